From an optimization exercise on the open Yosys and OpenROAD flow, aimed at small area, a short achievable clock period and few clock cycles per item; shortcuts taken in it are not production practice. RTL that was checked went through simulation tests only; none was proved equivalent to the original. Runs are listed by start time; runs that overlapped did not see each other's results, and the first one shown may already differ from the original design. Not every run is shown, and edits may drop behaviour that the tests do not exercise. The RTL of runs 3, 7 to 10, 14, 16 to 18, 20, 23, 27 to 34, 38, 40, 43 and 44 was laid out without a check of its function. Power figures rest on the tool's default switching activity, not on a simulated workload.

==> config.mk <==
export PLATFORM = sky130hd
export DESIGN_NAME = llf
export DESIGN_NICKNAME = llf
export VERILOG_FILES = /design/flow/design.v
export SDC_FILE = /design/flow/constraint.sdc
export NUM_CORES = 4
export LEC_CHECK = 0
export CAP_MARGIN = 20
export CORE_MARGIN = 2
export CORE_UTILIZATION = 40
export SLEW_MARGIN = 20
==> constraint.sdc <==
create_clock -name core_clock -period 4.0 [get_ports {clk}]
set_input_delay 0.8000 -clock core_clock [delete_from_list [all_inputs] [get_ports {clk}]]
set_output_delay 0.8000 -clock core_clock [all_outputs]
set_load 0.01 [all_outputs]
==> design.v <==
module llf_crc8 (
    input  wire [7:0] c,    
    input  wire [7:0] b,    
    output reg  [7:0] y     
);
    integer i;
    always @(*) begin
        y = c ^ b;
        for (i = 0; i < 8; i = i + 1) begin
            if (y[7])
                y = {y[6:0], 1'b0} ^ 8'h07;
            else
                y = {y[6:0], 1'b0};
        end
    end
endmodule
module llf_rx (
    input  wire        clk,
    input  wire        rst,
    input  wire        rx_req_valid,
    input  wire [15:0] rx_req_cap,
    output wire        rx_req_ready,
    input  wire        src_valid,
    input  wire        src_err,
    input  wire [7:0]  src_data,
    output wire        src_ready,
    output reg         rxbuf_we,
    output reg  [15:0] rxbuf_addr,
    output reg  [7:0]  rxbuf_data,
    output reg         rx_resp_valid,
    output reg  [1:0]  rx_resp_status,
    output reg  [15:0] rx_resp_len
);
    localparam [2:0] WAIT_START = 3'd0,
                     LEN_LOW    = 3'd1,
                     LEN_HIGH   = 3'd2,
                     HDR_CRC    = 3'd3,
                     DATA_START = 3'd4,
                     PAYLOAD    = 3'd5,
                     FULL_CRC   = 3'd6,
                     STOP       = 3'd7;
    localparam [7:0] START_M = 8'hFA,
                     DSTART_M = 8'hFB,
                     STOP_M  = 8'hFE;
    localparam [1:0] ST_OK = 2'd0,
                     ST_IO_ERROR = 2'd1;
    reg        armed;
    reg [2:0]  st;
    reg [15:0] len;
    reg [15:0] idx;
    reg [15:0] cap;
    reg [7:0]  hcrc;
    reg [7:0]  fcrc;
    wire [7:0] b = src_data;
    wire       step = src_valid & armed;
    assign rx_req_ready = ~armed;
    assign src_ready    = armed;
    wire [7:0] hcrc_next;
    wire [7:0] fcrc_next;
    llf_crc8 u_hcrc (
        .c (st == WAIT_START ? 8'h00 : hcrc),
        .b (b),
        .y (hcrc_next)
    );
    llf_crc8 u_fcrc (
        .c (fcrc),
        .b (b),
        .y (fcrc_next)
    );
    always @(posedge clk) begin
        if (rst) begin
            armed          <= 1'b0;
            st             <= WAIT_START;
            len            <= 16'd0;
            idx            <= 16'd0;
            cap            <= 16'd0;
            hcrc           <= 8'd0;
            fcrc           <= 8'd0;
            rxbuf_we       <= 1'b0;
            rxbuf_addr     <= 16'd0;
            rxbuf_data     <= 8'd0;
            rx_resp_valid  <= 1'b0;
            rx_resp_status <= 2'd0;
            rx_resp_len    <= 16'd0;
        end else begin
            rxbuf_we      <= 1'b0;
            rx_resp_valid <= 1'b0;
            if (rx_req_valid && !armed) begin
                cap   <= rx_req_cap;
                armed <= 1'b1;
                st    <= WAIT_START;
                len   <= 16'd0;
                idx   <= 16'd0;
                hcrc  <= 8'd0;
                fcrc  <= 8'd0;
            end else if (step) begin
                if (src_err) begin
                    rx_resp_valid  <= 1'b1;
                    rx_resp_status <= ST_IO_ERROR;
                    rx_resp_len    <= 16'd0;
                    armed <= 1'b0;
                    st    <= WAIT_START;
                    len   <= 16'd0;
                    idx   <= 16'd0;
                    hcrc  <= 8'd0;
                    fcrc  <= 8'd0;
                end else begin
                    case (st)
                        WAIT_START: begin
                            if (b == START_M) begin
                                st   <= LEN_LOW;
                                hcrc <= hcrc_next;
                                len  <= 16'd0;
                                idx  <= 16'd0;
                                fcrc <= 8'd0;
                            end
                        end
                        LEN_LOW: begin
                            len[7:0] <= b;
                            hcrc     <= hcrc_next;
                            st       <= LEN_HIGH;
                        end
                        LEN_HIGH: begin
                            len[15:8] <= b;
                            hcrc      <= hcrc_next;
                            st        <= HDR_CRC;
                        end
                        HDR_CRC: begin
                            if (b == hcrc) begin
                                fcrc <= 8'h00;
                                st   <= DATA_START;
                            end else begin
                                st   <= WAIT_START;
                                len  <= 16'd0;
                                idx  <= 16'd0;
                                hcrc <= 8'd0;
                                fcrc <= 8'd0;
                            end
                        end
                        DATA_START: begin
                            if (b == DSTART_M) begin
                                fcrc <= fcrc_next;
                                idx  <= 16'd0;
                                st   <= (len != 16'd0) ? PAYLOAD : FULL_CRC;
                            end else begin
                                st   <= WAIT_START;
                                len  <= 16'd0;
                                idx  <= 16'd0;
                                hcrc <= 8'd0;
                                fcrc <= 8'd0;
                            end
                        end
                        PAYLOAD: begin
                            if (idx < cap) begin
                                rxbuf_we   <= 1'b1;
                                rxbuf_addr <= idx;
                                rxbuf_data <= b;
                            end
                            fcrc <= fcrc_next;
                            idx  <= idx + 16'd1;
                            if (idx + 16'd1 == len)
                                st <= FULL_CRC;
                        end
                        FULL_CRC: begin
                            if (b == fcrc && len <= cap) begin
                                st <= STOP;
                            end else begin
                                st   <= WAIT_START;
                                len  <= 16'd0;
                                idx  <= 16'd0;
                                hcrc <= 8'd0;
                                fcrc <= 8'd0;
                            end
                        end
                        STOP: begin
                            if (b == STOP_M) begin
                                rx_resp_valid  <= 1'b1;
                                rx_resp_status <= ST_OK;
                                rx_resp_len    <= len;
                                armed <= 1'b0;
                            end
                            st   <= WAIT_START;
                            len  <= 16'd0;
                            idx  <= 16'd0;
                            hcrc <= 8'd0;
                            fcrc <= 8'd0;
                        end
                        default: st <= WAIT_START;
                    endcase
                end
            end
        end
    end
endmodule
module llf_tx #(
    parameter [16:0] TX_FRAME_MAX = 17'd65542
) (
    input  wire        clk,
    input  wire        rst,
    input  wire        tx_req_valid,
    input  wire        tx_req_pay,
    input  wire [15:0] tx_req_len,
    output wire        tx_req_ready,
    output wire        txpay_rd,
    output wire [15:0] txpay_addr,
    input  wire [7:0]  txpay_data,
    output reg         sink_valid,
    output reg  [7:0]  sink_data,
    output reg         sink_last,
    input  wire        sink_ready,
    input  wire        sink_resp_valid,
    input  wire        sink_resp_err,
    input  wire [16:0] sink_resp_count,
    output reg         tx_resp_valid,
    output reg  [2:0]  tx_resp_status
);
    localparam [2:0] T_IDLE    = 3'd0,
                     T_HDR     = 3'd1,    
                     T_PAY_RD  = 3'd2,    
                     T_PAY_LD  = 3'd3,    
                     T_FCRC    = 3'd4,
                     T_STOP    = 3'd5,
                     T_DRAIN   = 3'd6,    
                     T_WAIT    = 3'd7;    
    localparam [2:0] S_OK          = 3'd0,
                     S_NO_PAYLOAD  = 3'd1,
                     S_TOO_LARGE   = 3'd2,
                     S_SHORT_WRITE = 3'd3,
                     S_SINK_ERROR  = 3'd4;
    reg [2:0]  st;
    reg [2:0]  hpos;
    reg [15:0] len;
    reg [15:0] idx;
    reg [7:0]  crc;
    wire load = !sink_valid || sink_ready;
    assign tx_req_ready = (st == T_IDLE);
    assign txpay_rd     = (st == T_PAY_RD);
    assign txpay_addr   = idx;
    reg  [7:0] hdr_byte;
    always @(*) begin
        case (hpos)
            3'd0:    hdr_byte = 8'hFA;
            3'd1:    hdr_byte = len[7:0];
            3'd2:    hdr_byte = len[15:8];
            3'd3:    hdr_byte = crc;
            default: hdr_byte = 8'hFB;
        endcase
    end
    wire [7:0] crc_in = (st == T_PAY_LD) ? txpay_data : hdr_byte;
    wire [7:0] crc_next;
    llf_crc8 u_crc (
        .c (crc),
        .b (crc_in),
        .y (crc_next)
    );
    wire [16:0] frame_size = {1'b0, len} + 17'd7;
    wire [16:0] req_size   = {1'b0, tx_req_len} + 17'd7;
    always @(posedge clk) begin
        if (rst) begin
            st             <= T_IDLE;
            hpos           <= 3'd0;
            len            <= 16'd0;
            idx            <= 16'd0;
            crc            <= 8'd0;
            sink_valid     <= 1'b0;
            sink_data      <= 8'd0;
            sink_last      <= 1'b0;
            tx_resp_valid  <= 1'b0;
            tx_resp_status <= 3'd0;
        end else begin
            tx_resp_valid <= 1'b0;
            if (sink_valid && sink_ready)
                sink_valid <= 1'b0;
            case (st)
                T_IDLE: begin
                    if (tx_req_valid) begin
                        if (!tx_req_pay && tx_req_len != 16'd0) begin
                            tx_resp_valid  <= 1'b1;
                            tx_resp_status <= S_NO_PAYLOAD;
                        end else if (req_size > TX_FRAME_MAX) begin
                            tx_resp_valid  <= 1'b1;
                            tx_resp_status <= S_TOO_LARGE;
                        end else begin
                            len  <= tx_req_len;
                            idx  <= 16'd0;
                            hpos <= 3'd0;
                            crc  <= 8'd0;
                            st   <= T_HDR;
                        end
                    end
                end
                T_HDR: begin
                    if (load) begin
                        sink_valid <= 1'b1;
                        sink_data  <= hdr_byte;
                        sink_last  <= 1'b0;
                        crc        <= crc_next;
                        hpos       <= hpos + 3'd1;
                        if (hpos == 3'd4)
                            st <= (len != 16'd0) ? T_PAY_RD : T_FCRC;
                    end
                end
                T_PAY_RD: begin
                    st <= T_PAY_LD;
                end
                T_PAY_LD: begin
                    if (load) begin
                        sink_valid <= 1'b1;
                        sink_data  <= txpay_data;
                        sink_last  <= 1'b0;
                        crc        <= crc_next;
                        idx        <= idx + 16'd1;
                        st         <= (idx + 16'd1 == len) ? T_FCRC : T_PAY_RD;
                    end
                end
                T_FCRC: begin
                    if (load) begin
                        sink_valid <= 1'b1;
                        sink_data  <= crc;
                        sink_last  <= 1'b0;
                        st         <= T_STOP;
                    end
                end
                T_STOP: begin
                    if (load) begin
                        sink_valid <= 1'b1;
                        sink_data  <= 8'hFE;
                        sink_last  <= 1'b1;
                        st         <= T_DRAIN;
                    end
                end
                T_DRAIN: begin
                    if (sink_valid && sink_ready)
                        st <= T_WAIT;
                end
                T_WAIT: begin
                    if (sink_resp_valid) begin
                        tx_resp_valid <= 1'b1;
                        if (sink_resp_err)
                            tx_resp_status <= S_SINK_ERROR;
                        else if (sink_resp_count == frame_size)
                            tx_resp_status <= S_OK;
                        else
                            tx_resp_status <= S_SHORT_WRITE;
                        st <= T_IDLE;
                    end
                end
                default: st <= T_IDLE;
            endcase
        end
    end
endmodule
module llf (
    input  wire        clk,
    input  wire        rst,
    input  wire        rx_req_valid,
    input  wire [15:0] rx_req_cap,
    output wire        rx_req_ready,
    output wire        rx_resp_valid,
    output wire [1:0]  rx_resp_status,
    output wire [15:0] rx_resp_len,
    input  wire        src_valid,
    input  wire        src_err,
    input  wire [7:0]  src_data,
    output wire        src_ready,
    output wire        rxbuf_we,
    output wire [15:0] rxbuf_addr,
    output wire [7:0]  rxbuf_data,
    input  wire        tx_req_valid,
    input  wire        tx_req_pay,
    input  wire [15:0] tx_req_len,
    output wire        tx_req_ready,
    output wire        tx_resp_valid,
    output wire [2:0]  tx_resp_status,
    output wire        txpay_rd,
    output wire [15:0] txpay_addr,
    input  wire [7:0]  txpay_data,
    output wire        sink_valid,
    output wire [7:0]  sink_data,
    output wire        sink_last,
    input  wire        sink_ready,
    input  wire        sink_resp_valid,
    input  wire        sink_resp_err,
    input  wire [16:0] sink_resp_count
);
    llf_rx u_rx (
        .clk            (clk),
        .rst            (rst),
        .rx_req_valid   (rx_req_valid),
        .rx_req_cap     (rx_req_cap),
        .rx_req_ready   (rx_req_ready),
        .src_valid      (src_valid),
        .src_err        (src_err),
        .src_data       (src_data),
        .src_ready      (src_ready),
        .rxbuf_we       (rxbuf_we),
        .rxbuf_addr     (rxbuf_addr),
        .rxbuf_data     (rxbuf_data),
        .rx_resp_valid  (rx_resp_valid),
        .rx_resp_status (rx_resp_status),
        .rx_resp_len    (rx_resp_len)
    );
    llf_tx u_tx (
        .clk             (clk),
        .rst             (rst),
        .tx_req_valid    (tx_req_valid),
        .tx_req_pay      (tx_req_pay),
        .tx_req_len      (tx_req_len),
        .tx_req_ready    (tx_req_ready),
        .txpay_rd        (txpay_rd),
        .txpay_addr      (txpay_addr),
        .txpay_data      (txpay_data),
        .sink_valid      (sink_valid),
        .sink_data       (sink_data),
        .sink_last       (sink_last),
        .sink_ready      (sink_ready),
        .sink_resp_valid (sink_resp_valid),
        .sink_resp_err   (sink_resp_err),
        .sink_resp_count (sink_resp_count),
        .tx_resp_valid   (tx_resp_valid),
        .tx_resp_status  (tx_resp_status)
    );
endmodule
==> run.sh <==
#!/bin/bash
# synth_recipe.tcl (not shown) runs the flow's synth.tcl, then flattens the netlist and writes it again
# the make line also repeats each setting of config.mk as NAME=value (left out here)
make -C /OpenROAD-flow-scripts/flow DESIGN_CONFIG=/design/flow/config.mk WORK_HOME=/design/flow/orfs CLKGATE_MAP_FILE= SYNTH_SCRIPT=/design/flow/synth_recipe.tcl finish
==> flow_metrics.py, run 1 <==
metrics = {
    "setup_path": {
        "end_kind": "flop",
        "r2r-end": "u_rx.hcrc[3]$_SDFFE_PP0P_",
        "start_kind": "input port",
        "critPathMaxStageDelay_ps": 570,
        "crit_arrival_ps": 3680,
        "reg2reg_slack_ps": 760,
        "cp_slowest_cell": "nor4_1",
        "crit_fanout": 16,
        "crit_required_ps": 4320,
        "worstSetupStartpoint": "src_data[4]",
        "crit_end": "u_rx.hcrc[3]$_SDFFE_PP0P_",
        "reg2reg_from": "u_rx.len[13]$_SDFFE_PP0P_",
        "worst-setup-path-type": "input port to flop",
        "critical_path.cell_chain": "clkdlybuf4s50_1 > xnor2_1 > ha_1 > nand4_1 > nor4_1 > o31a_1 > o21ai_4 > nand2_2 > nor2_1 > a311o_1",
        "worst-r2r-cell-count": 9,
    },
    "cells_and_area": {
        "layout-drive-gt1-share": 0.06994,
        "syn_to_final_growth_pct": 21.64,
        "fill_cells": 2610,
        "multi_input_area_mm2": 0.006855,
        "seqCellArea_mm2": 0.003423,
        "insertedDiodeCount": 0,
        "layout.nets": 1595,
    },
    "yosys": {
        "synth.avg_cell_area_um2": 7.974,
        "async_flop_share": 0,
        "synth.distinct_cells": 82,
        "post_synth_instance_area_mm2": 0.01085,
        "synth_seq_area_share": 0.3154,
        "synth_common_cells": "dfxtp_1, nand2_1, nor2_1, a21oi_1, xnor2_1",
        "synth_top_area_share": 0.3154,
        "synth.most_common_cell": "dfxtp_1",
        "synth_edf_count": 0,
        "synth.net_count": 1482,
        "synth-seq-cells": 171,
        "synth_area_leaders": "dfxtp_1, xnor2_1, a21oi_1",
        "yosys.area.top_type": "dfxtp_1",
        "synthFlopType": "dfxtp_1",
        "netlist_instances": 1361,
        "ys_warn_count": 3,
    },
    "clock_network": {
        "clockBufferDepth": 2,
        "clock_sinks": 171,
        "worstSkewPairLatency_ps": 430,
        "cts_tree": "built",
        "cts_resized": 0,
        "h-tree-depth": 4,
        "clkTransAtPathRegs_ps": 80,
        "clockRootBuffer": "clkbuf_16",
        "cts_hold_buf": 0,
        "cts_setup_buffers": 0,
        "cts_buffers": 17,
    },
    "timing": {
        "clock-skew-final_ps": 15.37,
        "worstMarginPinSlew_ps": 885.9,
        "grt_setup_unrepaired": "no",
        "finalHoldViolCount": 0,
        "maxSlewViolCount": 0,
        "setup_viol": 0,
        "layout_min_cycle_time_ps": 3364,
        "fmax_ghz": 0.2973,
        "relSlewSlack": 0.4040,
        "finalCritPeriodShare": 0.8410,
        "setup-tns-final_ps": 0,
    },
    "worst_hold_path": {
        "min_path_type": "flop to flop",
    },
    "route": {
        "wirelength_um": 33790,
        "wire_per_inst_um": 18.48,
        "vias": 10310,
        "drtAntennaViolNets": 0,
        "firstDrtPassIters": 8,
        "remaining_drc_errors": 0,
        "avgViaCountPerCell": 5.639,
        "drt_iter0_drc": 823,
    },
    "placed_design": {
        "port_buffers": 151,
        "gp_congestion": 0.8820,
        "dp_hpwl_um": 24680,
    },
    "die": {
        "die_h_um": 168.7,
        "num_io_pins": 153,
        "initial_core_util": 0.4049,
        "die_x_um": 168.7,
        "dieArea_mm2": 0.02847,
        "core_region_area_mm2": 0.02680,
        "rows": 60,
    },
    "grt": {
        "antenna_found_initial": 0,
        "grt_usage": 0.2347,
        "grt_overflow": 0,
        "grt_max_degree": 47,
        "first_global_vias": 9760,
        "grt_pass1_wl_um": 53330,
    },
    "power_and_ir_drop": {
        "ir_drop_mv": 0.3163,
        "p_per_area_mw_per_mm2": 400.8,
        "p_leak_uw": 0.004662,
        "total_power_uw": 5291,
    },
    "status": {
        "status": "finished clean",
    },
    "run": {
        "drv_cap": 0,
    },
}
==> layer usage <==
metal  up-vias  routed length (um)  global-route usage  part of all wire
met1      4919               15940              0.3269              0.47
met2       316               15380              0.3763              0.46
li1       5031                   -                   -                 -
met5         -                   0                   0                 0
met4         0                 539             0.06034             0.016
met3        42                1930             0.04045             0.057
==> flip-flops by register name (all words and copies together) (netlist names), 3 cells and up <==
register / flops
u_tx.hpos: 3
u_tx.idx: 16
u_rx.hcrc: 8
u_tx.sink_data: 8
u_rx.rxbuf_data: 8
u_tx.tx_resp_status: 3
u_rx.len: 16
u_rx.cap: 16
u_tx.len: 16
u_tx.st: 3
u_rx.rxbuf_addr: 16
u_tx.crc: 8
u_rx.fcrc: 8
u_rx.rx_resp_len: 16
u_rx.idx: 16
u_rx.st: 3
==> cells in the final DEF (no fill, tap or decap), types with 5 or more instances in the layout <==
cell             instances
inv_6                    5
mux2i_1                 58
a31oi_1                  7
o31ai_1                  9
or4_1                    9
buf_4                   40
o21ai_0                 56
and4_1                   6
nand2_1                143
nand2b_1                19
nand4_1                 32
dfxtp_1                171
inv_1                   36
a21oi_1                118
a211oi_1                 5
clkbuf_16               17
o211ai_1                 8
xnor2_1                 88
nor3_1                  33
nand3_1                 35
nor2b_1                 16
a22o_1                  18
nor4_1                  17
xor2_1                  53
a22oi_1                 11
clkdlybuf4s50_1        150
nor2_1                 141
and3_1                  11
a21o_1                   7
or3_1                   26
ha_1                    46
==> power breakdown <==
part	switching (uW)	internal [uW]
Combinational	889	735
Clock	794	824
Sequential	213	1840
Total	1900	3390
==> metrics by stage <==
step	cells	utilization	setup slack (ps)	hold slack, ps	cell area, um^2
final	1828	0.4926	635.9	458.3	13200
after global routing	1828	0.4926	385.5	481.7	13200
after CTS	1828	0.4925	647.5	458.6	13200
after detailed placement	1796	0.4716	207.2	447.6	12640
after global placement	1796	0.4716	320.7	444.2	12640
after floorplan	1361	-	989.9	436.3	10850
==> worst max-delay path, delay by kind of cell <==
kind,cells,cell delay (ps)
buffers and inverters,1,500
XOR/XNOR,1,370
AND/OR/NAND/NOR,4,1110
AO/OA/AOI/OAI,3,680
adder cells (fa/ha/maj),1,220
==> final cells by class <==
type                    count  area share
clock buffers              18     0.03251
clock inverters            14    0.009857
inverters                  36     0.01024
multi-input cells        1058      0.5193
flip-flops and latches    171      0.2593
well taps                 341     0.03232
repair buffers            190      0.1365
==> kinds of logic (layout without fill, tap and decap cells) <==
| kind of cell | Yosys count | in the layout | synth area share |
|---|---|---|---|
| adders and majority gates | 46 | 46 | 0.05303 |
| xor gates and xnor gates | 141 | 141 | 0.1138 |
| DFF | 171 | 171 | 0.3154 |
| and+or+nand+nor | 524 | 524 | 0.2430 |
| buffers and inverters | 132 | 258 | 0.05315 |
| AOI/OAI and AO/OA | 288 | 288 | 0.1677 |
| other | 1 | 1 | 0.0003455 |
| muxes | 58 | 58 | 0.05349 |
==> worst min path at each step <==
stage | start | depth (start not counted) | slack (ps) | endpoint
6_report | u_tx.tx_resp_status[2]$_SDFFE_PP0P_ | 2 | 460 | u_tx.tx_resp_status[2]$_SDFFE_PP0P_
5_1_grt | u_tx.tx_resp_status[2]$_SDFFE_PP0P_ | 2 | 480 | u_tx.tx_resp_status[2]$_SDFFE_PP0P_
4_1_cts | u_rx.cap[8]$_SDFFE_PP0P_ | 2 | 460 | u_rx.cap[8]$_SDFFE_PP0P_
3_5_place_dp | u_rx.cap[8]$_SDFFE_PP0P_ | 2 | 450 | u_rx.cap[8]$_SDFFE_PP0P_
3_3_place_gp | u_rx.cap[14]$_SDFFE_PP0P_ | 2 | 440 | u_rx.cap[14]$_SDFFE_PP0P_
2_1_floorplan | u_rx.cap[10]$_SDFFE_PP0P_ | 2 | 440 | u_rx.cap[10]$_SDFFE_PP0P_
Testbench counts, summed over its fixed seeds: cycles 178,324, bytes 105,422.
==> inputs of run 2 (changes only) <==
==> design.v (replaced) <==
module llf_crc8 (
    input  wire [7:0] c,    
    input  wire [7:0] b,    
    output reg  [7:0] y     
);
    integer i;
    always @(*) begin
        y = c ^ b;
        for (i = 0; i < 8; i = i + 1) begin
            if (y[7])
                y = {y[6:0], 1'b0} ^ 8'h07;
            else
                y = {y[6:0], 1'b0};
        end
    end
endmodule
module llf_rx (
    input  wire        clk,
    input  wire        rst,
    input  wire        rx_req_valid,
    input  wire [15:0] rx_req_cap,
    output wire        rx_req_ready,
    input  wire        src_valid,
    input  wire        src_err,
    input  wire [7:0]  src_data,
    output wire        src_ready,
    output reg         rxbuf_we,
    output wire [15:0] rxbuf_addr,
    output reg  [7:0]  rxbuf_data,
    output reg         rx_resp_valid,
    output wire [1:0]  rx_resp_status,
    output wire [15:0] rx_resp_len
);
    localparam [7:0] START_M  = 8'hFA,
                     DSTART_M = 8'hFB,
                     STOP_M   = 8'hFE;
    localparam [7:0] CRC_FA = 8'hE8,
                     CRC_FB = 8'hEF;
    reg        armed;
    reg        s_wait, s_lo, s_hi, s_hc, s_ds, s_pay, s_fc, s_stop;
    reg [15:0] len;
    reg [15:0] idx;      
    reg [15:0] cap;
    reg [7:0]  crc;
    reg        err_st;
    wire [7:0] b    = src_data;
    wire       step = src_valid & armed;
    assign rx_req_ready   = ~armed;
    assign src_ready      = armed;
    assign rxbuf_addr     = idx;
    assign rx_resp_status = {1'b0, err_st};
    assign rx_resp_len    = len;
    wire [7:0] crc_upd;
    llf_crc8 u_crc (.c(crc), .b(b), .y(crc_upd));
    wire [15:0] idx1   = idx + 16'd1;
    wire [15:0] idx2   = idx + 16'd2;
    wire        wr_ok  = idx1 < cap;
    wire        last   = idx2 == len;
    wire        len_ok = len <= cap;
    wire        lenz   = len == 16'd0;
    wire        is_fa  = b == START_M;
    wire        is_fb  = b == DSTART_M;
    wire        is_fe  = b == STOP_M;
    wire        crc_eq = b == crc;
    always @(posedge clk) begin
        rxbuf_data <= b;
        if (step) begin
            if (s_lo)  len[7:0]  <= b;
            if (s_hi)  len[15:8] <= b;
            if (src_err) len <= 16'd0;
            crc <= s_wait ? CRC_FA : s_ds ? CRC_FB : crc_upd;
            if (s_ds)  idx <= 16'hFFFF;
            if (s_pay) idx <= idx1;
            err_st <= src_err;
        end
        if (rx_req_valid && !armed)
            cap <= rx_req_cap;
    end
    always @(posedge clk) begin
        if (rst) begin
            armed         <= 1'b0;
            s_wait        <= 1'b1;
            s_lo          <= 1'b0;
            s_hi          <= 1'b0;
            s_hc          <= 1'b0;
            s_ds          <= 1'b0;
            s_pay         <= 1'b0;
            s_fc          <= 1'b0;
            s_stop        <= 1'b0;
            rxbuf_we      <= 1'b0;
            rx_resp_valid <= 1'b0;
        end else begin
            rxbuf_we      <= step & ~src_err & s_pay & wr_ok;
            rx_resp_valid <= step & (src_err | (s_stop & is_fe));
            if (rx_req_valid && !armed) begin
                armed  <= 1'b1;
                s_wait <= 1'b1;
                s_lo   <= 1'b0;
                s_hi   <= 1'b0;
                s_hc   <= 1'b0;
                s_ds   <= 1'b0;
                s_pay  <= 1'b0;
                s_fc   <= 1'b0;
                s_stop <= 1'b0;
            end else if (step) begin
                if (src_err || (s_stop && is_fe))
                    armed <= 1'b0;
                if (src_err) begin
                    s_wait <= 1'b1;
                    s_lo   <= 1'b0;
                    s_hi   <= 1'b0;
                    s_hc   <= 1'b0;
                    s_ds   <= 1'b0;
                    s_pay  <= 1'b0;
                    s_fc   <= 1'b0;
                    s_stop <= 1'b0;
                end else begin
                    s_wait <= (s_wait & ~is_fa) | (s_hc & ~crc_eq) | (s_ds & ~is_fb)
                            | (s_fc & ~(crc_eq & len_ok)) | s_stop;
                    s_lo   <= s_wait & is_fa;
                    s_hi   <= s_lo;
                    s_hc   <= s_hi;
                    s_ds   <= s_hc & crc_eq;
                    s_pay  <= (s_ds & is_fb & ~lenz) | (s_pay & ~last);
                    s_fc   <= (s_ds & is_fb & lenz) | (s_pay & last);
                    s_stop <= s_fc & crc_eq & len_ok;
                end
            end
        end
    end
endmodule
module llf_tx (
    input  wire        clk,
    input  wire        rst,
    input  wire        tx_req_valid,
    input  wire        tx_req_pay,
    input  wire [15:0] tx_req_len,
    output wire        tx_req_ready,
    output reg         txpay_rd,
    output reg  [15:0] txpay_addr,
    input  wire [7:0]  txpay_data,
    output reg         sink_valid,
    output reg  [7:0]  sink_data,
    output wire        sink_last,
    input  wire        sink_ready,
    input  wire        sink_resp_valid,
    input  wire        sink_resp_err,
    input  wire [16:0] sink_resp_count,
    output reg         tx_resp_valid,
    output reg  [2:0]  tx_resp_status
);
    reg st_idle, st_h0, st_h1, st_h2, st_h3, st_h4, st_pay, st_fc, st_stp, st_wait;
    reg [15:0] len;
    reg [7:0]  crc;        
    reg        cur_last;   
    reg        mv, mt, kv, kt;
    reg [7:0]  k;
    assign tx_req_ready = st_idle;
    assign sink_last    = st_stp;
    wire tk    = sink_valid & sink_ready;
    wire hs    = tx_req_valid & st_idle;
    wire nopay = ~tx_req_pay & (tx_req_len != 16'd0);
    wire lenz  = len == 16'd0;
    wire [7:0] head   = kv ? k : txpay_data;
    wire       head_t = kv ? kt : mt;
    wire [7:0] crc_nx;
    llf_crc8 u_crc (.c(crc), .b(sink_data), .y(crc_nx));
    wire [15:0] raddr1 = txpay_addr + 16'd1;
    wire        rtag   = raddr1 == len;
    wire cons  = tk & ((st_h4 & ~lenz) | (st_pay & ~cur_last));
    wire kcons = cons & kv;
    wire mcons = cons & ~kv;
    wire m2k   = txpay_rd & mv & ~mcons;
    wire to_idle = st_wait & sink_resp_valid;
    wire idle_nx = (st_idle & ~(hs & ~nopay)) | to_idle;
    wire kv_nx = ~st_idle & ~to_idle & ((kv & ~kcons) | m2k);
    wire mv_nx = txpay_rd | (mv & ~mcons);
    wire [16:0] fsize = {1'b0, len} + 17'd7;
    wire        cnt_eq = sink_resp_count == fsize;
    always @(posedge clk) begin
        if (m2k) begin
            k  <= txpay_data;
            kt <= mt;
        end
        kv <= kv_nx;
        mv <= mv_nx;
        if (st_idle)
            mt <= tx_req_len == 16'd1;
        else if (txpay_rd)
            mt <= rtag;
        if (rst | idle_nx)
            txpay_addr <= 16'd0;
        else
            txpay_addr <= txpay_addr + {15'd0, txpay_rd};
        tx_resp_status <= st_idle ? 3'b001
                        : {sink_resp_err, {2{~sink_resp_err & ~cnt_eq}}};
        if (hs) begin
            len       <= tx_req_len;
            crc       <= 8'd0;
            sink_data <= 8'hFA;
        end
        if (tk) begin
            crc <= crc_nx;
            if (st_h0)  sink_data <= len[7:0];
            if (st_h1)  sink_data <= len[15:8];
            if (st_h2)  sink_data <= crc_nx;
            if (st_h3)  sink_data <= 8'hFB;
            if (st_h4 | st_pay)
                sink_data <= ((st_h4 & lenz) | (st_pay & cur_last)) ? crc_nx : head;
            if (st_fc)  sink_data <= 8'hFE;
            cur_last <= head_t;
        end
    end
    always @(posedge clk) begin
        if (rst) begin
            st_idle       <= 1'b1;
            st_h0         <= 1'b0;
            st_h1         <= 1'b0;
            st_h2         <= 1'b0;
            st_h3         <= 1'b0;
            st_h4         <= 1'b0;
            st_pay        <= 1'b0;
            st_fc         <= 1'b0;
            st_stp        <= 1'b0;
            st_wait       <= 1'b0;
            sink_valid    <= 1'b0;
            tx_resp_valid <= 1'b0;
            txpay_rd      <= 1'b1;
        end else begin
            txpay_rd      <= idle_nx | ~(mv_nx & kv_nx);
            tx_resp_valid <= (hs & nopay) | to_idle;
            st_idle       <= idle_nx;
            if (hs & ~nopay) begin
                st_h0      <= 1'b1;
                sink_valid <= 1'b1;
            end
            if (tk) begin
                st_h0  <= 1'b0;
                st_h1  <= st_h0;
                st_h2  <= st_h1;
                st_h3  <= st_h2;
                st_h4  <= st_h3;
                st_pay <= (st_h4 & ~lenz) | (st_pay & ~cur_last);
                st_fc  <= (st_h4 & lenz) | (st_pay & cur_last);
                st_stp <= st_fc;
                if (st_stp) begin
                    st_wait    <= 1'b1;
                    sink_valid <= 1'b0;
                end
            end
            if (to_idle)
                st_wait <= 1'b0;
        end
    end
endmodule
module llf (
    input  wire        clk,
    input  wire        rst,
    input  wire        rx_req_valid,
    input  wire [15:0] rx_req_cap,
    output wire        rx_req_ready,
    output wire        rx_resp_valid,
    output wire [1:0]  rx_resp_status,
    output wire [15:0] rx_resp_len,
    input  wire        src_valid,
    input  wire        src_err,
    input  wire [7:0]  src_data,
    output wire        src_ready,
    output wire        rxbuf_we,
    output wire [15:0] rxbuf_addr,
    output wire [7:0]  rxbuf_data,
    input  wire        tx_req_valid,
    input  wire        tx_req_pay,
    input  wire [15:0] tx_req_len,
    output wire        tx_req_ready,
    output wire        tx_resp_valid,
    output wire [2:0]  tx_resp_status,
    output wire        txpay_rd,
    output wire [15:0] txpay_addr,
    input  wire [7:0]  txpay_data,
    output wire        sink_valid,
    output wire [7:0]  sink_data,
    output wire        sink_last,
    input  wire        sink_ready,
    input  wire        sink_resp_valid,
    input  wire        sink_resp_err,
    input  wire [16:0] sink_resp_count
);
    llf_rx u_rx (
        .clk            (clk),
        .rst            (rst),
        .rx_req_valid   (rx_req_valid),
        .rx_req_cap     (rx_req_cap),
        .rx_req_ready   (rx_req_ready),
        .src_valid      (src_valid),
        .src_err        (src_err),
        .src_data       (src_data),
        .src_ready      (src_ready),
        .rxbuf_we       (rxbuf_we),
        .rxbuf_addr     (rxbuf_addr),
        .rxbuf_data     (rxbuf_data),
        .rx_resp_valid  (rx_resp_valid),
        .rx_resp_status (rx_resp_status),
        .rx_resp_len    (rx_resp_len)
    );
    llf_tx u_tx (
        .clk             (clk),
        .rst             (rst),
        .tx_req_valid    (tx_req_valid),
        .tx_req_pay      (tx_req_pay),
        .tx_req_len      (tx_req_len),
        .tx_req_ready    (tx_req_ready),
        .txpay_rd        (txpay_rd),
        .txpay_addr      (txpay_addr),
        .txpay_data      (txpay_data),
        .sink_valid      (sink_valid),
        .sink_data       (sink_data),
        .sink_last       (sink_last),
        .sink_ready      (sink_ready),
        .sink_resp_valid (sink_resp_valid),
        .sink_resp_err   (sink_resp_err),
        .sink_resp_count (sink_resp_count),
        .tx_resp_valid   (tx_resp_valid),
        .tx_resp_status  (tx_resp_status)
    );
endmodule
==> run 2 against run 1 <==
Still clean. Clock-buffer cell count up 1. Design area down 16%. Clock power is 6% lower. Hold slack about the same. First-iteration DRC count fell by 35%. Power decreased by 28%. Non-clock buffer count fell by 33. Via count fell by 31%. Routed wire length fell by 31%.
==> flow_metrics.py, run 2 <==
metrics = {
    "cells_and_area": {
        "insertedDiodeCount": 0,
        "final_cell_mix": "clkdlybuf4s50_1, nor2_1, edfxtp_1, xnor2_1",
        "fill_cells": 2035,
        "syn_to_final_growth_pct": 25.39,
        "layout.nets": 1156,
        "layout-drive-gt1-share": 0.06648,
        "layout_commonest_cell": "clkdlybuf4s50_1",
    },
    "setup_path": {
        "end_kind": "flop",
        "crit_fanout": 7,
        "crit_arrival_ps": 3510,
        "crit_required_ps": 4340,
        "start_kind": "flop",
        "worst-setup-path-type": "flop to flop",
    },
    "clock_network": {
        "worstSkewPairLatency_ps": 430,
        "cts_tree": "built",
        "clockBufferDepth": 2,
        "clock_sinks": 153,
        "h-tree-depth": 4,
        "clockRootBuffer": "clkbuf_16",
        "clkTransAtPathRegs_ps": 70,
        "cts_buffers": 17,
        "cts_resized": 0,
        "cts_hold_buf": 0,
        "cts_setup_buffers": 0,
    },
    "die": {
        "initial_core_util": 0.4060,
        "dieArea_mm2": 0.02329,
        "core_region_area_mm2": 0.02176,
        "die_x_um": 152.6,
        "num_io_pins": 153,
        "rows": 54,
        "die_h_um": 152.6,
    },
    "grt": {
        "grt_pass1_wl_um": 37470,
        "grt_usage": 0.2026,
        "grt_max_degree": 21,
        "grt_overflow": 0,
        "first_global_vias": 6952,
        "antenna_found_initial": 0,
    },
    "timing": {
        "finalWorstSetupSlack_ps": 830.4,
        "finalHoldViolCount": 0,
        "worstMarginPinSlew_ps": 724.3,
        "layout_min_cycle_time_ps": 3170,
        "setup_viol": 0,
        "fmax_ghz": 0.3155,
        "finalCritPeriodShare": 0.7924,
        "clock-skew-final_ps": 12.24,
        "relSlewSlack": 0.5153,
        "setup-tns-final_ps": 0,
        "maxSlewViolCount": 0,
        "grt_setup_unrepaired": "no",
    },
    "yosys": {
        "synth.net_count": 1027,
        "synth-seq-cells": 153,
        "synth.avg_cell_area_um2": 9.695,
        "synth_area_leaders": "edfxtp_1, dfxtp_1, xnor2_1",
        "synth.most_common_cell": "nor2_1",
        "yosys.area.top_type": "edfxtp_1",
        "synth_common_cells": "nor2_1, edfxtp_1, xnor2_1, dfxtp_1, nand2_1",
        "netlist_instances": 911,
        "synth_top_area_share": 0.3128,
        "synth_seq_area_share": 0.4511,
        "async_flop_share": 0,
        "post_synth_instance_area_mm2": 0.008832,
        "synth_edf_count": 92,
        "synth.distinct_cells": 69,
        "ys_warn_count": 3,
        "synthFlopType": "edfxtp_1",
    },
    "route": {
        "wirelength_um": 23450,
        "remaining_drc_errors": 0,
        "vias": 7085,
        "firstDrtPassIters": 5,
        "wire_per_inst_um": 17.59,
        "drtAntennaViolNets": 0,
        "drt_iter0_drc": 531,
        "avgViaCountPerCell": 5.315,
    },
    "status": {
        "status": "finished clean",
    },
    "placed_design": {
        "port_buffers": 151,
        "dpl_worst_slack_ps": 727.7,
        "dp_hpwl_um": 17670,
        "gp_congestion": 0.8436,
    },
    "power_and_ir_drop": {
        "p_per_area_mw_per_mm2": 343.0,
        "ir_drop_mv": 0.2627,
        "p_leak_uw": 0.003958,
    },
    "run": {
        "drv_cap": 0,
    },
    "worst_hold_path": {
        "min_path_type": "flop to flop",
    },
}
## run 2: area by class of cell
class	instances	area [um^2]	area share
multi-input combinational	670	4481	0.4046
sequential	153	3984	0.3597
timing repair buffer	157	1556	0.1405
clock buffer	19	442.9	0.04000
tap	280	350.3	0.03163
inverter	41	153.9	0.01390
clock inverter	13	106.4	0.009603
## run 2: logic make-up (layout without fill, tap and decap cells)
logic type,Yosys count,count (layout),synth area share
buffers and inverters,88,230,0.04193
flip-flops,153,153,0.4511
adder cells (fa/ha/maj),42,42,0.05922
other,1,1,0.0004246
multiplexers,8,8,0.009633
AND/OR/NAND/NOR,341,341,0.1993
AO/OA/AOI/OAI,159,159,0.1204
XOR/XNOR,119,119,0.1180
## run 2: stage by stage
step | cells | cell area (um^2) | utilization | hold slack [ps] | power [uW]
floorplan | 911 | 8832 | - | 422.2 | 2106
global placement | 1301 | 10530 | 0.4838 | 449.7 | 2311
detailed placement | 1301 | 10530 | 0.4838 | 457.7 | 2313
CTS | 1333 | 11070 | 0.5090 | 467.2 | 3836
global route | 1333 | 11070 | 0.5090 | 479.0 | 3970
finish | 1333 | 11070 | 0.5090 | 458.4 | 3799
## run 2: routing by layer
layer | part of all wire | global-route usage | wire length, um | vias up
met5 | 0 | 0 | 0 | -
met4 | 0.021 | 0.06393 | 491 | 0
met3 | 0.048 | 0.04152 | 1118 | 30
met2 | 0.49 | 0.3479 | 11580 | 199
met1 | 0.44 | 0.2564 | 10260 | 3325
li1 | - | - | - | 3531
## run 2: worst paths after layout
kind	from	end	slack [ps]	depth (start not counted)
setup / recovery	u_rx.idx[1]$_SDFFCE_PN1P_	u_rx.rxbuf_we$_SDFF_PP0_	830	13
hold / removal	u_tx.mt$_DFFE_PP_	u_tx.kt$_DFFE_PN_	460	0
setup reg to reg	u_rx.idx[1]$_SDFFCE_PN1P_	u_rx.rxbuf_we$_SDFF_PP0_	830	13
hold reg to reg	u_tx.mt$_DFFE_PP_	u_tx.kt$_DFFE_PN_	460	0
## run 2: power by group
part	switching (uW)	internal (uW)	total (uW)
Combinational	242	238	480
Sequential	68.7	1730	1800
Clock	694	826	1520
Total	1010	2790	3800
## run 2: worst max-delay path: stages (launching register included)
cell and delay [ps]:
edfxtp_1 480, ha_1 360, nand3_1 270, nor2_1 300
and3_1 250, nand2_1 100, nor2_1 140, xnor2_1 180
ha_1 290, a21oi_1 130, nor2b_1 60, o21ai_0 180
nand4_1 110, nor3_1 220
Testbench counts for the RTL of run 2, summed over its fixed seeds: cycles 124,644, bytes 105,422.
==> inputs of run 3 (changes only) <==
--- a/design.v
+++ b/design.v
@@ -38,8 +38,9 @@
                      CRC_FB = 8'hEF;
     reg        armed;
     reg        s_wait, s_lo, s_hi, s_hc, s_ds, s_pay, s_fc, s_stop;
-    reg [15:0] len;
+    reg [15:0] rem;      
     reg [15:0] idx;      
+    reg        ov;       
     reg [15:0] cap;
     reg [7:0]  crc;
     reg        err_st;
@@ -49,15 +50,14 @@
     assign src_ready      = armed;
     assign rxbuf_addr     = idx;
     assign rx_resp_status = {1'b0, err_st};
-    assign rx_resp_len    = len;
+    assign rx_resp_len    = idx;
     wire [7:0] crc_upd;
     llf_crc8 u_crc (.c(crc), .b(b), .y(crc_upd));
     wire [15:0] idx1   = idx + 16'd1;
-    wire [15:0] idx2   = idx + 16'd2;
     wire        wr_ok  = idx1 < cap;
-    wire        last   = idx2 == len;
-    wire        len_ok = len <= cap;
-    wire        lenz   = len == 16'd0;
+    wire        last   = rem == 16'd1;
+    wire        len_ok = ~ov;
+    wire        lenz   = rem == 16'd0;
     wire        is_fa  = b == START_M;
     wire        is_fb  = b == DSTART_M;
     wire        is_fe  = b == STOP_M;
@@ -65,12 +65,15 @@
     always @(posedge clk) begin
         rxbuf_data <= b;
         if (step) begin
-            if (s_lo)  len[7:0]  <= b;
-            if (s_hi)  len[15:8] <= b;
-            if (src_err) len <= 16'd0;
+            if (s_lo)  rem[7:0]  <= b;
+            if (s_hi)  rem[15:8] <= b;
+            if (s_pay) rem <= rem - 16'd1;
             crc <= s_wait ? CRC_FA : s_ds ? CRC_FB : crc_upd;
             if (s_ds)  idx <= 16'hFFFF;
-            if (s_pay) idx <= idx1;
+            if (s_pay | s_fc) idx <= idx1;
+            if (src_err) idx <= 16'd0;
+            if (s_ds)  ov <= 1'b0;
+            if (s_pay) ov <= ov | ~wr_ok;
             err_st <= src_err;
         end
         if (rx_req_valid && !armed)
--- a/config.mk
+++ b/config.mk
@@ -5,7 +5,9 @@
 export SDC_FILE = /design/flow/constraint.sdc
 export NUM_CORES = 4
 export LEC_CHECK = 0
+export ABC_CLOCK_PERIOD_IN_PS = 1500
 export CAP_MARGIN = 20
 export CORE_MARGIN = 2
 export CORE_UTILIZATION = 40
+export SETUP_SLACK_MARGIN = 2.2
 export SLEW_MARGIN = 20
==> run 3 against run 2 <==
Still clean. Synthesized cell count shrank 4.3%. Clock power is 13% higher. Routed wire length rose by 9.4%. Synthesized area down 3.9%. Maximum frequency increased by 20%. Final cell count up 8.6%. Largest cell class unchanged.
==> flow_metrics.py, run 3 <==
metrics = {
    "cells_and_area": {
        "insertedDiodeCount": 0,
        "syn_to_final_growth_pct": 55.38,
        "final_cell_mix": "buf_4, edfxtp_1, buf_6, nor2_1, xnor2_1",
        "fin_area_mm2": 0.01319,
        "layout_commonest_cell": "buf_4",
        "fill_cells": 1677,
        "layout.nets": 1262,
        "layout-drive-gt1-share": 0.4044,
    },
    "setup_path": {
        "crit_path_frequent_cell": "a21o_1",
        "cp_num_cells": 13,
        "start_kind": "flop",
        "critical_path_buf_inv_count": 1,
        "cp_slowest_cell": "edfxtp_1",
        "crit_fanout": 4,
        "crit_arrival_ps": 2840,
        "end_kind": "flop",
        "worst-setup-path-type": "flop to flop",
        "critPathMaxStageDelay_ps": 370,
        "crit_family": "compound AO/OA/AOI/OAI gates",
        "critical_path.cell_chain": "and4_4 > nand3_4 > nor2_4 > and4_4 > xnor2_2 > inv_2 > ha_4 > a21o_1 > a21o_1 > a21oi_2 > o21ai_1 > a21o_1 > o21a_1",
        "crit_required_ps": 4190,
        "worst-r2r-cell-count": 13,
    },
    "clock_network": {
        "cts_tree": "built",
        "h-tree-depth": 4,
        "clockRootBuffer": "clkbuf_16",
        "clkTransAtPathRegs_ps": 70,
        "clockBufferDepth": 2,
        "cts_buffers": 17,
        "worstSkewPairLatency_ps": 430,
        "clock_sinks": 154,
    },
    "timing": {
        "fmax_ghz": 0.3774,
        "finalCritPeriodShare": 0.6624,
        "finalHoldViolCount": 0,
        "setup-tns-final_ps": 0,
        "worstMarginPinSlew_ps": 823.7,
        "maxSlewViolCount": 0,
        "relSlewSlack": 0.4501,
        "layout_min_cycle_time_ps": 2649,
        "setup_viol": 0,
        "grt_setup_unrepaired": "yes",
        "clock-skew-final_ps": 9.521,
    },
    "grt": {
        "grt_overflow": 0,
        "grt_usage": 0.2257,
        "antenna_found_initial": 0,
        "grt_max_degree": 33,
        "first_global_vias": 7459,
        "grt_pass1_wl_um": 39420,
    },
    "power_and_ir_drop": {
        "ir_drop_mv": 0.2740,
        "p_per_area_mw_per_mm2": 316.0,
        "p_leak_uw": 0.005013,
    },
    "worst_hold_path": {
        "min_path_type": "flop to flop",
        "holdPathStages": 2,
    },
    "die": {
        "initial_core_util": 0.4052,
        "die_x_um": 149.7,
        "dieArea_mm2": 0.02241,
        "rows": 53,
        "die_h_um": 149.7,
        "core_region_area_mm2": 0.02096,
        "num_io_pins": 153,
    },
    "yosys": {
        "synth_top_area_share": 0.3289,
        "synth_area_leaders": "edfxtp_1, dfxtp_1, xnor2_1",
        "synth.most_common_cell": "nor2_1",
        "ys_warn_count": 3,
        "synth.avg_cell_area_um2": 9.737,
        "synth.net_count": 973,
        "synthFlopType": "edfxtp_1",
        "netlist_instances": 872,
        "synth-seq-cells": 154,
        "synth_seq_area_share": 0.4727,
        "synth_common_cells": "nor2_1, edfxtp_1, xnor2_1, nand2_1, dfxtp_1",
        "synth_edf_count": 93,
        "yosys.area.top_type": "edfxtp_1",
        "synth.distinct_cells": 60,
        "post_synth_instance_area_mm2": 0.008491,
        "async_flop_share": 0,
    },
    "run": {
        "drv_cap": 0,
    },
    "placed_design": {
        "port_buffers": 151,
        "gp_congestion": 0.8192,
        "postPlaceCellArea_mm2": 0.01042,
        "dp_hpwl_um": 15740,
    },
    "route": {
        "drt_iter0_drc": 485,
        "drtAntennaViolNets": 0,
        "firstDrtPassIters": 5,
        "vias": 7695,
        "avgViaCountPerCell": 5.318,
        "wire_per_inst_um": 17.73,
        "remaining_drc_errors": 0,
        "wirelength_um": 25650,
    },
    "status": {
        "status": "finished clean",
    },
}
## run 3: tightest hold or removal path: cells and delay by family (launching register included)
kind / cells / cell delay, ps
and+or+nand+nor: 1 / 60
DFF: 1 / 330
AOI/OAI and AO/OA: 1 / 50
## run 3: layout make-up
type | count | area, um^2 | share of cell area
multi-input combinational | 617 | 5054 | 0.3831
clock inverter | 11 | 171.4 | 0.01299
timing repair buffer | 324 | 2880 | 0.2183
inverter | 47 | 187.7 | 0.01423
clock buffer | 19 | 442.9 | 0.03357
sequential | 154 | 4113 | 0.3117
tap | 275 | 344.1 | 0.02608
## run 3: path summary, 6_finish.rpt
kind	start	slack, ps	to
worst max-delay path	u_rx.idx[2]$_SDFFCE_PP0P_	1350	u_rx.ov$_SDFFCE_PN0P_
worst max register to register	u_rx.idx[2]$_SDFFCE_PP0P_	1350	u_rx.ov$_SDFFCE_PN0P_
worst min-delay path	u_rx.s_stop$_SDFFE_PP0P_	480	u_rx.s_stop$_SDFFE_PP0P_
worst min register to register	u_rx.s_stop$_SDFFE_PP0P_	480	u_rx.s_stop$_SDFFE_PP0P_
## run 3: logic make-up after synthesis
logic type,after synthesis,share of synthesized area
muxes,22,0.02652
adders and majority gates,27,0.03949
buffers and inverters,104,0.05467
AOI/OAI and AO/OA,127,0.09888
xor gates and xnor gates,131,0.1351
DFF,154,0.4727
other,1,0.0004417
and+or+nand+nor,306,0.1721
## run 3: metal layers
layer,track usage,wire (um),up-vias
li1,-,-,3642
met1,0.2962,11140,3761
met2,0.3780,12590,253
met3,0.04116,1431,39
met4,0.07311,493,0
met5,0,0,-
## run 3: metrics by stage
step | utilization | std cells | hold slack (ps) | total power [uW] | setup WS, ps
3_5_place_dp | 0.4971 | 1245 | 465.0 | 2348 | 1072
6_report | 0.6296 | 1447 | 475.2 | 4169 | 1351
3_3_place_gp | 0.4971 | 1245 | 461.0 | 2344 | 1129
4_1_cts | 0.5991 | 1408 | 473.3 | 4142 | 1456
2_1_floorplan | - | 872 | 422.2 | 2145 | 1311
5_1_grt | 0.6296 | 1447 | 509.2 | 4326 | 1238
## run 3: power by group
part           internal, uW  leakage, uW  switching (uW)
sequential             1730      0.00139            53.2
clock                  1060     0.000295             660
combinational           336      0.00333             333
total                  3120      0.00501            1050
## run 3: timing repair
item,4_1_cts,5_1_grt
pin swaps,59,53
endpoints found under the setup margin,213,126
hold buffers,0,0
gates cloned,4,0
setup buffers,129,39
gates resized for setup,518,148
==> inputs of run 4 (changes only) <==
--- a/design.v
+++ b/design.v
@@ -14,6 +14,25 @@
         end
     end
 endmodule
+module llf_eq_inc #(
+    parameter N = 16
+) (
+    input  wire [N-1:0] x,
+    input  wire [N-1:0] y,
+    output wire         eq
+);
+    wire [N-1:0] z = x ^ y;
+    wire [N-1:0] ok;
+    assign ok[0] = z[0] & (x[0] ~^ z[1]);
+    genvar i;
+    generate
+        for (i = 1; i < N - 1; i = i + 1) begin : g
+            assign ok[i] = (~z[i] | z[i-1]) & (~z[i] | (x[i] ~^ z[i+1]));
+        end
+    endgenerate
+    assign ok[N-1] = ~z[N-1] | z[N-2];
+    assign eq = &ok;
+endmodule
 module llf_rx (
     input  wire        clk,
     input  wire        rst,
@@ -40,9 +59,10 @@
     reg        s_wait, s_lo, s_hi, s_hc, s_ds, s_pay, s_fc, s_stop;
     reg [15:0] rem;      
     reg [15:0] idx;      
-    reg        ov;       
     reg [15:0] cap;
     reg [7:0]  crc;
+    reg        wok;      
+    reg        ov;       
     reg        err_st;
     wire [7:0] b    = src_data;
     wire       step = src_valid & armed;
@@ -53,27 +73,46 @@
     assign rx_resp_len    = idx;
     wire [7:0] crc_upd;
     llf_crc8 u_crc (.c(crc), .b(b), .y(crc_upd));
-    wire [15:0] idx1   = idx + 16'd1;
-    wire        wr_ok  = idx1 < cap;
-    wire        last   = rem == 16'd1;
-    wire        len_ok = ~ov;
-    wire        lenz   = rem == 16'd0;
-    wire        is_fa  = b == START_M;
-    wire        is_fb  = b == DSTART_M;
-    wire        is_fe  = b == STOP_M;
-    wire        crc_eq = b == crc;
+    wire [15:0] idx1, rem1;
+    genvar i;
+    generate
+        for (i = 0; i < 16; i = i + 1) begin : g_cnt
+            if (i == 0) begin : g0
+                assign idx1[i] = ~idx[i];
+                assign rem1[i] = ~rem[i];
+            end else begin : gn
+                assign idx1[i] = idx[i] ^ (&idx[i-1:0]);
+                assign rem1[i] = rem[i] ^ ~(|rem[i-1:0]);
+            end
+        end
+    endgenerate
+    wire cap_hit, cap_hit_hi;
+    llf_eq_inc #(15) u_caphit (.x(idx[15:1]), .y(cap[15:1]), .eq(cap_hit_hi));
+    assign cap_hit = cap_hit_hi & (idx[0] == cap[0]);
+    wire       last   = rem == 16'd1;
+    wire       lenz   = rem == 16'd0;
+    wire       is_fa  = b == START_M;
+    wire       is_fb  = b == DSTART_M;
+    wire       is_fe  = b == STOP_M;
+    wire       crc_eq = b == crc;
     always @(posedge clk) begin
         rxbuf_data <= b;
         if (step) begin
             if (s_lo)  rem[7:0]  <= b;
             if (s_hi)  rem[15:8] <= b;
-            if (s_pay) rem <= rem - 16'd1;
+            if (s_pay) rem <= rem1;
             crc <= s_wait ? CRC_FA : s_ds ? CRC_FB : crc_upd;
             if (s_ds)  idx <= 16'hFFFF;
             if (s_pay | s_fc) idx <= idx1;
             if (src_err) idx <= 16'd0;
-            if (s_ds)  ov <= 1'b0;
-            if (s_pay) ov <= ov | ~wr_ok;
+            if (s_ds) begin
+                ov  <= 1'b0;
+                wok <= cap != 16'd0;
+            end
+            if (s_pay) begin
+                ov  <= ov | ~wok;
+                wok <= wok & ~cap_hit;
+            end
             err_st <= src_err;
         end
         if (rx_req_valid && !armed)
@@ -93,21 +132,13 @@
             rxbuf_we      <= 1'b0;
             rx_resp_valid <= 1'b0;
         end else begin
-            rxbuf_we      <= step & ~src_err & s_pay & wr_ok;
+            rxbuf_we      <= step & ~src_err & s_pay & wok;
             rx_resp_valid <= step & (src_err | (s_stop & is_fe));
-            if (rx_req_valid && !armed) begin
-                armed  <= 1'b1;
-                s_wait <= 1'b1;
-                s_lo   <= 1'b0;
-                s_hi   <= 1'b0;
-                s_hc   <= 1'b0;
-                s_ds   <= 1'b0;
-                s_pay  <= 1'b0;
-                s_fc   <= 1'b0;
-                s_stop <= 1'b0;
-            end else if (step) begin
-                if (src_err || (s_stop && is_fe))
-                    armed <= 1'b0;
+            if (rx_req_valid && !armed)
+                armed <= 1'b1;
+            else if (step && (src_err || (s_stop && is_fe)))
+                armed <= 1'b0;
+            if (step) begin
                 if (src_err) begin
                     s_wait <= 1'b1;
                     s_lo   <= 1'b0;
@@ -119,14 +150,14 @@
                     s_stop <= 1'b0;
                 end else begin
                     s_wait <= (s_wait & ~is_fa) | (s_hc & ~crc_eq) | (s_ds & ~is_fb)
-                            | (s_fc & ~(crc_eq & len_ok)) | s_stop;
+                            | (s_fc & ~(crc_eq & ~ov)) | s_stop;
                     s_lo   <= s_wait & is_fa;
                     s_hi   <= s_lo;
                     s_hc   <= s_hi;
                     s_ds   <= s_hc & crc_eq;
                     s_pay  <= (s_ds & is_fb & ~lenz) | (s_pay & ~last);
                     s_fc   <= (s_ds & is_fb & lenz) | (s_pay & last);
-                    s_stop <= s_fc & crc_eq & len_ok;
+                    s_stop <= s_fc & crc_eq & ~ov;
                 end
             end
         end
@@ -154,6 +185,7 @@
 );
     reg st_idle, st_h0, st_h1, st_h2, st_h3, st_h4, st_pay, st_fc, st_stp, st_wait;
     reg [15:0] len;
+    reg        lenz;       
     reg [7:0]  crc;        
     reg        cur_last;   
     reg        mv, mt, kv, kt;
@@ -162,14 +194,32 @@
     assign sink_last    = st_stp;
     wire tk    = sink_valid & sink_ready;
     wire hs    = tx_req_valid & st_idle;
-    wire nopay = ~tx_req_pay & (tx_req_len != 16'd0);
-    wire lenz  = len == 16'd0;
+    wire reqz  = tx_req_len == 16'd0;
+    wire nopay = ~tx_req_pay & ~reqz;
     wire [7:0] head   = kv ? k : txpay_data;
     wire       head_t = kv ? kt : mt;
     wire [7:0] crc_nx;
     llf_crc8 u_crc (.c(crc), .b(sink_data), .y(crc_nx));
-    wire [15:0] raddr1 = txpay_addr + 16'd1;
-    wire        rtag   = raddr1 == len;
+    wire [15:0] raddr1;
+    genvar i;
+    generate
+        for (i = 0; i < 16; i = i + 1) begin : g_inc
+            if (i == 0) begin : g0
+                assign raddr1[i] = ~txpay_addr[i];
+            end else begin : gn
+                assign raddr1[i] = txpay_addr[i] ^ (&txpay_addr[i-1:0]);
+            end
+        end
+    endgenerate
+    wire rtag;
+    llf_eq_inc #(16) u_rtag (.x(txpay_addr), .y(len), .eq(rtag));
+    wire c3 = |len[2:0];
+    wire lo_eq;
+    llf_eq_inc #(3) u_lo (.x(sink_resp_count[2:0]), .y(len[2:0]), .eq(lo_eq));
+    wire hi_eq_inc;
+    llf_eq_inc #(14) u_hi (.x({1'b0, len[15:3]}), .y(sink_resp_count[16:3]), .eq(hi_eq_inc));
+    wire hi_eq  = sink_resp_count[16:3] == {1'b0, len[15:3]};
+    wire cnt_eq = lo_eq & (c3 ? hi_eq_inc : hi_eq);
     wire cons  = tk & ((st_h4 & ~lenz) | (st_pay & ~cur_last));
     wire kcons = cons & kv;
     wire mcons = cons & ~kv;
@@ -178,8 +228,6 @@
     wire idle_nx = (st_idle & ~(hs & ~nopay)) | to_idle;
     wire kv_nx = ~st_idle & ~to_idle & ((kv & ~kcons) | m2k);
     wire mv_nx = txpay_rd | (mv & ~mcons);
-    wire [16:0] fsize = {1'b0, len} + 17'd7;
-    wire        cnt_eq = sink_resp_count == fsize;
     always @(posedge clk) begin
         if (m2k) begin
             k  <= txpay_data;
@@ -193,12 +241,13 @@
             mt <= rtag;
         if (rst | idle_nx)
             txpay_addr <= 16'd0;
-        else
-            txpay_addr <= txpay_addr + {15'd0, txpay_rd};
+        else if (txpay_rd)
+            txpay_addr <= raddr1;
         tx_resp_status <= st_idle ? 3'b001
                         : {sink_resp_err, {2{~sink_resp_err & ~cnt_eq}}};
         if (hs) begin
             len       <= tx_req_len;
+            lenz      <= reqz;
             crc       <= 8'd0;
             sink_data <= 8'hFA;
         end
==> run 4 against run 3 <==
Still clean on timing, DRC and antenna. Clock-buffer cell count rose by 1. Sequential share of layout area up 1.9 points. Sequential power about the same. Hold slack gained 6.1 ps. Non-clock buffer count down 30. Critical path type unchanged.
==> flow_metrics.py, run 4 <==
metrics = {
    "status": {
        "status": "finished clean",
    },
    "yosys": {
        "synth.most_common_cell": "nor2_1",
        "yosys.area.top_type": "edfxtp_1",
        "post_synth_instance_area_mm2": 0.008656,
        "synth.avg_cell_area_um2": 9.770,
        "ys_warn_count": 3,
        "synth_edf_count": 95,
        "synth.net_count": 977,
        "synth_area_leaders": "edfxtp_1, dfxtp_1, xnor2_1",
        "synthFlopType": "edfxtp_1",
        "async_flop_share": 0,
        "synth_comb_area_leader": "simple AND/OR/NAND/NOR gates",
        "synth-xor-area-share": 0.1188,
        "synth-seq-cells": 156,
        "synthSimpleGateAreaFrac": 0.1698,
        "netlist_instances": 886,
        "synth_seq_area_share": 0.4707,
        "synth_top_area_share": 0.3296,
        "synth_mux_area_frac": 0.03036,
        "synth_common_cells": "nor2_1, edfxtp_1, xnor2_1, dfxtp_1, a21oi_1",
        "synthAdderAreaFrac": 0.02660,
        "synth_compound_area_frac": 0.1305,
        "synth.distinct_cells": 75,
    },
    "die": {
        "die_x_um": 151.1,
        "num_io_pins": 153,
        "core_region_area_mm2": 0.02115,
        "rows": 53,
        "dieArea_mm2": 0.02283,
        "initial_core_util": 0.4092,
        "die_h_um": 151.1,
    },
    "grt": {
        "grt_pass1_wl_um": 38600,
        "grt.busiest_layer": "met2",
        "global_route.usage.met3": 0.03313,
        "grt_overflow": 0,
        "use_met2": 0.3323,
        "grtUsageMet1": 0.3278,
        "antenna_found_initial": 1,
        "grt_usage": 0.2215,
        "first_global_vias": 7099,
        "grt_max_degree": 34,
    },
    "clock_network": {
        "clock_sinks": 156,
        "clockBufferDepth": 2,
        "cts_tree": "built",
        "clockRootBuffer": "clkbuf_16",
        "h-tree-depth": 4,
        "cts_buffers": 17,
        "clkTransAtPathRegs_ps": 70,
        "worstSkewPairLatency_ps": 420,
    },
    "cells_and_area": {
        "seqCellArea_mm2": 0.004180,
        "multi_input_area_mm2": 0.004972,
        "layout-drive-gt1-share": 0.3587,
        "layout_commonest_cell": "buf_4",
        "fin_area_mm2": 0.01263,
        "instances_no_fill": 1434,
        "layout.nets": 1235,
        "fill_cells": 1848,
        "syn_to_final_growth_pct": 45.88,
        "final_cell_mix": "buf_4, nor2_1, edfxtp_1, buf_2, a21oi_1",
    },
    "timing": {
        "layout_min_cycle_time_ps": 2136,
        "maxSlewViolCount": 0,
        "finalCritPeriodShare": 0.5340,
        "fmax_ghz": 0.4681,
        "setup_viol": 0,
        "finalHoldViolCount": 0,
        "grt_setup_unrepaired": "yes",
        "clock-skew-final_ps": 8.748,
        "worstMarginPinSlew_ps": 660.1,
        "finalWorstSetupSlack_ps": 1864,
        "setup-tns-final_ps": 0,
        "relSlewSlack": 0.5593,
    },
    "run": {
        "drv_cap": 0,
    },
    "setup_path": {
        "worst-setup-path-type": "flop to flop",
        "reg2reg_slack_ps": 1860,
        "worstSetupStartpoint": "u_rx.idx[3]$_SDFFCE_PP0P_",
        "crit_arrival_ps": 2290,
        "end_kind": "flop",
        "crit_required_ps": 4150,
        "reg2reg_from": "u_rx.idx[3]$_SDFFCE_PP0P_",
        "crit_fanout": 3,
        "start_kind": "flop",
    },
    "route": {
        "firstDrtPassIters": 5,
        "drt_iter0_drc": 432,
        "vias": 7650,
        "wire_per_inst_um": 18.11,
        "wirelength_um": 25970,
        "avgViaCountPerCell": 5.335,
        "drtAntennaViolNets": 0,
        "remaining_drc_errors": 0,
    },
    "power_and_ir_drop": {
        "ir_drop_mv": 0.2694,
        "p_leak_uw": 0.004981,
        "p_per_area_mw_per_mm2": 319.3,
    },
    "placed_design": {
        "postPlaceCellArea_mm2": 0.01057,
        "placed_cells_incl_taps": 1257,
        "dp_hpwl_um": 16560,
        "port_buffers": 151,
        "dpl_worst_slack_ps": 1049,
        "gp_congestion": 0.9250,
    },
    "worst_hold_path": {
        "min_path_type": "flop to flop",
        "hp-start": "u_tx.st_fc$_SDFFE_PP0N_",
    },
}
[run 4: cell count changes after synthesis, sizes merged, moves of 9 or more]
cell | previous run | this run
nand4 | 19 | 7
buf | 22 | 31
xnor2 | 90 | 70
nor3 | 30 | 13
nor2b | 6 | 24
nand3 | 25 | 9
o21ai | 18 | 29
ha | 26 | 16
a21oi | 44 | 59
nor3b | 0 | 9
[run 4: repair_timing]
item,in CTS,in global routing
gates cloned,4,1
hold buffers,0,0
pin swaps,51,39
endpoints found under the setup margin,232,108
setup buffers,114,24
resized for setup,536,84
[run 4: cell type report]
type                       count  area share
multi-input combinational    635      0.3938
sequential                   156      0.3311
timing repair buffer         294      0.1909
clock buffer                  20     0.03706
tap                          275     0.02725
inverter                      40     0.01258
clock inverter                12    0.006936
antenna                        2   0.0003964
[run 4: stage by stage]
stage          hold slack [ps]  total power, uW    util
6_report                 481.2             4032  0.5969
5_1_grt                  489.4             4176  0.5968
4_1_cts                  467.1             4011  0.5802
3_5_place_dp             456.2             2404  0.4997
3_3_place_gp             447.2             2403  0.4997
2_1_floorplan            422.2             2185       -
[run 4: routing by layer]
layer,share of wire,vias up
li1,-,3673
met2,0.45,275
met4,0.018,0
met1,0.46,3664
met3,0.066,38
met5,0,-
[run 4: logic make-up after synthesis]
logic type	Yosys count
AO/OA/AOI/OAI	174
adder cells (fa/ha/maj)	19
multiplexers	26
other	1
AND/OR/NAND/NOR	296
XOR/XNOR	115
flip-flops	156
buffers and inverters	99
[run 4: path summary, 6_finish.rpt]
path / cells after the start / end
setup / recovery: 6 / u_rx.wok$_DFFE_PP_
hold / removal: 2 / u_tx.st_stp$_SDFFE_PP0N_
setup reg to reg: 6 / u_rx.wok$_DFFE_PP_
hold reg to reg: 2 / u_tx.st_stp$_SDFFE_PP0N_
[run 4: report_power, final]
group,leakage [uW],internal [uW],switching [uW],total [uW]
combinational,0.00332,334,343,677
clock,0.000262,851,689,1540
sequential,0.00140,1750,60.6,1810
[run 4: critical path, stage by stage (launching register included)]
cell and delay [ps]:
edfxtp_1 480, xnor2_2 200, or3b_1 390, a31oi_1 180, nand4_1 150, nor4_4 350, o22ai_1 120
Testbench counts for the RTL of run 4, summed over its fixed seeds: cycles 124,644, bytes 105,422.
==> inputs of run 5 (changes only) <==
==> config.mk (replaced) <==
export PLATFORM = sky130hd
export DESIGN_NAME = llf
export DESIGN_NICKNAME = llf
export VERILOG_FILES = /design/flow/design.v
export SDC_FILE = /design/flow/constraint.sdc
export NUM_CORES = 4
export LEC_CHECK = 0
export CAP_MARGIN = 20
export CORE_MARGIN = 2
export CORE_UTILIZATION = 40
export SLEW_MARGIN = 20
==> run 5 against run 4 <==
Largest power group unchanged. Global-route usage down 2.2 points. Non-clock buffer count fell by 133. Via count shrank 11%. Die area is the same. Routed wire length is 15% lower. Critical path type is now input port to flop. Clock-buffer cell count rose by 7.
==> flow_metrics.py, run 5 <==
metrics = {
    "route": {
        "wirelength_um": 22170,
        "vias": 6783,
        "drtAntennaViolNets": 0,
        "firstDrtPassIters": 5,
        "drt_iter0_drc": 530,
        "wire_per_inst_um": 17.12,
        "avgViaCountPerCell": 5.238,
        "remaining_drc_errors": 0,
    },
    "clock_network": {
        "cts_hold_buf": 0,
        "cts_buffers": 17,
        "clockRootBuffer": "clkbuf_16",
        "clock_sinks": 156,
        "clockBufferDepth": 2,
        "h-tree-depth": 4,
        "cts_resized": 0,
        "cts_tree": "built",
        "worstSkewPairLatency_ps": 430,
        "clkTransAtPathRegs_ps": 60,
        "cts_setup_buffers": 0,
    },
    "timing": {
        "fmax_ghz": 0.3771,
        "layout_min_cycle_time_ps": 2652,
        "hold_ws_ps": 473.6,
        "clock-skew-final_ps": 8.806,
        "relSlewSlack": 0.4616,
        "finalCritPeriodShare": 0.6630,
        "grt_setup_unrepaired": "no",
        "worstMarginPinSlew_ps": 804.7,
        "setup_viol": 0,
        "setup-tns-final_ps": 0,
        "maxSlewViolCount": 0,
        "finalHoldViolCount": 0,
    },
    "grt": {
        "grt_pass1_wl_um": 35060,
        "grt_overflow": 0,
        "first_global_vias": 6513,
        "antenna_found_initial": 0,
        "grt_max_degree": 26,
        "grt_usage": 0.1997,
    },
    "setup_path": {
        "cp_slowest_cell": "clkdlybuf4s50_1",
        "critical_path.cell_chain": "clkdlybuf4s50_1 > xnor2_1 > ha_1 > and3_1 > nand3_1 > a21o_1 > a221oi_1 > nand2_1 > a21o_1",
        "start_kind": "input port",
        "crit_required_ps": 4320,
        "crit_fanout": 6,
        "end_kind": "flop",
        "worst-setup-path-type": "input port to flop",
        "critPathMaxStageDelay_ps": 500,
        "crit_arrival_ps": 2980,
        "crit_path_frequent_cell": "a21o_1",
        "crit_family": "compound AO/OA/AOI/OAI gates",
        "critical_path_buf_inv_count": 1,
    },
    "cells_and_area": {
        "layout-drive-gt1-share": 0.04412,
        "syn_to_final_growth_pct": 25.48,
        "fill_cells": 1987,
        "multi_input_area_mm2": 0.004125,
        "insertedDiodeCount": 0,
        "layout.nets": 1098,
        "fin_util": 0.5135,
        "seqCellArea_mm2": 0.004074,
        "final_cell_mix": "clkdlybuf4s50_1, nor2_1, edfxtp_1, xnor2_1, dfxtp_1",
        "layout_commonest_cell": "clkdlybuf4s50_1",
    },
    "die": {
        "core_region_area_mm2": 0.02115,
        "rows": 53,
        "num_io_pins": 153,
        "initial_core_util": 0.4092,
        "die_x_um": 151.1,
        "dieArea_mm2": 0.02283,
        "die_h_um": 151.1,
    },
    "yosys": {
        "synth-xor-area-share": 0.1188,
        "yosys.area.top_type": "edfxtp_1",
        "synth-seq-cells": 156,
        "synthSimpleGateAreaFrac": 0.1698,
        "netlist_instances": 886,
        "synth.avg_cell_area_um2": 9.770,
        "synth_top_area_share": 0.3296,
        "ys_warn_count": 3,
        "synth_compound_area_frac": 0.1305,
        "synth.most_common_cell": "nor2_1",
        "synth_edf_count": 95,
        "synth.distinct_cells": 75,
        "post_synth_instance_area_mm2": 0.008656,
        "synth_seq_area_share": 0.4707,
        "synth_comb_area_leader": "simple AND/OR/NAND/NOR gates",
        "synthAdderAreaFrac": 0.02660,
        "synth_mux_area_frac": 0.03036,
        "synthFlopType": "edfxtp_1",
        "synth.net_count": 977,
        "async_flop_share": 0,
        "synth_area_leaders": "edfxtp_1, dfxtp_1, xnor2_1",
        "synth_common_cells": "nor2_1, edfxtp_1, xnor2_1, dfxtp_1, a21oi_1",
    },
    "power_and_ir_drop": {
        "total_power_uw": 3954,
        "p_leak_uw": 0.003859,
        "p_per_area_mw_per_mm2": 364.1,
        "ir_drop_mv": 0.2719,
    },
    "run": {
        "drv_cap": 0,
    },
    "placed_design": {
        "dp_hpwl_um": 16470,
        "port_buffers": 151,
        "gp_congestion": 0.8655,
    },
    "status": {
        "status": "finished clean",
    },
    "worst_hold_path": {
        "min_path_type": "flop to flop",
    },
}
## run 5: cell count changes in the layout (fill, tap and decap cells not counted), sizes merged, moves of 2 or more
| cell | change |
|---|---|
| buf | -214 |
| dlygate4sd2 | -11 |
| clkdlybuf4s15 | -16 |
| diode | -2 |
| clkinv | -2 |
| clkdlybuf4s50 | +120 |
| clkinvlp | -4 |
| clkbuf | -4 |
| a221o | -2 |
| inv | -2 |
## run 5: metrics by stage
step / cell area [um^2] / cells / setup WS, ps
after floorplan: 8656 / 886 / 1495
after global placement: 10280 / 1263 / 1002
after detailed placement: 10280 / 1263 / 896.9
after CTS: 10860 / 1295 / 1351
after global routing: 10860 / 1295 / 1188
final: 10860 / 1295 / 1348
## run 5: where the power goes
group	total, uW	switching [uW]	internal, uW
clock network	1600	639	964
logic	507	255	252
registers	1840	75.9	1770
## run 5: worst paths after layout
path	from	to	slack, ps	cells past startpoint
max	src_data[2]	u_rx.s_wait$_SDFFE_PP1P_	1350	9
min	u_tx.st_h3$_SDFFE_PP0N_	u_tx.st_h4$_SDFFE_PP0N_	470	2
max reg2reg	u_rx.idx[3]$_SDFFCE_PP0P_	u_rx.wok$_DFFE_PP_	1670	6
min reg2reg	u_tx.st_h3$_SDFFE_PP0N_	u_tx.st_h4$_SDFFE_PP0N_	470	2
## run 5: final cells by class
type | count | share of cell area
Multi-Input combinational cell | 631 | 0.3798
Sequential cell | 156 | 0.3751
Timing Repair Buffer | 161 | 0.1461
Clock buffer | 27 | 0.04838
Tap cell | 275 | 0.03168
Inverter | 40 | 0.01382
Clock inverter | 5 | 0.005184
## run 5: worst reg2reg max path, cell delays in order (launching register included)
cell	delay, ps
edfxtp_1	510
xnor2_1	220
or3b_1	360
a31oi_1	220
nand4_1	110
nor4_1	490
o22ai_1	160
## run 5: kinds of logic (layout without fill, tap and decap cells)
family,after synthesis,count (layout)
AOI/OAI and AO/OA,174,174
xor gates and xnor gates,115,115
adders and majority gates,19,19
buffers and inverters,99,233
DFF,156,156
muxes,26,26
other,1,1
and+or+nand+nor,296,296
## run 5: routing by layer
metal,part of all wire,global-route usage,vias up
li1,-,-,3383
met5,0,0,-
met2,0.44,0.3011,179
met3,0.049,0.03464,19
met4,0.013,0.05981,0
met1,0.50,0.2936,3202
==> inputs of run 6 (changes only) <==
--- a/config.mk
+++ b/config.mk
@@ -5,7 +5,10 @@
 export SDC_FILE = /design/flow/constraint.sdc
 export NUM_CORES = 4
 export LEC_CHECK = 0
+export ABC_CLOCK_PERIOD_IN_PS = 1500
 export CAP_MARGIN = 20
 export CORE_MARGIN = 2
 export CORE_UTILIZATION = 40
+export SETUP_SLACK_MARGIN = 2.2
 export SLEW_MARGIN = 20
+export TNS_END_PERCENT = 0
==> run 6 against run 5 <==
Non-clock buffer count rose by 43. Sequential power hardly changed. Synthesized area unchanged. Register-to-register slack improved by 260 ps. Critical path type unchanged. Largest power group unchanged. Design area rose by 6.0%.
==> flow_metrics.py, run 6 <==
metrics = {
    "clock_network": {
        "cts_hold_buf": 0,
        "cts_buffers": 17,
        "h-tree-depth": 4,
        "clockRootBuffer": "clkbuf_16",
        "clockBufferDepth": 2,
        "clock_sinks": 156,
        "cts_tree": "built",
        "worstSkewPairLatency_ps": 430,
        "clkTransAtPathRegs_ps": 60,
    },
    "timing": {
        "finalHoldViolCount": 0,
        "grt_setup_unrepaired": "yes",
        "relSlewSlack": 0.5841,
        "setup-tns-final_ps": 0,
        "layout_min_cycle_time_ps": 2111,
        "clock-skew-final_ps": 13.52,
        "setup_viol": 0,
        "worstMarginPinSlew_ps": 623.0,
        "fmax_ghz": 0.4736,
        "finalCritPeriodShare": 0.5278,
        "maxSlewViolCount": 0,
    },
    "setup_path": {
        "critical_path_buf_inv_count": 1,
        "crit_fanout": 8,
        "crit_required_ps": 4360,
        "reg2reg_slack_ps": 1930,
        "cp_slowest_cell": "a221o_2",
        "crit_arrival_ps": 2470,
        "crit_family": "simple AND/OR/NAND/NOR gates",
        "r2r-end": "u_rx.wok$_DFFE_PP_",
        "end_kind": "flop",
        "worst-setup-path-type": "input port to flop",
        "critical_path.cell_chain": "dlygate4sd2_1 > nor4_2 > nand4_1 > nor2_2 > o21ai_2 > a221o_2 > nor2_1",
        "reg2reg_from": "u_rx.idx[3]$_SDFFCE_PP0P_",
        "worst-r2r-cell-count": 6,
        "critPathMaxStageDelay_ps": 490,
        "start_kind": "input port",
    },
    "yosys": {
        "synth.distinct_cells": 75,
        "synth_seq_area_share": 0.4707,
        "synth_edf_count": 95,
        "synth-seq-cells": 156,
        "synth_common_cells": "nor2_1, edfxtp_1, xnor2_1, dfxtp_1, a21oi_1",
        "post_synth_instance_area_mm2": 0.008656,
        "yosys.area.top_type": "edfxtp_1",
        "synth_area_leaders": "edfxtp_1, dfxtp_1, xnor2_1",
        "netlist_instances": 886,
        "synth.net_count": 977,
        "synthFlopType": "edfxtp_1",
        "ys_warn_count": 3,
        "async_flop_share": 0,
        "synth.most_common_cell": "nor2_1",
        "synth_top_area_share": 0.3296,
        "synth.avg_cell_area_um2": 9.770,
    },
    "cells_and_area": {
        "final_cell_mix": "nor2_1, edfxtp_1, dlygate4sd2_1, xnor2_1, a21oi_1",
        "insertedDiodeCount": 0,
        "layout.nets": 1143,
        "syn_to_final_growth_pct": 33.06,
        "fill_cells": 1966,
        "layout_commonest_cell": "nor2_1",
        "layout-drive-gt1-share": 0.1775,
    },
    "power_and_ir_drop": {
        "swShare": 0.2680,
        "p_clk_frac": 0.380,
        "p_comb_frac": 0.144,
        "netSwitchingPower_uw": 1035,
        "ir_drop_mv": 0.2434,
        "p_int_uw": 2827,
        "total_power_uw": 3862,
        "p_per_area_mw_per_mm2": 335.3,
        "p_leak_uw": 0.004353,
        "pwr-share-seq": 0.476,
    },
    "route": {
        "avgViaCountPerCell": 5.280,
        "wire_per_inst_um": 17.70,
        "remaining_drc_errors": 0,
        "wirelength_um": 23720,
        "firstDrtPassIters": 5,
        "drt_iter0_drc": 442,
        "drtAntennaViolNets": 0,
        "vias": 7075,
    },
    "placed_design": {
        "gp_congestion": 0.9063,
        "dp_hpwl_um": 16550,
        "port_buffers": 151,
    },
    "die": {
        "die_x_um": 151.1,
        "core_region_area_mm2": 0.02115,
        "rows": 53,
        "dieArea_mm2": 0.02283,
        "die_h_um": 151.1,
        "num_io_pins": 153,
        "initial_core_util": 0.4092,
    },
    "status": {
        "status": "finished clean",
    },
    "grt": {
        "first_global_vias": 6880,
        "antenna_found_initial": 0,
        "grt_overflow": 0,
        "grt_max_degree": 35,
        "grt_usage": 0.2119,
        "grt_pass1_wl_um": 37200,
    },
    "worst_hold_path": {
        "hp-start": "u_tx.st_h3$_SDFFE_PP0N_",
        "holdPathStages": 2,
        "min_delay_worst_endpoint": "u_tx.st_h3$_SDFFE_PP0N_",
        "min_path_type": "flop to flop",
    },
    "run": {
        "drv_cap": 0,
    },
}
-- run 6: cell counts after synthesis --
Identical to the previous run, type by type.
-- run 6: repair_timing --
| item | 4_1_cts | 5_1_grt |
|---|---|---|
| endpoints found under the setup margin | 220 | 194 |
| resized for setup | 195 | 49 |
| gates cloned | 2 | 0 |
| setup buffers | 34 | 11 |
| pin swaps | 25 | 27 |
-- run 6: worst max path at each step --
stage	from	depth (start not counted)	slack (ps)	end
4_1_cts	u_rx.idx[3]$_SDFFCE_PP0P_	6	1900	u_rx.wok$_DFFE_PP_
3_3_place_gp	tx_req_len[5]	7	1060	u_tx.txpay_addr[15]$_SDFFE_PP0P_
5_1_grt	u_rx.rem[0]$_DFFE_PP_	8	1820	u_rx.rem[15]$_DFFE_PP_
3_5_place_dp	tx_req_len[1]	7	1010	u_tx.txpay_addr[3]$_SDFFE_PP0P_
2_1_floorplan	src_data[7]	9	1830	u_rx.s_wait$_SDFFE_PP1P_
6_report	tx_req_len[13]	7	1890	u_tx.txpay_addr[11]$_SDFFE_PP0P_
-- run 6: logic make-up after synthesis --
family / share of synthesized area
flops: 0.4707
buf+inv: 0.05276
other cells: 0.0004332
simple gates: 0.1698
mux: 0.03036
compound gates: 0.1305
fa+ha+maj: 0.02660
xor+xnor: 0.1188
-- run 6: tightest hold or removal path: cells and delay by family, from the launching register on --
family             cells  cell delay [ps]
DFF                    1              320
and+or+nand+nor        1               60
AOI/OAI and AO/OA      1               50
-- run 6: routing by layer --
| layer | GRT usage | wire length, um | vias to the layer above |
|---|---|---|---|
| li1 | - | - | 3484 |
| met1 | 0.3061 | 11360 | 3356 |
| met2 | 0.3200 | 10600 | 200 |
| met3 | 0.04639 | 1305 | 35 |
| met4 | 0.06028 | 459 | 0 |
| met5 | 0 | 0 | - |
-- run 6: area by class of cell --
| class | count | area [um^2] | area share |
|---|---|---|---|
| Multi-Input combinational cell | 633 | 4554 | 0.3954 |
| Clock inverter | 13 | 95.09 | 0.008256 |
| Tap cell | 275 | 344.1 | 0.02988 |
| Sequential cell | 156 | 4124 | 0.3581 |
| Timing Repair Buffer | 204 | 1813 | 0.1574 |
| Inverter | 40 | 153.9 | 0.01336 |
| Clock buffer | 19 | 432.9 | 0.03759 |
-- run 6: stage by stage --
stage | utilization | setup WS [ps] | hold slack, ps | instances | area, um^2
2_1_floorplan | - | 1833 | 422.2 | 886 | 8748
3_3_place_gp | 0.4893 | 1063 | 459.9 | 1260 | 10350
3_5_place_dp | 0.4895 | 1013 | 463.8 | 1261 | 10350
4_1_cts | 0.5350 | 1898 | 473.4 | 1329 | 11320
5_1_grt | 0.5444 | 1817 | 493.7 | 1340 | 11520
6_report | 0.5444 | 1889 | 475.8 | 1340 | 11520
-- run 6: power by group through the flow --
stage	Clock, uW	Combinational [uW]	Sequential, uW
finish	1470	556	1840
global route	1560	607	1850
CTS	1500	534	1840
global placement	0	511	1880
detailed placement	0	509	1880
floorplan	0	322	1840
==> inputs of run 7 (changes only) <==
--- a/design.v
+++ b/design.v
@@ -33,6 +33,36 @@
     assign ok[N-1] = ~z[N-1] | z[N-2];
     assign eq = &ok;
 endmodule
+module llf_step16 #(
+    parameter DOWN = 0
+) (
+    input  wire [15:0] x,
+    output wire [15:0] y
+);
+    wire [15:0] t = DOWN ? ~x : x;
+    wire [3:0]  g;
+    genvar k, j;
+    generate
+        for (k = 0; k < 4; k = k + 1) begin : grp
+            assign g[k] = &t[4*k+3:4*k];
+        end
+        for (k = 0; k < 4; k = k + 1) begin : gb
+            wire pk;
+            if (k == 0) begin : p0
+                assign pk = 1'b1;
+            end else begin : pn
+                assign pk = &g[k-1:0];
+            end
+            for (j = 0; j < 4; j = j + 1) begin : b
+                if (j == 0) begin : l0
+                    assign y[4*k] = x[4*k] ^ pk;
+                end else begin : ln
+                    assign y[4*k+j] = x[4*k+j] ^ (pk & (&t[4*k+j-1:4*k]));
+                end
+            end
+        end
+    endgenerate
+endmodule
 module llf_rx (
     input  wire        clk,
     input  wire        rst,
@@ -74,34 +104,35 @@
     wire [7:0] crc_upd;
     llf_crc8 u_crc (.c(crc), .b(b), .y(crc_upd));
     wire [15:0] idx1, rem1;
-    genvar i;
-    generate
-        for (i = 0; i < 16; i = i + 1) begin : g_cnt
-            if (i == 0) begin : g0
-                assign idx1[i] = ~idx[i];
-                assign rem1[i] = ~rem[i];
-            end else begin : gn
-                assign idx1[i] = idx[i] ^ (&idx[i-1:0]);
-                assign rem1[i] = rem[i] ^ ~(|rem[i-1:0]);
-            end
-        end
-    endgenerate
+    llf_step16 #(0) u_inc (.x(idx), .y(idx1));
+    llf_step16 #(1) u_dec (.x(rem), .y(rem1));
     wire cap_hit, cap_hit_hi;
     llf_eq_inc #(15) u_caphit (.x(idx[15:1]), .y(cap[15:1]), .eq(cap_hit_hi));
     assign cap_hit = cap_hit_hi & (idx[0] == cap[0]);
-    wire       last   = rem == 16'd1;
-    wire       lenz   = rem == 16'd0;
-    wire       is_fa  = b == START_M;
-    wire       is_fb  = b == DSTART_M;
-    wire       is_fe  = b == STOP_M;
-    wire       crc_eq = b == crc;
+    wire last = rem == 16'd1;
+    wire lenz = rem == 16'd0;
+    wire m    = b == crc;       
+    wire fc_ok = m & ~ov;
     always @(posedge clk) begin
         rxbuf_data <= b;
-        if (step) begin
+        if (!armed) begin
+            crc <= START_M;
+        end else if (step) begin
             if (s_lo)  rem[7:0]  <= b;
             if (s_hi)  rem[15:8] <= b;
             if (s_pay) rem <= rem1;
-            crc <= s_wait ? CRC_FA : s_ds ? CRC_FB : crc_upd;
+            if (src_err | s_stop)
+                crc <= START_M;
+            else if (s_wait)
+                crc <= m ? CRC_FA : START_M;
+            else if (s_hc)
+                crc <= m ? DSTART_M : START_M;
+            else if (s_ds)
+                crc <= m ? CRC_FB : START_M;
+            else if (s_fc)
+                crc <= fc_ok ? STOP_M : START_M;
+            else
+                crc <= crc_upd;
             if (s_ds)  idx <= 16'hFFFF;
             if (s_pay | s_fc) idx <= idx1;
             if (src_err) idx <= 16'd0;
@@ -115,7 +146,7 @@
             end
             err_st <= src_err;
         end
-        if (rx_req_valid && !armed)
+        if (!armed)
             cap <= rx_req_cap;
     end
     always @(posedge clk) begin
@@ -133,10 +164,10 @@
             rx_resp_valid <= 1'b0;
         end else begin
             rxbuf_we      <= step & ~src_err & s_pay & wok;
-            rx_resp_valid <= step & (src_err | (s_stop & is_fe));
-            if (rx_req_valid && !armed)
-                armed <= 1'b1;
-            else if (step && (src_err || (s_stop && is_fe)))
+            rx_resp_valid <= step & (src_err | (s_stop & m));
+            if (!armed)
+                armed <= rx_req_valid;
+            else if (step && (src_err || (s_stop && m)))
                 armed <= 1'b0;
             if (step) begin
                 if (src_err) begin
@@ -149,15 +180,14 @@
                     s_fc   <= 1'b0;
                     s_stop <= 1'b0;
                 end else begin
-                    s_wait <= (s_wait & ~is_fa) | (s_hc & ~crc_eq) | (s_ds & ~is_fb)
-                            | (s_fc & ~(crc_eq & ~ov)) | s_stop;
-                    s_lo   <= s_wait & is_fa;
+                    s_wait <= ((s_wait | s_hc | s_ds) & ~m) | (s_fc & ~fc_ok) | s_stop;
+                    s_lo   <= s_wait & m;
                     s_hi   <= s_lo;
                     s_hc   <= s_hi;
-                    s_ds   <= s_hc & crc_eq;
-                    s_pay  <= (s_ds & is_fb & ~lenz) | (s_pay & ~last);
-                    s_fc   <= (s_ds & is_fb & lenz) | (s_pay & last);
-                    s_stop <= s_fc & crc_eq & ~ov;
+                    s_ds   <= s_hc & m;
+                    s_pay  <= (s_ds & m & ~lenz) | (s_pay & ~last);
+                    s_fc   <= (s_ds & m & lenz) | (s_pay & last);
+                    s_stop <= s_fc & fc_ok;
                 end
             end
         end
@@ -201,33 +231,22 @@
     wire [7:0] crc_nx;
     llf_crc8 u_crc (.c(crc), .b(sink_data), .y(crc_nx));
     wire [15:0] raddr1;
-    genvar i;
-    generate
-        for (i = 0; i < 16; i = i + 1) begin : g_inc
-            if (i == 0) begin : g0
-                assign raddr1[i] = ~txpay_addr[i];
-            end else begin : gn
-                assign raddr1[i] = txpay_addr[i] ^ (&txpay_addr[i-1:0]);
-            end
-        end
-    endgenerate
+    llf_step16 #(0) u_inc (.x(txpay_addr), .y(raddr1));
     wire rtag;
     llf_eq_inc #(16) u_rtag (.x(txpay_addr), .y(len), .eq(rtag));
-    wire c3 = |len[2:0];
-    wire lo_eq;
-    llf_eq_inc #(3) u_lo (.x(sink_resp_count[2:0]), .y(len[2:0]), .eq(lo_eq));
-    wire hi_eq_inc;
-    llf_eq_inc #(14) u_hi (.x({1'b0, len[15:3]}), .y(sink_resp_count[16:3]), .eq(hi_eq_inc));
-    wire hi_eq  = sink_resp_count[16:3] == {1'b0, len[15:3]};
-    wire cnt_eq = lo_eq & (c3 ? hi_eq_inc : hi_eq);
+    wire [16:0] ca = sink_resp_count;
+    wire [16:0] cb = ~{1'b0, len};
+    wire [16:0] ck = 17'd6;
+    wire [16:0] cy = ((ca & cb) | ((ca | cb) & ~ck)) << 1;
+    wire        cnt_eq = &(ca ^ cb ^ ck ^ ~cy);
     wire cons  = tk & ((st_h4 & ~lenz) | (st_pay & ~cur_last));
     wire kcons = cons & kv;
     wire mcons = cons & ~kv;
     wire m2k   = txpay_rd & mv & ~mcons;
     wire to_idle = st_wait & sink_resp_valid;
-    wire idle_nx = (st_idle & ~(hs & ~nopay)) | to_idle;
-    wire kv_nx = ~st_idle & ~to_idle & ((kv & ~kcons) | m2k);
-    wire mv_nx = txpay_rd | (mv & ~mcons);
+    wire frame   = st_h0 | st_h1 | st_h2 | st_h3 | st_h4 | st_pay | st_fc | st_stp;
+    wire kv_nx = frame & ((kv & ~kcons) | m2k);
+    wire mv_nx = frame & (txpay_rd | (mv & ~mcons));
     always @(posedge clk) begin
         if (m2k) begin
             k  <= txpay_data;
@@ -235,17 +254,15 @@
         end
         kv <= kv_nx;
         mv <= mv_nx;
-        if (st_idle)
-            mt <= tx_req_len == 16'd1;
-        else if (txpay_rd)
+        if (txpay_rd)
             mt <= rtag;
-        if (rst | idle_nx)
+        if (rst | ~frame)
             txpay_addr <= 16'd0;
         else if (txpay_rd)
             txpay_addr <= raddr1;
         tx_resp_status <= st_idle ? 3'b001
                         : {sink_resp_err, {2{~sink_resp_err & ~cnt_eq}}};
-        if (hs) begin
+        if (st_idle) begin
             len       <= tx_req_len;
             lenz      <= reqz;
             crc       <= 8'd0;
@@ -277,15 +294,17 @@
             st_wait       <= 1'b0;
             sink_valid    <= 1'b0;
             tx_resp_valid <= 1'b0;
-            txpay_rd      <= 1'b1;
+            txpay_rd      <= 1'b0;
         end else begin
-            txpay_rd      <= idle_nx | ~(mv_nx & kv_nx);
+            txpay_rd      <= ~(mv_nx & kv_nx);
             tx_resp_valid <= (hs & nopay) | to_idle;
-            st_idle       <= idle_nx;
-            if (hs & ~nopay) begin
+            st_idle       <= (st_idle & ~tx_req_valid) | to_idle | (st_h0 & ~sink_valid);
+            if (hs) begin
                 st_h0      <= 1'b1;
-                sink_valid <= 1'b1;
+                sink_valid <= ~nopay;
             end
+            if (st_h0 & ~sink_valid)
+                st_h0 <= 1'b0;
             if (tk) begin
                 st_h0  <= 1'b0;
                 st_h1  <= st_h0;
==> run 7 against run 6 <==
Final cell count fell by 0.75%. Synthesized area barely moved. Critical endpoint is now u_tx.tx_resp_status[0]$_SDFF_PP1_. Maximum frequency rose by 0.69%. Still clean on timing, DRC and antenna. Power rose by 9.5%. Combinational power rose by 9.5%. Hold slack improved by 40 ps.
==> flow_metrics.py, run 7 <==
metrics = {
    "route": {
        "firstDrtPassIters": 4,
        "drtAntennaViolNets": 0,
        "avgViaCountPerCell": 5.245,
        "drt_iter0_drc": 467,
        "remaining_drc_errors": 0,
        "vias": 6976,
        "wirelength_um": 23110,
        "wire_per_inst_um": 17.38,
    },
    "power_and_ir_drop": {
        "ir_drop_mv": 0.3233,
        "p_leak_uw": 0.004544,
        "p_per_area_mw_per_mm2": 360.4,
    },
    "timing": {
        "relSlewSlack": 0.5075,
        "finalCritPeriodShare": 0.5242,
        "maxSlewViolCount": 0,
        "setup_viol": 0,
        "grt_setup_unrepaired": "yes",
        "setup-tns-final_ps": 0,
        "fmax_ghz": 0.4769,
        "finalHoldViolCount": 0,
        "layout_min_cycle_time_ps": 2097,
        "clock-skew-final_ps": 9.474,
        "worstMarginPinSlew_ps": 736.0,
    },
    "clock_network": {
        "clockRootBuffer": "clkbuf_16",
        "clock_sinks": 156,
        "cts_tree": "built",
        "worstSkewPairLatency_ps": 430,
        "h-tree-depth": 4,
        "clkTransAtPathRegs_ps": 70,
        "clockBufferDepth": 2,
        "cts_buffers": 17,
    },
    "placed_design": {
        "dp_hpwl_um": 16250,
        "gp_congestion": 0.8282,
        "port_buffers": 151,
    },
    "status": {
        "status": "finished clean",
    },
    "setup_path": {
        "crit_arrival_ps": 2420,
        "reg2reg_from": "u_rx.rem[8]$_DFFE_PP_",
        "start_kind": "input port",
        "crit_required_ps": 4320,
        "end_kind": "flop",
        "reg2reg_slack_ps": 1910,
        "worst-r2r-cell-count": 6,
        "r2r-end": "u_rx.rem[13]$_DFFE_PP_",
        "worst-setup-path-type": "input port to flop",
        "crit_fanout": 2,
    },
    "die": {
        "rows": 53,
        "core_region_area_mm2": 0.02115,
        "dieArea_mm2": 0.02284,
        "die_h_um": 151.1,
        "num_io_pins": 153,
        "initial_core_util": 0.4094,
        "die_x_um": 151.1,
    },
    "cells_and_area": {
        "layout.nets": 1152,
        "insertedDiodeCount": 0,
        "syn_to_final_growth_pct": 35.52,
        "layout-drive-gt1-share": 0.1763,
        "layout_commonest_cell": "edfxtp_1",
        "fin_util": 0.5547,
        "final_cell_mix": "edfxtp_1, nor2_1, dlygate4sd2_1, clkdlybuf4s50_1",
    },
    "grt": {
        "first_global_vias": 6803,
        "antenna_found_initial": 0,
        "grt_overflow": 0,
        "grt_max_degree": 30,
        "grt_pass1_wl_um": 36230,
        "grt_usage": 0.2055,
    },
    "yosys": {
        "async_flop_share": 0,
        "synth_area_leaders": "edfxtp_1, dfxtp_1, xnor2_1",
        "synthFlopType": "edfxtp_1",
        "synth.net_count": 971,
        "post_synth_instance_area_mm2": 0.008660,
        "synth_edf_count": 87,
        "synth.distinct_cells": 74,
        "synth_top_area_share": 0.3017,
        "yosys.area.top_type": "edfxtp_1",
        "synth.avg_cell_area_um2": 10.06,
        "synth-seq-cells": 156,
        "synth_common_cells": "edfxtp_1, nor2_1, xnor2_1, dfxtp_1, a21oi_1",
        "synth_seq_area_share": 0.4612,
        "netlist_instances": 861,
        "ys_warn_count": 3,
        "synth.most_common_cell": "edfxtp_1",
    },
    "worst_hold_path": {
        "holdPathStages": 0,
        "min_delay_worst_endpoint": "u_tx.kt$_DFFE_PN_",
        "hp-start": "u_tx.mt$_DFFE_PP_",
        "min_path_type": "flop to flop",
    },
    "run": {
        "drv_cap": 0,
    },
}
## run 7: cell types whose count changed in the layout (fill, tap and decap cells not counted), sizes merged, moves of 7 or more
cell           previous run  this run
nor2                    109        85
ha                       16        35
clkdlybuf4s50            52        66
nor3                     13        23
clkdlybuf4s15            10         2
dfxtp                    61        69
edfxtp                   95        87
mux2i                    24        16
o21ai                    29        21
inv                      41        48
## run 7: stage by stage
step | instances | instance area [um^2] | power, uW | setup WS, ps | hold slack, ps
floorplan | 861 | 8771 | 2202 | 1932 | 422.2
global placement | 1246 | 10420 | 2428 | 1132 | 476.6
detailed placement | 1246 | 10420 | 2429 | 1136 | 482.7
CTS | 1321 | 11460 | 4231 | 1910 | 512.0
global route | 1330 | 11740 | 4383 | 1808 | 534.0
finish | 1330 | 11740 | 4229 | 1903 | 515.6
## run 7: how the worst max path moves through the flow
stage / from / endpoint / slack (ps) / depth (start not counted)
after detailed placement: src_valid / u_rx.rem[9]$_DFFE_PP_ / 1140 / 4
after floorplan: src_data[4] / u_rx.s_wait$_SDFFE_PP1P_ / 1930 / 8
after CTS: u_rx.rem[8]$_DFFE_PP_ / u_rx.rem[13]$_DFFE_PP_ / 1910 / 6
final: sink_resp_count[5] / u_tx.tx_resp_status[0]$_SDFF_PP1_ / 1900 / 8
after global routing: sink_resp_count[6] / u_tx.tx_resp_status[0]$_SDFF_PP1_ / 1810 / 8
after global placement: src_valid / u_rx.rem[5]$_DFFE_PP_ / 1130 / 4
## run 7: critical path: stages
cell             delay, ps
clkdlybuf4s50_1        450
inv_1                   40
ha_1                   290
xor2_1                 160
nand4_1                160
nor3_2                 170
a21oi_2                 70
or2_2                  260
## run 7: kinds of logic after synthesis
group / count (synthesis) / share of synthesized area
simple gates: 274 / 0.1610
compound gates: 161 / 0.1201
flops: 156 / 0.4612
xor+xnor: 119 / 0.1337
buf+inv: 96 / 0.05086
fa+ha+maj: 36 / 0.05173
mux: 18 / 0.02109
other cells: 1 / 0.0004330
## run 7: per-layer routing
metal	GRT usage	vias to the layer above	wire length [um]
met5	0	-	0
li1	-	3423	-
met1	0.2905	3387	11170
met3	0.02892	29	725
met4	0.06495	0	381
met2	0.3266	137	10830
## run 7: power by group
group	total, uW	internal (uW)	leakage [uW]	switching, uW
sequential	1830	1760	0.00141	68.2
clock	1790	1110	0.000309	683
combinational	609	305	0.00283	304
total	4230	3170	0.00454	1060
## run 7: final cells by class
type | count | area, um^2
Multi-Input combinational cell | 609 | 4618
Timing Repair Buffer | 211 | 1907
Clock inverter | 15 | 221.5
Tap cell | 275 | 344.1
Clock buffer | 17 | 425.4
Sequential cell | 156 | 4043
Inverter | 47 | 176.4
Fill cell | 1885 | 9419
## run 7: timing repair
item / in CTS / in global routing
hold buffers: 0 / 0
setup buffers: 43 / 9
setup endpoints to repair: 214 / 205
endpoints found under the hold margin: 0 / 0
pin swaps: 7 / 32
resized for setup: 137 / 39
==> inputs of run 8 (changes only) <==
==> flow/run.sh (new file) <==
#!/bin/bash
# The standard layout, with the port buffers made of sky130_fd_sc_hd__buf_2
# cells instead of the default choice. Every port still gets its buffer.
bash standard.sh "BUFFER_PORTS_ARGS=-buffer_cell sky130_fd_sc_hd__buf_2" finish > standard.log 2>&1
==> standard.sh (new file) <==
#!/bin/bash
# synth_recipe.tcl (not shown) runs the flow's synth.tcl, then flattens the netlist and writes it again
# the make line also repeats each setting of config.mk as NAME=value (left out here)
make -C /OpenROAD-flow-scripts/flow DESIGN_CONFIG=/design/flow/config.mk WORK_HOME=/design/flow/orfs CLKGATE_MAP_FILE= SYNTH_SCRIPT=/design/flow/synth_recipe.tcl "${@:-finish}"
removed: run.sh
==> run 8 against run 7 <==
Final cell count fell by 2.8%. Clock-buffer cell count grew 6. Sequential share of layout area rose by 3.8 points. Power is 4.5% lower. Synthesized cell count stayed put. Sequential power barely moved. Routed wire length shrank 6.5%. Global-route usage is 1.3 points lower. Maximum frequency shrank 0.92%. Critical path type is now flop to flop. Largest cell class unchanged.
==> flow_metrics.py, run 8 <==
metrics = {
    "route": {
        "firstDrtPassIters": 5,
        "drt_iter0_drc": 467,
        "remaining_drc_errors": 0,
        "avgViaCountPerCell": 5.232,
        "drtAntennaViolNets": 0,
        "wirelength_um": 21620,
        "wire_per_inst_um": 16.72,
        "vias": 6765,
    },
    "setup_path": {
        "crit_fanout": 4,
        "critical_path.cell_chain": "xnor3_4 > a21oi_2 > or4b_1 > a211o_1 > nor4_2",
        "worst-r2r-cell-count": 5,
        "reg2reg_from": "u_tx.txpay_addr[13]$_SDFFE_PP0P_",
        "worst-setup-path-type": "flop to flop",
        "reg2reg_slack_ps": 1880,
        "cp_slowest_cell": "or4b_1",
        "start_kind": "flop",
        "crit_required_ps": 4240,
        "crit_arrival_ps": 2350,
        "r2r-end": "u_tx.mt$_DFFE_PP_",
        "critPathMaxStageDelay_ps": 500,
        "end_kind": "flop",
    },
    "clock_network": {
        "clockRootBuffer": "clkbuf_16",
        "cts_hold_buf": 0,
        "clockBufferDepth": 2,
        "cts_buffers": 17,
        "clock_sinks": 156,
        "cts_tree": "built",
        "worstSkewPairLatency_ps": 430,
        "h-tree-depth": 4,
        "clkTransAtPathRegs_ps": 70,
    },
    "timing": {
        "grt_setup_unrepaired": "yes",
        "fmax_ghz": 0.4725,
        "maxSlewViolCount": 0,
        "clock-skew-final_ps": 9.833,
        "worstMarginPinSlew_ps": 706.0,
        "setup-tns-final_ps": 0,
        "layout_min_cycle_time_ps": 2117,
        "setup_viol": 0,
        "finalCritPeriodShare": 0.5291,
        "relSlewSlack": 0.5276,
        "finalHoldViolCount": 0,
    },
    "yosys": {
        "synth_seq_area_share": 0.4612,
        "synth_area_leaders": "edfxtp_1, dfxtp_1, xnor2_1",
        "yosys.area.top_type": "edfxtp_1",
        "synthFlopType": "edfxtp_1",
        "netlist_instances": 861,
        "synth.distinct_cells": 74,
        "synth-seq-cells": 156,
        "ys_warn_count": 3,
        "synth.most_common_cell": "edfxtp_1",
        "synth_top_area_share": 0.3017,
        "async_flop_share": 0,
        "synth_edf_count": 87,
        "synth.net_count": 971,
        "synth_common_cells": "edfxtp_1, nor2_1, xnor2_1, dfxtp_1, a21oi_1",
        "synth.avg_cell_area_um2": 10.06,
        "post_synth_instance_area_mm2": 0.008660,
    },
    "power_and_ir_drop": {
        "ir_drop_mv": 0.2944,
        "p_per_area_mw_per_mm2": 385.1,
        "p_leak_uw": 0.004114,
    },
    "grt": {
        "grt_max_degree": 28,
        "grt_usage": 0.1923,
        "grt_pass1_wl_um": 33760,
        "first_global_vias": 6396,
        "antenna_found_initial": 1,
        "grt_overflow": 0,
    },
    "die": {
        "die_h_um": 151.1,
        "initial_core_util": 0.4094,
        "core_region_area_mm2": 0.02115,
        "rows": 53,
        "dieArea_mm2": 0.02284,
        "die_x_um": 151.1,
        "num_io_pins": 153,
    },
    "worst_hold_path": {
        "min_path_type": "flop to flop",
        "hp-start": "u_rx.crc[0]$_SDFFE_PN0P_",
        "holdPathStages": 2,
        "min_delay_worst_endpoint": "u_rx.crc[0]$_SDFFE_PN0P_",
    },
    "cells_and_area": {
        "layout.nets": 1114,
        "final_cell_mix": "buf_2, edfxtp_1, nor2_1, xnor2_1, a21oi_1",
        "syn_to_final_growth_pct": 21.12,
        "layout_commonest_cell": "buf_2",
        "fin_util": 0.4958,
        "layout-drive-gt1-share": 0.2517,
    },
    "status": {
        "status": "finished clean",
    },
    "placed_design": {
        "dp_hpwl_um": 15900,
        "port_buffers": 151,
        "gp_congestion": 0.8718,
    },
    "run": {
        "drv_cap": 0,
    },
}
[run 8: cell counts after synthesis]
Identical to the previous run, type by type.
[run 8: worst max-delay path by stage]
stage,start,endpoint,cells after the start
after floorplan,src_data[4],u_rx.s_wait$_SDFFE_PP1P_,8
after global routing,u_tx.len[7]$_DFFE_PP_,u_tx.mt$_DFFE_PP_,5
final,u_tx.txpay_addr[13]$_SDFFE_PP0P_,u_tx.mt$_DFFE_PP_,5
after CTS,u_tx.txpay_addr[3]$_SDFFE_PP0P_,u_tx.mt$_DFFE_PP_,5
after global placement,sink_ready,u_tx.k[5]$_DFFE_PN_,8
after detailed placement,sink_ready,u_tx.k[1]$_DFFE_PN_,8
[run 8: metal layers]
| layer | part of all wire | global-route usage | up-vias | routed length [um] |
|---|---|---|---|---|
| met5 | 0 | 0 | - | 0 |
| li1 | - | - | 3340 | - |
| met3 | 0.040 | 0.03584 | 19 | 868 |
| met1 | 0.50 | 0.2862 | 3248 | 10770 |
| met2 | 0.45 | 0.2848 | 158 | 9707 |
| met4 | 0.013 | 0.05514 | 0 | 278 |
[run 8: where the power goes]
part	internal (uW)	switching [uW]	total, uW
Clock	1030	659	1690
Sequential	1760	74.8	1840
Combinational	236	279	515
Total	3030	1010	4040
[run 8: kinds of logic (layout without fill, tap and decap cells)]
logic type,Yosys count,after routing,synth area share
other,1,2,0.0004330
DFF,156,156,0.4612
muxes,18,18,0.02109
AOI/OAI and AO/OA,161,161,0.1201
adders and majority gates,36,36,0.05173
buffers and inverters,96,252,0.05086
xor gates and xnor gates,119,119,0.1337
and+or+nand+nor,274,274,0.1610
[run 8: worst max-delay path, delay by kind of cell (launching register included)]
family / cells / cell delay, ps
DFF: 1 / 360
AOI/OAI and AO/OA: 2 / 370
xor gates and xnor gates: 1 / 430
and+or+nand+nor: 2 / 770
[run 8: through the flow]
stage	total power, uW	hold slack [ps]	instance area [um^2]	std cells	setup WS [ps]
after floorplan	2202	422.2	8771	861	1932
after global placement	2369	478.0	9643	1243	1396
after detailed placement	2371	478.2	9643	1243	1316
after CTS	4071	482.5	10350	1282	1899
after global routing	4203	499.3	10490	1293	1799
final	4039	480.9	10490	1293	1883
[run 8: area by class of cell]
cell class	count	area (um^2)
antenna	1	2.502
clock buffer	23	510.5
clock inverter	9	106.4
fill	1999	10670
inverter	47	183.9
multi-input combinational	609	4392
sequential	156	4015
tap	275	344.1
timing repair buffer	172	929.6
timing repair inverter	1	5.005
[run 8: timing repair]
item / in CTS / in global routing
endpoints found under the setup margin: 159 / 174
cloned: 1 / 0
setup buffers: 6 / 10
pin swaps: 0 / 7
gates resized for setup: 14 / 16
==> inputs of run 9 (changes only) <==
--- a/config.mk
+++ b/config.mk
@@ -5,7 +5,7 @@
 export SDC_FILE = /design/flow/constraint.sdc
 export NUM_CORES = 4
 export LEC_CHECK = 0
-export ABC_CLOCK_PERIOD_IN_PS = 1500
+export ABC_CLOCK_PERIOD_IN_PS = 800
 export CAP_MARGIN = 20
 export CORE_MARGIN = 2
 export CORE_UTILIZATION = 40
==> run 9 against run 8 <==
Still clean on timing, DRC and antenna. Routed wire length did not move. Clock skew unchanged. Combinational power hardly changed. Via count stayed put. Power unchanged. Critical path depth stayed put. Clock-buffer cell count unchanged. Sequential share of layout area unchanged.
==> flow_metrics.py, run 9 <==
metrics = {
    "power_and_ir_drop": {
        "p_clk_frac": 0.417,
        "swShare": 0.2508,
        "netSwitchingPower_uw": 1013,
        "p_comb_frac": 0.128,
        "p_int_uw": 3026,
        "ir_drop_mv": 0.2944,
        "pwr-share-seq": 0.455,
        "p_leak_uw": 0.004114,
        "p_per_area_mw_per_mm2": 385.1,
    },
    "route": {
        "vias": 6765,
        "drtAntennaViolNets": 0,
        "wirelength_um": 21620,
        "avgViaCountPerCell": 5.232,
        "wire_per_inst_um": 16.72,
        "drt_iter0_drc": 467,
        "remaining_drc_errors": 0,
        "firstDrtPassIters": 5,
    },
    "yosys": {
        "netlist_instances": 861,
        "synth_seq_area_share": 0.4612,
        "yosys.area.top_type": "edfxtp_1",
        "ys_warn_count": 3,
        "synth.net_count": 971,
        "synth_area_leaders": "edfxtp_1, dfxtp_1, xnor2_1",
        "synth.avg_cell_area_um2": 10.06,
        "synth_top_area_share": 0.3017,
        "post_synth_instance_area_mm2": 0.008660,
        "synth_edf_count": 87,
        "synth-seq-cells": 156,
        "async_flop_share": 0,
        "synthFlopType": "edfxtp_1",
        "synth_common_cells": "edfxtp_1, nor2_1, xnor2_1, dfxtp_1, a21oi_1",
        "synth.most_common_cell": "edfxtp_1",
        "synth.distinct_cells": 74,
    },
    "setup_path": {
        "crit_arrival_ps": 2350,
        "crit_required_ps": 4240,
        "end_kind": "flop",
        "start_kind": "flop",
        "crit_fanout": 4,
        "worst-setup-path-type": "flop to flop",
    },
    "cells_and_area": {
        "layout-drive-gt1-share": 0.2517,
        "final_cell_mix": "buf_2, edfxtp_1, nor2_1, xnor2_1, a21oi_1",
        "instances_no_fill": 1293,
        "syn_to_final_growth_pct": 21.12,
        "layout.nets": 1114,
        "layout_commonest_cell": "buf_2",
        "fin_util": 0.4958,
    },
    "timing": {
        "finalCritPeriodShare": 0.5291,
        "maxSlewViolCount": 0,
        "finalWorstSetupSlack_ps": 1883,
        "finalHoldViolCount": 0,
        "relSlewSlack": 0.5276,
        "setup-tns-final_ps": 0,
        "worstMarginPinSlew_ps": 706.0,
        "grt_setup_unrepaired": "yes",
        "fmax_ghz": 0.4725,
        "clock-skew-final_ps": 9.833,
        "setup_viol": 0,
        "layout_min_cycle_time_ps": 2117,
    },
    "clock_network": {
        "clkTransAtPathRegs_ps": 70,
        "clockBufferDepth": 2,
        "worstSkewPairLatency_ps": 430,
        "h-tree-depth": 4,
        "cts_hold_buf": 0,
        "cts_tree": "built",
        "clock_sinks": 156,
        "cts_buffers": 17,
        "clockRootBuffer": "clkbuf_16",
    },
    "placed_design": {
        "placed_cells_incl_taps": 1243,
        "dp_hpwl_um": 15900,
        "port_buffers": 151,
        "dpl_worst_slack_ps": 1316,
        "gp_congestion": 0.8718,
    },
    "status": {
        "status": "finished clean",
    },
    "grt": {
        "grt_usage": 0.1923,
        "first_global_vias": 6396,
        "grt_max_degree": 28,
        "antenna_found_initial": 1,
        "grt_pass1_wl_um": 33760,
        "grt_overflow": 0,
    },
    "die": {
        "dieArea_mm2": 0.02284,
        "die_x_um": 151.1,
        "rows": 53,
        "initial_core_util": 0.4094,
        "die_h_um": 151.1,
        "num_io_pins": 153,
        "core_region_area_mm2": 0.02115,
    },
    "worst_hold_path": {
        "min_path_type": "flop to flop",
    },
    "run": {
        "drv_cap": 0,
    },
}
[run 9: cell counts in the layout (fill, tap and decap cells not counted)]
Identical to the previous run, type by type.
[run 9: final cells by class]
type	instances	area, um^2
antenna	1	2.502
clock buffer	23	510.5
clock inverter	9	106.4
fill	1999	10670
inverter	47	183.9
multi-input combinational	609	4392
sequential	156	4015
tap	275	344.1
timing repair buffer	172	929.6
timing repair inverter	1	5.005
[run 9: final timing paths]
path	start	depth (start not counted)	endpoint	slack [ps]
worst max-delay path	u_tx.txpay_addr[13]$_SDFFE_PP0P_	5	u_tx.mt$_DFFE_PP_	1880
worst min-delay path	u_rx.crc[0]$_SDFFE_PN0P_	2	u_rx.crc[0]$_SDFFE_PN0P_	480
worst max register to register	u_tx.txpay_addr[13]$_SDFFE_PP0P_	5	u_tx.mt$_DFFE_PP_	1880
worst min register to register	u_rx.crc[0]$_SDFFE_PN0P_	2	u_rx.crc[0]$_SDFFE_PN0P_	480
[run 9: cell families after synthesis]
logic type | Yosys count | synth area share
AO/OA/AOI/OAI | 161 | 0.1201
buffers and inverters | 96 | 0.05086
multiplexers | 18 | 0.02109
AND/OR/NAND/NOR | 274 | 0.1610
XOR/XNOR | 119 | 0.1337
adder cells (fa/ha/maj) | 36 | 0.05173
other | 1 | 0.0004330
flip-flops | 156 | 0.4612
[run 9: per-layer routing]
metal / GRT usage / part of all wire / vias to the layer above
met3: 0.03584 / 0.040 / 19
met1: 0.2862 / 0.50 / 3248
met2: 0.2848 / 0.45 / 158
met5: 0 / 0 / -
met4: 0.05514 / 0.013 / 0
li1: - / - / 3340
[run 9: power groups by stage]
| stage | clock (uW) | combinational [uW] | sequential, uW |
|---|---|---|---|
| floorplan | 0 | 347 | 1850 |
| global placement | 0 | 491 | 1880 |
| detailed placement | 0 | 492 | 1880 |
| CTS | 1720 | 509 | 1840 |
| global route | 1790 | 570 | 1850 |
| finish | 1690 | 515 | 1840 |
[run 9: worst max-delay path: stages, from the launching register on]
cell	delay, ps
dfxtp_4	360
xnor3_4	430
a21oi_2	60
or4b_1	500
a211o_1	310
nor4_2	270
[run 9: stage by stage]
step,total power (uW),hold WS [ps],cell area [um^2]
floorplan,2202,422.2,8771
global placement,2369,478.0,9643
detailed placement,2371,478.2,9643
CTS,4071,482.5,10350
global route,4203,499.3,10490
finish,4039,480.9,10490
[run 9: timing repair]
action / 4_1_cts / 5_1_grt
resized for setup: 14 / 16
endpoints found under the setup margin: 159 / 174
setup buffers: 6 / 10
gates cloned: 1 / 0
pin swaps: 0 / 7
==> inputs of run 10 (changes only) <==
--- a/config.mk
+++ b/config.mk
@@ -5,10 +5,10 @@
 export SDC_FILE = /design/flow/constraint.sdc
 export NUM_CORES = 4
 export LEC_CHECK = 0
-export ABC_CLOCK_PERIOD_IN_PS = 800
+export ABC_CLOCK_PERIOD_IN_PS = 1500
 export CAP_MARGIN = 20
 export CORE_MARGIN = 2
 export CORE_UTILIZATION = 40
 export SETUP_SLACK_MARGIN = 2.2
 export SLEW_MARGIN = 20
-export TNS_END_PERCENT = 0
+export TNS_END_PERCENT = 10
==> run 10 against run 9 <==
Synthesized cell count is the same. Utilization grew 2.1 points. Highest routed layer unchanged. Clock-buffer cell count shrank 2. Clock power shrank 3%. Critical endpoint is now u_rx.rem[13]$_DFFE_PP_. Sequential power is essentially flat. Combinational power grew about 10%. Sequential share of layout area shrank 1.6 points.
==> flow_metrics.py, run 10 <==
metrics = {
    "route": {
        "remaining_drc_errors": 0,
        "drt_iter0_drc": 372,
        "wire_per_inst_um": 17.03,
        "wirelength_um": 22480,
        "firstDrtPassIters": 5,
        "drtAntennaViolNets": 0,
        "met3WireLength_um": 1138,
        "met1Wirelength_um": 10490,
        "met2_length_um": 10580,
        "avgViaCountPerCell": 5.261,
        "dr.max_layer_used": "met4",
        "vias": 6944,
    },
    "die": {
        "dieArea_mm2": 0.02284,
        "num_io_pins": 153,
        "die_x_um": 151.1,
        "initial_core_util": 0.4094,
        "die_h_um": 151.1,
        "rows": 53,
        "core_region_area_mm2": 0.02115,
    },
    "cells_and_area": {
        "insertedDiodeCount": 0,
        "layout-drive-gt1-share": 0.2995,
        "syn_to_final_growth_pct": 26.35,
        "layout.nets": 1142,
        "fin_util": 0.5172,
        "instances_no_fill": 1320,
        "final_cell_mix": "buf_2, edfxtp_1, nor2_1, a21oi_1, xnor2_1",
        "fill_cells": 1933,
        "layout_commonest_cell": "buf_2",
    },
    "power_and_ir_drop": {
        "p_per_area_mw_per_mm2": 370.1,
        "ir_drop_mv": 0.2615,
        "p_leak_uw": 0.004348,
        "total_power_uw": 4049,
    },
    "yosys": {
        "synth_common_cells": "edfxtp_1, nor2_1, xnor2_1, dfxtp_1, a21oi_1",
        "synth_top_area_share": 0.3017,
        "synth_edf_count": 87,
        "async_flop_share": 0,
        "synth_seq_area_share": 0.4612,
        "yosys.area.top_type": "edfxtp_1",
        "synth.avg_cell_area_um2": 10.06,
        "synth.distinct_cells": 74,
        "synth_area_leaders": "edfxtp_1, dfxtp_1, xnor2_1",
        "post_synth_instance_area_mm2": 0.008660,
        "netlist_instances": 861,
        "synth-seq-cells": 156,
        "synth.most_common_cell": "edfxtp_1",
        "synthFlopType": "edfxtp_1",
        "synth.net_count": 971,
        "ys_warn_count": 3,
    },
    "setup_path": {
        "critical_path_buf_inv_count": 0,
        "crit_arrival_ps": 2280,
        "crit_required_ps": 4160,
        "critical_path.cell_chain": "or4_4 > or3_4 > nor2_4 > ha_4 > xnor2_2 > a21oi_2",
        "worst-setup-path-type": "flop to flop",
        "start_kind": "flop",
        "critPathMaxStageDelay_ps": 570,
        "end_kind": "flop",
        "crit_family": "simple AND/OR/NAND/NOR gates",
        "crit_fanout": 4,
        "cp_slowest_cell": "or4_4",
    },
    "timing": {
        "relSlewSlack": 0.4926,
        "maxSlewViolCount": 0,
        "worstMarginPinSlew_ps": 758.3,
        "grt_setup_unrepaired": "yes",
        "setup_viol": 0,
        "layout_min_cycle_time_ps": 2113,
        "hold_ws_ps": 487.2,
        "clock-skew-final_ps": 11.46,
        "finalHoldViolCount": 0,
        "fmax_ghz": 0.4733,
        "setup-tns-final_ps": 0,
        "finalCritPeriodShare": 0.5282,
    },
    "run": {
        "drv_cap": 0,
    },
    "clock_network": {
        "clock_sinks": 156,
        "cts_hold_buf": 0,
        "clkTransAtPathRegs_ps": 60,
        "cts_buffers": 17,
        "h-tree-depth": 4,
        "clockRootBuffer": "clkbuf_16",
        "worstSkewPairLatency_ps": 420,
        "cts_tree": "built",
        "clockBufferDepth": 2,
    },
    "placed_design": {
        "gp_congestion": 0.8450,
        "dp_hpwl_um": 15920,
        "port_buffers": 151,
        "placed_cells_incl_taps": 1243,
    },
    "grt": {
        "first_global_vias": 6528,
        "antenna_found_initial": 0,
        "grt_overflow": 0,
        "grt_max_degree": 28,
        "grt_usage": 0.1998,
        "grt_pass1_wl_um": 35160,
    },
    "status": {
        "status": "finished clean",
    },
    "worst_hold_path": {
        "min_path_type": "flop to flop",
    },
}
-- run 10: cell type report --
cell class / instances / area (um^2) / share of cell area
multi-input cells: 609 / 4613 / 0.4216
flip-flops and latches: 156 / 4019 / 0.3673
repair buffers: 200 / 1171 / 0.1070
clock buffers: 21 / 471.7 / 0.04311
well taps: 275 / 344.1 / 0.03145
inverters: 47 / 183.9 / 0.01681
clock inverters: 11 / 131.4 / 0.01201
repair inverters: 1 / 7.507 / 0.0006861
-- run 10: path summary, 6_finish.rpt --
| kind | startpoint | endpoint | slack (ps) | depth (start not counted) |
|---|---|---|---|---|
| setup / recovery | u_rx.rem[6]$_DFFE_PP_ | u_rx.rem[13]$_DFFE_PP_ | 1890 | 6 |
| hold / removal | u_rx.crc[0]$_SDFFE_PN0P_ | u_rx.crc[0]$_SDFFE_PN0P_ | 490 | 2 |
| setup reg to reg | u_rx.rem[6]$_DFFE_PP_ | u_rx.rem[13]$_DFFE_PP_ | 1890 | 6 |
| hold reg to reg | u_rx.crc[0]$_SDFFE_PN0P_ | u_rx.crc[0]$_SDFFE_PN0P_ | 490 | 2 |
-- run 10: cells by family (layout without fill, tap and decap cells) --
group                      Yosys count  in the layout  synth area share
DFF                                156            156            0.4612
xor gates and xnor gates           119            119            0.1337
muxes                               18             18           0.02109
other                                1              1         0.0004330
AOI/OAI and AO/OA                  161            161            0.1201
buffers and inverters               96            280           0.05086
adders and majority gates           36             36           0.05173
and+or+nand+nor                    274            274            0.1610
-- run 10: routing by layer --
layer	up-vias	GRT usage
li1	3410	-
met1	3330	0.2801
met2	183	0.3145
met3	21	0.04096
met4	0	0.05467
met5	-	0
-- run 10: where the power goes --
part,switching (uW),internal [uW]
Clock,663,981
Combinational,300,268
Sequential,72.5,1760
Total,1040,3010
-- run 10: worst min-delay path, stage by stage (launching register included) --
cell	delay (ps)
dfxtp_1	320
nand2b_1	70
a21oi_1	50
-- run 10: per-stage QoR --
stage / setup WS, ps / cell area [um^2]
after global placement: 1630 / 9653
after global routing: 1839 / 10940
after CTS: 1923 / 10700
after detailed placement: 1541 / 9653
after floorplan: 1932 / 8832
final: 1887 / 10940
-- run 10: repair_timing --
item	4_1_cts	5_1_grt
setup buffers	35	9
gates resized for setup	48	33
endpoints found under the setup margin	159	167
pin swaps	13	19
cloned	0	1
==> inputs of run 11 (changes only) <==
--- a/design.v
+++ b/design.v
@@ -68,11 +68,11 @@
     input  wire        rst,
     input  wire        rx_req_valid,
     input  wire [15:0] rx_req_cap,
-    output wire        rx_req_ready,
+    output reg         rx_req_ready,
     input  wire        src_valid,
     input  wire        src_err,
     input  wire [7:0]  src_data,
-    output wire        src_ready,
+    output reg         src_ready,
     output reg         rxbuf_we,
     output wire [15:0] rxbuf_addr,
     output reg  [7:0]  rxbuf_data,
@@ -96,8 +96,7 @@
     reg        err_st;
     wire [7:0] b    = src_data;
     wire       step = src_valid & armed;
-    assign rx_req_ready   = ~armed;
-    assign src_ready      = armed;
+    wire       go   = step & ~src_err;
     assign rxbuf_addr     = idx;
     assign rx_resp_status = {1'b0, err_st};
     assign rx_resp_len    = idx;
@@ -109,18 +108,36 @@
     wire cap_hit, cap_hit_hi;
     llf_eq_inc #(15) u_caphit (.x(idx[15:1]), .y(cap[15:1]), .eq(cap_hit_hi));
     assign cap_hit = cap_hit_hi & (idx[0] == cap[0]);
-    wire last = rem == 16'd1;
-    wire lenz = rem == 16'd0;
-    wire m    = b == crc;       
+    wire last  = rem == 16'd1;
+    wire lenz  = rem == 16'd0;
+    wire m     = b == crc;      
     wire fc_ok = m & ~ov;
+    wire done  = step & (src_err | (s_stop & m));
+    wire armed_nx = armed ? ~done : rx_req_valid;
+    wire        i_ff  = go & s_ds;
+    wire        i_inc = go & (s_pay | s_fc);
+    wire        i_clr = step & src_err;
+    wire        i_hld = ~(i_ff | i_inc | i_clr);
+    wire [15:0] idx_nx = {16{i_ff}} | ({16{i_inc}} & idx1) | ({16{i_hld}} & idx);
+    wire        r_lo  = go & s_lo;
+    wire        r_hi  = go & s_hi;
+    wire        r_dec = go & s_pay;
+    wire        r_hld = ~(r_lo | r_hi | r_dec);
+    wire [15:0] rem_nx = ({16{r_dec}} & rem1)
+                       | {({8{r_hi}} & b) | ({8{~r_hi & ~r_dec}} & rem[15:8]),
+                          ({8{r_lo}} & b) | ({8{~r_lo & ~r_dec}} & rem[7:0])};
+    wire wok_nx = (go & s_ds & (cap != 16'd0))
+                | (wok & ~(go & s_ds) & ~(go & s_pay & cap_hit));
+    wire ov_nx  = (ov & ~(go & s_ds)) | (go & s_pay & ~wok);
     always @(posedge clk) begin
         rxbuf_data <= b;
+        idx <= idx_nx;
+        rem <= rem_nx;
+        wok <= wok_nx;
+        ov  <= ov_nx;
         if (!armed) begin
             crc <= START_M;
         end else if (step) begin
-            if (s_lo)  rem[7:0]  <= b;
-            if (s_hi)  rem[15:8] <= b;
-            if (s_pay) rem <= rem1;
             if (src_err | s_stop)
                 crc <= START_M;
             else if (s_wait)
@@ -133,17 +150,6 @@
                 crc <= fc_ok ? STOP_M : START_M;
             else
                 crc <= crc_upd;
-            if (s_ds)  idx <= 16'hFFFF;
-            if (s_pay | s_fc) idx <= idx1;
-            if (src_err) idx <= 16'd0;
-            if (s_ds) begin
-                ov  <= 1'b0;
-                wok <= cap != 16'd0;
-            end
-            if (s_pay) begin
-                ov  <= ov | ~wok;
-                wok <= wok & ~cap_hit;
-            end
             err_st <= src_err;
         end
         if (!armed)
@@ -152,6 +158,8 @@
     always @(posedge clk) begin
         if (rst) begin
             armed         <= 1'b0;
+            src_ready     <= 1'b0;
+            rx_req_ready  <= 1'b1;
             s_wait        <= 1'b1;
             s_lo          <= 1'b0;
             s_hi          <= 1'b0;
@@ -163,12 +171,11 @@
             rxbuf_we      <= 1'b0;
             rx_resp_valid <= 1'b0;
         end else begin
-            rxbuf_we      <= step & ~src_err & s_pay & wok;
-            rx_resp_valid <= step & (src_err | (s_stop & m));
-            if (!armed)
-                armed <= rx_req_valid;
-            else if (step && (src_err || (s_stop && m)))
-                armed <= 1'b0;
+            rxbuf_we      <= go & s_pay & wok;
+            rx_resp_valid <= done;
+            armed         <= armed_nx;
+            src_ready     <= armed_nx;
+            rx_req_ready  <= ~armed_nx;
             if (step) begin
                 if (src_err) begin
                     s_wait <= 1'b1;
@@ -199,11 +206,11 @@
     input  wire        tx_req_valid,
     input  wire        tx_req_pay,
     input  wire [15:0] tx_req_len,
-    output wire        tx_req_ready,
-    output reg         txpay_rd,
+    output reg         tx_req_ready,
+    output reg         txpay_rd,      
     output reg  [15:0] txpay_addr,
     input  wire [7:0]  txpay_data,
-    output reg         sink_valid,
+    output reg         sink_valid,    
     output reg  [7:0]  sink_data,
     output wire        sink_last,
     input  wire        sink_ready,
@@ -213,16 +220,20 @@
     output reg         tx_resp_valid,
     output reg  [2:0]  tx_resp_status
 );
-    reg st_idle, st_h0, st_h1, st_h2, st_h3, st_h4, st_pay, st_fc, st_stp, st_wait;
+    reg st_nidle, st_h0, st_h1, st_h2, st_h3, st_h4, st_pay, st_fc, st_stp, st_wait;
+    reg        rd_n;       
+    reg        sv_n;       
+    wire       st_idle = ~st_nidle;
+    wire       rd = ~rd_n;
+    wire       sv = ~sv_n;
     reg [15:0] len;
     reg        lenz;       
     reg [7:0]  crc;        
     reg        cur_last;   
     reg        mv, mt, kv, kt;
     reg [7:0]  k;
-    assign tx_req_ready = st_idle;
     assign sink_last    = st_stp;
-    wire tk    = sink_valid & sink_ready;
+    wire tk    = sv & sink_ready;
     wire hs    = tx_req_valid & st_idle;
     wire reqz  = tx_req_len == 16'd0;
     wire nopay = ~tx_req_pay & ~reqz;
@@ -242,47 +253,47 @@
     wire cons  = tk & ((st_h4 & ~lenz) | (st_pay & ~cur_last));
     wire kcons = cons & kv;
     wire mcons = cons & ~kv;
-    wire m2k   = txpay_rd & mv & ~mcons;
+    wire m2k   = rd & mv & ~mcons;
     wire to_idle = st_wait & sink_resp_valid;
     wire frame   = st_h0 | st_h1 | st_h2 | st_h3 | st_h4 | st_pay | st_fc | st_stp;
     wire kv_nx = frame & ((kv & ~kcons) | m2k);
-    wire mv_nx = frame & (txpay_rd | (mv & ~mcons));
+    wire mv_nx = frame & (rd | (mv & ~mcons));
+    wire k_ld  = ~kv | cons;    
+    wire [15:0] addr_nx = {16{frame}} & (rd ? raddr1 : txpay_addr);
+    wire        mt_nx   = rd ? rtag : mt;
+    wire        idle_nx = (st_idle & ~tx_req_valid) | to_idle | (st_h0 & ~sv);
+    wire       sel_crc  = st_h2 | (st_h4 & lenz) | (st_pay & cur_last);
+    wire       sel_head = (st_h4 & ~lenz) | (st_pay & ~cur_last);
+    wire [7:0] byte_nx  = ({8{st_h0}} & len[7:0]) | ({8{st_h1}} & len[15:8])
+                        | ({8{sel_crc}} & crc_nx) | ({8{st_h3}} & 8'hFB)
+                        | ({8{sel_head}} & head) | ({8{st_fc}} & 8'hFE);
+    wire       hold     = ~st_idle & ~tk;
+    wire [7:0] sd_nx    = ({8{st_idle}} & 8'hFA) | ({8{tk}} & byte_nx)
+                        | ({8{hold}} & sink_data);
+    wire [7:0] crc_hd   = ({8{tk}} & crc_nx) | ({8{hold}} & crc);
+    wire       cl_nx    = (tk & head_t) | (~tk & cur_last);
     always @(posedge clk) begin
-        if (m2k) begin
+        if (k_ld) begin
             k  <= txpay_data;
             kt <= mt;
         end
         kv <= kv_nx;
         mv <= mv_nx;
-        if (txpay_rd)
-            mt <= rtag;
-        if (rst | ~frame)
-            txpay_addr <= 16'd0;
-        else if (txpay_rd)
-            txpay_addr <= raddr1;
+        mt <= mt_nx;
+        txpay_addr <= addr_nx;
         tx_resp_status <= st_idle ? 3'b001
                         : {sink_resp_err, {2{~sink_resp_err & ~cnt_eq}}};
         if (st_idle) begin
-            len       <= tx_req_len;
-            lenz      <= reqz;
-            crc       <= 8'd0;
-            sink_data <= 8'hFA;
-        end
-        if (tk) begin
-            crc <= crc_nx;
-            if (st_h0)  sink_data <= len[7:0];
-            if (st_h1)  sink_data <= len[15:8];
-            if (st_h2)  sink_data <= crc_nx;
-            if (st_h3)  sink_data <= 8'hFB;
-            if (st_h4 | st_pay)
-                sink_data <= ((st_h4 & lenz) | (st_pay & cur_last)) ? crc_nx : head;
-            if (st_fc)  sink_data <= 8'hFE;
-            cur_last <= head_t;
+            len  <= tx_req_len;
+            lenz <= reqz;
         end
+        crc       <= crc_hd;
+        sink_data <= sd_nx;
+        cur_last  <= cl_nx;
     end
     always @(posedge clk) begin
         if (rst) begin
-            st_idle       <= 1'b1;
+            st_nidle      <= 1'b0;
             st_h0         <= 1'b0;
             st_h1         <= 1'b0;
             st_h2         <= 1'b0;
@@ -292,18 +303,24 @@
             st_fc         <= 1'b0;
             st_stp        <= 1'b0;
             st_wait       <= 1'b0;
+            sv_n          <= 1'b1;
             sink_valid    <= 1'b0;
             tx_resp_valid <= 1'b0;
+            rd_n          <= 1'b1;
             txpay_rd      <= 1'b0;
+            tx_req_ready  <= 1'b1;
         end else begin
+            rd_n          <= mv_nx & kv_nx;
             txpay_rd      <= ~(mv_nx & kv_nx);
             tx_resp_valid <= (hs & nopay) | to_idle;
-            st_idle       <= (st_idle & ~tx_req_valid) | to_idle | (st_h0 & ~sink_valid);
+            st_nidle      <= ~idle_nx;
+            tx_req_ready  <= idle_nx;
             if (hs) begin
                 st_h0      <= 1'b1;
+                sv_n       <= nopay;
                 sink_valid <= ~nopay;
             end
-            if (st_h0 & ~sink_valid)
+            if (st_h0 & ~sv)
                 st_h0 <= 1'b0;
             if (tk) begin
                 st_h0  <= 1'b0;
@@ -316,6 +333,7 @@
                 st_stp <= st_fc;
                 if (st_stp) begin
                     st_wait    <= 1'b1;
+                    sv_n       <= 1'b1;
                     sink_valid <= 1'b0;
                 end
             end
--- a/config.mk
+++ b/config.mk
@@ -8,7 +8,8 @@
 export ABC_CLOCK_PERIOD_IN_PS = 1500
 export CAP_MARGIN = 20
 export CORE_MARGIN = 2
-export CORE_UTILIZATION = 40
+export CORE_UTILIZATION = 60
+export PLACE_DENSITY = 0.75
 export SETUP_SLACK_MARGIN = 2.2
 export SLEW_MARGIN = 20
-export TNS_END_PERCENT = 10
+export TNS_END_PERCENT = 0
==> run 11 against run 10 <==
Setup slack better by 160 ps. Global-route usage up 7.4 points. First-iteration DRC count up 41%. Synthesized area down 4.6%. Register-to-register slack better by 270 ps. Critical path type is now input port to flop. Via count up 0.26%.
==> flow_metrics.py, run 11 <==
metrics = {
    "status": {
        "status": "finished clean",
    },
    "timing": {
        "finalHoldViolCount": 0,
        "fmax_ghz": 0.5116,
        "worstMarginPinSlew_ps": 654.6,
        "finalCritPeriodShare": 0.4887,
        "setup_viol": 0,
        "clock-skew-final_ps": 8.319,
        "grt_setup_unrepaired": "yes",
        "finalWorstSetupSlack_ps": 2045,
        "maxSlewViolCount": 0,
        "layout_min_cycle_time_ps": 1955,
        "setup-tns-final_ps": 0,
        "relSlewSlack": 0.5631,
    },
    "route": {
        "met2_length_um": 9858,
        "met3WireLength_um": 1183,
        "dr.max_layer_used": "met4",
        "avgViaCountPerCell": 5.707,
        "vias": 6962,
        "met1Wirelength_um": 8855,
        "drtAntennaViolNets": 0,
        "wirelength_um": 20320,
        "drt_iter0_drc": 524,
        "firstDrtPassIters": 4,
        "wire_per_inst_um": 16.66,
        "remaining_drc_errors": 0,
    },
    "cells_and_area": {
        "layout_commonest_cell": "buf_2",
        "layout.nets": 1140,
        "syn_to_final_growth_pct": 22.67,
        "final_cell_mix": "buf_2, dfxtp_1, nand2_1, nor2_1, xnor2_1",
        "layout-drive-gt1-share": 0.2733,
    },
    "placed_design": {
        "dp_hpwl_um": 14540,
        "gp_congestion": 0.9058,
        "dpl_worst_slack_ps": 1191,
        "port_buffers": 151,
    },
    "power_and_ir_drop": {
        "p_clk_frac": 0.392,
        "swShare": 0.2552,
        "p_per_area_mw_per_mm2": 366.4,
        "p_int_uw": 2766,
        "p_leak_uw": 0.004386,
        "ir_drop_mv": 0.3063,
        "netSwitchingPower_uw": 947.5,
        "pwr-share-seq": 0.487,
        "p_comb_frac": 0.120,
    },
    "clock_network": {
        "clockRootBuffer": "clkbuf_16",
        "h-tree-depth": 4,
        "cts_tree": "built",
        "clkTransAtPathRegs_ps": 60,
        "clockBufferDepth": 2,
        "cts_buffers": 17,
        "clock_sinks": 160,
        "cts_hold_buf": 0,
        "worstSkewPairLatency_ps": 420,
    },
    "setup_path": {
        "worst-r2r-cell-count": 4,
        "critical_path.cell_chain": "buf_2 > xnor2_4 > xnor3_1 > xor2_1 > o31ai_2 > nand3_1 > a21oi_1",
        "critical_path_buf_inv_count": 1,
        "reg2reg_from": "u_tx.len[1]$_DFFE_PN_",
        "crit_arrival_ps": 2300,
        "cp_slowest_cell": "xnor3_1",
        "r2r-end": "u_tx.mt$_DFFE_PN_",
        "reg2reg_slack_ps": 2160,
        "start_kind": "input port",
        "crit_required_ps": 4340,
        "critPathMaxStageDelay_ps": 460,
        "crit_end": "u_rx.crc[2]$_SDFFE_PN0P_",
        "worstSetupStartpoint": "src_data[1]",
        "crit_family": "XOR/XNOR gates",
        "worst-setup-path-type": "input port to flop",
        "cp_num_cells": 7,
        "crit_fanout": 4,
        "end_kind": "flop",
    },
    "die": {
        "die_h_um": 121.3,
        "die_x_um": 121.3,
        "dieArea_mm2": 0.01472,
        "num_io_pins": 153,
        "initial_core_util": 0.6190,
        "core_region_area_mm2": 0.01335,
        "rows": 42,
    },
    "yosys": {
        "post_synth_instance_area_mm2": 0.008262,
        "synth.distinct_cells": 65,
        "synth.most_common_cell": "dfxtp_1",
        "synth_seq_area_share": 0.4422,
        "synth.avg_cell_area_um2": 9.420,
        "synth.net_count": 987,
        "synth_common_cells": "dfxtp_1, nand2_1, nor2_1, xnor2_1, o21ai_0",
        "synth_top_area_share": 0.2787,
        "synthFlopType": "dfxtp_1",
        "synth-seq-cells": 160,
        "ys_warn_count": 3,
        "async_flop_share": 0,
        "synth_area_leaders": "dfxtp_1, edfxtp_1, xnor2_1",
        "synth_edf_count": 45,
        "yosys.area.top_type": "dfxtp_1",
        "netlist_instances": 877,
    },
    "grt": {
        "grt_pass1_wl_um": 31550,
        "first_global_vias": 6486,
        "grt_usage": 0.2733,
        "antenna_found_initial": 1,
        "grt_max_degree": 23,
        "grt_overflow": 0,
    },
    "run": {
        "drv_cap": 0,
    },
    "worst_hold_path": {
        "min_path_type": "flop to flop",
    },
}
==> run 11: cells by family after synthesis <==
family / after synthesis / synth area share
adder cells (fa/ha/maj): 36 / 0.05422
multiplexers: 17 / 0.02105
AO/OA/AOI/OAI: 178 / 0.1418
flip-flops: 160 / 0.4422
XOR/XNOR: 105 / 0.1175
buffers and inverters: 93 / 0.05164
AND/OR/NAND/NOR: 287 / 0.1711
other: 1 / 0.0004539
==> run 11: stage by stage <==
stage / hold WS, ps / power, uW / utilization / instances / cell area (um^2)
2_1_floorplan: 422.2 / 2116 / - / 877 / 8372
3_3_place_gp: 443.6 / 2249 / 0.6823 / 1158 / 9107
3_5_place_dp: 442.6 / 2258 / 0.6823 / 1158 / 9107
4_1_cts: 455.6 / 3704 / 0.7326 / 1194 / 9778
5_1_grt: 497.8 / 3851 / 0.7591 / 1219 / 10130
6_report: 473.6 / 3713 / 0.7593 / 1220 / 10130
==> run 11: what timing repair did <==
action	CTS	global route
gates resized for setup	39	41
setup buffers	4	25
endpoints found under the setup margin	121	124
pin swaps	2	14
==> run 11: worst min path at each step <==
stage,startpoint,endpoint,depth (start not counted)
global route,u_tx.mt$_DFFE_PN_,u_tx.kt$_DFFE_PP_,0
global placement,u_rx.s_lo$_SDFFE_PP0P_,u_rx.s_lo$_SDFFE_PP0P_,2
finish,u_rx.rem[3]$_DFF_P_,u_rx.rem[3]$_DFF_P_,2
detailed placement,u_rx.s_lo$_SDFFE_PP0P_,u_rx.s_lo$_SDFFE_PP0P_,2
floorplan,u_tx.mt$_DFFE_PN_,u_tx.kt$_DFFE_PP_,0
CTS,u_rx.s_lo$_SDFFE_PP0P_,u_rx.s_lo$_SDFFE_PP0P_,2
==> run 11: area by class of cell <==
| type | count | area, um^2 |
|---|---|---|
| timing repair buffer | 183 | 998.5 |
| sequential | 160 | 3692 |
| tap | 176 | 220.2 |
| clock buffer | 22 | 465.4 |
| fill | 992 | 3213 |
| inverter | 44 | 168.9 |
| multi-input combinational | 624 | 4526 |
| antenna | 1 | 2.502 |
| clock inverter | 10 | 61.31 |
==> run 11: per-layer routing <==
metal,vias to the layer above,GRT usage
met4,0,0.08980
met2,231,0.4638
met1,3297,0.3517
met3,36,0.05122
li1,3398,-
met5,-,0
==> run 11: power by group through the flow <==
stage	sequential [uW]	combinational [uW]	clock, uW
4_1_cts	1810	423	1470
3_5_place_dp	1840	413	0
6_report	1810	447	1460
3_3_place_gp	1840	407	0
2_1_floorplan	1820	292	0
5_1_grt	1820	493	1540
==> run 11: worst reg2reg max path, cell delays in order (launching register included) <==
cell and delay [ps]:
edfxtp_1 540, or4b_2 710, nand3_1 120, o221ai_1 130, nor3_1 180
Testbench counts for the RTL of run 11, summed over its fixed seeds: cycles 124,644, bytes 105,422.
==> inputs of run 12 (changes only) <==
--- a/config.mk
+++ b/config.mk
@@ -8,8 +8,7 @@
 export ABC_CLOCK_PERIOD_IN_PS = 1500
 export CAP_MARGIN = 20
 export CORE_MARGIN = 2
-export CORE_UTILIZATION = 60
-export PLACE_DENSITY = 0.75
+export CORE_UTILIZATION = 40
 export SETUP_SLACK_MARGIN = 2.2
 export SLEW_MARGIN = 20
 export TNS_END_PERCENT = 0
==> run 12 against run 11 <==
Critical path depth unchanged. Clock skew up 3.8 ps. Combinational power down 1%.
==> flow_metrics.py, run 12 <==
metrics = {
    "yosys": {
        "synth_area_leaders": "dfxtp_1, edfxtp_1, xnor2_1",
        "synth_seq_area_share": 0.4422,
        "synth_mux_area_frac": 0.02105,
        "synthAdderAreaFrac": 0.05422,
        "netlist_instances": 877,
        "synth.most_common_cell": "dfxtp_1",
        "synth_edf_count": 45,
        "synth.avg_cell_area_um2": 9.420,
        "synth_comb_area_leader": "simple AND/OR/NAND/NOR gates",
        "synth_common_cells": "dfxtp_1, nand2_1, nor2_1, xnor2_1, o21ai_0",
        "synth_compound_area_frac": 0.1418,
        "synth_top_area_share": 0.2787,
        "ys_warn_count": 3,
        "synthSimpleGateAreaFrac": 0.1711,
        "yosys.area.top_type": "dfxtp_1",
        "async_flop_share": 0,
        "post_synth_instance_area_mm2": 0.008262,
        "synth-seq-cells": 160,
        "synth.net_count": 987,
        "synth-xor-area-share": 0.1175,
        "synthFlopType": "dfxtp_1",
        "synth.distinct_cells": 65,
    },
    "clock_network": {
        "worstSkewPairLatency_ps": 430,
        "clockBufferDepth": 2,
        "cts_tree": "built",
        "h-tree-depth": 4,
        "clockRootBuffer": "clkbuf_16",
        "clkTransAtPathRegs_ps": 60,
        "cts_buffers": 17,
        "cts_hold_buf": 0,
        "clock_sinks": 160,
    },
    "die": {
        "num_io_pins": 153,
        "dieArea_mm2": 0.02182,
        "die_x_um": 147.7,
        "die_h_um": 147.7,
        "initial_core_util": 0.4083,
        "rows": 52,
        "core_region_area_mm2": 0.02023,
    },
    "cells_and_area": {
        "syn_to_final_growth_pct": 23.47,
        "layout.nets": 1124,
        "fill_cells": 1891,
        "final_cell_mix": "buf_2, dfxtp_1, nand2_1, nor2_1, xnor2_1",
        "layout_commonest_cell": "buf_2",
        "layout-drive-gt1-share": 0.2707,
    },
    "power_and_ir_drop": {
        "p_leak_uw": 0.004332,
        "ir_drop_mv": 0.2740,
        "p_per_area_mw_per_mm2": 371.1,
    },
    "setup_path": {
        "critPathMaxStageDelay_ps": 450,
        "crit_family": "XOR/XNOR gates",
        "reg2reg_slack_ps": 2130,
        "critical_path_buf_inv_count": 1,
        "crit_arrival_ps": 2250,
        "worst-setup-path-type": "input port to flop",
        "start_kind": "input port",
        "crit_fanout": 4,
        "end_kind": "flop",
        "cp_slowest_cell": "xnor3_1",
        "critical_path.cell_chain": "buf_12 > xnor2_4 > xnor3_1 > xor2_1 > o31ai_1 > nand3_1 > a21oi_1",
        "crit_required_ps": 4360,
    },
    "route": {
        "firstDrtPassIters": 5,
        "vias": 6792,
        "avgViaCountPerCell": 5.229,
        "wirelength_um": 20950,
        "drt_iter0_drc": 380,
        "drtAntennaViolNets": 0,
        "wire_per_inst_um": 16.13,
        "remaining_drc_errors": 0,
    },
    "timing": {
        "worstMarginPinSlew_ps": 713.5,
        "maxSlewViolCount": 0,
        "finalCritPeriodShare": 0.4737,
        "layout_min_cycle_time_ps": 1895,
        "finalHoldViolCount": 0,
        "finalWorstSetupSlack_ps": 2105,
        "relSlewSlack": 0.5237,
        "clock-skew-final_ps": 12.16,
        "setup-tns-final_ps": 0,
        "grt_setup_unrepaired": "yes",
        "fmax_ghz": 0.5278,
        "setup_viol": 0,
    },
    "run": {
        "drv_cap": 0,
    },
    "placed_design": {
        "port_buffers": 151,
        "dpl_worst_slack_ps": 1140,
        "gp_congestion": 0.8135,
        "dp_hpwl_um": 15450,
    },
    "grt": {
        "antenna_found_initial": 0,
        "grt_usage": 0.1910,
        "grt_overflow": 0,
        "first_global_vias": 6309,
        "grt_max_degree": 23,
        "grt_pass1_wl_um": 32690,
    },
    "worst_hold_path": {
        "min_path_type": "flop to flop",
    },
    "status": {
        "status": "finished clean",
    },
}
[run 12: cell counts after synthesis]
No cell type changed its count.
[run 12: cells by family (layout without fill, tap and decap cells)]
logic type	Yosys count	in the layout
buf+inv	93	243
other cells	1	3
simple gates	287	287
mux	17	17
xor+xnor	105	105
fa+ha+maj	36	36
flops	160	160
compound gates	178	178
[run 12: layout make-up]
cell class | count | area [um^2] | area share
Timing Repair Buffer | 167 | 918.4 | 0.09003
Clock inverter | 9 | 58.81 | 0.005765
Antenna cell | 2 | 5.005 | 0.0004906
Inverter | 44 | 168.9 | 0.01656
Sequential cell | 160 | 3695 | 0.3622
Multi-Input combinational cell | 624 | 4517 | 0.4428
Tap cell | 270 | 337.8 | 0.03312
Clock buffer | 23 | 500.5 | 0.04906
[run 12: final timing paths]
kind | start | end | cells past startpoint
worst min-delay path | u_tx.sink_valid$_SDFF_PP0_ | u_tx.sink_valid$_SDFF_PP0_ | 2
worst max-delay path | src_data[6] | u_rx.crc[2]$_SDFFE_PN0P_ | 7
worst max register to register | u_tx.len[2]$_DFFE_PN_ | u_tx.mt$_DFFE_PN_ | 6
worst min register to register | u_tx.sink_valid$_SDFF_PP0_ | u_tx.sink_valid$_SDFF_PP0_ | 2
[run 12: through the flow]
stage | cell area, um^2 | total power, uW | hold WS, ps | utilization | instances
floorplan | 8372 | 2116 | 422.2 | - | 877
global placement | 9233 | 2256 | 449.7 | 0.4563 | 1253
detailed placement | 9233 | 2260 | 448.9 | 0.4563 | 1253
CTS | 10010 | 3820 | 460.1 | 0.4949 | 1290
global route | 10200 | 3952 | 472.4 | 0.5039 | 1297
finish | 10200 | 3785 | 455.0 | 0.5041 | 1299
[run 12: report_power, final]
group | total (uW) | internal [uW] | switching [uW]
Combinational | 442 | 208 | 234
Clock | 1530 | 881 | 651
Sequential | 1810 | 1740 | 74.9
Total | 3790 | 2830 | 960
[run 12: tightest hold or removal path: cells and delay by family, from the launching register on]
| family | cells | cell delay [ps] |
|---|---|---|
| DFF | 1 | 310 |
| AOI/OAI and AO/OA | 1 | 50 |
| buffers and inverters | 1 | 50 |
[run 12: repair_timing]
item | in CTS | in global routing
setup endpoints to repair | 122 | 126
resized for setup | 62 | 33
pin swaps | 10 | 13
setup buffers | 5 | 7
[run 12: metal layers]
layer	global-route usage	vias to the layer above	routed length (um)
met3	0.03796	17	1156
met1	0.2501	3216	9400
met2	0.3188	183	10140
li1	-	3376	-
met5	0	-	0
met4	0.05962	0	250
==> inputs of run 13 (changes only) <==
--- a/config.mk
+++ b/config.mk
@@ -9,6 +9,8 @@
 export CAP_MARGIN = 20
 export CORE_MARGIN = 2
 export CORE_UTILIZATION = 40
+export CTS_BUF_LIST = sky130_fd_sc_hd__clkbuf_8
+export CTS_CLUSTER_SIZE = 32
 export SETUP_SLACK_MARGIN = 2.2
 export SLEW_MARGIN = 20
 export TNS_END_PERCENT = 0
==> run 13 against run 12 <==
Utilization decreased by 0.38 points. Die area unchanged. Final cell count increased by 0.23%. Sequential power about the same. Critical path depth unchanged. Clock skew increased by 6.5 ps. Maximum frequency increased by 0.13%. Synthesized area unchanged. Register-to-register slack improved by 30 ps. Synthesized cell count unchanged. Largest power group unchanged. Critical endpoint unchanged. Global-route usage about the same. Still clean. Routed wire length increased by 0.56%.
==> flow_metrics.py, run 13 <==
metrics = {
    "placed_design": {
        "port_buffers": 151,
        "dp_hpwl_um": 15450,
        "postPlaceCellArea_mm2": 0.009233,
        "gp_congestion": 0.8135,
    },
    "route": {
        "avgViaCountPerCell": 5.230,
        "firstDrtPassIters": 6,
        "drtAntennaViolNets": 0,
        "drt_iter0_drc": 350,
        "wire_per_inst_um": 16.18,
        "vias": 6810,
        "wirelength_um": 21070,
        "remaining_drc_errors": 0,
    },
    "cells_and_area": {
        "layout_commonest_cell": "buf_2",
        "seqCellArea_mm2": 0.003727,
        "multi_input_area_mm2": 0.004558,
        "syn_to_final_growth_pct": 22.55,
        "fin_area_mm2": 0.01012,
        "layout-drive-gt1-share": 0.2910,
        "final_cell_mix": "buf_2, dfxtp_1, nand2_1, nor2_1, xnor2_1",
        "fin_util": 0.5004,
        "fill_cells": 1898,
        "layout.nets": 1128,
    },
    "timing": {
        "relSlewSlack": 0.5327,
        "worstMarginPinSlew_ps": 700.0,
        "clock-skew-final_ps": 18.70,
        "grt_setup_unrepaired": "yes",
        "setup-tns-final_ps": 0,
        "finalHoldViolCount": 0,
        "fmax_ghz": 0.5285,
        "finalCritPeriodShare": 0.4731,
        "maxSlewViolCount": 0,
        "setup_viol": 0,
        "layout_min_cycle_time_ps": 1892,
    },
    "power_and_ir_drop": {
        "p_clk_frac": 0.340,
        "p_comb_frac": 0.132,
        "swShare": 0.2679,
        "pwr-share-seq": 0.527,
        "p_int_uw": 2502,
        "netSwitchingPower_uw": 915.6,
        "p_leak_uw": 0.004295,
        "p_per_area_mw_per_mm2": 337.5,
        "ir_drop_mv": 0.1874,
    },
    "die": {
        "die_h_um": 147.7,
        "core_region_area_mm2": 0.02023,
        "rows": 52,
        "die_x_um": 147.7,
        "num_io_pins": 153,
        "dieArea_mm2": 0.02182,
        "initial_core_util": 0.4083,
    },
    "yosys": {
        "synth_edf_count": 45,
        "synth.avg_cell_area_um2": 9.420,
        "synth_area_leaders": "dfxtp_1, edfxtp_1, xnor2_1",
        "async_flop_share": 0,
        "post_synth_instance_area_mm2": 0.008262,
        "synth_seq_area_share": 0.4422,
        "netlist_instances": 877,
        "synthFlopType": "dfxtp_1",
        "ys_warn_count": 3,
        "synth.net_count": 987,
        "synth_top_area_share": 0.2787,
        "synth_common_cells": "dfxtp_1, nand2_1, nor2_1, xnor2_1, o21ai_0",
        "yosys.area.top_type": "dfxtp_1",
        "synth.distinct_cells": 65,
        "synth-seq-cells": 160,
        "synth.most_common_cell": "dfxtp_1",
    },
    "grt": {
        "first_global_vias": 6338,
        "grt_overflow": 0,
        "grt_pass1_wl_um": 32690,
        "grt_usage": 0.1906,
        "antenna_found_initial": 0,
        "grt_max_degree": 23,
    },
    "run": {
        "drv_cap": 0,
    },
    "setup_path": {
        "critPathMaxStageDelay_ps": 450,
        "crit_arrival_ps": 2270,
        "crit_required_ps": 4380,
        "cp_slowest_cell": "xnor3_1",
        "crit_fanout": 4,
        "end_kind": "flop",
        "worst-setup-path-type": "input port to flop",
        "start_kind": "input port",
        "critical_path.cell_chain": "buf_6 > xnor2_4 > xnor3_1 > xor2_1 > o31ai_1 > nand3_1 > a21oi_1",
    },
    "clock_network": {
        "clockRootBuffer": "clkbuf_8",
        "h-tree-depth": 4,
        "clock_sinks": 160,
        "cts_buffers": 17,
        "cts_tree": "built",
        "worstSkewPairLatency_ps": 460,
        "clkTransAtPathRegs_ps": 80,
        "clockBufferDepth": 2,
    },
    "status": {
        "status": "finished clean",
    },
    "worst_hold_path": {
        "min_path_type": "flop to flop",
    },
}
## run 13: cell types whose count changed in the layout (fill, tap and decap cells not counted), sizes merged
| cell | change |
|---|---|
| buf | +4 |
| bufinv | +2 |
| clkbuf | -5 |
| diode | -1 |
| inv | +3 |
## run 13: final cells by class
type | count | area share
Multi-Input combinational cell | 624 | 0.4502
Sequential cell | 160 | 0.3681
Timing Repair Buffer | 171 | 0.09404
Tap cell | 270 | 0.03337
Clock buffer | 18 | 0.02447
Inverter | 44 | 0.01668
Clock inverter | 14 | 0.01285
Antenna cell | 1 | 0.0002472
## run 13: path summary, 6_finish.rpt
path                               start                                 to  slack, ps  cells after the start
hold / removal    u_rx.s_lo$_SDFFE_PP0P_             u_rx.s_lo$_SDFFE_PP0P_        470                      2
setup reg to reg   u_tx.len[2]$_DFFE_PN_  u_tx.tx_resp_status[1]$_SDFF_PN0_       2160                      9
hold reg to reg   u_rx.s_lo$_SDFFE_PP0P_             u_rx.s_lo$_SDFFE_PP0P_        470                      2
setup / recovery             src_data[6]           u_rx.crc[2]$_SDFFE_PN0P_       2110                      7
## run 13: per-stage QoR
step	instances	hold slack, ps	power [uW]	setup slack, ps
floorplan	877	422.2	2116	1913
global placement	1253	449.7	2256	1197
detailed placement	1253	448.9	2260	1140
CTS	1291	463.3	3425	2127
global route	1301	467.1	3572	2048
finish	1302	472.0	3417	2108
## run 13: cell families (layout without fill, tap and decap cells)
kind of cell,after synthesis,after routing,synth area share
buffers and inverters,93,247,0.05164
muxes,17,17,0.02105
and+or+nand+nor,287,287,0.1711
AOI/OAI and AO/OA,178,178,0.1418
adders and majority gates,36,36,0.05422
DFF,160,160,0.4422
other,1,2,0.0004539
xor gates and xnor gates,105,105,0.1175
## run 13: worst max-delay path: cells and delay by family
family | cells | cell delay [ps]
AO/OA/AOI/OAI | 2 | 410
AND/OR/NAND/NOR | 1 | 110
XOR/XNOR | 3 | 820
buffers and inverters | 1 | 120
## run 13: repair_timing
item,CTS,global route
endpoints found under the hold margin,0,0
setup buffers,6,10
endpoints found under the setup margin,126,131
resized for setup,69,52
hold buffers,0,0
pin swaps,5,22
## run 13: power groups by stage
stage / clock network [uW] / logic [uW] / registers [uW]
after CTS: 1190 / 432 / 1800
after global routing: 1260 / 497 / 1810
after detailed placement: 0 / 414 / 1850
after global placement: 0 / 411 / 1840
after floorplan: 0 / 292 / 1820
final: 1160 / 452 / 1800
## run 13: routing by layer
metal / routed length (um) / vias to the layer above / GRT usage / part of all wire
met5: 0 / - / 0 / 0
met4: 204 / 0 / 0.05144 / 0.0097
met3: 1326 / 19 / 0.04228 / 0.063
met2: 10250 / 194 / 0.3216 / 0.49
met1: 9281 / 3217 / 0.2473 / 0.44
li1: - / 3380 / - / -
==> inputs of run 14 (changes only) <==
--- a/design.v
+++ b/design.v
@@ -108,11 +108,16 @@
     wire cap_hit, cap_hit_hi;
     llf_eq_inc #(15) u_caphit (.x(idx[15:1]), .y(cap[15:1]), .eq(cap_hit_hi));
     assign cap_hit = cap_hit_hi & (idx[0] == cap[0]);
-    wire last  = rem == 16'd1;
-    wire lenz  = rem == 16'd0;
-    wire m     = b == crc;      
-    wire fc_ok = m & ~ov;
-    wire done  = step & (src_err | (s_stop & m));
+    wire last   = rem == 16'd1;
+    wire lenz   = rem == 16'd0;
+    wire is_fa  = b == START_M;
+    wire is_fb  = b == DSTART_M;
+    wire is_fe  = b == STOP_M;
+    wire crc_eq = b == crc;
+    wire fc_ok  = crc_eq & ~ov;
+    wire done   = step & (src_err | (s_stop & is_fe));
+    wire [7:0] crc_nx = ({8{step & s_wait}} & CRC_FA) | ({8{step & s_ds}} & CRC_FB)
+                      | ({8{step & ~s_wait & ~s_ds}} & crc_upd) | ({8{~step}} & crc);
     wire armed_nx = armed ? ~done : rx_req_valid;
     wire        i_ff  = go & s_ds;
     wire        i_inc = go & (s_pay | s_fc);
@@ -135,23 +140,9 @@
         rem <= rem_nx;
         wok <= wok_nx;
         ov  <= ov_nx;
-        if (!armed) begin
-            crc <= START_M;
-        end else if (step) begin
-            if (src_err | s_stop)
-                crc <= START_M;
-            else if (s_wait)
-                crc <= m ? CRC_FA : START_M;
-            else if (s_hc)
-                crc <= m ? DSTART_M : START_M;
-            else if (s_ds)
-                crc <= m ? CRC_FB : START_M;
-            else if (s_fc)
-                crc <= fc_ok ? STOP_M : START_M;
-            else
-                crc <= crc_upd;
+        crc <= crc_nx;
+        if (step)
             err_st <= src_err;
-        end
         if (!armed)
             cap <= rx_req_cap;
     end
@@ -187,13 +178,14 @@
                     s_fc   <= 1'b0;
                     s_stop <= 1'b0;
                 end else begin
-                    s_wait <= ((s_wait | s_hc | s_ds) & ~m) | (s_fc & ~fc_ok) | s_stop;
-                    s_lo   <= s_wait & m;
+                    s_wait <= (s_wait & ~is_fa) | (s_hc & ~crc_eq) | (s_ds & ~is_fb)
+                            | (s_fc & ~fc_ok) | s_stop;
+                    s_lo   <= s_wait & is_fa;
                     s_hi   <= s_lo;
                     s_hc   <= s_hi;
-                    s_ds   <= s_hc & m;
-                    s_pay  <= (s_ds & m & ~lenz) | (s_pay & ~last);
-                    s_fc   <= (s_ds & m & lenz) | (s_pay & last);
+                    s_ds   <= s_hc & crc_eq;
+                    s_pay  <= (s_ds & is_fb & ~lenz) | (s_pay & ~last);
+                    s_fc   <= (s_ds & is_fb & lenz) | (s_pay & last);
                     s_stop <= s_fc & fc_ok;
                 end
             end
==> run 14 against run 13 <==
Combinational power shrank 9.5%. Setup slack lost 390 ps. Design area shrank 3.8%. Clock skew shrank 7.1 ps. First-iteration DRC count shrank 2.6%.
==> flow_metrics.py, run 14 <==
metrics = {
    "route": {
        "vias": 6746,
        "firstDrtPassIters": 5,
        "wire_per_inst_um": 16.38,
        "drt_iter0_drc": 341,
        "wirelength_um": 21040,
        "drtAntennaViolNets": 0,
        "remaining_drc_errors": 0,
        "avgViaCountPerCell": 5.250,
    },
    "grt": {
        "grt_overflow": 0,
        "grt_max_degree": 27,
        "antenna_found_initial": 0,
        "first_global_vias": 6550,
        "grt_pass1_wl_um": 33750,
        "grt_usage": 0.1945,
    },
    "clock_network": {
        "clockBufferDepth": 2,
        "clockRootBuffer": "clkbuf_8",
        "worstSkewPairLatency_ps": 460,
        "cts_tree": "built",
        "cts_hold_buf": 0,
        "clkTransAtPathRegs_ps": 90,
        "cts_buffers": 17,
        "clock_sinks": 160,
        "h-tree-depth": 4,
    },
    "timing": {
        "setup-tns-final_ps": 0,
        "relSlewSlack": 0.4725,
        "layout_min_cycle_time_ps": 2279,
        "finalCritPeriodShare": 0.5698,
        "clock-skew-final_ps": 11.62,
        "finalWorstSetupSlack_ps": 1721,
        "fmax_ghz": 0.4387,
        "maxSlewViolCount": 0,
        "worstMarginPinSlew_ps": 791.3,
        "grt_setup_unrepaired": "yes",
        "setup_viol": 0,
        "hold_ws_ps": 465.4,
        "finalHoldViolCount": 0,
    },
    "die": {
        "dieArea_mm2": 0.02204,
        "core_region_area_mm2": 0.02036,
        "die_h_um": 148.5,
        "rows": 52,
        "die_x_um": 148.5,
        "initial_core_util": 0.4100,
        "num_io_pins": 153,
    },
    "cells_and_area": {
        "fill_cells": 1936,
        "syn_to_final_growth_pct": 16.66,
        "seqCellArea_mm2": 0.003654,
        "fin_util": 0.4783,
        "multi_input_area_mm2": 0.004283,
        "layout.nets": 1112,
        "layout-drive-gt1-share": 0.2069,
        "final_cell_mix": "buf_2, dfxtp_1, nand2_1, nor2_1, xnor2_1",
        "layout_commonest_cell": "buf_2",
        "insertedDiodeCount": 0,
    },
    "power_and_ir_drop": {
        "pwr-share-seq": 0.501,
        "netSwitchingPower_uw": 938.9,
        "p_comb_frac": 0.113,
        "p_per_area_mw_per_mm2": 371.5,
        "ir_drop_mv": 0.2175,
        "p_leak_uw": 0.004043,
        "p_int_uw": 2680,
        "p_clk_frac": 0.386,
        "swShare": 0.2595,
    },
    "yosys": {
        "async_flop_share": 0,
        "ys_warn_count": 3,
        "synthFlopType": "dfxtp_1",
        "post_synth_instance_area_mm2": 0.008349,
        "synth_area_leaders": "dfxtp_1, edfxtp_1, xnor2_1",
        "synth.distinct_cells": 73,
        "synth_top_area_share": 0.2757,
        "synth.net_count": 991,
        "synth-seq-cells": 160,
        "synth.avg_cell_area_um2": 9.477,
        "synth_common_cells": "dfxtp_1, nand2_1, nor2_1, xnor2_1, inv_1",
        "synth.most_common_cell": "dfxtp_1",
        "synth_edf_count": 45,
        "netlist_instances": 881,
        "yosys.area.top_type": "dfxtp_1",
        "synth_seq_area_share": 0.4376,
    },
    "setup_path": {
        "crit_required_ps": 4350,
        "reg2reg_slack_ps": 1720,
        "start_kind": "flop",
        "worstSetupStartpoint": "u_rx.rem[0]$_DFF_P_",
        "end_kind": "flop",
        "crit_path_frequent_cell": "ha_2",
        "r2r-end": "u_rx.rem[13]$_DFF_P_",
        "worst-r2r-cell-count": 8,
        "critical_path.cell_chain": "inv_1 > ha_2 > or3b_4 > or4_4 > nor2_4 > ha_2 > o21ai_0 > a221o_1",
        "crit_arrival_ps": 2630,
        "crit_end": "u_rx.rem[13]$_DFF_P_",
        "cp_slowest_cell": "or4_4",
        "reg2reg_from": "u_rx.rem[0]$_DFF_P_",
        "worst-setup-path-type": "flop to flop",
        "crit_fanout": 6,
        "critPathMaxStageDelay_ps": 500,
    },
    "status": {
        "status": "finished clean",
    },
    "placed_design": {
        "gp_congestion": 0.8350,
        "port_buffers": 151,
        "dpl_worst_slack_ps": 1202,
        "dp_hpwl_um": 15570,
    },
    "worst_hold_path": {
        "holdPathStages": 0,
        "min_path_type": "flop to flop",
    },
    "run": {
        "drv_cap": 0,
    },
}
-- run 14: cell types whose count changed in the layout (fill, tap and decap cells not counted), sizes merged, moves of 4 or more --
| cell | previous run | this run |
|---|---|---|
| a21oi | 43 | 39 |
| and3 | 11 | 5 |
| and4 | 2 | 6 |
| buf | 170 | 156 |
| inv | 46 | 55 |
| mux2i | 14 | 18 |
| nand2 | 77 | 66 |
| nor2 | 77 | 61 |
| nor2b | 18 | 22 |
| o211a | 4 | 0 |
| or3 | 2 | 6 |
| xnor2 | 61 | 55 |
-- run 14: area by class of cell --
type,instances,share of cell area
Multi-Input combinational cell,613,0.4397
Clock inverter,15,0.02389
Clock buffer,17,0.02402
Sequential cell,160,0.3751
Inverter,54,0.02119
Timing Repair Buffer,156,0.08144
Tap cell,270,0.03468
-- run 14: logic make-up (layout without fill, tap and decap cells) --
family                   count (synthesis)  in the layout  share of synthesized area
XOR/XNOR                               101            101                     0.1094
other                                    1              1                  0.0004491
AND/OR/NAND/NOR                        277            277                     0.1732
multiplexers                            20             20                    0.02428
flip-flops                             160            160                     0.4376
AO/OA/AOI/OAI                          178            178                     0.1442
buffers and inverters                  108            242                    0.05724
adder cells (fa/ha/maj)                 36             36                    0.05365
-- run 14: timing repair --
item	CTS	global route
setup endpoints to repair	128	151
setup buffers	0	1
pin swaps	0	1
resized for setup	2	1
-- run 14: how the worst min path moves through the flow --
stage / from / slack (ps) / end
6_report: u_tx.mt$_DFFE_PN_ / 470 / u_tx.kt$_DFFE_PP_
5_1_grt: rx_req_cap[7] / 470 / u_rx.cap[7]$_DFFE_PN_
4_1_cts: u_tx.crc[4]$_DFF_P_ / 470 / u_tx.crc[4]$_DFF_P_
3_5_place_dp: u_tx.mt$_DFFE_PN_ / 450 / u_tx.kt$_DFFE_PP_
3_3_place_gp: u_tx.mt$_DFFE_PN_ / 450 / u_tx.kt$_DFFE_PP_
2_1_floorplan: u_tx.mt$_DFFE_PN_ / 420 / u_tx.kt$_DFFE_PP_
-- run 14: through the flow --
stage	instance area, um^2	power (uW)	std cells
6_report	9741	3619	1285
3_3_place_gp	9251	2256	1252
3_5_place_dp	9251	2260	1252
2_1_floorplan	8407	2117	881
5_1_grt	9741	3777	1285
4_1_cts	9729	3661	1284
-- run 14: power groups by stage --
stage          logic (uW)  registers, uW  clock network, uW
2_1_floorplan         293           1820                  0
3_3_place_gp          407           1850                  0
3_5_place_dp          410           1850                  0
4_1_cts               413           1810               1440
5_1_grt               456           1820               1500
6_report              409           1810               1400
-- run 14: worst max-delay path, delay by kind of cell, from the launching register on --
kind	cells	cell delay, ps
compound gates	2	390
flops	1	350
simple gates	3	1020
buf+inv	1	70
fa+ha+maj	2	350
-- run 14: metal layers --
layer | share of wire | GRT usage | vias up
met5 | 0 | 0 | -
met4 | 0.013 | 0.06857 | 0
met3 | 0.045 | 0.03006 | 18
met2 | 0.48 | 0.3255 | 176
met1 | 0.46 | 0.2566 | 3174
li1 | - | - | 3378
==> inputs of run 15 (changes only) <==
--- a/design.v
+++ b/design.v
@@ -89,7 +89,7 @@
     reg        s_wait, s_lo, s_hi, s_hc, s_ds, s_pay, s_fc, s_stop;
     reg [15:0] rem;      
     reg [15:0] idx;      
-    reg [15:0] cap;
+    reg [15:0] capm2;    
     reg [7:0]  crc;
     reg        wok;      
     reg        ov;       
@@ -102,12 +102,12 @@
     assign rx_resp_len    = idx;
     wire [7:0] crc_upd;
     llf_crc8 u_crc (.c(crc), .b(b), .y(crc_upd));
-    wire [15:0] idx1, rem1;
+    wire [15:0] idx1, rem1, reqm1;
     llf_step16 #(0) u_inc (.x(idx), .y(idx1));
     llf_step16 #(1) u_dec (.x(rem), .y(rem1));
-    wire cap_hit, cap_hit_hi;
-    llf_eq_inc #(15) u_caphit (.x(idx[15:1]), .y(cap[15:1]), .eq(cap_hit_hi));
-    assign cap_hit = cap_hit_hi & (idx[0] == cap[0]);
+    llf_step16 #(1) u_cap (.x({1'b0, rx_req_cap[15:1]}), .y(reqm1));
+    wire cap_hit = idx == capm2;
+    wire capnz   = capm2 != 16'hFFFE;
     wire last   = rem == 16'd1;
     wire lenz   = rem == 16'd0;
     wire is_fa  = b == START_M;
@@ -131,7 +131,7 @@
     wire [15:0] rem_nx = ({16{r_dec}} & rem1)
                        | {({8{r_hi}} & b) | ({8{~r_hi & ~r_dec}} & rem[15:8]),
                           ({8{r_lo}} & b) | ({8{~r_lo & ~r_dec}} & rem[7:0])};
-    wire wok_nx = (go & s_ds & (cap != 16'd0))
+    wire wok_nx = (go & s_ds & capnz)
                 | (wok & ~(go & s_ds) & ~(go & s_pay & cap_hit));
     wire ov_nx  = (ov & ~(go & s_ds)) | (go & s_pay & ~wok);
     always @(posedge clk) begin
@@ -144,7 +144,7 @@
         if (step)
             err_st <= src_err;
         if (!armed)
-            cap <= rx_req_cap;
+            capm2 <= {reqm1[14:0], rx_req_cap[0]};
     end
     always @(posedge clk) begin
         if (rst) begin
@@ -222,7 +222,7 @@
     reg        lenz;       
     reg [7:0]  crc;        
     reg        cur_last;   
-    reg        mv, mt, kv, kt;
+    reg        mv, kv, kt;
     reg [7:0]  k;
     assign sink_last    = st_stp;
     wire tk    = sv & sink_ready;
@@ -235,8 +235,7 @@
     llf_crc8 u_crc (.c(crc), .b(sink_data), .y(crc_nx));
     wire [15:0] raddr1;
     llf_step16 #(0) u_inc (.x(txpay_addr), .y(raddr1));
-    wire rtag;
-    llf_eq_inc #(16) u_rtag (.x(txpay_addr), .y(len), .eq(rtag));
+    wire mt = txpay_addr == len;
     wire [16:0] ca = sink_resp_count;
     wire [16:0] cb = ~{1'b0, len};
     wire [16:0] ck = 17'd6;
@@ -252,7 +251,6 @@
     wire mv_nx = frame & (rd | (mv & ~mcons));
     wire k_ld  = ~kv | cons;    
     wire [15:0] addr_nx = {16{frame}} & (rd ? raddr1 : txpay_addr);
-    wire        mt_nx   = rd ? rtag : mt;
     wire        idle_nx = (st_idle & ~tx_req_valid) | to_idle | (st_h0 & ~sv);
     wire       sel_crc  = st_h2 | (st_h4 & lenz) | (st_pay & cur_last);
     wire       sel_head = (st_h4 & ~lenz) | (st_pay & ~cur_last);
@@ -271,7 +269,6 @@
         end
         kv <= kv_nx;
         mv <= mv_nx;
-        mt <= mt_nx;
         txpay_addr <= addr_nx;
         tx_resp_status <= st_idle ? 3'b001
                         : {sink_resp_err, {2{~sink_resp_err & ~cnt_eq}}};
==> run 15 against run 14 <==
Non-clock buffer count up 9. Via count down 4.7%. Flip-flop and latch count down 1. Critical endpoint is now u_rx.capm2[14]$_DFFE_PN_. Synthesized cell count down 5.6%. Register-to-register slack better by 240 ps. Utilization up 0.34 points. Routed wire length down 2.6%. Maximum frequency up 9.5%. Design area down 0.90%. Die area down 2.9%. Clock skew up 1.3 ps.
==> flow_metrics.py, run 15 <==
metrics = {
    "status": {
        "status": "finished clean",
    },
    "setup_path": {
        "crit_fanout": 2,
        "end_kind": "flop",
        "crit_required_ps": 4220,
        "worst-setup-path-type": "input port to flop",
        "crit_arrival_ps": 2300,
        "start_kind": "input port",
    },
    "route": {
        "avgViaCountPerCell": 5.137,
        "wirelength_um": 20510,
        "drtAntennaViolNets": 0,
        "remaining_drc_errors": 0,
        "vias": 6426,
        "wire_per_inst_um": 16.39,
        "drt_iter0_drc": 446,
        "firstDrtPassIters": 6,
    },
    "cells_and_area": {
        "layout_commonest_cell": "buf_2",
        "insertedDiodeCount": 0,
        "layout.nets": 1083,
        "fill_cells": 1950,
        "syn_to_final_growth_pct": 19.13,
        "layout-drive-gt1-share": 0.2559,
        "final_cell_mix": "buf_2, dfxtp_1, nand2_1, nor2_1, xnor2_1",
    },
    "clock_network": {
        "h-tree-depth": 4,
        "clockRootBuffer": "clkbuf_8",
        "clock_sinks": 159,
        "cts_hold_buf": 0,
        "clkTransAtPathRegs_ps": 90,
        "cts_tree": "built",
        "worstSkewPairLatency_ps": 460,
        "cts_buffers": 17,
        "clockBufferDepth": 2,
    },
    "placed_design": {
        "dp_hpwl_um": 15030,
        "gp_congestion": 0.8330,
        "port_buffers": 151,
        "dpl_worst_slack_ps": 1312,
    },
    "die": {
        "initial_core_util": 0.4043,
        "die_h_um": 146.3,
        "rows": 52,
        "num_io_pins": 153,
        "dieArea_mm2": 0.02141,
        "die_x_um": 146.3,
        "core_region_area_mm2": 0.02004,
    },
    "timing": {
        "relSlewSlack": 0.3397,
        "fmax_ghz": 0.4804,
        "maxSlewViolCount": 0,
        "worstMarginPinSlew_ps": 979.8,
        "grt_setup_unrepaired": "yes",
        "finalWorstSetupSlack_ps": 1919,
        "layout_min_cycle_time_ps": 2081,
        "setup-tns-final_ps": 0,
        "finalHoldViolCount": 0,
        "finalCritPeriodShare": 0.5204,
        "clock-skew-final_ps": 12.91,
        "setup_viol": 0,
    },
    "grt": {
        "grt_overflow": 0,
        "global_route.usage.met3": 0.04188,
        "grt_max_degree": 27,
        "use_met2": 0.3012,
        "first_global_vias": 6118,
        "grt.busiest_layer": "met2",
        "antenna_found_initial": 0,
        "grt_usage": 0.1910,
        "grt_pass1_wl_um": 32560,
        "grtUsageMet1": 0.2677,
    },
    "yosys": {
        "synthFlopType": "dfxtp_1",
        "synth_area_leaders": "dfxtp_1, edfxtp_1, xnor2_1",
        "yosys.area.top_type": "dfxtp_1",
        "synth-seq-cells": 159,
        "synth.net_count": 947,
        "synth_edf_count": 44,
        "synth_seq_area_share": 0.4472,
        "synth.distinct_cells": 68,
        "netlist_instances": 832,
        "synth.most_common_cell": "dfxtp_1",
        "synth.avg_cell_area_um2": 9.739,
        "post_synth_instance_area_mm2": 0.008103,
        "synth_common_cells": "dfxtp_1, nand2_1, nor2_1, xnor2_1",
        "async_flop_share": 0,
        "ys_warn_count": 3,
        "synth_top_area_share": 0.2841,
    },
    "power_and_ir_drop": {
        "ir_drop_mv": 0.2382,
        "p_per_area_mw_per_mm2": 369.6,
        "p_leak_uw": 0.004163,
        "total_power_uw": 3567,
    },
    "worst_hold_path": {
        "min_path_type": "flop to flop",
    },
    "run": {
        "drv_cap": 0,
    },
}
## run 15: final timing paths
check | start | end | slack (ps) | cells after the start
worst min register to register | u_tx.crc[1]$_DFF_P_ | u_tx.crc[1]$_DFF_P_ | 470 | 2
worst max register to register | u_rx.idx[2]$_DFF_P_ | u_rx.idx[12]$_DFF_P_ | 1960 | 6
worst min-delay path | u_tx.crc[1]$_DFF_P_ | u_tx.crc[1]$_DFF_P_ | 470 | 2
worst max-delay path | rx_req_cap[2] | u_rx.capm2[14]$_DFFE_PN_ | 1920 | 9
## run 15: timing repair
action,in CTS,in global routing
resized for setup,17,28
setup endpoints to repair,116,143
pin swaps,3,7
hold endpoints to repair,0,0
setup buffers,4,5
gates cloned,0,1
## run 15: per-layer routing
| metal | vias to the layer above | wire length, um |
|---|---|---|
| met3 | 17 | 1005 |
| met5 | - | 0 |
| met4 | 0 | 228 |
| met2 | 176 | 9396 |
| met1 | 3038 | 9875 |
| li1 | 3195 | - |
## run 15: kinds of logic (layout without fill, tap and decap cells)
group	after synthesis	count (layout)	synth area share
xor gates and xnor gates	112	112	0.1229
other	1	1	0.0004628
buffers and inverters	98	246	0.05389
muxes	20	20	0.02579
and+or+nand+nor	255	256	0.1592
DFF	159	159	0.4472
adders and majority gates	42	42	0.06424
AOI/OAI and AO/OA	145	145	0.1263
## run 15: area by class of cell
type / count / area, um^2 / share of cell area
Multi-Input combinational cell: 576 / 4204 / 0.4355
Sequential cell: 159 / 3638 / 0.3769
Timing Repair Buffer: 165 / 879.6 / 0.09112
Tap cell: 270 / 337.8 / 0.03500
Clock buffer: 19 / 261.5 / 0.02709
Inverter: 49 / 196.4 / 0.02035
Clock inverter: 13 / 135.1 / 0.01400
## run 15: metrics by stage
step | hold slack (ps) | utilization | cells | instance area [um^2]
after floorplan | 418.4 | - | 832 | 8128
after global placement | 455.4 | 0.4494 | 1209 | 9006
after detailed placement | 458.5 | 0.4494 | 1209 | 9006
after CTS | 473.6 | 0.4730 | 1245 | 9478
after global routing | 497.9 | 0.4817 | 1251 | 9653
final | 469.2 | 0.4817 | 1251 | 9653
## run 15: critical path, cell delays in order
cell and delay (ps):
buf_6 90, inv_4 50, ha_4 130, or3b_4 390, nor4b_4 320, nand2_2 100, nor3_2 160, ha_2 190
xor2_1 60
## run 15: power breakdown
group,leakage (uW),switching [uW],total (uW),internal (uW)
clock,0.000212,627,1220,590
sequential,0.00139,86.2,1820,1740
combinational,0.00256,276,525,249
total,0.00416,990,3570,2580
Testbench counts for the RTL of run 15, summed over its fixed seeds: cycles 124,644, bytes 105,422.
==> inputs of run 16 (changes only) <==
--- a/design.v
+++ b/design.v
@@ -87,7 +87,9 @@
                      CRC_FB = 8'hEF;
     reg        armed;
     reg        s_wait, s_lo, s_hi, s_hc, s_ds, s_pay, s_fc, s_stop;
-    reg [15:0] rem;      
+    reg [3:0]  rlo;
+    reg [11:0] rhi;
+    reg        rpend;
     reg [15:0] idx;      
     reg [15:0] capm2;    
     reg [7:0]  crc;
@@ -102,14 +104,16 @@
     assign rx_resp_len    = idx;
     wire [7:0] crc_upd;
     llf_crc8 u_crc (.c(crc), .b(b), .y(crc_upd));
-    wire [15:0] idx1, rem1, reqm1;
+    wire [15:0] idx1, rhi1, reqm1;
     llf_step16 #(0) u_inc (.x(idx), .y(idx1));
-    llf_step16 #(1) u_dec (.x(rem), .y(rem1));
+    llf_step16 #(1) u_dec (.x({4'd0, rhi}), .y(rhi1));
+    wire [3:0]  rlo1 = rlo - 4'd1;
     llf_step16 #(1) u_cap (.x({1'b0, rx_req_cap[15:1]}), .y(reqm1));
     wire cap_hit = idx == capm2;
     wire capnz   = capm2 != 16'hFFFE;
-    wire last   = rem == 16'd1;
-    wire lenz   = rem == 16'd0;
+    wire hiz    = rhi == 12'd0;
+    wire last   = hiz & (rlo == 4'd1);
+    wire lenz   = hiz & (rlo == 4'd0);
     wire is_fa  = b == START_M;
     wire is_fb  = b == DSTART_M;
     wire is_fe  = b == STOP_M;
@@ -128,16 +132,23 @@
     wire        r_hi  = go & s_hi;
     wire        r_dec = go & s_pay;
     wire        r_hld = ~(r_lo | r_hi | r_dec);
-    wire [15:0] rem_nx = ({16{r_dec}} & rem1)
-                       | {({8{r_hi}} & b) | ({8{~r_hi & ~r_dec}} & rem[15:8]),
-                          ({8{r_lo}} & b) | ({8{~r_lo & ~r_dec}} & rem[7:0])};
+    wire [3:0]  rlo_nx = ({4{r_lo}} & b[3:0]) | ({4{r_dec}} & rlo1)
+                       | ({4{~r_lo & ~r_dec}} & rlo);
+    wire        h_dec  = rpend & ~r_lo & ~r_hi;
+    wire [11:0] rhi_nx = {({8{r_hi}} & b) | ({8{h_dec}} & rhi1[11:4])
+                          | ({8{~r_hi & ~h_dec}} & rhi[11:4]),
+                          ({4{r_lo}} & b[7:4]) | ({4{h_dec}} & rhi1[3:0])
+                          | ({4{~r_lo & ~h_dec}} & rhi[3:0])};
+    wire        rpend_nx = r_dec & (rlo == 4'd0);
     wire wok_nx = (go & s_ds & capnz)
                 | (wok & ~(go & s_ds) & ~(go & s_pay & cap_hit));
     wire ov_nx  = (ov & ~(go & s_ds)) | (go & s_pay & ~wok);
     always @(posedge clk) begin
         rxbuf_data <= b;
         idx <= idx_nx;
-        rem <= rem_nx;
+        rlo   <= rlo_nx;
+        rhi   <= rhi_nx;
+        rpend <= rpend_nx;
         wok <= wok_nx;
         ov  <= ov_nx;
         crc <= crc_nx;
==> run 16 against run 15 <==
Still clean on timing, DRC and antenna. Final cell count is 0.16% higher. Sequential power is essentially flat. Hold slack got worse by 4.8 ps. Utilization up 0.12 points. Power shrank 0.39%. Setup slack better by 100 ps. Clock-buffer cell count fell by 2. Synthesized area barely moved. Design area increased by 0.26%. Die area barely moved. Flip-flop and latch count increased by 1. Critical path type unchanged. Largest cell class unchanged.
==> flow_metrics.py, run 16 <==
metrics = {
    "setup_path": {
        "start_kind": "input port",
        "end_kind": "flop",
        "critical_path.cell_chain": "buf_6 > inv_4 > ha_4 > or3b_4 > nor4b_4 > nand2_2 > nor3_2 > ha_2 > xor2_1",
        "crit_fanout": 2,
        "crit_required_ps": 4220,
        "worst-setup-path-type": "input port to flop",
        "critPathMaxStageDelay_ps": 390,
        "crit_arrival_ps": 2200,
        "cp_slowest_cell": "or3b_4",
    },
    "die": {
        "dieArea_mm2": 0.02142,
        "core_region_area_mm2": 0.02004,
        "die_x_um": 146.4,
        "initial_core_util": 0.4045,
        "num_io_pins": 153,
        "die_h_um": 146.4,
        "rows": 52,
    },
    "yosys": {
        "async_flop_share": 0,
        "synth_top_area_share": 0.2865,
        "ys_warn_count": 3,
        "synth.avg_cell_area_um2": 9.779,
        "synthFlopType": "dfxtp_1",
        "synth_edf_count": 44,
        "synth_common_cells": "dfxtp_1, nand2_1, xnor2_1, nor2_1, xor2_1",
        "synth_seq_area_share": 0.4495,
        "yosys.area.top_type": "dfxtp_1",
        "post_synth_instance_area_mm2": 0.008107,
        "synth-seq-cells": 160,
        "synth.most_common_cell": "dfxtp_1",
        "synth.net_count": 944,
        "synth_area_leaders": "dfxtp_1, edfxtp_1, xnor2_1",
        "netlist_instances": 829,
        "synth.distinct_cells": 74,
    },
    "timing": {
        "hold_ws_ps": 464.4,
        "fmax_ghz": 0.5048,
        "setup-tns-final_ps": 0,
        "worstMarginPinSlew_ps": 747.8,
        "grt_setup_unrepaired": "yes",
        "maxSlewViolCount": 0,
        "clock-skew-final_ps": 8.803,
        "setup_viol": 0,
        "finalCritPeriodShare": 0.4952,
        "finalHoldViolCount": 0,
        "finalWorstSetupSlack_ps": 2019,
        "layout_min_cycle_time_ps": 1981,
        "relSlewSlack": 0.5008,
    },
    "grt": {
        "grt_pass1_wl_um": 31700,
        "first_global_vias": 6080,
        "grt_overflow": 0,
        "antenna_found_initial": 1,
        "grt_usage": 0.1859,
        "grt_max_degree": 30,
    },
    "clock_network": {
        "clockBufferDepth": 2,
        "cts_buffers": 17,
        "cts_tree": "built",
        "clkTransAtPathRegs_ps": 90,
        "worstSkewPairLatency_ps": 460,
        "cts_hold_buf": 0,
        "h-tree-depth": 4,
        "clockRootBuffer": "clkbuf_8",
        "clock_sinks": 160,
    },
    "cells_and_area": {
        "syn_to_final_growth_pct": 19.39,
        "layout-drive-gt1-share": 0.2587,
        "layout_commonest_cell": "buf_2",
        "instances_no_fill": 1253,
        "layout.nets": 1084,
        "final_cell_mix": "buf_2, dfxtp_1, nor2_1, nand2_1, xor2_1",
    },
    "power_and_ir_drop": {
        "ir_drop_mv": 0.2168,
        "p_leak_uw": 0.004181,
        "p_per_area_mw_per_mm2": 367.2,
    },
    "route": {
        "remaining_drc_errors": 0,
        "drtAntennaViolNets": 0,
        "drt_iter0_drc": 360,
        "wirelength_um": 19800,
        "firstDrtPassIters": 5,
        "avgViaCountPerCell": 5.053,
        "wire_per_inst_um": 15.80,
        "vias": 6332,
    },
    "placed_design": {
        "placed_cells_incl_taps": 1208,
        "port_buffers": 151,
        "dp_hpwl_um": 14310,
        "gp_congestion": 0.8457,
        "dpl_worst_slack_ps": 1316,
    },
    "status": {
        "status": "finished clean",
    },
    "worst_hold_path": {
        "min_path_type": "flop to flop",
    },
    "run": {
        "drv_cap": 0,
    },
}
run 16: per-layer routing:
metal	up-vias	track usage	share of wire
li1	3186	-	-
met1	2972	0.2425	0.46
met2	151	0.3085	0.48
met3	23	0.03938	0.047
met4	0	0.06165	0.018
met5	-	0	0
run 16: path summary, 6_finish.rpt:
path                              start                          to  slack, ps  cells after the start
min reg2reg  u_tx.sink_valid$_SDFF_PP0_  u_tx.sink_valid$_SDFF_PP0_        460                      2
max reg2reg         u_rx.rhi[0]$_DFF_P_         u_rx.rhi[8]$_DFF_P_       2100                      8
max                       rx_req_cap[2]    u_rx.capm2[14]$_DFFE_PN_       2020                      9
min          u_tx.sink_valid$_SDFF_PP0_  u_tx.sink_valid$_SDFF_PP0_        460                      2
run 16: repair_timing:
item / CTS / global route
setup buffers: 8 / 4
endpoints found under the setup margin: 123 / 136
resized for setup: 18 / 34
pin swaps: 8 / 9
run 16: cell type report:
type / count / area [um^2]
diodes: 1 / 2.502
clock buffers: 17 / 234.0
clock inverters: 15 / 190.2
fillers: 1969 / 10360
inverters: 49 / 192.7
multi-input cells: 573 / 4160
flip-flops and latches: 160 / 3657
well taps: 270 / 337.8
repair buffers: 168 / 903.4
run 16: worst max-delay path, delay by kind of cell:
family | cells | cell delay (ps)
xor+xnor | 1 | 50
fa+ha+maj | 2 | 320
buf+inv | 2 | 150
simple gates | 4 | 890
run 16: per-stage QoR:
stage | utilization | cell area, um^2 | power (uW)
floorplan | - | 8109 | 2132
global placement | 0.4481 | 8979 | 2275
detailed placement | 0.4481 | 8979 | 2277
CTS | 0.4750 | 9518 | 3570
global route | 0.4828 | 9676 | 3712
finish | 0.4830 | 9678 | 3553
run 16: power breakdown:
group | switching [uW] | leakage (uW) | internal [uW] | total (uW)
clock network | 621 | 0.000213 | 678 | 1300
registers | 72.8 | 0.00140 | 1740 | 1810
logic | 239 | 0.00257 | 205 | 443
total | 932 | 0.00418 | 2620 | 3550
run 16: cell families after synthesis:
logic type | Yosys count | share of synthesized area
XOR/XNOR | 117 | 0.1290
multiplexers | 20 | 0.02531
buffers and inverters | 96 | 0.05495
AO/OA/AOI/OAI | 135 | 0.1107
other | 1 | 0.0004626
flip-flops | 160 | 0.4495
adder cells (fa/ha/maj) | 41 | 0.06297
AND/OR/NAND/NOR | 259 | 0.1672
==> inputs of run 17 (changes only) <==
--- a/config.mk
+++ b/config.mk
@@ -5,6 +5,7 @@
 export SDC_FILE = /design/flow/constraint.sdc
 export NUM_CORES = 4
 export LEC_CHECK = 0
+export ABC_AREA = 1
 export ABC_CLOCK_PERIOD_IN_PS = 1500
 export CAP_MARGIN = 20
 export CORE_MARGIN = 2
==> run 17 against run 16 <==
Maximum frequency grew 3.0%. Clock-buffer cell count grew 1. Critical endpoint unchanged. Via count grew 16%. Still clean on timing, DRC and antenna. Largest power group unchanged.
==> flow_metrics.py, run 17 <==
metrics = {
    "route": {
        "wire_per_inst_um": 13.85,
        "remaining_drc_errors": 0,
        "firstDrtPassIters": 5,
        "drt_iter0_drc": 464,
        "drtAntennaViolNets": 0,
        "vias": 7336,
        "avgViaCountPerCell": 4.829,
        "wirelength_um": 21040,
    },
    "yosys": {
        "netlist_instances": 1089,
        "synth_area_leaders": "dfxtp_1, edfxtp_1, nand2_1",
        "synthSimpleGateAreaFrac": 0.2662,
        "synth_comb_area_leader": "simple AND/OR/NAND/NOR gates",
        "synth_compound_area_frac": 0.09040,
        "synth_top_area_share": 0.2733,
        "synthAdderAreaFrac": 0.05889,
        "ys_warn_count": 3,
        "synth_common_cells": "nand2_1, inv_1, dfxtp_1, nor2_1, nand3_1",
        "synth.net_count": 1204,
        "synth.distinct_cells": 48,
        "synthFlopType": "dfxtp_1",
        "synth.most_common_cell": "nand2_1",
        "async_flop_share": 0,
        "yosys.area.top_type": "dfxtp_1",
        "synth_mux_area_frac": 0,
        "synth-xor-area-share": 0.06596,
        "synth.avg_cell_area_um2": 7.804,
        "synth_seq_area_share": 0.4287,
        "post_synth_instance_area_mm2": 0.008498,
        "synth-seq-cells": 160,
        "synth_edf_count": 44,
    },
    "setup_path": {
        "reg2reg_from": "u_tx.st_h1$_SDFFE_PP0P_",
        "crit_fanout": 3,
        "end_kind": "flop",
        "crit_end": "u_rx.capm2[14]$_DFFE_PN_",
        "start_kind": "input port",
        "worst-r2r-cell-count": 5,
        "crit_arrival_ps": 2150,
        "worst-setup-path-type": "input port to flop",
        "crit_required_ps": 4220,
        "r2r-end": "u_tx.txpay_addr[14]$_DFF_P_",
        "worstSetupStartpoint": "rx_req_cap[1]",
        "reg2reg_slack_ps": 2240,
    },
    "cells_and_area": {
        "layout-drive-gt1-share": 0.1955,
        "fin_util": 0.4697,
        "syn_to_final_growth_pct": 15.81,
        "instances_no_fill": 1519,
        "layout_commonest_cell": "nand2_1",
        "final_cell_mix": "nand2_1, buf_2, inv_1, dfxtp_1, nor2_1",
        "layout.nets": 1345,
    },
    "placed_design": {
        "placed_cells_incl_taps": 1482,
        "port_buffers": 151,
        "gp_congestion": 0.8453,
        "dp_hpwl_um": 16220,
    },
    "die": {
        "rows": 53,
        "core_region_area_mm2": 0.02096,
        "dieArea_mm2": 0.02243,
        "die_x_um": 149.8,
        "num_io_pins": 153,
        "initial_core_util": 0.4055,
        "die_h_um": 149.8,
    },
    "clock_network": {
        "worstSkewPairLatency_ps": 460,
        "h-tree-depth": 4,
        "cts_buffers": 17,
        "clockRootBuffer": "clkbuf_8",
        "clock_sinks": 160,
        "clockBufferDepth": 2,
        "clkTransAtPathRegs_ps": 90,
        "cts_tree": "built",
        "cts_hold_buf": 0,
    },
    "power_and_ir_drop": {
        "ir_drop_mv": 0.1797,
        "total_power_uw": 3608,
        "p_leak_uw": 0.004708,
        "p_per_area_mw_per_mm2": 366.6,
    },
    "grt": {
        "grt_overflow": 0,
        "grt_max_degree": 26,
        "antenna_found_initial": 0,
        "grt_pass1_wl_um": 33640,
        "first_global_vias": 6791,
        "grt_usage": 0.1908,
    },
    "worst_hold_path": {
        "min_path_type": "flop to flop",
    },
    "timing": {
        "grt_setup_unrepaired": "yes",
        "setup_viol": 0,
        "fmax_ghz": 0.5200,
        "finalHoldViolCount": 0,
        "worstMarginPinSlew_ps": 753.2,
        "relSlewSlack": 0.4973,
        "maxSlewViolCount": 0,
        "layout_min_cycle_time_ps": 1923,
        "clock-skew-final_ps": 16.21,
        "setup-tns-final_ps": 0,
        "finalCritPeriodShare": 0.4808,
    },
    "status": {
        "status": "finished clean",
    },
    "run": {
        "drv_cap": 0,
    },
}
## run 17: report_power, final
part | internal, uW | total [uW] | leakage (uW) | switching (uW)
Combinational | 227 | 598 | 0.00311 | 370
Clock | 497 | 1110 | 0.000199 | 617
Sequential | 1790 | 1900 | 0.00140 | 109
## run 17: logic make-up (layout without fill, tap and decap cells)
kind of cell	after synthesis	count (layout)
AO/OA/AOI/OAI	131	131
XOR/XNOR	64	64
adder cells (fa/ha/maj)	40	40
buffers and inverters	180	334
flip-flops	160	160
other	1	2
AND/OR/NAND/NOR	513	513
## run 17: timing repair
action | CTS | global route
pin swaps | 0 | 7
setup endpoints to repair | 81 | 116
resized for setup | 1 | 22
setup buffers | 0 | 4
## run 17: stage by stage
stage               hold slack [ps]  instance area, um^2  setup slack (ps)
floorplan                     423.7                 8504              1776
global placement              436.8                 9400              1587
detailed placement            444.4                 9400              1534
CTS                           460.0                 9754              1979
global route                  480.5                 9839              1990
finish                        452.7                 9842              2077
## run 17: how the worst min path moves through the flow
stage,slack (ps),endpoint,cells after the start,startpoint
2_1_floorplan,420,u_rx.ov$_DFF_P_,1,u_rx.wok$_DFF_P_
3_3_place_gp,440,u_rx.rhi[0]$_DFF_P_,2,u_rx.rhi[0]$_DFF_P_
3_5_place_dp,440,u_rx.rhi[0]$_DFF_P_,2,u_rx.rhi[0]$_DFF_P_
4_1_cts,460,u_rx.ov$_DFF_P_,1,u_rx.wok$_DFF_P_
5_1_grt,480,u_rx.capm2[0]$_DFFE_PN_,1,rx_req_cap[0]
6_report,450,u_rx.ov$_DFF_P_,1,u_rx.wok$_DFF_P_
## run 17: area by class of cell
cell class              instances  area, um^2
diodes                          1       2.502
inverters                     146       553.0
well taps                     275       344.1
flip-flops and latches        160        3656
clock inverters                14       103.9
fillers                      2126       11110
clock buffers                  18       247.7
multi-input cells             749        4129
repair buffers                156       805.8
## run 17: worst max-delay path: stages
cell     delay [ps]
buf_6           100
inv_4            50
ha_4            120
nor3b_4         200
nand2_2         110
nor2_4          150
nand3_2         110
nor2_4          130
inv_2            40
nor2_1          100
ha_2            180
xor2_1           50
## run 17: routing by layer
layer,up-vias,wire length (um),track usage
met5,-,0,0
li1,3803,-,-
met3,25,1011,0.03415
met2,171,9356,0.2986
met4,0,291,0.05755
met1,3337,10380,0.2692
==> inputs of run 18 (changes only) <==
--- a/design.v
+++ b/design.v
@@ -92,6 +92,7 @@
     reg        rpend;
     reg [15:0] idx;      
     reg [15:0] capm2;    
+    reg        fresh;
     reg [7:0]  crc;
     reg        wok;      
     reg        ov;       
@@ -108,7 +109,7 @@
     llf_step16 #(0) u_inc (.x(idx), .y(idx1));
     llf_step16 #(1) u_dec (.x({4'd0, rhi}), .y(rhi1));
     wire [3:0]  rlo1 = rlo - 4'd1;
-    llf_step16 #(1) u_cap (.x({1'b0, rx_req_cap[15:1]}), .y(reqm1));
+    llf_step16 #(1) u_cap (.x({1'b0, capm2[15:1]}), .y(reqm1));
     wire cap_hit = idx == capm2;
     wire capnz   = capm2 != 16'hFFFE;
     wire hiz    = rhi == 12'd0;
@@ -155,7 +156,10 @@
         if (step)
             err_st <= src_err;
         if (!armed)
-            capm2 <= {reqm1[14:0], rx_req_cap[0]};
+            capm2 <= rx_req_cap;
+        else if (fresh)
+            capm2 <= {reqm1[14:0], capm2[0]};
+        fresh <= ~armed;
     end
     always @(posedge clk) begin
         if (rst) begin
--- a/config.mk
+++ b/config.mk
@@ -5,7 +5,6 @@
 export SDC_FILE = /design/flow/constraint.sdc
 export NUM_CORES = 4
 export LEC_CHECK = 0
-export ABC_AREA = 1
 export ABC_CLOCK_PERIOD_IN_PS = 1500
 export CAP_MARGIN = 20
 export CORE_MARGIN = 2
==> run 18 against run 17 <==
Routed wire length is 2.0% lower. Critical path type is now flop to flop. Hold slack better by 11 ps. Largest power group unchanged. Combinational power is about 20% lower. First-iteration DRC count is 18% lower. Synthesized cell count is 20% lower. Sequential share of layout area is 0.66 points higher. Critical path depth is 3 lower. Synthesized area is 2.3% lower. Power is 4.4% lower.
==> flow_metrics.py, run 18 <==
metrics = {
    "status": {
        "status": "finished clean",
    },
    "route": {
        "vias": 6546,
        "remaining_drc_errors": 0,
        "wirelength_um": 20620,
        "wire_per_inst_um": 16.07,
        "drt_iter0_drc": 379,
        "firstDrtPassIters": 5,
        "drtAntennaViolNets": 0,
        "avgViaCountPerCell": 5.102,
    },
    "cells_and_area": {
        "fin_area_mm2": 0.009716,
        "insertedDiodeCount": 0,
        "syn_to_final_growth_pct": 17.05,
        "layout-drive-gt1-share": 0.2468,
        "final_cell_mix": "buf_2, dfxtp_1, nor2_1, nand2_1, xnor2_1",
        "layout_commonest_cell": "buf_2",
        "instances_no_fill": 1283,
        "fin_util": 0.4786,
        "layout.nets": 1115,
    },
    "grt": {
        "grtUsageMet1": 0.2465,
        "antenna_found_initial": 0,
        "first_global_vias": 6233,
        "grt.busiest_layer": "met2",
        "grt_usage": 0.1889,
        "global_route.usage.met3": 0.04294,
        "grt_max_degree": 32,
        "use_met2": 0.3100,
        "grt_overflow": 0,
        "grt_pass1_wl_um": 32600,
    },
    "timing": {
        "clock-skew-final_ps": 14.24,
        "finalCritPeriodShare": 0.5316,
        "relSlewSlack": 0.5124,
        "setup_viol": 0,
        "layout_min_cycle_time_ps": 2126,
        "finalHoldViolCount": 0,
        "maxSlewViolCount": 0,
        "setup-tns-final_ps": 0,
        "fmax_ghz": 0.4703,
        "hold_ws_ps": 463.9,
        "grt_setup_unrepaired": "yes",
        "worstMarginPinSlew_ps": 731.3,
    },
    "yosys": {
        "synth_common_cells": "dfxtp_1, nor2_1, nand2_1, xnor2_1, a21oi_1",
        "synth.distinct_cells": 67,
        "synth_seq_area_share": 0.4414,
        "post_synth_instance_area_mm2": 0.008300,
        "async_flop_share": 0,
        "synth.most_common_cell": "dfxtp_1",
        "ys_warn_count": 3,
        "yosys.area.top_type": "dfxtp_1",
        "synth.avg_cell_area_um2": 9.585,
        "synth_area_leaders": "dfxtp_1, edfxtp_1, xnor2_1",
        "synth-seq-cells": 161,
        "netlist_instances": 866,
        "synth_top_area_share": 0.2822,
        "synth_edf_count": 44,
        "synth.net_count": 981,
        "synthFlopType": "dfxtp_1",
    },
    "placed_design": {
        "postPlaceCellArea_mm2": 0.009173,
        "dp_hpwl_um": 15050,
        "gp_congestion": 0.8388,
        "port_buffers": 151,
        "placed_cells_incl_taps": 1238,
    },
    "worst_hold_path": {
        "holdPathStages": 2,
        "min_path_type": "flop to flop",
        "hp-start": "u_rx.s_hi$_SDFFE_PP0N_",
        "min_delay_worst_endpoint": "u_rx.s_hi$_SDFFE_PP0N_",
    },
    "run": {
        "drv_cap": 0,
    },
    "clock_network": {
        "clockRootBuffer": "clkbuf_8",
        "clkTransAtPathRegs_ps": 100,
        "worstSkewPairLatency_ps": 460,
        "clock_sinks": 161,
        "cts_tree": "built",
        "clockBufferDepth": 2,
        "cts_buffers": 17,
        "h-tree-depth": 4,
    },
    "die": {
        "die_x_um": 148.1,
        "dieArea_mm2": 0.02192,
        "die_h_um": 148.1,
        "num_io_pins": 153,
        "initial_core_util": 0.4089,
        "core_region_area_mm2": 0.02030,
        "rows": 52,
    },
    "setup_path": {
        "start_kind": "flop",
        "reg2reg_slack_ps": 1870,
        "worst-setup-path-type": "flop to flop",
        "r2r-end": "u_rx.capm2[14]$_DFFE_PP_",
        "crit_fanout": 2,
        "worst-r2r-cell-count": 9,
        "reg2reg_from": "u_rx.capm2[2]$_DFFE_PP_",
        "crit_arrival_ps": 2350,
        "crit_required_ps": 4230,
        "end_kind": "flop",
    },
    "power_and_ir_drop": {
        "p_per_area_mw_per_mm2": 355.0,
        "ir_drop_mv": 0.1931,
        "p_leak_uw": 0.004152,
    },
}
[run 18: cell count changes in the layout (fill, tap and decap cells not counted), sizes merged, moves of 9 or more]
cell   delta
mux2     +14
nor2b    +12
nand2   -217
xor2     +19
nor4     +11
nand3    -41
nor2     -29
buf      +12
o21ai    -10
xnor2    +29
a221o     +9
inv      -98
[run 18: final cells by class]
cell class | instances | area (um^2)
Inverter | 48 | 190.2
Multi-Input combinational cell | 604 | 4269
Clock buffer | 17 | 234.0
Timing Repair Buffer | 168 | 887.1
Fill cell | 1996 | 10580
Clock inverter | 15 | 123.9
Sequential cell | 161 | 3674
Tap cell | 270 | 337.8
[run 18: where the power goes]
group,switching (uW),internal [uW],total [uW],leakage (uW)
clock network,680,445,1120,0.000168
logic,251,230,481,0.00258
registers,89.7,1750,1840,0.00141
[run 18: worst max path at each step]
| stage | start | endpoint | slack [ps] |
|---|---|---|---|
| 2_1_floorplan | u_rx.capm2[1]$_DFFE_PP_ | u_rx.capm2[14]$_DFFE_PP_ | 1800 |
| 3_3_place_gp | sink_ready | u_tx.rd_n$_SDFF_PP1_ | 1450 |
| 3_5_place_dp | sink_ready | u_tx.rd_n$_SDFF_PP1_ | 1380 |
| 4_1_cts | u_rx.capm2[2]$_DFFE_PP_ | u_rx.capm2[14]$_DFFE_PP_ | 1810 |
| 5_1_grt | u_rx.capm2[2]$_DFFE_PP_ | u_rx.capm2[14]$_DFFE_PP_ | 1790 |
| 6_report | u_rx.capm2[2]$_DFFE_PP_ | u_rx.capm2[14]$_DFFE_PP_ | 1870 |
[run 18: through the flow]
stage               worst slack (ps)  total power [uW]
floorplan                       1804              2182
global placement                1448              2338
detailed placement              1377              2341
CTS                             1812              3481
global route                    1788              3619
finish                          1874              3449
[run 18: timing repair]
action	CTS	global route
setup endpoints to repair	133	156
resized for setup	14	15
setup buffers	7	6
pin swaps	7	3
hold buffers	0	0
[run 18: metal layers]
layer  wire length (um)  vias to the layer above  share of wire
li1                   -                     3293              -
met1               9380                     3057           0.45
met2               9876                      171           0.48
met3               1042                       25          0.051
met4                318                        0          0.015
met5                  0                        -              0
[run 18: cells by family after synthesis]
group / after synthesis / synth area share
simple gates: 276 / 0.1643
flops: 161 / 0.4414
compound gates: 151 / 0.1198
xor+xnor: 115 / 0.1317
buf+inv: 101 / 0.05457
fa+ha+maj: 41 / 0.06150
mux: 20 / 0.02623
other cells: 1 / 0.0004518
[run 18: worst max-delay path, cell delays in order (launching register included)]
cell and delay (ps):
edfxtp_1 410, inv_2 90, ha_4 130, or3b_4 390
nor4b_4 240, nand3b_1 150, nor2_1 120, ha_2 180
xnor2_1 110, a21oi_1 80
==> inputs of run 19 (changes only) <==
==> design.v: back to that of run 15 <==
--- a/config.mk
+++ b/config.mk
@@ -5,6 +5,7 @@
 export SDC_FILE = /design/flow/constraint.sdc
 export NUM_CORES = 4
 export LEC_CHECK = 0
+export ABC_AREA = 1
 export ABC_CLOCK_PERIOD_IN_PS = 1500
 export CAP_MARGIN = 20
 export CORE_MARGIN = 2
==> run 19 against run 18 <==
Utilization up 0.17 points. Synthesized cell count up 25%. Final cell count up 19%. Via count up 13%. Critical endpoint is now u_rx.capm2[14]$_DFFE_PN_.
==> flow_metrics.py, run 19 <==
metrics = {
    "status": {
        "status": "finished clean",
    },
    "grt": {
        "antenna_found_initial": 1,
        "grt_max_degree": 20,
        "grt_pass1_wl_um": 34110,
        "grt_usage": 0.1926,
        "first_global_vias": 6827,
        "grt_overflow": 0,
    },
    "clock_network": {
        "worstSkewPairLatency_ps": 460,
        "cts_buffers": 17,
        "cts_tree": "built",
        "h-tree-depth": 4,
        "cts_hold_buf": 0,
        "clock_sinks": 159,
        "clockRootBuffer": "clkbuf_8",
        "clkTransAtPathRegs_ps": 90,
        "clockBufferDepth": 2,
    },
    "timing": {
        "worstMarginPinSlew_ps": 575.4,
        "fmax_ghz": 0.5416,
        "hold_ws_ps": 460.7,
        "relSlewSlack": 0.6160,
        "maxSlewViolCount": 0,
        "layout_min_cycle_time_ps": 1846,
        "finalHoldViolCount": 0,
        "clock-skew-final_ps": 13.96,
        "setup_viol": 0,
        "finalCritPeriodShare": 0.4616,
        "setup-tns-final_ps": 0,
        "grt_setup_unrepaired": "yes",
    },
    "route": {
        "drt_iter0_drc": 432,
        "drtAntennaViolNets": 0,
        "wirelength_um": 21740,
        "wire_per_inst_um": 14.28,
        "vias": 7395,
        "remaining_drc_errors": 0,
        "avgViaCountPerCell": 4.859,
        "firstDrtPassIters": 5,
    },
    "setup_path": {
        "crit_fanout": 4,
        "crit_required_ps": 4220,
        "crit_arrival_ps": 2070,
        "cp_slowest_cell": "nor3b_4",
        "end_kind": "flop",
        "critPathMaxStageDelay_ps": 240,
        "crit_path_frequent_cell": "nand2_2",
        "worst-setup-path-type": "input port to flop",
        "start_kind": "input port",
        "critical_path.cell_chain": "buf_6 > clkinv_4 > ha_4 > nor3b_4 > nand2_2 > nor2_4 > nand2_2 > nor2_2 > nand2_1 > inv_1 > ha_2 > xor2_1",
    },
    "power_and_ir_drop": {
        "netSwitchingPower_uw": 1100,
        "pwr-share-seq": 0.495,
        "p_clk_frac": 0.343,
        "ir_drop_mv": 0.1836,
        "swShare": 0.2879,
        "p_per_area_mw_per_mm2": 377.4,
        "p_leak_uw": 0.004811,
        "p_comb_frac": 0.162,
        "p_int_uw": 2722,
    },
    "cells_and_area": {
        "fill_cells": 2147,
        "syn_to_final_growth_pct": 17.83,
        "layout.nets": 1348,
        "layout-drive-gt1-share": 0.2295,
        "final_cell_mix": "nand2_1, buf_2, inv_1, dfxtp_1, nor2_1",
        "layout_commonest_cell": "nand2_1",
    },
    "worst_hold_path": {
        "min_path_type": "flop to flop",
    },
    "yosys": {
        "synth.avg_cell_area_um2": 7.937,
        "synth-seq-cells": 159,
        "yosys.area.top_type": "dfxtp_1",
        "synth.net_count": 1198,
        "synth_edf_count": 44,
        "synth_top_area_share": 0.2678,
        "synth.distinct_cells": 51,
        "synth_common_cells": "nand2_1, inv_1, dfxtp_1, nor2_1, nand3_1",
        "async_flop_share": 0,
        "synthFlopType": "dfxtp_1",
        "synth_area_leaders": "dfxtp_1, edfxtp_1, nand2_1",
        "ys_warn_count": 3,
        "netlist_instances": 1083,
        "synth.most_common_cell": "nand2_1",
        "post_synth_instance_area_mm2": 0.008596,
        "synth_seq_area_share": 0.4215,
    },
    "run": {
        "drv_cap": 0,
    },
    "die": {
        "die_h_um": 150.6,
        "dieArea_mm2": 0.02268,
        "rows": 53,
        "initial_core_util": 0.4076,
        "num_io_pins": 153,
        "core_region_area_mm2": 0.02109,
        "die_x_um": 150.6,
    },
    "placed_design": {
        "gp_congestion": 0.8422,
        "dp_hpwl_um": 16520,
        "port_buffers": 151,
    },
}
==> run 19: layout make-up <==
cell class	instances	area, um^2	area share
Inverter	152	596.8	0.05893
Antenna cell	1	2.502	0.0002471
Timing Repair inverter	1	5.005	0.0004941
Multi-Input combinational cell	739	4222	0.4168
Tap cell	275	344.1	0.03397
Timing Repair Buffer	163	862.1	0.08511
Sequential cell	159	3665	0.3618
Clock buffer	19	261.5	0.02582
Clock inverter	13	170.2	0.01680
==> run 19: routing by layer <==
metal  GRT usage  share of wire
met1      0.2500           0.46
met2      0.3236           0.47
met3     0.03939          0.056
met4     0.05748          0.013
met5           0              0
==> run 19: timing repair <==
| action | 4_1_cts | 5_1_grt |
|---|---|---|
| pin swaps | 0 | 7 |
| gates cloned | 1 | 0 |
| gates resized for setup | 2 | 46 |
| endpoints found under the setup margin | 84 | 109 |
| setup buffers | 1 | 10 |
==> run 19: power groups by stage <==
stage          clock [uW]  sequential (uW)  combinational, uW
2_1_floorplan           0             1890                417
3_3_place_gp            0             1920                600
3_5_place_dp            0             1920                605
4_1_cts              1350             1890                613
5_1_grt              1420             1910                710
6_report             1310             1890                618
==> run 19: final timing paths <==
path | from | end | slack (ps) | cells past startpoint
min | u_tx.st_wait$_SDFFE_PP0P_ | u_tx.st_wait$_SDFFE_PP0P_ | 460 | 2
max | rx_req_cap[1] | u_rx.capm2[14]$_DFFE_PN_ | 2150 | 12
max reg2reg | u_rx.idx[1]$_DFF_P_ | u_rx.idx[13]$_DFF_P_ | 2300 | 10
min reg2reg | u_tx.st_wait$_SDFFE_PP0P_ | u_tx.st_wait$_SDFFE_PP0P_ | 460 | 2
==> run 19: cell families after synthesis <==
group                      Yosys count  synth area share
and+or+nand+nor                    508            0.2680
buffers and inverters              185           0.09141
DFF                                159            0.4215
AOI/OAI and AO/OA                  119           0.08632
xor gates and xnor gates            71           0.07409
adders and majority gates           40           0.05822
other                                1         0.0004363
==> run 19: worst max-delay path: cells and delay by family <==
kind                       cells  cell delay, ps
and+or+nand+nor                6             720
adders and majority gates      2             280
buffers and inverters          3             200
xor gates and xnor gates       1              60
==> run 19: per-stage QoR <==
step	util	cell area, um^2	total power [uW]	worst slack, ps	cells
after floorplan	-	8628	2311	1835	1083
after global placement	0.4515	9522	2523	1560	1477
after detailed placement	0.4515	9522	2529	1540	1477
after CTS	0.4729	9972	3852	1980	1511
after global routing	0.4802	10130	4035	2073	1521
final	0.4803	10130	3823	2154	1522
Testbench counts for the RTL of run 19, summed over its fixed seeds: cycles 124,644, bytes 105,422.
==> inputs of run 20 (changes only) <==
==> design.v: back to that of run 18 <==
==> run 20 against run 19 <==
Still clean. Non-clock buffer count shrank 4. Sequential share of layout area increased by 0.34 points. Utilization is 0.40 points lower. Clock-buffer cell count fell by 2. Hold slack got worse by 9.9 ps. Critical path type is now flop to primary output. Critical endpoint is now rx_resp_len[9]. Largest power group unchanged.
==> flow_metrics.py, run 20 <==
metrics = {
    "status": {
        "status": "finished clean",
    },
    "setup_path": {
        "end_kind": "primary output",
        "crit_family": "flip-flops",
        "start_kind": "flop",
        "worstSetupStartpoint": "u_rx.idx[9]$_DFF_P_",
        "crit_end": "rx_resp_len[9]",
        "critical_path.cell_chain": "buf_2",
        "crit_fanout": 6,
        "crit_required_ps": 3200,
        "worst-setup-path-type": "flop to primary output",
        "reg2reg_from": "u_rx.capm2[1]$_DFFE_PP_",
        "crit_arrival_ps": 1130,
        "r2r-end": "u_rx.capm2[14]$_DFFE_PP_",
        "cp_slowest_cell": "dfxtp_1",
        "worst-r2r-cell-count": 11,
        "reg2reg_slack_ps": 2140,
        "cp_num_cells": 1,
        "critPathMaxStageDelay_ps": 490,
        "critical_path_buf_inv_count": 1,
    },
    "yosys": {
        "netlist_instances": 1105,
        "synth.avg_cell_area_um2": 7.786,
        "synth.net_count": 1220,
        "async_flop_share": 0,
        "synth_area_leaders": "dfxtp_1, edfxtp_1, nand2_1",
        "synth_seq_area_share": 0.4258,
        "synth_top_area_share": 0.2723,
        "ys_warn_count": 3,
        "synth.distinct_cells": 46,
        "synth.most_common_cell": "nand2_1",
        "synthFlopType": "dfxtp_1",
        "synth-seq-cells": 161,
        "synth_edf_count": 44,
        "post_synth_instance_area_mm2": 0.008603,
        "yosys.area.top_type": "dfxtp_1",
        "synth_common_cells": "nand2_1, inv_1, dfxtp_1, nor2_1, nand3_1",
    },
    "placed_design": {
        "port_buffers": 151,
        "placed_cells_incl_taps": 1500,
        "dp_hpwl_um": 16770,
        "gp_congestion": 0.8786,
    },
    "route": {
        "wire_per_inst_um": 14.22,
        "drt_iter0_drc": 522,
        "firstDrtPassIters": 7,
        "wirelength_um": 21870,
        "vias": 7502,
        "remaining_drc_errors": 0,
        "avgViaCountPerCell": 4.878,
        "drtAntennaViolNets": 0,
    },
    "clock_network": {
        "clkTransAtPathRegs_ps": 90,
        "cts_tree": "built",
        "h-tree-depth": 4,
        "cts_hold_buf": 0,
        "clock_sinks": 161,
        "cts_buffers": 17,
        "clockBufferDepth": 2,
        "worstSkewPairLatency_ps": 460,
        "clockRootBuffer": "clkbuf_8",
    },
    "cells_and_area": {
        "syn_to_final_growth_pct": 16.74,
        "fill_cells": 2112,
        "layout.nets": 1365,
        "layout_commonest_cell": "nand2_1",
        "instances_no_fill": 1538,
        "insertedDiodeCount": 0,
        "layout-drive-gt1-share": 0.1813,
        "final_cell_mix": "nand2_1, buf_2, inv_1, dfxtp_1, nor2_1",
    },
    "power_and_ir_drop": {
        "p_per_area_mw_per_mm2": 391.5,
        "ir_drop_mv": 0.2648,
        "p_leak_uw": 0.004770,
    },
    "timing": {
        "layout_min_cycle_time_ps": 1932,
        "relSlewSlack": 0.5891,
        "finalCritPeriodShare": 0.4830,
        "fmax_ghz": 0.5176,
        "grt_setup_unrepaired": "yes",
        "finalHoldViolCount": 0,
        "setup_viol": 0,
        "worstMarginPinSlew_ps": 615.7,
        "clock-skew-final_ps": 17.05,
        "setup-tns-final_ps": 0,
        "maxSlewViolCount": 0,
    },
    "die": {
        "die_x_um": 150.7,
        "die_h_um": 150.7,
        "initial_core_util": 0.4080,
        "dieArea_mm2": 0.02270,
        "rows": 53,
        "num_io_pins": 153,
        "core_region_area_mm2": 0.02109,
    },
    "grt": {
        "antenna_found_initial": 0,
        "grt_max_degree": 27,
        "grt_usage": 0.1924,
        "grt_pass1_wl_um": 34400,
        "first_global_vias": 6930,
        "grt_overflow": 0,
    },
    "run": {
        "drv_cap": 0,
    },
    "worst_hold_path": {
        "min_path_type": "flop to flop",
        "hp-start": "u_rx.wok$_DFF_P_",
    },
}
==> run 20: worst min-delay path by stage <==
stage,end,slack (ps),cells past startpoint
after floorplan,u_tx.tx_resp_status[0]$_SDFF_PN1_,410,1
after global placement,u_rx.ov$_DFF_P_,450,1
after detailed placement,u_rx.ov$_DFF_P_,450,1
after CTS,u_rx.ov$_DFF_P_,460,1
after global routing,u_tx.crc[3]$_DFF_P_,480,2
final,u_rx.ov$_DFF_P_,450,1
==> run 20: metrics by stage <==
| step | total power [uW] | cell area [um^2] | hold slack (ps) | setup slack (ps) | util |
|---|---|---|---|---|---|
| floorplan | 2418 | 8635 | 412.8 | 2200 | - |
| global placement | 2648 | 9554 | 446.1 | 1345 | 0.4531 |
| detailed placement | 2658 | 9554 | 449.1 | 1340 | 0.4531 |
| CTS | 3957 | 9997 | 459.4 | 2021 | 0.4741 |
| global route | 4144 | 10040 | 480.0 | 1996 | 0.4763 |
| finish | 3932 | 10040 | 450.9 | 2068 | 0.4763 |
==> run 20: logic make-up after synthesis <==
kind of cell / count (synthesis) / synth area share
AOI/OAI and AO/OA: 135 / 0.09526
xor gates and xnor gates: 69 / 0.07112
adders and majority gates: 40 / 0.05817
buffers and inverters: 181 / 0.08770
DFF: 161 / 0.4258
other: 1 / 0.0004359
and+or+nand+nor: 518 / 0.2615
==> run 20: routing by layer <==
| layer | wire, um | part of all wire | GRT usage | vias to the layer above |
|---|---|---|---|---|
| li1 | - | - | - | 3890 |
| met1 | 10160 | 0.46 | 0.2571 | 3401 |
| met2 | 10210 | 0.47 | 0.3211 | 200 |
| met3 | 1306 | 0.060 | 0.03697 | 11 |
| met4 | 196 | 0.0090 | 0.04720 | 0 |
| met5 | 0 | 0 | 0 | - |
==> run 20: cell type report <==
type | count | area [um^2] | area share
multi-input combinational | 764 | 4238 | 0.4219
sequential | 161 | 3669 | 0.3653
timing repair buffer | 159 | 815.8 | 0.08123
inverter | 147 | 551.8 | 0.05494
tap | 275 | 344.1 | 0.03426
clock buffer | 17 | 234.0 | 0.02330
clock inverter | 15 | 191.4 | 0.01906
==> run 20: timing repair <==
action                                  4_1_cts  5_1_grt
cloned                                        0        1
resized for setup                             2        7
hold endpoints to repair                      0        0
pin swaps                                     1        1
setup buffers                                 1        4
endpoints found under the setup margin      100      131
==> run 20: where the power goes <==
group / internal (uW) / leakage (uW) / switching (uW) / total, uW
registers: 1810 / 0.00141 / 135 / 1950
logic: 273 / 0.00314 / 413 / 686
clock network: 677 / 0.000220 / 624 / 1300
==> inputs of run 21 (changes only) <==
==> design.v: back to that of run 15 <==
--- a/config.mk
+++ b/config.mk
@@ -11,7 +11,8 @@
 export CORE_MARGIN = 2
 export CORE_UTILIZATION = 40
 export CTS_BUF_LIST = sky130_fd_sc_hd__clkbuf_8
-export CTS_CLUSTER_SIZE = 32
+export CTS_CLUSTER_DIAMETER = 150
+export CTS_CLUSTER_SIZE = 40
 export SETUP_SLACK_MARGIN = 2.2
 export SLEW_MARGIN = 20
 export TNS_END_PERCENT = 0
==> run 21 against run 20 <==
Global-route usage is essentially flat. Synthesized cell count shrank 2.0%. Critical path depth grew 11. Flip-flop and latch count shrank 2. Design area grew 0.85%. Utilization grew 0.40 points. Sequential share of layout area shrank 0.34 points. Power shrank 2.8%.
==> flow_metrics.py, run 21 <==
metrics = {
    "status": {
        "status": "finished clean",
    },
    "yosys": {
        "synth_area_leaders": "dfxtp_1, edfxtp_1, nand2_1",
        "synth_edf_count": 44,
        "synth_top_area_share": 0.2678,
        "synth.avg_cell_area_um2": 7.937,
        "synthFlopType": "dfxtp_1",
        "synth.most_common_cell": "nand2_1",
        "synth.distinct_cells": 51,
        "post_synth_instance_area_mm2": 0.008596,
        "synth_common_cells": "nand2_1, inv_1, dfxtp_1, nor2_1, nand3_1",
        "synth-seq-cells": 159,
        "netlist_instances": 1083,
        "async_flop_share": 0,
        "yosys.area.top_type": "dfxtp_1",
        "ys_warn_count": 3,
        "synth.net_count": 1198,
        "synth_seq_area_share": 0.4215,
    },
    "timing": {
        "fmax_ghz": 0.5416,
        "grt_setup_unrepaired": "yes",
        "setup-tns-final_ps": 0,
        "finalCritPeriodShare": 0.4616,
        "relSlewSlack": 0.6160,
        "layout_min_cycle_time_ps": 1846,
        "clock-skew-final_ps": 13.96,
        "maxSlewViolCount": 0,
        "worstMarginPinSlew_ps": 575.4,
        "setup_viol": 0,
        "finalHoldViolCount": 0,
    },
    "setup_path": {
        "worst-setup-path-type": "input port to flop",
        "end_kind": "flop",
        "crit_required_ps": 4220,
        "start_kind": "input port",
        "critPathMaxStageDelay_ps": 240,
        "cp_slowest_cell": "nor3b_4",
        "crit_path_frequent_cell": "nand2_2",
        "critical_path_buf_inv_count": 3,
        "worst-r2r-cell-count": 10,
        "reg2reg_slack_ps": 2300,
        "r2r-end": "u_rx.idx[13]$_DFF_P_",
        "crit_arrival_ps": 2070,
        "critical_path.cell_chain": "buf_6 > clkinv_4 > ha_4 > nor3b_4 > nand2_2 > nor2_4 > nand2_2 > nor2_2 > nand2_1 > inv_1 > ha_2 > xor2_1",
        "reg2reg_from": "u_rx.idx[1]$_DFF_P_",
        "crit_family": "simple AND/OR/NAND/NOR gates",
        "crit_fanout": 4,
    },
    "cells_and_area": {
        "layout_commonest_cell": "nand2_1",
        "fin_area_mm2": 0.01013,
        "syn_to_final_growth_pct": 17.83,
        "final_cell_mix": "nand2_1, buf_2, inv_1, dfxtp_1, nor2_1",
        "layout-drive-gt1-share": 0.2295,
        "layout.nets": 1348,
    },
    "clock_network": {
        "cts_tree": "built",
        "clkTransAtPathRegs_ps": 90,
        "h-tree-depth": 4,
        "cts_hold_buf": 0,
        "clockRootBuffer": "clkbuf_8",
        "clock_sinks": 159,
        "cts_buffers": 17,
        "clockBufferDepth": 2,
        "worstSkewPairLatency_ps": 460,
    },
    "worst_hold_path": {
        "holdPathStages": 2,
        "min_path_type": "flop to flop",
        "hp-start": "u_tx.st_wait$_SDFFE_PP0P_",
        "min_delay_worst_endpoint": "u_tx.st_wait$_SDFFE_PP0P_",
    },
    "die": {
        "num_io_pins": 153,
        "initial_core_util": 0.4076,
        "rows": 53,
        "die_x_um": 150.6,
        "die_h_um": 150.6,
        "dieArea_mm2": 0.02268,
        "core_region_area_mm2": 0.02109,
    },
    "placed_design": {
        "dp_hpwl_um": 16520,
        "gp_congestion": 0.8422,
        "port_buffers": 151,
        "postPlaceCellArea_mm2": 0.009522,
    },
    "power_and_ir_drop": {
        "ir_drop_mv": 0.1836,
        "p_per_area_mw_per_mm2": 377.4,
        "p_leak_uw": 0.004811,
    },
    "route": {
        "wirelength_um": 21740,
        "firstDrtPassIters": 5,
        "drtAntennaViolNets": 0,
        "drt_iter0_drc": 432,
        "vias": 7395,
        "remaining_drc_errors": 0,
        "avgViaCountPerCell": 4.859,
        "wire_per_inst_um": 14.28,
    },
    "grt": {
        "antenna_found_initial": 1,
        "grt_overflow": 0,
        "grt_max_degree": 20,
        "first_global_vias": 6827,
        "grt_usage": 0.1926,
        "grt_pass1_wl_um": 34110,
    },
    "run": {
        "drv_cap": 0,
    },
}
run 21: cell count changes after synthesis, sizes merged, moves of 4 or more:
cell	delta
nor2	-9
nand3	+5
buf	+5
xor2	+6
o21ai	-12
clkbuf	-6
o221ai	+5
xnor2	-4
nand2	-7
o211ai	-5
inv	+4
run 21: cell type report:
class                      instances  area [um^2]
antenna                            1        2.502
clock inverter                    13        170.2
timing repair inverter             1        5.005
tap                              275        344.1
clock buffer                      19        261.5
timing repair buffer             163        862.1
inverter                         152        596.8
fill                            2147        10960
multi-input combinational        739         4222
sequential                       159         3665
run 21: per-layer routing:
| layer | track usage | vias to the layer above | share of wire |
|---|---|---|---|
| met5 | 0 | - | 0 |
| met4 | 0.05748 | 0 | 0.013 |
| met3 | 0.03939 | 27 | 0.056 |
| met2 | 0.3236 | 181 | 0.47 |
| met1 | 0.2500 | 3367 | 0.46 |
| li1 | - | 3820 | - |
run 21: worst register-to-register path, cell delays in order, from the launching register on:
cell and delay [ps]:
dfxtp_2 380, ha_1 200, nand2_2 80, nor2_4 130, nand4_2 130, inv_2 80
nand4_1 100, inv_1 80, ha_1 150, xnor2_1 120, o221ai_1 120
run 21: metrics by stage:
step	worst slack, ps	instances	utilization	hold WS (ps)	power [uW]
finish	2154	1522	0.4803	460.7	3823
global route	2073	1521	0.4802	475.2	4035
CTS	1980	1511	0.4729	465.8	3852
detailed placement	1540	1477	0.4515	451.8	2529
global placement	1560	1477	0.4515	443.6	2523
floorplan	1835	1083	-	424.4	2311
run 21: logic make-up (layout without fill, tap and decap cells):
group                    after synthesis  after routing  share of synthesized area
AND/OR/NAND/NOR                      508            508                     0.2680
AO/OA/AOI/OAI                        119            119                    0.08632
adder cells (fa/ha/maj)               40             40                    0.05822
buffers and inverters                185            348                    0.09141
flip-flops                           159            159                     0.4215
other                                  1              2                  0.0004363
XOR/XNOR                              71             71                    0.07409
run 21: timing repair:
action	4_1_cts	5_1_grt
hold endpoints to repair	0	0
gates cloned	1	0
endpoints found under the setup margin	84	109
gates resized for setup	2	46
pin swaps	0	7
setup buffers	1	10
run 21: worst max path at each step:
stage | cells after the start | from | end | slack [ps]
floorplan | 11 | rx_req_cap[2] | u_rx.capm2[14]$_DFFE_PN_ | 1830
global placement | 12 | rx_req_cap[2] | u_rx.capm2[14]$_DFFE_PN_ | 1560
detailed placement | 12 | rx_req_cap[2] | u_rx.capm2[14]$_DFFE_PN_ | 1540
CTS | 1 | u_rx.idx[9]$_DFF_P_ | rx_resp_len[9] | 1980
global route | 12 | rx_req_cap[1] | u_rx.capm2[14]$_DFFE_PN_ | 2070
finish | 12 | rx_req_cap[1] | u_rx.capm2[14]$_DFFE_PN_ | 2150
run 21: where the power goes:
part	leakage, uW	switching, uW	internal, uW
Combinational	0.00319	379	239
Sequential	0.00140	114	1780
Clock	0.000222	608	704
Total	0.00481	1100	2720
Testbench counts for the RTL of run 21, summed over its fixed seeds: cycles 124,644, bytes 105,422.
==> inputs of run 22 (changes only) <==
==> flow/run.sh (replaced) <==
#!/bin/bash
# The standard layout, with the port buffers made of sky130_fd_sc_hd__buf_1
# cells instead of the default choice. Every port still gets its buffer.
bash standard.sh "BUFFER_PORTS_ARGS=-buffer_cell sky130_fd_sc_hd__buf_1" finish > standard.log 2>&1
--- a/config.mk
+++ b/config.mk
@@ -11,8 +11,7 @@
 export CORE_MARGIN = 2
 export CORE_UTILIZATION = 40
 export CTS_BUF_LIST = sky130_fd_sc_hd__clkbuf_8
-export CTS_CLUSTER_DIAMETER = 150
-export CTS_CLUSTER_SIZE = 40
+export CTS_CLUSTER_SIZE = 32
 export SETUP_SLACK_MARGIN = 2.2
 export SLEW_MARGIN = 20
 export TNS_END_PERCENT = 0
==> run 22 against run 21 <==
Largest power group unchanged. Final cell count is 0.26% lower. Flip-flop and latch count did not move. Still clean on timing, DRC and antenna. Highest routed layer unchanged. Synthesized cell count unchanged. Maximum frequency down 1.7%. Power decreased by 0.93%.
==> flow_metrics.py, run 22 <==
metrics = {
    "grt": {
        "grt_pass1_wl_um": 33510,
        "first_global_vias": 6634,
        "grt_overflow": 0,
        "grt_max_degree": 19,
        "grt_usage": 0.1893,
        "antenna_found_initial": 1,
    },
    "timing": {
        "finalWorstSetupSlack_ps": 2123,
        "clock-skew-final_ps": 10.88,
        "finalHoldViolCount": 0,
        "setup-tns-final_ps": 0,
        "fmax_ghz": 0.5326,
        "hold_ws_ps": 463.1,
        "maxSlewViolCount": 0,
        "relSlewSlack": 0.6166,
        "finalCritPeriodShare": 0.4694,
        "layout_min_cycle_time_ps": 1877,
        "setup_viol": 0,
        "worstMarginPinSlew_ps": 574.5,
        "grt_setup_unrepaired": "yes",
    },
    "cells_and_area": {
        "fin_area_mm2": 0.009873,
        "layout.nets": 1344,
        "multi_input_area_mm2": 0.004204,
        "seqCellArea_mm2": 0.003650,
        "syn_to_final_growth_pct": 14.86,
        "fill_cells": 2124,
        "final_cell_mix": "nand2_1, buf_1, inv_1, dfxtp_1, nor2_1",
        "layout_commonest_cell": "nand2_1",
        "layout-drive-gt1-share": 0.09501,
    },
    "setup_path": {
        "critical_path_buf_inv_count": 1,
        "end_kind": "primary output",
        "worst-setup-path-type": "flop to primary output",
        "critPathMaxStageDelay_ps": 440,
        "reg2reg_from": "u_tx.kv$_DFF_P_",
        "crit_family": "flip-flops",
        "crit_arrival_ps": 1080,
        "r2r-end": "u_tx.sink_data[7]$_DFF_P_",
        "crit_fanout": 5,
        "critical_path.cell_chain": "buf_1",
        "crit_required_ps": 3200,
        "worst-r2r-cell-count": 5,
        "cp_slowest_cell": "dfxtp_1",
        "reg2reg_slack_ps": 2220,
        "start_kind": "flop",
    },
    "yosys": {
        "yosys.area.top_type": "dfxtp_1",
        "synth.distinct_cells": 51,
        "ys_warn_count": 3,
        "synthFlopType": "dfxtp_1",
        "synth_area_leaders": "dfxtp_1, edfxtp_1, nand2_1",
        "synth_common_cells": "nand2_1, inv_1, dfxtp_1, nor2_1, nand3_1",
        "synth_seq_area_share": 0.4215,
        "synth.avg_cell_area_um2": 7.937,
        "synth.net_count": 1198,
        "netlist_instances": 1083,
        "async_flop_share": 0,
        "post_synth_instance_area_mm2": 0.008596,
        "synth_top_area_share": 0.2678,
        "synth.most_common_cell": "nand2_1",
        "synth_edf_count": 44,
        "synth-seq-cells": 159,
    },
    "run": {
        "drv_cap": 0,
    },
    "route": {
        "met1Wirelength_um": 10010,
        "drt_iter0_drc": 345,
        "met2_length_um": 10090,
        "remaining_drc_errors": 0,
        "wirelength_um": 21280,
        "wire_per_inst_um": 14.02,
        "dr.max_layer_used": "met4",
        "drtAntennaViolNets": 0,
        "avgViaCountPerCell": 4.825,
        "met3WireLength_um": 1010,
        "vias": 7325,
        "firstDrtPassIters": 6,
    },
    "placed_design": {
        "dpl_worst_slack_ps": 1468,
        "port_buffers": 151,
        "postPlaceCellArea_mm2": 0.009340,
        "dp_hpwl_um": 16110,
        "gp_congestion": 0.8420,
    },
    "die": {
        "num_io_pins": 153,
        "initial_core_util": 0.4076,
        "die_x_um": 150.6,
        "die_h_um": 150.6,
        "rows": 53,
        "core_region_area_mm2": 0.02109,
        "dieArea_mm2": 0.02268,
    },
    "status": {
        "status": "finished clean",
    },
    "worst_hold_path": {
        "hp-start": "u_tx.st_wait$_SDFFE_PP0P_",
        "min_path_type": "flop to flop",
        "holdPathStages": 2,
        "min_delay_worst_endpoint": "u_tx.st_wait$_SDFFE_PP0P_",
    },
    "clock_network": {
        "h-tree-depth": 4,
        "clock_sinks": 159,
        "cts_hold_buf": 0,
        "clkTransAtPathRegs_ps": 90,
        "cts_tree": "built",
        "worstSkewPairLatency_ps": 460,
        "clockRootBuffer": "clkbuf_8",
        "clockBufferDepth": 2,
        "cts_buffers": 17,
    },
    "power_and_ir_drop": {
        "p_leak_uw": 0.004295,
        "ir_drop_mv": 0.1897,
        "p_per_area_mw_per_mm2": 383.6,
    },
}
## run 22: worst min-delay path, delay by kind of cell (launching register included)
kind | cells | cell delay [ps]
AO/OA/AOI/OAI | 1 | 60
flip-flops | 1 | 320
buffers and inverters | 1 | 50
## run 22: how the worst max path moves through the flow
| stage | start | to | depth (start not counted) |
|---|---|---|---|
| 3_5_place_dp | rx_req_cap[2] | u_rx.capm2[14]$_DFFE_PN_ | 12 |
| 5_1_grt | u_rx.idx[7]$_DFF_P_ | rxbuf_addr[7] | 1 |
| 4_1_cts | rx_req_cap[2] | u_rx.capm2[14]$_DFFE_PN_ | 12 |
| 3_3_place_gp | rx_req_cap[2] | u_rx.capm2[14]$_DFFE_PN_ | 12 |
| 2_1_floorplan | rx_req_cap[2] | u_rx.capm2[14]$_DFFE_PN_ | 11 |
| 6_report | u_rx.idx[7]$_DFF_P_ | rxbuf_addr[7] | 1 |
## run 22: logic make-up after synthesis
kind of cell | count (synthesis) | share of synthesized area
and+or+nand+nor | 508 | 0.2680
buffers and inverters | 185 | 0.09141
DFF | 159 | 0.4215
AOI/OAI and AO/OA | 119 | 0.08632
xor gates and xnor gates | 71 | 0.07409
adders and majority gates | 40 | 0.05822
other | 1 | 0.0004363
## run 22: layout make-up
cell class,count,share of cell area
diodes,1,0.0002535
clock buffers,17,0.02370
clock inverters,15,0.01977
inverters,152,0.06007
multi-input cells,739,0.4258
flip-flops and latches,159,0.3697
well taps,275,0.03485
repair buffers,159,0.06539
repair inverters,1,0.0005069
## run 22: metal layers
metal	up-vias	global-route usage
li1	3814	-
met1	3332	0.2483
met2	165	0.3175
met3	14	0.03606
met4	0	0.05561
met5	-	0
## run 22: power by group
part / total, uW / switching (uW) / internal [uW]
sequential: 1890 / 114 / 1780
combinational: 590 / 375 / 215
clock: 1310 / 628 / 678
## run 22: what timing repair did
item | in CTS | in global routing
setup endpoints to repair | 88 | 114
gates resized for setup | 2 | 32
pin swaps | 0 | 7
endpoints found under the hold margin | 0 | 0
cloned | 1 | 0
setup buffers | 1 | 5
## run 22: stage by stage
stage            util  cells  total power (uW)
6_report       0.4682   1518              3787
5_1_grt        0.4681   1517              3989
4_1_cts        0.4642   1512              3819
3_5_place_dp   0.4429   1478              2509
3_3_place_gp   0.4429   1478              2504
2_1_floorplan       -   1083              2311
==> inputs of run 23 (changes only) <==
--- a/design.v
+++ b/design.v
@@ -68,11 +68,11 @@
     input  wire        rst,
     input  wire        rx_req_valid,
     input  wire [15:0] rx_req_cap,
-    output reg         rx_req_ready,
+    output wire        rx_req_ready,
     input  wire        src_valid,
     input  wire        src_err,
     input  wire [7:0]  src_data,
-    output reg         src_ready,
+    output wire        src_ready,
     output reg         rxbuf_we,
     output wire [15:0] rxbuf_addr,
     output reg  [7:0]  rxbuf_data,
@@ -91,12 +91,13 @@
     reg [15:0] idx;      
     reg [15:0] capm2;    
     reg [7:0]  crc;
-    reg        wok;      
-    reg        ov;       
+    reg        wok;
     reg        err_st;
     wire [7:0] b    = src_data;
     wire       step = src_valid & armed;
     wire       go   = step & ~src_err;
+    assign rx_req_ready   = ~armed;
+    assign src_ready      = armed;
     assign rxbuf_addr     = idx;
     assign rx_resp_status = {1'b0, err_st};
     assign rx_resp_len    = idx;
@@ -114,7 +115,7 @@
     wire is_fb  = b == DSTART_M;
     wire is_fe  = b == STOP_M;
     wire crc_eq = b == crc;
-    wire fc_ok  = crc_eq & ~ov;
+    wire fc_ok  = crc_eq & wok;
     wire done   = step & (src_err | (s_stop & is_fe));
     wire [7:0] crc_nx = ({8{step & s_wait}} & CRC_FA) | ({8{step & s_ds}} & CRC_FB)
                       | ({8{step & ~s_wait & ~s_ds}} & crc_upd) | ({8{~step}} & crc);
@@ -131,15 +132,13 @@
     wire [15:0] rem_nx = ({16{r_dec}} & rem1)
                        | {({8{r_hi}} & b) | ({8{~r_hi & ~r_dec}} & rem[15:8]),
                           ({8{r_lo}} & b) | ({8{~r_lo & ~r_dec}} & rem[7:0])};
-    wire wok_nx = (go & s_ds & capnz)
-                | (wok & ~(go & s_ds) & ~(go & s_pay & cap_hit));
-    wire ov_nx  = (ov & ~(go & s_ds)) | (go & s_pay & ~wok);
+    wire wok_nx = (go & s_ds & (capnz | lenz))
+                | (wok & ~(go & s_ds) & ~(go & s_pay & ~last & cap_hit));
     always @(posedge clk) begin
         rxbuf_data <= b;
         idx <= idx_nx;
         rem <= rem_nx;
         wok <= wok_nx;
-        ov  <= ov_nx;
         crc <= crc_nx;
         if (step)
             err_st <= src_err;
@@ -149,8 +148,6 @@
     always @(posedge clk) begin
         if (rst) begin
             armed         <= 1'b0;
-            src_ready     <= 1'b0;
-            rx_req_ready  <= 1'b1;
             s_wait        <= 1'b1;
             s_lo          <= 1'b0;
             s_hi          <= 1'b0;
@@ -165,8 +162,6 @@
             rxbuf_we      <= go & s_pay & wok;
             rx_resp_valid <= done;
             armed         <= armed_nx;
-            src_ready     <= armed_nx;
-            rx_req_ready  <= ~armed_nx;
             if (step) begin
                 if (src_err) begin
                     s_wait <= 1'b1;
@@ -198,11 +193,11 @@
     input  wire        tx_req_valid,
     input  wire        tx_req_pay,
     input  wire [15:0] tx_req_len,
-    output reg         tx_req_ready,
-    output reg         txpay_rd,      
+    output wire        tx_req_ready,
+    output wire        txpay_rd,
     output reg  [15:0] txpay_addr,
     input  wire [7:0]  txpay_data,
-    output reg         sink_valid,    
+    output wire        sink_valid,
     output reg  [7:0]  sink_data,
     output wire        sink_last,
     input  wire        sink_ready,
@@ -212,12 +207,12 @@
     output reg         tx_resp_valid,
     output reg  [2:0]  tx_resp_status
 );
-    reg st_nidle, st_h0, st_h1, st_h2, st_h3, st_h4, st_pay, st_fc, st_stp, st_wait;
-    reg        rd_n;       
-    reg        sv_n;       
-    wire       st_idle = ~st_nidle;
-    wire       rd = ~rd_n;
-    wire       sv = ~sv_n;
+    reg st_idle, st_h0, st_h1, st_h2, st_h3, st_h4, st_pay, st_fc, st_stp, st_wait;
+    reg        rd;         
+    reg        sv;         
+    assign tx_req_ready = st_idle;
+    assign txpay_rd     = rd;
+    assign sink_valid   = sv;
     reg [15:0] len;
     reg        lenz;       
     reg [7:0]  crc;        
@@ -282,7 +277,7 @@
     end
     always @(posedge clk) begin
         if (rst) begin
-            st_nidle      <= 1'b0;
+            st_idle       <= 1'b1;
             st_h0         <= 1'b0;
             st_h1         <= 1'b0;
             st_h2         <= 1'b0;
@@ -292,22 +287,16 @@
             st_fc         <= 1'b0;
             st_stp        <= 1'b0;
             st_wait       <= 1'b0;
-            sv_n          <= 1'b1;
-            sink_valid    <= 1'b0;
+            sv            <= 1'b0;
             tx_resp_valid <= 1'b0;
-            rd_n          <= 1'b1;
-            txpay_rd      <= 1'b0;
-            tx_req_ready  <= 1'b1;
+            rd            <= 1'b0;
         end else begin
-            rd_n          <= mv_nx & kv_nx;
-            txpay_rd      <= ~(mv_nx & kv_nx);
+            rd            <= ~(mv_nx & kv_nx);
             tx_resp_valid <= (hs & nopay) | to_idle;
-            st_nidle      <= ~idle_nx;
-            tx_req_ready  <= idle_nx;
+            st_idle       <= idle_nx;
             if (hs) begin
                 st_h0      <= 1'b1;
-                sv_n       <= nopay;
-                sink_valid <= ~nopay;
+                sv         <= ~nopay;
             end
             if (st_h0 & ~sv)
                 st_h0 <= 1'b0;
@@ -322,8 +311,7 @@
                 st_stp <= st_fc;
                 if (st_stp) begin
                     st_wait    <= 1'b1;
-                    sv_n       <= 1'b1;
-                    sink_valid <= 1'b0;
+                    sv         <= 1'b0;
                 end
             end
             if (to_idle)
==> run 23 against run 22 <==
Routed wire length fell by 4.7%. Combinational power fell by 3%. Clock power barely moved. Maximum frequency fell by 3.1%. Sequential share of layout area fell by 0.15 points. Hold slack got worse by 11 ps. Critical path type is now input port to flop. Largest cell class unchanged.
==> flow_metrics.py, run 23 <==
metrics = {
    "status": {
        "status": "finished clean",
    },
    "die": {
        "die_x_um": 148.1,
        "rows": 52,
        "dieArea_mm2": 0.02193,
        "num_io_pins": 153,
        "initial_core_util": 0.4091,
        "core_region_area_mm2": 0.02030,
        "die_h_um": 148.1,
    },
    "clock_network": {
        "clockBufferDepth": 2,
        "h-tree-depth": 4,
        "clockRootBuffer": "clkbuf_8",
        "cts_tree": "built",
        "clkTransAtPathRegs_ps": 80,
        "cts_hold_buf": 0,
        "worstSkewPairLatency_ps": 450,
        "cts_buffers": 17,
        "clock_sinks": 154,
    },
    "yosys": {
        "synth.net_count": 1150,
        "synth.avg_cell_area_um2": 8.023,
        "synth_common_cells": "nand2_1, inv_1, dfxtp_1, nor2_1, nand3_1",
        "synth_seq_area_share": 0.4243,
        "synth_area_leaders": "dfxtp_1, edfxtp_1, nand2_1",
        "synth.distinct_cells": 51,
        "synth-seq-cells": 154,
        "synthFlopType": "dfxtp_1",
        "ys_warn_count": 3,
        "post_synth_instance_area_mm2": 0.008304,
        "yosys.area.top_type": "dfxtp_1",
        "synth_top_area_share": 0.2652,
        "synth.most_common_cell": "nand2_1",
        "async_flop_share": 0,
        "synth_edf_count": 44,
        "netlist_instances": 1035,
    },
    "power_and_ir_drop": {
        "swShare": 0.2793,
        "pwr-share-seq": 0.489,
        "p_clk_frac": 0.357,
        "p_leak_uw": 0.004130,
        "p_comb_frac": 0.154,
        "p_per_area_mw_per_mm2": 384.6,
        "netSwitchingPower_uw": 1035,
        "p_int_uw": 2671,
        "ir_drop_mv": 0.2052,
    },
    "placed_design": {
        "gp_congestion": 0.8304,
        "dpl_worst_slack_ps": 1321,
        "dp_hpwl_um": 15470,
        "port_buffers": 151,
    },
    "setup_path": {
        "crit_required_ps": 4200,
        "start_kind": "input port",
        "crit_arrival_ps": 2140,
        "crit_fanout": 3,
        "worst-r2r-cell-count": 10,
        "worst-setup-path-type": "input port to flop",
        "end_kind": "flop",
    },
    "timing": {
        "setup-tns-final_ps": 0,
        "fmax_ghz": 0.5163,
        "finalHoldViolCount": 0,
        "grt_setup_unrepaired": "yes",
        "worstMarginPinSlew_ps": 554.6,
        "layout_min_cycle_time_ps": 1937,
        "setup_viol": 0,
        "relSlewSlack": 0.6283,
        "maxSlewViolCount": 0,
        "hold_ws_ps": 451.7,
        "clock-skew-final_ps": 12.85,
        "finalCritPeriodShare": 0.4842,
        "finalWorstSetupSlack_ps": 2063,
    },
    "grt": {
        "antenna_found_initial": 3,
        "grt_pass1_wl_um": 32770,
        "grt_max_degree": 19,
        "grt_usage": 0.1873,
        "grt_overflow": 0,
        "first_global_vias": 6610,
    },
    "worst_hold_path": {
        "min_path_type": "flop to flop",
        "holdPathStages": 2,
    },
    "cells_and_area": {
        "layout-drive-gt1-share": 0.08598,
        "layout_commonest_cell": "nand2_1",
        "fill_cells": 2069,
        "final_cell_mix": "nand2_1, buf_1, inv_1, dfxtp_1, nor2_1",
        "syn_to_final_growth_pct": 16.03,
        "layout.nets": 1300,
    },
    "route": {
        "wire_per_inst_um": 13.79,
        "wirelength_um": 20290,
        "remaining_drc_errors": 0,
        "vias": 7149,
        "drt_iter0_drc": 380,
        "drtAntennaViolNets": 0,
        "firstDrtPassIters": 6,
        "avgViaCountPerCell": 4.860,
    },
    "run": {
        "drv_cap": 0,
    },
}
-- run 23: kinds of logic after synthesis --
kind of cell	after synthesis	synth area share
compound gates	127	0.09387
xor+xnor	75	0.07910
fa+ha+maj	40	0.06027
buf+inv	172	0.08769
flops	154	0.4243
other cells	1	0.0004516
simple gates	466	0.2543
-- run 23: power groups by stage --
| stage | clock, uW | combinational, uW | sequential (uW) |
|---|---|---|---|
| floorplan | 0 | 380 | 1830 |
| finish | 1320 | 571 | 1810 |
| global placement | 0 | 543 | 1850 |
| detailed placement | 0 | 550 | 1850 |
| global route | 1420 | 654 | 1830 |
| CTS | 1350 | 570 | 1810 |
-- run 23: path summary, 6_finish.rpt --
kind	slack, ps	end	start
hold reg to reg	450	u_tx.st_wait$_SDFFE_PP0P_	u_tx.st_wait$_SDFFE_PP0P_
setup / recovery	2060	u_rx.capm2[14]$_DFFE_PN_	rx_req_cap[1]
hold / removal	450	u_tx.st_wait$_SDFFE_PP0P_	u_tx.st_wait$_SDFFE_PP0P_
setup reg to reg	2190	u_rx.idx[12]$_DFF_P_	u_rx.idx[0]$_DFF_P_
-- run 23: per-stage QoR --
step	utilization	cell area, um^2	std cells	power, uW
2_1_floorplan	-	8310	1035	2215
3_3_place_gp	0.4452	9037	1428	2392
3_5_place_dp	0.4452	9037	1428	2400
4_1_cts	0.4714	9569	1464	3734
5_1_grt	0.4743	9628	1468	3908
6_report	0.4747	9635	1471	3706
-- run 23: final cells by class --
class / instances / area [um^2] / area share
Inverter: 142 / 543.0 / 0.05636
Clock inverter: 11 / 151.4 / 0.01571
Antenna cell: 3 / 7.507 / 0.0007791
Sequential cell: 154 / 3547 / 0.3681
Timing Repair Buffer: 160 / 673.1 / 0.06986
Timing Repair inverter: 1 / 5.005 / 0.0005194
Clock buffer: 21 / 289.0 / 0.03000
Tap cell: 270 / 337.8 / 0.03506
Multi-Input combinational cell: 709 / 4081 / 0.4236
-- run 23: routing by layer --
| metal | GRT usage | vias to the layer above | wire, um |
|---|---|---|---|
| met5 | 0 | - | 0 |
| met4 | 0.05143 | 0 | 363 |
| met3 | 0.04816 | 26 | 1087 |
| met2 | 0.3097 | 179 | 9459 |
| met1 | 0.2439 | 3273 | 9376 |
| li1 | - | 3671 | - |
-- run 23: what timing repair did --
item | 4_1_cts | 5_1_grt
endpoints found under the setup margin | 111 | 124
resized for setup | 16 | 12
pin swaps | 0 | 0
setup buffers | 2 | 4
gates cloned | 2 | 0
-- run 23: worst max-delay path, cell delays in order --
cell and delay [ps]:
buf_1 70, inv_1 60, ha_2 180, nor3b_4 210
nand2_2 110, nor2_4 120, nand3_2 80, nor2_2 110
inv_1 60, nor2_1 90, ha_1 160, xor2_1 60
==> inputs of run 24 (changes only) <==
--- a/design.v
+++ b/design.v
@@ -91,7 +91,8 @@
     reg [15:0] idx;      
     reg [15:0] capm2;    
     reg [7:0]  crc;
-    reg        wok;
+    reg        wok;      
+    reg        ov;       
     reg        err_st;
     wire [7:0] b    = src_data;
     wire       step = src_valid & armed;
@@ -115,7 +116,7 @@
     wire is_fb  = b == DSTART_M;
     wire is_fe  = b == STOP_M;
     wire crc_eq = b == crc;
-    wire fc_ok  = crc_eq & wok;
+    wire fc_ok  = crc_eq & ~ov;
     wire done   = step & (src_err | (s_stop & is_fe));
     wire [7:0] crc_nx = ({8{step & s_wait}} & CRC_FA) | ({8{step & s_ds}} & CRC_FB)
                       | ({8{step & ~s_wait & ~s_ds}} & crc_upd) | ({8{~step}} & crc);
@@ -132,13 +133,15 @@
     wire [15:0] rem_nx = ({16{r_dec}} & rem1)
                        | {({8{r_hi}} & b) | ({8{~r_hi & ~r_dec}} & rem[15:8]),
                           ({8{r_lo}} & b) | ({8{~r_lo & ~r_dec}} & rem[7:0])};
-    wire wok_nx = (go & s_ds & (capnz | lenz))
-                | (wok & ~(go & s_ds) & ~(go & s_pay & ~last & cap_hit));
+    wire wok_nx = (go & s_ds & capnz)
+                | (wok & ~(go & s_ds) & ~(go & s_pay & cap_hit));
+    wire ov_nx  = (ov & ~(go & s_ds)) | (go & s_pay & ~wok);
     always @(posedge clk) begin
         rxbuf_data <= b;
         idx <= idx_nx;
         rem <= rem_nx;
         wok <= wok_nx;
+        ov  <= ov_nx;
         crc <= crc_nx;
         if (step)
             err_st <= src_err;
--- a/config.mk
+++ b/config.mk
@@ -12,6 +12,6 @@
 export CORE_UTILIZATION = 40
 export CTS_BUF_LIST = sky130_fd_sc_hd__clkbuf_8
 export CTS_CLUSTER_SIZE = 32
-export SETUP_SLACK_MARGIN = 2.2
+export SETUP_SLACK_MARGIN = 2.1
 export SLEW_MARGIN = 20
 export TNS_END_PERCENT = 0
==> run 24 against run 23 <==
Die area is 1.8% higher. Routed wire length is 5.1% higher. Synthesized cell count is 3.2% higher. Global-route usage is 0.80 points higher. Clock power down 8%. Still clean. Maximum frequency grew 0.89%. First-iteration DRC count up 17%. Critical path depth stayed put. Clock skew up 2.3 ps. Via count rose by 2.9%. Flip-flop and latch count is 1 higher.
==> flow_metrics.py, run 24 <==
metrics = {
    "setup_path": {
        "critPathMaxStageDelay_ps": 250,
        "critical_path.cell_chain": "clkbuf_2 > inv_12 > ha_4 > nor3b_4 > nand2_2 > nor2_2 > nand2_1 > nor2_2 > nand2_1 > inv_1 > ha_2 > xor2_1",
        "worst-setup-path-type": "input port to flop",
        "start_kind": "input port",
        "crit_required_ps": 4230,
        "critical_path_buf_inv_count": 3,
        "crit_fanout": 4,
        "crit_arrival_ps": 2150,
        "cp_slowest_cell": "nor3b_4",
        "end_kind": "flop",
        "crit_family": "simple AND/OR/NAND/NOR gates",
    },
    "die": {
        "die_x_um": 149.4,
        "num_io_pins": 153,
        "dieArea_mm2": 0.02231,
        "rows": 53,
        "core_region_area_mm2": 0.02089,
        "initial_core_util": 0.4047,
        "die_h_um": 149.4,
    },
    "cells_and_area": {
        "layout.nets": 1336,
        "syn_to_final_growth_pct": 15.42,
        "fin_util": 0.4671,
        "layout_commonest_cell": "nand2_1",
        "insertedDiodeCount": 0,
        "final_cell_mix": "nand2_1, buf_1, inv_1, dfxtp_1, nor2_1",
        "instances_no_fill": 1509,
        "layout-drive-gt1-share": 0.09076,
    },
    "grt": {
        "grt_usage": 0.1952,
        "first_global_vias": 6844,
        "grt_overflow": 0,
        "grt_max_degree": 25,
        "antenna_found_initial": 0,
        "grt_pass1_wl_um": 34070,
    },
    "yosys": {
        "synth.most_common_cell": "nand2_1",
        "ys_warn_count": 3,
        "async_flop_share": 0,
        "synth_top_area_share": 0.2628,
        "netlist_instances": 1068,
        "yosys.area.top_type": "dfxtp_1",
        "synth.net_count": 1183,
        "synth_seq_area_share": 0.4191,
        "synth_edf_count": 44,
        "synth.avg_cell_area_um2": 7.916,
        "synth_common_cells": "nand2_1, inv_1, dfxtp_1, nor2_1, nand3_1",
        "synth-seq-cells": 155,
        "synthFlopType": "dfxtp_1",
        "post_synth_instance_area_mm2": 0.008454,
        "synth.distinct_cells": 53,
        "synth_area_leaders": "dfxtp_1, edfxtp_1, nand2_1",
    },
    "timing": {
        "fmax_ghz": 0.5209,
        "finalCritPeriodShare": 0.4800,
        "maxSlewViolCount": 0,
        "clock-skew-final_ps": 15.19,
        "finalHoldViolCount": 0,
        "layout_min_cycle_time_ps": 1920,
        "setup_viol": 0,
        "grt_setup_unrepaired": "yes",
        "setup-tns-final_ps": 0,
    },
    "power_and_ir_drop": {
        "p_per_area_mw_per_mm2": 374.8,
        "p_leak_uw": 0.004241,
        "ir_drop_mv": 0.1779,
    },
    "route": {
        "drtAntennaViolNets": 0,
        "met3WireLength_um": 963,
        "met2_length_um": 10450,
        "drt_iter0_drc": 444,
        "dr.max_layer_used": "met4",
        "wirelength_um": 21330,
        "wire_per_inst_um": 14.13,
        "remaining_drc_errors": 0,
        "firstDrtPassIters": 5,
        "met1Wirelength_um": 9463,
        "vias": 7358,
        "avgViaCountPerCell": 4.876,
    },
    "clock_network": {
        "cts_hold_buf": 0,
        "cts_tree": "built",
        "clock_sinks": 155,
        "clockBufferDepth": 2,
        "clockRootBuffer": "clkbuf_8",
        "clkTransAtPathRegs_ps": 90,
        "cts_buffers": 17,
        "h-tree-depth": 4,
        "worstSkewPairLatency_ps": 470,
    },
    "placed_design": {
        "placed_cells_incl_taps": 1469,
        "dp_hpwl_um": 16380,
        "gp_congestion": 0.8614,
        "port_buffers": 151,
    },
    "worst_hold_path": {
        "min_path_type": "flop to flop",
    },
    "run": {
        "drv_cap": 0,
    },
    "status": {
        "status": "finished clean",
    },
}
run 24: changes by cell type after synthesis, sizes merged, moves of 4 or more:
cell and change:
xnor2 -9, nand2 +12, a21oi -5, nand3b +4, xor2 -4, nor2 +7, nand3 +6, inv +12
run 24: worst paths after layout:
check / startpoint / endpoint / slack [ps] / cells after the start
setup / recovery: rx_req_cap[2] / u_rx.capm2[14]$_DFFE_PN_ / 2080 / 12
hold / removal: u_tx.st_wait$_SDFFE_PP0P_ / u_tx.st_wait$_SDFFE_PP0P_ / 450 / 2
setup reg to reg: u_tx.kv$_DFF_P_ / u_tx.sink_data[6]$_DFF_P_ / 2220 / 6
hold reg to reg: u_tx.st_wait$_SDFFE_PP0P_ / u_tx.st_wait$_SDFFE_PP0P_ / 450 / 2
run 24: per-stage QoR:
step	total power (uW)	setup slack [ps]	instance area, um^2	hold WS [ps]
floorplan	2256	1835	8489	425.6
global placement	2451	1517	9245	436.8
detailed placement	2459	1446	9245	443.9
CTS	3683	1967	9657	456.0
global route	3861	2012	9758	476.2
finish	3657	2080	9758	451.7
run 24: timing repair:
item | CTS | global route
setup buffers | 1 | 6
pin swaps | 0 | 2
cloned | 0 | 1
endpoints found under the setup margin | 57 | 90
gates resized for setup | 4 | 19
run 24: cell families after synthesis:
logic type / share of synthesized area
AO/OA/AOI/OAI: 0.09487
XOR/XNOR: 0.06423
adder cells (fa/ha/maj): 0.05920
buffers and inverters: 0.09013
flip-flops: 0.4191
other: 0.0004436
AND/OR/NAND/NOR: 0.2720
run 24: layer usage:
metal,track usage,up-vias
met5,0,-
met4,0.06524,0
met3,0.03792,29
met2,0.3365,180
met1,0.2445,3356
li1,-,3793
run 24: layout make-up:
type | instances | area (um^2)
Inverter | 154 | 609.3
Multi-Input combinational cell | 731 | 4184
Sequential cell | 155 | 3566
Tap cell | 275 | 344.1
Clock buffer | 17 | 234.0
Timing Repair inverter | 1 | 5.005
Fill cell | 2129 | 11130
Clock inverter | 15 | 160.2
Timing Repair Buffer | 161 | 655.6
run 24: where the power goes:
group | switching, uW | total, uW | internal, uW | leakage (uW)
sequential | 106 | 1840 | 1730 | 0.00136
clock | 658 | 1220 | 565 | 0.000204
combinational | 379 | 598 | 219 | 0.00268
run 24: worst register-to-register path: cells and delay by family, from the launching register on:
kind	cells	cell delay, ps
AOI/OAI and AO/OA	3	250
buffers and inverters	1	390
DFF	1	560
and+or+nand+nor	2	480
Testbench counts for the RTL of run 24, summed over its fixed seeds: cycles 124,644, bytes 105,422.
==> inputs of run 25 (changes only) <==
--- a/config.mk
+++ b/config.mk
@@ -5,13 +5,12 @@
 export SDC_FILE = /design/flow/constraint.sdc
 export NUM_CORES = 4
 export LEC_CHECK = 0
-export ABC_AREA = 1
 export ABC_CLOCK_PERIOD_IN_PS = 1500
 export CAP_MARGIN = 20
 export CORE_MARGIN = 2
 export CORE_UTILIZATION = 40
 export CTS_BUF_LIST = sky130_fd_sc_hd__clkbuf_8
 export CTS_CLUSTER_SIZE = 32
-export SETUP_SLACK_MARGIN = 2.1
+export SETUP_SLACK_MARGIN = 2.2
 export SLEW_MARGIN = 20
 export TNS_END_PERCENT = 0
==> run 25 against run 24 <==
Via count is 16% lower. Largest power group unchanged. Synthesized cell count down 25%. Global-route usage fell by 1.1 points. Utilization decreased by 0.32 points. Design area is 7.5% lower. Critical path depth is 4 lower. Power shrank 13%. Sequential share of layout area up 2.7 points. Non-clock buffer count fell by 2. Largest cell class unchanged. Clock-buffer cell count unchanged. Combinational power fell by 37%.
==> flow_metrics.py, run 25 <==
metrics = {
    "yosys": {
        "post_synth_instance_area_mm2": 0.007925,
        "synth.most_common_cell": "dfxtp_1",
        "synth_edf_count": 44,
        "synth.net_count": 916,
        "async_flop_share": 0,
        "yosys.area.top_type": "dfxtp_1",
        "synth.avg_cell_area_um2": 9.894,
        "synth_area_leaders": "dfxtp_1, edfxtp_1, ha_1",
        "synth_top_area_share": 0.2804,
        "synth_seq_area_share": 0.4471,
        "netlist_instances": 801,
        "synth_common_cells": "dfxtp_1, nor2_1, xor2_1, nand2_1, xnor2_1",
        "synth-seq-cells": 155,
        "synth.distinct_cells": 69,
        "ys_warn_count": 3,
        "synthFlopType": "dfxtp_1",
    },
    "clock_network": {
        "worstSkewPairLatency_ps": 450,
        "cts_hold_buf": 0,
        "cts_buffers": 17,
        "clockBufferDepth": 2,
        "clock_sinks": 155,
        "clkTransAtPathRegs_ps": 90,
        "cts_tree": "built",
        "h-tree-depth": 4,
        "clockRootBuffer": "clkbuf_8",
    },
    "cells_and_area": {
        "final_cell_mix": "buf_1, dfxtp_1, nor2_1, xor2_1",
        "syn_to_final_growth_pct": 13.94,
        "fill_cells": 1935,
        "insertedDiodeCount": 0,
        "fin_area_mm2": 0.009030,
        "layout.nets": 1044,
        "layout_commonest_cell": "buf_1",
        "layout-drive-gt1-share": 0.07749,
        "seqCellArea_mm2": 0.003547,
        "multi_input_area_mm2": 0.003985,
    },
    "route": {
        "wirelength_um": 19030,
        "drt_iter0_drc": 399,
        "met2_length_um": 9014,
        "met1Wirelength_um": 8724,
        "vias": 6172,
        "drtAntennaViolNets": 0,
        "remaining_drc_errors": 0,
        "wire_per_inst_um": 15.77,
        "dr.max_layer_used": "met4",
        "avgViaCountPerCell": 5.114,
        "met3WireLength_um": 951,
        "firstDrtPassIters": 5,
    },
    "die": {
        "dieArea_mm2": 0.02095,
        "core_region_area_mm2": 0.01946,
        "initial_core_util": 0.4072,
        "die_x_um": 144.8,
        "die_h_um": 144.8,
        "num_io_pins": 153,
        "rows": 51,
    },
    "timing": {
        "setup_viol": 0,
        "maxSlewViolCount": 0,
        "relSlewSlack": 0.5551,
        "fmax_ghz": 0.4626,
        "clock-skew-final_ps": 12.69,
        "worstMarginPinSlew_ps": 666.5,
        "finalCritPeriodShare": 0.5404,
        "grt_setup_unrepaired": "yes",
        "layout_min_cycle_time_ps": 2162,
        "finalHoldViolCount": 0,
        "setup-tns-final_ps": 0,
    },
    "placed_design": {
        "port_buffers": 151,
        "dp_hpwl_um": 13990,
        "postPlaceCellArea_mm2": 0.008606,
        "gp_congestion": 0.8256,
    },
    "worst_hold_path": {
        "min_path_type": "flop to flop",
    },
    "run": {
        "drv_cap": 0,
    },
    "setup_path": {
        "crit_family": "simple AND/OR/NAND/NOR gates",
        "end_kind": "flop",
        "crit_path_frequent_cell": "ha_4",
        "critical_path_buf_inv_count": 2,
        "crit_arrival_ps": 2370,
        "crit_required_ps": 4210,
        "critPathMaxStageDelay_ps": 600,
        "cp_slowest_cell": "or4b_4",
        "critical_path.cell_chain": "buf_1 > inv_2 > ha_4 > or3b_4 > or4b_4 > nor2_4 > ha_4 > xor2_1",
        "worst-setup-path-type": "input port to flop",
        "crit_fanout": 6,
        "start_kind": "input port",
    },
    "grt": {
        "grt_overflow": 0,
        "first_global_vias": 5792,
        "grt_max_degree": 31,
        "antenna_found_initial": 0,
        "grt_usage": 0.1840,
        "grt_pass1_wl_um": 29850,
    },
    "power_and_ir_drop": {
        "ir_drop_mv": 0.1802,
        "p_leak_uw": 0.003431,
        "p_per_area_mw_per_mm2": 353.0,
    },
    "status": {
        "status": "finished clean",
    },
}
-- run 25: cell count changes in the layout (fill, tap and decap cells not counted), sizes merged, moves of 13 or more --
| cell | delta |
|---|---|
| inv | -108 |
| mux2i | +14 |
| nand2 | -229 |
| nand3 | -32 |
| nor2 | -35 |
| xnor2 | +13 |
| xor2 | +32 |
-- run 25: final timing paths --
path | from | end | slack (ps) | depth (start not counted)
min reg2reg | u_rx.wok$_DFF_P_ | u_rx.ov$_DFF_P_ | 470 | 1
max reg2reg | u_tx.sv$_SDFF_PP0_ | u_tx.sink_data[1]$_DFF_P_ | 1970 | 6
max | rx_req_cap[2] | u_rx.capm2[14]$_DFFE_PN_ | 1840 | 8
min | u_rx.wok$_DFF_P_ | u_rx.ov$_DFF_P_ | 470 | 1
-- run 25: metal layers --
metal	vias to the layer above	global-route usage
li1	3089	-
met1	2895	0.2373
met2	163	0.3081
met3	25	0.03521
met4	0	0.06490
met5	-	0
-- run 25: area by class of cell --
type,instances,share of cell area
clock buffers,17,0.02591
clock inverters,15,0.01302
inverters,49,0.02078
multi-input cells,547,0.4413
flip-flops and latches,155,0.3928
well taps,265,0.03672
repair buffers,159,0.06942
-- run 25: through the flow --
stage | total power (uW) | setup slack (ps) | hold WS [ps] | util | cells
after detailed placement | 2154 | 1223 | 452.8 | 0.4422 | 1174
after floorplan | 2025 | 1462 | 419.5 | - | 801
after global placement | 2152 | 1250 | 454.1 | 0.4422 | 1174
after global routing | 3349 | 1804 | 494.3 | 0.4640 | 1207
final | 3187 | 1838 | 469.4 | 0.4640 | 1207
after CTS | 3229 | 1839 | 472.2 | 0.4611 | 1207
-- run 25: logic make-up (layout without fill, tap and decap cells) --
kind of cell	count (synthesis)	after routing	share of synthesized area
xor+xnor	110	110	0.1301
fa+ha+maj	41	41	0.06441
compound gates	148	148	0.1266
simple gates	232	232	0.1549
other cells	1	1	0.0004732
buf+inv	99	240	0.05731
mux	15	15	0.01910
flops	155	155	0.4471
-- run 25: worst reg2reg max path, cell delays in order (launching register included) --
cell and delay, ps:
dfxtp_1 460, nand2_1 90, buf_4 240, or4_4 500, a221oi_1 320, o221ai_1 180, o21a_1 130
-- run 25: repair_timing --
action | CTS | global route
setup endpoints to repair | 119 | 150
setup buffers | 1 | 0
resized for setup | 4 | 18
pin swaps | 0 | 4
-- run 25: where the power goes --
group | leakage, uW | total [uW] | switching (uW) | internal (uW)
combinational | 0.00191 | 377 | 209 | 168
sequential | 0.00135 | 1740 | 63.8 | 1680
clock | 0.000172 | 1070 | 630 | 436
total | 0.00343 | 3190 | 902 | 2290
==> inputs of run 26 (changes only) <==
--- a/config.mk
+++ b/config.mk
@@ -5,12 +5,13 @@
 export SDC_FILE = /design/flow/constraint.sdc
 export NUM_CORES = 4
 export LEC_CHECK = 0
+export ABC_AREA = 1
 export ABC_CLOCK_PERIOD_IN_PS = 1500
 export CAP_MARGIN = 20
 export CORE_MARGIN = 2
 export CORE_UTILIZATION = 40
 export CTS_BUF_LIST = sky130_fd_sc_hd__clkbuf_8
 export CTS_CLUSTER_SIZE = 32
-export SETUP_SLACK_MARGIN = 2.2
+export SETUP_SLACK_MARGIN = 2.4
 export SLEW_MARGIN = 20
 export TNS_END_PERCENT = 0
==> run 26 against run 25 <==
Utilization grew 0.53 points. Routed wire length grew 12%. Clock-buffer cell count is the same. Sequential share of layout area shrank 2.6 points. Register-to-register slack gained 260 ps. Combinational power grew 62%. Critical path type is now flop to primary output. Critical endpoint is now rx_req_ready. Largest cell class unchanged. Highest routed layer unchanged.
==> flow_metrics.py, run 26 <==
metrics = {
    "yosys": {
        "post_synth_instance_area_mm2": 0.008454,
        "synth-seq-cells": 155,
        "synthSimpleGateAreaFrac": 0.2720,
        "synth_edf_count": 44,
        "synth.distinct_cells": 53,
        "synth_top_area_share": 0.2628,
        "synth_area_leaders": "dfxtp_1, edfxtp_1, nand2_1",
        "yosys.area.top_type": "dfxtp_1",
        "synth.net_count": 1183,
        "synth_seq_area_share": 0.4191,
        "synthFlopType": "dfxtp_1",
        "async_flop_share": 0,
        "synth.most_common_cell": "nand2_1",
        "synth.avg_cell_area_um2": 7.916,
        "synth_common_cells": "nand2_1, inv_1, dfxtp_1, nor2_1, nand3_1",
        "synth_mux_area_frac": 0,
        "synth_comb_area_leader": "simple AND/OR/NAND/NOR gates",
        "ys_warn_count": 3,
        "synth-xor-area-share": 0.06423,
        "netlist_instances": 1068,
        "synthAdderAreaFrac": 0.05920,
        "synth_compound_area_frac": 0.09486,
    },
    "cells_and_area": {
        "layout.nets": 1338,
        "layout-drive-gt1-share": 0.1084,
        "syn_to_final_growth_pct": 15.94,
        "final_cell_mix": "nand2_1, buf_1, inv_1, dfxtp_1, nor2_1",
        "insertedDiodeCount": 0,
        "layout_commonest_cell": "nand2_1",
        "instances_no_fill": 1511,
        "fill_cells": 2130,
    },
    "die": {
        "num_io_pins": 153,
        "die_x_um": 149.4,
        "core_region_area_mm2": 0.02089,
        "dieArea_mm2": 0.02231,
        "initial_core_util": 0.4047,
        "die_h_um": 149.4,
        "rows": 53,
    },
    "setup_path": {
        "crit_fanout": 3,
        "worst-setup-path-type": "flop to primary output",
        "start_kind": "flop",
        "critPathMaxStageDelay_ps": 380,
        "crit_arrival_ps": 1080,
        "critical_path.cell_chain": "clkinvlp_4 > buf_6",
        "crit_required_ps": 3200,
        "end_kind": "primary output",
        "cp_slowest_cell": "dfxtp_4",
    },
    "timing": {
        "finalCritPeriodShare": 0.4689,
        "fmax_ghz": 0.5332,
        "grt_setup_unrepaired": "yes",
        "setup_viol": 0,
        "maxSlewViolCount": 0,
        "clock-skew-final_ps": 13.44,
        "setup-tns-final_ps": 0,
        "layout_min_cycle_time_ps": 1876,
        "finalHoldViolCount": 0,
    },
    "clock_network": {
        "clkTransAtPathRegs_ps": 90,
        "clockRootBuffer": "clkbuf_8",
        "cts_buffers": 17,
        "clock_sinks": 155,
        "cts_hold_buf": 0,
        "worstSkewPairLatency_ps": 470,
        "cts_tree": "built",
        "h-tree-depth": 4,
        "clockBufferDepth": 2,
    },
    "route": {
        "wirelength_um": 21380,
        "drt_iter0_drc": 381,
        "vias": 7372,
        "avgViaCountPerCell": 4.879,
        "firstDrtPassIters": 5,
        "remaining_drc_errors": 0,
        "wire_per_inst_um": 14.15,
        "drtAntennaViolNets": 0,
    },
    "grt": {
        "grt_overflow": 0,
        "grt_max_degree": 22,
        "grt_usage": 0.1973,
        "antenna_found_initial": 0,
        "grt_pass1_wl_um": 34390,
        "first_global_vias": 6889,
    },
    "placed_design": {
        "dp_hpwl_um": 16380,
        "port_buffers": 151,
        "gp_congestion": 0.8614,
        "placed_cells_incl_taps": 1469,
    },
    "power_and_ir_drop": {
        "ir_drop_mv": 0.1758,
        "p_leak_uw": 0.004284,
        "p_per_area_mw_per_mm2": 373.9,
    },
    "status": {
        "status": "finished clean",
    },
    "run": {
        "drv_cap": 0,
    },
    "worst_hold_path": {
        "min_path_type": "flop to flop",
    },
}
-- run 26: path summary, 6_finish.rpt --
kind / cells past startpoint / endpoint / slack, ps / start
worst max-delay path: 2 / rx_req_ready / 2120 / u_rx.armed$_SDFF_PP0_
worst min-delay path: 2 / u_tx.st_wait$_SDFFE_PP0P_ / 450 / u_tx.st_wait$_SDFFE_PP0P_
worst max register to register: 6 / u_tx.sink_data[6]$_DFF_P_ / 2230 / u_tx.kv$_DFF_P_
worst min register to register: 2 / u_tx.st_wait$_SDFFE_PP0P_ / 450 / u_tx.st_wait$_SDFFE_PP0P_
-- run 26: cell families after synthesis --
family,after synthesis
adders and majority gates,40
buffers and inverters,182
DFF,155
AOI/OAI and AO/OA,130
xor gates and xnor gates,62
other,1
and+or+nand+nor,498
-- run 26: stage by stage --
step / instance area (um^2) / utilization / hold slack (ps) / total power [uW] / worst slack, ps
after detailed placement: 9245 / 0.4426 / 443.9 / 2459 / 1446
after floorplan: 8489 / - / 425.6 / 2256 / 1835
after CTS: 9737 / 0.4661 / 456.0 / 3694 / 2092
after global routing: 9802 / 0.4692 / 477.0 / 3868 / 2069
after global placement: 9245 / 0.4426 / 436.8 / 2451 / 1517
final: 9802 / 0.4692 / 450.8 / 3665 / 2125
-- run 26: area by class of cell --
class / instances / area [um^2] / share of cell area
multi-input combinational: 731 / 4189 / 0.4274
sequential: 155 / 3591 / 0.3664
timing repair buffer: 163 / 669.4 / 0.06829
inverter: 154 / 609.3 / 0.06216
tap: 275 / 344.1 / 0.03510
clock buffer: 17 / 234.0 / 0.02387
clock inverter: 15 / 160.2 / 0.01634
timing repair inverter: 1 / 5.005 / 0.0005106
-- run 26: layer usage --
| layer | global-route usage | share of wire |
|---|---|---|
| met4 | 0.06524 | 0.020 |
| met1 | 0.2471 | 0.44 |
| met2 | 0.3406 | 0.49 |
| met3 | 0.03792 | 0.044 |
| met5 | 0 | 0 |
-- run 26: power by group --
part	total (uW)	switching (uW)	internal, uW	leakage [uW]
clock	1220	657	566	0.000204
sequential	1830	101	1730	0.00136
combinational	610	387	223	0.00272
total	3670	1150	2520	0.00428
-- run 26: repair_timing --
item | 4_1_cts | 5_1_grt
setup endpoints to repair | 153 | 167
pin swaps | 0 | 2
setup buffers | 5 | 4
resized for setup | 33 | 14
cloned | 1 | 0
-- run 26: critical path, delay by kind of cell, from the launching register on --
family / cells / cell delay, ps
buffers and inverters: 2 / 230
flip-flops: 1 / 380
==> inputs of run 27 (changes only) <==
--- a/design.v
+++ b/design.v
@@ -87,12 +87,14 @@
                      CRC_FB = 8'hEF;
     reg        armed;
     reg        s_wait, s_lo, s_hi, s_hc, s_ds, s_pay, s_fc, s_stop;
-    reg [15:0] rem;      
+    reg [3:0]  rlo;
+    reg [11:0] rhi;
+    reg        rpend;
     reg [15:0] idx;      
     reg [15:0] capm2;    
+    reg        fresh;
     reg [7:0]  crc;
-    reg        wok;      
-    reg        ov;       
+    reg        wok;
     reg        err_st;
     wire [7:0] b    = src_data;
     wire       step = src_valid & armed;
@@ -104,19 +106,21 @@
     assign rx_resp_len    = idx;
     wire [7:0] crc_upd;
     llf_crc8 u_crc (.c(crc), .b(b), .y(crc_upd));
-    wire [15:0] idx1, rem1, reqm1;
+    wire [15:0] idx1, rhi1, reqm1;
     llf_step16 #(0) u_inc (.x(idx), .y(idx1));
-    llf_step16 #(1) u_dec (.x(rem), .y(rem1));
-    llf_step16 #(1) u_cap (.x({1'b0, rx_req_cap[15:1]}), .y(reqm1));
+    llf_step16 #(1) u_dec (.x({4'd0, rhi}), .y(rhi1));
+    wire [3:0]  rlo1 = rlo - 4'd1;
+    llf_step16 #(1) u_cap (.x({1'b0, capm2[15:1]}), .y(reqm1));
     wire cap_hit = idx == capm2;
     wire capnz   = capm2 != 16'hFFFE;
-    wire last   = rem == 16'd1;
-    wire lenz   = rem == 16'd0;
+    wire hiz    = rhi == 12'd0;
+    wire last   = hiz & (rlo == 4'd1);
+    wire lenz   = hiz & (rlo == 4'd0);
     wire is_fa  = b == START_M;
     wire is_fb  = b == DSTART_M;
     wire is_fe  = b == STOP_M;
     wire crc_eq = b == crc;
-    wire fc_ok  = crc_eq & ~ov;
+    wire fc_ok  = crc_eq & wok;
     wire done   = step & (src_err | (s_stop & is_fe));
     wire [7:0] crc_nx = ({8{step & s_wait}} & CRC_FA) | ({8{step & s_ds}} & CRC_FB)
                       | ({8{step & ~s_wait & ~s_ds}} & crc_upd) | ({8{~step}} & crc);
@@ -130,23 +134,31 @@
     wire        r_hi  = go & s_hi;
     wire        r_dec = go & s_pay;
     wire        r_hld = ~(r_lo | r_hi | r_dec);
-    wire [15:0] rem_nx = ({16{r_dec}} & rem1)
-                       | {({8{r_hi}} & b) | ({8{~r_hi & ~r_dec}} & rem[15:8]),
-                          ({8{r_lo}} & b) | ({8{~r_lo & ~r_dec}} & rem[7:0])};
-    wire wok_nx = (go & s_ds & capnz)
-                | (wok & ~(go & s_ds) & ~(go & s_pay & cap_hit));
-    wire ov_nx  = (ov & ~(go & s_ds)) | (go & s_pay & ~wok);
+    wire [3:0]  rlo_nx = ({4{r_lo}} & b[3:0]) | ({4{r_dec}} & rlo1)
+                       | ({4{~r_lo & ~r_dec}} & rlo);
+    wire        h_dec  = rpend & ~r_lo & ~r_hi;
+    wire [11:0] rhi_nx = {({8{r_hi}} & b) | ({8{h_dec}} & rhi1[11:4])
+                          | ({8{~r_hi & ~h_dec}} & rhi[11:4]),
+                          ({4{r_lo}} & b[7:4]) | ({4{h_dec}} & rhi1[3:0])
+                          | ({4{~r_lo & ~h_dec}} & rhi[3:0])};
+    wire        rpend_nx = r_dec & (rlo == 4'd0);
+    wire wok_nx = (go & s_ds & (capnz | lenz))
+                | (wok & ~(go & s_ds) & ~(go & s_pay & ~last & cap_hit));
     always @(posedge clk) begin
         rxbuf_data <= b;
         idx <= idx_nx;
-        rem <= rem_nx;
+        rlo   <= rlo_nx;
+        rhi   <= rhi_nx;
+        rpend <= rpend_nx;
         wok <= wok_nx;
-        ov  <= ov_nx;
         crc <= crc_nx;
         if (step)
             err_st <= src_err;
         if (!armed)
-            capm2 <= {reqm1[14:0], rx_req_cap[0]};
+            capm2 <= rx_req_cap;
+        else if (fresh)
+            capm2 <= {reqm1[14:0], capm2[0]};
+        fresh <= ~armed;
     end
     always @(posedge clk) begin
         if (rst) begin
--- a/config.mk
+++ b/config.mk
@@ -5,13 +5,12 @@
 export SDC_FILE = /design/flow/constraint.sdc
 export NUM_CORES = 4
 export LEC_CHECK = 0
-export ABC_AREA = 1
 export ABC_CLOCK_PERIOD_IN_PS = 1500
 export CAP_MARGIN = 20
 export CORE_MARGIN = 2
 export CORE_UTILIZATION = 40
 export CTS_BUF_LIST = sky130_fd_sc_hd__clkbuf_8
 export CTS_CLUSTER_SIZE = 32
-export SETUP_SLACK_MARGIN = 2.4
+export SETUP_SLACK_MARGIN = 2.2
 export SLEW_MARGIN = 20
 export TNS_END_PERCENT = 0
==> run 27 against run 26 <==
Clock-buffer cell count rose by 2. Sequential share of layout area rose by 1.7 points. Utilization fell by 0.56 points. Synthesized area fell by 3.8%. Register-to-register slack got worse by 380 ps. Flip-flop and latch count rose by 1. Highest routed layer unchanged. Clock power fell by 5%. Final cell count fell by 16%. Critical path depth rose by 7. Combinational power fell by 26%.
==> flow_metrics.py, run 27 <==
metrics = {
    "timing": {
        "finalCritPeriodShare": 0.5366,
        "finalHoldViolCount": 0,
        "finalWorstSetupSlack_ps": 1854,
        "layout_min_cycle_time_ps": 2146,
        "worstMarginPinSlew_ps": 858.0,
        "fmax_ghz": 0.4659,
        "setup_viol": 0,
        "maxSlewViolCount": 0,
        "clock-skew-final_ps": 15.50,
        "setup-tns-final_ps": 0,
        "relSlewSlack": 0.4217,
        "grt_setup_unrepaired": "yes",
    },
    "cells_and_area": {
        "fin_util": 0.4636,
        "syn_to_final_growth_pct": 14.60,
        "layout_commonest_cell": "buf_1",
        "fin_area_mm2": 0.009320,
        "final_cell_mix": "buf_1, dfxtp_1, nor2_1, a21oi_1, xnor2_1",
        "insertedDiodeCount": 0,
        "layout-drive-gt1-share": 0.07315,
        "instances_no_fill": 1268,
        "layout.nets": 1102,
        "fill_cells": 1950,
    },
    "clock_network": {
        "clockBufferDepth": 2,
        "clockRootBuffer": "clkbuf_8",
        "cts_tree": "built",
        "clkTransAtPathRegs_ps": 90,
        "cts_buffers": 17,
        "worstSkewPairLatency_ps": 460,
        "h-tree-depth": 4,
        "clock_sinks": 156,
    },
    "yosys": {
        "synthSimpleGateAreaFrac": 0.1628,
        "synth-xor-area-share": 0.1318,
        "ys_warn_count": 3,
        "synth_edf_count": 44,
        "async_flop_share": 0,
        "synth_area_leaders": "dfxtp_1, edfxtp_1, xnor2_1",
        "synthFlopType": "dfxtp_1",
        "synthAdderAreaFrac": 0.06277,
        "synth_mux_area_frac": 0.02508,
        "post_synth_instance_area_mm2": 0.008133,
        "yosys.area.top_type": "dfxtp_1",
        "netlist_instances": 852,
        "synth.distinct_cells": 72,
        "synth_common_cells": "dfxtp_1, nor2_1, a21oi_1, xnor2_1, nand2_1",
        "synth_compound_area_frac": 0.1255,
        "synth.avg_cell_area_um2": 9.546,
        "synth-seq-cells": 156,
        "synth.most_common_cell": "dfxtp_1",
        "synth_seq_area_share": 0.4382,
        "synth_top_area_share": 0.2757,
        "synth.net_count": 967,
        "synth_comb_area_leader": "simple AND/OR/NAND/NOR gates",
    },
    "grt": {
        "first_global_vias": 6211,
        "grt_pass1_wl_um": 32570,
        "grt_overflow": 0,
        "grt_max_degree": 39,
        "antenna_found_initial": 0,
        "grt_usage": 0.1894,
    },
    "die": {
        "rows": 52,
        "dieArea_mm2": 0.02149,
        "num_io_pins": 153,
        "core_region_area_mm2": 0.02010,
        "die_h_um": 146.6,
        "die_x_um": 146.6,
        "initial_core_util": 0.4045,
    },
    "power_and_ir_drop": {
        "p_per_area_mw_per_mm2": 365.3,
        "ir_drop_mv": 0.1841,
        "p_leak_uw": 0.003578,
    },
    "setup_path": {
        "reg2reg_slack_ps": 1850,
        "r2r-end": "u_rx.capm2[14]$_DFFE_PP_",
        "crit_arrival_ps": 2360,
        "worst-setup-path-type": "flop to flop",
        "start_kind": "flop",
        "crit_required_ps": 4220,
        "crit_fanout": 2,
        "critical_path.cell_chain": "inv_2 > ha_4 > or3b_4 > nor4b_4 > nand2_1 > nor2_1 > ha_2 > xnor2_1 > a21oi_1",
        "cp_slowest_cell": "edfxtp_1",
        "critPathMaxStageDelay_ps": 420,
        "worst-r2r-cell-count": 9,
        "end_kind": "flop",
        "reg2reg_from": "u_rx.capm2[2]$_DFFE_PP_",
    },
    "worst_hold_path": {
        "holdPathStages": 2,
        "min_path_type": "flop to flop",
        "min_delay_worst_endpoint": "u_rx.s_hi$_SDFFE_PP0N_",
        "hp-start": "u_rx.s_hi$_SDFFE_PP0N_",
    },
    "run": {
        "drv_cap": 0,
    },
    "placed_design": {
        "postPlaceCellArea_mm2": 0.008817,
        "port_buffers": 151,
        "dp_hpwl_um": 14660,
        "gp_congestion": 0.8242,
        "placed_cells_incl_taps": 1229,
        "dpl_worst_slack_ps": 1265,
    },
    "route": {
        "remaining_drc_errors": 0,
        "drtAntennaViolNets": 0,
        "firstDrtPassIters": 5,
        "vias": 6545,
        "wirelength_um": 20130,
        "wire_per_inst_um": 15.88,
        "avgViaCountPerCell": 5.162,
        "drt_iter0_drc": 367,
    },
    "status": {
        "status": "finished clean",
    },
}
run 27: worst max path at each step:
| stage | depth (start not counted) | endpoint | slack (ps) | startpoint |
|---|---|---|---|---|
| floorplan | 9 | u_rx.capm2[14]$_DFFE_PP_ | 1830 | u_rx.capm2[1]$_DFFE_PP_ |
| global placement | 8 | u_rx.rlo[3]$_DFF_P_ | 1320 | src_valid |
| detailed placement | 8 | u_rx.rlo[2]$_DFF_P_ | 1260 | src_valid |
| CTS | 9 | u_rx.capm2[14]$_DFFE_PP_ | 1850 | u_rx.capm2[1]$_DFFE_PP_ |
| global route | 9 | u_rx.capm2[14]$_DFFE_PP_ | 1750 | u_rx.capm2[2]$_DFFE_PP_ |
| finish | 9 | u_rx.capm2[14]$_DFFE_PP_ | 1850 | u_rx.capm2[2]$_DFFE_PP_ |
run 27: final cells by class:
class	instances	area, um^2	share of cell area
tap	270	337.8	0.03625
inverter	47	183.9	0.01973
sequential	156	3571	0.3831
timing repair buffer	165	684.4	0.07343
clock inverter	11	108.9	0.01168
multi-input combinational	600	4173	0.4477
clock buffer	19	261.5	0.02806
run 27: worst max-delay path, delay by kind of cell, from the launching register on:
kind                     cells  cell delay, ps
AND/OR/NAND/NOR              4             910
flip-flops                   1             420
adder cells (fa/ha/maj)      2             310
XOR/XNOR                     1             110
buffers and inverters        1              90
AO/OA/AOI/OAI                1              80
run 27: through the flow:
stage	power [uW]	hold slack, ps
finish	3405	472.3
global route	3567	490.7
CTS	3437	472.3
detailed placement	2266	459.0
global placement	2260	457.0
floorplan	2121	436.3
run 27: layer usage:
layer | global-route usage | part of all wire | wire length (um) | up-vias
li1 | - | - | - | 3259
met4 | 0.06019 | 0.017 | 340 | 0
met5 | 0 | 0 | 0 | -
met3 | 0.03938 | 0.046 | 930 | 22
met2 | 0.3052 | 0.46 | 9324 | 171
met1 | 0.2555 | 0.47 | 9539 | 3093
run 27: repair_timing:
action | in CTS | in global routing
hold buffers | 0 | 0
cloned | 0 | 0
pin swaps | 4 | 6
setup endpoints to repair | 149 | 160
setup buffers | 7 | 2
endpoints found under the hold margin | 0 | 0
resized for setup | 11 | 9
run 27: logic make-up after synthesis:
| group | after synthesis |
|---|---|
| muxes | 20 |
| DFF | 156 |
| and+or+nand+nor | 259 |
| xor gates and xnor gates | 118 |
| buffers and inverters | 96 |
| other | 1 |
| AOI/OAI and AO/OA | 161 |
| adders and majority gates | 41 |
run 27: power by group:
group / switching [uW] / leakage (uW) / internal (uW)
clock: 587 / 0.000205 / 572
combinational: 249 / 0.00201 / 205
sequential: 89.9 / 0.00136 / 1700
==> inputs of run 28 (changes only) <==
--- a/config.mk
+++ b/config.mk
@@ -5,6 +5,7 @@
 export SDC_FILE = /design/flow/constraint.sdc
 export NUM_CORES = 4
 export LEC_CHECK = 0
+export ABC_AREA = 1
 export ABC_CLOCK_PERIOD_IN_PS = 1500
 export CAP_MARGIN = 20
 export CORE_MARGIN = 2
==> run 28 against run 27 <==
Register-to-register slack improved by 230 ps. Via count increased by 17%. Largest power group unchanged. Die area increased by 6.3%. Critical path depth increased by 2. Critical endpoint unchanged. Combinational power increased by about 50%. Design area increased by 7.6%. Still clean.
==> flow_metrics.py, run 28 <==
metrics = {
    "setup_path": {
        "end_kind": "flop",
        "worstSetupStartpoint": "u_rx.capm2[1]$_DFFE_PP_",
        "crit_fanout": 3,
        "reg2reg_from": "u_rx.capm2[1]$_DFFE_PP_",
        "start_kind": "flop",
        "critical_path_buf_inv_count": 1,
        "cp_slowest_cell": "edfxtp_1",
        "crit_arrival_ps": 2150,
        "crit_required_ps": 4240,
        "critical_path.cell_chain": "inv_2 > ha_4 > nand2_2 > nor2_4 > nand4_4 > nor2_4 > nand2_2 > nor2_2 > ha_2 > xnor2_1 > o21ai_1",
        "critPathMaxStageDelay_ps": 430,
        "crit_family": "simple AND/OR/NAND/NOR gates",
        "worst-setup-path-type": "flop to flop",
        "worst-r2r-cell-count": 11,
        "cp_num_cells": 11,
    },
    "timing": {
        "grt_setup_unrepaired": "yes",
        "maxSlewViolCount": 0,
        "relSlewSlack": 0.4881,
        "worstMarginPinSlew_ps": 765.0,
        "clock-skew-final_ps": 16.11,
        "layout_min_cycle_time_ps": 1917,
        "setup-tns-final_ps": 0,
        "finalWorstSetupSlack_ps": 2083,
        "finalHoldViolCount": 0,
        "fmax_ghz": 0.5215,
        "setup_viol": 0,
        "finalCritPeriodShare": 0.4793,
    },
    "worst_hold_path": {
        "holdPathStages": 2,
        "hp-start": "u_tx.st_wait$_SDFFE_PP0P_",
        "min_path_type": "flop to flop",
    },
    "placed_design": {
        "dpl_worst_slack_ps": 1306,
        "port_buffers": 151,
        "gp_congestion": 0.8911,
        "postPlaceCellArea_mm2": 0.009429,
        "dp_hpwl_um": 16500,
        "placed_cells_incl_taps": 1514,
    },
    "yosys": {
        "synth_common_cells": "nand2_1, inv_1, dfxtp_1, nor2_1, nand3_1",
        "synth.most_common_cell": "nand2_1",
        "synth.avg_cell_area_um2": 7.741,
        "synth_top_area_share": 0.2588,
        "synthFlopType": "dfxtp_1",
        "synth.distinct_cells": 52,
        "synth_area_leaders": "dfxtp_1, edfxtp_1, nand2_1",
        "yosys.area.top_type": "dfxtp_1",
        "synth.net_count": 1234,
        "ys_warn_count": 3,
        "synth_seq_area_share": 0.4114,
        "post_synth_instance_area_mm2": 0.008662,
        "netlist_instances": 1119,
        "async_flop_share": 0,
        "synth_edf_count": 44,
        "synth-seq-cells": 156,
    },
    "route": {
        "remaining_drc_errors": 0,
        "wire_per_inst_um": 14.00,
        "avgViaCountPerCell": 4.926,
        "drtAntennaViolNets": 0,
        "firstDrtPassIters": 4,
        "drt_iter0_drc": 463,
        "wirelength_um": 21850,
        "vias": 7690,
    },
    "clock_network": {
        "clock_sinks": 156,
        "clockRootBuffer": "clkbuf_8",
        "clkTransAtPathRegs_ps": 100,
        "cts_tree": "built",
        "h-tree-depth": 4,
        "clockBufferDepth": 2,
        "cts_buffers": 17,
        "worstSkewPairLatency_ps": 460,
        "cts_hold_buf": 0,
    },
    "die": {
        "initial_core_util": 0.4095,
        "rows": 53,
        "die_x_um": 151.2,
        "die_h_um": 151.2,
        "dieArea_mm2": 0.02285,
        "num_io_pins": 153,
        "core_region_area_mm2": 0.02115,
    },
    "grt": {
        "first_global_vias": 6993,
        "antenna_found_initial": 0,
        "grt_overflow": 0,
        "grt_pass1_wl_um": 34210,
        "grt_usage": 0.1911,
        "grt_max_degree": 19,
    },
    "status": {
        "status": "finished clean",
    },
    "power_and_ir_drop": {
        "total_power_uw": 3712,
        "ir_drop_mv": 0.2251,
        "p_per_area_mw_per_mm2": 370.1,
        "p_leak_uw": 0.004225,
    },
    "cells_and_area": {
        "syn_to_final_growth_pct": 15.80,
        "insertedDiodeCount": 0,
        "fin_area_mm2": 0.01003,
        "layout_commonest_cell": "nand2_1",
        "layout.nets": 1388,
        "layout-drive-gt1-share": 0.1019,
        "final_cell_mix": "nand2_1, buf_1, inv_1, dfxtp_1, nor2_1",
        "instances_no_fill": 1561,
    },
    "run": {
        "drv_cap": 0,
    },
}
[run 28: cell count changes in the layout (fill, tap and decap cells not counted), sizes merged, moves of 8 or more]
cell,before,now
xnor2,63,40
nand2,60,298
mux2i,17,1
a211oi,3,11
xor2,54,20
o211ai,4,21
inv,48,143
o21a,8,0
nor4,16,5
nor2,73,105
nand3,18,65
[run 28: final timing paths]
kind	to	slack (ps)
hold reg to reg	u_tx.st_wait$_SDFFE_PP0P_	450
setup / recovery	u_rx.capm2[14]$_DFFE_PP_	2080
setup reg to reg	u_rx.capm2[14]$_DFFE_PP_	2080
hold / removal	u_tx.st_wait$_SDFFE_PP0P_	450
[run 28: stage by stage]
stage	hold WS (ps)	utilization
after global placement	437.9	0.4457
final	454.6	0.4742
after global routing	481.7	0.4742
after CTS	453.1	0.4710
after floorplan	425.6	-
after detailed placement	442.0	0.4457
[run 28: layout make-up]
class / count / area, um^2
inverter: 147 / 564.3
fill: 2121 / 11120
timing repair buffer: 169 / 740.7
clock buffer: 19 / 261.5
clock inverter: 13 / 116.4
timing repair inverter: 1 / 5.005
multi-input combinational: 781 / 4397
sequential: 156 / 3602
tap: 275 / 344.1
[run 28: power by group]
part | leakage [uW] | internal [uW] | switching, uW
logic | 0.00266 | 260 | 419
clock network | 0.000190 | 527 | 639
registers | 0.00138 | 1750 | 116
total | 0.00423 | 2540 | 1170
[run 28: worst register-to-register path, stage by stage, from the launching register on]
cell	delay [ps]
edfxtp_1	430
inv_2	110
ha_4	130
nand2_2	50
nor2_4	120
nand4_4	120
nor2_4	150
nand2_2	70
nor2_2	130
ha_2	180
xnor2_1	120
o21ai_1	80
[run 28: layer usage]
metal | wire length (um) | vias to the layer above | GRT usage
met5 | 0 | - | 0
met4 | 357 | 0 | 0.06028
met3 | 1022 | 33 | 0.03705
met2 | 10120 | 189 | 0.3184
met1 | 10350 | 3498 | 0.2504
li1 | - | 3970 | -
[run 28: cell families (layout without fill, tap and decap cells)]
logic type	after synthesis	in the layout	share of synthesized area
buffers and inverters	182	349	0.08912
xor gates and xnor gates	60	60	0.06154
other	1	1	0.0004329
adders and majority gates	40	40	0.05778
muxes	1	1	0.001156
DFF	156	156	0.4114
and+or+nand+nor	525	525	0.2711
AOI/OAI and AO/OA	154	154	0.1075
[run 28: repair_timing]
action	CTS	global route
gates resized for setup	33	9
setup endpoints to repair	150	122
pin swaps	2	5
cloned	2	0
setup buffers	8	5
==> inputs of run 29 (changes only) <==
--- a/design.v
+++ b/design.v
@@ -241,8 +241,7 @@
     wire nopay = ~tx_req_pay & ~reqz;
     wire [7:0] head   = kv ? k : txpay_data;
     wire       head_t = kv ? kt : mt;
-    wire [7:0] crc_nx;
-    llf_crc8 u_crc (.c(crc), .b(sink_data), .y(crc_nx));
+    wire [7:0] crc_nx;     
     wire [15:0] raddr1;
     llf_step16 #(0) u_inc (.x(txpay_addr), .y(raddr1));
     wire mt = txpay_addr == len;
@@ -265,12 +264,14 @@
     wire       sel_crc  = st_h2 | (st_h4 & lenz) | (st_pay & cur_last);
     wire       sel_head = (st_h4 & ~lenz) | (st_pay & ~cur_last);
     wire [7:0] byte_nx  = ({8{st_h0}} & len[7:0]) | ({8{st_h1}} & len[15:8])
-                        | ({8{sel_crc}} & crc_nx) | ({8{st_h3}} & 8'hFB)
+                        | ({8{sel_crc}} & crc) | ({8{st_h3}} & 8'hFB)
                         | ({8{sel_head}} & head) | ({8{st_fc}} & 8'hFE);
     wire       hold     = ~st_idle & ~tk;
     wire [7:0] sd_nx    = ({8{st_idle}} & 8'hFA) | ({8{tk}} & byte_nx)
                         | ({8{hold}} & sink_data);
-    wire [7:0] crc_hd   = ({8{tk}} & crc_nx) | ({8{hold}} & crc);
+    llf_crc8 u_crc (.c(crc), .b(byte_nx), .y(crc_nx));
+    wire [7:0] crc_hd   = ({8{st_idle}} & 8'hE8) | ({8{tk}} & crc_nx)
+                        | ({8{hold}} & crc);
     wire       cl_nx    = (tk & head_t) | (~tk & cur_last);
     always @(posedge clk) begin
         if (k_ld) begin
==> run 29 against run 28 <==
Still clean. Clock-buffer cell count is 1 lower. Clock power is 11% higher. Critical path type unchanged. Largest power group unchanged. Sequential share of layout area is 0.10 points lower. Synthesized cell count is 4.3% lower.
==> flow_metrics.py, run 29 <==
metrics = {
    "run": {
        "drv_cap": 0,
    },
    "die": {
        "rows": 53,
        "dieArea_mm2": 0.02262,
        "num_io_pins": 153,
        "initial_core_util": 0.4078,
        "die_h_um": 150.4,
        "die_x_um": 150.4,
        "core_region_area_mm2": 0.02102,
    },
    "route": {
        "drtAntennaViolNets": 0,
        "firstDrtPassIters": 5,
        "wire_per_inst_um": 14.18,
        "remaining_drc_errors": 0,
        "drt_iter0_drc": 353,
        "vias": 7449,
        "avgViaCountPerCell": 4.897,
        "wirelength_um": 21570,
    },
    "timing": {
        "worstMarginPinSlew_ps": 503.1,
        "fmax_ghz": 0.5006,
        "layout_min_cycle_time_ps": 1998,
        "setup-tns-final_ps": 0,
        "finalHoldViolCount": 0,
        "clock-skew-final_ps": 15.70,
        "grt_setup_unrepaired": "yes",
        "finalWorstSetupSlack_ps": 2002,
        "relSlewSlack": 0.6642,
        "finalCritPeriodShare": 0.4994,
        "setup_viol": 0,
        "maxSlewViolCount": 0,
    },
    "yosys": {
        "async_flop_share": 0,
        "synth.avg_cell_area_um2": 8.005,
        "synth_area_leaders": "dfxtp_1, edfxtp_1, nand2_1",
        "synthFlopType": "dfxtp_1",
        "yosys.area.top_type": "dfxtp_1",
        "synth.most_common_cell": "nand2_1",
        "post_synth_instance_area_mm2": 0.008573,
        "synth_common_cells": "nand2_1, inv_1, dfxtp_1, nor2_1, nand3_1",
        "netlist_instances": 1071,
        "synth-seq-cells": 156,
        "synth_edf_count": 44,
        "synth_top_area_share": 0.2615,
        "synth.net_count": 1186,
        "synth.distinct_cells": 55,
        "ys_warn_count": 3,
        "synth_seq_area_share": 0.4156,
    },
    "power_and_ir_drop": {
        "p_leak_uw": 0.004287,
        "total_power_uw": 3926,
        "p_per_area_mw_per_mm2": 392.7,
        "ir_drop_mv": 0.2147,
    },
    "grt": {
        "grt_max_degree": 19,
        "grt_pass1_wl_um": 34620,
        "antenna_found_initial": 0,
        "grt_overflow": 0,
        "grt_usage": 0.1943,
        "first_global_vias": 6847,
    },
    "setup_path": {
        "end_kind": "flop",
        "crit_fanout": 2,
        "crit_arrival_ps": 2200,
        "worst-setup-path-type": "flop to flop",
        "crit_required_ps": 4200,
        "start_kind": "flop",
    },
    "placed_design": {
        "gp_congestion": 0.8357,
        "port_buffers": 151,
        "dp_hpwl_um": 16000,
        "placed_cells_incl_taps": 1466,
        "dpl_worst_slack_ps": 1202,
    },
    "clock_network": {
        "clockBufferDepth": 2,
        "clkTransAtPathRegs_ps": 90,
        "clockRootBuffer": "clkbuf_8",
        "cts_buffers": 17,
        "h-tree-depth": 4,
        "worstSkewPairLatency_ps": 460,
        "cts_tree": "built",
        "cts_hold_buf": 0,
        "clock_sinks": 156,
    },
    "cells_and_area": {
        "layout_commonest_cell": "nand2_1",
        "instances_no_fill": 1521,
        "layout-drive-gt1-share": 0.1140,
        "layout.nets": 1348,
        "final_cell_mix": "nand2_1, buf_1, inv_1, dfxtp_1, nor2_1",
        "fill_cells": 2086,
        "fin_util": 0.4756,
        "syn_to_final_growth_pct": 16.61,
        "insertedDiodeCount": 0,
    },
    "worst_hold_path": {
        "min_path_type": "flop to flop",
    },
    "status": {
        "status": "finished clean",
    },
}
## run 29: changes by cell type after synthesis, sizes merged, moves of 5 or more
| cell | change |
|---|---|
| nand2 | -21 |
| a31oi | +5 |
| nor2 | -10 |
| a21oi | -14 |
| nand3 | -7 |
| xnor2 | -11 |
| a211oi | -7 |
| nand4 | +5 |
| clkinv | -5 |
## run 29: stage by stage
stage | cell area, um^2 | hold WS, ps
floorplan | 8582 | 421.9
global placement | 9308 | 437.7
detailed placement | 9308 | 439.6
CTS | 9918 | 457.6
global route | 9997 | 475.1
finish | 9997 | 459.2
## run 29: what timing repair did
action | CTS | global route
pin swaps | 8 | 4
setup endpoints to repair | 157 | 156
endpoints found under the hold margin | 0 | 0
gates cloned | 1 | 0
setup buffers | 14 | 8
resized for setup | 24 | 7
## run 29: path summary, 6_finish.rpt
path	endpoint	startpoint	cells past startpoint	slack, ps
worst max-delay path	u_rx.capm2[14]$_DFFE_PP_	u_rx.capm2[1]$_DFFE_PP_	13	2000
worst min-delay path	u_rx.rhi[0]$_DFF_P_	u_rx.rhi[0]$_DFF_P_	2	460
worst max register to register	u_rx.capm2[14]$_DFFE_PP_	u_rx.capm2[1]$_DFFE_PP_	13	2000
worst min register to register	u_rx.rhi[0]$_DFF_P_	u_rx.rhi[0]$_DFF_P_	2	460
## run 29: critical path, cell delays in order (launching register included)
cell      delay, ps
edfxtp_1        420
inv_2           100
ha_4            140
nand2_4          50
nor2_4          100
nand4_4         100
nor2_4          120
nand3_2         100
nor2_4          130
nand2_2          80
inv_2            80
ha_4            140
xnor2_2         100
o21ai_1          70
## run 29: kinds of logic after synthesis
kind of cell | synth area share
AO/OA/AOI/OAI | 0.1108
XOR/XNOR | 0.05765
adder cells (fa/ha/maj) | 0.05838
buffers and inverters | 0.08523
flip-flops | 0.4156
other | 0.0004374
AND/OR/NAND/NOR | 0.2719
## run 29: layer usage
layer  vias up  track usage  routed length (um)
li1       3871            -                   -
met1      3353       0.2567                9916
met2       203       0.3211               10110
met3        22      0.03909                1187
met4         0      0.05755                 354
met5         -            0                   0
## run 29: power by group
| part | leakage, uW | internal, uW | total, uW | switching (uW) |
|---|---|---|---|---|
| registers | 0.00137 | 1740 | 1870 | 122 |
| clock network | 0.000229 | 690 | 1300 | 613 |
| logic | 0.00269 | 286 | 757 | 471 |
## run 29: cell type report
cell class	instances	area [um^2]	area share
Clock buffer	18	247.7	0.02478
Clock inverter	14	177.7	0.01777
Inverter	140	538.0	0.05382
Multi-Input combinational cell	742	4345	0.4347
Sequential cell	156	3580	0.3581
Tap cell	275	344.1	0.03442
Timing Repair Buffer	175	759.5	0.07597
Timing Repair inverter	1	5.005	0.0005006
==> inputs of run 30 (changes only) <==
--- a/design.v
+++ b/design.v
@@ -92,7 +92,7 @@
     reg        rpend;
     reg [15:0] idx;      
     reg [15:0] capm2;    
-    reg        fresh;
+    reg        fresh, fresh2;
     reg [7:0]  crc;
     reg        wok;
     reg        err_st;
@@ -106,11 +106,13 @@
     assign rx_resp_len    = idx;
     wire [7:0] crc_upd;
     llf_crc8 u_crc (.c(crc), .b(b), .y(crc_upd));
-    wire [15:0] idx1, rhi1, reqm1;
+    wire [15:0] idx1, rhi1;
     llf_step16 #(0) u_inc (.x(idx), .y(idx1));
     llf_step16 #(1) u_dec (.x({4'd0, rhi}), .y(rhi1));
     wire [3:0]  rlo1 = rlo - 4'd1;
-    llf_step16 #(1) u_cap (.x({1'b0, capm2[15:1]}), .y(reqm1));
+    wire [6:0] cap_lo1 = capm2[7:1] - 7'd1;
+    wire [7:0] cap_hi1 = capm2[15:8] - 8'd1;
+    wire       cap_bor = capm2[7:1] == 7'h7F;    
     wire cap_hit = idx == capm2;
     wire capnz   = capm2 != 16'hFFFE;
     wire hiz    = rhi == 12'd0;
@@ -157,8 +159,11 @@
         if (!armed)
             capm2 <= rx_req_cap;
         else if (fresh)
-            capm2 <= {reqm1[14:0], capm2[0]};
-        fresh <= ~armed;
+            capm2[7:1] <= cap_lo1;
+        else if (fresh2 & cap_bor)
+            capm2[15:8] <= cap_hi1;
+        fresh  <= ~armed;
+        fresh2 <= fresh;
     end
     always @(posedge clk) begin
         if (rst) begin
==> run 30 against run 29 <==
Still clean. Non-clock buffer count decreased by 14. Sequential power about the same. Synthesized area shrank 1.9%. Global-route usage down 0.071 points. Critical endpoint is now rx_req_ready. Largest cell class unchanged. Largest power group unchanged.
==> flow_metrics.py, run 30 <==
metrics = {
    "setup_path": {
        "crit_arrival_ps": 1150,
        "start_kind": "flop",
        "crit_required_ps": 3200,
        "crit_fanout": 5,
        "critPathMaxStageDelay_ps": 330,
        "worst-setup-path-type": "flop to primary output",
        "critical_path_buf_inv_count": 3,
        "crit_family": "buffers and inverters",
        "end_kind": "primary output",
        "cp_slowest_cell": "dfxtp_2",
        "critical_path.cell_chain": "buf_6 > clkinvlp_4 > buf_1",
        "reg2reg_from": "u_rx.capm2[2]$_DFFE_PP_",
        "worstSetupStartpoint": "u_rx.armed$_SDFF_PP0_",
    },
    "grt": {
        "grt_max_degree": 19,
        "grt_overflow": 0,
        "first_global_vias": 6881,
        "grt_usage": 0.1936,
        "use_met2": 0.3235,
        "grtUsageMet1": 0.2606,
        "antenna_found_initial": 0,
        "grt_pass1_wl_um": 34230,
        "grt.busiest_layer": "met2",
        "global_route.usage.met3": 0.03517,
    },
    "clock_network": {
        "clockRootBuffer": "clkbuf_8",
        "clock_sinks": 157,
        "cts_buffers": 17,
        "clkTransAtPathRegs_ps": 90,
        "cts_tree": "built",
        "clockBufferDepth": 2,
        "h-tree-depth": 4,
        "cts_hold_buf": 0,
        "worstSkewPairLatency_ps": 450,
    },
    "yosys": {
        "synth_edf_count": 44,
        "synthFlopType": "dfxtp_1",
        "async_flop_share": 0,
        "synth_compound_area_frac": 0.1152,
        "synthSimpleGateAreaFrac": 0.2560,
        "yosys.area.top_type": "dfxtp_1",
        "post_synth_instance_area_mm2": 0.008408,
        "synth_mux_area_frac": 0,
        "synth_area_leaders": "dfxtp_1, edfxtp_1, nand2_1",
        "synth_common_cells": "nand2_1, inv_1, dfxtp_1, nor2_1, nand3_1",
        "synth_seq_area_share": 0.4262,
        "synth.net_count": 1174,
        "synth.distinct_cells": 53,
        "synth.most_common_cell": "nand2_1",
        "synth-xor-area-share": 0.05908,
        "synth_top_area_share": 0.2690,
        "ys_warn_count": 3,
        "synth.avg_cell_area_um2": 7.932,
        "netlist_instances": 1060,
        "synth_comb_area_leader": "simple AND/OR/NAND/NOR gates",
        "synthAdderAreaFrac": 0.05804,
        "synth-seq-cells": 157,
    },
    "timing": {
        "layout_min_cycle_time_ps": 1950,
        "grt_setup_unrepaired": "yes",
        "relSlewSlack": 0.3469,
        "setup_viol": 0,
        "clock-skew-final_ps": 14.96,
        "finalCritPeriodShare": 0.4874,
        "hold_ws_ps": 385.4,
        "setup-tns-final_ps": 0,
        "maxSlewViolCount": 0,
        "fmax_ghz": 0.5129,
        "finalHoldViolCount": 0,
        "worstMarginPinSlew_ps": 969.0,
    },
    "power_and_ir_drop": {
        "p_per_area_mw_per_mm2": 403.6,
        "ir_drop_mv": 0.2465,
        "p_leak_uw": 0.004062,
    },
    "run": {
        "drv_cap": 0,
    },
    "placed_design": {
        "gp_congestion": 0.8301,
        "port_buffers": 151,
        "dp_hpwl_um": 16090,
    },
    "cells_and_area": {
        "fin_util": 0.4674,
        "layout-drive-gt1-share": 0.09098,
        "syn_to_final_growth_pct": 15.76,
        "layout_commonest_cell": "nand2_1",
        "fill_cells": 2104,
        "final_cell_mix": "nand2_1, buf_1, inv_1, dfxtp_1, nor2_1",
        "layout.nets": 1322,
        "insertedDiodeCount": 0,
    },
    "die": {
        "die_h_um": 149.0,
        "die_x_um": 149.0,
        "initial_core_util": 0.4038,
        "rows": 53,
        "dieArea_mm2": 0.02220,
        "core_region_area_mm2": 0.02082,
        "num_io_pins": 153,
    },
    "worst_hold_path": {
        "min_path_type": "flop to flop",
        "hp-start": "u_rx.fresh$_DFF_P_",
    },
    "route": {
        "firstDrtPassIters": 5,
        "drtAntennaViolNets": 0,
        "remaining_drc_errors": 0,
        "drt_iter0_drc": 410,
        "avgViaCountPerCell": 4.890,
        "wire_per_inst_um": 14.31,
        "vias": 7310,
        "wirelength_um": 21390,
    },
    "status": {
        "status": "finished clean",
    },
}
run 30: cell types whose count changed in the layout (fill, tap and decap cells not counted), moves of 7 or more:
cell     change
a21oi_1      +7
buf_4       -14
dfxtp_2      +7
nand2_2      -7
nand4_1      -7
run 30: path summary, 6_finish.rpt:
path                                    to  slack [ps]  cells past startpoint
setup / recovery              rx_req_ready        2050                      3
setup reg to reg  u_rx.capm2[11]$_DFFE_PP_        2110                      3
hold reg to reg        u_rx.fresh2$_DFF_P_         390                      0
hold / removal         u_rx.fresh2$_DFF_P_         390                      0
run 30: timing repair:
item / CTS / global route
setup buffers: 5 / 3
pin swaps: 0 / 1
cloned: 2 / 0
resized for setup: 12 / 18
setup endpoints to repair: 135 / 156
run 30: kinds of logic (layout without fill, tap and decap cells):
group                    after synthesis  count (layout)
XOR/XNOR                              55              55
AO/OA/AOI/OAI                        157             157
other                                  1               1
adder cells (fa/ha/maj)               39              39
flip-flops                           157             157
buffers and inverters                171             331
AND/OR/NAND/NOR                      480             480
run 30: stage by stage:
step	worst slack [ps]	instance area, um^2	instances	total power (uW)
6_report	2050	9733	1495	3929
5_1_grt	1960	9733	1495	4138
4_1_cts	2025	9662	1492	3946
3_5_place_dp	1402	9140	1454	2585
3_3_place_gp	1467	9140	1454	2572
2_1_floorplan	2130	8416	1060	2370
run 30: power by group:
part	switching (uW)	total, uW	internal [uW]	leakage [uW]
Combinational	443	694	251	0.00246
Clock	604	1360	751	0.000229
Sequential	122	1880	1760	0.00138
run 30: area by class of cell:
cell class	instances	area, um^2	share of cell area
inverter	137	525.5	0.05399
multi-input combinational	732	4161	0.4276
clock buffer	18	247.7	0.02545
tap	275	344.1	0.03535
sequential	157	3601	0.3700
timing repair inverter	2	10.01	0.001028
clock inverter	13	197.7	0.02031
timing repair buffer	161	645.6	0.06633
run 30: routing by layer:
layer | vias up | routed length [um]
met2 | 183 | 10070
met3 | 11 | 1034
met5 | - | 0
li1 | 3804 | -
met4 | 0 | 206
met1 | 3312 | 10080
run 30: worst reg2reg max path: stages, from the launching register on:
cell      delay [ps]
edfxtp_1         440
ha_1             180
nand2_1           60
o41ai_2          840
==> inputs of run 31 (changes only) <==
--- a/design.v
+++ b/design.v
@@ -68,7 +68,7 @@
     input  wire        rst,
     input  wire        rx_req_valid,
     input  wire [15:0] rx_req_cap,
-    output wire        rx_req_ready,
+    output reg         rx_req_ready,
     input  wire        src_valid,
     input  wire        src_err,
     input  wire [7:0]  src_data,
@@ -99,7 +99,6 @@
     wire [7:0] b    = src_data;
     wire       step = src_valid & armed;
     wire       go   = step & ~src_err;
-    assign rx_req_ready   = ~armed;
     assign src_ready      = armed;
     assign rxbuf_addr     = idx;
     assign rx_resp_status = {1'b0, err_st};
@@ -168,6 +167,7 @@
     always @(posedge clk) begin
         if (rst) begin
             armed         <= 1'b0;
+            rx_req_ready  <= 1'b1;
             s_wait        <= 1'b1;
             s_lo          <= 1'b0;
             s_hi          <= 1'b0;
@@ -182,6 +182,7 @@
             rxbuf_we      <= go & s_pay & wok;
             rx_resp_valid <= done;
             armed         <= armed_nx;
+            rx_req_ready  <= ~armed_nx;    
             if (step) begin
                 if (src_err) begin
                     s_wait <= 1'b1;
@@ -213,11 +214,11 @@
     input  wire        tx_req_valid,
     input  wire        tx_req_pay,
     input  wire [15:0] tx_req_len,
-    output wire        tx_req_ready,
-    output wire        txpay_rd,
+    output reg         tx_req_ready,
+    output reg         txpay_rd,
     output reg  [15:0] txpay_addr,
     input  wire [7:0]  txpay_data,
-    output wire        sink_valid,
+    output reg         sink_valid,
     output reg  [7:0]  sink_data,
     output wire        sink_last,
     input  wire        sink_ready,
@@ -227,12 +228,12 @@
     output reg         tx_resp_valid,
     output reg  [2:0]  tx_resp_status
 );
-    reg st_idle, st_h0, st_h1, st_h2, st_h3, st_h4, st_pay, st_fc, st_stp, st_wait;
-    reg        rd;         
-    reg        sv;         
-    assign tx_req_ready = st_idle;
-    assign txpay_rd     = rd;
-    assign sink_valid   = sv;
+    reg st_nidle, st_h0, st_h1, st_h2, st_h3, st_h4, st_pay, st_fc, st_stp, st_wait;
+    reg        rd_n;       
+    reg        sv_n;       
+    wire       st_idle = ~st_nidle;
+    wire       rd = ~rd_n;
+    wire       sv = ~sv_n;
     reg [15:0] len;
     reg        lenz;       
     reg [7:0]  crc;        
@@ -298,7 +299,8 @@
     end
     always @(posedge clk) begin
         if (rst) begin
-            st_idle       <= 1'b1;
+            st_nidle      <= 1'b0;
+            tx_req_ready  <= 1'b1;
             st_h0         <= 1'b0;
             st_h1         <= 1'b0;
             st_h2         <= 1'b0;
@@ -308,16 +310,21 @@
             st_fc         <= 1'b0;
             st_stp        <= 1'b0;
             st_wait       <= 1'b0;
-            sv            <= 1'b0;
+            sv_n          <= 1'b1;
+            sink_valid    <= 1'b0;
             tx_resp_valid <= 1'b0;
-            rd            <= 1'b0;
+            rd_n          <= 1'b1;
+            txpay_rd      <= 1'b0;
         end else begin
-            rd            <= ~(mv_nx & kv_nx);
+            rd_n          <= mv_nx & kv_nx;
+            txpay_rd      <= ~(mv_nx & kv_nx);
             tx_resp_valid <= (hs & nopay) | to_idle;
-            st_idle       <= idle_nx;
+            st_nidle      <= ~idle_nx;
+            tx_req_ready  <= idle_nx;
             if (hs) begin
                 st_h0      <= 1'b1;
-                sv         <= ~nopay;
+                sv_n       <= nopay;
+                sink_valid <= ~nopay;
             end
             if (st_h0 & ~sv)
                 st_h0 <= 1'b0;
@@ -332,7 +339,8 @@
                 st_stp <= st_fc;
                 if (st_stp) begin
                     st_wait    <= 1'b1;
-                    sv         <= 1'b0;
+                    sv_n       <= 1'b1;
+                    sink_valid <= 1'b0;
                 end
             end
             if (to_idle)
==> run 31 against run 30 <==
Still clean. Synthesized area increased by 1.4%. Final cell count grew 1.6%. Via count rose by 4.7%. Sequential share of layout area fell by 0.55 points. Combinational power grew about 20%. Clock skew about the same. Critical path depth decreased by 1. Utilization is 2.0 points higher. Clock power is 4% lower. Routed wire length rose by 6.4%. Flip-flop and latch count up 4. Global-route usage grew 0.19 points. Critical path type unchanged. Largest cell class unchanged. Largest power group unchanged.
==> flow_metrics.py, run 31 <==
metrics = {
    "die": {
        "initial_core_util": 0.4068,
        "die_x_um": 150.0,
        "rows": 53,
        "dieArea_mm2": 0.02250,
        "core_region_area_mm2": 0.02096,
        "num_io_pins": 153,
        "die_h_um": 150.0,
    },
    "yosys": {
        "ys_warn_count": 3,
        "synth_area_leaders": "dfxtp_1, edfxtp_1, nand2_1",
        "synth_top_area_share": 0.2748,
        "synth_common_cells": "nand2_1, inv_1, dfxtp_1, nor2_1, nand3_1",
        "synth_seq_area_share": 0.4298,
        "synth.distinct_cells": 53,
        "synth-seq-cells": 161,
        "async_flop_share": 0,
        "netlist_instances": 1065,
        "yosys.area.top_type": "dfxtp_1",
        "synth_edf_count": 44,
        "synth.avg_cell_area_um2": 8.004,
        "post_synth_instance_area_mm2": 0.008524,
        "synthFlopType": "dfxtp_1",
        "synth.net_count": 1179,
        "synth.most_common_cell": "nand2_1",
    },
    "setup_path": {
        "start_kind": "flop",
        "crit_required_ps": 3200,
        "crit_arrival_ps": 1080,
        "critical_path.cell_chain": "buf_6 > buf_6",
        "worstSetupStartpoint": "u_rx.idx[0]$_DFF_P_",
        "cp_slowest_cell": "dfxtp_4",
        "critical_path_buf_inv_count": 2,
        "end_kind": "primary output",
        "reg2reg_from": "u_rx.idx[0]$_DFF_P_",
        "crit_fanout": 3,
        "worst-setup-path-type": "flop to primary output",
        "crit_path_frequent_cell": "buf_6",
        "crit_family": "flip-flops",
        "critPathMaxStageDelay_ps": 380,
    },
    "cells_and_area": {
        "final_cell_mix": "nand2_1, buf_1, inv_1, dfxtp_1, nor2_1",
        "syn_to_final_growth_pct": 19.89,
        "layout.nets": 1345,
        "layout_commonest_cell": "nand2_1",
        "insertedDiodeCount": 0,
        "layout-drive-gt1-share": 0.1439,
    },
    "timing": {
        "finalCritPeriodShare": 0.4696,
        "fmax_ghz": 0.5324,
        "setup_viol": 0,
        "relSlewSlack": 0.6175,
        "layout_min_cycle_time_ps": 1878,
        "clock-skew-final_ps": 14.55,
        "finalHoldViolCount": 0,
        "setup-tns-final_ps": 0,
        "hold_ws_ps": 375.4,
        "finalWorstSetupSlack_ps": 2122,
        "worstMarginPinSlew_ps": 570.6,
        "maxSlewViolCount": 0,
        "grt_setup_unrepaired": "yes",
    },
    "power_and_ir_drop": {
        "p_per_area_mw_per_mm2": 400.7,
        "p_leak_uw": 0.004325,
        "pwr-share-seq": 0.476,
        "netSwitchingPower_uw": 1287,
        "p_comb_frac": 0.203,
        "p_clk_frac": 0.321,
        "ir_drop_mv": 0.1805,
        "p_int_uw": 2807,
        "swShare": 0.3144,
    },
    "grt": {
        "grt_usage": 0.1954,
        "grt_pass1_wl_um": 34580,
        "grt_max_degree": 23,
        "antenna_found_initial": 0,
        "grt_overflow": 0,
        "first_global_vias": 6726,
    },
    "clock_network": {
        "clockRootBuffer": "clkbuf_8",
        "h-tree-depth": 4,
        "worstSkewPairLatency_ps": 470,
        "clkTransAtPathRegs_ps": 90,
        "cts_hold_buf": 0,
        "cts_buffers": 17,
        "cts_tree": "built",
        "clockBufferDepth": 2,
        "clock_sinks": 161,
    },
    "route": {
        "wire_per_inst_um": 14.98,
        "wirelength_um": 22760,
        "remaining_drc_errors": 0,
        "drtAntennaViolNets": 0,
        "drt_iter0_drc": 526,
        "firstDrtPassIters": 12,
        "vias": 7653,
        "avgViaCountPerCell": 5.038,
    },
    "worst_hold_path": {
        "hp-start": "u_rx.fresh$_DFF_P_",
        "min_path_type": "flop to flop",
    },
    "status": {
        "status": "finished clean",
    },
    "placed_design": {
        "dp_hpwl_um": 16580,
        "gp_congestion": 0.8705,
        "dpl_worst_slack_ps": 1270,
        "port_buffers": 151,
    },
    "run": {
        "drv_cap": 0,
    },
}
-- run 31: cell types whose count changed after synthesis, moves of 7 or more --
| cell | previous run | this run |
|---|---|---|
| nor2_4 | 8 | 1 |
| nand2_1 | 259 | 241 |
| xnor2_1 | 23 | 33 |
| nand4_1 | 17 | 24 |
| o21ai_0 | 37 | 49 |
| inv_1 | 125 | 134 |
-- run 31: path summary, 6_finish.rpt --
path,endpoint,slack (ps),cells past startpoint
setup reg to reg,u_rx.idx[12]$_DFF_P_,2200,9
setup / recovery,rx_resp_len[0],2120,2
hold reg to reg,u_rx.fresh2$_DFF_P_,380,0
hold / removal,u_rx.fresh2$_DFF_P_,380,0
-- run 31: cell families after synthesis --
| kind of cell | Yosys count | share of synthesized area |
|---|---|---|
| buffers and inverters | 176 | 0.08763 |
| and+or+nand+nor | 463 | 0.2410 |
| DFF | 161 | 0.4298 |
| xor gates and xnor gates | 64 | 0.06752 |
| other | 1 | 0.0004399 |
| AOI/OAI and AO/OA | 161 | 0.1164 |
| adders and majority gates | 39 | 0.05724 |
-- run 31: power groups by stage --
stage	combinational (uW)	clock, uW	sequential (uW)
2_1_floorplan	564	0	1940
3_3_place_gp	752	0	1980
3_5_place_dp	762	0	1980
4_1_cts	782	1350	1940
5_1_grt	942	1410	1970
6_report	831	1310	1950
-- run 31: layer usage --
layer | part of all wire | routed length, um | vias up | track usage
li1 | - | - | 3860 | -
met1 | 0.45 | 10350 | 3558 | 0.2594
met2 | 0.48 | 10990 | 210 | 0.3256
met3 | 0.047 | 1072 | 25 | 0.03079
met4 | 0.015 | 347 | 0 | 0.06274
met5 | 0 | 0 | - | 0
-- run 31: per-stage QoR --
| step | instance area, um^2 | std cells | utilization | total power (uW) |
|---|---|---|---|---|
| after CTS | 9827 | 1500 | 0.4690 | 4072 |
| after global routing | 10220 | 1519 | 0.4877 | 4317 |
| after global placement | 9273 | 1461 | 0.4425 | 2727 |
| after floorplan | 8537 | 1065 | - | 2506 |
| after detailed placement | 9273 | 1461 | 0.4425 | 2740 |
| final | 10220 | 1519 | 0.4877 | 4095 |
-- run 31: final cells by class --
class | count | area [um^2]
tap | 275 | 344.1
timing repair inverter | 1 | 5.005
fill | 2120 | 10740
timing repair buffer | 181 | 824.5
inverter | 141 | 551.8
clock buffer | 17 | 234.0
clock inverter | 15 | 188.9
sequential | 161 | 3725
multi-input combinational | 728 | 4347
-- run 31: what timing repair did --
item,in CTS,in global routing
gates cloned,1,0
endpoints found under the setup margin,124,122
resized for setup,39,75
setup buffers,6,19
pin swaps,1,7
==> inputs of run 32 (changes only) <==
--- a/config.mk
+++ b/config.mk
@@ -5,7 +5,6 @@
 export SDC_FILE = /design/flow/constraint.sdc
 export NUM_CORES = 4
 export LEC_CHECK = 0
-export ABC_AREA = 1
 export ABC_CLOCK_PERIOD_IN_PS = 1500
 export CAP_MARGIN = 20
 export CORE_MARGIN = 2
==> run 32 against run 31 <==
Still clean on timing, DRC and antenna. Sequential power is 6% lower. Clock skew up 4.9 ps. Die area fell by 2.3%. Global-route usage decreased by 0.87 points. First-iteration DRC count shrank 43%. Largest power group unchanged. Via count is 11% lower. Register-to-register slack lost 420 ps.
==> flow_metrics.py, run 32 <==
metrics = {
    "status": {
        "status": "finished clean",
    },
    "clock_network": {
        "worstSkewPairLatency_ps": 470,
        "clkTransAtPathRegs_ps": 90,
        "cts_tree": "built",
        "clockRootBuffer": "clkbuf_8",
        "clockBufferDepth": 2,
        "cts_hold_buf": 0,
        "clock_sinks": 161,
        "cts_buffers": 17,
        "h-tree-depth": 4,
    },
    "die": {
        "num_io_pins": 153,
        "dieArea_mm2": 0.02198,
        "die_x_um": 148.2,
        "initial_core_util": 0.4100,
        "rows": 52,
        "die_h_um": 148.2,
        "core_region_area_mm2": 0.02030,
    },
    "yosys": {
        "synth_seq_area_share": 0.4402,
        "synthFlopType": "dfxtp_1",
        "synth.distinct_cells": 68,
        "netlist_instances": 873,
        "synth.most_common_cell": "dfxtp_1",
        "synth.net_count": 987,
        "synth-seq-cells": 161,
        "synth_top_area_share": 0.2814,
        "synth_area_leaders": "dfxtp_1, edfxtp_1, xnor2_1",
        "post_synth_instance_area_mm2": 0.008323,
        "ys_warn_count": 3,
        "async_flop_share": 0,
        "synth.avg_cell_area_um2": 9.534,
        "synth_common_cells": "dfxtp_1, nor2_1, nand2_1, xnor2_1, a21oi_1",
        "synth_edf_count": 44,
        "yosys.area.top_type": "dfxtp_1",
    },
    "route": {
        "drtAntennaViolNets": 0,
        "wire_per_inst_um": 15.86,
        "firstDrtPassIters": 5,
        "wirelength_um": 20920,
        "avgViaCountPerCell": 5.147,
        "drt_iter0_drc": 300,
        "remaining_drc_errors": 0,
        "vias": 6789,
    },
    "setup_path": {
        "r2r-end": "u_tx.crc[6]$_DFF_P_",
        "reg2reg_slack_ps": 1780,
        "critical_path.cell_chain": "or2_4 > a221oi_2 > o21ai_4 > mux2i_4 > xor2_2 > a311o_1 > a221o_1",
        "critical_path_buf_inv_count": 0,
        "start_kind": "flop",
        "critPathMaxStageDelay_ps": 360,
        "crit_family": "compound AO/OA/AOI/OAI gates",
        "cp_slowest_cell": "dfxtp_2",
        "worst-setup-path-type": "flop to flop",
        "crit_fanout": 5,
        "crit_arrival_ps": 2570,
        "reg2reg_from": "u_tx.st_fc$_SDFFE_PP0P_",
        "end_kind": "flop",
        "worst-r2r-cell-count": 7,
        "crit_required_ps": 4350,
        "cp_num_cells": 7,
    },
    "timing": {
        "worstMarginPinSlew_ps": 783.9,
        "grt_setup_unrepaired": "yes",
        "fmax_ghz": 0.4507,
        "clock-skew-final_ps": 19.47,
        "finalHoldViolCount": 0,
        "setup-tns-final_ps": 0,
        "finalWorstSetupSlack_ps": 1781,
        "maxSlewViolCount": 0,
        "layout_min_cycle_time_ps": 2219,
        "finalCritPeriodShare": 0.5546,
        "relSlewSlack": 0.4774,
        "setup_viol": 0,
    },
    "power_and_ir_drop": {
        "p_clk_frac": 0.340,
        "p_per_area_mw_per_mm2": 358.2,
        "total_power_uw": 3584,
        "pwr-share-seq": 0.514,
        "p_comb_frac": 0.145,
        "p_int_uw": 2526,
        "swShare": 0.2953,
        "p_leak_uw": 0.003821,
        "netSwitchingPower_uw": 1058,
        "ir_drop_mv": 0.1803,
    },
    "grt": {
        "grt_max_degree": 34,
        "grt_pass1_wl_um": 32660,
        "grt_usage": 0.1867,
        "antenna_found_initial": 0,
        "first_global_vias": 6395,
        "grt_overflow": 0,
    },
    "placed_design": {
        "postPlaceCellArea_mm2": 0.009040,
        "port_buffers": 151,
        "dpl_worst_slack_ps": 1075,
        "placed_cells_incl_taps": 1255,
        "gp_congestion": 0.8253,
        "dp_hpwl_um": 15210,
    },
    "cells_and_area": {
        "layout.nets": 1150,
        "fill_cells": 1980,
        "instances_no_fill": 1319,
        "insertedDiodeCount": 0,
        "syn_to_final_growth_pct": 20.23,
        "layout_commonest_cell": "buf_1",
        "layout-drive-gt1-share": 0.1459,
        "fin_area_mm2": 0.01001,
        "final_cell_mix": "buf_1, dfxtp_1, nor2_1, nand2_1, a21oi_1",
    },
    "run": {
        "drv_cap": 0,
    },
    "worst_hold_path": {
        "holdPathStages": 0,
        "hp-start": "u_rx.fresh$_DFF_P_",
        "min_delay_worst_endpoint": "u_rx.fresh2$_DFF_P_",
        "min_path_type": "flop to flop",
    },
}
==> run 32: cell count changes after synthesis, moves of 9 or more <==
cell,change
nand2_1,-170
or2_2,-11
nand3_1,-38
nand4_1,-13
and3_1,+11
o221ai_1,-10
xnor2_1,+28
nand2b_1,+11
clkbuf_1,+12
a21oi_1,+14
xor2_1,+16
mux2i_1,+16
nor2_1,-9
inv_1,-93
==> run 32: power groups by stage <==
stage          registers [uW]  clock network (uW)  logic (uW)
3_3_place_gp             1880                   0         456
2_1_floorplan            1850                   0         344
5_1_grt                  1850                1310         577
6_report                 1840                1220         521
3_5_place_dp             1880                   0         460
4_1_cts                  1840                1250         476
==> run 32: worst max-delay path by stage <==
stage	startpoint	endpoint	slack (ps)
global placement	src_valid	u_rx.idx[15]$_DFF_P_	1130
finish	u_tx.st_fc$_SDFFE_PP0P_	u_tx.crc[6]$_DFF_P_	1780
CTS	u_rx.rhi[1]$_DFF_P_	u_rx.wok$_DFF_P_	1740
global route	u_tx.kv$_DFF_P_	u_tx.crc[3]$_DFF_P_	1720
floorplan	txpay_data[7]	u_tx.crc[2]$_DFF_P_	1750
detailed placement	src_valid	u_rx.idx[15]$_DFF_P_	1070
==> run 32: cells by family after synthesis <==
group                      after synthesis  synth area share
muxes                                   24           0.03007
AOI/OAI and AO/OA                      179            0.1400
other                                    1         0.0004506
and+or+nand+nor                        272            0.1658
adders and majority gates               39           0.05863
buffers and inverters                   90           0.05141
xor gates and xnor gates               107            0.1135
DFF                                    161            0.4402
==> run 32: layer usage <==
metal | GRT usage | up-vias | part of all wire
met5 | 0 | - | 0
met4 | 0.06095 | 0 | 0.018
met3 | 0.03558 | 27 | 0.047
met2 | 0.3185 | 173 | 0.48
met1 | 0.2388 | 3185 | 0.45
li1 | - | 3404 | -
==> run 32: final cells by class <==
type,count,area [um^2],area share
clock inverter,15,165.2,0.01650
tap,270,337.8,0.03376
multi-input combinational,623,4533,0.4530
clock buffer,17,234.0,0.02338
sequential,161,3684,0.3681
inverter,41,161.4,0.01613
timing repair buffer,191,887.1,0.08865
timing repair inverter,1,5.005,0.0005001
==> run 32: stage by stage <==
step / utilization / hold WS (ps)
detailed placement: 0.4453 / 360.4
global route: 0.4930 / 385.4
finish: 0.4930 / 372.0
floorplan: - / 343.0
global placement: 0.4453 / 354.9
CTS: 0.4747 / 369.4
==> run 32: repair_timing <==
item,CTS,global route
setup buffers,11,19
pin swaps,8,16
setup endpoints to repair,153,164
gates cloned,1,1
resized for setup,34,53
==> run 32: worst reg2reg max path: cells and delay by family, from the launching register on <==
| family | cells | cell delay [ps] |
|---|---|---|
| mux | 1 | 220 |
| flops | 1 | 360 |
| simple gates | 1 | 300 |
| compound gates | 4 | 1070 |
| xor+xnor | 1 | 170 |
==> inputs of run 33 (changes only) <==
--- a/design.v
+++ b/design.v
@@ -247,7 +247,8 @@
     wire nopay = ~tx_req_pay & ~reqz;
     wire [7:0] head   = kv ? k : txpay_data;
     wire       head_t = kv ? kt : mt;
-    wire [7:0] crc_nx;     
+    wire [7:0] crc_nx;
+    llf_crc8 u_crc (.c(crc), .b(sink_data), .y(crc_nx));
     wire [15:0] raddr1;
     llf_step16 #(0) u_inc (.x(txpay_addr), .y(raddr1));
     wire mt = txpay_addr == len;
@@ -270,14 +271,12 @@
     wire       sel_crc  = st_h2 | (st_h4 & lenz) | (st_pay & cur_last);
     wire       sel_head = (st_h4 & ~lenz) | (st_pay & ~cur_last);
     wire [7:0] byte_nx  = ({8{st_h0}} & len[7:0]) | ({8{st_h1}} & len[15:8])
-                        | ({8{sel_crc}} & crc) | ({8{st_h3}} & 8'hFB)
+                        | ({8{sel_crc}} & crc_nx) | ({8{st_h3}} & 8'hFB)
                         | ({8{sel_head}} & head) | ({8{st_fc}} & 8'hFE);
     wire       hold     = ~st_idle & ~tk;
     wire [7:0] sd_nx    = ({8{st_idle}} & 8'hFA) | ({8{tk}} & byte_nx)
                         | ({8{hold}} & sink_data);
-    llf_crc8 u_crc (.c(crc), .b(byte_nx), .y(crc_nx));
-    wire [7:0] crc_hd   = ({8{st_idle}} & 8'hE8) | ({8{tk}} & crc_nx)
-                        | ({8{hold}} & crc);
+    wire [7:0] crc_hd   = ({8{tk}} & crc_nx) | ({8{hold}} & crc);
     wire       cl_nx    = (tk & head_t) | (~tk & cur_last);
     always @(posedge clk) begin
         if (k_ld) begin
--- a/config.mk
+++ b/config.mk
@@ -5,6 +5,7 @@
 export SDC_FILE = /design/flow/constraint.sdc
 export NUM_CORES = 4
 export LEC_CHECK = 0
+export ABC_AREA = 1
 export ABC_CLOCK_PERIOD_IN_PS = 1500
 export CAP_MARGIN = 20
 export CORE_MARGIN = 2
==> run 33 against run 32 <==
Still clean on timing, DRC and antenna. Setup slack improved by 360 ps. Hold slack better by 36 ps. Synthesized cell count is 27% higher. Routed wire length rose by 2.4%. Non-clock buffer count decreased by 31. Largest power group unchanged.
==> flow_metrics.py, run 33 <==
metrics = {
    "yosys": {
        "synth_common_cells": "nand2_1, inv_1, dfxtp_1, nor2_1, nand3_1",
        "synthFlopType": "dfxtp_1",
        "synth.net_count": 1225,
        "netlist_instances": 1111,
        "synth_area_leaders": "dfxtp_1, edfxtp_1, nand2_1",
        "synth.most_common_cell": "nand2_1",
        "synth_edf_count": 44,
        "synth_seq_area_share": 0.4232,
        "async_flop_share": 0,
        "ys_warn_count": 3,
        "synth.avg_cell_area_um2": 7.791,
        "synth_top_area_share": 0.2706,
        "yosys.area.top_type": "dfxtp_1",
        "synth-seq-cells": 161,
        "synth.distinct_cells": 48,
        "post_synth_instance_area_mm2": 0.008656,
    },
    "die": {
        "core_region_area_mm2": 0.02115,
        "die_h_um": 151.1,
        "initial_core_util": 0.4092,
        "die_x_um": 151.1,
        "rows": 53,
        "num_io_pins": 153,
        "dieArea_mm2": 0.02283,
    },
    "timing": {
        "worstMarginPinSlew_ps": 676.5,
        "relSlewSlack": 0.5485,
        "setup_viol": 0,
        "layout_min_cycle_time_ps": 1860,
        "finalHoldViolCount": 0,
        "setup-tns-final_ps": 0,
        "fmax_ghz": 0.5376,
        "maxSlewViolCount": 0,
        "finalCritPeriodShare": 0.4651,
        "hold_ws_ps": 407.7,
        "clock-skew-final_ps": 17.70,
        "grt_setup_unrepaired": "yes",
    },
    "run": {
        "drv_cap": 0,
    },
    "setup_path": {
        "cp_slowest_cell": "dfxtp_1",
        "crit_fanout": 5,
        "worst-setup-path-type": "flop to primary output",
        "crit_end": "txpay_addr[3]",
        "cp_num_cells": 1,
        "end_kind": "primary output",
        "start_kind": "flop",
        "worstSetupStartpoint": "u_tx.txpay_addr[3]$_DFF_P_",
        "reg2reg_from": "u_tx.st_nidle$_SDFF_PP0_",
        "critical_path_buf_inv_count": 1,
        "critPathMaxStageDelay_ps": 420,
        "critical_path.cell_chain": "buf_1",
        "worst-r2r-cell-count": 5,
        "r2r-end": "u_tx.sink_data[7]$_DFF_P_",
        "reg2reg_slack_ps": 2210,
        "crit_arrival_ps": 1060,
        "crit_required_ps": 3200,
        "crit_family": "flip-flops",
    },
    "placed_design": {
        "placed_cells_incl_taps": 1504,
        "port_buffers": 151,
        "dp_hpwl_um": 16450,
        "gp_congestion": 0.8114,
    },
    "power_and_ir_drop": {
        "p_int_uw": 2843,
        "p_clk_frac": 0.349,
        "pwr-share-seq": 0.483,
        "swShare": 0.2925,
        "netSwitchingPower_uw": 1176,
        "p_comb_frac": 0.168,
        "p_per_area_mw_per_mm2": 401.5,
        "ir_drop_mv": 0.1872,
        "p_leak_uw": 0.004337,
    },
    "route": {
        "vias": 7429,
        "remaining_drc_errors": 0,
        "avgViaCountPerCell": 4.815,
        "firstDrtPassIters": 5,
        "wirelength_um": 21420,
        "drtAntennaViolNets": 0,
        "wire_per_inst_um": 13.88,
        "drt_iter0_drc": 384,
    },
    "cells_and_area": {
        "syn_to_final_growth_pct": 15.64,
        "insertedDiodeCount": 0,
        "layout-drive-gt1-share": 0.09700,
        "instances_no_fill": 1543,
        "final_cell_mix": "nand2_1, buf_1, inv_1, nor2_1, dfxtp_1",
        "layout_commonest_cell": "nand2_1",
        "layout.nets": 1369,
    },
    "clock_network": {
        "cts_hold_buf": 0,
        "clock_sinks": 161,
        "clkTransAtPathRegs_ps": 100,
        "cts_buffers": 17,
        "worstSkewPairLatency_ps": 470,
        "h-tree-depth": 4,
        "cts_tree": "built",
        "clockBufferDepth": 2,
        "clockRootBuffer": "clkbuf_8",
    },
    "grt": {
        "grt_max_degree": 26,
        "grt_overflow": 0,
        "antenna_found_initial": 0,
        "grt_usage": 0.1927,
        "first_global_vias": 6896,
        "grt_pass1_wl_um": 34220,
    },
    "worst_hold_path": {
        "min_path_type": "flop to flop",
    },
    "status": {
        "status": "finished clean",
    },
}
==> run 33: routing by layer <==
metal | wire length [um] | global-route usage | vias to the layer above
met4 | 342 | 0.05935 | 0
met5 | 0 | 0 | -
li1 | - | - | 3890
met2 | 9565 | 0.2993 | 173
met3 | 1108 | 0.04036 | 24
met1 | 10400 | 0.2694 | 3342
==> run 33: worst min path at each step <==
| stage | from | endpoint | slack [ps] | depth (start not counted) |
|---|---|---|---|---|
| 6_report | u_rx.fresh$_DFF_P_ | u_rx.fresh2$_DFF_P_ | 410 | 0 |
| 3_3_place_gp | u_rx.fresh$_DFF_P_ | u_rx.fresh2$_DFF_P_ | 370 | 0 |
| 5_1_grt | u_rx.fresh$_DFF_P_ | u_rx.fresh2$_DFF_P_ | 420 | 0 |
| 3_5_place_dp | u_rx.fresh$_DFF_P_ | u_rx.fresh2$_DFF_P_ | 370 | 0 |
| 4_1_cts | u_rx.fresh$_DFF_P_ | u_rx.fresh2$_DFF_P_ | 410 | 0 |
| 2_1_floorplan | u_rx.fresh$_DFF_P_ | u_rx.fresh2$_DFF_P_ | 360 | 0 |
==> run 33: logic make-up (layout without fill, tap and decap cells) <==
| family | Yosys count | in the layout | synth area share |
|---|---|---|---|
| other | 1 | 1 | 0.0004332 |
| xor gates and xnor gates | 66 | 66 | 0.06678 |
| AOI/OAI and AO/OA | 146 | 146 | 0.09858 |
| adders and majority gates | 39 | 39 | 0.05637 |
| DFF | 161 | 161 | 0.4232 |
| buffers and inverters | 176 | 333 | 0.08557 |
| and+or+nand+nor | 522 | 522 | 0.2690 |
==> run 33: power groups by stage <==
stage               clock network (uW)  registers [uW]  logic [uW]
finish                            1400            1940         675
global route                      1510            1960         775
CTS                               1440            1940         668
detailed placement                   0            1970         656
global placement                     0            1970         652
floorplan                            0            1940         484
==> run 33: cell type report <==
type	count	area (um^2)
clock inverters	13	205.2
fillers	2113	11140
inverters	140	529.3
well taps	275	344.1
flip-flops and latches	161	3711
repair buffers	160	648.1
multi-input cells	774	4305
repair inverters	1	5.005
clock buffers	19	261.5
==> run 33: through the flow <==
stage,instance area [um^2],worst slack [ps],power [uW],util
floorplan,8663,2157,2421,-
detailed placement,9384,1650,2631,0.4436
CTS,9901,2039,4048,0.4680
global placement,9384,1689,2625,0.4436
global route,10010,2073,4249,0.4732
finish,10010,2140,4019,0.4732
==> run 33: what timing repair did <==
item,4_1_cts,5_1_grt
setup endpoints to repair,102,129
endpoints found under the hold margin,0,0
setup buffers,2,4
gates resized for setup,10,39
pin swaps,0,1
cloned,1,0
==> inputs of run 34 (changes only) <==
--- a/config.mk
+++ b/config.mk
@@ -5,7 +5,6 @@
 export SDC_FILE = /design/flow/constraint.sdc
 export NUM_CORES = 4
 export LEC_CHECK = 0
-export ABC_AREA = 1
 export ABC_CLOCK_PERIOD_IN_PS = 1500
 export CAP_MARGIN = 20
 export CORE_MARGIN = 2
==> run 34 against run 33 <==
Register-to-register slack lost 40 ps. Routed wire length down 3.0%. Critical path depth increased by 5. Synthesized cell count decreased by 22%. Hold slack got worse by 38 ps. Die area decreased by 3.8%. Largest cell class unchanged. Largest power group unchanged. Highest routed layer unchanged.
==> flow_metrics.py, run 34 <==
metrics = {
    "grt": {
        "first_global_vias": 6072,
        "grt_usage": 0.1825,
        "grt_overflow": 0,
        "antenna_found_initial": 0,
        "grt_pass1_wl_um": 31750,
        "grt_max_degree": 37,
    },
    "setup_path": {
        "worst-setup-path-type": "input port to flop",
        "start_kind": "input port",
        "crit_fanout": 7,
        "crit_family": "compound AO/OA/AOI/OAI gates",
        "crit_required_ps": 4340,
        "critical_path_buf_inv_count": 2,
        "critPathMaxStageDelay_ps": 550,
        "critical_path.cell_chain": "clkbuf_2 > inv_1 > or4_4 > a2111oi_4 > o2111ai_1 > a21boi_1",
        "cp_slowest_cell": "or4_4",
        "end_kind": "flop",
        "crit_arrival_ps": 2230,
    },
    "clock_network": {
        "clockRootBuffer": "clkbuf_8",
        "cts_tree": "built",
        "h-tree-depth": 4,
        "clock_sinks": 161,
        "worstSkewPairLatency_ps": 460,
        "clkTransAtPathRegs_ps": 90,
        "cts_buffers": 17,
        "clockBufferDepth": 2,
    },
    "die": {
        "num_io_pins": 153,
        "initial_core_util": 0.4099,
        "dieArea_mm2": 0.02197,
        "die_x_um": 148.2,
        "rows": 52,
        "core_region_area_mm2": 0.02030,
        "die_h_um": 148.2,
    },
    "yosys": {
        "post_synth_instance_area_mm2": 0.008322,
        "synth.distinct_cells": 66,
        "synth.avg_cell_area_um2": 9.576,
        "synth_edf_count": 44,
        "synth_area_leaders": "dfxtp_1, edfxtp_1, xnor2_1",
        "async_flop_share": 0,
        "netlist_instances": 869,
        "yosys.area.top_type": "dfxtp_1",
        "synth_top_area_share": 0.2815,
        "synth-seq-cells": 161,
        "synth.net_count": 983,
        "synth_common_cells": "dfxtp_1, xnor2_1, nor2_1, nand2_1, a21oi_1",
        "synth_seq_area_share": 0.4402,
        "synthFlopType": "dfxtp_1",
        "ys_warn_count": 3,
        "synth.most_common_cell": "dfxtp_1",
    },
    "route": {
        "firstDrtPassIters": 5,
        "met3WireLength_um": 915,
        "met2_length_um": 10010,
        "met1Wirelength_um": 9569,
        "drtAntennaViolNets": 0,
        "avgViaCountPerCell": 5.145,
        "dr.max_layer_used": "met4",
        "wirelength_um": 20780,
        "wire_per_inst_um": 15.99,
        "vias": 6689,
        "remaining_drc_errors": 0,
        "drt_iter0_drc": 342,
    },
    "placed_design": {
        "dp_hpwl_um": 14820,
        "port_buffers": 151,
        "gp_congestion": 0.7911,
    },
    "power_and_ir_drop": {
        "p_per_area_mw_per_mm2": 379.5,
        "ir_drop_mv": 0.1984,
        "p_leak_uw": 0.003823,
    },
    "timing": {
        "clock-skew-final_ps": 20.13,
        "finalHoldViolCount": 0,
        "fmax_ghz": 0.5287,
        "maxSlewViolCount": 0,
        "worstMarginPinSlew_ps": 745.0,
        "setup_viol": 0,
        "grt_setup_unrepaired": "yes",
        "relSlewSlack": 0.4995,
        "finalCritPeriodShare": 0.4728,
        "setup-tns-final_ps": 0,
        "layout_min_cycle_time_ps": 1891,
    },
    "worst_hold_path": {
        "min_path_type": "flop to flop",
    },
    "cells_and_area": {
        "fin_util": 0.4868,
        "syn_to_final_growth_pct": 18.75,
        "insertedDiodeCount": 0,
        "fill_cells": 1941,
        "layout-drive-gt1-share": 0.1447,
        "layout.nets": 1131,
        "layout_commonest_cell": "buf_1",
        "final_cell_mix": "buf_1, dfxtp_1, nor2_1, xnor2_1, nand2_1",
    },
    "run": {
        "drv_cap": 0,
    },
    "status": {
        "status": "finished clean",
    },
}
==> run 34: repair_timing <==
| action | CTS | global route |
|---|---|---|
| gates cloned | 1 | 1 |
| hold buffers | 0 | 0 |
| resized for setup | 11 | 81 |
| setup buffers | 4 | 17 |
| pin swaps | 1 | 4 |
| setup endpoints to repair | 123 | 136 |
==> run 34: final cells by class <==
type / count / area [um^2] / area share
timing repair inverter: 1 / 5.005 / 0.0005065
multi-input combinational: 611 / 4365 / 0.4418
clock inverter: 14 / 177.7 / 0.01798
tap: 270 / 337.8 / 0.03419
sequential: 161 / 3717 / 0.3762
clock buffer: 18 / 247.7 / 0.02507
timing repair buffer: 181 / 854.6 / 0.08648
inverter: 44 / 176.4 / 0.01785
==> run 34: cell families after synthesis <==
group,synth area share
compound gates,0.1268
other cells,0.0004506
mux,0.02691
xor+xnor,0.1353
buf+inv,0.05398
simple gates,0.1565
flops,0.4402
fa+ha+maj,0.05984
==> run 34: path summary, 6_finish.rpt <==
check / from / end / slack (ps) / cells past startpoint
max: src_data[0] / u_rx.s_wait$_SDFFE_PP1N_ / 2110 / 6
min reg2reg: u_rx.fresh$_DFF_P_ / u_rx.fresh2$_DFF_P_ / 370 / 0
min: u_rx.fresh$_DFF_P_ / u_rx.fresh2$_DFF_P_ / 370 / 0
max reg2reg: u_rx.idx[0]$_DFF_P_ / u_rx.idx[12]$_DFF_P_ / 2170 / 6
==> run 34: metal layers <==
metal / vias up / track usage
met4: 0 / 0.06000
li1: 3338 / -
met1: 3166 / 0.2467
met2: 164 / 0.2972
met3: 21 / 0.03221
met5: - / 0
==> run 34: power breakdown <==
| group | internal, uW | switching [uW] | total (uW) | leakage [uW] |
|---|---|---|---|---|
| clock | 646 | 658 | 1300 | 0.000222 |
| combinational | 284 | 300 | 584 | 0.00218 |
| sequential | 1760 | 98.1 | 1860 | 0.00142 |
==> run 34: per-stage QoR <==
stage / power (uW) / instances / hold slack [ps] / instance area (um^2) / setup WS [ps]
floorplan: 2286 / 869 / 343.0 / 8337 / 1965
global placement: 2433 / 1245 / 354.0 / 9017 / 1353
detailed placement: 2439 / 1245 / 352.2 / 9017 / 1298
CTS: 3742 / 1282 / 367.2 / 9517 / 1955
global route: 3909 / 1300 / 371.4 / 9882 / 2078
finish: 3750 / 1300 / 369.8 / 9882 / 2109
==> inputs of run 35 (changes only) <==
==> design.v: back to that of run 24 <==
--- a/config.mk
+++ b/config.mk
@@ -5,6 +5,7 @@
 export SDC_FILE = /design/flow/constraint.sdc
 export NUM_CORES = 4
 export LEC_CHECK = 0
+export ABC_AREA = 1
 export ABC_CLOCK_PERIOD_IN_PS = 1500
 export CAP_MARGIN = 20
 export CORE_MARGIN = 2
@@ -13,4 +14,4 @@
 export CTS_CLUSTER_SIZE = 32
 export SETUP_SLACK_MARGIN = 2.2
 export SLEW_MARGIN = 20
-export TNS_END_PERCENT = 0
+export TNS_END_PERCENT = 5
==> run 35 against run 34 <==
Via count rose by 10%. Setup slack improved by 13 ps. Power fell by 1.8%. Largest cell class unchanged. Routed wire length is 3.2% higher. Clock power is 5% lower. Hold slack improved by 82 ps. Register-to-register slack improved by 80 ps. Combinational power is 5.5% higher. Critical path depth is 4 lower. Synthesized area grew 1.6%. Sequential power barely moved. Flip-flop and latch count is 6 lower.
==> flow_metrics.py, run 35 <==
metrics = {
    "status": {
        "status": "finished clean",
    },
    "route": {
        "wire_per_inst_um": 14.19,
        "avgViaCountPerCell": 4.872,
        "drtAntennaViolNets": 0,
        "wirelength_um": 21460,
        "drt_iter0_drc": 414,
        "firstDrtPassIters": 6,
        "vias": 7366,
        "remaining_drc_errors": 0,
    },
    "yosys": {
        "synth_edf_count": 44,
        "synth.most_common_cell": "nand2_1",
        "post_synth_instance_area_mm2": 0.008454,
        "synth-seq-cells": 155,
        "netlist_instances": 1068,
        "async_flop_share": 0,
        "synth.avg_cell_area_um2": 7.916,
        "synth_common_cells": "nand2_1, inv_1, dfxtp_1, nor2_1, nand3_1",
        "synth_seq_area_share": 0.4191,
        "synth_area_leaders": "dfxtp_1, edfxtp_1, nand2_1",
        "ys_warn_count": 3,
        "synth.net_count": 1183,
        "yosys.area.top_type": "dfxtp_1",
        "synth.distinct_cells": 53,
        "synthFlopType": "dfxtp_1",
        "synth_top_area_share": 0.2628,
    },
    "grt": {
        "grt_pass1_wl_um": 34390,
        "first_global_vias": 6889,
        "antenna_found_initial": 0,
        "grt_max_degree": 22,
        "grt_usage": 0.1973,
        "grt_overflow": 0,
    },
    "setup_path": {
        "r2r-end": "u_rx.idx[13]$_DFF_P_",
        "end_kind": "primary output",
        "worst-r2r-cell-count": 10,
        "crit_end": "rx_req_ready",
        "start_kind": "flop",
        "worstSetupStartpoint": "u_rx.armed$_SDFF_PP0_",
        "crit_required_ps": 3200,
        "reg2reg_from": "u_rx.idx[0]$_DFF_P_",
        "worst-setup-path-type": "flop to primary output",
        "crit_arrival_ps": 1080,
        "crit_fanout": 3,
        "reg2reg_slack_ps": 2250,
    },
    "cells_and_area": {
        "layout.nets": 1339,
        "insertedDiodeCount": 0,
        "final_cell_mix": "nand2_1, inv_1, buf_1, dfxtp_1, nor2_1",
        "layout-drive-gt1-share": 0.1180,
        "syn_to_final_growth_pct": 16.66,
        "multi_input_area_mm2": 0.004234,
        "fin_area_mm2": 0.009863,
        "seqCellArea_mm2": 0.003596,
        "layout_commonest_cell": "nand2_1",
        "instances_no_fill": 1512,
        "fill_cells": 2117,
    },
    "clock_network": {
        "cts_buffers": 17,
        "worstSkewPairLatency_ps": 470,
        "clockBufferDepth": 2,
        "cts_hold_buf": 0,
        "clock_sinks": 155,
        "h-tree-depth": 4,
        "cts_tree": "built",
        "clkTransAtPathRegs_ps": 90,
        "clockRootBuffer": "clkbuf_8",
    },
    "placed_design": {
        "postPlaceCellArea_mm2": 0.009245,
        "dp_hpwl_um": 16380,
        "gp_congestion": 0.8614,
        "port_buffers": 151,
        "placed_cells_incl_taps": 1469,
    },
    "timing": {
        "setup-tns-final_ps": 0,
        "hold_ws_ps": 451.8,
        "layout_min_cycle_time_ps": 1879,
        "fmax_ghz": 0.5323,
        "finalCritPeriodShare": 0.4696,
        "clock-skew-final_ps": 15.72,
        "maxSlewViolCount": 0,
        "grt_setup_unrepaired": "yes",
        "setup_viol": 0,
        "finalHoldViolCount": 0,
    },
    "run": {
        "drv_cap": 0,
    },
    "power_and_ir_drop": {
        "p_per_area_mw_per_mm2": 373.2,
        "p_leak_uw": 0.004320,
        "ir_drop_mv": 0.1781,
    },
    "die": {
        "initial_core_util": 0.4047,
        "core_region_area_mm2": 0.02089,
        "num_io_pins": 153,
        "dieArea_mm2": 0.02231,
        "die_h_um": 149.4,
        "rows": 53,
        "die_x_um": 149.4,
    },
    "worst_hold_path": {
        "hp-start": "u_tx.st_wait$_SDFFE_PP0P_",
        "min_path_type": "flop to flop",
    },
}
-- run 35: area by class of cell --
cell class / instances / area share
Timing Repair Buffer: 163 / 0.06812
Clock inverter: 15 / 0.01624
Tap cell: 275 / 0.03489
Timing Repair inverter: 2 / 0.001015
Sequential cell: 155 / 0.3646
Inverter: 154 / 0.06216
Multi-Input combinational cell: 731 / 0.4293
Clock buffer: 17 / 0.02372
-- run 35: power breakdown --
group	switching (uW)	internal [uW]	leakage (uW)
clock network	664	566	0.000204
registers	102	1730	0.00136
logic	390	226	0.00275
-- run 35: layer usage --
layer,vias to the layer above,routed length [um],GRT usage
met5,-,0,0
met1,3370,9637,0.2471
met3,23,898,0.03792
met2,175,10500,0.3406
met4,0,416,0.06524
li1,3798,-,-
-- run 35: logic make-up after synthesis --
group                    synth area share
AO/OA/AOI/OAI                     0.09487
XOR/XNOR                          0.06423
adder cells (fa/ha/maj)           0.05920
buffers and inverters             0.09013
flip-flops                         0.4191
other                           0.0004436
AND/OR/NAND/NOR                    0.2720
-- run 35: worst min path at each step --
stage	slack, ps	to	cells past startpoint
2_1_floorplan	430	u_tx.st_wait$_SDFFE_PP0P_	2
6_report	450	u_tx.st_wait$_SDFFE_PP0P_	2
5_1_grt	480	u_tx.crc[3]$_DFF_P_	2
3_5_place_dp	440	u_tx.st_wait$_SDFFE_PP0P_	2
4_1_cts	460	u_tx.st_wait$_SDFFE_PP0P_	2
3_3_place_gp	440	u_tx.st_wait$_SDFFE_PP0P_	2
-- run 35: metrics by stage --
step	util	setup WS [ps]	power, uW
4_1_cts	0.4662	2092	3694
2_1_floorplan	-	1835	2256
3_5_place_dp	0.4426	1446	2459
3_3_place_gp	0.4426	1517	2451
5_1_grt	0.4722	2069	3878
6_report	0.4722	2121	3681
-- run 35: what timing repair did --
action,CTS,global route
pin swaps,0,2
setup endpoints to repair,99,125
setup buffers,5,4
resized for setup,34,26
gates cloned,1,1
-- run 35: critical path: stages, from the launching register on --
cell and delay, ps:
dfxtp_4 380, clkinvlp_4 100, buf_6 130
Testbench counts for the RTL of run 35, summed over its fixed seeds: cycles 124,644, bytes 105,422.
==> inputs of run 36 (changes only) <==
--- a/config.mk
+++ b/config.mk
@@ -12,6 +12,7 @@
 export CORE_UTILIZATION = 40
 export CTS_BUF_LIST = sky130_fd_sc_hd__clkbuf_8
 export CTS_CLUSTER_SIZE = 32
+export PLACE_DENSITY = 0.7
 export SETUP_SLACK_MARGIN = 2.2
 export SLEW_MARGIN = 20
-export TNS_END_PERCENT = 5
+export TNS_END_PERCENT = 0
==> run 36 against run 35 <==
Critical endpoint is now u_rx.capm2[14]$_DFFE_PN_. Design area increased by 0.32%. Clock-buffer cell count is 1 higher. Sequential share of layout area fell by 0.065 points. Routed wire length is 3.8% lower. Largest cell class unchanged. Via count is 1.9% higher. Flip-flop and latch count stayed put. First-iteration DRC count increased by 0.48%. Power is 0.90% lower. Largest power group unchanged. Clock skew shrank 1.4 ps.
==> flow_metrics.py, run 36 <==
metrics = {
    "route": {
        "wire_per_inst_um": 13.62,
        "wirelength_um": 20650,
        "drtAntennaViolNets": 0,
        "drt_iter0_drc": 416,
        "remaining_drc_errors": 0,
        "firstDrtPassIters": 5,
        "vias": 7509,
        "avgViaCountPerCell": 4.953,
    },
    "power_and_ir_drop": {
        "netSwitchingPower_uw": 1144,
        "p_leak_uw": 0.004305,
        "p_comb_frac": 0.171,
        "p_clk_frac": 0.328,
        "p_int_uw": 2504,
        "p_per_area_mw_per_mm2": 368.7,
        "pwr-share-seq": 0.502,
        "swShare": 0.3136,
        "ir_drop_mv": 0.1973,
    },
    "yosys": {
        "ys_warn_count": 3,
        "synth.distinct_cells": 53,
        "synth.net_count": 1183,
        "synth_top_area_share": 0.2628,
        "synth_seq_area_share": 0.4191,
        "synth_edf_count": 44,
        "synthFlopType": "dfxtp_1",
        "yosys.area.top_type": "dfxtp_1",
        "synth_common_cells": "nand2_1, inv_1, dfxtp_1, nor2_1, nand3_1",
        "synth.avg_cell_area_um2": 7.916,
        "synth-seq-cells": 155,
        "netlist_instances": 1068,
        "async_flop_share": 0,
        "post_synth_instance_area_mm2": 0.008454,
        "synth.most_common_cell": "nand2_1",
        "synth_area_leaders": "dfxtp_1, edfxtp_1, nand2_1",
    },
    "clock_network": {
        "clock_sinks": 155,
        "worstSkewPairLatency_ps": 450,
        "clkTransAtPathRegs_ps": 90,
        "cts_buffers": 17,
        "h-tree-depth": 4,
        "cts_tree": "built",
        "clockRootBuffer": "clkbuf_8",
        "clockBufferDepth": 2,
    },
    "cells_and_area": {
        "multi_input_area_mm2": 0.004187,
        "fill_cells": 2059,
        "layout-drive-gt1-share": 0.1152,
        "layout.nets": 1343,
        "fin_util": 0.4737,
        "seqCellArea_mm2": 0.003601,
        "syn_to_final_growth_pct": 17.03,
        "final_cell_mix": "nand2_1, buf_1, inv_1, nor2_1, dfxtp_1",
        "layout_commonest_cell": "nand2_1",
        "fin_area_mm2": 0.009894,
        "insertedDiodeCount": 0,
    },
    "timing": {
        "layout_min_cycle_time_ps": 1872,
        "grt_setup_unrepaired": "yes",
        "clock-skew-final_ps": 14.35,
        "finalCritPeriodShare": 0.4680,
        "setup-tns-final_ps": 0,
        "setup_viol": 0,
        "maxSlewViolCount": 0,
        "finalHoldViolCount": 0,
        "hold_ws_ps": 452.8,
        "finalWorstSetupSlack_ps": 2128,
        "fmax_ghz": 0.5342,
    },
    "setup_path": {
        "crit_arrival_ps": 2090,
        "start_kind": "input port",
        "crit_fanout": 3,
        "worst-setup-path-type": "input port to flop",
        "worst-r2r-cell-count": 10,
        "reg2reg_from": "u_rx.idx[0]$_DFF_P_",
        "end_kind": "flop",
        "reg2reg_slack_ps": 2210,
        "r2r-end": "u_rx.idx[13]$_DFF_P_",
        "crit_required_ps": 4210,
    },
    "grt": {
        "grt_overflow": 0,
        "grt_max_degree": 18,
        "antenna_found_initial": 0,
        "first_global_vias": 7015,
        "grt_pass1_wl_um": 33040,
        "grt_usage": 0.1865,
    },
    "die": {
        "die_h_um": 149.4,
        "rows": 53,
        "num_io_pins": 153,
        "initial_core_util": 0.4047,
        "die_x_um": 149.4,
        "core_region_area_mm2": 0.02089,
        "dieArea_mm2": 0.02231,
    },
    "status": {
        "status": "finished clean",
    },
    "worst_hold_path": {
        "min_delay_worst_endpoint": "u_tx.st_wait$_SDFFE_PP0P_",
        "hp-start": "u_tx.st_wait$_SDFFE_PP0P_",
        "holdPathStages": 2,
        "min_path_type": "flop to flop",
    },
    "placed_design": {
        "dpl_worst_slack_ps": 1500,
        "gp_congestion": 0.9128,
        "dp_hpwl_um": 15750,
        "port_buffers": 151,
        "postPlaceCellArea_mm2": 0.009245,
    },
    "run": {
        "drv_cap": 0,
    },
}
==> run 36: cell counts after synthesis <==
Identical to the previous run, type by type.
==> run 36: cell type report <==
class	instances	area share
clock buffers	18	0.02504
repair buffers	168	0.07511
inverters	154	0.06196
well taps	275	0.03477
flip-flops and latches	155	0.3639
repair inverters	1	0.0005058
multi-input cells	731	0.4231
clock inverters	14	0.01555
==> run 36: repair_timing <==
action	CTS	global route
setup endpoints to repair	92	115
hold buffers	0	0
gates resized for setup	34	21
pin swaps	0	2
cloned	2	0
setup buffers	5	8
==> run 36: power groups by stage <==
| stage | sequential (uW) | combinational (uW) | clock, uW |
|---|---|---|---|
| final | 1830 | 622 | 1200 |
| after global routing | 1840 | 706 | 1300 |
| after CTS | 1830 | 610 | 1240 |
| after detailed placement | 1870 | 579 | 0 |
| after global placement | 1860 | 570 | 0 |
| after floorplan | 1850 | 404 | 0 |
==> run 36: through the flow <==
step / cells / power [uW]
after detailed placement: 1469 / 2445
after floorplan: 1068 / 2256
final: 1516 / 3648
after global routing: 1516 / 3853
after CTS: 1508 / 3678
after global placement: 1469 / 2433
==> run 36: metal layers <==
| layer | GRT usage | up-vias | share of wire |
|---|---|---|---|
| li1 | - | 3815 | - |
| met1 | 0.2269 | 3458 | 0.44 |
| met2 | 0.3268 | 204 | 0.49 |
| met3 | 0.03792 | 32 | 0.054 |
| met4 | 0.06524 | 0 | 0.023 |
| met5 | 0 | - | 0 |
==> run 36: how the worst max path moves through the flow <==
stage                                      from                        to  slack, ps
after global placement            rx_req_cap[2]  u_rx.capm2[14]$_DFFE_PN_       1530
after global routing              rx_req_cap[2]  u_rx.capm2[14]$_DFFE_PN_       2050
after floorplan                   rx_req_cap[2]  u_rx.capm2[14]$_DFFE_PN_       1830
final                             rx_req_cap[2]  u_rx.capm2[14]$_DFFE_PN_       2130
after detailed placement          rx_req_cap[2]  u_rx.capm2[14]$_DFFE_PN_       1500
after CTS                 u_rx.armed$_SDFF_PP0_              rx_req_ready       2090
==> run 36: critical path, stage by stage <==
cell and delay [ps]:
buf_2 150, inv_12 60, ha_4 120, nor3b_4 200, nand2_2 110, nor2_4 100, nand2_1 80, nor2_2 130
nand2_1 70, inv_1 50, ha_2 160, xor2_1 60
==> run 36: kinds of logic after synthesis <==
group           count (synthesis)  share of synthesized area
simple gates                  498                     0.2720
xor+xnor                       62                    0.06423
fa+ha+maj                      40                    0.05920
flops                         155                     0.4191
other cells                     1                  0.0004436
compound gates                130                    0.09487
buf+inv                       182                    0.09013
==> inputs of run 37 (changes only) <==
--- a/config.mk
+++ b/config.mk
@@ -12,7 +12,6 @@
 export CORE_UTILIZATION = 40
 export CTS_BUF_LIST = sky130_fd_sc_hd__clkbuf_8
 export CTS_CLUSTER_SIZE = 32
-export PLACE_DENSITY = 0.7
 export SETUP_SLACK_MARGIN = 2.2
 export SLEW_MARGIN = 20
 export TNS_END_PERCENT = 0
==> run 37 against run 36 <==
Global-route usage is 1.1 points higher. Via count decreased by 1.8%. Clock-buffer cell count decreased by 1. Register-to-register slack improved by 20 ps. Maximum frequency down 0.20%. Highest routed layer unchanged.
==> flow_metrics.py, run 37 <==
metrics = {
    "placed_design": {
        "gp_congestion": 0.8614,
        "dp_hpwl_um": 16380,
        "postPlaceCellArea_mm2": 0.009245,
        "port_buffers": 151,
    },
    "die": {
        "core_region_area_mm2": 0.02089,
        "die_h_um": 149.4,
        "die_x_um": 149.4,
        "rows": 53,
        "dieArea_mm2": 0.02231,
        "initial_core_util": 0.4047,
        "num_io_pins": 153,
    },
    "setup_path": {
        "worst-r2r-cell-count": 6,
        "start_kind": "flop",
        "reg2reg_from": "u_tx.kv$_DFF_P_",
        "crit_required_ps": 3200,
        "reg2reg_slack_ps": 2230,
        "crit_end": "rx_req_ready",
        "worstSetupStartpoint": "u_rx.armed$_SDFF_PP0_",
        "crit_fanout": 3,
        "worst-setup-path-type": "flop to primary output",
        "r2r-end": "u_tx.sink_data[6]$_DFF_P_",
        "end_kind": "primary output",
        "crit_arrival_ps": 1080,
    },
    "yosys": {
        "synth.distinct_cells": 53,
        "synth.net_count": 1183,
        "synthFlopType": "dfxtp_1",
        "synth_edf_count": 44,
        "synth_seq_area_share": 0.4191,
        "netlist_instances": 1068,
        "synth_common_cells": "nand2_1, inv_1, dfxtp_1, nor2_1, nand3_1",
        "synth.most_common_cell": "nand2_1",
        "synth_area_leaders": "dfxtp_1, edfxtp_1, nand2_1",
        "synth.avg_cell_area_um2": 7.916,
        "post_synth_instance_area_mm2": 0.008454,
        "async_flop_share": 0,
        "ys_warn_count": 3,
        "synth_top_area_share": 0.2628,
        "synth-seq-cells": 155,
        "yosys.area.top_type": "dfxtp_1",
    },
    "grt": {
        "grt_pass1_wl_um": 34390,
        "first_global_vias": 6889,
        "grt_overflow": 0,
        "grt_max_degree": 22,
        "grt_usage": 0.1973,
        "antenna_found_initial": 0,
    },
    "clock_network": {
        "worstSkewPairLatency_ps": 470,
        "clkTransAtPathRegs_ps": 90,
        "h-tree-depth": 4,
        "cts_buffers": 17,
        "clock_sinks": 155,
        "cts_tree": "built",
        "cts_hold_buf": 0,
        "clockBufferDepth": 2,
        "clockRootBuffer": "clkbuf_8",
    },
    "cells_and_area": {
        "seqCellArea_mm2": 0.003591,
        "final_cell_mix": "nand2_1, buf_1, inv_1, dfxtp_1, nor2_1",
        "layout_commonest_cell": "nand2_1",
        "fill_cells": 2130,
        "fin_util": 0.4692,
        "layout-drive-gt1-share": 0.1084,
        "layout.nets": 1338,
        "fin_area_mm2": 0.009802,
        "insertedDiodeCount": 0,
        "multi_input_area_mm2": 0.004189,
        "syn_to_final_growth_pct": 15.94,
    },
    "timing": {
        "finalHoldViolCount": 0,
        "maxSlewViolCount": 0,
        "clock-skew-final_ps": 13.44,
        "fmax_ghz": 0.5332,
        "layout_min_cycle_time_ps": 1876,
        "setup-tns-final_ps": 0,
        "finalCritPeriodShare": 0.4689,
        "setup_viol": 0,
        "grt_setup_unrepaired": "yes",
        "hold_ws_ps": 450.8,
    },
    "route": {
        "firstDrtPassIters": 5,
        "wirelength_um": 21380,
        "drt_iter0_drc": 381,
        "vias": 7372,
        "drtAntennaViolNets": 0,
        "remaining_drc_errors": 0,
        "avgViaCountPerCell": 4.879,
        "wire_per_inst_um": 14.15,
    },
    "power_and_ir_drop": {
        "ir_drop_mv": 0.1758,
        "p_per_area_mw_per_mm2": 373.9,
        "p_leak_uw": 0.004284,
    },
    "worst_hold_path": {
        "holdPathStages": 2,
        "min_path_type": "flop to flop",
    },
    "run": {
        "drv_cap": 0,
    },
    "status": {
        "status": "finished clean",
    },
}
run 37: logic make-up after synthesis:
logic type | synth area share
adder cells (fa/ha/maj) | 0.05920
buffers and inverters | 0.09013
other | 0.0004436
XOR/XNOR | 0.06423
AND/OR/NAND/NOR | 0.2720
flip-flops | 0.4191
AO/OA/AOI/OAI | 0.09487
run 37: power breakdown:
part	internal [uW]	switching, uW	leakage [uW]
clock network	566	657	0.000204
registers	1730	101	0.00136
logic	223	387	0.00272
run 37: area by class of cell:
class / count / share of cell area
inverter: 154 / 0.06216
sequential: 155 / 0.3664
timing repair inverter: 1 / 0.0005106
multi-input combinational: 731 / 0.4274
tap: 275 / 0.03510
clock inverter: 15 / 0.01634
clock buffer: 17 / 0.02387
timing repair buffer: 163 / 0.06829
run 37: worst max-delay path, cell delays in order (launching register included):
cell,delay [ps]
dfxtp_4,380
clkinvlp_4,100
buf_6,130
run 37: metal layers:
metal	up-vias	track usage	routed length (um)
met3	30	0.03792	941
met1	3363	0.2471	9510
li1	3797	-	-
met5	-	0	0
met4	0	0.06524	438
met2	182	0.3406	10490
run 37: worst min path at each step:
stage | startpoint | end | slack [ps]
floorplan | u_tx.st_wait$_SDFFE_PP0P_ | u_tx.st_wait$_SDFFE_PP0P_ | 430
global placement | u_tx.st_wait$_SDFFE_PP0P_ | u_tx.st_wait$_SDFFE_PP0P_ | 440
detailed placement | u_tx.st_wait$_SDFFE_PP0P_ | u_tx.st_wait$_SDFFE_PP0P_ | 440
CTS | u_tx.st_wait$_SDFFE_PP0P_ | u_tx.st_wait$_SDFFE_PP0P_ | 460
global route | u_tx.crc[3]$_DFF_P_ | u_tx.crc[3]$_DFF_P_ | 480
finish | u_tx.st_wait$_SDFFE_PP0P_ | u_tx.st_wait$_SDFFE_PP0P_ | 450
run 37: what timing repair did:
action                     CTS  global route
pin swaps                    0             2
setup buffers                5             4
setup endpoints to repair   99           125
gates resized for setup     33            14
cloned                       1             0
run 37: metrics by stage:
step / cells / worst slack (ps) / total power (uW)
2_1_floorplan: 1068 / 1835 / 2256
3_3_place_gp: 1469 / 1517 / 2451
6_report: 1511 / 2125 / 3665
4_1_cts: 1507 / 2092 / 3694
3_5_place_dp: 1469 / 1446 / 2459
5_1_grt: 1511 / 2069 / 3868
==> inputs of run 38 (changes only) <==
==> design.v: back to that of run 33 <==
--- a/config.mk
+++ b/config.mk
@@ -14,4 +14,4 @@
 export CTS_CLUSTER_SIZE = 32
 export SETUP_SLACK_MARGIN = 2.2
 export SLEW_MARGIN = 20
-export TNS_END_PERCENT = 0
+export TNS_END_PERCENT = 5
==> run 38 against run 37 <==
Synthesized area increased by 2.4%. Synthesized cell count increased by 4.0%. Global-route usage decreased by 0.45 points. Still clean on timing, DRC and antenna. Sequential share of layout area increased by 0.35 points. Die area increased by 2.3%. Power increased by 9.7%. Clock-buffer cell count increased by 2. Utilization increased by 0.53 points. First-iteration DRC count increased by 4.7%.
==> flow_metrics.py, run 38 <==
metrics = {
    "status": {
        "status": "finished clean",
    },
    "yosys": {
        "synth_top_area_share": 0.2706,
        "async_flop_share": 0,
        "post_synth_instance_area_mm2": 0.008656,
        "synth-seq-cells": 161,
        "synth_seq_area_share": 0.4232,
        "synth.most_common_cell": "nand2_1",
        "synth_edf_count": 44,
        "synth_compound_area_frac": 0.09858,
        "yosys.area.top_type": "dfxtp_1",
        "synth_mux_area_frac": 0,
        "synth-xor-area-share": 0.06678,
        "synth_area_leaders": "dfxtp_1, edfxtp_1, nand2_1",
        "synthAdderAreaFrac": 0.05637,
        "synth.net_count": 1225,
        "netlist_instances": 1111,
        "synth.distinct_cells": 48,
        "ys_warn_count": 3,
        "synth_common_cells": "nand2_1, inv_1, dfxtp_1, nor2_1, nand3_1",
        "synthSimpleGateAreaFrac": 0.2690,
        "synthFlopType": "dfxtp_1",
        "synth.avg_cell_area_um2": 7.791,
        "synth_comb_area_leader": "simple AND/OR/NAND/NOR gates",
    },
    "placed_design": {
        "postPlaceCellArea_mm2": 0.009384,
        "gp_congestion": 0.8114,
        "placed_cells_incl_taps": 1504,
        "dp_hpwl_um": 16450,
        "port_buffers": 151,
    },
    "clock_network": {
        "cts_buffers": 17,
        "clockBufferDepth": 2,
        "h-tree-depth": 4,
        "clockRootBuffer": "clkbuf_8",
        "cts_hold_buf": 0,
        "clkTransAtPathRegs_ps": 100,
        "worstSkewPairLatency_ps": 470,
        "cts_tree": "built",
        "clock_sinks": 161,
    },
    "timing": {
        "finalHoldViolCount": 0,
        "maxSlewViolCount": 0,
        "setup_viol": 0,
        "grt_setup_unrepaired": "yes",
        "relSlewSlack": 0.5465,
        "setup-tns-final_ps": 0,
        "fmax_ghz": 0.5372,
        "finalCritPeriodShare": 0.4654,
        "worstMarginPinSlew_ps": 679.5,
        "clock-skew-final_ps": 17.60,
        "layout_min_cycle_time_ps": 1862,
    },
    "power_and_ir_drop": {
        "total_power_uw": 4022,
        "p_per_area_mw_per_mm2": 400.6,
        "ir_drop_mv": 0.1888,
        "p_leak_uw": 0.004359,
    },
    "route": {
        "wirelength_um": 21470,
        "wire_per_inst_um": 13.88,
        "drt_iter0_drc": 399,
        "drtAntennaViolNets": 0,
        "vias": 7467,
        "firstDrtPassIters": 4,
        "avgViaCountPerCell": 4.830,
        "remaining_drc_errors": 0,
    },
    "cells_and_area": {
        "fill_cells": 2114,
        "layout.nets": 1372,
        "final_cell_mix": "nand2_1, buf_1, inv_1, nor2_1, dfxtp_1",
        "fin_area_mm2": 0.01004,
        "multi_input_area_mm2": 0.004303,
        "syn_to_final_growth_pct": 15.97,
        "layout-drive-gt1-share": 0.1007,
        "instances_no_fill": 1546,
        "fin_util": 0.4745,
        "seqCellArea_mm2": 0.003712,
        "insertedDiodeCount": 0,
        "layout_commonest_cell": "nand2_1",
    },
    "die": {
        "core_region_area_mm2": 0.02115,
        "rows": 53,
        "dieArea_mm2": 0.02283,
        "die_h_um": 151.1,
        "die_x_um": 151.1,
        "initial_core_util": 0.4092,
        "num_io_pins": 153,
    },
    "setup_path": {
        "critical_path.cell_chain": "buf_1",
        "crit_required_ps": 3200,
        "critPathMaxStageDelay_ps": 420,
        "critical_path_buf_inv_count": 1,
        "crit_arrival_ps": 1060,
        "crit_family": "flip-flops",
        "worst-setup-path-type": "flop to primary output",
        "cp_slowest_cell": "dfxtp_1",
        "end_kind": "primary output",
        "reg2reg_slack_ps": 2210,
        "crit_fanout": 5,
        "start_kind": "flop",
    },
    "grt": {
        "first_global_vias": 6892,
        "grt_overflow": 0,
        "grt_pass1_wl_um": 34220,
        "antenna_found_initial": 0,
        "grt_max_degree": 26,
        "grt_usage": 0.1928,
    },
    "worst_hold_path": {
        "min_path_type": "flop to flop",
    },
    "run": {
        "drv_cap": 0,
    },
}
[run 38: changes by cell type after synthesis, sizes merged, moves of 5 or more]
cell    change
nand2      +11
o21ai       +7
dfxtp       +6
o221ai     -10
nor2       +19
buf         +5
a21oi      +15
inv        -14
o211ai      +8
[run 38: worst paths after layout]
check                                   from                 endpoint  depth (start not counted)
setup / recovery  u_tx.txpay_addr[3]$_DFF_P_            txpay_addr[3]                          1
setup reg to reg       u_rx.armed$_SDFF_PP0_  u_rx.capm2[6]$_DFFE_PP_                          4
hold reg to reg           u_rx.fresh$_DFF_P_      u_rx.fresh2$_DFF_P_                          0
hold / removal            u_rx.fresh$_DFF_P_      u_rx.fresh2$_DFF_P_                          0
[run 38: metal layers]
metal | track usage | wire (um)
met1 | 0.2700 | 10530
met2 | 0.2989 | 9536
met3 | 0.04036 | 1062
met4 | 0.05935 | 337
met5 | 0 | 0
[run 38: power by group]
part / leakage (uW) / total (uW) / switching [uW] / internal (uW)
Sequential: 0.00142 / 1940 / 133 / 1810
Clock: 0.000239 / 1410 / 627 / 779
Combinational: 0.00270 / 674 / 418 / 257
Total: 0.00436 / 4020 / 1180 / 2840
[run 38: what timing repair did]
action,4_1_cts,5_1_grt
cloned,1,0
setup endpoints to repair,102,118
hold endpoints to repair,0,0
resized for setup,14,39
setup buffers,3,6
pin swaps,0,1
[run 38: per-stage QoR]
step                hold slack [ps]  setup slack [ps]
floorplan                     357.9              2157
global placement              367.8              1689
detailed placement            369.8              1650
CTS                           407.2              2039
global route                  418.8              2073
finish                        409.3              2138
[run 38: cells by family (layout without fill, tap and decap cells)]
kind of cell / count (synthesis) / in the layout
other cells: 1 / 1
buf+inv: 176 / 336
xor+xnor: 66 / 66
flops: 161 / 161
compound gates: 146 / 146
simple gates: 522 / 522
fa+ha+maj: 39 / 39
[run 38: area by class of cell]
class                           count  area share
Timing Repair inverter              1   0.0004986
Inverter                          140     0.05272
Tap cell                          275     0.03428
Clock inverter                     13     0.02044
Sequential cell                   161      0.3698
Multi-Input combinational cell    774      0.4286
Clock buffer                       19     0.02605
Timing Repair Buffer              163     0.06756
[run 38: worst register-to-register path, cell delays in order (launching register included)]
cell and delay [ps]:
dfxtp_2 340, buf_8 110, buf_4 170, inv_1 520
or2_2 340
==> inputs of run 39 (changes only) <==
==> design.v: back to that of run 24 <==
--- a/config.mk
+++ b/config.mk
@@ -12,6 +12,7 @@
 export CORE_UTILIZATION = 40
 export CTS_BUF_LIST = sky130_fd_sc_hd__clkbuf_8
 export CTS_CLUSTER_SIZE = 32
+export GPL_ROUTABILITY_DRIVEN = 0
 export SETUP_SLACK_MARGIN = 2.2
 export SLEW_MARGIN = 20
-export TNS_END_PERCENT = 5
+export TNS_END_PERCENT = 0
==> run 39 against run 38 <==
Power is 8.9% lower. Largest power group unchanged. Synthesized area is 2.3% lower. Critical endpoint is now rx_req_ready. Clock-buffer cell count is 2 lower. Maximum frequency is 0.74% lower. Design area is 2.4% lower. Largest cell class unchanged.
==> flow_metrics.py, run 39 <==
metrics = {
    "power_and_ir_drop": {
        "p_leak_uw": 0.004284,
        "p_per_area_mw_per_mm2": 373.9,
        "ir_drop_mv": 0.1758,
        "p_clk_frac": 0.334,
        "p_int_uw": 2520,
        "pwr-share-seq": 0.500,
        "p_comb_frac": 0.167,
        "netSwitchingPower_uw": 1145,
        "swShare": 0.3125,
    },
    "cells_and_area": {
        "syn_to_final_growth_pct": 15.94,
        "fill_cells": 2130,
        "layout_commonest_cell": "nand2_1",
        "instances_no_fill": 1511,
        "layout.nets": 1338,
        "insertedDiodeCount": 0,
        "layout-drive-gt1-share": 0.1084,
        "final_cell_mix": "nand2_1, buf_1, inv_1, dfxtp_1, nor2_1",
    },
    "worst_hold_path": {
        "hp-start": "u_tx.st_wait$_SDFFE_PP0P_",
        "min_path_type": "flop to flop",
    },
    "route": {
        "drt_iter0_drc": 381,
        "wirelength_um": 21380,
        "drtAntennaViolNets": 0,
        "firstDrtPassIters": 5,
        "vias": 7372,
        "avgViaCountPerCell": 4.879,
        "remaining_drc_errors": 0,
        "wire_per_inst_um": 14.15,
    },
    "setup_path": {
        "crit_fanout": 3,
        "reg2reg_slack_ps": 2230,
        "worst-r2r-cell-count": 6,
        "worstSetupStartpoint": "u_rx.armed$_SDFF_PP0_",
        "worst-setup-path-type": "flop to primary output",
        "crit_arrival_ps": 1080,
        "crit_end": "rx_req_ready",
        "reg2reg_from": "u_tx.kv$_DFF_P_",
        "start_kind": "flop",
        "end_kind": "primary output",
        "crit_required_ps": 3200,
        "r2r-end": "u_tx.sink_data[6]$_DFF_P_",
    },
    "grt": {
        "antenna_found_initial": 0,
        "grt_usage": 0.1973,
        "use_met2": 0.3406,
        "global_route.usage.met3": 0.03792,
        "first_global_vias": 6889,
        "grt_max_degree": 22,
        "grtUsageMet1": 0.2471,
        "grt_pass1_wl_um": 34390,
        "grt_overflow": 0,
        "grt.busiest_layer": "met2",
    },
    "timing": {
        "maxSlewViolCount": 0,
        "setup-tns-final_ps": 0,
        "finalCritPeriodShare": 0.4689,
        "fmax_ghz": 0.5332,
        "setup_viol": 0,
        "grt_setup_unrepaired": "yes",
        "finalHoldViolCount": 0,
        "clock-skew-final_ps": 13.44,
        "layout_min_cycle_time_ps": 1876,
    },
    "yosys": {
        "synth_top_area_share": 0.2628,
        "post_synth_instance_area_mm2": 0.008454,
        "netlist_instances": 1068,
        "synth.most_common_cell": "nand2_1",
        "synth.net_count": 1183,
        "synth_area_leaders": "dfxtp_1, edfxtp_1, nand2_1",
        "synth.distinct_cells": 53,
        "synth-seq-cells": 155,
        "synth_edf_count": 44,
        "synth.avg_cell_area_um2": 7.916,
        "synth_common_cells": "nand2_1, inv_1, dfxtp_1, nor2_1, nand3_1",
        "synth_seq_area_share": 0.4191,
        "yosys.area.top_type": "dfxtp_1",
        "ys_warn_count": 3,
        "synthFlopType": "dfxtp_1",
        "async_flop_share": 0,
    },
    "die": {
        "dieArea_mm2": 0.02231,
        "die_h_um": 149.4,
        "die_x_um": 149.4,
        "num_io_pins": 153,
        "rows": 53,
        "core_region_area_mm2": 0.02089,
        "initial_core_util": 0.4047,
    },
    "clock_network": {
        "worstSkewPairLatency_ps": 470,
        "clockRootBuffer": "clkbuf_8",
        "clock_sinks": 155,
        "clockBufferDepth": 2,
        "clkTransAtPathRegs_ps": 90,
        "h-tree-depth": 4,
        "cts_tree": "built",
        "cts_buffers": 17,
    },
    "run": {
        "drv_cap": 0,
    },
    "placed_design": {
        "port_buffers": 151,
        "dp_hpwl_um": 16380,
        "placed_cells_incl_taps": 1469,
    },
    "status": {
        "status": "finished clean",
    },
}
run 39: power by group through the flow:
| stage | Combinational, uW | Clock, uW | Sequential, uW |
|---|---|---|---|
| floorplan | 404 | 0 | 1850 |
| global placement | 582 | 0 | 1870 |
| detailed placement | 589 | 0 | 1870 |
| CTS | 609 | 1250 | 1830 |
| global route | 699 | 1320 | 1850 |
| finish | 610 | 1220 | 1830 |
run 39: cells by family (layout without fill, tap and decap cells):
kind of cell	Yosys count	count (layout)	synth area share
compound gates	130	130	0.09487
xor+xnor	62	62	0.06423
fa+ha+maj	40	40	0.05920
buf+inv	182	350	0.09013
flops	155	155	0.4191
other cells	1	1	0.0004436
simple gates	498	498	0.2720
run 39: through the flow:
step / utilization / hold WS [ps] / setup WS, ps / instance area, um^2 / total power [uW]
after floorplan: - / 425.6 / 1835 / 8489 / 2256
after global placement: 0.4426 / 436.8 / 1517 / 9245 / 2451
after detailed placement: 0.4426 / 443.9 / 1446 / 9245 / 2459
after CTS: 0.4661 / 456.0 / 2092 / 9737 / 3694
after global routing: 0.4692 / 477.0 / 2069 / 9802 / 3868
final: 0.4692 / 450.8 / 2125 / 9802 / 3665
run 39: timing repair:
item                       in CTS  in global routing
setup endpoints to repair      99                125
setup buffers                   5                  4
hold buffers                    0                  0
cloned                          1                  0
resized for setup              33                 14
pin swaps                       0                  2
run 39: worst min path at each step:
stage                                            to  slack [ps]  depth (start not counted)
after floorplan           u_tx.st_wait$_SDFFE_PP0P_         430                          2
after global placement    u_tx.st_wait$_SDFFE_PP0P_         440                          2
after detailed placement  u_tx.st_wait$_SDFFE_PP0P_         440                          2
after CTS                 u_tx.st_wait$_SDFFE_PP0P_         460                          2
after global routing            u_tx.crc[3]$_DFF_P_         480                          2
final                     u_tx.st_wait$_SDFFE_PP0P_         450                          2
run 39: layout make-up:
type	count	area, um^2	share of cell area
clock inverter	15	160.2	0.01634
inverter	154	609.3	0.06216
tap	275	344.1	0.03510
multi-input combinational	731	4189	0.4274
timing repair buffer	163	669.4	0.06829
clock buffer	17	234.0	0.02387
timing repair inverter	1	5.005	0.0005106
sequential	155	3591	0.3664
run 39: per-layer routing:
metal  wire, um  share of wire
met5          0              0
met4        438          0.020
met3        941          0.044
met2      10490           0.49
met1       9510           0.44
run 39: worst max-delay path, stage by stage, from the launching register on:
cell	delay, ps
dfxtp_4	380
clkinvlp_4	100
buf_6	130
Testbench counts for the RTL of run 39, summed over its fixed seeds: cycles 124,644, bytes 105,422.
==> inputs of run 40 (changes only) <==
==> design.v: back to that of run 33 <==
--- a/config.mk
+++ b/config.mk
@@ -9,10 +9,9 @@
 export ABC_CLOCK_PERIOD_IN_PS = 1500
 export CAP_MARGIN = 20
 export CORE_MARGIN = 2
-export CORE_UTILIZATION = 40
+export CORE_UTILIZATION = 50
 export CTS_BUF_LIST = sky130_fd_sc_hd__clkbuf_8
 export CTS_CLUSTER_SIZE = 32
-export GPL_ROUTABILITY_DRIVEN = 0
 export SETUP_SLACK_MARGIN = 2.2
 export SLEW_MARGIN = 20
 export TNS_END_PERCENT = 0
==> run 40 against run 39 <==
Highest routed layer unchanged. Synthesized cell count increased by 4.0%. Routed wire length grew 1.7%. Clock power is essentially flat. Register-to-register slack hardly changed. Still clean on timing, DRC and antenna. Critical endpoint is now src_ready.
==> flow_metrics.py, run 40 <==
metrics = {
    "die": {
        "initial_core_util": 0.5057,
        "core_region_area_mm2": 0.01712,
        "die_x_um": 135.6,
        "rows": 48,
        "num_io_pins": 153,
        "die_h_um": 135.6,
        "dieArea_mm2": 0.01838,
    },
    "clock_network": {
        "clock_sinks": 161,
        "clockBufferDepth": 2,
        "clkTransAtPathRegs_ps": 90,
        "cts_tree": "built",
        "worstSkewPairLatency_ps": 470,
        "cts_buffers": 17,
        "h-tree-depth": 4,
        "clockRootBuffer": "clkbuf_8",
    },
    "yosys": {
        "synth_top_area_share": 0.2706,
        "synth_compound_area_frac": 0.09858,
        "synth.avg_cell_area_um2": 7.791,
        "synth-xor-area-share": 0.06678,
        "synthAdderAreaFrac": 0.05637,
        "synth.most_common_cell": "nand2_1",
        "synthSimpleGateAreaFrac": 0.2690,
        "post_synth_instance_area_mm2": 0.008656,
        "synth_common_cells": "nand2_1, inv_1, dfxtp_1, nor2_1, nand3_1",
        "ys_warn_count": 3,
        "yosys.area.top_type": "dfxtp_1",
        "synth-seq-cells": 161,
        "synth_area_leaders": "dfxtp_1, edfxtp_1, nand2_1",
        "synth_comb_area_leader": "simple AND/OR/NAND/NOR gates",
        "synth_mux_area_frac": 0,
        "netlist_instances": 1111,
        "synthFlopType": "dfxtp_1",
        "synth.net_count": 1225,
        "synth.distinct_cells": 48,
        "async_flop_share": 0,
        "synth_seq_area_share": 0.4232,
        "synth_edf_count": 44,
    },
    "timing": {
        "worstMarginPinSlew_ps": 639.6,
        "fmax_ghz": 0.5388,
        "relSlewSlack": 0.5731,
        "finalWorstSetupSlack_ps": 2144,
        "grt_setup_unrepaired": "yes",
        "clock-skew-final_ps": 17.61,
        "setup_viol": 0,
        "maxSlewViolCount": 0,
        "setup-tns-final_ps": 0,
        "layout_min_cycle_time_ps": 1856,
        "finalHoldViolCount": 0,
        "finalCritPeriodShare": 0.4640,
    },
    "placed_design": {
        "gp_congestion": 0.8643,
        "dp_hpwl_um": 16460,
        "port_buffers": 151,
        "dpl_worst_slack_ps": 1625,
        "placed_cells_incl_taps": 1454,
    },
    "grt": {
        "antenna_found_initial": 0,
        "grt_max_degree": 26,
        "first_global_vias": 6807,
        "grt_pass1_wl_um": 33850,
        "grt_usage": 0.2347,
        "grt_overflow": 0,
    },
    "run": {
        "drv_cap": 0,
    },
    "cells_and_area": {
        "layout.nets": 1373,
        "layout-drive-gt1-share": 0.1014,
        "fin_util": 0.5795,
        "fill_cells": 1667,
        "layout_commonest_cell": "nand2_1",
        "insertedDiodeCount": 0,
        "syn_to_final_growth_pct": 14.60,
        "instances_no_fill": 1497,
        "final_cell_mix": "nand2_1, buf_1, inv_1, nor2_1, dfxtp_1",
    },
    "power_and_ir_drop": {
        "p_per_area_mw_per_mm2": 389.6,
        "ir_drop_mv": 0.2274,
        "p_leak_uw": 0.004311,
    },
    "route": {
        "drtAntennaViolNets": 0,
        "drt_iter0_drc": 442,
        "vias": 7531,
        "wirelength_um": 21750,
        "remaining_drc_errors": 0,
        "wire_per_inst_um": 14.53,
        "avgViaCountPerCell": 5.031,
        "firstDrtPassIters": 7,
    },
    "status": {
        "status": "finished clean",
    },
    "worst_hold_path": {
        "min_path_type": "flop to flop",
    },
    "setup_path": {
        "crit_required_ps": 3200,
        "worst-setup-path-type": "flop to primary output",
        "start_kind": "flop",
        "end_kind": "primary output",
        "crit_fanout": 5,
        "crit_arrival_ps": 1060,
    },
}
==> run 40: changes by cell type after synthesis, moves of 5 or more <==
| cell | delta |
|---|---|
| a21oi_1 | +15 |
| dfxtp_1 | +6 |
| nor2_1 | +21 |
| nand2_2 | -5 |
| o211ai_1 | +8 |
| o221ai_1 | -10 |
| inv_2 | +6 |
| inv_1 | -18 |
| o21ai_0 | +6 |
| nand2_1 | +14 |
==> run 40: final timing paths <==
path,startpoint,endpoint,slack (ps),depth (start not counted)
worst min-delay path,u_rx.fresh$_DFF_P_,u_rx.fresh2$_DFF_P_,410,0
worst max register to register,u_rx.armed$_SDFF_PP0_,u_rx.idx[13]$_DFF_P_,2240,9
worst max-delay path,u_rx.armed$_SDFF_PP0_,src_ready,2140,2
worst min register to register,u_rx.fresh$_DFF_P_,u_rx.fresh2$_DFF_P_,410,0
==> run 40: kinds of logic (layout without fill, tap and decap cells) <==
logic type / count (synthesis) / in the layout
flip-flops: 161 / 161
AND/OR/NAND/NOR: 522 / 522
AO/OA/AOI/OAI: 146 / 146
other: 1 / 1
XOR/XNOR: 66 / 66
adder cells (fa/ha/maj): 39 / 39
buffers and inverters: 176 / 337
==> run 40: worst max-delay path, cell delays in order, from the launching register on <==
cell and delay, ps:
dfxtp_2 330, buf_6 130, buf_6 120
==> run 40: power by group <==
group	total [uW]	internal, uW	switching [uW]
sequential	1940	1800	133
clock	1240	580	660
combinational	688	264	424
==> run 40: metal layers <==
metal,global-route usage,up-vias,part of all wire
met3,0.03853,22,0.042
met5,0,-,0
met1,0.3340,3404,0.51
met2,0.3684,190,0.44
met4,0.06771,0,0.011
li1,-,3915,-
==> run 40: final cells by class <==
cell class / count / area [um^2] / area share
inverters: 140 / 533.0 / 0.05373
multi-input cells: 774 / 4300 / 0.4335
repair inverters: 1 / 5.005 / 0.0005045
clock buffers: 18 / 247.7 / 0.02497
repair buffers: 164 / 675.6 / 0.06811
clock inverters: 14 / 148.9 / 0.01501
well taps: 225 / 281.5 / 0.02838
flip-flops and latches: 161 / 3727 / 0.3758
==> run 40: timing repair <==
action	4_1_cts	5_1_grt
gates cloned	0	2
hold buffers	0	0
pin swaps	0	1
setup buffers	0	9
endpoints found under the setup margin	102	133
gates resized for setup	7	50
==> run 40: metrics by stage <==
stage,hold WS [ps],total power (uW),cell area [um^2]
finish,411.3,3865,9920
global route,423.1,4059,9920
CTS,391.1,3859,9729
detailed placement,371.7,2629,9321
global placement,371.4,2619,9321
floorplan,357.9,2421,8663
==> inputs of run 41 (changes only) <==
==> design.v: back to that of run 24 <==
--- a/config.mk
+++ b/config.mk
@@ -9,7 +9,7 @@
 export ABC_CLOCK_PERIOD_IN_PS = 1500
 export CAP_MARGIN = 20
 export CORE_MARGIN = 2
-export CORE_UTILIZATION = 50
+export CORE_UTILIZATION = 55
 export CTS_BUF_LIST = sky130_fd_sc_hd__clkbuf_8
 export CTS_CLUSTER_SIZE = 32
 export SETUP_SLACK_MARGIN = 2.2
==> run 41 against run 40 <==
Still clean. Register-to-register slack worse by 50 ps. Non-clock buffer count down 6. Setup slack worse by 63 ps. Clock power about the same. First-iteration DRC count up 0.23%. Synthesized area down 2.3%. Combinational power down 12%. Maximum frequency down 3.3%. Flip-flop and latch count down 6. Routed wire length down 8.6%. Synthesized cell count down 3.9%. Critical path type is now input port to flop. Critical endpoint is now u_rx.capm2[14]$_DFFE_PN_. Highest routed layer unchanged.
==> flow_metrics.py, run 41 <==
metrics = {
    "route": {
        "dr.max_layer_used": "met4",
        "wirelength_um": 19890,
        "firstDrtPassIters": 5,
        "avgViaCountPerCell": 5.105,
        "vias": 7239,
        "drt_iter0_drc": 443,
        "met1Wirelength_um": 9239,
        "remaining_drc_errors": 0,
        "met3WireLength_um": 780,
        "wire_per_inst_um": 14.02,
        "met2_length_um": 9502,
        "drtAntennaViolNets": 0,
    },
    "setup_path": {
        "end_kind": "flop",
        "crit_required_ps": 4200,
        "start_kind": "input port",
        "reg2reg_slack_ps": 2190,
        "crit_arrival_ps": 2120,
        "crit_fanout": 3,
        "worst-setup-path-type": "input port to flop",
    },
    "yosys": {
        "synth.avg_cell_area_um2": 7.916,
        "synthFlopType": "dfxtp_1",
        "synth_top_area_share": 0.2628,
        "netlist_instances": 1068,
        "async_flop_share": 0,
        "synth_seq_area_share": 0.4191,
        "post_synth_instance_area_mm2": 0.008454,
        "synth-seq-cells": 155,
        "ys_warn_count": 3,
        "synth_common_cells": "nand2_1, inv_1, dfxtp_1, nor2_1, nand3_1",
        "synth_edf_count": 44,
        "yosys.area.top_type": "dfxtp_1",
        "synth.distinct_cells": 53,
        "synth_area_leaders": "dfxtp_1, edfxtp_1, nand2_1",
        "synth.most_common_cell": "nand2_1",
        "synth.net_count": 1183,
    },
    "clock_network": {
        "cts_buffers": 17,
        "h-tree-depth": 4,
        "clockBufferDepth": 2,
        "cts_tree": "built",
        "clkTransAtPathRegs_ps": 80,
        "worstSkewPairLatency_ps": 450,
        "clock_sinks": 155,
        "cts_hold_buf": 0,
        "clockRootBuffer": "clkbuf_8",
    },
    "timing": {
        "setup-tns-final_ps": 0,
        "finalCritPeriodShare": 0.4797,
        "maxSlewViolCount": 0,
        "grt_setup_unrepaired": "yes",
        "layout_min_cycle_time_ps": 1919,
        "hold_ws_ps": 459.7,
        "clock-skew-final_ps": 8.526,
        "setup_viol": 0,
        "finalHoldViolCount": 0,
        "fmax_ghz": 0.5211,
    },
    "cells_and_area": {
        "syn_to_final_growth_pct": 14.33,
        "layout_commonest_cell": "nand2_1",
        "fill_cells": 1376,
        "layout-drive-gt1-share": 0.08455,
        "layout.nets": 1333,
        "fin_area_mm2": 0.009666,
        "seqCellArea_mm2": 0.003568,
        "insertedDiodeCount": 0,
        "multi_input_area_mm2": 0.004169,
        "final_cell_mix": "nand2_1, buf_1, inv_1, dfxtp_1, nor2_1",
    },
    "grt": {
        "grt_pass1_wl_um": 32130,
        "grt_max_degree": 18,
        "antenna_found_initial": 0,
        "grt_usage": 0.2477,
        "first_global_vias": 6782,
        "grt_overflow": 0,
    },
    "power_and_ir_drop": {
        "p_per_area_mw_per_mm2": 382.2,
        "p_leak_uw": 0.004265,
        "ir_drop_mv": 0.2205,
    },
    "die": {
        "die_x_um": 128.0,
        "core_region_area_mm2": 0.01509,
        "num_io_pins": 153,
        "dieArea_mm2": 0.01638,
        "initial_core_util": 0.5603,
        "rows": 45,
        "die_h_um": 128.0,
    },
    "placed_design": {
        "postPlaceCellArea_mm2": 0.009136,
        "dp_hpwl_um": 15160,
        "gp_congestion": 0.8430,
        "port_buffers": 151,
    },
    "status": {
        "status": "finished clean",
    },
    "worst_hold_path": {
        "min_path_type": "flop to flop",
    },
    "run": {
        "drv_cap": 0,
    },
}
-- run 41: cell types whose count changed after synthesis, moves of 5 or more --
cell      before  now
dfxtp_1      117  111
nand2_1      284  270
o221ai_1       4   14
a21oi_1       55   40
inv_2          8    2
o211ai_1      18   10
o21ai_0       42   36
inv_1        130  148
nand2_2        2    7
nor2_1       101   80
-- run 41: cell families after synthesis --
family	Yosys count	share of synthesized area
adders and majority gates	40	0.05920
AOI/OAI and AO/OA	130	0.09487
buffers and inverters	182	0.09013
DFF	155	0.4191
xor gates and xnor gates	62	0.06423
other	1	0.0004436
and+or+nand+nor	498	0.2720
-- run 41: area by class of cell --
cell class	instances	area share
sequential	155	0.3692
tap	188	0.02434
timing repair buffer	158	0.06822
clock inverter	12	0.01631
timing repair inverter	1	0.0005178
clock buffer	19	0.02706
multi-input combinational	731	0.4313
inverter	154	0.06304
-- run 41: worst paths after layout --
path	from	endpoint	cells after the start
worst max-delay path	rx_req_cap[2]	u_rx.capm2[14]$_DFFE_PN_	12
worst max register to register	u_tx.kv$_DFF_P_	u_tx.sink_data[6]$_DFF_P_	6
worst min-delay path	u_tx.st_wait$_SDFFE_PP0P_	u_tx.st_wait$_SDFFE_PP0P_	2
worst min register to register	u_tx.st_wait$_SDFFE_PP0P_	u_tx.st_wait$_SDFFE_PP0P_	2
-- run 41: metal layers --
layer / up-vias / GRT usage
met5: - / 0
met4: 0 / 0.09179
met3: 22 / 0.04215
met2: 172 / 0.4262
met1: 3265 / 0.3136
li1: 3780 / -
-- run 41: timing repair --
action / 4_1_cts / 5_1_grt
setup buffers: 3 / 0
gates resized for setup: 23 / 2
gates cloned: 2 / 0
endpoints found under the setup margin: 94 / 116
-- run 41: through the flow --
step	power [uW]	std cells	setup WS, ps	utilization
CTS	3715	1418	2081	0.6403
global route	3882	1418	2021	0.6405
global placement	2445	1382	1521	0.6055
floorplan	2256	1068	1835	-
finish	3694	1418	2081	0.6405
detailed placement	2452	1382	1483	0.6055
-- run 41: worst max-delay path, cell delays in order --
cell,delay (ps)
buf_2,140
inv_12,50
ha_4,120
nor3b_4,210
nand2_2,110
nor2_2,130
nand2_1,70
nor2_1,140
nand2_1,80
inv_1,60
ha_2,160
xor2_1,50
-- run 41: where the power goes --
group          leakage, uW  internal [uW]  switching (uW)  total (uW)
Clock             0.000226            697             557        1250
Sequential         0.00136           1730             104        1830
Combinational      0.00268            227             378         605
Testbench counts for the RTL of run 41, summed over its fixed seeds: cycles 124,644, bytes 105,422.
==> inputs of run 42 (changes only) <==
--- a/config.mk
+++ b/config.mk
@@ -9,7 +9,7 @@
 export ABC_CLOCK_PERIOD_IN_PS = 1500
 export CAP_MARGIN = 20
 export CORE_MARGIN = 2
-export CORE_UTILIZATION = 55
+export CORE_UTILIZATION = 50
 export CTS_BUF_LIST = sky130_fd_sc_hd__clkbuf_8
 export CTS_CLUSTER_SIZE = 32
 export SETUP_SLACK_MARGIN = 2.2
==> run 42 against run 41 <==
Clock-buffer cell count is 2 lower. Utilization decreased by 5.2 points. Sequential power about the same. Synthesized area unchanged. Sequential share of layout area fell by 0.19 points. Synthesized cell count is the same. Critical path type is now flop to primary output. Critical endpoint is now rx_req_ready. First-iteration DRC count shrank 14%. Critical path depth decreased by 9. Still clean.
==> flow_metrics.py, run 42 <==
metrics = {
    "status": {
        "status": "finished clean",
    },
    "worst_hold_path": {
        "min_delay_worst_endpoint": "u_tx.st_wait$_SDFFE_PP0P_",
        "holdPathStages": 2,
        "min_path_type": "flop to flop",
        "hp-start": "u_tx.st_wait$_SDFFE_PP0P_",
    },
    "grt": {
        "antenna_found_initial": 0,
        "grt_overflow": 0,
        "grt_max_degree": 21,
        "grt_usage": 0.2356,
        "grt_pass1_wl_um": 33260,
        "first_global_vias": 6621,
    },
    "setup_path": {
        "reg2reg_from": "u_rx.rem[0]$_DFF_P_",
        "cp_slowest_cell": "dfxtp_4",
        "worst-setup-path-type": "flop to primary output",
        "cp_num_cells": 3,
        "r2r-end": "u_rx.rem[13]$_DFF_P_",
        "crit_fanout": 2,
        "critical_path_buf_inv_count": 3,
        "critPathMaxStageDelay_ps": 360,
        "critical_path.cell_chain": "inv_2 > buf_8 > buf_6",
        "end_kind": "primary output",
        "crit_family": "flip-flops",
        "worst-r2r-cell-count": 9,
        "crit_required_ps": 3200,
        "start_kind": "flop",
        "crit_arrival_ps": 1070,
        "reg2reg_slack_ps": 2200,
    },
    "timing": {
        "fmax_ghz": 0.5339,
        "relSlewSlack": 0.6526,
        "finalWorstSetupSlack_ps": 2127,
        "setup-tns-final_ps": 0,
        "finalCritPeriodShare": 0.4683,
        "worstMarginPinSlew_ps": 520.3,
        "clock-skew-final_ps": 9.745,
        "hold_ws_ps": 450.2,
        "maxSlewViolCount": 0,
        "layout_min_cycle_time_ps": 1873,
        "finalHoldViolCount": 0,
        "setup_viol": 0,
        "grt_setup_unrepaired": "yes",
    },
    "yosys": {
        "synth_top_area_share": 0.2628,
        "synth_area_leaders": "dfxtp_1, edfxtp_1, nand2_1",
        "synth_edf_count": 44,
        "post_synth_instance_area_mm2": 0.008454,
        "async_flop_share": 0,
        "ys_warn_count": 3,
        "synth_seq_area_share": 0.4191,
        "synth.avg_cell_area_um2": 7.916,
        "synth.net_count": 1183,
        "netlist_instances": 1068,
        "synth_common_cells": "nand2_1, inv_1, dfxtp_1, nor2_1, nand3_1",
        "synth.distinct_cells": 53,
        "synth.most_common_cell": "nand2_1",
        "synthFlopType": "dfxtp_1",
        "yosys.area.top_type": "dfxtp_1",
        "synth-seq-cells": 155,
    },
    "clock_network": {
        "clockBufferDepth": 2,
        "cts_buffers": 17,
        "cts_tree": "built",
        "clockRootBuffer": "clkbuf_8",
        "clkTransAtPathRegs_ps": 80,
        "worstSkewPairLatency_ps": 470,
        "clock_sinks": 155,
        "h-tree-depth": 4,
    },
    "placed_design": {
        "dp_hpwl_um": 15830,
        "gp_congestion": 0.8673,
        "port_buffers": 151,
        "postPlaceCellArea_mm2": 0.009184,
        "dpl_worst_slack_ps": 1477,
    },
    "cells_and_area": {
        "seqCellArea_mm2": 0.003582,
        "fill_cells": 1619,
        "final_cell_mix": "nand2_1, buf_1, inv_1, dfxtp_1, nor2_1",
        "fin_util": 0.5881,
        "layout.nets": 1337,
        "multi_input_area_mm2": 0.004200,
        "syn_to_final_growth_pct": 15.36,
        "layout_commonest_cell": "nand2_1",
        "fin_area_mm2": 0.009753,
        "insertedDiodeCount": 0,
        "layout-drive-gt1-share": 0.1053,
    },
    "die": {
        "die_h_um": 134.0,
        "dieArea_mm2": 0.01797,
        "die_x_um": 134.0,
        "initial_core_util": 0.5098,
        "num_io_pins": 153,
        "core_region_area_mm2": 0.01658,
        "rows": 47,
    },
    "power_and_ir_drop": {
        "p_leak_uw": 0.004263,
        "ir_drop_mv": 0.2115,
        "p_per_area_mw_per_mm2": 377.0,
    },
    "route": {
        "vias": 7312,
        "firstDrtPassIters": 5,
        "avgViaCountPerCell": 5.025,
        "remaining_drc_errors": 0,
        "drt_iter0_drc": 383,
        "drtAntennaViolNets": 0,
        "wire_per_inst_um": 14.38,
        "wirelength_um": 20930,
    },
    "run": {
        "drv_cap": 0,
    },
}
run 42: cell counts after synthesis:
No cell type changed its count.
run 42: logic make-up (layout without fill, tap and decap cells):
logic type	Yosys count	after routing	share of synthesized area
fa+ha+maj	40	40	0.05920
xor+xnor	62	62	0.06423
compound gates	130	130	0.09487
flops	155	155	0.4191
simple gates	498	498	0.2720
other cells	1	1	0.0004436
buf+inv	182	349	0.09013
run 42: layout make-up:
cell class,count,share of cell area
multi-input cells,731,0.4307
flip-flops and latches,155,0.3673
repair buffers,162,0.06902
inverters,154,0.06248
well taps,220,0.02822
clock buffers,17,0.02399
clock inverters,15,0.01783
repair inverters,1,0.0005131
run 42: repair_timing:
action / 4_1_cts / 5_1_grt
resized for setup: 35 / 14
gates cloned: 1 / 0
pin swaps: 1 / 5
endpoints found under the setup margin: 99 / 134
hold buffers: 0 / 0
setup buffers: 6 / 1
run 42: worst max-delay path by stage:
stage                          endpoint                  start  slack [ps]
2_1_floorplan  u_rx.capm2[14]$_DFFE_PN_          rx_req_cap[2]        1830
3_3_place_gp        u_tx.k[7]$_DFFE_PP_             sink_ready        1510
3_5_place_dp   u_rx.capm2[14]$_DFFE_PN_          rx_req_cap[2]        1480
4_1_cts                    rx_req_ready  u_rx.armed$_SDFF_PP0_        2110
5_1_grt        u_rx.capm2[14]$_DFFE_PN_          rx_req_cap[1]        2060
6_report                   rx_req_ready  u_rx.armed$_SDFF_PP0_        2130
run 42: power breakdown:
part | internal, uW | switching (uW) | total, uW
registers | 1730 | 103 | 1830
logic | 225 | 387 | 613
clock network | 615 | 614 | 1230
total | 2570 | 1100 | 3680
run 42: metrics by stage:
| stage | total power [uW] | cells |
|---|---|---|
| detailed placement | 2459 | 1415 |
| global route | 3873 | 1455 |
| floorplan | 2256 | 1068 |
| global placement | 2457 | 1415 |
| CTS | 3697 | 1454 |
| finish | 3677 | 1455 |
run 42: per-layer routing:
metal | track usage | part of all wire | vias to the layer above
met5 | 0 | 0 | -
met1 | 0.3084 | 0.46 | 3299
met2 | 0.3877 | 0.47 | 187
met3 | 0.05518 | 0.055 | 28
met4 | 0.07427 | 0.018 | 0
li1 | - | - | 3798
run 42: worst min-delay path, stage by stage, from the launching register on:
cell and delay (ps):
dfxtp_1 310, inv_1 40, a21oi_1 50
==> inputs of run 43 (changes only) <==
--- a/design.v
+++ b/design.v
@@ -87,12 +87,14 @@
                      CRC_FB = 8'hEF;
     reg        armed;
     reg        s_wait, s_lo, s_hi, s_hc, s_ds, s_pay, s_fc, s_stop;
-    reg [15:0] rem;      
+    reg [3:0]  rlo;
+    reg [11:0] rhi;
+    reg        rpend;
     reg [15:0] idx;      
     reg [15:0] capm2;    
+    reg        fresh, fresh2;
     reg [7:0]  crc;
-    reg        wok;      
-    reg        ov;       
+    reg        wok;
     reg        err_st;
     wire [7:0] b    = src_data;
     wire       step = src_valid & armed;
@@ -104,19 +106,23 @@
     assign rx_resp_len    = idx;
     wire [7:0] crc_upd;
     llf_crc8 u_crc (.c(crc), .b(b), .y(crc_upd));
-    wire [15:0] idx1, rem1, reqm1;
+    wire [15:0] idx1, rhi1;
     llf_step16 #(0) u_inc (.x(idx), .y(idx1));
-    llf_step16 #(1) u_dec (.x(rem), .y(rem1));
-    llf_step16 #(1) u_cap (.x({1'b0, rx_req_cap[15:1]}), .y(reqm1));
+    llf_step16 #(1) u_dec (.x({4'd0, rhi}), .y(rhi1));
+    wire [3:0]  rlo1 = rlo - 4'd1;
+    wire [6:0] cap_lo1 = capm2[7:1] - 7'd1;
+    wire [7:0] cap_hi1 = capm2[15:8] - 8'd1;
+    wire       cap_bor = capm2[7:1] == 7'h7F;    
     wire cap_hit = idx == capm2;
     wire capnz   = capm2 != 16'hFFFE;
-    wire last   = rem == 16'd1;
-    wire lenz   = rem == 16'd0;
+    wire hiz    = rhi == 12'd0;
+    wire last   = hiz & (rlo == 4'd1);
+    wire lenz   = hiz & (rlo == 4'd0);
     wire is_fa  = b == START_M;
     wire is_fb  = b == DSTART_M;
     wire is_fe  = b == STOP_M;
     wire crc_eq = b == crc;
-    wire fc_ok  = crc_eq & ~ov;
+    wire fc_ok  = crc_eq & wok;
     wire done   = step & (src_err | (s_stop & is_fe));
     wire [7:0] crc_nx = ({8{step & s_wait}} & CRC_FA) | ({8{step & s_ds}} & CRC_FB)
                       | ({8{step & ~s_wait & ~s_ds}} & crc_upd) | ({8{~step}} & crc);
@@ -130,23 +136,34 @@
     wire        r_hi  = go & s_hi;
     wire        r_dec = go & s_pay;
     wire        r_hld = ~(r_lo | r_hi | r_dec);
-    wire [15:0] rem_nx = ({16{r_dec}} & rem1)
-                       | {({8{r_hi}} & b) | ({8{~r_hi & ~r_dec}} & rem[15:8]),
-                          ({8{r_lo}} & b) | ({8{~r_lo & ~r_dec}} & rem[7:0])};
-    wire wok_nx = (go & s_ds & capnz)
-                | (wok & ~(go & s_ds) & ~(go & s_pay & cap_hit));
-    wire ov_nx  = (ov & ~(go & s_ds)) | (go & s_pay & ~wok);
+    wire [3:0]  rlo_nx = ({4{r_lo}} & b[3:0]) | ({4{r_dec}} & rlo1)
+                       | ({4{~r_lo & ~r_dec}} & rlo);
+    wire        h_dec  = rpend & ~r_lo & ~r_hi;
+    wire [11:0] rhi_nx = {({8{r_hi}} & b) | ({8{h_dec}} & rhi1[11:4])
+                          | ({8{~r_hi & ~h_dec}} & rhi[11:4]),
+                          ({4{r_lo}} & b[7:4]) | ({4{h_dec}} & rhi1[3:0])
+                          | ({4{~r_lo & ~h_dec}} & rhi[3:0])};
+    wire        rpend_nx = r_dec & (rlo == 4'd0);
+    wire wok_nx = (go & s_ds & (capnz | lenz))
+                | (wok & ~(go & s_ds) & ~(go & s_pay & ~last & cap_hit));
     always @(posedge clk) begin
         rxbuf_data <= b;
         idx <= idx_nx;
-        rem <= rem_nx;
+        rlo   <= rlo_nx;
+        rhi   <= rhi_nx;
+        rpend <= rpend_nx;
         wok <= wok_nx;
-        ov  <= ov_nx;
         crc <= crc_nx;
         if (step)
             err_st <= src_err;
         if (!armed)
-            capm2 <= {reqm1[14:0], rx_req_cap[0]};
+            capm2 <= rx_req_cap;
+        else if (fresh)
+            capm2[7:1] <= cap_lo1;
+        else if (fresh2 & cap_bor)
+            capm2[15:8] <= cap_hi1;
+        fresh  <= ~armed;
+        fresh2 <= fresh;
     end
     always @(posedge clk) begin
         if (rst) begin
==> run 43 against run 42 <==
Power grew 7.3%. Register-to-register slack is essentially flat. Flip-flop and latch count grew 2. Critical endpoint unchanged. Routed wire length grew 1.4%. Design area grew 1.3%. Sequential share of layout area is essentially flat. Still clean. Via count grew 1.7%. Combinational power grew 14%. Maximum frequency shrank 0.34%.
==> flow_metrics.py, run 43 <==
metrics = {
    "yosys": {
        "synth-seq-cells": 157,
        "synth_seq_area_share": 0.4229,
        "synth.distinct_cells": 44,
        "yosys.area.top_type": "dfxtp_1",
        "synthFlopType": "dfxtp_1",
        "synth_common_cells": "nand2_1, inv_1, dfxtp_1, nor2_1, nand3_1",
        "netlist_instances": 1096,
        "synth.net_count": 1210,
        "async_flop_share": 0,
        "synth.most_common_cell": "nand2_1",
        "post_synth_instance_area_mm2": 0.008473,
        "ys_warn_count": 3,
        "synth_area_leaders": "dfxtp_1, edfxtp_1, nand2_1",
        "synth_top_area_share": 0.2670,
        "synth_edf_count": 44,
        "synth.avg_cell_area_um2": 7.731,
    },
    "setup_path": {
        "start_kind": "flop",
        "end_kind": "primary output",
        "critical_path.cell_chain": "clkinvlp_4 > clkbuf_2",
        "worst-setup-path-type": "flop to primary output",
        "critPathMaxStageDelay_ps": 390,
        "crit_required_ps": 3200,
        "crit_arrival_ps": 1080,
        "reg2reg_slack_ps": 2190,
        "crit_fanout": 3,
        "cp_slowest_cell": "dfxtp_4",
    },
    "power_and_ir_drop": {
        "p_leak_uw": 0.004309,
        "p_per_area_mw_per_mm2": 399.3,
        "ir_drop_mv": 0.2337,
    },
    "cells_and_area": {
        "syn_to_final_growth_pct": 16.61,
        "layout_commonest_cell": "nand2_1",
        "insertedDiodeCount": 0,
        "layout.nets": 1368,
        "instances_no_fill": 1487,
        "final_cell_mix": "nand2_1, buf_1, inv_1, nor2_1, dfxtp_1",
        "layout-drive-gt1-share": 0.1066,
    },
    "die": {
        "initial_core_util": 0.5109,
        "core_region_area_mm2": 0.01658,
        "rows": 47,
        "dieArea_mm2": 0.01800,
        "die_x_um": 134.2,
        "die_h_um": 134.2,
        "num_io_pins": 153,
    },
    "route": {
        "avgViaCountPerCell": 5.001,
        "wire_per_inst_um": 14.27,
        "drtAntennaViolNets": 0,
        "vias": 7436,
        "remaining_drc_errors": 0,
        "wirelength_um": 21220,
        "drt_iter0_drc": 442,
        "firstDrtPassIters": 5,
    },
    "timing": {
        "fmax_ghz": 0.5320,
        "relSlewSlack": 0.5474,
        "finalCritPeriodShare": 0.4699,
        "worstMarginPinSlew_ps": 678.9,
        "maxSlewViolCount": 0,
        "layout_min_cycle_time_ps": 1880,
        "setup_viol": 0,
        "finalHoldViolCount": 0,
        "grt_setup_unrepaired": "yes",
        "setup-tns-final_ps": 0,
        "clock-skew-final_ps": 12.62,
    },
    "clock_network": {
        "clockBufferDepth": 2,
        "cts_buffers": 17,
        "clkTransAtPathRegs_ps": 90,
        "clockRootBuffer": "clkbuf_8",
        "cts_hold_buf": 0,
        "worstSkewPairLatency_ps": 460,
        "cts_tree": "built",
        "clock_sinks": 157,
        "h-tree-depth": 4,
    },
    "grt": {
        "first_global_vias": 6609,
        "grt_overflow": 0,
        "grt_pass1_wl_um": 33620,
        "grt_max_degree": 19,
        "antenna_found_initial": 0,
        "grt_usage": 0.2371,
    },
    "worst_hold_path": {
        "min_path_type": "flop to flop",
    },
    "placed_design": {
        "gp_congestion": 0.8650,
        "port_buffers": 151,
        "dp_hpwl_um": 16020,
        "placed_cells_incl_taps": 1435,
    },
    "status": {
        "status": "finished clean",
    },
    "run": {
        "drv_cap": 0,
    },
}
run 43: changes by cell type in the layout (fill, tap and decap cells not counted), sizes merged, moves of 6 or more:
| cell | delta |
|---|---|
| nand2 | +11 |
| nand4 | -6 |
| nor2 | +30 |
| xor2 | +6 |
| o211ai | +7 |
| nor3 | -7 |
| inv | -23 |
| buf | +10 |
| o221ai | -9 |
| a21oi | +11 |
run 43: area by class of cell:
| cell class | count | area [um^2] |
|---|---|---|
| fillers | 1636 | 6703 |
| multi-input cells | 772 | 4250 |
| flip-flops and latches | 157 | 3628 |
| repair buffers | 172 | 754.5 |
| inverters | 132 | 509.2 |
| well taps | 220 | 275.3 |
| clock buffers | 17 | 234.0 |
| clock inverters | 15 | 219.0 |
| repair inverters | 2 | 10.01 |
run 43: worst max-delay path, delay by kind of cell, from the launching register on:
kind     cells  cell delay (ps)
buf+inv      2              230
flops        1              390
run 43: kinds of logic after synthesis:
family	share of synthesized area
and+or+nand+nor	0.2693
buffers and inverters	0.08269
DFF	0.4229
AOI/OAI and AO/OA	0.09672
xor gates and xnor gates	0.07029
adders and majority gates	0.05759
other	0.0004426
run 43: stage by stage:
| stage | setup WS [ps] | util | total power (uW) | hold WS, ps | instance area [um^2] |
|---|---|---|---|---|---|
| floorplan | 2148 | - | 2366 | 357.9 | 8481 |
| global placement | 1505 | 0.5512 | 2576 | 369.4 | 9140 |
| detailed placement | 1431 | 0.5512 | 2581 | 365.3 | 9140 |
| CTS | 2052 | 0.5857 | 3953 | 407.5 | 9713 |
| global route | 2081 | 0.5958 | 4157 | 420.8 | 9881 |
| finish | 2120 | 0.5958 | 3946 | 415.2 | 9881 |
run 43: path summary, 6_finish.rpt:
| kind | from | to | cells after the start |
|---|---|---|---|
| hold / removal | u_rx.fresh$_DFF_P_ | u_rx.fresh2$_DFF_P_ | 0 |
| setup reg to reg | u_rx.armed$_SDFF_PP0_ | u_rx.rhi[3]$_DFF_P_ | 10 |
| hold reg to reg | u_rx.fresh$_DFF_P_ | u_rx.fresh2$_DFF_P_ | 0 |
| setup / recovery | u_rx.armed$_SDFF_PP0_ | rx_req_ready | 2 |
run 43: repair_timing:
action	CTS	global route
resized for setup	22	33
setup endpoints to repair	97	139
setup buffers	7	11
pin swaps	0	0
cloned	2	0
run 43: report_power, final:
part / switching (uW) / internal [uW] / total (uW)
Combinational: 422 / 273 / 696
Clock: 610 / 743 / 1350
Sequential: 129 / 1770 / 1900
run 43: routing by layer:
| layer | part of all wire | routed length [um] | global-route usage | up-vias |
|---|---|---|---|---|
| met5 | 0 | 0 | 0 | - |
| met4 | 0.0098 | 208 | 0.05965 | 0 |
| met2 | 0.48 | 10090 | 0.3909 | 154 |
| li1 | - | - | - | 3868 |
| met1 | 0.48 | 10110 | 0.3270 | 3397 |
| met3 | 0.039 | 819 | 0.03741 | 17 |
==> inputs of run 44 (changes only) <==
--- a/config.mk
+++ b/config.mk
@@ -9,7 +9,7 @@
 export ABC_CLOCK_PERIOD_IN_PS = 1500
 export CAP_MARGIN = 20
 export CORE_MARGIN = 2
-export CORE_UTILIZATION = 50
+export CORE_UTILIZATION = 40
 export CTS_BUF_LIST = sky130_fd_sc_hd__clkbuf_8
 export CTS_CLUSTER_SIZE = 32
 export SETUP_SLACK_MARGIN = 2.2
==> run 44 against run 43 <==
Global-route usage is 4.3 points lower. Clock power is 13% lower. Synthesized area stayed put. Critical path type unchanged. Largest cell class unchanged. Largest power group unchanged. Highest routed layer unchanged.
==> flow_metrics.py, run 44 <==
metrics = {
    "status": {
        "status": "finished clean",
    },
    "yosys": {
        "synth_top_area_share": 0.2670,
        "synth_common_cells": "nand2_1, inv_1, dfxtp_1, nor2_1, nand3_1",
        "synth_edf_count": 44,
        "post_synth_instance_area_mm2": 0.008473,
        "async_flop_share": 0,
        "synth_seq_area_share": 0.4229,
        "synth.net_count": 1210,
        "netlist_instances": 1096,
        "yosys.area.top_type": "dfxtp_1",
        "synthFlopType": "dfxtp_1",
        "synth.most_common_cell": "nand2_1",
        "ys_warn_count": 3,
        "synth.avg_cell_area_um2": 7.731,
        "synth-seq-cells": 157,
        "synth_area_leaders": "dfxtp_1, edfxtp_1, nand2_1",
        "synth.distinct_cells": 44,
    },
    "cells_and_area": {
        "layout_commonest_cell": "nand2_1",
        "instances_no_fill": 1536,
        "fin_util": 0.4674,
        "final_cell_mix": "nand2_1, buf_1, inv_1, nor2_1, dfxtp_1",
        "layout-drive-gt1-share": 0.09754,
        "insertedDiodeCount": 0,
        "layout.nets": 1362,
        "fill_cells": 2148,
        "syn_to_final_growth_pct": 15.22,
    },
    "setup_path": {
        "crit_fanout": 4,
        "end_kind": "primary output",
        "start_kind": "flop",
        "worst-setup-path-type": "flop to primary output",
        "crit_required_ps": 3200,
        "crit_arrival_ps": 1100,
    },
    "route": {
        "wirelength_um": 21710,
        "avgViaCountPerCell": 4.870,
        "vias": 7481,
        "drtAntennaViolNets": 0,
        "firstDrtPassIters": 5,
        "remaining_drc_errors": 0,
        "wire_per_inst_um": 14.14,
        "drt_iter0_drc": 337,
    },
    "clock_network": {
        "clkTransAtPathRegs_ps": 100,
        "clockRootBuffer": "clkbuf_8",
        "worstSkewPairLatency_ps": 470,
        "clockBufferDepth": 2,
        "h-tree-depth": 4,
        "clock_sinks": 157,
        "cts_buffers": 17,
        "cts_hold_buf": 0,
        "cts_tree": "built",
    },
    "timing": {
        "setup_viol": 0,
        "fmax_ghz": 0.5272,
        "worstMarginPinSlew_ps": 642.6,
        "clock-skew-final_ps": 23.11,
        "finalCritPeriodShare": 0.4742,
        "maxSlewViolCount": 0,
        "relSlewSlack": 0.5702,
        "grt_setup_unrepaired": "yes",
        "layout_min_cycle_time_ps": 1897,
        "finalWorstSetupSlack_ps": 2103,
        "setup-tns-final_ps": 0,
        "finalHoldViolCount": 0,
    },
    "worst_hold_path": {
        "min_path_type": "flop to flop",
    },
    "placed_design": {
        "gp_congestion": 0.8373,
        "dp_hpwl_um": 16400,
        "dpl_worst_slack_ps": 1434,
        "placed_cells_incl_taps": 1489,
        "port_buffers": 151,
    },
    "power_and_ir_drop": {
        "p_leak_uw": 0.004215,
        "p_per_area_mw_per_mm2": 383.8,
        "ir_drop_mv": 0.2488,
    },
    "die": {
        "initial_core_util": 0.4056,
        "rows": 53,
        "dieArea_mm2": 0.02236,
        "die_h_um": 149.5,
        "die_x_um": 149.5,
        "core_region_area_mm2": 0.02089,
        "num_io_pins": 153,
    },
    "grt": {
        "grt_pass1_wl_um": 34380,
        "grt_usage": 0.1942,
        "grt_overflow": 0,
        "antenna_found_initial": 0,
        "grt_max_degree": 19,
        "first_global_vias": 6795,
    },
    "run": {
        "drv_cap": 0,
    },
}
## run 44: cell count changes in the layout (fill, tap and decap cells not counted), moves of 2 or more
cell / previous run / this run
buf_4: 19 / 15
clkinvlp_4: 4 / 2
clkinv_2: 2 / 5
dfxtp_1: 85 / 87
clkbuf_2: 1 / 3
dfxtp_2: 24 / 22
xnor2_2: 3 / 0
xnor2_1: 35 / 38
bufinv_16: 5 / 2
## run 44: critical path, stage by stage (launching register included)
cell	delay, ps
dfxtp_4	400
clkinvlp_4	100
clkbuf_2	130
## run 44: through the flow
step	power (uW)	hold WS, ps	instance area, um^2
CTS	3759	387.5	9634
detailed placement	2579	368.9	9201
global route	3954	418.7	9763
floorplan	2366	357.9	8481
finish	3747	409.9	9763
global placement	2570	369.7	9201
## run 44: kinds of logic (layout without fill, tap and decap cells)
kind of cell	count (synthesis)	count (layout)	synth area share
fa+ha+maj	39	39	0.05759
buf+inv	167	332	0.08269
xor+xnor	68	68	0.07029
compound gates	138	138	0.09672
other cells	1	1	0.0004426
flops	157	157	0.4229
simple gates	526	526	0.2693
## run 44: final timing paths
| kind | from | endpoint | slack (ps) | cells after the start |
|---|---|---|---|---|
| worst max register to register | u_tx.kv$_DFF_P_ | u_tx.sink_data[6]$_DFF_P_ | 2250 | 6 |
| worst min register to register | u_rx.fresh$_DFF_P_ | u_rx.fresh2$_DFF_P_ | 410 | 0 |
| worst max-delay path | u_rx.armed$_SDFF_PP0_ | rx_req_ready | 2100 | 2 |
| worst min-delay path | u_rx.fresh$_DFF_P_ | u_rx.fresh2$_DFF_P_ | 410 | 0 |
## run 44: final cells by class
type,count,area (um^2),area share
Timing Repair inverter,2,10.01,0.001025
Multi-Input combinational cell,772,4218,0.4320
Clock buffer,17,234.0,0.02397
Inverter,132,503.0,0.05152
Tap cell,275,344.1,0.03524
Sequential cell,157,3626,0.3714
Clock inverter,15,145.1,0.01487
Timing Repair Buffer,166,683.2,0.06997
## run 44: per-layer routing
metal / wire length, um / part of all wire / global-route usage
met4: 390 / 0.018 / 0.06000
met1: 10200 / 0.47 / 0.2658
met2: 10100 / 0.46 / 0.3144
met3: 1022 / 0.047 / 0.03171
met5: 0 / 0 / 0
## run 44: power by group
group / switching [uW] / leakage (uW) / total, uW / internal [uW]
clock: 622 / 0.000203 / 1170 / 552
sequential: 130 / 0.00139 / 1900 / 1770
combinational: 417 / 0.00263 / 676 / 258
total: 1170 / 0.00422 / 3750 / 2580
## run 44: repair_timing
action                                  CTS  global route
setup buffers                             3            10
endpoints found under the setup margin  145           130
gates resized for setup                   9            31
gates cloned                              2             0

==> static timing again, ports no longer ideal <==
The results above use ideal ports. As a check the final layouts listed here were re-extracted and re-timed, cells and wires unchanged. Step 1 (the two cells are an assumption about what drives the block):
set clk [get_ports {clk}]
set_driving_cell -lib_cell sky130_fd_sc_hd__clkbuf_16 $clk
set_driving_cell -lib_cell sky130_fd_sc_hd__buf_2 [delete_from_list [all_inputs] $clk]
Step 2 also shifts input and output timing later by t, the mid clock arrival at the registers, as if the neighbouring blocks saw the same clock. Three values: ideal ports, drivers, drivers and shift; two values: the first two.
| run | t (ns) | setup slack, ns | worst setup path at the end | pins driven straight from the clock port |
|---|---|---|---|---|
| run 1 | 0.471 | 0.636 / 0.662 / 0.192 | input to register | 1 |
| run 2 | 0.468 | 0.830 / 0.830 / 0.741 | input to register | 1 |
| run 3 | 0.467 | 1.351 / 1.351 / 1.351 | register to register | 1 |
| run 4 | 0.463 | 1.864 / 1.864 / 1.593 | input to register | 1 |
| run 5 | 0.473 | 1.348 / 1.367 / 0.895 | input to register | 1 |
| run 6 | 0.468 | 1.889 / 1.878 / 1.449 | input to register | 1 |
| run 7 | 0.470 | 1.903 / 1.882 / 1.446 | input to register | 1 |
| run 8 | 0.464 | 1.883 / 1.883 / 1.550 | input to register | 1 |
| run 9 | 0.464 | 1.883 / 1.883 / 1.550 | input to register | 1 |
| run 10 | 0.459 | 1.887 / 1.887 / 1.599 | input to register | 1 |
| run 11 | 0.458 | 2.045 / 2.061 / 1.603 | input to register | 1 |
| run 12 | 0.467 | 2.105 / 2.102 / 1.636 | input to register | 1 |
| run 13 | 0.490 | 2.108 / 2.092 / 1.627 | input to register | 1 |
| run 14 | 0.495 | 1.721 / 1.721 / 1.451 | input to register | 1 |
| run 15 | 0.489 | 1.919 / 1.926 / 1.437 | input to register | 1 |
| run 16 | 0.495 | 2.019 / 2.025 / 1.533 | input to register | 1 |
| run 17 | 0.492 | 2.077 / 2.044 / 1.588 | input to register | 1 |
| run 18 | 0.497 | 1.874 / 1.874 / 1.530 | input to register | 1 |
| run 19 | 0.492 | 2.154 / 2.127 / 1.667 | input to register | 1 |
| run 20 | 0.489 | 2.068 / 2.027 / 1.776 | input to register | 1 |
| run 21 | 0.492 | 2.154 / 2.127 / 1.667 | input to register | 1 |
| run 22 | 0.495 | 2.123 / 2.082 / 1.654 | input to register | 1 |
| run 23 | 0.480 | 2.063 / 2.069 / 1.598 | input to register | 1 |
| run 24 | 0.502 | 2.080 / 2.048 / 1.599 | input to register | 1 |
| run 25 | 0.488 | 1.838 / 1.858 / 1.370 | input to register | 1 |
| run 26 | 0.498 | 2.125 / 2.085 / 1.663 | input to register | 1 |
| run 27 | 0.488 | 1.854 / 1.851 / 1.448 | input to register | 1 |
| run 28 | 0.502 | 2.083 / 2.071 / 1.747 | input to register | 1 |
| run 29 | 0.495 | 2.002 / 1.995 / 1.550 | input to register | 1 |
| run 30 | 0.486 | 2.050 / 2.010 / 1.699 | input to register | 1 |
| run 31 | 0.501 | 2.122 / 2.081 / 1.722 | input to register | 1 |
| run 32 | 0.495 | 1.781 / 1.781 / 1.432 | input to register | 1 |
| run 33 | 0.499 | 2.140 / 2.097 / 1.766 | input to register | 1 |
| run 34 | 0.496 | 2.109 / 2.082 / 1.631 | input to register | 1 |
| run 35 | 0.503 | 2.121 / 2.082 / 1.661 | input to register | 1 |
| run 36 | 0.488 | 2.128 / 2.095 / 1.657 | input to register | 1 |
| run 37 | 0.498 | 2.125 / 2.085 / 1.663 | input to register | 1 |
| run 38 | 0.501 | 2.138 / 2.096 / 1.772 | input to register | 1 |
| run 39 | 0.498 | 2.125 / 2.085 / 1.663 | input to register | 1 |
| run 40 | 0.504 | 2.144 / 2.105 / 1.760 | input to register | 1 |
| run 41 | 0.480 | 2.081 / 2.065 / 1.619 | input to register | 1 |
| run 42 | 0.504 | 2.127 / 2.085 / 1.694 | input to register | 1 |
| run 43 | 0.492 | 2.120 / 2.080 / 1.772 | input to register | 1 |
| run 44 | 0.497 | 2.103 / 2.060 / 1.751 | input to register | 1 |
After both steps every run listed still meets setup and hold. The setup slack of run 17, which loses most, moves by -0.033 ns with the drivers and by -0.489 ns with both steps.
